What follows belongs to an exercise in optimizing a design on an open flow for small area, a short achievable clock period and few clock cycles per item; a production flow would make more cautious choices. Where RTL was checked, it was by simulation tests only, not by an equivalence proof against the original. Runs are listed by start time; runs that overlapped did not see each other's results, and the first one shown may already differ from the original design. Some runs may be left out. An edit can pass the tests and still lose a function that they never use. Function not checked in runs 2 to 9, 16 to 18, 22, 25 to 27 and 33: the RTL went through the layout flow alone. Power figures rest on the tool's default switching activity, not on a simulated workload.

<file path="design/flow/design.v">
module tdes_core (
  input  wire         clk,
  input  wire         rst,
  input  wire         cmd_valid,
  output wire         cmd_ready,
  input  wire [1:0]   cmd_op,
  input  wire [167:0] cmd_key,
  input  wire [63:0]  cmd_data,
  output reg          out_valid,
  output reg  [63:0]  out_data
);
  function [63:0] des_ip;
    input [63:0] x;
    begin
      des_ip = {
        x[6], x[14], x[22], x[30], x[38], x[46], x[54], x[62],
        x[4], x[12], x[20], x[28], x[36], x[44], x[52], x[60],
        x[2], x[10], x[18], x[26], x[34], x[42], x[50], x[58],
        x[0], x[8], x[16], x[24], x[32], x[40], x[48], x[56],
        x[7], x[15], x[23], x[31], x[39], x[47], x[55], x[63],
        x[5], x[13], x[21], x[29], x[37], x[45], x[53], x[61],
        x[3], x[11], x[19], x[27], x[35], x[43], x[51], x[59],
        x[1], x[9], x[17], x[25], x[33], x[41], x[49], x[57]
      };
    end
  endfunction
  function [63:0] des_fp;
    input [63:0] x;
    begin
      des_fp = {
        x[24], x[56], x[16], x[48], x[8], x[40], x[0], x[32],
        x[25], x[57], x[17], x[49], x[9], x[41], x[1], x[33],
        x[26], x[58], x[18], x[50], x[10], x[42], x[2], x[34],
        x[27], x[59], x[19], x[51], x[11], x[43], x[3], x[35],
        x[28], x[60], x[20], x[52], x[12], x[44], x[4], x[36],
        x[29], x[61], x[21], x[53], x[13], x[45], x[5], x[37],
        x[30], x[62], x[22], x[54], x[14], x[46], x[6], x[38],
        x[31], x[63], x[23], x[55], x[15], x[47], x[7], x[39]
      };
    end
  endfunction
  function [47:0] des_e;
    input [31:0] x;
    begin
      des_e = {
        x[0], x[31], x[30], x[29], x[28], x[27], x[28], x[27],
        x[26], x[25], x[24], x[23], x[24], x[23], x[22], x[21],
        x[20], x[19], x[20], x[19], x[18], x[17], x[16], x[15],
        x[16], x[15], x[14], x[13], x[12], x[11], x[12], x[11],
        x[10], x[9], x[8], x[7], x[8], x[7], x[6], x[5],
        x[4], x[3], x[4], x[3], x[2], x[1], x[0], x[31]
      };
    end
  endfunction
  function [31:0] des_p;
    input [31:0] x;
    begin
      des_p = {
        x[16], x[25], x[12], x[11], x[3], x[20], x[4], x[15],
        x[31], x[17], x[9], x[6], x[27], x[14], x[1], x[22],
        x[30], x[24], x[8], x[18], x[0], x[5], x[29], x[23],
        x[13], x[19], x[2], x[26], x[10], x[21], x[28], x[7]
      };
    end
  endfunction
  function [55:0] des_pc1;
    input [63:0] x;
    begin
      des_pc1 = {
        x[7], x[15], x[23], x[31], x[39], x[47], x[55], x[63],
        x[6], x[14], x[22], x[30], x[38], x[46], x[54], x[62],
        x[5], x[13], x[21], x[29], x[37], x[45], x[53], x[61],
        x[4], x[12], x[20], x[28], x[1], x[9], x[17], x[25],
        x[33], x[41], x[49], x[57], x[2], x[10], x[18], x[26],
        x[34], x[42], x[50], x[58], x[3], x[11], x[19], x[27],
        x[35], x[43], x[51], x[59], x[36], x[44], x[52], x[60]
      };
    end
  endfunction
  function [47:0] des_pc2;
    input [55:0] x;
    begin
      des_pc2 = {
        x[42], x[39], x[45], x[32], x[55], x[51], x[53], x[28],
        x[41], x[50], x[35], x[46], x[33], x[37], x[44], x[52],
        x[30], x[48], x[40], x[49], x[29], x[36], x[43], x[54],
        x[15], x[4], x[25], x[19], x[9], x[1], x[26], x[16],
        x[5], x[11], x[23], x[8], x[12], x[7], x[17], x[0],
        x[22], x[3], x[10], x[14], x[6], x[20], x[27], x[24]
      };
    end
  endfunction
  function [3:0] sbox0;
    input [5:0] c;
    begin
      case (c)
        6'd0: sbox0 = 4'd14;
        6'd1: sbox0 = 4'd0;
        6'd2: sbox0 = 4'd4;
        6'd3: sbox0 = 4'd15;
        6'd4: sbox0 = 4'd13;
        6'd5: sbox0 = 4'd7;
        6'd6: sbox0 = 4'd1;
        6'd7: sbox0 = 4'd4;
        6'd8: sbox0 = 4'd2;
        6'd9: sbox0 = 4'd14;
        6'd10: sbox0 = 4'd15;
        6'd11: sbox0 = 4'd2;
        6'd12: sbox0 = 4'd11;
        6'd13: sbox0 = 4'd13;
        6'd14: sbox0 = 4'd8;
        6'd15: sbox0 = 4'd1;
        6'd16: sbox0 = 4'd3;
        6'd17: sbox0 = 4'd10;
        6'd18: sbox0 = 4'd10;
        6'd19: sbox0 = 4'd6;
        6'd20: sbox0 = 4'd6;
        6'd21: sbox0 = 4'd12;
        6'd22: sbox0 = 4'd12;
        6'd23: sbox0 = 4'd11;
        6'd24: sbox0 = 4'd5;
        6'd25: sbox0 = 4'd9;
        6'd26: sbox0 = 4'd9;
        6'd27: sbox0 = 4'd5;
        6'd28: sbox0 = 4'd0;
        6'd29: sbox0 = 4'd3;
        6'd30: sbox0 = 4'd7;
        6'd31: sbox0 = 4'd8;
        6'd32: sbox0 = 4'd4;
        6'd33: sbox0 = 4'd15;
        6'd34: sbox0 = 4'd1;
        6'd35: sbox0 = 4'd12;
        6'd36: sbox0 = 4'd14;
        6'd37: sbox0 = 4'd8;
        6'd38: sbox0 = 4'd8;
        6'd39: sbox0 = 4'd2;
        6'd40: sbox0 = 4'd13;
        6'd41: sbox0 = 4'd4;
        6'd42: sbox0 = 4'd6;
        6'd43: sbox0 = 4'd9;
        6'd44: sbox0 = 4'd2;
        6'd45: sbox0 = 4'd1;
        6'd46: sbox0 = 4'd11;
        6'd47: sbox0 = 4'd7;
        6'd48: sbox0 = 4'd15;
        6'd49: sbox0 = 4'd5;
        6'd50: sbox0 = 4'd12;
        6'd51: sbox0 = 4'd11;
        6'd52: sbox0 = 4'd9;
        6'd53: sbox0 = 4'd3;
        6'd54: sbox0 = 4'd7;
        6'd55: sbox0 = 4'd14;
        6'd56: sbox0 = 4'd3;
        6'd57: sbox0 = 4'd10;
        6'd58: sbox0 = 4'd10;
        6'd59: sbox0 = 4'd0;
        6'd60: sbox0 = 4'd5;
        6'd61: sbox0 = 4'd6;
        6'd62: sbox0 = 4'd0;
        6'd63: sbox0 = 4'd13;
        default: sbox0 = 4'd0;
      endcase
    end
  endfunction
  function [3:0] sbox1;
    input [5:0] c;
    begin
      case (c)
        6'd0: sbox1 = 4'd15;
        6'd1: sbox1 = 4'd3;
        6'd2: sbox1 = 4'd1;
        6'd3: sbox1 = 4'd13;
        6'd4: sbox1 = 4'd8;
        6'd5: sbox1 = 4'd4;
        6'd6: sbox1 = 4'd14;
        6'd7: sbox1 = 4'd7;
        6'd8: sbox1 = 4'd6;
        6'd9: sbox1 = 4'd15;
        6'd10: sbox1 = 4'd11;
        6'd11: sbox1 = 4'd2;
        6'd12: sbox1 = 4'd3;
        6'd13: sbox1 = 4'd8;
        6'd14: sbox1 = 4'd4;
        6'd15: sbox1 = 4'd14;
        6'd16: sbox1 = 4'd9;
        6'd17: sbox1 = 4'd12;
        6'd18: sbox1 = 4'd7;
        6'd19: sbox1 = 4'd0;
        6'd20: sbox1 = 4'd2;
        6'd21: sbox1 = 4'd1;
        6'd22: sbox1 = 4'd13;
        6'd23: sbox1 = 4'd10;
        6'd24: sbox1 = 4'd12;
        6'd25: sbox1 = 4'd6;
        6'd26: sbox1 = 4'd0;
        6'd27: sbox1 = 4'd9;
        6'd28: sbox1 = 4'd5;
        6'd29: sbox1 = 4'd11;
        6'd30: sbox1 = 4'd10;
        6'd31: sbox1 = 4'd5;
        6'd32: sbox1 = 4'd0;
        6'd33: sbox1 = 4'd13;
        6'd34: sbox1 = 4'd14;
        6'd35: sbox1 = 4'd8;
        6'd36: sbox1 = 4'd7;
        6'd37: sbox1 = 4'd10;
        6'd38: sbox1 = 4'd11;
        6'd39: sbox1 = 4'd1;
        6'd40: sbox1 = 4'd10;
        6'd41: sbox1 = 4'd3;
        6'd42: sbox1 = 4'd4;
        6'd43: sbox1 = 4'd15;
        6'd44: sbox1 = 4'd13;
        6'd45: sbox1 = 4'd4;
        6'd46: sbox1 = 4'd1;
        6'd47: sbox1 = 4'd2;
        6'd48: sbox1 = 4'd5;
        6'd49: sbox1 = 4'd11;
        6'd50: sbox1 = 4'd8;
        6'd51: sbox1 = 4'd6;
        6'd52: sbox1 = 4'd12;
        6'd53: sbox1 = 4'd7;
        6'd54: sbox1 = 4'd6;
        6'd55: sbox1 = 4'd12;
        6'd56: sbox1 = 4'd9;
        6'd57: sbox1 = 4'd0;
        6'd58: sbox1 = 4'd3;
        6'd59: sbox1 = 4'd5;
        6'd60: sbox1 = 4'd2;
        6'd61: sbox1 = 4'd14;
        6'd62: sbox1 = 4'd15;
        6'd63: sbox1 = 4'd9;
        default: sbox1 = 4'd0;
      endcase
    end
  endfunction
  function [3:0] sbox2;
    input [5:0] c;
    begin
      case (c)
        6'd0: sbox2 = 4'd10;
        6'd1: sbox2 = 4'd13;
        6'd2: sbox2 = 4'd0;
        6'd3: sbox2 = 4'd7;
        6'd4: sbox2 = 4'd9;
        6'd5: sbox2 = 4'd0;
        6'd6: sbox2 = 4'd14;
        6'd7: sbox2 = 4'd9;
        6'd8: sbox2 = 4'd6;
        6'd9: sbox2 = 4'd3;
        6'd10: sbox2 = 4'd3;
        6'd11: sbox2 = 4'd4;
        6'd12: sbox2 = 4'd15;
        6'd13: sbox2 = 4'd6;
        6'd14: sbox2 = 4'd5;
        6'd15: sbox2 = 4'd10;
        6'd16: sbox2 = 4'd1;
        6'd17: sbox2 = 4'd2;
        6'd18: sbox2 = 4'd13;
        6'd19: sbox2 = 4'd8;
        6'd20: sbox2 = 4'd12;
        6'd21: sbox2 = 4'd5;
        6'd22: sbox2 = 4'd7;
        6'd23: sbox2 = 4'd14;
        6'd24: sbox2 = 4'd11;
        6'd25: sbox2 = 4'd12;
        6'd26: sbox2 = 4'd4;
        6'd27: sbox2 = 4'd11;
        6'd28: sbox2 = 4'd2;
        6'd29: sbox2 = 4'd15;
        6'd30: sbox2 = 4'd8;
        6'd31: sbox2 = 4'd1;
        6'd32: sbox2 = 4'd13;
        6'd33: sbox2 = 4'd1;
        6'd34: sbox2 = 4'd6;
        6'd35: sbox2 = 4'd10;
        6'd36: sbox2 = 4'd4;
        6'd37: sbox2 = 4'd13;
        6'd38: sbox2 = 4'd9;
        6'd39: sbox2 = 4'd0;
        6'd40: sbox2 = 4'd8;
        6'd41: sbox2 = 4'd6;
        6'd42: sbox2 = 4'd15;
        6'd43: sbox2 = 4'd9;
        6'd44: sbox2 = 4'd3;
        6'd45: sbox2 = 4'd8;
        6'd46: sbox2 = 4'd0;
        6'd47: sbox2 = 4'd7;
        6'd48: sbox2 = 4'd11;
        6'd49: sbox2 = 4'd4;
        6'd50: sbox2 = 4'd1;
        6'd51: sbox2 = 4'd15;
        6'd52: sbox2 = 4'd2;
        6'd53: sbox2 = 4'd14;
        6'd54: sbox2 = 4'd12;
        6'd55: sbox2 = 4'd3;
        6'd56: sbox2 = 4'd5;
        6'd57: sbox2 = 4'd11;
        6'd58: sbox2 = 4'd10;
        6'd59: sbox2 = 4'd5;
        6'd60: sbox2 = 4'd14;
        6'd61: sbox2 = 4'd2;
        6'd62: sbox2 = 4'd7;
        6'd63: sbox2 = 4'd12;
        default: sbox2 = 4'd0;
      endcase
    end
  endfunction
  function [3:0] sbox3;
    input [5:0] c;
    begin
      case (c)
        6'd0: sbox3 = 4'd7;
        6'd1: sbox3 = 4'd13;
        6'd2: sbox3 = 4'd13;
        6'd3: sbox3 = 4'd8;
        6'd4: sbox3 = 4'd14;
        6'd5: sbox3 = 4'd11;
        6'd6: sbox3 = 4'd3;
        6'd7: sbox3 = 4'd5;
        6'd8: sbox3 = 4'd0;
        6'd9: sbox3 = 4'd6;
        6'd10: sbox3 = 4'd6;
        6'd11: sbox3 = 4'd15;
        6'd12: sbox3 = 4'd9;
        6'd13: sbox3 = 4'd0;
        6'd14: sbox3 = 4'd10;
        6'd15: sbox3 = 4'd3;
        6'd16: sbox3 = 4'd1;
        6'd17: sbox3 = 4'd4;
        6'd18: sbox3 = 4'd2;
        6'd19: sbox3 = 4'd7;
        6'd20: sbox3 = 4'd8;
        6'd21: sbox3 = 4'd2;
        6'd22: sbox3 = 4'd5;
        6'd23: sbox3 = 4'd12;
        6'd24: sbox3 = 4'd11;
        6'd25: sbox3 = 4'd1;
        6'd26: sbox3 = 4'd12;
        6'd27: sbox3 = 4'd10;
        6'd28: sbox3 = 4'd4;
        6'd29: sbox3 = 4'd14;
        6'd30: sbox3 = 4'd15;
        6'd31: sbox3 = 4'd9;
        6'd32: sbox3 = 4'd10;
        6'd33: sbox3 = 4'd3;
        6'd34: sbox3 = 4'd6;
        6'd35: sbox3 = 4'd15;
        6'd36: sbox3 = 4'd9;
        6'd37: sbox3 = 4'd0;
        6'd38: sbox3 = 4'd0;
        6'd39: sbox3 = 4'd6;
        6'd40: sbox3 = 4'd12;
        6'd41: sbox3 = 4'd10;
        6'd42: sbox3 = 4'd11;
        6'd43: sbox3 = 4'd1;
        6'd44: sbox3 = 4'd7;
        6'd45: sbox3 = 4'd13;
        6'd46: sbox3 = 4'd13;
        6'd47: sbox3 = 4'd8;
        6'd48: sbox3 = 4'd15;
        6'd49: sbox3 = 4'd9;
        6'd50: sbox3 = 4'd1;
        6'd51: sbox3 = 4'd4;
        6'd52: sbox3 = 4'd3;
        6'd53: sbox3 = 4'd5;
        6'd54: sbox3 = 4'd14;
        6'd55: sbox3 = 4'd11;
        6'd56: sbox3 = 4'd5;
        6'd57: sbox3 = 4'd12;
        6'd58: sbox3 = 4'd2;
        6'd59: sbox3 = 4'd7;
        6'd60: sbox3 = 4'd8;
        6'd61: sbox3 = 4'd2;
        6'd62: sbox3 = 4'd4;
        6'd63: sbox3 = 4'd14;
        default: sbox3 = 4'd0;
      endcase
    end
  endfunction
  function [3:0] sbox4;
    input [5:0] c;
    begin
      case (c)
        6'd0: sbox4 = 4'd2;
        6'd1: sbox4 = 4'd14;
        6'd2: sbox4 = 4'd12;
        6'd3: sbox4 = 4'd11;
        6'd4: sbox4 = 4'd4;
        6'd5: sbox4 = 4'd2;
        6'd6: sbox4 = 4'd1;
        6'd7: sbox4 = 4'd12;
        6'd8: sbox4 = 4'd7;
        6'd9: sbox4 = 4'd4;
        6'd10: sbox4 = 4'd10;
        6'd11: sbox4 = 4'd7;
        6'd12: sbox4 = 4'd11;
        6'd13: sbox4 = 4'd13;
        6'd14: sbox4 = 4'd6;
        6'd15: sbox4 = 4'd1;
        6'd16: sbox4 = 4'd8;
        6'd17: sbox4 = 4'd5;
        6'd18: sbox4 = 4'd5;
        6'd19: sbox4 = 4'd0;
        6'd20: sbox4 = 4'd3;
        6'd21: sbox4 = 4'd15;
        6'd22: sbox4 = 4'd15;
        6'd23: sbox4 = 4'd10;
        6'd24: sbox4 = 4'd13;
        6'd25: sbox4 = 4'd3;
        6'd26: sbox4 = 4'd0;
        6'd27: sbox4 = 4'd9;
        6'd28: sbox4 = 4'd14;
        6'd29: sbox4 = 4'd8;
        6'd30: sbox4 = 4'd9;
        6'd31: sbox4 = 4'd6;
        6'd32: sbox4 = 4'd4;
        6'd33: sbox4 = 4'd11;
        6'd34: sbox4 = 4'd2;
        6'd35: sbox4 = 4'd8;
        6'd36: sbox4 = 4'd1;
        6'd37: sbox4 = 4'd12;
        6'd38: sbox4 = 4'd11;
        6'd39: sbox4 = 4'd7;
        6'd40: sbox4 = 4'd10;
        6'd41: sbox4 = 4'd1;
        6'd42: sbox4 = 4'd13;
        6'd43: sbox4 = 4'd14;
        6'd44: sbox4 = 4'd7;
        6'd45: sbox4 = 4'd2;
        6'd46: sbox4 = 4'd8;
        6'd47: sbox4 = 4'd13;
        6'd48: sbox4 = 4'd15;
        6'd49: sbox4 = 4'd6;
        6'd50: sbox4 = 4'd9;
        6'd51: sbox4 = 4'd15;
        6'd52: sbox4 = 4'd12;
        6'd53: sbox4 = 4'd0;
        6'd54: sbox4 = 4'd5;
        6'd55: sbox4 = 4'd9;
        6'd56: sbox4 = 4'd6;
        6'd57: sbox4 = 4'd10;
        6'd58: sbox4 = 4'd3;
        6'd59: sbox4 = 4'd4;
        6'd60: sbox4 = 4'd0;
        6'd61: sbox4 = 4'd5;
        6'd62: sbox4 = 4'd14;
        6'd63: sbox4 = 4'd3;
        default: sbox4 = 4'd0;
      endcase
    end
  endfunction
  function [3:0] sbox5;
    input [5:0] c;
    begin
      case (c)
        6'd0: sbox5 = 4'd12;
        6'd1: sbox5 = 4'd10;
        6'd2: sbox5 = 4'd1;
        6'd3: sbox5 = 4'd15;
        6'd4: sbox5 = 4'd10;
        6'd5: sbox5 = 4'd4;
        6'd6: sbox5 = 4'd15;
        6'd7: sbox5 = 4'd2;
        6'd8: sbox5 = 4'd9;
        6'd9: sbox5 = 4'd7;
        6'd10: sbox5 = 4'd2;
        6'd11: sbox5 = 4'd12;
        6'd12: sbox5 = 4'd6;
        6'd13: sbox5 = 4'd9;
        6'd14: sbox5 = 4'd8;
        6'd15: sbox5 = 4'd5;
        6'd16: sbox5 = 4'd0;
        6'd17: sbox5 = 4'd6;
        6'd18: sbox5 = 4'd13;
        6'd19: sbox5 = 4'd1;
        6'd20: sbox5 = 4'd3;
        6'd21: sbox5 = 4'd13;
        6'd22: sbox5 = 4'd4;
        6'd23: sbox5 = 4'd14;
        6'd24: sbox5 = 4'd14;
        6'd25: sbox5 = 4'd0;
        6'd26: sbox5 = 4'd7;
        6'd27: sbox5 = 4'd11;
        6'd28: sbox5 = 4'd5;
        6'd29: sbox5 = 4'd3;
        6'd30: sbox5 = 4'd11;
        6'd31: sbox5 = 4'd8;
        6'd32: sbox5 = 4'd9;
        6'd33: sbox5 = 4'd4;
        6'd34: sbox5 = 4'd14;
        6'd35: sbox5 = 4'd3;
        6'd36: sbox5 = 4'd15;
        6'd37: sbox5 = 4'd2;
        6'd38: sbox5 = 4'd5;
        6'd39: sbox5 = 4'd12;
        6'd40: sbox5 = 4'd2;
        6'd41: sbox5 = 4'd9;
        6'd42: sbox5 = 4'd8;
        6'd43: sbox5 = 4'd5;
        6'd44: sbox5 = 4'd12;
        6'd45: sbox5 = 4'd15;
        6'd46: sbox5 = 4'd3;
        6'd47: sbox5 = 4'd10;
        6'd48: sbox5 = 4'd7;
        6'd49: sbox5 = 4'd11;
        6'd50: sbox5 = 4'd0;
        6'd51: sbox5 = 4'd14;
        6'd52: sbox5 = 4'd4;
        6'd53: sbox5 = 4'd1;
        6'd54: sbox5 = 4'd10;
        6'd55: sbox5 = 4'd7;
        6'd56: sbox5 = 4'd1;
        6'd57: sbox5 = 4'd6;
        6'd58: sbox5 = 4'd13;
        6'd59: sbox5 = 4'd0;
        6'd60: sbox5 = 4'd11;
        6'd61: sbox5 = 4'd8;
        6'd62: sbox5 = 4'd6;
        6'd63: sbox5 = 4'd13;
        default: sbox5 = 4'd0;
      endcase
    end
  endfunction
  function [3:0] sbox6;
    input [5:0] c;
    begin
      case (c)
        6'd0: sbox6 = 4'd4;
        6'd1: sbox6 = 4'd13;
        6'd2: sbox6 = 4'd11;
        6'd3: sbox6 = 4'd0;
        6'd4: sbox6 = 4'd2;
        6'd5: sbox6 = 4'd11;
        6'd6: sbox6 = 4'd14;
        6'd7: sbox6 = 4'd7;
        6'd8: sbox6 = 4'd15;
        6'd9: sbox6 = 4'd4;
        6'd10: sbox6 = 4'd0;
        6'd11: sbox6 = 4'd9;
        6'd12: sbox6 = 4'd8;
        6'd13: sbox6 = 4'd1;
        6'd14: sbox6 = 4'd13;
        6'd15: sbox6 = 4'd10;
        6'd16: sbox6 = 4'd3;
        6'd17: sbox6 = 4'd14;
        6'd18: sbox6 = 4'd12;
        6'd19: sbox6 = 4'd3;
        6'd20: sbox6 = 4'd9;
        6'd21: sbox6 = 4'd5;
        6'd22: sbox6 = 4'd7;
        6'd23: sbox6 = 4'd12;
        6'd24: sbox6 = 4'd5;
        6'd25: sbox6 = 4'd2;
        6'd26: sbox6 = 4'd10;
        6'd27: sbox6 = 4'd15;
        6'd28: sbox6 = 4'd6;
        6'd29: sbox6 = 4'd8;
        6'd30: sbox6 = 4'd1;
        6'd31: sbox6 = 4'd6;
        6'd32: sbox6 = 4'd1;
        6'd33: sbox6 = 4'd6;
        6'd34: sbox6 = 4'd4;
        6'd35: sbox6 = 4'd11;
        6'd36: sbox6 = 4'd11;
        6'd37: sbox6 = 4'd13;
        6'd38: sbox6 = 4'd13;
        6'd39: sbox6 = 4'd8;
        6'd40: sbox6 = 4'd12;
        6'd41: sbox6 = 4'd1;
        6'd42: sbox6 = 4'd3;
        6'd43: sbox6 = 4'd4;
        6'd44: sbox6 = 4'd7;
        6'd45: sbox6 = 4'd10;
        6'd46: sbox6 = 4'd14;
        6'd47: sbox6 = 4'd7;
        6'd48: sbox6 = 4'd10;
        6'd49: sbox6 = 4'd9;
        6'd50: sbox6 = 4'd15;
        6'd51: sbox6 = 4'd5;
        6'd52: sbox6 = 4'd6;
        6'd53: sbox6 = 4'd0;
        6'd54: sbox6 = 4'd8;
        6'd55: sbox6 = 4'd15;
        6'd56: sbox6 = 4'd0;
        6'd57: sbox6 = 4'd14;
        6'd58: sbox6 = 4'd5;
        6'd59: sbox6 = 4'd2;
        6'd60: sbox6 = 4'd9;
        6'd61: sbox6 = 4'd3;
        6'd62: sbox6 = 4'd2;
        6'd63: sbox6 = 4'd12;
        default: sbox6 = 4'd0;
      endcase
    end
  endfunction
  function [3:0] sbox7;
    input [5:0] c;
    begin
      case (c)
        6'd0: sbox7 = 4'd13;
        6'd1: sbox7 = 4'd1;
        6'd2: sbox7 = 4'd2;
        6'd3: sbox7 = 4'd15;
        6'd4: sbox7 = 4'd8;
        6'd5: sbox7 = 4'd13;
        6'd6: sbox7 = 4'd4;
        6'd7: sbox7 = 4'd8;
        6'd8: sbox7 = 4'd6;
        6'd9: sbox7 = 4'd10;
        6'd10: sbox7 = 4'd15;
        6'd11: sbox7 = 4'd3;
        6'd12: sbox7 = 4'd11;
        6'd13: sbox7 = 4'd7;
        6'd14: sbox7 = 4'd1;
        6'd15: sbox7 = 4'd4;
        6'd16: sbox7 = 4'd10;
        6'd17: sbox7 = 4'd12;
        6'd18: sbox7 = 4'd9;
        6'd19: sbox7 = 4'd5;
        6'd20: sbox7 = 4'd3;
        6'd21: sbox7 = 4'd6;
        6'd22: sbox7 = 4'd14;
        6'd23: sbox7 = 4'd11;
        6'd24: sbox7 = 4'd5;
        6'd25: sbox7 = 4'd0;
        6'd26: sbox7 = 4'd0;
        6'd27: sbox7 = 4'd14;
        6'd28: sbox7 = 4'd12;
        6'd29: sbox7 = 4'd9;
        6'd30: sbox7 = 4'd7;
        6'd31: sbox7 = 4'd2;
        6'd32: sbox7 = 4'd7;
        6'd33: sbox7 = 4'd2;
        6'd34: sbox7 = 4'd11;
        6'd35: sbox7 = 4'd1;
        6'd36: sbox7 = 4'd4;
        6'd37: sbox7 = 4'd14;
        6'd38: sbox7 = 4'd1;
        6'd39: sbox7 = 4'd7;
        6'd40: sbox7 = 4'd9;
        6'd41: sbox7 = 4'd4;
        6'd42: sbox7 = 4'd12;
        6'd43: sbox7 = 4'd10;
        6'd44: sbox7 = 4'd14;
        6'd45: sbox7 = 4'd8;
        6'd46: sbox7 = 4'd2;
        6'd47: sbox7 = 4'd13;
        6'd48: sbox7 = 4'd0;
        6'd49: sbox7 = 4'd15;
        6'd50: sbox7 = 4'd6;
        6'd51: sbox7 = 4'd12;
        6'd52: sbox7 = 4'd10;
        6'd53: sbox7 = 4'd9;
        6'd54: sbox7 = 4'd13;
        6'd55: sbox7 = 4'd0;
        6'd56: sbox7 = 4'd15;
        6'd57: sbox7 = 4'd3;
        6'd58: sbox7 = 4'd3;
        6'd59: sbox7 = 4'd5;
        6'd60: sbox7 = 4'd5;
        6'd61: sbox7 = 4'd6;
        6'd62: sbox7 = 4'd8;
        6'd63: sbox7 = 4'd11;
        default: sbox7 = 4'd0;
      endcase
    end
  endfunction
  function [27:0] rol28;
    input [27:0] x;
    input        two;
    begin
      rol28 = two ? {x[25:0], x[27:26]} : {x[26:0], x[27]};
    end
  endfunction
  function [27:0] ror28;
    input [27:0] x;
    input        two;
    begin
      ror28 = two ? {x[1:0], x[27:2]} : {x[0], x[27:1]};
    end
  endfunction
  function shift_two;
    input [3:0] r;
    begin
      shift_two = !(r == 4'd0 || r == 4'd1 || r == 4'd8 || r == 4'd15);
    end
  endfunction
  function [31:0] feistel;
    input [31:0] h;
    input [47:0] k;
    reg   [47:0] x;
    begin
      x = des_e(h) ^ k;
      feistel = des_p({sbox0(x[47:42]), sbox1(x[41:36]), sbox2(x[35:30]),
                       sbox3(x[29:24]), sbox4(x[23:18]), sbox5(x[17:12]),
                       sbox6(x[11:6]),  sbox7(x[5:0])});
    end
  endfunction
  reg [167:0] key;         
  reg         key_tdes;    
  reg         busy;        
  reg         op_dec;      
  reg  [1:0]  stage;       
  reg  [3:0]  round;       
  reg  [31:0] L, R;        
  reg  [27:0] C, D;        
  assign cmd_ready = !busy;
  wire accept    = cmd_valid && cmd_ready;
  wire accept_bl = accept && !cmd_op[1];
  wire accept_kl = accept &&  cmd_op[1];
  function [1:0] stage_key;
    input       tdes;
    input       dec;
    input [1:0] stg;
    begin
      if (!tdes)
        stage_key = 2'd0;
      else if (!dec)
        stage_key = stg;
      else
        stage_key = 2'd2 - stg;
    end
  endfunction
  function stage_dec;
    input       tdes;
    input       dec;
    input [1:0] stg;
    begin
      stage_dec = dec ^ (tdes && stg == 2'd1);
    end
  endfunction
  function [55:0] stage_cd;
    input [167:0] k;
    input [1:0]   sel;
    input         dec;
    reg   [55:0]  third;
    reg   [55:0]  pk;
    begin
      case (sel)
        2'd0:    third = k[167:112];
        2'd1:    third = k[111:56];
        default: third = k[55:0];
      endcase
      pk = des_pc1({8'h00, third});
      if (dec)
        stage_cd = pk;
      else
        stage_cd = {rol28(pk[55:28], 1'b0), rol28(pk[27:0], 1'b0)};
    end
  endfunction
  wire        cur_tdes = key_tdes;
  wire        cur_dec  = stage_dec(cur_tdes, op_dec, stage);
  wire        last_stage = !cur_tdes || stage == 2'd2;
  wire [47:0] subkey   = des_pc2({C, D});
  wire [31:0] new_L    = R;
  wire [31:0] new_R    = L ^ feistel(R, subkey);
  wire [63:0] stage_out = des_fp({new_R, new_L});
  wire [27:0] next_C = cur_dec ? ror28(C, shift_two(4'd15 - round))
                               : rol28(C, shift_two(round + 4'd1));
  wire [27:0] next_D = cur_dec ? ror28(D, shift_two(4'd15 - round))
                               : rol28(D, shift_two(round + 4'd1));
  always @(posedge clk) begin
    if (rst) begin
      busy      <= 1'b0;
      out_valid <= 1'b0;
    end else begin
      out_valid <= 1'b0;
      if (accept_kl) begin
        key      <= cmd_key;
        key_tdes <= cmd_op[0];
      end
      if (accept_bl) begin
        busy    <= 1'b1;
        op_dec  <= cmd_op[0];
        stage   <= 2'd0;
        round   <= 4'd0;
        {L, R}  <= des_ip(cmd_data);
        {C, D}  <= stage_cd(key, stage_key(key_tdes, cmd_op[0], 2'd0),
                            stage_dec(key_tdes, cmd_op[0], 2'd0));
      end else if (busy) begin
        if (round == 4'd15) begin
          if (last_stage) begin
            busy      <= 1'b0;
            out_valid <= 1'b1;
            out_data  <= stage_out;
          end else begin
            stage  <= stage + 2'd1;
            round  <= 4'd0;
            {L, R} <= des_ip(stage_out);
            {C, D} <= stage_cd(key, stage_key(cur_tdes, op_dec, stage + 2'd1),
                               stage_dec(cur_tdes, op_dec, stage + 2'd1));
          end
        end else begin
          round <= round + 4'd1;
          L     <= new_L;
          R     <= new_R;
          C     <= next_C;
          D     <= next_D;
        end
      end
    end
  end
endmodule
</file>
<file path="design/flow/run.sh">
#!/bin/bash
# synth_recipe.tcl (not shown) runs the flow's synth.tcl, then flattens the netlist and writes it again
# the make line also repeats each setting of config.mk as NAME=value (left out here)
make -C /OpenROAD-flow-scripts/flow DESIGN_CONFIG=/design/flow/config.mk WORK_HOME=/design/flow/orfs CLKGATE_MAP_FILE= SYNTH_SCRIPT=/design/flow/synth_recipe.tcl finish
</file>
<file path="design/flow/config.mk">
export PLATFORM = sky130hd
export DESIGN_NAME = tdes_core
export DESIGN_NICKNAME = tdes_core
export VERILOG_FILES = /design/flow/design.v
export SDC_FILE = /design/flow/constraint.sdc
export NUM_CORES = 4
export LEC_CHECK = 0
export CAP_MARGIN = 20
export CORE_MARGIN = 2
export CORE_UTILIZATION = 40
export SLEW_MARGIN = 20
</file>
<file path="design/flow/constraint.sdc">
create_clock -name core_clock -period 5.0 [get_ports {clk}]
set_input_delay 1.0000 -clock core_clock [delete_from_list [all_inputs] [get_ports {clk}]]
set_output_delay 1.0000 -clock core_clock [all_outputs]
set_load 0.01 [all_outputs]
</file>
==> results of run 1 <==
## flip-flops by register name, summed over array words and instances (netlist names)
name,count
out_data,64
D,28
R,32
key_tdes,1
stage,2
L,32
out_valid,1
op_dec,1
round,4
C,28
busy,1
key,147
## placed cells by master (no fill, tap or decap), types with 10 or more instances in the layout
cell | Yosys | final
a22oi_1 | 14 | 14
mux2_2 | 83 | 83
a211oi_1 | 52 | 52
xnor2_1 | 66 | 63
buf_4 | 2 | 45
clkinv_2 | 0 | 10
nor2_1 | 105 | 102
a222oi_1 | 42 | 42
a21oi_1 | 57 | 56
a21o_1 | 20 | 20
o221ai_1 | 23 | 23
nand2_1 | 238 | 238
mux2i_1 | 153 | 153
clkbuf_16 | 0 | 40
clkdlybuf4s50_1 | 0 | 280
a22o_1 | 17 | 16
o21ai_0 | 92 | 92
inv_1 | 47 | 47
xor2_2 | 10 | 14
a31oi_1 | 47 | 47
mux4_2 | 32 | 32
nor3_1 | 26 | 26
a221o_1 | 11 | 11
ha_1 | 65 | 65
o211ai_1 | 62 | 62
or3_1 | 12 | 12
xor2_1 | 49 | 44
nand3_1 | 43 | 42
edfxtp_1 | 339 | 339
## power groups by stage
| stage | Clock [W] | Sequential [W] | Combinational [W] |
|---|---|---|---|
| 6_report | 0.00291 | 0.00359 | 0.00291 |
| 5_1_grt | 0.00309 | 0.00361 | 0.00317 |
| 4_1_cts | 0.00297 | 0.00359 | 0.00289 |
| 3_5_place_dp | 0 | 0.00365 | 0.00288 |
| 3_3_place_gp | 0 | 0.00364 | 0.00284 |
| 2_1_floorplan | 0 | 0.00356 | 0.00207 |
## how the worst max path moves through the flow
stage | endpoint | startpoint | slack, ns | cells past startpoint
3_3_place_gp | R[17] | R[0] | 1.27 | 10
6_report | R[17] | R[0] | 1.16 | 10
3_5_place_dp | R[15] | R[27] | 1.22 | 8
2_1_floorplan | key[100] | rst | -1.29 | 2
5_1_grt | R[17] | D[27] | 1.01 | 10
4_1_cts | R[17] | R[0] | 1.22 | 10
## kinds of logic (layout without fill, tap and decap cells)
group	count (synthesis)	count (layout)	share of synthesized area (%)
multiplexers	271	271	15.0
flip-flops	341	341	47.0
AND/OR/NAND/NOR	449	449	8.60
adder cells (fa/ha/maj)	65	65	3.74
AO/OA/AOI/OAI	499	499	16.4
buffers and inverters	191	456	3.48
XOR/XNOR	131	131	5.83
## per-stage QoR
step | total power [W] | instance area, um2
finish | 0.00942 | 26800
CTS | 0.00945 | 26800
global placement | 0.00648 | 25400
floorplan | 0.00563 | 21800
global route | 0.00987 | 26800
detailed placement | 0.00652 | 25500
## area by class of cell
cell class                 instances  area [um2]  share of cell area (%)
clock inverter                    28         280                    1.05
tap                              696         871                    3.25
multi-input combinational       1415       11000                    40.9
sequential                       341       10200                    38.1
timing repair buffer             332        3260                    12.2
clock buffer                      45        1020                    3.81
inverter                          51         191                   0.714
## layer usage
layer	vias up	global-route usage (%)	wire, um
met5	-	0	0
met4	0	9.64	2860
met3	124	4.25	4880
met2	729	37.1	31100
met1	8426	32.4	29000
li1	7963	-	-
==> flow_summary.yaml, run 1 <==
timing:
  skew_ns: 0.0188
  finalHoldViolations: 0
  max_slew_margin_pct: 28.2
  timing.hold.ws_ns: 0.584
  worst_slew_pin_slew_ns: 1.07
  finalCriticalPeriod_ns: 3.84
  timing.final.ws_setup_ns: 1.16
  rsz0062_at_grt: "false"
  drv_slew: 0
  setup_viol: 0
  fmax_ghz: 0.261
  min_period_over_period_pct: 76.7
  tns_ns: 0
detailed_routing:
  dr.pass1.iters: 6
  routedWlPerCell_um: 23.3
  wl_um: 67800
  ant_nets: 0
  drcViolationCount: 0
  vias: 17242
  drt_iter0_drc: 1670
  vias_per_cell: 5.93
clock_network:
  clockBufferDepth: 3
  tritoncts: "done"
  clock-root-buffer: "clkbuf_16"
  cts_resized: 0
  cts_hold_buf: 0
  cts_sinks: 341
  clkTransAtPathRegs_ns: 0.06
  postCtsSetupBuffers: 0
  cts_made_buffers: 40
  clk_latency_ns: 0.59
  cts_max_level: 2
die:
  core-area_um2: 53800
  die_height_um: 237
  fp.dieArea_um2: 56300
  ios: 303
  die_x_um: 237
  start_util_pct: 40.4
  num_rows: 85
synth:
  synth_most_common_cell: "edfxtp_1"
  yosys_most_used_dff: "edfxtp_1"
  synth_top_area_cell: "edfxtp_1"
  synth_seq_cells: 341
  yosysUniqueCellTypes: 67
  yosysSeqAreaShare_pct: 47.0
  synthTopCellsByArea: "edfxtp_1 47%, mux2i_1 7.0%, mux2_2 4.3%"
  synth_edf_count: 339
  syn_area_um2: 21800
  synth_cells: 1947
  syn_avg_cell_area_um2: 11.2
  yosys-top-cells-count: "339 x edfxtp_1, 238 x nand2_1, 153 x mux2i_1, 105 x nor2_1, 94 x clkbuf_1"
  ys_async_sr_fraction_pct: 0
  yosys_warnings: 1
  synth_top_area_share_pct: 46.8
  synth_fp_nets: 2249
critical_path:
  rrSetupSlack_ns: 1.16
  slowest_delay_ns: 0.56
  critPathMaxFanout: 10
  worstPathArrival_ns: 4.16
  worst-path-buf-inv: 1
  critPathCaptureType: "flop"
  reg2reg_depth: 10
  path_delay_family: "multiplexers"
  worstSetupStartpointType: "flop"
  path_class: "reg -> reg"
  crit_slowest_cell: "edfxtp_1"
  crit_path_cell_trace: "xor2_2 -> inv_2 -> ha_1 -> or2_2 -> mux4_2 -> nand2_1 -> nand3_1 -> o21ai_0 -> xnor2_1 -> mux2_2"
  r2r_start: "R[0]"
  required_ns: 5.32
  worstReg2RegEnd: "R[17]"
cells_and_area:
  layout.nets: 2483
  finalNonFillerCells: 2908
  insertedDiodeCount: 0
  syn_to_final_growth_pct: 23.2
  nFillCells: 4821
  postLayoutCoreUtil_pct: 49.8
  drive_above_1_share_pct: 12.4
min_path:
  hold_class: "reg -> reg"
  holdPathEnd: "out_data[51]"
  hold_path_depth: 0
  hp-start: "R[9]"
pwr:
  switchingPower_w: 0.00308
  clkPwrFrac_pct: 30.9
  p_per_area_nw_per_um2: 351
  pwr-share-seq_pct: 38.1
  p_sw_share_pct: 32.7
  vdd_drop_max_mv: 0.270
  intPower_w: 0.00634
  power_frac_comb_pct: 30.9
  power.leakage_nw: 9.75
grt:
  grt_max_degree: 89
  grt_pass1_wl_um: 102000
  antenna_found_initial: 0
  globalRouteOverflowTotal: 0
  grt_use_total_pct: 23.6
  grt_pass1_vias: 16646
placement:
  place_congestion: 0.889
  io_buffers: 281
  pre_cts_ws_ns: 1.22
  placed_cells: 2835
  dp_hpwl_um: 49000
status:
  outcome: "complete, no violations"
job:
  max-cap-violations: 0
Testbench counts, summed over its fixed seeds: cycles 146,392, blocks 4,205.
==> inputs of run 2 (changes only) <==
--- a/design/flow/design.v
+++ b/design/flow/design.v
@@ -707,7 +707,5 @@
   reg  [27:0] C, D;        
   assign cmd_ready = !busy;
-  wire accept    = cmd_valid && cmd_ready;
-  wire accept_bl = accept && !cmd_op[1];
-  wire accept_kl = accept &&  cmd_op[1];
+  wire accept    = cmd_valid && !busy;
   function [1:0] stage_key;
     input       tdes;
@@ -750,15 +748,11 @@
     end
   endfunction
-  wire        cur_tdes = key_tdes;
-  wire        cur_dec  = stage_dec(cur_tdes, op_dec, stage);
-  wire        last_stage = !cur_tdes || stage == 2'd2;
-  wire [47:0] subkey   = des_pc2({C, D});
-  wire [31:0] new_L    = R;
-  wire [31:0] new_R    = L ^ feistel(R, subkey);
-  wire [63:0] stage_out = des_fp({new_R, new_L});
-  wire [27:0] next_C = cur_dec ? ror28(C, shift_two(4'd15 - round))
-                               : rol28(C, shift_two(round + 4'd1));
-  wire [27:0] next_D = cur_dec ? ror28(D, shift_two(4'd15 - round))
-                               : rol28(D, shift_two(round + 4'd1));
+  wire        cur_dec    = stage_dec(key_tdes, op_dec, stage);
+  wire        last_stage = !key_tdes || stage == 2'd2;
+  wire        last_round = round == 4'd15;
+  wire [47:0] subkey = des_pc2({C, D});
+  wire [31:0] f      = L ^ feistel(R, subkey);
+  wire        one    = round == 4'd0 || round == 4'd7 || round == 4'd14;
+  always @(*) out_data = des_fp({L, R});
   always @(posedge clk) begin
     if (rst) begin
@@ -766,37 +760,33 @@
       out_valid <= 1'b0;
     end else begin
-      out_valid <= 1'b0;
-      if (accept_kl) begin
-        key      <= cmd_key;
-        key_tdes <= cmd_op[0];
-      end
-      if (accept_bl) begin
-        busy    <= 1'b1;
-        op_dec  <= cmd_op[0];
-        stage   <= 2'd0;
-        round   <= 4'd0;
-        {L, R}  <= des_ip(cmd_data);
-        {C, D}  <= stage_cd(key, stage_key(key_tdes, cmd_op[0], 2'd0),
-                            stage_dec(key_tdes, cmd_op[0], 2'd0));
-      end else if (busy) begin
-        if (round == 4'd15) begin
-          if (last_stage) begin
-            busy      <= 1'b0;
-            out_valid <= 1'b1;
-            out_data  <= stage_out;
-          end else begin
-            stage  <= stage + 2'd1;
-            round  <= 4'd0;
-            {L, R} <= des_ip(stage_out);
-            {C, D} <= stage_cd(key, stage_key(cur_tdes, op_dec, stage + 2'd1),
-                               stage_dec(cur_tdes, op_dec, stage + 2'd1));
-          end
-        end else begin
-          round <= round + 4'd1;
-          L     <= new_L;
-          R     <= new_R;
-          C     <= next_C;
-          D     <= next_D;
-        end
+      out_valid <= busy && last_round && last_stage;
+      if (!busy)
+        busy <= cmd_valid && !cmd_op[1];
+      else if (last_round && last_stage)
+        busy <= 1'b0;
+    end
+    if (accept && cmd_op[1]) begin
+      key      <= cmd_key;
+      key_tdes <= cmd_op[0];
+    end
+    if (!busy) begin
+      op_dec <= cmd_op[0];
+      stage  <= 2'd0;
+      round  <= 4'd0;
+      {L, R} <= des_ip(cmd_data);
+      {C, D} <= stage_cd(key, stage_key(key_tdes, cmd_op[0], 2'd0),
+                         stage_dec(key_tdes, cmd_op[0], 2'd0));
+    end else begin
+      round <= round + 4'd1;
+      if (last_round) begin
+        L      <= f;
+        stage  <= stage + 2'd1;
+        {C, D} <= stage_cd(key, stage_key(key_tdes, op_dec, stage + 2'd1),
+                           stage_dec(key_tdes, op_dec, stage + 2'd1));
+      end else begin
+        L <= R;
+        R <= f;
+        C <= cur_dec ? ror28(C, !one) : rol28(C, !one);
+        D <= cur_dec ? ror28(D, !one) : rol28(D, !one);
       end
     end
==> run 2 against run 1 <==
Net effect: register-to-register slack gained 0.03 ns; clock skew grew 0.011 ns; still clean on timing, DRC and antenna; highest routed layer unchanged; largest power group is now combinational logic; fmax up 0.91%; synthesized cell count down 1.6%.
==> flow_summary.yaml, run 2 <==
detailed_routing:
  ant_nets: 0
  route.met3.wl_um: 5040
  wl_um: 63500
  drt_iter0_drc: 1768
  dr_wl_met2_um: 28200
  vias: 17212
  routedWlPerCell_um: 23.0
  m1WireLength_um: 28900
  vias_per_cell: 6.23
  routed.top_layer: "met4"
  drcViolationCount: 0
  dr.pass1.iters: 11
clock_network:
  clock-root-buffer: "clkbuf_16"
  tritoncts: "done"
  clk_latency_ns: 0.57
  clkTransAtPathRegs_ns: 0.06
  clockBufferDepth: 3
  cts_max_level: 2
  cts_hold_buf: 0
  postCtsSetupBuffers: 0
  cts_made_buffers: 34
  cts_sinks: 277
  cts_resized: 0
timing:
  min_period_over_period_pct: 76.0
  rsz0062_at_grt: "false"
  drv_slew: 0
  finalCriticalPeriod_ns: 3.80
  finalHoldViolations: 0
  fmax_ghz: 0.263
  timing.hold.ws_ns: 0.466
  max_slew_margin_pct: 25.6
  skew_ns: 0.0298
  tns_ns: 0
  worst_slew_pin_slew_ns: 1.11
  setup_viol: 0
critical_path:
  critPathMaxFanout: 12
  path_class: "reg -> reg"
  critPathCaptureType: "flop"
  worstPathArrival_ns: 4.05
  worstSetupStartpointType: "flop"
  required_ns: 5.25
grt:
  globalRouteOverflowTotal: 0
  grt_pass1_wl_um: 96900
  antenna_found_initial: 0
  grt_use_total_pct: 24.5
  grt_max_degree: 110
  grt_pass1_vias: 16390
synth:
  syn_area_um2: 19500
  synth_most_common_cell: "nand2_1"
  synth_seq_cells: 277
  synth_top_area_cell: "edfxtp_1"
  synth_fp_nets: 2213
  yosys_warnings: 1
  synth_edf_count: 181
  yosysUniqueCellTypes: 86
  yosysSeqAreaShare_pct: 37.7
  synth_cells: 1916
  yosys_most_used_dff: "edfxtp_1"
  syn_avg_cell_area_um2: 10.2
  synth_top_area_share_pct: 27.8
  yosys-top-cells-count: "212 x nand2_1, 181 x edfxtp_1, 147 x mux2i_1, 110 x a21oi_1, 98 x clkbuf_1"
  ys_async_sr_fraction_pct: 0
  synthTopCellsByArea: "edfxtp_1 28%, dfxtp_1 9.8%, mux4_2 8.3%"
cells_and_area:
  drive_above_1_share_pct: 10.2
  final_common_cell: "clkdlybuf4s50_1"
  multi_input_area_um2: 11500
  final_cell_mix: "280 x clkdlybuf4s50_1, 211 x nand2_1, 181 x edfxtp_1"
  reg.largest.list: "key x147, L x32, R x32"
  insertedDiodeCount: 0
  postLayoutCoreUtil_pct: 50.1
  nFillCells: 4311
  syn_to_final_growth_pct: 23.0
  layout.nets: 2421
  max_flop_register: "key"
  seq_area_um2: 7360
  largest_reg_flops: 147
die:
  num_rows: 80
  die_height_um: 225
  fp.dieArea_um2: 50600
  ios: 303
  start_util_pct: 40.7
  core-area_um2: 47900
  die_x_um: 225
min_path:
  hold_class: "reg -> reg"
pwr:
  vdd_drop_max_mv: 0.203
  p_total_w: 0.00987
  power.leakage_nw: 8.78
  p_per_area_nw_per_um2: 411
placement:
  io_buffers: 281
  dp_hpwl_um: 45300
  place_congestion: 0.896
job:
  max-cap-violations: 0
status:
  outcome: "complete, no violations"
run 2: changes by cell type after synthesis, moves of 32 or more:
cell,before,now
a21oi_1,57,110
a22oi_1,14,46
a31oi_1,47,8
dfxtp_1,2,96
edfxtp_1,339,181
mux2_2,83,17
mux4_2,32,72
run 2: worst max-delay path, stage by stage, from the launching register on:
cell and delay [ns]:
edfxtp_1 0.52, xnor2_1 0.76, inv_1 0.25, ha_1 0.53, inv_1 0.25, mux2i_1 0.10
mux4_2 0.51, mux2i_1 0.26, xor2_1 0.21, a21oi_1 0.10
run 2: area by class of cell:
cell class                      instances  area share (%)
Multi-Input combinational cell       1449            47.8
Sequential cell                       277            30.6
Timing Repair Buffer                  320            13.0
Clock buffer                           41            3.65
Tap cell                              615            3.20
Clock inverter                         20            1.00
Inverter                               42           0.687
run 2: routing by layer:
| metal | vias up | track usage (%) |
|---|---|---|
| li1 | 7909 | - |
| met1 | 8464 | 35.7 |
| met2 | 777 | 37.7 |
| met3 | 62 | 4.02 |
| met4 | 0 | 6.30 |
| met5 | - | 0 |
run 2: final timing paths:
| path | startpoint | endpoint | slack, ns | depth (start not counted) |
|---|---|---|---|---|
| worst max-delay path | R[12] | R[24] | 1.20 | 9 |
| worst min-delay path | round[0] | round[0] | 0.47 | 1 |
| worst max register to register | R[12] | R[24] | 1.20 | 9 |
| worst min register to register | round[0] | round[0] | 0.47 | 1 |
run 2: logic make-up (layout without fill, tap and decap cells):
kind of cell,after synthesis,in the layout,synth area share [%]
AO/OA/AOI/OAI,532,532,19.5
AND/OR/NAND/NOR,506,506,12.0
flip-flops,277,277,37.7
multiplexers,238,238,17.0
buffers and inverters,190,423,4.27
XOR/XNOR,113,113,5.71
adder cells (fa/ha/maj),60,60,3.84
run 2: report_power, final:
group	internal (W)	total (W)	switching [W]
clock	0.00148	0.00252	0.00105
combinational	0.00191	0.00432	0.00242
sequential	0.00266	0.00302	0.000357
run 2: through the flow:
stage	instances	setup slack [ns]	instance area, um2
3_3_place_gp	2702	1.30	22800
3_5_place_dp	2702	1.24	22800
6_report	2764	1.20	24000
2_1_floorplan	1916	0.0238	19500
5_1_grt	2764	0.940	24000
4_1_cts	2763	1.21	24000
==> inputs of run 3 (changes only) <==
--- a/design/flow/config.mk
+++ b/design/flow/config.mk
@@ -6,6 +6,8 @@
 export NUM_CORES = 4
 export LEC_CHECK = 0
+export ABC_CLOCK_PERIOD_IN_PS = 2000
 export CAP_MARGIN = 20
 export CORE_MARGIN = 2
 export CORE_UTILIZATION = 40
+export SETUP_SLACK_MARGIN = 3.0
 export SLEW_MARGIN = 20
==> run 3 against run 2 <==
Net effect: synthesized cell count stayed put; sequential cell count stayed put; final cell count grew 14%; die area unchanged; setup slack improved by 1.1 ns; core utilization increased by 14 points.
==> flow_summary.yaml, run 3 <==
status:
  outcome: "complete, no violations"
critical_path:
  reg2reg_depth: 9
  worstPathArrival_ns: 3.11
  critPathMaxFanout: 7
  worstReg2RegEnd: "L[17]"
  path_class: "reg -> reg"
  worst-path-buf-inv: 3
  crit_slowest_cell: "mux4_2"
  r2r_start: "R[31]"
  critPathCaptureType: "flop"
  crit_path_cell_trace: "buf_12 -> xor2_4 -> buf_4 -> ha_4 -> inv_1 -> mux4_2 -> a211oi_4 -> nor4_1 -> or3b_1"
  required_ns: 5.43
  slowest_delay_ns: 0.47
  rrSetupSlack_ns: 2.33
  worstSetupStartpointType: "flop"
  path_delay_family: "multiplexers"
clock_network:
  clockBufferDepth: 3
  cts_made_buffers: 34
  cts_sinks: 277
  clk_latency_ns: 0.58
  tritoncts: "done"
  clock-root-buffer: "clkbuf_16"
  cts_max_level: 2
  cts_hold_buf: 0
  clkTransAtPathRegs_ns: 0.07
cells_and_area:
  final_common_cell: "buf_4"
  drive_above_1_share_pct: 41.0
  nFillCells: 3637
  syn_to_final_growth_pct: 58.4
  layout.nets: 2814
  largest_reg_flops: 147
  reg.largest.list: "key x147, L x32, R x32"
  max_flop_register: "key"
  postLayoutCoreUtil_pct: 64.5
  final_cell_mix: "256 x buf_4, 214 x clkdlybuf4s50_1, 202 x nand2_1"
detailed_routing:
  routedWlPerCell_um: 24.2
  vias: 19495
  drt_iter0_drc: 1929
  drcViolationCount: 0
  dr_wl_met2_um: 35300
  ant_nets: 0
  dr.pass1.iters: 7
  routed.top_layer: "met5"
  route.met3.wl_um: 6330
  vias_per_cell: 6.17
  m1WireLength_um: 31800
  wl_um: 76600
grt:
  globalRouteOverflowTotal: 0
  grt_use_total_pct: 28.6
  grt_max_degree: 88
  antenna_found_initial: 1
  grt_pass1_vias: 18889
  grt_pass1_wl_um: 112000
die:
  fp.dieArea_um2: 50600
  die_x_um: 225
  ios: 303
  start_util_pct: 40.7
  num_rows: 80
  core-area_um2: 47900
  die_height_um: 225
pwr:
  p_per_area_nw_per_um2: 415
  vdd_drop_max_mv: 0.208
  power.leakage_nw: 11.6
timing:
  rsz0062_at_grt: "true"
  setup_viol: 0
  skew_ns: 0.0335
  min_period_over_period_pct: 53.5
  tns_ns: 0
  worst_slew_pin_slew_ns: 0.950
  finalHoldViolations: 0
  max_slew_margin_pct: 36.7
  fmax_ghz: 0.374
  drv_slew: 0
  finalCriticalPeriod_ns: 2.67
placement:
  io_buffers: 281
  dp_hpwl_um: 45800
  place_congestion: 0.899
synth:
  synth_fp_nets: 2213
  syn_avg_cell_area_um2: 10.2
  yosys_most_used_dff: "edfxtp_1"
  synth_most_common_cell: "nand2_1"
  synth_edf_count: 181
  ys_async_sr_fraction_pct: 0
  yosysSeqAreaShare_pct: 37.7
  synthTopCellsByArea: "edfxtp_1 28%, dfxtp_1 9.8%, mux4_2 8.3%"
  synth_seq_cells: 277
  synth_top_area_share_pct: 27.8
  synth_cells: 1916
  yosys-top-cells-count: "212 x nand2_1, 181 x edfxtp_1, 147 x mux2i_1, 110 x a21oi_1, 98 x clkbuf_1"
  syn_area_um2: 19500
  yosys_warnings: 1
  synth_top_area_cell: "edfxtp_1"
  yosysUniqueCellTypes: 86
min_path:
  hold_class: "reg -> reg"
  hold_path_depth: 1
  holdPathEnd: "round[0]"
  hp-start: "round[0]"
job:
  max-cap-violations: 0
==> run 3: routing by layer <==
layer / up-vias / global-route usage, %
met5: - / 0
met4: 2 / 10.9
met3: 169 / 4.82
met2: 1010 / 45.4
met1: 9576 / 39.1
li1: 8738 / -
==> run 3: worst register-to-register path, stage by stage, from the launching register on <==
cell	delay [ns]
edfxtp_1	0.42
buf_12	0.17
xor2_4	0.36
buf_4	0.19
ha_4	0.15
inv_1	0.05
mux4_2	0.47
a211oi_4	0.29
nor4_1	0.08
or3b_1	0.36
==> run 3: logic make-up (layout without fill, tap and decap cells) <==
| kind of cell | Yosys count | after routing | synth area share, % |
|---|---|---|---|
| buffers and inverters | 190 | 808 | 4.27 |
| multiplexers | 238 | 238 | 17.0 |
| flip-flops | 277 | 277 | 37.7 |
| AND/OR/NAND/NOR | 506 | 509 | 12.0 |
| AO/OA/AOI/OAI | 532 | 535 | 19.5 |
| adder cells (fa/ha/maj) | 60 | 60 | 3.84 |
| other | 0 | 1 | 0 |
| XOR/XNOR | 113 | 116 | 5.71 |
==> run 3: how the worst max path moves through the flow <==
stage                     endpoint  start  cells after the start  slack [ns]
after floorplan              R[29]  R[12]                      9        2.40
after global placement        R[6]  R[15]                      8        1.74
after detailed placement      R[6]  R[15]                      8        1.69
after CTS                    R[29]  R[12]                     10        2.38
after global routing          R[1]  R[28]                      9        2.23
final                        L[17]  R[31]                      9        2.33
==> run 3: metrics by stage <==
stage	area, um2	total power [W]	cells	hold slack [ns]	worst slack (ns)
2_1_floorplan	20700	0.00662	1916	0.413	2.40
3_3_place_gp	23800	0.00776	2700	0.423	1.74
3_5_place_dp	23800	0.00784	2700	0.438	1.69
4_1_cts	29600	0.0121	3091	0.455	2.38
5_1_grt	30900	0.0134	3158	0.498	2.23
6_report	30900	0.0128	3159	0.471	2.33
==> run 3: timing repair <==
action                                 4_1_cts  5_1_grt
gates cloned                                14        8
setup buffers                              315       59
pin swaps                                  169       97
gates resized for setup                    686      178
endpoints found under the hold margin        0        0
setup endpoints to repair                  348      205
==> run 3: cell type report <==
cell class	instances	area (um2)	area share [%]
multi-input combinational	1458	14200	45.8
timing repair inverter	2	17.5	0.0566
clock buffer	39	891	2.88
clock inverter	23	243	0.785
tap	615	769	2.49
inverter	42	245	0.793
timing repair buffer	702	7150	23.1
antenna	1	2.50	0.00809
sequential	277	7450	24.1
==> run 3: where the power goes <==
part	switching, W	internal (W)
sequential	0.000278	0.00266
combinational	0.00367	0.00366
clock	0.00107	0.00150
total	0.00502	0.00782
==> inputs of run 4 (changes only) <==
--- a/design/flow/design.v
+++ b/design/flow/design.v
@@ -754,4 +754,9 @@
   wire [31:0] f      = L ^ feistel(R, subkey);
   wire        one    = round == 4'd0 || round == 4'd7 || round == 4'd14;
+  wire        ld_tdes = key_tdes;
+  wire        ld_dec  = busy ? op_dec : cmd_op[0];
+  wire [1:0]  ld_stg  = busy ? stage + 2'd1 : 2'd0;
+  wire [55:0] cd_load = stage_cd(key, stage_key(ld_tdes, ld_dec, ld_stg),
+                                 stage_dec(ld_tdes, ld_dec, ld_stg));
   always @(*) out_data = des_fp({L, R});
   always @(posedge clk) begin
@@ -775,20 +780,20 @@
       round  <= 4'd0;
       {L, R} <= des_ip(cmd_data);
-      {C, D} <= stage_cd(key, stage_key(key_tdes, cmd_op[0], 2'd0),
-                         stage_dec(key_tdes, cmd_op[0], 2'd0));
     end else begin
       round <= round + 4'd1;
       if (last_round) begin
-        L      <= f;
-        stage  <= stage + 2'd1;
-        {C, D} <= stage_cd(key, stage_key(key_tdes, op_dec, stage + 2'd1),
-                           stage_dec(key_tdes, op_dec, stage + 2'd1));
+        L     <= f;
+        stage <= stage + 2'd1;
       end else begin
         L <= R;
         R <= f;
-        C <= cur_dec ? ror28(C, !one) : rol28(C, !one);
-        D <= cur_dec ? ror28(D, !one) : rol28(D, !one);
       end
     end
+    if (!busy || last_round)
+      {C, D} <= cd_load;
+    else begin
+      C <= cur_dec ? ror28(C, !one) : rol28(C, !one);
+      D <= cur_dec ? ror28(D, !one) : rol28(D, !one);
+    end
   end
 endmodule
--- a/design/flow/config.mk
+++ b/design/flow/config.mk
@@ -6,8 +6,7 @@
 export NUM_CORES = 4
 export LEC_CHECK = 0
-export ABC_CLOCK_PERIOD_IN_PS = 2000
 export CAP_MARGIN = 20
 export CORE_MARGIN = 2
 export CORE_UTILIZATION = 40
-export SETUP_SLACK_MARGIN = 3.0
+export SETUP_SLACK_MARGIN = 2.5
 export SLEW_MARGIN = 20
==> run 4 against run 3 <==
Net effect: clock-buffer cell count fell by 5; critical path depth increased by 2; clock power down 7%; cell area down 13%; setup slack worse by 0.10 ns; largest power group unchanged; clock skew shrank 0.021 ns; non-clock buffer count down 106; critical endpoint is now R[17]; area after synthesis fell by 10%; still clean.
==> flow_summary.yaml, run 4 <==
synth:
  synth_seq_cells: 277
  synth_edf_count: 180
  ys_async_sr_fraction_pct: 0
  synth_most_common_cell: "edfxtp_1"
  synth_comb_area_leader: "compound AO/OA/AOI/OAI gates"
  yosysUniqueCellTypes: 79
  yosys-mux-area-fraction_pct: 15.5
  synth_cells: 1613
  syn_avg_cell_area_um2: 10.8
  yosysSeqAreaShare_pct: 42.0
  synth_top_area_cell: "edfxtp_1"
  yosys.area_share.simple_pct: 10.6
  synth_xor_area_share_pct: 7.01
  synth_top_area_share_pct: 30.9
  synth_fa_ha_area_share_pct: 4.36
  syn_area_um2: 17500
  synth_compound_area_share_pct: 16.6
  synthTopCellsByArea: "edfxtp_1 31%, dfxtp_1 11%, mux4_2 9.0%"
  yosys_warnings: 1
  yosys_most_used_dff: "edfxtp_1"
  synth_fp_nets: 1911
  yosys-top-cells-count: "180 x edfxtp_1, 135 x nor2_1, 122 x a21oi_1, 97 x dfxtp_1, 95 x nand2_1"
critical_path:
  worstSetupStartpointType: "flop"
  critPathCaptureType: "flop"
  required_ns: 5.34
  crit_slowest_cell: "mux4_2"
  crit_path_start: "R[31]"
  r2r_start: "R[31]"
  critPathMaxFanout: 4
  crit_path_cell_trace: "buf_6 -> xor2_4 -> inv_4 -> ha_4 -> or2_4 -> mux4_2 -> nand2_2 -> a21oi_2 -> a41oi_2 -> xnor2_2 -> mux2_4"
  worstPathArrival_ns: 3.12
  worst-path-buf-inv: 2
  path_class: "reg -> reg"
  path_delay_family: "multiplexers"
  slowest_delay_ns: 0.47
cells_and_area:
  final_cell_mix: "216 x buf_4, 214 x clkdlybuf4s50_1, 180 x edfxtp_1"
  max_flop_register: "key"
  final_common_cell: "buf_4"
  layout.nets: 2431
  final_area_um2: 27000
  syn_to_final_growth_pct: 54.1
  finalNonFillerCells: 2740
  largest_reg_flops: 147
  reg.largest.list: "key x147, L x32, R x32"
  drive_above_1_share_pct: 37.7
  insertedDiodeCount: 0
detailed_routing:
  dr.pass1.iters: 9
  drt_iter0_drc: 1204
  vias_per_cell: 5.96
  ant_nets: 0
  wl_um: 62900
  vias: 16320
  drcViolationCount: 0
  routedWlPerCell_um: 23.0
clock_network:
  cts_max_level: 1
  clkTransAtPathRegs_ns: 0.06
  cts_sinks: 277
  cts_made_buffers: 30
  clock-root-buffer: "clkbuf_16"
  clk_latency_ns: 0.60
  clockBufferDepth: 3
  tritoncts: "done"
  cts_hold_buf: 0
grt:
  grt_use_total_pct: 26.4
  globalRouteOverflowTotal: 0
  grt_pass1_wl_um: 92500
  grt_max_degree: 55
  grt_pass1_vias: 15800
  antenna_found_initial: 2
placement:
  placed_area_um2: 21300
  placed_cells: 2398
  dp_hpwl_um: 37900
  pre_cts_ws_ns: 1.40
  place_congestion: 0.883
  io_buffers: 281
timing:
  finalHoldViolations: 0
  fmax_ghz: 0.360
  finalCriticalPeriod_ns: 2.78
  setup_viol: 0
  tns_ns: 0
  max_slew_margin_pct: 15.7
  drv_slew: 0
  min_period_over_period_pct: 55.5
  rsz0062_at_grt: "true"
  timing.final.ws_setup_ns: 2.22
  skew_ns: 0.0129
  worst_slew_pin_slew_ns: 1.26
job:
  max-cap-violations: 0
die:
  die_height_um: 213
  fp.dieArea_um2: 45400
  ios: 303
  die_x_um: 213
  num_rows: 76
  start_util_pct: 40.6
  core-area_um2: 43100
min_path:
  hold_class: "reg -> reg"
  hp-start: "round[0]"
pwr:
  p_per_area_nw_per_um2: 579
  power.leakage_nw: 9.93
  vdd_drop_max_mv: 0.348
  p_total_w: 0.0156
status:
  outcome: "complete, no violations"
run 4: changes by cell type in the layout (fill, tap and decap cells not counted), moves of 41 or more:
cell and delta:
mux2i_1 -108, nand2_1 -119, a21oi_1 +47, buf_6 -86, a22oi_1 -41, dlygate4sd2_1 +54
run 4: cell families after synthesis:
family | Yosys count
xor gates and xnor gates | 128
and+or+nand+nor | 408
muxes | 166
adders and majority gates | 61
DFF | 277
AOI/OAI and AO/OA | 416
buffers and inverters | 157
run 4: report_power, final:
group          switching (W)  leakage [nW]  internal (W)
clock               0.000987         0.505       0.00141
sequential          0.000376          2.53       0.00272
combinational        0.00511          6.89       0.00499
total                0.00648          9.93       0.00913
run 4: routing by layer:
metal,GRT usage [%],vias to the layer above,share of wire (%)
met5,0,-,0.033
met4,8.75,4,3.5
met3,4.24,109,7.8
met2,41.9,798,47
met1,36.7,8065,42
li1,-,7344,-
run 4: timing repair:
action / CTS / global route
gates resized for setup: 328 / 233
setup buffers: 211 / 67
pin swaps: 113 / 119
endpoints found under the setup margin: 323 / 223
gates cloned: 8 / 2
run 4: worst register-to-register path, delay by kind of cell, from the launching register on:
kind                       cells  cell delay [ns]
DFF                            1             0.41
adders and majority gates      1             0.17
xor gates and xnor gates       2             0.28
and+or+nand+nor                2             0.35
AOI/OAI and AO/OA              2             0.34
muxes                          2             0.73
buffers and inverters          2             0.24
run 4: final cells by class:
cell class | instances | area (um2)
clock inverters | 20 | 283
well taps | 585 | 732
fillers | 3357 | 16100
inverters | 42 | 215
repair buffers | 596 | 5660
multi-input cells | 1186 | 11900
flip-flops and latches | 277 | 7370
clock buffers | 34 | 766
run 4: worst paths after layout:
path / endpoint / slack (ns) / cells after the start
worst min-delay path: round[0] / 0.46 / 1
worst max-delay path: R[17] / 2.22 / 11
worst min register to register: round[0] / 0.46 / 1
worst max register to register: R[17] / 2.22 / 11
run 4: metrics by stage:
| step | hold WS (ns) | utilization (%) |
|---|---|---|
| floorplan | 0.415 | - |
| global placement | 0.433 | 49.4 |
| detailed placement | 0.458 | 49.5 |
| CTS | 0.473 | 58.9 |
| global route | 0.490 | 62.6 |
| finish | 0.458 | 62.6 |
==> inputs of run 5 (changes only) <==
==> design/flow/design.v (replaced) <==
module tdes_core (
  input  wire         clk,
  input  wire         rst,
  input  wire         cmd_valid,
  output wire         cmd_ready,
  input  wire [1:0]   cmd_op,
  input  wire [167:0] cmd_key,
  input  wire [63:0]  cmd_data,
  output reg          out_valid,
  output reg  [63:0]  out_data
);
  function [63:0] des_ip;
    input [63:0] x;
    begin
      des_ip = {
        x[6], x[14], x[22], x[30], x[38], x[46], x[54], x[62],
        x[4], x[12], x[20], x[28], x[36], x[44], x[52], x[60],
        x[2], x[10], x[18], x[26], x[34], x[42], x[50], x[58],
        x[0], x[8], x[16], x[24], x[32], x[40], x[48], x[56],
        x[7], x[15], x[23], x[31], x[39], x[47], x[55], x[63],
        x[5], x[13], x[21], x[29], x[37], x[45], x[53], x[61],
        x[3], x[11], x[19], x[27], x[35], x[43], x[51], x[59],
        x[1], x[9], x[17], x[25], x[33], x[41], x[49], x[57]
      };
    end
  endfunction
  function [63:0] des_fp;
    input [63:0] x;
    begin
      des_fp = {
        x[24], x[56], x[16], x[48], x[8], x[40], x[0], x[32],
        x[25], x[57], x[17], x[49], x[9], x[41], x[1], x[33],
        x[26], x[58], x[18], x[50], x[10], x[42], x[2], x[34],
        x[27], x[59], x[19], x[51], x[11], x[43], x[3], x[35],
        x[28], x[60], x[20], x[52], x[12], x[44], x[4], x[36],
        x[29], x[61], x[21], x[53], x[13], x[45], x[5], x[37],
        x[30], x[62], x[22], x[54], x[14], x[46], x[6], x[38],
        x[31], x[63], x[23], x[55], x[15], x[47], x[7], x[39]
      };
    end
  endfunction
  function [47:0] des_e;
    input [31:0] x;
    begin
      des_e = {
        x[0], x[31], x[30], x[29], x[28], x[27], x[28], x[27],
        x[26], x[25], x[24], x[23], x[24], x[23], x[22], x[21],
        x[20], x[19], x[20], x[19], x[18], x[17], x[16], x[15],
        x[16], x[15], x[14], x[13], x[12], x[11], x[12], x[11],
        x[10], x[9], x[8], x[7], x[8], x[7], x[6], x[5],
        x[4], x[3], x[4], x[3], x[2], x[1], x[0], x[31]
      };
    end
  endfunction
  function [31:0] des_p;
    input [31:0] x;
    begin
      des_p = {
        x[16], x[25], x[12], x[11], x[3], x[20], x[4], x[15],
        x[31], x[17], x[9], x[6], x[27], x[14], x[1], x[22],
        x[30], x[24], x[8], x[18], x[0], x[5], x[29], x[23],
        x[13], x[19], x[2], x[26], x[10], x[21], x[28], x[7]
      };
    end
  endfunction
  function [55:0] des_pc1;
    input [63:0] x;
    begin
      des_pc1 = {
        x[7], x[15], x[23], x[31], x[39], x[47], x[55], x[63],
        x[6], x[14], x[22], x[30], x[38], x[46], x[54], x[62],
        x[5], x[13], x[21], x[29], x[37], x[45], x[53], x[61],
        x[4], x[12], x[20], x[28], x[1], x[9], x[17], x[25],
        x[33], x[41], x[49], x[57], x[2], x[10], x[18], x[26],
        x[34], x[42], x[50], x[58], x[3], x[11], x[19], x[27],
        x[35], x[43], x[51], x[59], x[36], x[44], x[52], x[60]
      };
    end
  endfunction
  function [47:0] des_pc2;
    input [55:0] x;
    begin
      des_pc2 = {
        x[42], x[39], x[45], x[32], x[55], x[51], x[53], x[28],
        x[41], x[50], x[35], x[46], x[33], x[37], x[44], x[52],
        x[30], x[48], x[40], x[49], x[29], x[36], x[43], x[54],
        x[15], x[4], x[25], x[19], x[9], x[1], x[26], x[16],
        x[5], x[11], x[23], x[8], x[12], x[7], x[17], x[0],
        x[22], x[3], x[10], x[14], x[6], x[20], x[27], x[24]
      };
    end
  endfunction
  function [27:0] rol28;
    input [27:0] x;
    input        two;
    begin
      rol28 = two ? {x[25:0], x[27:26]} : {x[26:0], x[27]};
    end
  endfunction
  function [27:0] ror28;
    input [27:0] x;
    input        two;
    begin
      ror28 = two ? {x[1:0], x[27:2]} : {x[0], x[27:1]};
    end
  endfunction
  function shift_two;
    input [3:0] r;
    begin
      shift_two = !(r == 4'd0 || r == 4'd1 || r == 4'd8 || r == 4'd15);
    end
  endfunction
  reg [167:0] key;         
  reg         key_tdes;    
  reg         busy;        
  reg         op_dec;      
  reg  [1:0]  stage;       
  reg  [3:0]  round;       
  reg  [31:0] L, R;        
  reg  [27:0] C, D;        
  assign cmd_ready = !busy;
  wire accept    = cmd_valid && !busy;
  function [1:0] stage_key;
    input       tdes;
    input       dec;
    input [1:0] stg;
    begin
      if (!tdes)
        stage_key = 2'd0;
      else if (!dec)
        stage_key = stg;
      else
        stage_key = 2'd2 - stg;
    end
  endfunction
  function stage_dec;
    input       tdes;
    input       dec;
    input [1:0] stg;
    begin
      stage_dec = dec ^ (tdes && stg == 2'd1);
    end
  endfunction
  function [55:0] stage_cd;
    input [167:0] k;
    input [1:0]   sel;
    input         dec;
    reg   [55:0]  third;
    reg   [55:0]  pk;
    begin
      case (sel)
        2'd0:    third = k[167:112];
        2'd1:    third = k[111:56];
        default: third = k[55:0];
      endcase
      pk = des_pc1({8'h00, third});
      if (dec)
        stage_cd = pk;
      else
        stage_cd = {rol28(pk[55:28], 1'b0), rol28(pk[27:0], 1'b0)};
    end
  endfunction
  wire        cur_dec    = stage_dec(key_tdes, op_dec, stage);
  wire        last_stage = !key_tdes || stage == 2'd2;
  wire        last_round = round == 4'd15;
  wire [47:0] subkey = des_pc2({C, D});
  wire [47:0] sx     = des_e(R) ^ subkey;
  wire [31:0] so;
  sbg0 u_s0 (.c(sx[47:42]), .y(so[31:28]));
  sbg1 u_s1 (.c(sx[41:36]), .y(so[27:24]));
  sbg2 u_s2 (.c(sx[35:30]), .y(so[23:20]));
  sbg3 u_s3 (.c(sx[29:24]), .y(so[19:16]));
  sbg4 u_s4 (.c(sx[23:18]), .y(so[15:12]));
  sbg5 u_s5 (.c(sx[17:12]), .y(so[11:8]));
  sbg6 u_s6 (.c(sx[11:6]),  .y(so[7:4]));
  sbg7 u_s7 (.c(sx[5:0]),   .y(so[3:0]));
  wire [31:0] f      = L ^ des_p(so);
  wire        one    = round == 4'd0 || round == 4'd7 || round == 4'd14;
  wire        ld_tdes = key_tdes;
  wire        ld_dec  = busy ? op_dec : cmd_op[0];
  wire [1:0]  ld_stg  = busy ? stage + 2'd1 : 2'd0;
  wire [55:0] cd_load = stage_cd(key, stage_key(ld_tdes, ld_dec, ld_stg),
                                 stage_dec(ld_tdes, ld_dec, ld_stg));
  always @(*) out_data = des_fp({L, R});
  always @(posedge clk) begin
    if (rst) begin
      busy      <= 1'b0;
      out_valid <= 1'b0;
    end else begin
      out_valid <= busy && last_round && last_stage;
      if (!busy)
        busy <= cmd_valid && !cmd_op[1];
      else if (last_round && last_stage)
        busy <= 1'b0;
    end
    if (accept && cmd_op[1]) begin
      key      <= cmd_key;
      key_tdes <= cmd_op[0];
    end
    if (!busy) begin
      op_dec <= cmd_op[0];
      stage  <= 2'd0;
      round  <= 4'd0;
      {L, R} <= des_ip(cmd_data);
    end else begin
      round <= round + 4'd1;
      if (last_round) begin
        L     <= f;
        stage <= stage + 2'd1;
      end else begin
        L <= R;
        R <= f;
      end
    end
    if (!busy || last_round)
      {C, D} <= cd_load;
    else begin
      C <= cur_dec ? ror28(C, !one) : rol28(C, !one);
      D <= cur_dec ? ror28(D, !one) : rol28(D, !one);
    end
  end
endmodule
module sbg0(c, y);
  input [5:0] c;
  wire [5:0] c;
  output [3:0] y;
  wire [3:0] y;
  wire _000_;
  wire _001_;
  wire _002_;
  wire _003_;
  wire _004_;
  wire _005_;
  wire _006_;
  wire _007_;
  wire _008_;
  wire _009_;
  wire _010_;
  wire _011_;
  wire _012_;
  wire _013_;
  wire _014_;
  wire _015_;
  wire _016_;
  wire _017_;
  wire _018_;
  wire _019_;
  wire _020_;
  wire _021_;
  wire _022_;
  wire _023_;
  wire _024_;
  wire _025_;
  wire _026_;
  wire _027_;
  wire _028_;
  wire _029_;
  wire _030_;
  wire _031_;
  wire _032_;
  wire _033_;
  wire _034_;
  wire _035_;
  wire _036_;
  wire _037_;
  wire _038_;
  wire _039_;
  wire _040_;
  wire _041_;
  wire _042_;
  wire _043_;
  wire _044_;
  wire _045_;
  wire _046_;
  wire _047_;
  wire _048_;
  wire _049_;
  wire _050_;
  wire _051_;
  wire _052_;
  wire _053_;
  wire _054_;
  wire _055_;
  wire _056_;
  wire _057_;
  wire _058_;
  wire _059_;
  wire _060_;
  wire _061_;
  wire _062_;
  wire _063_;
  wire _064_;
  wire _065_;
  wire _066_;
  wire _067_;
  wire _068_;
  wire _069_;
  wire _070_;
  wire _071_;
  wire _072_;
  wire _073_;
  wire _074_;
  wire _075_;
  wire _076_;
  wire _077_;
  wire _078_;
  wire _079_;
  wire _080_;
  wire _081_;
  wire _082_;
  wire _083_;
  wire _084_;
  wire _085_;
  wire _086_;
  wire _087_;
  wire _088_;
  wire _089_;
  wire _090_;
  wire _091_;
  wire _092_;
  wire _093_;
  assign _008_ = c[0] & c[1];
  assign _009_ = _008_ ^ c[2];
  assign _010_ = c[1] & ~(c[0]);
  assign _011_ = c[2] ? _008_ : _010_;
  assign _012_ = ~c[3];
  assign _013_ = _012_ ? _011_ : _009_;
  assign _014_ = _008_ | c[3];
  assign _015_ = ~(c[0] | c[1]);
  assign _016_ = ~c[2];
  assign _017_ = _015_ | _016_;
  assign _018_ = ~(_014_ | _017_);
  assign _019_ = ~(_013_ | _018_);
  assign _020_ = _019_ | c[4];
  assign _021_ = c[2] & ~(_010_);
  assign _022_ = _021_ | _014_;
  assign _023_ = _021_ & _014_;
  assign _024_ = ~c[4];
  assign _025_ = _023_ | _024_;
  assign _026_ = _022_ & ~(_025_);
  assign _027_ = _020_ & ~(_026_);
  assign _028_ = ~c[5];
  assign _029_ = _027_ | _028_;
  assign _030_ = ~(_015_ | _008_);
  assign _031_ = c[2] ? _015_ : _030_;
  assign _032_ = _012_ & ~(_031_);
  assign _033_ = _009_ | ~(_032_);
  assign _034_ = _030_ & ~(c[2]);
  assign _035_ = _034_ | _023_;
  assign _036_ = _033_ & ~(_035_);
  assign _037_ = ~(_036_ & c[4]);
  assign _038_ = ~(_010_ & _016_);
  assign _039_ = c[0] & ~(c[1]);
  assign _040_ = _039_ | _012_;
  assign _041_ = _038_ & ~(_040_);
  assign _042_ = _024_ & ~(_041_);
  assign _043_ = ~(c[0] | c[2]);
  assign _044_ = ~(_022_ | _043_);
  assign _045_ = _042_ & ~(_044_);
  assign _046_ = _045_ | c[5];
  assign _047_ = _037_ & ~(_046_);
  assign y[2] = _029_ & ~(_047_);
  assign _048_ = _037_ | ~(c[1]);
  assign _049_ = c[2] & ~(_030_);
  assign _050_ = c[3] & ~(_049_);
  assign _051_ = c[4] & ~(_050_);
  assign _052_ = _048_ & ~(_051_);
  assign _053_ = _052_ | _032_;
  assign _054_ = _016_ & ~(_030_);
  assign _055_ = ~(_040_ | _054_);
  assign _056_ = _024_ & ~(_055_);
  assign _057_ = _039_ & ~(_016_);
  assign _058_ = _057_ | c[3];
  assign _059_ = _058_ | _054_;
  assign _060_ = ~(_059_ | _010_);
  assign _061_ = _056_ & ~(_060_);
  assign _062_ = _053_ & ~(_061_);
  assign _063_ = c[3] & ~(_017_);
  assign _064_ = _063_ | c[4];
  assign _065_ = _059_ & ~(_064_);
  assign _066_ = _030_ & ~(_016_);
  assign _067_ = _066_ | _012_;
  assign _068_ = _018_ | _024_;
  assign _069_ = _067_ & ~(_068_);
  assign _070_ = _065_ | _069_;
  assign y[1] = _028_ ? _070_ : _062_;
  assign _071_ = _020_ & ~(_056_);
  assign _072_ = c[3] & c[1];
  assign _073_ = _009_ & ~(_072_);
  assign _074_ = _071_ | _073_;
  assign _075_ = _051_ & _033_;
  assign _076_ = _074_ & ~(_075_);
  assign _077_ = ~_031_;
  assign _078_ = c[3] ? _077_ : _034_;
  assign _079_ = ~_015_;
  assign _080_ = ~(_050_ & _079_);
  assign _081_ = _011_ & ~(c[3]);
  assign _082_ = _080_ & ~(_081_);
  assign _083_ = c[4] ? _082_ : _078_;
  assign y[0] = c[5] ? _083_ : _076_;
  assign _084_ = _044_ | _028_;
  assign _085_ = _084_ | _036_;
  assign _086_ = _030_ & ~(_012_);
  assign _087_ = _086_ | c[5];
  assign _088_ = c[2] ? _079_ : _030_;
  assign _089_ = ~(_088_ | _050_);
  assign _090_ = ~(_087_ | _089_);
  assign _091_ = _090_ | c[4];
  assign _092_ = _085_ & ~(_091_);
  assign _093_ = c[4] & ~(_082_);
  assign _000_ = _093_ | _051_;
  assign _001_ = _011_ | c[3];
  assign _002_ = c[5] & ~(_088_);
  assign _003_ = ~(_001_ | _002_);
  assign _004_ = _003_ & ~(_090_);
  assign _005_ = _009_ & ~(_012_);
  assign _006_ = _004_ | _005_;
  assign _007_ = _000_ & ~(_006_);
  assign y[3] = _092_ | _007_;
endmodule
module sbg1(c, y);
  input [5:0] c;
  wire [5:0] c;
  output [3:0] y;
  wire [3:0] y;
  wire _000_;
  wire _001_;
  wire _002_;
  wire _003_;
  wire _004_;
  wire _005_;
  wire _006_;
  wire _007_;
  wire _008_;
  wire _009_;
  wire _010_;
  wire _011_;
  wire _012_;
  wire _013_;
  wire _014_;
  wire _015_;
  wire _016_;
  wire _017_;
  wire _018_;
  wire _019_;
  wire _020_;
  wire _021_;
  wire _022_;
  wire _023_;
  wire _024_;
  wire _025_;
  wire _026_;
  wire _027_;
  wire _028_;
  wire _029_;
  wire _030_;
  wire _031_;
  wire _032_;
  wire _033_;
  wire _034_;
  wire _035_;
  wire _036_;
  wire _037_;
  wire _038_;
  wire _039_;
  wire _040_;
  wire _041_;
  wire _042_;
  wire _043_;
  wire _044_;
  wire _045_;
  wire _046_;
  wire _047_;
  wire _048_;
  wire _049_;
  wire _050_;
  wire _051_;
  wire _052_;
  wire _053_;
  wire _054_;
  wire _055_;
  wire _056_;
  wire _057_;
  wire _058_;
  wire _059_;
  wire _060_;
  wire _061_;
  wire _062_;
  wire _063_;
  wire _064_;
  wire _065_;
  wire _066_;
  wire _067_;
  wire _068_;
  wire _069_;
  wire _070_;
  wire _071_;
  wire _072_;
  wire _073_;
  wire _074_;
  wire _075_;
  wire _076_;
  wire _077_;
  wire _078_;
  wire _079_;
  wire _080_;
  wire _081_;
  wire _082_;
  wire _083_;
  wire _084_;
  wire _085_;
  wire _086_;
  wire _087_;
  wire _088_;
  wire _089_;
  wire _090_;
  wire _091_;
  wire _092_;
  wire _093_;
  wire _094_;
  wire _095_;
  wire _096_;
  wire _097_;
  wire _098_;
  assign _010_ = ~(c[1] | c[0]);
  assign _014_ = ~(c[1] & c[0]);
  assign _015_ = _014_ ? _010_ : c[2];
  assign _016_ = ~(c[1] | c[2]);
  assign _017_ = c[3] & ~(_016_);
  assign _018_ = _015_ | ~(_017_);
  assign _019_ = ~c[3];
  assign _020_ = ~c[0];
  assign _021_ = _020_ ? c[1] : _016_;
  assign _022_ = _019_ & ~(_021_);
  assign _023_ = _018_ & ~(_022_);
  assign _024_ = ~c[4];
  assign _025_ = _023_ | _024_;
  assign _026_ = _014_ & ~(_010_);
  assign _027_ = _026_ ^ c[2];
  assign _028_ = _027_ & ~(c[3]);
  assign _029_ = _028_ | _017_;
  assign _030_ = c[1] & c[2];
  assign _031_ = _030_ | c[4];
  assign _032_ = _029_ & ~(_031_);
  assign _033_ = _025_ & ~(_032_);
  assign _034_ = _033_ | c[5];
  assign _035_ = ~c[2];
  assign _036_ = _026_ ? _035_ : _023_;
  assign _037_ = _036_ | _024_;
  assign _038_ = ~c[5];
  assign _039_ = _032_ | _038_;
  assign _040_ = _037_ & ~(_039_);
  assign y[2] = _034_ & ~(_040_);
  assign _041_ = c[2] & ~(c[0]);
  assign _042_ = c[1] & ~(_041_);
  assign _043_ = _010_ | _019_;
  assign _044_ = ~(_042_ | _043_);
  assign _045_ = _044_ | _024_;
  assign _046_ = _016_ & ~(_020_);
  assign _047_ = _028_ & ~(_046_);
  assign _048_ = _045_ | _047_;
  assign _049_ = _026_ & ~(_035_);
  assign _050_ = _049_ | _019_;
  assign _051_ = ~(_030_ | _016_);
  assign _052_ = _019_ & ~(_051_);
  assign _053_ = _052_ | c[4];
  assign _054_ = _050_ & ~(_053_);
  assign _055_ = _054_ | c[5];
  assign _056_ = _048_ & ~(_055_);
  assign _057_ = _014_ & ~(_016_);
  assign _058_ = ~_057_;
  assign _059_ = _019_ ? _015_ : _058_;
  assign _060_ = ~(_059_ | _047_);
  assign _061_ = _060_ | _024_;
  assign _062_ = _057_ ^ c[3];
  assign _063_ = _024_ & ~(_062_);
  assign _064_ = _063_ | _038_;
  assign _065_ = _061_ & ~(_064_);
  assign y[1] = _056_ | _065_;
  assign _066_ = _019_ & ~(_026_);
  assign _067_ = c[0] & ~(_066_);
  assign _068_ = _067_ ^ _035_;
  assign _069_ = c[5] & ~(_068_);
  assign _070_ = _069_ | c[4];
  assign _071_ = _051_ & ~(_049_);
  assign _072_ = ~(_071_ | _046_);
  assign _073_ = ~_027_;
  assign _074_ = ~(_072_ | _073_);
  assign _075_ = _074_ | _066_;
  assign _076_ = _074_ & _066_;
  assign _077_ = _076_ | c[5];
  assign _078_ = _075_ & ~(_077_);
  assign _079_ = _070_ | _078_;
  assign _080_ = _067_ | c[3];
  assign _081_ = c[1] ? c[0] : c[2];
  assign _082_ = _080_ & ~(_081_);
  assign _083_ = _082_ | c[5];
  assign _084_ = _081_ & ~(_080_);
  assign _085_ = _083_ | _084_;
  assign _086_ = _080_ | _016_;
  assign _087_ = _035_ & ~(_014_);
  assign _088_ = ~(_043_ | _087_);
  assign _089_ = _088_ | _017_;
  assign _090_ = _089_ & ~(c[1]);
  assign _091_ = _090_ | _038_;
  assign _092_ = _086_ & ~(_091_);
  assign _093_ = _092_ | _024_;
  assign _094_ = _085_ & ~(_093_);
  assign y[0] = _079_ & ~(_094_);
  assign _095_ = _028_ | _038_;
  assign _096_ = _072_ & ~(_019_);
  assign _097_ = _095_ | _096_;
  assign _098_ = _027_ | _019_;
  assign _000_ = _052_ | c[5];
  assign _001_ = _098_ & ~(_000_);
  assign _002_ = _001_ | _024_;
  assign _003_ = _097_ & ~(_002_);
  assign _004_ = _073_ & ~(_080_);
  assign _005_ = _088_ & ~(_041_);
  assign _006_ = _004_ | _005_;
  assign _007_ = _006_ | _077_;
  assign _008_ = ~(_015_ & _019_);
  assign _009_ = _008_ & ~(_088_);
  assign _011_ = c[5] & ~(_009_);
  assign _012_ = _011_ | c[4];
  assign _013_ = _007_ & ~(_012_);
  assign y[3] = _003_ | _013_;
endmodule
module sbg2(c, y);
  input [5:0] c;
  wire [5:0] c;
  output [3:0] y;
  wire [3:0] y;
  wire _000_;
  wire _001_;
  wire _002_;
  wire _003_;
  wire _004_;
  wire _005_;
  wire _006_;
  wire _007_;
  wire _008_;
  wire _009_;
  wire _010_;
  wire _011_;
  wire _012_;
  wire _013_;
  wire _014_;
  wire _015_;
  wire _016_;
  wire _017_;
  wire _018_;
  wire _019_;
  wire _020_;
  wire _021_;
  wire _022_;
  wire _023_;
  wire _024_;
  wire _025_;
  wire _026_;
  wire _027_;
  wire _028_;
  wire _029_;
  wire _030_;
  wire _031_;
  wire _032_;
  wire _033_;
  wire _034_;
  wire _035_;
  wire _036_;
  wire _037_;
  wire _038_;
  wire _039_;
  wire _040_;
  wire _041_;
  wire _042_;
  wire _043_;
  wire _044_;
  wire _045_;
  wire _046_;
  wire _047_;
  wire _048_;
  wire _049_;
  wire _050_;
  wire _051_;
  wire _052_;
  wire _053_;
  wire _054_;
  wire _055_;
  wire _056_;
  wire _057_;
  wire _058_;
  wire _059_;
  wire _060_;
  wire _061_;
  wire _062_;
  wire _063_;
  wire _064_;
  wire _065_;
  wire _066_;
  wire _067_;
  wire _068_;
  wire _069_;
  wire _070_;
  wire _071_;
  wire _072_;
  wire _073_;
  wire _074_;
  wire _075_;
  wire _076_;
  wire _077_;
  wire _078_;
  wire _079_;
  wire _080_;
  wire _081_;
  assign _000_ = ~c[3];
  assign _001_ = ~(c[0] | c[2]);
  assign _002_ = _000_ & ~(_001_);
  assign _003_ = c[1] | ~(c[0]);
  assign _004_ = c[1] & ~(c[0]);
  assign _005_ = _003_ & ~(_004_);
  assign _006_ = ~c[2];
  assign _007_ = _005_ & ~(_006_);
  assign _008_ = _002_ & ~(_007_);
  assign _009_ = ~c[4];
  assign _010_ = _008_ | _009_;
  assign _011_ = _005_ ^ c[2];
  assign _012_ = ~(_011_ & c[3]);
  assign _013_ = c[1] & ~(_012_);
  assign _014_ = ~(_005_ & c[3]);
  assign _015_ = _013_ | ~(_014_);
  assign _016_ = _010_ | _015_;
  assign _017_ = c[0] & c[1];
  assign _018_ = ~_005_;
  assign _019_ = _006_ ? _018_ : _017_;
  assign _020_ = _019_ | _000_;
  assign _021_ = c[2] & ~(c[1]);
  assign _022_ = _002_ & ~(_021_);
  assign _023_ = _020_ & ~(_022_);
  assign _024_ = _009_ & ~(_023_);
  assign _025_ = _016_ & ~(_024_);
  assign _026_ = ~(_017_ & c[2]);
  assign _027_ = _026_ & ~(_023_);
  assign _028_ = _004_ | c[3];
  assign _029_ = _028_ | c[2];
  assign _030_ = _029_ & ~(_015_);
  assign _031_ = c[4] ? _030_ : _027_;
  assign _032_ = ~c[5];
  assign y[2] = _032_ ? _031_ : _025_;
  assign _033_ = _005_ ^ _000_;
  assign _034_ = _033_ & ~(_021_);
  assign _035_ = c[4] & ~(_034_);
  assign _036_ = _035_ | _032_;
  assign _037_ = c[1] & ~(c[2]);
  assign _038_ = _000_ & ~(_037_);
  assign _039_ = _038_ | c[4];
  assign _040_ = _012_ & ~(_039_);
  assign _041_ = _036_ | _040_;
  assign _042_ = _028_ | ~(_019_);
  assign _043_ = _014_ & ~(_030_);
  assign _044_ = _027_ & ~(_043_);
  assign _045_ = _042_ & ~(_044_);
  assign _046_ = _045_ | _009_;
  assign _047_ = _011_ & _003_;
  assign _048_ = _047_ | c[3];
  assign _049_ = _013_ | c[4];
  assign _050_ = _048_ & ~(_049_);
  assign _051_ = _050_ | c[5];
  assign _052_ = _046_ & ~(_051_);
  assign y[1] = _041_ & ~(_052_);
  assign _053_ = ~(_037_ | _007_);
  assign _054_ = _053_ ^ _000_;
  assign _055_ = _009_ & ~(_054_);
  assign _056_ = _055_ | _032_;
  assign _057_ = c[3] & ~(_044_);
  assign _058_ = ~(_001_ | _017_);
  assign _059_ = _057_ ^ _058_;
  assign _060_ = c[4] & ~(_059_);
  assign _061_ = _056_ | _060_;
  assign _062_ = c[4] ^ c[0];
  assign _063_ = c[1] ? c[3] : c[2];
  assign _064_ = _062_ ^ _063_;
  assign _065_ = _032_ & ~(_064_);
  assign y[0] = _061_ & ~(_065_);
  assign _066_ = c[2] & ~(_003_);
  assign _067_ = _038_ & ~(_066_);
  assign _068_ = _067_ | c[4];
  assign _069_ = c[2] & ~(_014_);
  assign _070_ = _068_ | _069_;
  assign _071_ = c[4] & ~(_013_);
  assign _072_ = _071_ & ~(_054_);
  assign _073_ = _070_ & ~(_072_);
  assign _074_ = _073_ | c[5];
  assign _075_ = _053_ | _000_;
  assign _076_ = _075_ & ~(_044_);
  assign _077_ = _076_ | _070_;
  assign _078_ = c[4] & c[3];
  assign _079_ = _011_ ? _000_ : _078_;
  assign _080_ = _079_ | _032_;
  assign _081_ = _077_ & ~(_080_);
  assign y[3] = _074_ & ~(_081_);
endmodule
module sbg3(c, y);
  input [5:0] c;
  wire [5:0] c;
  output [3:0] y;
  wire [3:0] y;
  wire _000_;
  wire _001_;
  wire _002_;
  wire _003_;
  wire _004_;
  wire _005_;
  wire _006_;
  wire _007_;
  wire _008_;
  wire _009_;
  wire _010_;
  wire _011_;
  wire _012_;
  wire _013_;
  wire _014_;
  wire _015_;
  wire _016_;
  wire _017_;
  wire _018_;
  wire _019_;
  wire _020_;
  wire _021_;
  wire _022_;
  wire _023_;
  wire _024_;
  wire _025_;
  wire _026_;
  wire _027_;
  wire _028_;
  wire _029_;
  wire _030_;
  wire _031_;
  wire _032_;
  wire _033_;
  wire _034_;
  wire _035_;
  wire _036_;
  wire _037_;
  wire _038_;
  wire _039_;
  wire _040_;
  wire _041_;
  wire _042_;
  wire _043_;
  wire _044_;
  wire _045_;
  wire _046_;
  wire _047_;
  wire _048_;
  wire _049_;
  wire _050_;
  wire _051_;
  wire _052_;
  wire _053_;
  wire _054_;
  wire _055_;
  wire _056_;
  wire _057_;
  wire _058_;
  wire _059_;
  wire _060_;
  wire _061_;
  wire _062_;
  wire _063_;
  wire _064_;
  wire _065_;
  wire _066_;
  wire _067_;
  wire _068_;
  wire _069_;
  wire _070_;
  wire _071_;
  wire _072_;
  wire _073_;
  wire _074_;
  wire _075_;
  wire _076_;
  wire _077_;
  wire _078_;
  wire _079_;
  wire _080_;
  wire _081_;
  wire _082_;
  wire _083_;
  wire _084_;
  wire _085_;
  wire _086_;
  wire _087_;
  wire _088_;
  wire _089_;
  wire _090_;
  wire _091_;
  wire _092_;
  wire _093_;
  assign _008_ = ~(c[1] | c[0]);
  assign _009_ = c[1] & c[0];
  assign _010_ = ~(_008_ | _009_);
  assign _011_ = _010_ & ~(c[2]);
  assign _012_ = _011_ | c[4];
  assign _013_ = ~c[3];
  assign _014_ = c[1] & c[2];
  assign _015_ = _013_ & ~(_014_);
  assign _016_ = _015_ & ~(_008_);
  assign _017_ = c[2] ? c[0] : c[1];
  assign _018_ = c[3] & ~(_017_);
  assign _019_ = ~(_016_ | _018_);
  assign _020_ = c[2] & ~(_010_);
  assign _021_ = _020_ | _011_;
  assign _022_ = c[1] & ~(_021_);
  assign _023_ = ~c[2];
  assign _024_ = _023_ & ~(_010_);
  assign _025_ = ~_024_;
  assign _026_ = c[3] ? _025_ : _022_;
  assign _027_ = _019_ & ~(_026_);
  assign _028_ = _012_ | _027_;
  assign _029_ = ~_009_;
  assign _030_ = c[2] ? c[0] : _029_;
  assign _031_ = c[1] ^ c[2];
  assign _032_ = c[0] & ~(c[2]);
  assign _033_ = _031_ & ~(_032_);
  assign _034_ = c[3] & ~(_033_);
  assign _035_ = ~(_030_ & _034_);
  assign _036_ = _013_ & ~(_032_);
  assign _037_ = _036_ & ~(_014_);
  assign _038_ = _024_ & ~(_013_);
  assign _039_ = _037_ | _038_;
  assign _040_ = _035_ & ~(_039_);
  assign _041_ = c[4] & ~(_040_);
  assign _042_ = _028_ & ~(_041_);
  assign _043_ = _029_ & ~(_011_);
  assign _044_ = _043_ & ~(_013_);
  assign _045_ = _044_ | c[4];
  assign _046_ = _013_ & ~(_043_);
  assign _047_ = ~c[1];
  assign _048_ = _046_ & ~(_047_);
  assign _049_ = _045_ | _048_;
  assign _050_ = _021_ | c[3];
  assign _051_ = ~c[4];
  assign _052_ = _034_ | _051_;
  assign _053_ = _050_ & ~(_052_);
  assign _054_ = _049_ & ~(_053_);
  assign y[2] = c[5] ? _054_ : _042_;
  assign _055_ = _020_ & ~(c[3]);
  assign _056_ = c[4] & ~(_055_);
  assign _057_ = ~_017_;
  assign _058_ = c[3] ? _021_ : _057_;
  assign _059_ = _056_ & ~(_058_);
  assign _060_ = _059_ | c[5];
  assign _061_ = ~(_044_ & _047_);
  assign _062_ = _046_ | c[4];
  assign _063_ = _061_ & ~(_062_);
  assign _064_ = _060_ | _063_;
  assign _065_ = _008_ & ~(_023_);
  assign _066_ = c[3] & ~(_065_);
  assign _067_ = _066_ & ~(_011_);
  assign _068_ = _067_ | c[4];
  assign _069_ = _013_ & ~(_024_);
  assign _070_ = _069_ & _043_;
  assign _071_ = _068_ | _070_;
  assign _072_ = ~(_019_ & c[4]);
  assign _073_ = ~(_072_ & c[5]);
  assign _074_ = _071_ & ~(_073_);
  assign y[1] = _064_ & ~(_074_);
  assign _075_ = _036_ & ~(_065_);
  assign _076_ = _075_ | ~(_035_);
  assign _077_ = c[4] ? _026_ : _076_;
  assign _078_ = ~(_077_ & c[5]);
  assign _079_ = _033_ | _051_;
  assign _080_ = c[0] & ~(_026_);
  assign _081_ = _079_ | _080_;
  assign _082_ = c[3] & ~(_020_);
  assign _083_ = _023_ ? _009_ : _008_;
  assign _084_ = _083_ ? _013_ : _082_;
  assign _085_ = _051_ & ~(_084_);
  assign _086_ = _085_ | c[5];
  assign _087_ = _081_ & ~(_086_);
  assign y[0] = _078_ & ~(_087_);
  assign _088_ = _008_ & ~(c[2]);
  assign _089_ = _015_ & ~(_088_);
  assign _090_ = _089_ | c[4];
  assign _091_ = _030_ | _013_;
  assign _092_ = _090_ | ~(_091_);
  assign _093_ = _032_ & ~(c[1]);
  assign _000_ = _066_ & ~(_093_);
  assign _001_ = _056_ & ~(_000_);
  assign _002_ = _092_ & ~(_001_);
  assign _003_ = _083_ ? c[3] : _069_;
  assign _004_ = _051_ & ~(_003_);
  assign _005_ = _001_ | ~(_079_);
  assign _006_ = _005_ & ~(_059_);
  assign _007_ = _004_ | _006_;
  assign y[3] = c[5] ? _007_ : _002_;
endmodule
module sbg4(c, y);
  input [5:0] c;
  wire [5:0] c;
  output [3:0] y;
  wire [3:0] y;
  wire _000_;
  wire _001_;
  wire _002_;
  wire _003_;
  wire _004_;
  wire _005_;
  wire _006_;
  wire _007_;
  wire _008_;
  wire _009_;
  wire _010_;
  wire _011_;
  wire _012_;
  wire _013_;
  wire _014_;
  wire _015_;
  wire _016_;
  wire _017_;
  wire _018_;
  wire _019_;
  wire _020_;
  wire _021_;
  wire _022_;
  wire _023_;
  wire _024_;
  wire _025_;
  wire _026_;
  wire _027_;
  wire _028_;
  wire _029_;
  wire _030_;
  wire _031_;
  wire _032_;
  wire _033_;
  wire _034_;
  wire _035_;
  wire _036_;
  wire _037_;
  wire _038_;
  wire _039_;
  wire _040_;
  wire _041_;
  wire _042_;
  wire _043_;
  wire _044_;
  wire _045_;
  wire _046_;
  wire _047_;
  wire _048_;
  wire _049_;
  wire _050_;
  wire _051_;
  wire _052_;
  wire _053_;
  wire _054_;
  wire _055_;
  wire _056_;
  wire _057_;
  wire _058_;
  wire _059_;
  wire _060_;
  wire _061_;
  wire _062_;
  wire _063_;
  wire _064_;
  wire _065_;
  wire _066_;
  wire _067_;
  wire _068_;
  wire _069_;
  wire _070_;
  wire _071_;
  wire _072_;
  wire _073_;
  wire _074_;
  wire _075_;
  wire _076_;
  wire _077_;
  wire _078_;
  wire _079_;
  wire _080_;
  wire _081_;
  wire _082_;
  wire _083_;
  wire _084_;
  wire _085_;
  wire _086_;
  wire _087_;
  wire _088_;
  wire _089_;
  wire _090_;
  wire _091_;
  wire _092_;
  assign _007_ = c[1] | ~(c[0]);
  assign _008_ = c[1] & ~(c[0]);
  assign _009_ = _007_ & ~(_008_);
  assign _010_ = ~c[2];
  assign _011_ = _009_ ^ _010_;
  assign _012_ = ~(_011_ & c[3]);
  assign _013_ = _010_ & ~(_008_);
  assign _014_ = _012_ | _013_;
  assign _015_ = ~c[3];
  assign _016_ = _015_ & ~(_011_);
  assign _017_ = _014_ & ~(_016_);
  assign _018_ = _017_ | c[4];
  assign _019_ = ~(_009_ & c[3]);
  assign _020_ = c[0] & c[1];
  assign _021_ = c[2] ? _008_ : _020_;
  assign _022_ = _019_ | _021_;
  assign _023_ = _015_ & ~(_009_);
  assign _024_ = ~c[4];
  assign _025_ = _023_ | _024_;
  assign _026_ = _022_ & ~(_025_);
  assign _027_ = _026_ | c[5];
  assign _028_ = _018_ & ~(_027_);
  assign _029_ = ~(_021_ & _015_);
  assign _030_ = _015_ & ~(_020_);
  assign _031_ = _030_ & _011_;
  assign _032_ = _029_ & ~(_031_);
  assign _033_ = ~(_032_ & _024_);
  assign _034_ = _020_ | _015_;
  assign _035_ = _014_ & ~(_034_);
  assign _036_ = _033_ | _035_;
  assign _037_ = c[2] ? c[0] : _008_;
  assign _038_ = c[3] ? _011_ : _037_;
  assign _039_ = c[4] & ~(_038_);
  assign _040_ = _036_ & ~(_039_);
  assign _041_ = c[5] & ~(_040_);
  assign y[2] = _028_ | _041_;
  assign _042_ = c[0] & ~(_030_);
  assign _043_ = _009_ & ~(c[2]);
  assign _044_ = _042_ & ~(_043_);
  assign _045_ = _024_ & ~(_044_);
  assign _046_ = ~(_032_ | c[0]);
  assign _047_ = _045_ & ~(_046_);
  assign _048_ = _046_ | _038_;
  assign _049_ = _008_ & ~(c[2]);
  assign _050_ = _049_ | _024_;
  assign _051_ = _048_ & ~(_050_);
  assign _052_ = _047_ | _051_;
  assign _053_ = ~(_020_ & _010_);
  assign _054_ = c[2] & ~(c[1]);
  assign _055_ = _053_ & ~(_054_);
  assign _056_ = _055_ & ~(_043_);
  assign _057_ = c[3] & ~(_056_);
  assign _058_ = _024_ & ~(_057_);
  assign _059_ = _056_ & ~(c[3]);
  assign _060_ = ~_059_;
  assign _061_ = ~(_058_ & _060_);
  assign _062_ = _015_ ? _013_ : _055_;
  assign _063_ = c[4] & ~(_062_);
  assign _064_ = _061_ & ~(_063_);
  assign y[1] = c[5] ? _064_ : _052_;
  assign _065_ = _037_ | _015_;
  assign _066_ = _007_ & ~(_054_);
  assign _067_ = _015_ & ~(_066_);
  assign _068_ = _067_ | _024_;
  assign _069_ = _065_ & ~(_068_);
  assign _070_ = _014_ & ~(_069_);
  assign _071_ = _070_ | _025_;
  assign _072_ = c[3] ? _009_ : _021_;
  assign _073_ = _058_ & ~(_072_);
  assign _074_ = _071_ & ~(_073_);
  assign _075_ = _046_ | _059_;
  assign _076_ = _075_ & ~(_049_);
  assign _077_ = _012_ & ~(_076_);
  assign _078_ = _024_ & ~(_077_);
  assign _079_ = _069_ | _078_;
  assign y[0] = c[5] ? _079_ : _074_;
  assign _080_ = c[0] & ~(c[3]);
  assign _081_ = _054_ ? c[3] : _080_;
  assign _082_ = _081_ | _049_;
  assign _083_ = c[3] & ~(_066_);
  assign _084_ = ~(_008_ & c[2]);
  assign _085_ = _084_ & _007_;
  assign _086_ = _085_ & ~(c[3]);
  assign _087_ = _086_ & _053_;
  assign _088_ = ~(_083_ | _087_);
  assign _089_ = c[5] ? _088_ : _082_;
  assign _090_ = c[2] & ~(_034_);
  assign _091_ = _090_ | c[5];
  assign _092_ = _091_ | _057_;
  assign _000_ = _084_ & ~(_032_);
  assign _001_ = _015_ & ~(_000_);
  assign _002_ = _092_ | _001_;
  assign _003_ = _085_ | _065_;
  assign _004_ = _086_ | ~(c[5]);
  assign _005_ = _003_ & ~(_004_);
  assign _006_ = _002_ & ~(_005_);
  assign y[3] = c[4] ? _006_ : _089_;
endmodule
module sbg5(c, y);
  input [5:0] c;
  wire [5:0] c;
  output [3:0] y;
  wire [3:0] y;
  wire _000_;
  wire _001_;
  wire _002_;
  wire _003_;
  wire _004_;
  wire _005_;
  wire _006_;
  wire _007_;
  wire _008_;
  wire _009_;
  wire _010_;
  wire _011_;
  wire _012_;
  wire _013_;
  wire _014_;
  wire _015_;
  wire _016_;
  wire _017_;
  wire _018_;
  wire _019_;
  wire _020_;
  wire _021_;
  wire _022_;
  wire _023_;
  wire _024_;
  wire _025_;
  wire _026_;
  wire _027_;
  wire _028_;
  wire _029_;
  wire _030_;
  wire _031_;
  wire _032_;
  wire _033_;
  wire _034_;
  wire _035_;
  wire _036_;
  wire _037_;
  wire _038_;
  wire _039_;
  wire _040_;
  wire _041_;
  wire _042_;
  wire _043_;
  wire _044_;
  wire _045_;
  wire _046_;
  wire _047_;
  wire _048_;
  wire _049_;
  wire _050_;
  wire _051_;
  wire _052_;
  wire _053_;
  wire _054_;
  wire _055_;
  wire _056_;
  wire _057_;
  wire _058_;
  wire _059_;
  wire _060_;
  wire _061_;
  wire _062_;
  wire _063_;
  wire _064_;
  wire _065_;
  wire _066_;
  wire _067_;
  wire _068_;
  wire _069_;
  wire _070_;
  wire _071_;
  wire _072_;
  wire _073_;
  wire _074_;
  wire _075_;
  wire _076_;
  wire _077_;
  wire _078_;
  wire _079_;
  wire _080_;
  wire _081_;
  wire _082_;
  wire _083_;
  wire _084_;
  wire _085_;
  wire _086_;
  wire _087_;
  wire _088_;
  wire _089_;
  wire _090_;
  wire _091_;
  wire _092_;
  wire _093_;
  wire _094_;
  wire _095_;
  assign _010_ = ~(c[3] | c[1]);
  assign _011_ = c[3] & c[1];
  assign _012_ = ~(_010_ | _011_);
  assign _013_ = ~_012_;
  assign _014_ = ~c[1];
  assign _015_ = c[2] ? _014_ : _013_;
  assign _016_ = ~c[0];
  assign _017_ = _016_ ? _012_ : _015_;
  assign _018_ = c[4] & ~(_017_);
  assign _019_ = ~c[5];
  assign _020_ = _018_ | _019_;
  assign _021_ = c[3] & ~(_015_);
  assign _022_ = c[1] & ~(c[0]);
  assign _023_ = ~_022_;
  assign _024_ = c[0] & ~(c[1]);
  assign _025_ = _024_ & ~(c[2]);
  assign _026_ = ~c[2];
  assign _027_ = _024_ | _026_;
  assign _028_ = _027_ | ~(_023_);
  assign _029_ = _025_ | ~(_028_);
  assign _030_ = _029_ | c[3];
  assign _031_ = _023_ & ~(_030_);
  assign _032_ = ~(_021_ | _031_);
  assign _033_ = _022_ & ~(c[2]);
  assign _034_ = _033_ | c[4];
  assign _035_ = ~c[4];
  assign _036_ = ~(c[0] | c[2]);
  assign _037_ = c[1] | c[2];
  assign _038_ = _036_ | ~(_037_);
  assign _039_ = _029_ ^ c[3];
  assign _040_ = _038_ & ~(_039_);
  assign _041_ = _028_ & ~(_040_);
  assign _042_ = _035_ & ~(_041_);
  assign _043_ = _034_ & ~(_042_);
  assign _044_ = _032_ & ~(_043_);
  assign _045_ = _020_ | _044_;
  assign _046_ = c[1] & ~(c[2]);
  assign _047_ = _039_ & ~(_046_);
  assign _048_ = _047_ | _034_;
  assign _049_ = c[1] ? c[2] : c[0];
  assign _050_ = ~c[3];
  assign _051_ = ~(_049_ & _050_);
  assign _052_ = c[1] & c[2];
  assign _053_ = ~(_010_ | _052_);
  assign _054_ = _053_ & ~(c[0]);
  assign _055_ = _051_ & ~(_054_);
  assign _056_ = c[4] & ~(_055_);
  assign _057_ = _056_ | c[5];
  assign _058_ = _048_ & ~(_057_);
  assign y[2] = _045_ & ~(_058_);
  assign _059_ = _011_ | _036_;
  assign _060_ = _024_ & ~(_026_);
  assign _061_ = ~(_059_ | _060_);
  assign _062_ = _061_ | _043_;
  assign _063_ = c[4] & ~(_039_);
  assign _064_ = _062_ & ~(_063_);
  assign _065_ = c[3] & ~(c[0]);
  assign _066_ = c[1] ? _050_ : _065_;
  assign _067_ = _026_ ? _010_ : _066_;
  assign _068_ = _067_ | _035_;
  assign _069_ = c[2] ? _016_ : _023_;
  assign _070_ = _069_ & _028_;
  assign _071_ = _070_ & ~(_017_);
  assign _072_ = _068_ | _071_;
  assign _073_ = ~(_066_ & _026_);
  assign _074_ = c[2] & ~(_066_);
  assign _075_ = _074_ | c[4];
  assign _076_ = _073_ & ~(_075_);
  assign _077_ = _072_ & ~(_076_);
  assign y[1] = c[5] ? _077_ : _064_;
  assign _078_ = _053_ ^ _016_;
  assign _079_ = ~_069_;
  assign _080_ = c[3] ? _029_ : _079_;
  assign _081_ = _080_ | _027_;
  assign _082_ = _053_ & ~(_065_);
  assign _083_ = _081_ & ~(_082_);
  assign _084_ = c[4] ? _083_ : _078_;
  assign _085_ = _052_ & ~(_065_);
  assign _086_ = _037_ & ~(_085_);
  assign _087_ = _086_ | _035_;
  assign _088_ = _030_ | _014_;
  assign _089_ = c[2] ? _016_ : c[1];
  assign _090_ = c[3] & ~(_089_);
  assign _091_ = _090_ | c[4];
  assign _092_ = _088_ & ~(_091_);
  assign _093_ = _087_ & ~(_092_);
  assign y[0] = _019_ ? _093_ : _084_;
  assign _094_ = c[3] & ~(_070_);
  assign _095_ = _094_ | _019_;
  assign _000_ = _095_ | _042_;
  assign _001_ = ~(_061_ & c[4]);
  assign _002_ = _041_ & ~(_001_);
  assign _003_ = _000_ | _002_;
  assign _004_ = _080_ | _043_;
  assign _005_ = c[3] & ~(_029_);
  assign _006_ = _005_ ^ _069_;
  assign _007_ = c[4] & ~(_006_);
  assign _008_ = _007_ | c[5];
  assign _009_ = _004_ & ~(_008_);
  assign y[3] = _003_ & ~(_009_);
endmodule
module sbg6(c, y);
  input [5:0] c;
  wire [5:0] c;
  output [3:0] y;
  wire [3:0] y;
  wire _000_;
  wire _001_;
  wire _002_;
  wire _003_;
  wire _004_;
  wire _005_;
  wire _006_;
  wire _007_;
  wire _008_;
  wire _009_;
  wire _010_;
  wire _011_;
  wire _012_;
  wire _013_;
  wire _014_;
  wire _015_;
  wire _016_;
  wire _017_;
  wire _018_;
  wire _019_;
  wire _020_;
  wire _021_;
  wire _022_;
  wire _023_;
  wire _024_;
  wire _025_;
  wire _026_;
  wire _027_;
  wire _028_;
  wire _029_;
  wire _030_;
  wire _031_;
  wire _032_;
  wire _033_;
  wire _034_;
  wire _035_;
  wire _036_;
  wire _037_;
  wire _038_;
  wire _039_;
  wire _040_;
  wire _041_;
  wire _042_;
  wire _043_;
  wire _044_;
  wire _045_;
  wire _046_;
  wire _047_;
  wire _048_;
  wire _049_;
  wire _050_;
  wire _051_;
  wire _052_;
  wire _053_;
  wire _054_;
  wire _055_;
  wire _056_;
  wire _057_;
  wire _058_;
  wire _059_;
  wire _060_;
  wire _061_;
  wire _062_;
  wire _063_;
  wire _064_;
  wire _065_;
  wire _066_;
  wire _067_;
  wire _068_;
  wire _069_;
  wire _070_;
  wire _071_;
  wire _072_;
  wire _073_;
  wire _074_;
  wire _075_;
  wire _076_;
  wire _077_;
  wire _078_;
  wire _079_;
  wire _080_;
  wire _081_;
  wire _082_;
  wire _083_;
  wire _084_;
  wire _085_;
  wire _086_;
  wire _087_;
  wire _088_;
  wire _089_;
  wire _090_;
  assign _005_ = ~c[3];
  assign _006_ = c[0] | c[1];
  assign _007_ = c[0] & c[1];
  assign _008_ = _006_ & ~(_007_);
  assign _009_ = _005_ & ~(_008_);
  assign _010_ = c[2] & c[1];
  assign _011_ = ~_010_;
  assign _012_ = ~(_009_ & _011_);
  assign _013_ = _008_ & ~(_005_);
  assign _014_ = ~c[4];
  assign _015_ = _013_ | _014_;
  assign _016_ = _012_ & ~(_015_);
  assign _017_ = _016_ | c[5];
  assign _018_ = c[2] | ~(c[0]);
  assign _019_ = c[2] & ~(_006_);
  assign _020_ = ~_008_;
  assign _021_ = ~_007_;
  assign _022_ = c[2] ? _021_ : _020_;
  assign _023_ = _019_ | ~(_022_);
  assign _024_ = _023_ | _005_;
  assign _025_ = c[3] | ~(c[0]);
  assign _026_ = _008_ & ~(c[2]);
  assign _027_ = _021_ & ~(_026_);
  assign _028_ = _005_ & ~(_027_);
  assign _029_ = _025_ & ~(_028_);
  assign _030_ = _012_ & ~(_029_);
  assign _031_ = _024_ & ~(_030_);
  assign _032_ = _007_ | c[2];
  assign _033_ = c[0] | ~(c[3]);
  assign _034_ = _010_ | ~(_033_);
  assign _035_ = _032_ & ~(_034_);
  assign _036_ = _031_ & ~(_035_);
  assign _037_ = _018_ & ~(_036_);
  assign _038_ = _037_ | _005_;
  assign _039_ = ~c[2];
  assign _040_ = _038_ | _039_;
  assign _041_ = c[1] & ~(c[0]);
  assign _042_ = _041_ & ~(c[2]);
  assign _043_ = _042_ | _035_;
  assign _044_ = _043_ | c[4];
  assign _045_ = _040_ & ~(_044_);
  assign _046_ = _017_ | _045_;
  assign _047_ = _018_ & ~(_019_);
  assign _048_ = _005_ & ~(_047_);
  assign _049_ = _048_ ^ _022_;
  assign _050_ = _049_ | _014_;
  assign _051_ = ~(_013_ & _011_);
  assign _052_ = _009_ | c[4];
  assign _053_ = _051_ & ~(_052_);
  assign _054_ = ~c[5];
  assign _055_ = _053_ | _054_;
  assign _056_ = _050_ & ~(_055_);
  assign y[2] = _046_ & ~(_056_);
  assign _057_ = _039_ & ~(_041_);
  assign _058_ = c[3] & ~(_057_);
  assign _059_ = _058_ | c[4];
  assign _060_ = _059_ | _048_;
  assign _061_ = _033_ & _025_;
  assign _062_ = ~(_061_ & _011_);
  assign _063_ = _010_ & ~(_061_);
  assign _064_ = _063_ | _014_;
  assign _065_ = _062_ & ~(_064_);
  assign _066_ = _065_ | _054_;
  assign _067_ = _060_ & ~(_066_);
  assign _068_ = _037_ | _014_;
  assign _069_ = _037_ | _010_;
  assign _070_ = _013_ | c[4];
  assign _071_ = _069_ & ~(_070_);
  assign _072_ = _068_ & ~(_071_);
  assign _073_ = _054_ & ~(_072_);
  assign y[1] = _067_ | _073_;
  assign _074_ = _005_ & ~(_023_);
  assign _075_ = _031_ | c[4];
  assign _076_ = _074_ | _075_;
  assign _077_ = _058_ & ~(_010_);
  assign _078_ = _077_ | _014_;
  assign _079_ = ~(_078_ | _028_);
  assign _080_ = _079_ | _054_;
  assign _081_ = _076_ & ~(_080_);
  assign _082_ = _022_ & ~(_078_);
  assign _083_ = _075_ & ~(_082_);
  assign _084_ = _054_ & ~(_083_);
  assign y[0] = _081_ | _084_;
  assign _085_ = c[3] & ~(_043_);
  assign _086_ = c[4] & ~(_085_);
  assign _087_ = _086_ & ~(_074_);
  assign _088_ = _087_ | _053_;
  assign _089_ = _033_ | _019_;
  assign _090_ = _035_ | _014_;
  assign _000_ = _089_ & ~(_090_);
  assign _001_ = _005_ & ~(_032_);
  assign _002_ = _001_ | c[4];
  assign _003_ = _038_ & ~(_002_);
  assign _004_ = _000_ | _003_;
  assign y[3] = c[5] ? _004_ : _088_;
endmodule
module sbg7(c, y);
  input [5:0] c;
  wire [5:0] c;
  output [3:0] y;
  wire [3:0] y;
  wire _000_;
  wire _001_;
  wire _002_;
  wire _003_;
  wire _004_;
  wire _005_;
  wire _006_;
  wire _007_;
  wire _008_;
  wire _009_;
  wire _010_;
  wire _011_;
  wire _012_;
  wire _013_;
  wire _014_;
  wire _015_;
  wire _016_;
  wire _017_;
  wire _018_;
  wire _019_;
  wire _020_;
  wire _021_;
  wire _022_;
  wire _023_;
  wire _024_;
  wire _025_;
  wire _026_;
  wire _027_;
  wire _028_;
  wire _029_;
  wire _030_;
  wire _031_;
  wire _032_;
  wire _033_;
  wire _034_;
  wire _035_;
  wire _036_;
  wire _037_;
  wire _038_;
  wire _039_;
  wire _040_;
  wire _041_;
  wire _042_;
  wire _043_;
  wire _044_;
  wire _045_;
  wire _046_;
  wire _047_;
  wire _048_;
  wire _049_;
  wire _050_;
  wire _051_;
  wire _052_;
  wire _053_;
  wire _054_;
  wire _055_;
  wire _056_;
  wire _057_;
  wire _058_;
  wire _059_;
  wire _060_;
  wire _061_;
  wire _062_;
  wire _063_;
  wire _064_;
  wire _065_;
  wire _066_;
  wire _067_;
  wire _068_;
  wire _069_;
  wire _070_;
  wire _071_;
  wire _072_;
  wire _073_;
  wire _074_;
  wire _075_;
  wire _076_;
  wire _077_;
  wire _078_;
  wire _079_;
  wire _080_;
  wire _081_;
  wire _082_;
  wire _083_;
  wire _084_;
  wire _085_;
  wire _086_;
  wire _087_;
  wire _088_;
  wire _089_;
  assign _004_ = ~c[3];
  assign _005_ = c[2] | ~(c[0]);
  assign _006_ = c[1] & ~(c[0]);
  assign _007_ = _005_ & ~(_006_);
  assign _008_ = _004_ & ~(_007_);
  assign _009_ = c[1] ? c[2] : _004_;
  assign _010_ = ~c[2];
  assign _011_ = c[0] & ~(c[1]);
  assign _012_ = ~(_011_ | _006_);
  assign _013_ = _010_ & ~(_012_);
  assign _014_ = ~(_009_ | _013_);
  assign _015_ = ~(_008_ | _014_);
  assign _016_ = c[4] & ~(_015_);
  assign _017_ = c[3] & ~(c[0]);
  assign _018_ = ~(_014_ | _017_);
  assign _019_ = _006_ | c[2];
  assign _020_ = ~(c[3] ^ c[0]);
  assign _021_ = ~(_019_ | _020_);
  assign _022_ = ~(_018_ | _021_);
  assign _023_ = c[1] & ~(_022_);
  assign _024_ = ~c[1];
  assign _025_ = _013_ | _024_;
  assign _026_ = _017_ & ~(_019_);
  assign _027_ = c[3] & ~(c[2]);
  assign _028_ = _024_ & ~(_020_);
  assign _029_ = _027_ | _028_;
  assign _030_ = _020_ & ~(_025_);
  assign _031_ = _029_ | _030_;
  assign _032_ = _007_ & ~(c[2]);
  assign _033_ = ~(_031_ | _032_);
  assign _034_ = _026_ | _033_;
  assign _035_ = _025_ & ~(_034_);
  assign _036_ = c[3] & ~(_035_);
  assign _037_ = _023_ | ~(_036_);
  assign _038_ = _008_ | c[4];
  assign _039_ = _037_ & ~(_038_);
  assign _040_ = _016_ | _039_;
  assign _041_ = ~c[4];
  assign _042_ = _028_ | _041_;
  assign _043_ = ~(c[0] ^ c[2]);
  assign _044_ = c[1] & ~(_043_);
  assign _045_ = _042_ | _044_;
  assign _046_ = c[1] & ~(c[3]);
  assign _047_ = _046_ ^ _043_;
  assign _048_ = _041_ & ~(_047_);
  assign _049_ = _045_ & ~(_048_);
  assign _050_ = ~c[5];
  assign y[2] = _050_ ? _049_ : _040_;
  assign _051_ = _009_ & _005_;
  assign _052_ = _051_ | _041_;
  assign _053_ = _052_ | _030_;
  assign _054_ = _009_ & ~(c[4]);
  assign _055_ = _054_ | c[5];
  assign _056_ = _053_ & ~(_055_);
  assign _057_ = _008_ & ~(_012_);
  assign _058_ = ~(_057_ | _009_);
  assign _059_ = ~(_046_ & _043_);
  assign _060_ = ~(_009_ & c[2]);
  assign _061_ = _059_ & ~(_060_);
  assign _062_ = _061_ | _021_;
  assign _063_ = ~(_062_ | _013_);
  assign _064_ = _058_ & ~(_063_);
  assign _065_ = _020_ & ~(_010_);
  assign _066_ = _064_ | _065_;
  assign _067_ = c[4] & ~(_008_);
  assign _068_ = _066_ | ~(_067_);
  assign _069_ = _066_ & ~(_067_);
  assign _070_ = _069_ | _050_;
  assign _071_ = _068_ & ~(_070_);
  assign y[1] = _056_ | _071_;
  assign _072_ = _034_ | _041_;
  assign _073_ = _019_ & ~(_011_);
  assign _074_ = _004_ & ~(_073_);
  assign _075_ = _041_ & ~(_074_);
  assign _076_ = _075_ & ~(_022_);
  assign _077_ = _072_ & ~(_076_);
  assign _078_ = _032_ | c[4];
  assign _079_ = _078_ | _023_;
  assign _080_ = c[4] & ~(_031_);
  assign _081_ = _079_ & ~(_080_);
  assign y[0] = c[5] ? _081_ : _077_;
  assign _082_ = _057_ | c[5];
  assign _083_ = _082_ | _063_;
  assign _084_ = c[5] & ~(_062_);
  assign _085_ = _084_ | _041_;
  assign _086_ = _083_ & ~(_085_);
  assign _087_ = _082_ | _036_;
  assign _088_ = _012_ | _043_;
  assign _089_ = _012_ & ~(c[3]);
  assign _000_ = _089_ | _050_;
  assign _001_ = _088_ & ~(_000_);
  assign _002_ = _087_ & ~(_001_);
  assign _003_ = _041_ & ~(_002_);
  assign y[3] = _086_ | _003_;
endmodule
==> run 5 against run 4 <==
Net effect: still clean on timing, DRC and antenna; register-to-register slack worse by 0.07 ns; cell area fell by 2.7%; clock skew fell by 0.0017 ns; global-route usage rose by 0.51 points; hold slack worse by 0.00090 ns; critical path depth grew 1; area after synthesis shrank 3.3%; sequential cell count did not move; core utilization grew 0.083 points; synthesized cell count decreased by 1.7%; largest cell class unchanged.
==> flow_summary.yaml, run 5 <==
status:
  outcome: "complete, no violations"
cells_and_area:
  layout.nets: 2370
  syn_to_final_growth_pct: 55.1
  reg.largest.list: "key x147, L x32, R x32"
  finalNonFillerCells: 2653
  max_flop_register: "key"
  nFillCells: 3284
  final_common_cell: "clkdlybuf4s50_1"
  drive_above_1_share_pct: 36.9
  largest_reg_flops: 147
  final_cell_mix: "215 x clkdlybuf4s50_1, 203 x buf_4, 180 x edfxtp_1"
timing:
  fmax_ghz: 0.351
  drv_slew: 0
  worst_slew_pin_slew_ns: 0.929
  min_period_over_period_pct: 57.0
  timing.final.ws_setup_ns: 2.15
  finalHoldViolations: 0
  rsz0062_at_grt: "true"
  tns_ns: 0
  setup_viol: 0
  skew_ns: 0.0112
  max_slew_margin_pct: 37.9
  finalCriticalPeriod_ns: 2.85
grt:
  use_met1_pct: 37.4
  met3_usage_pct: 4.49
  grt_use_total_pct: 26.9
  grt_pass1_wl_um: 91400
  grt.busiest_layer: "met2"
  gr-usage-met2_pct: 43.8
  antenna_found_initial: 4
  globalRouteOverflowTotal: 0
  grt_max_degree: 84
  grt_pass1_vias: 15392
clock_network:
  clock-root-buffer: "clkbuf_16"
  clkTransAtPathRegs_ns: 0.06
  clk_latency_ns: 0.58
  cts_max_level: 1
  tritoncts: "done"
  cts_made_buffers: 31
  cts_sinks: 277
  cts_hold_buf: 0
  clockBufferDepth: 3
detailed_routing:
  drt_iter0_drc: 1265
  routedWlPerCell_um: 23.6
  wl_um: 62500
  vias: 16062
  dr.pass1.iters: 5
  ant_nets: 0
  vias_per_cell: 6.05
  drcViolationCount: 0
critical_path:
  reg2reg_depth: 12
  path_delay_family: "compound AO/OA/AOI/OAI gates"
  worst-path-buf-inv: 3
  crit_path_cell_trace: "buf_6 -> xor2_4 -> buf_4 -> inv_1 -> ha_4 -> nor2_2 -> a211oi_2 -> o22ai_1 -> a311o_1 -> o21ai_2 -> xor2_1 -> mux2_2"
  cp.depth: 12
  required_ns: 5.33
  path_class: "reg -> reg"
  worstSetupStartpointType: "flop"
  slowest_delay_ns: 0.50
  critPathCaptureType: "flop"
  crit_path_start: "R[23]"
  worstPathArrival_ns: 3.18
  r2r_start: "R[23]"
  critPathMaxFanout: 4
  crit_slowest_cell: "edfxtp_1"
synth:
  yosys_warnings: 1
  synth_seq_cells: 277
  syn_area_um2: 16900
  yosys-top-cells-count: "180 x edfxtp_1, 114 x nor2_1, 112 x a21oi_1, 97 x dfxtp_1, 90 x nand2_1"
  synth_top_area_share_pct: 32.0
  synth_most_common_cell: "edfxtp_1"
  synth_fp_nets: 1867
  ys_async_sr_fraction_pct: 0
  syn_avg_cell_area_um2: 10.7
  synth_top_area_cell: "edfxtp_1"
  synth_edf_count: 180
  synth_cells: 1586
  yosysUniqueCellTypes: 83
  yosys_most_used_dff: "edfxtp_1"
  synthTopCellsByArea: "edfxtp_1 32%, dfxtp_1 11%, mux4_2 7.5%"
  yosysSeqAreaShare_pct: 43.4
pwr:
  vdd_drop_max_mv: 0.297
  p_total_w: 0.0165
  p_per_area_nw_per_um2: 629
  power.leakage_nw: 9.75
placement:
  pre_cts_ws_ns: 1.55
  dp_hpwl_um: 38500
  placed_cells: 2335
  io_buffers: 281
  place_congestion: 0.902
die:
  ios: 303
  die_x_um: 210
  fp.dieArea_um2: 43900
  core-area_um2: 41900
  num_rows: 75
  start_util_pct: 40.4
  die_height_um: 210
min_path:
  hold_class: "reg -> reg"
  hp-start: "round[0]"
  hold_path_depth: 1
job:
  max-cap-violations: 0
-- run 5: final timing paths --
path,end,slack [ns]
max,R[4],2.15
min,round[0],0.46
max reg2reg,R[4],2.15
min reg2reg,round[0],0.46
-- run 5: kinds of logic (layout without fill, tap and decap cells) --
group / Yosys count / after routing / synth area share [%]
adder cells (fa/ha/maj): 44 / 44 / 3.34
buffers and inverters: 144 / 668 / 3.31
AO/OA/AOI/OAI: 441 / 443 / 18.6
flip-flops: 277 / 277 / 43.4
other: 0 / 1 / 0
AND/OR/NAND/NOR: 423 / 423 / 12.1
XOR/XNOR: 119 / 120 / 6.52
multiplexers: 138 / 138 / 12.7
-- run 5: final cells by class --
class	count	area, um2	share of cell area, %
multi-input cells	1168	11300	43.2
flip-flops and latches	277	7370	28.1
repair buffers	570	5440	20.8
clock buffers	36	815	3.11
well taps	539	674	2.57
clock inverters	21	363	1.38
inverters	41	210	0.802
diodes	1	2.50	0.00954
-- run 5: metrics by stage --
stage	hold WS, ns	cell area (um2)	util [%]
CTS	0.457	25000	59.7
floorplan	0.414	17400	-
global route	0.508	26200	62.6
detailed placement	0.442	20700	49.4
finish	0.458	26200	62.6
global placement	0.434	20700	49.4
-- run 5: repair_timing --
item,4_1_cts,5_1_grt
gates resized for setup,383,166
endpoints found under the setup margin,214,133
setup buffers,207,44
cloned,4,5
pin swaps,152,113
-- run 5: metal layers --
layer | wire length (um) | vias up
met5 | 11 | -
met4 | 1820 | 2
met3 | 5560 | 104
met2 | 29100 | 817
met1 | 26000 | 7948
li1 | - | 7191
-- run 5: worst register-to-register path, stage by stage (launching register included) --
cell and delay [ns]:
edfxtp_1 0.50, buf_6 0.19, xor2_4 0.19, buf_4 0.17
inv_1 0.12, ha_4 0.18, nor2_2 0.06, a211oi_2 0.18
o22ai_1 0.12, a311o_1 0.37, o21ai_2 0.12, xor2_1 0.12
mux2_2 0.28
-- run 5: where the power goes --
group	switching (W)	internal (W)
sequential	0.000395	0.00274
combinational	0.00547	0.00525
clock	0.000962	0.00167
total	0.00683	0.00966
==> inputs of run 6 (changes only) <==
--- a/design/flow/design.v
+++ b/design/flow/design.v
@@ -116,5 +116,5 @@
   reg         op_dec;      
   reg  [1:0]  stage;       
-  reg  [3:0]  round;       
+  reg  [2:0]  pair;        
   reg  [31:0] L, R;        
   reg  [27:0] C, D;        
@@ -163,23 +163,38 @@
   wire        cur_dec    = stage_dec(key_tdes, op_dec, stage);
   wire        last_stage = !key_tdes || stage == 2'd2;
-  wire        last_round = round == 4'd15;
-  wire [47:0] subkey = des_pc2({C, D});
-  wire [47:0] sx     = des_e(R) ^ subkey;
-  wire [31:0] so;
-  sbg0 u_s0 (.c(sx[47:42]), .y(so[31:28]));
-  sbg1 u_s1 (.c(sx[41:36]), .y(so[27:24]));
-  sbg2 u_s2 (.c(sx[35:30]), .y(so[23:20]));
-  sbg3 u_s3 (.c(sx[29:24]), .y(so[19:16]));
-  sbg4 u_s4 (.c(sx[23:18]), .y(so[15:12]));
-  sbg5 u_s5 (.c(sx[17:12]), .y(so[11:8]));
-  sbg6 u_s6 (.c(sx[11:6]),  .y(so[7:4]));
-  sbg7 u_s7 (.c(sx[5:0]),   .y(so[3:0]));
-  wire [31:0] f      = L ^ des_p(so);
-  wire        one    = round == 4'd0 || round == 4'd7 || round == 4'd14;
-  wire        ld_tdes = key_tdes;
+  wire        last_pair  = pair == 3'd7;
+  wire        in_one  = pair == 3'd0 || pair == 3'd7;
+  wire        out_three = pair == 3'd0 || pair == 3'd3;
+  function [27:0] rot28;
+    input [27:0] x;
+    input        right;
+    input [2:0]  n;
+    begin
+      case ({right, n})
+        4'b0001: rot28 = {x[26:0], x[27]};
+        4'b0010: rot28 = {x[25:0], x[27:26]};
+        4'b0011: rot28 = {x[24:0], x[27:25]};
+        4'b0100: rot28 = {x[23:0], x[27:24]};
+        4'b1001: rot28 = {x[0], x[27:1]};
+        4'b1010: rot28 = {x[1:0], x[27:2]};
+        4'b1011: rot28 = {x[2:0], x[27:3]};
+        4'b1100: rot28 = {x[3:0], x[27:4]};
+        default: rot28 = x;
+      endcase
+    end
+  endfunction
+  wire [27:0] Cb = rot28(C, cur_dec, in_one ? 3'd1 : 3'd2);
+  wire [27:0] Db = rot28(D, cur_dec, in_one ? 3'd1 : 3'd2);
+  wire [47:0] subkey_a = des_pc2({C, D});
+  wire [47:0] subkey_b = des_pc2({Cb, Db});
+  wire [31:0] fa, fb;
+  wire [31:0] r1       = L ^ fa;
+  wire [31:0] r2       = R ^ fb;
+  des_f u_fa (.h(R),  .k(subkey_a), .y(fa));
+  des_f u_fb (.h(r1), .k(subkey_b), .y(fb));
   wire        ld_dec  = busy ? op_dec : cmd_op[0];
   wire [1:0]  ld_stg  = busy ? stage + 2'd1 : 2'd0;
-  wire [55:0] cd_load = stage_cd(key, stage_key(ld_tdes, ld_dec, ld_stg),
-                                 stage_dec(ld_tdes, ld_dec, ld_stg));
+  wire [55:0] cd_load = stage_cd(key, stage_key(key_tdes, ld_dec, ld_stg),
+                                 stage_dec(key_tdes, ld_dec, ld_stg));
   always @(*) out_data = des_fp({L, R});
   always @(posedge clk) begin
@@ -188,8 +203,8 @@
       out_valid <= 1'b0;
     end else begin
-      out_valid <= busy && last_round && last_stage;
+      out_valid <= busy && last_pair && last_stage;
       if (!busy)
         busy <= cmd_valid && !cmd_op[1];
-      else if (last_round && last_stage)
+      else if (last_pair && last_stage)
         busy <= 1'b0;
     end
@@ -201,24 +216,66 @@
       op_dec <= cmd_op[0];
       stage  <= 2'd0;
-      round  <= 4'd0;
+      pair   <= 3'd0;
       {L, R} <= des_ip(cmd_data);
     end else begin
-      round <= round + 4'd1;
-      if (last_round) begin
-        L     <= f;
+      pair <= pair + 3'd1;
+      if (last_pair) begin
+        L     <= r2;
+        R     <= r1;
         stage <= stage + 2'd1;
       end else begin
-        L <= R;
-        R <= f;
+        L <= r1;
+        R <= r2;
       end
     end
-    if (!busy || last_round)
+    if (!busy || last_pair)
       {C, D} <= cd_load;
     else begin
-      C <= cur_dec ? ror28(C, !one) : rol28(C, !one);
-      D <= cur_dec ? ror28(D, !one) : rol28(D, !one);
+      C <= rot28(C, cur_dec, out_three ? 3'd3 : 3'd4);
+      D <= rot28(D, cur_dec, out_three ? 3'd3 : 3'd4);
     end
   end
 endmodule
+module des_f (
+  input  wire [31:0] h,
+  input  wire [47:0] k,
+  output wire [31:0] y
+);
+  function [47:0] des_e;
+    input [31:0] x;
+    begin
+      des_e = {
+        x[0], x[31], x[30], x[29], x[28], x[27], x[28], x[27],
+        x[26], x[25], x[24], x[23], x[24], x[23], x[22], x[21],
+        x[20], x[19], x[20], x[19], x[18], x[17], x[16], x[15],
+        x[16], x[15], x[14], x[13], x[12], x[11], x[12], x[11],
+        x[10], x[9], x[8], x[7], x[8], x[7], x[6], x[5],
+        x[4], x[3], x[4], x[3], x[2], x[1], x[0], x[31]
+      };
+    end
+  endfunction
+  function [31:0] des_p;
+    input [31:0] x;
+    begin
+      des_p = {
+        x[16], x[25], x[12], x[11], x[3], x[20], x[4], x[15],
+        x[31], x[17], x[9], x[6], x[27], x[14], x[1], x[22],
+        x[30], x[24], x[8], x[18], x[0], x[5], x[29], x[23],
+        x[13], x[19], x[2], x[26], x[10], x[21], x[28], x[7]
+      };
+    end
+  endfunction
+  wire [47:0] x = des_e(h) ^ k;
+  wire [31:0] s;
+  sbg0 u_s0 (.c(x[47:42]), .y(s[31:28]));
+  sbg1 u_s1 (.c(x[41:36]), .y(s[27:24]));
+  sbg2 u_s2 (.c(x[35:30]), .y(s[23:20]));
+  sbg3 u_s3 (.c(x[29:24]), .y(s[19:16]));
+  sbg4 u_s4 (.c(x[23:18]), .y(s[15:12]));
+  sbg5 u_s5 (.c(x[17:12]), .y(s[11:8]));
+  sbg6 u_s6 (.c(x[11:6]),  .y(s[7:4]));
+  sbg7 u_s7 (.c(x[5:0]),   .y(s[3:0]));
+  assign y = des_p(s);
+endmodule
 module sbg0(c, y);
   input [5:0] c;
--- a/design/flow/config.mk
+++ b/design/flow/config.mk
@@ -9,4 +9,4 @@
 export CORE_MARGIN = 2
 export CORE_UTILIZATION = 40
-export SETUP_SLACK_MARGIN = 2.5
+export SETUP_SLACK_MARGIN = 0.8
 export SLEW_MARGIN = 20
==> run 6 against run 5 <==
Net effect: still clean on timing, DRC and antenna; non-clock buffer count increased by 219; hold slack lost 0.012 ns; sequential cell count down 1; cell area rose by 36%; wire length increased by 69%; core utilization is 3.7 points lower; setup slack lost 1.9 ns; area after synthesis rose by 45%.
==> flow_summary.yaml, run 6 <==
status:
  outcome: "complete, no violations"
timing:
  fmax_ghz: 0.209
  drv_slew: 0
  timing.final.ws_setup_ns: 0.214
  setup_viol: 0
  finalCriticalPeriod_ns: 4.79
  skew_ns: 0.0376
  rsz0062_at_grt: "true"
  min_period_over_period_pct: 95.7
  finalHoldViolations: 0
  max_slew_margin_pct: 35.7
  tns_ns: 0
  worst_slew_pin_slew_ns: 0.965
grt:
  antenna_found_initial: 3
  globalRouteOverflowTotal: 0
  grt_use_total_pct: 31.8
  grt_pass1_wl_um: 155000
  grt_max_degree: 102
  grt_pass1_vias: 24774
clock_network:
  cts_hold_buf: 0
  clock-root-buffer: "clkbuf_16"
  cts_made_buffers: 36
  tritoncts: "done"
  cts_max_level: 2
  clk_latency_ns: 0.58
  clockBufferDepth: 3
  cts_sinks: 276
  clkTransAtPathRegs_ns: 0.06
cells_and_area:
  layout.nets: 3680
  final_cell_mix: "428 x buf_4, 281 x clkdlybuf4s50_1, 262 x nand2_1"
  drive_above_1_share_pct: 31.2
  final_common_cell: "buf_4"
  nFillCells: 5187
  reg.largest.list: "key x147, L x32, R x32"
  insertedDiodeCount: 0
  syn_to_final_growth_pct: 45.2
  final_area_um2: 35700
  postLayoutCoreUtil_pct: 58.9
  largest_reg_flops: 147
  max_flop_register: "key"
detailed_routing:
  drt_iter0_drc: 2877
  ant_nets: 0
  wl_um: 106000
  routedWlPerCell_um: 25.4
  dr.pass1.iters: 8
  vias: 26300
  vias_per_cell: 6.33
  drcViolationCount: 0
die:
  ios: 303
  num_rows: 90
  core-area_um2: 60600
  die_height_um: 252
  fp.dieArea_um2: 63500
  start_util_pct: 40.6
  die_x_um: 252
critical_path:
  worstPathArrival_ns: 5.30
  r2r_start: "D[0]"
  worstSetupStartpointType: "flop"
  crit_path_cell_trace: "xor2_4 -> inv_2 -> fa_1 -> nor2_2 -> mux2i_2 -> a2bb2oi_2 -> o211ai_1 -> a31oi_1 -> buf_4 -> or2_4 -> xnor2_4 -> ha_4 -> ha_4 -> o211a_1 -> o21ai_2 -> a21o_1 -> a2111oi_4 -> a31oi_2 -> or4b_1 -> nand3_1"
  slowest_delay_ns: 0.58
  path_class: "reg -> reg"
  reg2reg_depth: 20
  rrSetupSlack_ns: 0.21
  crit_slowest_cell: "fa_1"
  critPathMaxFanout: 3
  critPathCaptureType: "flop"
  required_ns: 5.51
  worstReg2RegEnd: "R[2]"
  cpMostUsedCell: "ha_4"
synth:
  synth_most_common_cell: "nand2_1"
  yosys-top-cells-count: "273 x nand2_1, 204 x edfxtp_1, 172 x a21oi_1, 172 x clkbuf_1, 163 x nor2_1"
  synth_cells: 2782
  yosysSeqAreaShare_pct: 30.8
  syn_avg_cell_area_um2: 8.84
  synth_top_area_cell: "edfxtp_1"
  yosys_warnings: 2
  synthTopCellsByArea: "edfxtp_1 25%, dfxtp_1 5.9%, ha_1 4.6%"
  syn_area_um2: 24600
  synth_top_area_share_pct: 24.9
  synth_seq_cells: 276
  yosys_most_used_dff: "edfxtp_1"
  yosysUniqueCellTypes: 103
  ys_async_sr_fraction_pct: 0
  synth_fp_nets: 3114
  synth_edf_count: 204
placement:
  placed_area_um2: 31100
  dp_hpwl_um: 77400
  place_congestion: 0.987
  pre_cts_ws_ns: 0.0404
  io_buffers: 281
min_path:
  hold_path_depth: 1
  hold_class: "reg -> reg"
  holdPathEnd: "pair[0]"
  hp-start: "pair[0]"
job:
  max-cap-violations: 0
==> run 6: cell types whose count changed after synthesis, sizes merged, moves of 53 or more <==
cell    change
a22oi     +113
inv        +55
a21oi      +61
nand3      +81
nand2     +182
clkbuf     +90
buf        +68
o21ai      +53
mux2i      +55
==> run 6: worst max path at each step <==
| stage | startpoint | end | slack, ns | cells past startpoint |
|---|---|---|---|---|
| 3_5_place_dp | D[8] | L[15] | 0.04 | 24 |
| 6_report | D[0] | R[2] | 0.21 | 20 |
| 5_1_grt | D[0] | R[2] | 0.05 | 21 |
| 4_1_cts | D[8] | L[1] | 0.27 | 23 |
| 3_3_place_gp | D[8] | L[15] | 0.04 | 24 |
| 2_1_floorplan | D[0] | R[2] | 0.36 | 22 |
==> run 6: cell families after synthesis <==
family / count (synthesis) / synth area share [%]
XOR/XNOR: 199 / 7.85
AND/OR/NAND/NOR: 818 / 15.7
buffers and inverters: 358 / 5.99
flip-flops: 276 / 30.8
multiplexers: 148 / 8.51
AO/OA/AOI/OAI: 888 / 26.2
adder cells (fa/ha/maj): 95 / 4.96
==> run 6: final cells by class <==
cell class              count  area [um2]  area share [%]
multi-input cells        2148       18300            51.4
flip-flops and latches    276        7590            21.3
repair buffers            789        7110            19.9
well taps                 782         978            2.74
clock buffers              43         948            2.66
inverters                  97         413            1.16
clock inverters            21         327           0.914
==> run 6: per-layer routing <==
metal  track usage [%]  vias to the layer above  routed length [um]  share of wire, %
li1                  -                    11829                   -                 -
met1              43.0                    12856               43500                41
met2              51.5                     1414               48700                46
met3              4.90                      201                8790               8.3
met4              11.9                        0                4560               4.3
met5                 0                        -                   0                 0
==> run 6: what timing repair did <==
| item | CTS | global route |
|---|---|---|
| gates resized for setup | 249 | 176 |
| gates cloned | 3 | 0 |
| setup buffers | 99 | 41 |
| pin swaps | 153 | 126 |
| endpoints found under the setup margin | 64 | 64 |
==> run 6: through the flow <==
stage          std cells  hold WS (ns)
3_5_place_dp        3949         0.430
2_1_floorplan       2782         0.402
3_3_place_gp        3949         0.415
4_1_cts             4115         0.443
5_1_grt             4156         0.484
6_report            4156         0.445
==> run 6: critical path: cells and delay by family, from the launching register on <==
family	cells	cell delay (ns)
compound gates	8	1.36
simple gates	4	0.94
fa+ha+maj	3	1.10
flops	1	0.46
buf+inv	2	0.23
xor+xnor	2	0.40
mux	1	0.24
Power of run 6 is not shown: default switching activity piles up to over one toggle a cycle in this logic, so the estimate is an artifact.
==> inputs of run 7 (changes only) <==
==> design/flow/design.v: back to that of run 4 <==
==> design/flow/flow/run.sh (new file) <==
#!/bin/bash
# Standard layout, but the port buffers are the smallest buffer cell.
set -euo pipefail
export BUFFER_PORTS_ARGS="-buffer_cell sky130_fd_sc_hd__buf_1"
bash standard.sh finish > standard_flow.log 2>&1
==> design/flow/standard.sh (new file) <==
#!/bin/bash
# synth_recipe.tcl (not shown) runs the flow's synth.tcl, then flattens the netlist and writes it again
# the make line also repeats each setting of config.mk as NAME=value (left out here)
make -C /OpenROAD-flow-scripts/flow DESIGN_CONFIG=/design/flow/config.mk WORK_HOME=/design/flow/orfs CLKGATE_MAP_FILE= SYNTH_SCRIPT=/design/flow/synth_recipe.tcl "${@:-finish}"
--- a/design/flow/config.mk
+++ b/design/flow/config.mk
@@ -9,4 +9,5 @@
 export CORE_MARGIN = 2
 export CORE_UTILIZATION = 40
-export SETUP_SLACK_MARGIN = 0.8
+export CTS_BUF_LIST = sky130_fd_sc_hd__clkbuf_8
+export SETUP_SLACK_MARGIN = 2.5
 export SLEW_MARGIN = 20
removed: design/flow/run.sh
==> run 7 against run 6 <==
Net effect: still clean on timing, DRC and antenna; clock skew is 0.0057 ns lower; global-route usage down 5.5 points; via count fell by 36%; area after synthesis is 29% lower; synthesized cell count decreased by 42%; cell area decreased by 28%.
==> flow_summary.yaml, run 7 <==
status:
  outcome: "complete, no violations"
critical_path:
  worstPathArrival_ns: 3.23
  rrSetupSlack_ns: 2.15
  crit_slowest_cell: "edfxtp_1"
  worstSetupStartpointType: "flop"
  critPathCaptureType: "flop"
  worst-path-buf-inv: 1
  crit_path_cell_trace: "xor2_4 -> buf_6 -> ha_4 -> or2_4 -> mux4_2 -> nand2_2 -> a21oi_2 -> a41oi_2 -> xnor2_2 -> mux2_4"
  required_ns: 5.38
  critPathMaxFanout: 4
  path_class: "reg -> reg"
  worstReg2RegEnd: "R[17]"
  r2r_start: "R[0]"
  reg2reg_depth: 10
  slowest_delay_ns: 0.54
  path_delay_family: "multiplexers"
placement:
  dp_hpwl_um: 37100
  place_congestion: 0.915
  pre_cts_ws_ns: 1.53
  io_buffers: 281
  placed_area_um2: 19500
cells_and_area:
  postLayoutCoreUtil_pct: 59.5
  nFillCells: 3457
  max_flop_register: "key"
  layout.nets: 2489
  reg.largest.list: "key x147, L x32, R x32"
  final_area_um2: 25600
  seq_area_um2: 7370
  syn_to_final_growth_pct: 46.6
  drive_above_1_share_pct: 39.2
  final_cell_mix: "269 x buf_1, 241 x buf_4, 180 x edfxtp_1"
  final_common_cell: "buf_1"
  largest_reg_flops: 147
  multi_input_area_um2: 12000
synth:
  yosys_warnings: 1
  synth_seq_cells: 277
  synth_top_area_share_pct: 30.9
  synth_top_area_cell: "edfxtp_1"
  yosysSeqAreaShare_pct: 42.0
  syn_avg_cell_area_um2: 10.8
  synth_fp_nets: 1911
  ys_async_sr_fraction_pct: 0
  yosys_most_used_dff: "edfxtp_1"
  synth_most_common_cell: "edfxtp_1"
  yosys-top-cells-count: "180 x edfxtp_1, 135 x nor2_1, 122 x a21oi_1, 97 x dfxtp_1, 95 x nand2_1"
  syn_area_um2: 17500
  synthTopCellsByArea: "edfxtp_1 31%, dfxtp_1 11%, mux4_2 9.0%"
  synth_edf_count: 180
  synth_cells: 1613
  yosysUniqueCellTypes: 79
min_path:
  hold_class: "reg -> reg"
  hp-start: "round[0]"
  holdPathEnd: "round[0]"
  hold_path_depth: 1
grt:
  grt_pass1_vias: 15779
  met3_usage_pct: 5.78
  globalRouteOverflowTotal: 0
  use_met1_pct: 35.5
  grt.busiest_layer: "met2"
  grt_use_total_pct: 26.4
  grt_pass1_wl_um: 91600
  antenna_found_initial: 2
  grt_max_degree: 107
  gr-usage-met2_pct: 41.8
die:
  ios: 303
  die_height_um: 213
  num_rows: 76
  start_util_pct: 40.6
  die_x_um: 213
  fp.dieArea_um2: 45400
  core-area_um2: 43100
detailed_routing:
  vias: 16778
  drcViolationCount: 0
  ant_nets: 0
  drt_iter0_drc: 1393
  vias_per_cell: 5.95
  routedWlPerCell_um: 22.7
  wl_um: 63900
  dr.pass1.iters: 6
timing:
  min_period_over_period_pct: 56.9
  finalHoldViolations: 0
  skew_ns: 0.0319
  drv_slew: 0
  timing.hold.ws_ns: 0.452
  max_slew_margin_pct: 47.3
  worst_slew_pin_slew_ns: 0.790
  tns_ns: 0
  setup_viol: 0
  rsz0062_at_grt: "true"
  finalCriticalPeriod_ns: 2.85
  timing.final.ws_setup_ns: 2.15
  fmax_ghz: 0.351
clock_network:
  clockBufferDepth: 3
  clkTransAtPathRegs_ns: 0.06
  cts_sinks: 277
  tritoncts: "done"
  cts_made_buffers: 48
  clock-root-buffer: "clkbuf_8"
  cts_hold_buf: 0
  cts_max_level: 2
  clk_latency_ns: 0.65
pwr:
  power.leakage_nw: 9.36
  p_per_area_nw_per_um2: 604
  vdd_drop_max_mv: 0.250
job:
  max-cap-violations: 0
[run 7: where the power goes]
part	internal, W	switching (W)
combinational	0.00510	0.00526
clock	0.000975	0.000994
sequential	0.00273	0.000446
total	0.00880	0.00670
[run 7: worst max-delay path by stage]
| stage | slack (ns) | from | depth (start not counted) | end |
|---|---|---|---|---|
| 2_1_floorplan | 2.20 | R[31] | 10 | R[17] |
| 3_3_place_gp | 1.63 | R[15] | 9 | R[31] |
| 3_5_place_dp | 1.53 | R[15] | 9 | R[31] |
| 4_1_cts | 2.19 | R[0] | 10 | R[17] |
| 5_1_grt | 2.10 | R[0] | 11 | R[5] |
| 6_report | 2.15 | R[0] | 10 | R[17] |
[run 7: timing repair]
action / in CTS / in global routing
setup buffers: 223 / 94
gates resized for setup: 311 / 208
pin swaps: 176 / 116
cloned: 12 / 2
setup endpoints to repair: 234 / 138
[run 7: metrics by stage]
stage | power (W) | std cells
detailed placement | 0.00923 | 2395
floorplan | 0.00777 | 1613
finish | 0.0155 | 2818
global route | 0.0162 | 2817
global placement | 0.00911 | 2395
CTS | 0.0138 | 2720
[run 7: kinds of logic (layout without fill, tap and decap cells)]
logic type | Yosys count | after routing | share of synthesized area, %
compound gates | 416 | 417 | 16.6
xor+xnor | 128 | 130 | 7.01
fa+ha+maj | 61 | 61 | 4.36
buf+inv | 157 | 765 | 3.93
flops | 277 | 277 | 42.0
mux | 166 | 166 | 15.5
other cells | 0 | 2 | 0
simple gates | 408 | 415 | 10.6
[run 7: cell type report]
class / instances / area share (%)
Antenna cell: 2 / 0.0195
Clock buffer: 49 / 2.63
Clock inverter: 41 / 0.839
Inverter: 42 / 0.849
Multi-Input combinational cell: 1189 / 47.0
Sequential cell: 277 / 28.8
Tap cell: 585 / 2.85
Timing Repair Buffer: 632 / 17.1
Timing Repair inverter: 1 / 0.0244
[run 7: routing by layer]
layer | vias up | part of all wire (%)
met4 | 2 | 3.7
met2 | 835 | 47
met3 | 134 | 9.2
met1 | 8351 | 40
li1 | 7456 | -
met5 | - | 0.014
[run 7: worst reg2reg max path, delay by kind of cell, from the launching register on]
kind / cells / cell delay [ns]
muxes: 2 / 0.73
DFF: 1 / 0.54
AOI/OAI and AO/OA: 2 / 0.36
xor gates and xnor gates: 2 / 0.33
and+or+nand+nor: 2 / 0.33
buffers and inverters: 1 / 0.16
adders and majority gates: 1 / 0.15
--- run 8: outline of the changes from run 7 ---
design/flow/design.v: 799 -> 1813 lines; modules unchanged: 0
  tdes_core: edited, 799 -> 214 lines, shown in part
  des_f: new, 41 lines
  sbg0: new, 198 lines, not shown
  sbg1: new, 208 lines, not shown
  sbg2: new, 174 lines
  sbg3: new, 198 lines, not shown
  sbg4: new, 196 lines, not shown
  sbg5: new, 202 lines, not shown
  sbg6: new, 192 lines, not shown
  sbg7: new, 190 lines, not shown
==> module tdes_core as of run 8, first 48 of 214 lines <==
module tdes_core (
  input  wire         clk,
  input  wire         rst,
  input  wire         cmd_valid,
  output wire         cmd_ready,
  input  wire [1:0]   cmd_op,
  input  wire [167:0] cmd_key,
  input  wire [63:0]  cmd_data,
  output reg          out_valid,
  output reg  [63:0]  out_data
);
  function [63:0] des_ip;
    input [63:0] x;
    begin
      des_ip = {
        x[6], x[14], x[22], x[30], x[38], x[46], x[54], x[62],
        x[4], x[12], x[20], x[28], x[36], x[44], x[52], x[60],
        x[2], x[10], x[18], x[26], x[34], x[42], x[50], x[58],
        x[0], x[8], x[16], x[24], x[32], x[40], x[48], x[56],
        x[7], x[15], x[23], x[31], x[39], x[47], x[55], x[63],
        x[5], x[13], x[21], x[29], x[37], x[45], x[53], x[61],
        x[3], x[11], x[19], x[27], x[35], x[43], x[51], x[59],
        x[1], x[9], x[17], x[25], x[33], x[41], x[49], x[57]
      };
    end
  endfunction
  function [63:0] des_fp;
    input [63:0] x;
    begin
      des_fp = {
        x[24], x[56], x[16], x[48], x[8], x[40], x[0], x[32],
        x[25], x[57], x[17], x[49], x[9], x[41], x[1], x[33],
        x[26], x[58], x[18], x[50], x[10], x[42], x[2], x[34],
        x[27], x[59], x[19], x[51], x[11], x[43], x[3], x[35],
        x[28], x[60], x[20], x[52], x[12], x[44], x[4], x[36],
        x[29], x[61], x[21], x[53], x[13], x[45], x[5], x[37],
        x[30], x[62], x[22], x[54], x[14], x[46], x[6], x[38],
        x[31], x[63], x[23], x[55], x[15], x[47], x[7], x[39]
      };
    end
  endfunction
  function [47:0] des_e;
    input [31:0] x;
    begin
      des_e = {
        x[0], x[31], x[30], x[29], x[28], x[27], x[28], x[27],
        x[26], x[25], x[24], x[23], x[24], x[23], x[22], x[21],
        x[20], x[19], x[20], x[19], x[18], x[17], x[16], x[15],
==> module des_f as of run 8 <==
module des_f (
  input  wire [31:0] h,
  input  wire [47:0] k,
  output wire [31:0] y
);
  function [47:0] des_e;
    input [31:0] x;
    begin
      des_e = {
        x[0], x[31], x[30], x[29], x[28], x[27], x[28], x[27],
        x[26], x[25], x[24], x[23], x[24], x[23], x[22], x[21],
        x[20], x[19], x[20], x[19], x[18], x[17], x[16], x[15],
        x[16], x[15], x[14], x[13], x[12], x[11], x[12], x[11],
        x[10], x[9], x[8], x[7], x[8], x[7], x[6], x[5],
        x[4], x[3], x[4], x[3], x[2], x[1], x[0], x[31]
      };
    end
  endfunction
  function [31:0] des_p;
    input [31:0] x;
    begin
      des_p = {
        x[16], x[25], x[12], x[11], x[3], x[20], x[4], x[15],
        x[31], x[17], x[9], x[6], x[27], x[14], x[1], x[22],
        x[30], x[24], x[8], x[18], x[0], x[5], x[29], x[23],
        x[13], x[19], x[2], x[26], x[10], x[21], x[28], x[7]
      };
    end
  endfunction
  wire [47:0] x = des_e(h) ^ k;
  wire [31:0] s;
  sbg0 u_s0 (.c(x[47:42]), .y(s[31:28]));
  sbg1 u_s1 (.c(x[41:36]), .y(s[27:24]));
  sbg2 u_s2 (.c(x[35:30]), .y(s[23:20]));
  sbg3 u_s3 (.c(x[29:24]), .y(s[19:16]));
  sbg4 u_s4 (.c(x[23:18]), .y(s[15:12]));
  sbg5 u_s5 (.c(x[17:12]), .y(s[11:8]));
  sbg6 u_s6 (.c(x[11:6]),  .y(s[7:4]));
  sbg7 u_s7 (.c(x[5:0]),   .y(s[3:0]));
  assign y = des_p(s);
endmodule
==> module sbg2 as of run 8 <==
module sbg2(c, y);
  input [5:0] c;
  wire [5:0] c;
  output [3:0] y;
  wire [3:0] y;
  wire _000_;
  wire _001_;
  wire _002_;
  wire _003_;
  wire _004_;
  wire _005_;
  wire _006_;
  wire _007_;
  wire _008_;
  wire _009_;
  wire _010_;
  wire _011_;
  wire _012_;
  wire _013_;
  wire _014_;
  wire _015_;
  wire _016_;
  wire _017_;
  wire _018_;
  wire _019_;
  wire _020_;
  wire _021_;
  wire _022_;
  wire _023_;
  wire _024_;
  wire _025_;
  wire _026_;
  wire _027_;
  wire _028_;
  wire _029_;
  wire _030_;
  wire _031_;
  wire _032_;
  wire _033_;
  wire _034_;
  wire _035_;
  wire _036_;
  wire _037_;
  wire _038_;
  wire _039_;
  wire _040_;
  wire _041_;
  wire _042_;
  wire _043_;
  wire _044_;
  wire _045_;
  wire _046_;
  wire _047_;
  wire _048_;
  wire _049_;
  wire _050_;
  wire _051_;
  wire _052_;
  wire _053_;
  wire _054_;
  wire _055_;
  wire _056_;
  wire _057_;
  wire _058_;
  wire _059_;
  wire _060_;
  wire _061_;
  wire _062_;
  wire _063_;
  wire _064_;
  wire _065_;
  wire _066_;
  wire _067_;
  wire _068_;
  wire _069_;
  wire _070_;
  wire _071_;
  wire _072_;
  wire _073_;
  wire _074_;
  wire _075_;
  wire _076_;
  wire _077_;
  wire _078_;
  wire _079_;
  wire _080_;
  wire _081_;
  assign _000_ = ~c[3];
  assign _001_ = ~(c[0] | c[2]);
  assign _002_ = _000_ & ~(_001_);
  assign _003_ = c[1] | ~(c[0]);
  assign _004_ = c[1] & ~(c[0]);
  assign _005_ = _003_ & ~(_004_);
  assign _006_ = ~c[2];
  assign _007_ = _005_ & ~(_006_);
  assign _008_ = _002_ & ~(_007_);
  assign _009_ = ~c[4];
  assign _010_ = _008_ | _009_;
  assign _011_ = _005_ ^ c[2];
  assign _012_ = ~(_011_ & c[3]);
  assign _013_ = c[1] & ~(_012_);
  assign _014_ = ~(_005_ & c[3]);
  assign _015_ = _013_ | ~(_014_);
  assign _016_ = _010_ | _015_;
  assign _017_ = c[0] & c[1];
  assign _018_ = ~_005_;
  assign _019_ = _006_ ? _018_ : _017_;
  assign _020_ = _019_ | _000_;
  assign _021_ = c[2] & ~(c[1]);
  assign _022_ = _002_ & ~(_021_);
  assign _023_ = _020_ & ~(_022_);
  assign _024_ = _009_ & ~(_023_);
  assign _025_ = _016_ & ~(_024_);
  assign _026_ = ~(_017_ & c[2]);
  assign _027_ = _026_ & ~(_023_);
  assign _028_ = _004_ | c[3];
  assign _029_ = _028_ | c[2];
  assign _030_ = _029_ & ~(_015_);
  assign _031_ = c[4] ? _030_ : _027_;
  assign _032_ = ~c[5];
  assign y[2] = _032_ ? _031_ : _025_;
  assign _033_ = _005_ ^ _000_;
  assign _034_ = _033_ & ~(_021_);
  assign _035_ = c[4] & ~(_034_);
  assign _036_ = _035_ | _032_;
  assign _037_ = c[1] & ~(c[2]);
  assign _038_ = _000_ & ~(_037_);
  assign _039_ = _038_ | c[4];
  assign _040_ = _012_ & ~(_039_);
  assign _041_ = _036_ | _040_;
  assign _042_ = _028_ | ~(_019_);
  assign _043_ = _014_ & ~(_030_);
  assign _044_ = _027_ & ~(_043_);
  assign _045_ = _042_ & ~(_044_);
  assign _046_ = _045_ | _009_;
  assign _047_ = _011_ & _003_;
  assign _048_ = _047_ | c[3];
  assign _049_ = _013_ | c[4];
  assign _050_ = _048_ & ~(_049_);
  assign _051_ = _050_ | c[5];
  assign _052_ = _046_ & ~(_051_);
  assign y[1] = _041_ & ~(_052_);
  assign _053_ = ~(_037_ | _007_);
  assign _054_ = _053_ ^ _000_;
  assign _055_ = _009_ & ~(_054_);
  assign _056_ = _055_ | _032_;
  assign _057_ = c[3] & ~(_044_);
  assign _058_ = ~(_001_ | _017_);
  assign _059_ = _057_ ^ _058_;
  assign _060_ = c[4] & ~(_059_);
  assign _061_ = _056_ | _060_;
  assign _062_ = c[4] ^ c[0];
  assign _063_ = c[1] ? c[3] : c[2];
  assign _064_ = _062_ ^ _063_;
  assign _065_ = _032_ & ~(_064_);
  assign y[0] = _061_ & ~(_065_);
  assign _066_ = c[2] & ~(_003_);
  assign _067_ = _038_ & ~(_066_);
  assign _068_ = _067_ | c[4];
  assign _069_ = c[2] & ~(_014_);
  assign _070_ = _068_ | _069_;
  assign _071_ = c[4] & ~(_013_);
  assign _072_ = _071_ & ~(_054_);
  assign _073_ = _070_ & ~(_072_);
  assign _074_ = _073_ | c[5];
  assign _075_ = _053_ | _000_;
  assign _076_ = _075_ & ~(_044_);
  assign _077_ = _076_ | _070_;
  assign _078_ = c[4] & c[3];
  assign _079_ = _011_ ? _000_ : _078_;
  assign _080_ = _079_ | _032_;
  assign _081_ = _077_ & ~(_080_);
  assign y[3] = _074_ & ~(_081_);
endmodule
==> run 8 against run 7 <==
Net effect: still clean on timing, DRC and antenna; die area decreased by 1.5%; sequential power about the same; sequential cell count unchanged; combinational power decreased by 26%; via count decreased by 1.1%; clock power increased by about 10%; cell area decreased by 4.5%; final cell count decreased by 1.8%; critical endpoint is now L[4]; highest routed layer unchanged.
==> flow_summary.yaml, run 8 <==
detailed_routing:
  vias_per_cell: 6.00
  dr.pass1.iters: 5
  routedWlPerCell_um: 22.6
  drt_iter0_drc: 1429
  drcViolationCount: 0
  ant_nets: 0
  vias: 16595
  wl_um: 62700
cells_and_area:
  layout.nets: 2463
  reg.largest.list: "key x147, L x32, R x32"
  syn_to_final_growth_pct: 42.2
  drive_above_1_share_pct: 32.3
  largest_reg_flops: 147
  nFillCells: 3581
  seq_area_um2: 7210
  multi_input_area_um2: 12100
  insertedDiodeCount: 0
  final_common_cell: "buf_1"
  max_flop_register: "key"
  final_cell_mix: "281 x buf_1, 148 x edfxtp_1, 142 x buf_4"
clock_network:
  clockBufferDepth: 3
  cts_max_level: 2
  cts_hold_buf: 0
  cts_made_buffers: 51
  clkTransAtPathRegs_ns: 0.07
  cts_sinks: 277
  clock-root-buffer: "clkbuf_8"
  tritoncts: "done"
  clk_latency_ns: 0.66
pwr:
  pwr-share-seq_pct: 24.4
  vdd_drop_max_mv: 0.287
  clkPwrFrac_pct: 16.7
  p_per_area_nw_per_um2: 531
  power_frac_comb_pct: 58.9
  intPower_w: 0.00744
  p_total_w: 0.0130
  power.leakage_nw: 8.86
  switchingPower_w: 0.00557
  p_sw_share_pct: 42.8
synth:
  yosysUniqueCellTypes: 82
  synth_fp_nets: 2046
  yosysSeqAreaShare_pct: 40.8
  ys_async_sr_fraction_pct: 0
  yosys_most_used_dff: "edfxtp_1"
  synth_most_common_cell: "nor2_1"
  synth_cells: 1764
  synth_top_area_share_pct: 25.8
  syn_avg_cell_area_um2: 9.76
  syn_area_um2: 17200
  yosys_warnings: 2
  yosys-top-cells-count: "160 x nor2_1, 148 x edfxtp_1, 141 x nand2_1, 129 x dfxtp_1, 122 x a21oi_1"
  synth_edf_count: 148
  synthTopCellsByArea: "edfxtp_1 26%, dfxtp_1 15%, mux4_2 6.9%"
  synth_seq_cells: 277
  synth_top_area_cell: "edfxtp_1"
timing:
  drv_slew: 0
  worst_slew_pin_slew_ns: 1.06
  timing.hold.ws_ns: 0.484
  setup_viol: 0
  tns_ns: 0
  fmax_ghz: 0.372
  rsz0062_at_grt: "true"
  finalCriticalPeriod_ns: 2.69
  max_slew_margin_pct: 29.0
  skew_ns: 0.0329
  min_period_over_period_pct: 53.7
  finalHoldViolations: 0
min_path:
  hold_path_depth: 1
  hp-start: "round[0]"
  holdPathEnd: "round[0]"
  hold_class: "reg -> reg"
placement:
  io_buffers: 281
  place_congestion: 0.911
  dp_hpwl_um: 37500
critical_path:
  worstPathArrival_ns: 3.28
  required_ns: 5.60
  r2r_start: "C[7]"
  critPathCaptureType: "flop"
  crit_path_cell_trace: "xor2_4 -> ha_4 -> ha_4 -> and2_4 -> o21ai_4 -> mux2i_2 -> o311ai_4 -> buf_4 -> or4_1 -> nand3_1"
  cpMostUsedCell: "ha_4"
  rrSetupSlack_ns: 2.31
  path_class: "reg -> reg"
  critPathMaxFanout: 4
  worstReg2RegEnd: "L[4]"
  worstSetupStartpointType: "flop"
  crit_slowest_cell: "dfxtp_4"
  slowest_delay_ns: 0.42
  reg2reg_depth: 10
grt:
  grt_max_degree: 100
  grt_pass1_vias: 15563
  antenna_found_initial: 3
  grt_use_total_pct: 26.3
  grt_pass1_wl_um: 90400
  globalRouteOverflowTotal: 0
die:
  die_height_um: 211
  core-area_um2: 42800
  start_util_pct: 40.2
  die_x_um: 211
  ios: 303
  fp.dieArea_um2: 44700
  num_rows: 76
job:
  max-cap-violations: 0
status:
  outcome: "complete, no violations"
-- run 8: cell types whose count changed after synthesis, sizes merged, moves of 25 or more --
cell | previous run | this run
nand3 | 55 | 30
o221ai | 5 | 45
dfxtp | 97 | 129
inv | 41 | 69
o21ai | 64 | 116
a222oi | 49 | 0
edfxtp | 180 | 148
mux2 | 54 | 11
xnor2 | 69 | 40
nand2 | 95 | 141
o22ai | 5 | 58
mux2i | 36 | 92
-- run 8: cell type report --
cell class | instances | area share [%]
timing repair buffer | 480 | 13.0
tap | 546 | 2.79
sequential | 277 | 29.4
clock buffer | 53 | 2.98
inverter | 73 | 1.34
multi-input combinational | 1298 | 49.4
clock inverter | 40 | 1.07
-- run 8: cells by family (layout without fill, tap and decap cells) --
logic type      count (synthesis)  after routing  share of synthesized area (%)
simple gates                  475            476                           12.5
fa+ha+maj                      45             45                           3.36
buf+inv                       193            646                           4.70
xor+xnor                       89             90                           4.83
flops                         277            277                           40.8
compound gates                525            527                           20.2
mux                           160            160                           13.6
-- run 8: worst max path at each step --
stage | from | end | slack, ns
6_report | C[7] | L[4] | 2.31
5_1_grt | D[0] | R[0] | 2.21
4_1_cts | round[1] | D[21] | 2.27
3_5_place_dp | cmd_op[0] | C[22] | 1.54
3_3_place_gp | busy | C[22] | 1.60
2_1_floorplan | R[23] | R[4] | 2.40
-- run 8: per-layer routing --
layer / wire length, um / vias up / track usage, % / share of wire, %
li1: - / 7567 / - / -
met1: 26100 / 8099 / 35.8 / 42
met2: 29000 / 787 / 41.7 / 46
met3: 5190 / 138 / 4.72 / 8.3
met4: 2360 / 4 / 10.4 / 3.8
met5: 27 / - / 0 / 0.043
-- run 8: what timing repair did --
item / in CTS / in global routing
hold endpoints to repair: 0 / 0
setup endpoints to repair: 179 / 123
gates resized for setup: 334 / 296
setup buffers: 109 / 50
pin swaps: 80 / 126
cloned: 17 / 6
-- run 8: power by group through the flow --
stage / combinational (W) / clock [W] / sequential, W
global route: 0.00815 / 0.00231 / 0.00321
global placement: 0.00502 / 0 / 0.00312
finish: 0.00766 / 0.00217 / 0.00318
CTS: 0.00645 / 0.00222 / 0.00314
floorplan: 0.00391 / 0 / 0.00297
detailed placement: 0.00505 / 0 / 0.00314
-- run 8: stage by stage --
step / cell area [um2] / setup WS, ns / cells / utilization [%]
floorplan: 17700 / 2.40 / 1764 / -
global placement: 19000 / 1.60 / 2492 / 44.4
detailed placement: 19000 / 1.54 / 2492 / 44.4
CTS: 22700 / 2.27 / 2711 / 53.1
global route: 24500 / 2.21 / 2767 / 57.2
finish: 24500 / 2.31 / 2767 / 57.2
-- run 8: critical path, delay by kind of cell, from the launching register on --
kind | cells | cell delay (ns)
compound gates | 2 | 0.30
xor+xnor | 1 | 0.28
fa+ha+maj | 2 | 0.53
buf+inv | 1 | 0.19
flops | 1 | 0.42
mux | 1 | 0.27
simple gates | 3 | 0.64
==> inputs of run 9 (changes only) <==
==> design/flow/design.v (replaced) <==
module tdes_core (
  input  wire         clk,
  input  wire         rst,
  input  wire         cmd_valid,
  output wire         cmd_ready,
  input  wire [1:0]   cmd_op,
  input  wire [167:0] cmd_key,
  input  wire [63:0]  cmd_data,
  output reg          out_valid,
  output reg  [63:0]  out_data
);
  function [63:0] des_ip;
    input [63:0] x;
    begin
      des_ip = {
        x[6], x[14], x[22], x[30], x[38], x[46], x[54], x[62],
        x[4], x[12], x[20], x[28], x[36], x[44], x[52], x[60],
        x[2], x[10], x[18], x[26], x[34], x[42], x[50], x[58],
        x[0], x[8], x[16], x[24], x[32], x[40], x[48], x[56],
        x[7], x[15], x[23], x[31], x[39], x[47], x[55], x[63],
        x[5], x[13], x[21], x[29], x[37], x[45], x[53], x[61],
        x[3], x[11], x[19], x[27], x[35], x[43], x[51], x[59],
        x[1], x[9], x[17], x[25], x[33], x[41], x[49], x[57]
      };
    end
  endfunction
  function [63:0] des_fp;
    input [63:0] x;
    begin
      des_fp = {
        x[24], x[56], x[16], x[48], x[8], x[40], x[0], x[32],
        x[25], x[57], x[17], x[49], x[9], x[41], x[1], x[33],
        x[26], x[58], x[18], x[50], x[10], x[42], x[2], x[34],
        x[27], x[59], x[19], x[51], x[11], x[43], x[3], x[35],
        x[28], x[60], x[20], x[52], x[12], x[44], x[4], x[36],
        x[29], x[61], x[21], x[53], x[13], x[45], x[5], x[37],
        x[30], x[62], x[22], x[54], x[14], x[46], x[6], x[38],
        x[31], x[63], x[23], x[55], x[15], x[47], x[7], x[39]
      };
    end
  endfunction
  function [47:0] des_e;
    input [31:0] x;
    begin
      des_e = {
        x[0], x[31], x[30], x[29], x[28], x[27], x[28], x[27],
        x[26], x[25], x[24], x[23], x[24], x[23], x[22], x[21],
        x[20], x[19], x[20], x[19], x[18], x[17], x[16], x[15],
        x[16], x[15], x[14], x[13], x[12], x[11], x[12], x[11],
        x[10], x[9], x[8], x[7], x[8], x[7], x[6], x[5],
        x[4], x[3], x[4], x[3], x[2], x[1], x[0], x[31]
      };
    end
  endfunction
  function [31:0] des_p;
    input [31:0] x;
    begin
      des_p = {
        x[16], x[25], x[12], x[11], x[3], x[20], x[4], x[15],
        x[31], x[17], x[9], x[6], x[27], x[14], x[1], x[22],
        x[30], x[24], x[8], x[18], x[0], x[5], x[29], x[23],
        x[13], x[19], x[2], x[26], x[10], x[21], x[28], x[7]
      };
    end
  endfunction
  function [55:0] des_pc1;
    input [63:0] x;
    begin
      des_pc1 = {
        x[7], x[15], x[23], x[31], x[39], x[47], x[55], x[63],
        x[6], x[14], x[22], x[30], x[38], x[46], x[54], x[62],
        x[5], x[13], x[21], x[29], x[37], x[45], x[53], x[61],
        x[4], x[12], x[20], x[28], x[1], x[9], x[17], x[25],
        x[33], x[41], x[49], x[57], x[2], x[10], x[18], x[26],
        x[34], x[42], x[50], x[58], x[3], x[11], x[19], x[27],
        x[35], x[43], x[51], x[59], x[36], x[44], x[52], x[60]
      };
    end
  endfunction
  function [47:0] des_pc2;
    input [55:0] x;
    begin
      des_pc2 = {
        x[42], x[39], x[45], x[32], x[55], x[51], x[53], x[28],
        x[41], x[50], x[35], x[46], x[33], x[37], x[44], x[52],
        x[30], x[48], x[40], x[49], x[29], x[36], x[43], x[54],
        x[15], x[4], x[25], x[19], x[9], x[1], x[26], x[16],
        x[5], x[11], x[23], x[8], x[12], x[7], x[17], x[0],
        x[22], x[3], x[10], x[14], x[6], x[20], x[27], x[24]
      };
    end
  endfunction
  function [27:0] rol28;
    input [27:0] x;
    input        two;
    begin
      rol28 = two ? {x[25:0], x[27:26]} : {x[26:0], x[27]};
    end
  endfunction
  function [27:0] ror28;
    input [27:0] x;
    input        two;
    begin
      ror28 = two ? {x[1:0], x[27:2]} : {x[0], x[27:1]};
    end
  endfunction
  function shift_two;
    input [3:0] r;
    begin
      shift_two = !(r == 4'd0 || r == 4'd1 || r == 4'd8 || r == 4'd15);
    end
  endfunction
  reg [167:0] key;         
  reg         key_tdes;    
  reg         busy;        
  reg         op_dec;      
  reg  [1:0]  stage;       
  reg  [3:0]  round;       
  reg  [31:0] L, R;        
  reg  [27:0] C, D;        
  assign cmd_ready = !busy;
  wire accept    = cmd_valid && !busy;
  function [1:0] stage_key;
    input       tdes;
    input       dec;
    input [1:0] stg;
    begin
      if (!tdes)
        stage_key = 2'd0;
      else if (!dec)
        stage_key = stg;
      else
        stage_key = 2'd2 - stg;
    end
  endfunction
  function stage_dec;
    input       tdes;
    input       dec;
    input [1:0] stg;
    begin
      stage_dec = dec ^ (tdes && stg == 2'd1);
    end
  endfunction
  function [55:0] stage_cd;
    input [167:0] k;
    input [1:0]   sel;
    input         dec;
    reg   [55:0]  third;
    reg   [55:0]  pk;
    begin
      case (sel)
        2'd0:    third = k[167:112];
        2'd1:    third = k[111:56];
        default: third = k[55:0];
      endcase
      pk = des_pc1({8'h00, third});
      if (dec)
        stage_cd = pk;
      else
        stage_cd = {rol28(pk[55:28], 1'b0), rol28(pk[27:0], 1'b0)};
    end
  endfunction
  wire        cur_dec    = stage_dec(key_tdes, op_dec, stage);
  wire        last_stage = !key_tdes || stage == 2'd2;
  wire        last_round = round == 4'd15;
  wire [47:0] subkey = des_pc2({C, D});
  wire [31:0] fo;
  des_f u_f (.h(R), .k(subkey), .y(fo));
  wire [63:0] ip   = des_ip(cmd_data);
  wire        en_l = busy &&  last_round;
  wire        en_r = busy && !last_round;
  wire [31:0] xl   = !busy ? ip[63:32] : last_round ? L : R;
  wire [31:0] xr   = !busy ? ip[31:0]  : last_round ? R : L;
  wire        one    = round == 4'd0 || round == 4'd7 || round == 4'd14;
  wire        ld_tdes = key_tdes;
  wire        ld_dec  = busy ? op_dec : cmd_op[0];
  wire [1:0]  ld_stg  = busy ? stage + 2'd1 : 2'd0;
  wire [55:0] cd_load = stage_cd(key, stage_key(ld_tdes, ld_dec, ld_stg),
                                 stage_dec(ld_tdes, ld_dec, ld_stg));
  always @(*) out_data = des_fp({L, R});
  always @(posedge clk) begin
    if (rst) begin
      busy      <= 1'b0;
      out_valid <= 1'b0;
    end else begin
      out_valid <= busy && last_round && last_stage;
      if (!busy)
        busy <= cmd_valid && !cmd_op[1];
      else if (last_round && last_stage)
        busy <= 1'b0;
    end
    if (accept && cmd_op[1]) begin
      key      <= cmd_key;
      key_tdes <= cmd_op[0];
    end
    if (!busy) begin
      op_dec <= cmd_op[0];
      stage  <= 2'd0;
      round  <= 4'd0;
    end else begin
      round <= round + 4'd1;
      if (last_round)
        stage <= stage + 2'd1;
    end
    L <= xl ^ (fo & {32{ en_l}});
    R <= xr ^ (fo & {32{ en_r}});
    if (!busy || last_round)
      {C, D} <= cd_load;
    else begin
      C <= cur_dec ? ror28(C, !one) : rol28(C, !one);
      D <= cur_dec ? ror28(D, !one) : rol28(D, !one);
    end
  end
endmodule
module des_f (
  input  wire [31:0] h,
  input  wire [47:0] k,
  output wire [31:0] y
);
  function [47:0] des_e;
    input [31:0] x;
    begin
      des_e = {
        x[0], x[31], x[30], x[29], x[28], x[27], x[28], x[27],
        x[26], x[25], x[24], x[23], x[24], x[23], x[22], x[21],
        x[20], x[19], x[20], x[19], x[18], x[17], x[16], x[15],
        x[16], x[15], x[14], x[13], x[12], x[11], x[12], x[11],
        x[10], x[9], x[8], x[7], x[8], x[7], x[6], x[5],
        x[4], x[3], x[4], x[3], x[2], x[1], x[0], x[31]
      };
    end
  endfunction
  function [31:0] des_p;
    input [31:0] x;
    begin
      des_p = {
        x[16], x[25], x[12], x[11], x[3], x[20], x[4], x[15],
        x[31], x[17], x[9], x[6], x[27], x[14], x[1], x[22],
        x[30], x[24], x[8], x[18], x[0], x[5], x[29], x[23],
        x[13], x[19], x[2], x[26], x[10], x[21], x[28], x[7]
      };
    end
  endfunction
  wire [47:0] x = des_e(h) ^ k;
  wire [31:0] s;
  sbm0 u_s0 (.c(x[47:42]), .y(s[31:28]));
  sbm1 u_s1 (.c(x[41:36]), .y(s[27:24]));
  sbm2 u_s2 (.c(x[35:30]), .y(s[23:20]));
  sbm3 u_s3 (.c(x[29:24]), .y(s[19:16]));
  sbm4 u_s4 (.c(x[23:18]), .y(s[15:12]));
  sbm5 u_s5 (.c(x[17:12]), .y(s[11:8]));
  sbm6 u_s6 (.c(x[11:6]),  .y(s[7:4]));
  sbm7 u_s7 (.c(x[5:0]),   .y(s[3:0]));
  assign y = des_p(s);
endmodule
module sbm0(input [5:0] c, output [3:0] y);
  reg [3:0] r0, r1, r2, r3;
  always @(*) begin
    case (c[4:1])
      4'd0: begin r0 = 4'd14; r1 = 4'd0; r2 = 4'd4; r3 = 4'd15; end
      4'd1: begin r0 = 4'd4; r1 = 4'd15; r2 = 4'd1; r3 = 4'd12; end
      4'd2: begin r0 = 4'd13; r1 = 4'd7; r2 = 4'd14; r3 = 4'd8; end
      4'd3: begin r0 = 4'd1; r1 = 4'd4; r2 = 4'd8; r3 = 4'd2; end
      4'd4: begin r0 = 4'd2; r1 = 4'd14; r2 = 4'd13; r3 = 4'd4; end
      4'd5: begin r0 = 4'd15; r1 = 4'd2; r2 = 4'd6; r3 = 4'd9; end
      4'd6: begin r0 = 4'd11; r1 = 4'd13; r2 = 4'd2; r3 = 4'd1; end
      4'd7: begin r0 = 4'd8; r1 = 4'd1; r2 = 4'd11; r3 = 4'd7; end
      4'd8: begin r0 = 4'd3; r1 = 4'd10; r2 = 4'd15; r3 = 4'd5; end
      4'd9: begin r0 = 4'd10; r1 = 4'd6; r2 = 4'd12; r3 = 4'd11; end
      4'd10: begin r0 = 4'd6; r1 = 4'd12; r2 = 4'd9; r3 = 4'd3; end
      4'd11: begin r0 = 4'd12; r1 = 4'd11; r2 = 4'd7; r3 = 4'd14; end
      4'd12: begin r0 = 4'd5; r1 = 4'd9; r2 = 4'd3; r3 = 4'd10; end
      4'd13: begin r0 = 4'd9; r1 = 4'd5; r2 = 4'd10; r3 = 4'd0; end
      4'd14: begin r0 = 4'd0; r1 = 4'd3; r2 = 4'd5; r3 = 4'd6; end
      4'd15: begin r0 = 4'd7; r1 = 4'd8; r2 = 4'd0; r3 = 4'd13; end
    endcase
  end
  assign y = c[5] ? (c[0] ? r3 : r2) : (c[0] ? r1 : r0);
endmodule
module sbm1(input [5:0] c, output [3:0] y);
  reg [3:0] r0, r1, r2, r3;
  always @(*) begin
    case (c[4:1])
      4'd0: begin r0 = 4'd15; r1 = 4'd3; r2 = 4'd0; r3 = 4'd13; end
      4'd1: begin r0 = 4'd1; r1 = 4'd13; r2 = 4'd14; r3 = 4'd8; end
      4'd2: begin r0 = 4'd8; r1 = 4'd4; r2 = 4'd7; r3 = 4'd10; end
      4'd3: begin r0 = 4'd14; r1 = 4'd7; r2 = 4'd11; r3 = 4'd1; end
      4'd4: begin r0 = 4'd6; r1 = 4'd15; r2 = 4'd10; r3 = 4'd3; end
      4'd5: begin r0 = 4'd11; r1 = 4'd2; r2 = 4'd4; r3 = 4'd15; end
      4'd6: begin r0 = 4'd3; r1 = 4'd8; r2 = 4'd13; r3 = 4'd4; end
      4'd7: begin r0 = 4'd4; r1 = 4'd14; r2 = 4'd1; r3 = 4'd2; end
      4'd8: begin r0 = 4'd9; r1 = 4'd12; r2 = 4'd5; r3 = 4'd11; end
      4'd9: begin r0 = 4'd7; r1 = 4'd0; r2 = 4'd8; r3 = 4'd6; end
      4'd10: begin r0 = 4'd2; r1 = 4'd1; r2 = 4'd12; r3 = 4'd7; end
      4'd11: begin r0 = 4'd13; r1 = 4'd10; r2 = 4'd6; r3 = 4'd12; end
      4'd12: begin r0 = 4'd12; r1 = 4'd6; r2 = 4'd9; r3 = 4'd0; end
      4'd13: begin r0 = 4'd0; r1 = 4'd9; r2 = 4'd3; r3 = 4'd5; end
      4'd14: begin r0 = 4'd5; r1 = 4'd11; r2 = 4'd2; r3 = 4'd14; end
      4'd15: begin r0 = 4'd10; r1 = 4'd5; r2 = 4'd15; r3 = 4'd9; end
    endcase
  end
  assign y = c[5] ? (c[0] ? r3 : r2) : (c[0] ? r1 : r0);
endmodule
module sbm2(input [5:0] c, output [3:0] y);
  reg [3:0] r0, r1, r2, r3;
  always @(*) begin
    case (c[4:1])
      4'd0: begin r0 = 4'd10; r1 = 4'd13; r2 = 4'd13; r3 = 4'd1; end
      4'd1: begin r0 = 4'd0; r1 = 4'd7; r2 = 4'd6; r3 = 4'd10; end
      4'd2: begin r0 = 4'd9; r1 = 4'd0; r2 = 4'd4; r3 = 4'd13; end
      4'd3: begin r0 = 4'd14; r1 = 4'd9; r2 = 4'd9; r3 = 4'd0; end
      4'd4: begin r0 = 4'd6; r1 = 4'd3; r2 = 4'd8; r3 = 4'd6; end
      4'd5: begin r0 = 4'd3; r1 = 4'd4; r2 = 4'd15; r3 = 4'd9; end
      4'd6: begin r0 = 4'd15; r1 = 4'd6; r2 = 4'd3; r3 = 4'd8; end
      4'd7: begin r0 = 4'd5; r1 = 4'd10; r2 = 4'd0; r3 = 4'd7; end
      4'd8: begin r0 = 4'd1; r1 = 4'd2; r2 = 4'd11; r3 = 4'd4; end
      4'd9: begin r0 = 4'd13; r1 = 4'd8; r2 = 4'd1; r3 = 4'd15; end
      4'd10: begin r0 = 4'd12; r1 = 4'd5; r2 = 4'd2; r3 = 4'd14; end
      4'd11: begin r0 = 4'd7; r1 = 4'd14; r2 = 4'd12; r3 = 4'd3; end
      4'd12: begin r0 = 4'd11; r1 = 4'd12; r2 = 4'd5; r3 = 4'd11; end
      4'd13: begin r0 = 4'd4; r1 = 4'd11; r2 = 4'd10; r3 = 4'd5; end
      4'd14: begin r0 = 4'd2; r1 = 4'd15; r2 = 4'd14; r3 = 4'd2; end
      4'd15: begin r0 = 4'd8; r1 = 4'd1; r2 = 4'd7; r3 = 4'd12; end
    endcase
  end
  assign y = c[5] ? (c[0] ? r3 : r2) : (c[0] ? r1 : r0);
endmodule
module sbm3(input [5:0] c, output [3:0] y);
  reg [3:0] r0, r1, r2, r3;
  always @(*) begin
    case (c[4:1])
      4'd0: begin r0 = 4'd7; r1 = 4'd13; r2 = 4'd10; r3 = 4'd3; end
      4'd1: begin r0 = 4'd13; r1 = 4'd8; r2 = 4'd6; r3 = 4'd15; end
      4'd2: begin r0 = 4'd14; r1 = 4'd11; r2 = 4'd9; r3 = 4'd0; end
      4'd3: begin r0 = 4'd3; r1 = 4'd5; r2 = 4'd0; r3 = 4'd6; end
      4'd4: begin r0 = 4'd0; r1 = 4'd6; r2 = 4'd12; r3 = 4'd10; end
      4'd5: begin r0 = 4'd6; r1 = 4'd15; r2 = 4'd11; r3 = 4'd1; end
      4'd6: begin r0 = 4'd9; r1 = 4'd0; r2 = 4'd7; r3 = 4'd13; end
      4'd7: begin r0 = 4'd10; r1 = 4'd3; r2 = 4'd13; r3 = 4'd8; end
      4'd8: begin r0 = 4'd1; r1 = 4'd4; r2 = 4'd15; r3 = 4'd9; end
      4'd9: begin r0 = 4'd2; r1 = 4'd7; r2 = 4'd1; r3 = 4'd4; end
      4'd10: begin r0 = 4'd8; r1 = 4'd2; r2 = 4'd3; r3 = 4'd5; end
      4'd11: begin r0 = 4'd5; r1 = 4'd12; r2 = 4'd14; r3 = 4'd11; end
      4'd12: begin r0 = 4'd11; r1 = 4'd1; r2 = 4'd5; r3 = 4'd12; end
      4'd13: begin r0 = 4'd12; r1 = 4'd10; r2 = 4'd2; r3 = 4'd7; end
      4'd14: begin r0 = 4'd4; r1 = 4'd14; r2 = 4'd8; r3 = 4'd2; end
      4'd15: begin r0 = 4'd15; r1 = 4'd9; r2 = 4'd4; r3 = 4'd14; end
    endcase
  end
  assign y = c[5] ? (c[0] ? r3 : r2) : (c[0] ? r1 : r0);
endmodule
module sbm4(input [5:0] c, output [3:0] y);
  reg [3:0] r0, r1, r2, r3;
  always @(*) begin
    case (c[4:1])
      4'd0: begin r0 = 4'd2; r1 = 4'd14; r2 = 4'd4; r3 = 4'd11; end
      4'd1: begin r0 = 4'd12; r1 = 4'd11; r2 = 4'd2; r3 = 4'd8; end
      4'd2: begin r0 = 4'd4; r1 = 4'd2; r2 = 4'd1; r3 = 4'd12; end
      4'd3: begin r0 = 4'd1; r1 = 4'd12; r2 = 4'd11; r3 = 4'd7; end
      4'd4: begin r0 = 4'd7; r1 = 4'd4; r2 = 4'd10; r3 = 4'd1; end
      4'd5: begin r0 = 4'd10; r1 = 4'd7; r2 = 4'd13; r3 = 4'd14; end
      4'd6: begin r0 = 4'd11; r1 = 4'd13; r2 = 4'd7; r3 = 4'd2; end
      4'd7: begin r0 = 4'd6; r1 = 4'd1; r2 = 4'd8; r3 = 4'd13; end
      4'd8: begin r0 = 4'd8; r1 = 4'd5; r2 = 4'd15; r3 = 4'd6; end
      4'd9: begin r0 = 4'd5; r1 = 4'd0; r2 = 4'd9; r3 = 4'd15; end
      4'd10: begin r0 = 4'd3; r1 = 4'd15; r2 = 4'd12; r3 = 4'd0; end
      4'd11: begin r0 = 4'd15; r1 = 4'd10; r2 = 4'd5; r3 = 4'd9; end
      4'd12: begin r0 = 4'd13; r1 = 4'd3; r2 = 4'd6; r3 = 4'd10; end
      4'd13: begin r0 = 4'd0; r1 = 4'd9; r2 = 4'd3; r3 = 4'd4; end
      4'd14: begin r0 = 4'd14; r1 = 4'd8; r2 = 4'd0; r3 = 4'd5; end
      4'd15: begin r0 = 4'd9; r1 = 4'd6; r2 = 4'd14; r3 = 4'd3; end
    endcase
  end
  assign y = c[5] ? (c[0] ? r3 : r2) : (c[0] ? r1 : r0);
endmodule
module sbm5(input [5:0] c, output [3:0] y);
  reg [3:0] r0, r1, r2, r3;
  always @(*) begin
    case (c[4:1])
      4'd0: begin r0 = 4'd12; r1 = 4'd10; r2 = 4'd9; r3 = 4'd4; end
      4'd1: begin r0 = 4'd1; r1 = 4'd15; r2 = 4'd14; r3 = 4'd3; end
      4'd2: begin r0 = 4'd10; r1 = 4'd4; r2 = 4'd15; r3 = 4'd2; end
      4'd3: begin r0 = 4'd15; r1 = 4'd2; r2 = 4'd5; r3 = 4'd12; end
      4'd4: begin r0 = 4'd9; r1 = 4'd7; r2 = 4'd2; r3 = 4'd9; end
      4'd5: begin r0 = 4'd2; r1 = 4'd12; r2 = 4'd8; r3 = 4'd5; end
      4'd6: begin r0 = 4'd6; r1 = 4'd9; r2 = 4'd12; r3 = 4'd15; end
      4'd7: begin r0 = 4'd8; r1 = 4'd5; r2 = 4'd3; r3 = 4'd10; end
      4'd8: begin r0 = 4'd0; r1 = 4'd6; r2 = 4'd7; r3 = 4'd11; end
      4'd9: begin r0 = 4'd13; r1 = 4'd1; r2 = 4'd0; r3 = 4'd14; end
      4'd10: begin r0 = 4'd3; r1 = 4'd13; r2 = 4'd4; r3 = 4'd1; end
      4'd11: begin r0 = 4'd4; r1 = 4'd14; r2 = 4'd10; r3 = 4'd7; end
      4'd12: begin r0 = 4'd14; r1 = 4'd0; r2 = 4'd1; r3 = 4'd6; end
      4'd13: begin r0 = 4'd7; r1 = 4'd11; r2 = 4'd13; r3 = 4'd0; end
      4'd14: begin r0 = 4'd5; r1 = 4'd3; r2 = 4'd11; r3 = 4'd8; end
      4'd15: begin r0 = 4'd11; r1 = 4'd8; r2 = 4'd6; r3 = 4'd13; end
    endcase
  end
  assign y = c[5] ? (c[0] ? r3 : r2) : (c[0] ? r1 : r0);
endmodule
module sbm6(input [5:0] c, output [3:0] y);
  reg [3:0] r0, r1, r2, r3;
  always @(*) begin
    case (c[4:1])
      4'd0: begin r0 = 4'd4; r1 = 4'd13; r2 = 4'd1; r3 = 4'd6; end
      4'd1: begin r0 = 4'd11; r1 = 4'd0; r2 = 4'd4; r3 = 4'd11; end
      4'd2: begin r0 = 4'd2; r1 = 4'd11; r2 = 4'd11; r3 = 4'd13; end
      4'd3: begin r0 = 4'd14; r1 = 4'd7; r2 = 4'd13; r3 = 4'd8; end
      4'd4: begin r0 = 4'd15; r1 = 4'd4; r2 = 4'd12; r3 = 4'd1; end
      4'd5: begin r0 = 4'd0; r1 = 4'd9; r2 = 4'd3; r3 = 4'd4; end
      4'd6: begin r0 = 4'd8; r1 = 4'd1; r2 = 4'd7; r3 = 4'd10; end
      4'd7: begin r0 = 4'd13; r1 = 4'd10; r2 = 4'd14; r3 = 4'd7; end
      4'd8: begin r0 = 4'd3; r1 = 4'd14; r2 = 4'd10; r3 = 4'd9; end
      4'd9: begin r0 = 4'd12; r1 = 4'd3; r2 = 4'd15; r3 = 4'd5; end
      4'd10: begin r0 = 4'd9; r1 = 4'd5; r2 = 4'd6; r3 = 4'd0; end
      4'd11: begin r0 = 4'd7; r1 = 4'd12; r2 = 4'd8; r3 = 4'd15; end
      4'd12: begin r0 = 4'd5; r1 = 4'd2; r2 = 4'd0; r3 = 4'd14; end
      4'd13: begin r0 = 4'd10; r1 = 4'd15; r2 = 4'd5; r3 = 4'd2; end
      4'd14: begin r0 = 4'd6; r1 = 4'd8; r2 = 4'd9; r3 = 4'd3; end
      4'd15: begin r0 = 4'd1; r1 = 4'd6; r2 = 4'd2; r3 = 4'd12; end
    endcase
  end
  assign y = c[5] ? (c[0] ? r3 : r2) : (c[0] ? r1 : r0);
endmodule
module sbm7(input [5:0] c, output [3:0] y);
  reg [3:0] r0, r1, r2, r3;
  always @(*) begin
    case (c[4:1])
      4'd0: begin r0 = 4'd13; r1 = 4'd1; r2 = 4'd7; r3 = 4'd2; end
      4'd1: begin r0 = 4'd2; r1 = 4'd15; r2 = 4'd11; r3 = 4'd1; end
      4'd2: begin r0 = 4'd8; r1 = 4'd13; r2 = 4'd4; r3 = 4'd14; end
      4'd3: begin r0 = 4'd4; r1 = 4'd8; r2 = 4'd1; r3 = 4'd7; end
      4'd4: begin r0 = 4'd6; r1 = 4'd10; r2 = 4'd9; r3 = 4'd4; end
      4'd5: begin r0 = 4'd15; r1 = 4'd3; r2 = 4'd12; r3 = 4'd10; end
      4'd6: begin r0 = 4'd11; r1 = 4'd7; r2 = 4'd14; r3 = 4'd8; end
      4'd7: begin r0 = 4'd1; r1 = 4'd4; r2 = 4'd2; r3 = 4'd13; end
      4'd8: begin r0 = 4'd10; r1 = 4'd12; r2 = 4'd0; r3 = 4'd15; end
      4'd9: begin r0 = 4'd9; r1 = 4'd5; r2 = 4'd6; r3 = 4'd12; end
      4'd10: begin r0 = 4'd3; r1 = 4'd6; r2 = 4'd10; r3 = 4'd9; end
      4'd11: begin r0 = 4'd14; r1 = 4'd11; r2 = 4'd13; r3 = 4'd0; end
      4'd12: begin r0 = 4'd5; r1 = 4'd0; r2 = 4'd15; r3 = 4'd3; end
      4'd13: begin r0 = 4'd0; r1 = 4'd14; r2 = 4'd3; r3 = 4'd5; end
      4'd14: begin r0 = 4'd12; r1 = 4'd9; r2 = 4'd5; r3 = 4'd6; end
      4'd15: begin r0 = 4'd7; r1 = 4'd2; r2 = 4'd8; r3 = 4'd11; end
    endcase
  end
  assign y = c[5] ? (c[0] ? r3 : r2) : (c[0] ? r1 : r0);
endmodule
==> run 9 against run 8 <==
Net effect: area after synthesis rose by 0.22%; hold slack got worse by 0.032 ns; fmax fell by 3.7%; setup slack got worse by 0.10 ns; highest routed layer is now met4; non-clock buffer count rose by 19; still clean; core utilization fell by 2.7 points; largest cell class unchanged; synthesized cell count fell by 6.8%; sequential share of layout area rose by 1.3 points.
==> flow_summary.yaml, run 9 <==
clock_network:
  clkTransAtPathRegs_ns: 0.06
  clk_latency_ns: 0.64
  cts_hold_buf: 0
  tritoncts: "done"
  cts_max_level: 2
  clock-root-buffer: "clkbuf_8"
  cts_sinks: 277
  cts_made_buffers: 49
  clockBufferDepth: 3
synth:
  synth_top_area_share_pct: 25.8
  synth_cells: 1644
  synth_fa_ha_area_share_pct: 3.67
  yosys-mux-area-fraction_pct: 17.0
  synth_comb_area_leader: "multiplexers"
  synth_seq_cells: 277
  synthTopCellsByArea: "edfxtp_1 26%, dfxtp_1 15%, mux4_2 9.1%"
  yosysUniqueCellTypes: 76
  syn_area_um2: 17300
  yosysSeqAreaShare_pct: 40.7
  synth_most_common_cell: "edfxtp_1"
  synth_compound_area_share_pct: 16.8
  ys_async_sr_fraction_pct: 0
  synth_xor_area_share_pct: 6.79
  yosys_most_used_dff: "edfxtp_1"
  yosys-top-cells-count: "148 x edfxtp_1, 133 x nor2_1, 129 x dfxtp_1, 118 x nand2_1, 116 x a21oi_1"
  synth_edf_count: 148
  syn_avg_cell_area_um2: 10.5
  yosys_warnings: 10
  yosys.area_share.simple_pct: 10.9
  synth_top_area_cell: "edfxtp_1"
  synth_fp_nets: 1930
die:
  start_util_pct: 40.3
  die_height_um: 212
  num_rows: 76
  core-area_um2: 42800
  fp.dieArea_um2: 44800
  ios: 303
  die_x_um: 212
detailed_routing:
  dr.pass1.iters: 5
  routedWlPerCell_um: 21.7
  vias_per_cell: 5.93
  ant_nets: 0
  drcViolationCount: 0
  vias: 15741
  wl_um: 57600
  drt_iter0_drc: 1621
timing:
  finalHoldViolations: 0
  worst_slew_pin_slew_ns: 0.834
  rsz0062_at_grt: "true"
  drv_slew: 0
  fmax_ghz: 0.358
  tns_ns: 0
  finalCriticalPeriod_ns: 2.79
  skew_ns: 0.0423
  setup_viol: 0
  min_period_over_period_pct: 55.8
  max_slew_margin_pct: 44.2
cells_and_area:
  syn_to_final_growth_pct: 35.3
  postLayoutCoreUtil_pct: 54.6
  drive_above_1_share_pct: 31.4
  layout.nets: 2358
  final_cell_mix: "280 x buf_1, 174 x buf_4, 148 x edfxtp_1"
  max_flop_register: "key"
  insertedDiodeCount: 0
  largest_reg_flops: 147
  final_common_cell: "buf_1"
  reg.largest.list: "key x147, L x32, R x32"
  final_area_um2: 23300
critical_path:
  slowest_delay_ns: 0.35
  required_ns: 5.53
  worstPathArrival_ns: 3.32
  path_class: "reg -> reg"
  rrSetupSlack_ns: 2.21
  endpoint: "C[14]"
  crit_slowest_cell: "dfxtp_4"
  worstReg2RegEnd: "C[14]"
  r2r_start: "stage[0]"
  cp.depth: 14
  worst-path-buf-inv: 5
  crit_path_cell_trace: "inv_2 -> ha_4 -> nand2b_4 -> ha_4 -> and2_4 -> o21ai_4 -> a21oi_4 -> buf_6 -> buf_8 -> clkbuf_16 -> a222oi_1 -> buf_4 -> mux2_2 -> a21oi_1"
  crit_path_start: "stage[0]"
  cpMostUsedCell: "ha_4"
  critPathMaxFanout: 12
  worstSetupStartpointType: "flop"
  path_delay_family: "buffers and inverters"
  critPathCaptureType: "flop"
  reg2reg_depth: 14
grt:
  met3_usage_pct: 4.11
  antenna_found_initial: 0
  grt_use_total_pct: 24.7
  grt_pass1_vias: 14836
  globalRouteOverflowTotal: 0
  grt.busiest_layer: "met2"
  grt_pass1_wl_um: 86000
  use_met1_pct: 34.2
  grt_max_degree: 87
  gr-usage-met2_pct: 39.1
pwr:
  power.leakage_nw: 8.57
  vdd_drop_max_mv: 0.264
  p_per_area_nw_per_um2: 524
placement:
  placed_area_um2: 19000
  place_congestion: 0.907
  io_buffers: 281
  dp_hpwl_um: 36400
min_path:
  hp-start: "round[0]"
  hold_class: "reg -> reg"
status:
  outcome: "complete, no violations"
job:
  max-cap-violations: 0
[run 9: cell types whose count changed after synthesis, sizes merged, moves of 24 or more]
| cell | previous run | this run |
|---|---|---|
| a222oi | 0 | 49 |
| mux2 | 11 | 53 |
| xnor2 | 40 | 72 |
| mux2i | 92 | 68 |
| o22ai | 58 | 7 |
| nor2 | 160 | 133 |
| o21ai | 116 | 56 |
[run 9: worst min path at each step]
stage,slack [ns],cells after the start,end
finish,0.45,1,round[0]
global route,0.49,1,round[0]
CTS,0.46,1,round[0]
detailed placement,0.44,1,round[0]
global placement,0.43,1,round[0]
floorplan,0.41,1,round[0]
[run 9: layout make-up]
| class | count | area [um2] |
|---|---|---|
| tap | 546 | 683 |
| clock buffer | 52 | 716 |
| inverter | 56 | 255 |
| fill | 3737 | 19400 |
| multi-input combinational | 1189 | 11200 |
| sequential | 277 | 7170 |
| timing repair buffer | 499 | 3050 |
| clock inverter | 36 | 244 |
[run 9: metrics by stage]
stage	hold WS (ns)	std cells	setup WS [ns]	power (W)
finish	0.452	2655	2.21	0.0122
global route	0.492	2655	2.12	0.0129
CTS	0.458	2602	2.27	0.0115
detailed placement	0.443	2374	1.56	0.00821
global placement	0.431	2374	1.62	0.00815
floorplan	0.414	1644	2.44	0.00693
[run 9: metal layers]
layer	share of wire, %	vias to the layer above	wire length (um)
met2	47	705	27000
met1	43	7732	24700
met3	7.1	92	4080
li1	-	7212	-
met4	3.1	0	1790
met5	0	-	0
[run 9: power by group]
group / internal, W / switching (W)
registers: 0.00268 / 0.000525
clock network: 0.00112 / 0.00100
logic: 0.00334 / 0.00357
[run 9: cells by family after synthesis]
family	after synthesis
compound gates	407
xor+xnor	121
flops	277
fa+ha+maj	51
buf+inv	182
simple gates	412
mux	194
[run 9: what timing repair did]
| action | 4_1_cts | 5_1_grt |
|---|---|---|
| setup buffers | 133 | 50 |
| resized for setup | 277 | 123 |
| setup endpoints to repair | 129 | 115 |
| endpoints found under the hold margin | 0 | 0 |
| gates cloned | 7 | 3 |
| pin swaps | 98 | 78 |
==> inputs of run 10 (changes only) <==
==> design/flow/design.v (replaced) <==
module tdes_core (
  input  wire         clk,
  input  wire         rst,
  input  wire         cmd_valid,
  output wire         cmd_ready,
  input  wire [1:0]   cmd_op,
  input  wire [167:0] cmd_key,
  input  wire [63:0]  cmd_data,
  output reg          out_valid,
  output reg  [63:0]  out_data
);
  function [63:0] des_ip;
    input [63:0] x;
    begin
      des_ip = {
        x[6], x[14], x[22], x[30], x[38], x[46], x[54], x[62],
        x[4], x[12], x[20], x[28], x[36], x[44], x[52], x[60],
        x[2], x[10], x[18], x[26], x[34], x[42], x[50], x[58],
        x[0], x[8], x[16], x[24], x[32], x[40], x[48], x[56],
        x[7], x[15], x[23], x[31], x[39], x[47], x[55], x[63],
        x[5], x[13], x[21], x[29], x[37], x[45], x[53], x[61],
        x[3], x[11], x[19], x[27], x[35], x[43], x[51], x[59],
        x[1], x[9], x[17], x[25], x[33], x[41], x[49], x[57]
      };
    end
  endfunction
  function [63:0] des_fp;
    input [63:0] x;
    begin
      des_fp = {
        x[24], x[56], x[16], x[48], x[8], x[40], x[0], x[32],
        x[25], x[57], x[17], x[49], x[9], x[41], x[1], x[33],
        x[26], x[58], x[18], x[50], x[10], x[42], x[2], x[34],
        x[27], x[59], x[19], x[51], x[11], x[43], x[3], x[35],
        x[28], x[60], x[20], x[52], x[12], x[44], x[4], x[36],
        x[29], x[61], x[21], x[53], x[13], x[45], x[5], x[37],
        x[30], x[62], x[22], x[54], x[14], x[46], x[6], x[38],
        x[31], x[63], x[23], x[55], x[15], x[47], x[7], x[39]
      };
    end
  endfunction
  function [47:0] des_e;
    input [31:0] x;
    begin
      des_e = {
        x[0], x[31], x[30], x[29], x[28], x[27], x[28], x[27],
        x[26], x[25], x[24], x[23], x[24], x[23], x[22], x[21],
        x[20], x[19], x[20], x[19], x[18], x[17], x[16], x[15],
        x[16], x[15], x[14], x[13], x[12], x[11], x[12], x[11],
        x[10], x[9], x[8], x[7], x[8], x[7], x[6], x[5],
        x[4], x[3], x[4], x[3], x[2], x[1], x[0], x[31]
      };
    end
  endfunction
  function [31:0] des_p;
    input [31:0] x;
    begin
      des_p = {
        x[16], x[25], x[12], x[11], x[3], x[20], x[4], x[15],
        x[31], x[17], x[9], x[6], x[27], x[14], x[1], x[22],
        x[30], x[24], x[8], x[18], x[0], x[5], x[29], x[23],
        x[13], x[19], x[2], x[26], x[10], x[21], x[28], x[7]
      };
    end
  endfunction
  function [55:0] des_pc1;
    input [63:0] x;
    begin
      des_pc1 = {
        x[7], x[15], x[23], x[31], x[39], x[47], x[55], x[63],
        x[6], x[14], x[22], x[30], x[38], x[46], x[54], x[62],
        x[5], x[13], x[21], x[29], x[37], x[45], x[53], x[61],
        x[4], x[12], x[20], x[28], x[1], x[9], x[17], x[25],
        x[33], x[41], x[49], x[57], x[2], x[10], x[18], x[26],
        x[34], x[42], x[50], x[58], x[3], x[11], x[19], x[27],
        x[35], x[43], x[51], x[59], x[36], x[44], x[52], x[60]
      };
    end
  endfunction
  function [47:0] des_pc2;
    input [55:0] x;
    begin
      des_pc2 = {
        x[42], x[39], x[45], x[32], x[55], x[51], x[53], x[28],
        x[41], x[50], x[35], x[46], x[33], x[37], x[44], x[52],
        x[30], x[48], x[40], x[49], x[29], x[36], x[43], x[54],
        x[15], x[4], x[25], x[19], x[9], x[1], x[26], x[16],
        x[5], x[11], x[23], x[8], x[12], x[7], x[17], x[0],
        x[22], x[3], x[10], x[14], x[6], x[20], x[27], x[24]
      };
    end
  endfunction
  function [3:0] sbox0;
    input [5:0] c;
    begin
      case (c)
        6'd0: sbox0 = 4'd14;
        6'd1: sbox0 = 4'd0;
        6'd2: sbox0 = 4'd4;
        6'd3: sbox0 = 4'd15;
        6'd4: sbox0 = 4'd13;
        6'd5: sbox0 = 4'd7;
        6'd6: sbox0 = 4'd1;
        6'd7: sbox0 = 4'd4;
        6'd8: sbox0 = 4'd2;
        6'd9: sbox0 = 4'd14;
        6'd10: sbox0 = 4'd15;
        6'd11: sbox0 = 4'd2;
        6'd12: sbox0 = 4'd11;
        6'd13: sbox0 = 4'd13;
        6'd14: sbox0 = 4'd8;
        6'd15: sbox0 = 4'd1;
        6'd16: sbox0 = 4'd3;
        6'd17: sbox0 = 4'd10;
        6'd18: sbox0 = 4'd10;
        6'd19: sbox0 = 4'd6;
        6'd20: sbox0 = 4'd6;
        6'd21: sbox0 = 4'd12;
        6'd22: sbox0 = 4'd12;
        6'd23: sbox0 = 4'd11;
        6'd24: sbox0 = 4'd5;
        6'd25: sbox0 = 4'd9;
        6'd26: sbox0 = 4'd9;
        6'd27: sbox0 = 4'd5;
        6'd28: sbox0 = 4'd0;
        6'd29: sbox0 = 4'd3;
        6'd30: sbox0 = 4'd7;
        6'd31: sbox0 = 4'd8;
        6'd32: sbox0 = 4'd4;
        6'd33: sbox0 = 4'd15;
        6'd34: sbox0 = 4'd1;
        6'd35: sbox0 = 4'd12;
        6'd36: sbox0 = 4'd14;
        6'd37: sbox0 = 4'd8;
        6'd38: sbox0 = 4'd8;
        6'd39: sbox0 = 4'd2;
        6'd40: sbox0 = 4'd13;
        6'd41: sbox0 = 4'd4;
        6'd42: sbox0 = 4'd6;
        6'd43: sbox0 = 4'd9;
        6'd44: sbox0 = 4'd2;
        6'd45: sbox0 = 4'd1;
        6'd46: sbox0 = 4'd11;
        6'd47: sbox0 = 4'd7;
        6'd48: sbox0 = 4'd15;
        6'd49: sbox0 = 4'd5;
        6'd50: sbox0 = 4'd12;
        6'd51: sbox0 = 4'd11;
        6'd52: sbox0 = 4'd9;
        6'd53: sbox0 = 4'd3;
        6'd54: sbox0 = 4'd7;
        6'd55: sbox0 = 4'd14;
        6'd56: sbox0 = 4'd3;
        6'd57: sbox0 = 4'd10;
        6'd58: sbox0 = 4'd10;
        6'd59: sbox0 = 4'd0;
        6'd60: sbox0 = 4'd5;
        6'd61: sbox0 = 4'd6;
        6'd62: sbox0 = 4'd0;
        6'd63: sbox0 = 4'd13;
        default: sbox0 = 4'd0;
      endcase
    end
  endfunction
  function [3:0] sbox1;
    input [5:0] c;
    begin
      case (c)
        6'd0: sbox1 = 4'd15;
        6'd1: sbox1 = 4'd3;
        6'd2: sbox1 = 4'd1;
        6'd3: sbox1 = 4'd13;
        6'd4: sbox1 = 4'd8;
        6'd5: sbox1 = 4'd4;
        6'd6: sbox1 = 4'd14;
        6'd7: sbox1 = 4'd7;
        6'd8: sbox1 = 4'd6;
        6'd9: sbox1 = 4'd15;
        6'd10: sbox1 = 4'd11;
        6'd11: sbox1 = 4'd2;
        6'd12: sbox1 = 4'd3;
        6'd13: sbox1 = 4'd8;
        6'd14: sbox1 = 4'd4;
        6'd15: sbox1 = 4'd14;
        6'd16: sbox1 = 4'd9;
        6'd17: sbox1 = 4'd12;
        6'd18: sbox1 = 4'd7;
        6'd19: sbox1 = 4'd0;
        6'd20: sbox1 = 4'd2;
        6'd21: sbox1 = 4'd1;
        6'd22: sbox1 = 4'd13;
        6'd23: sbox1 = 4'd10;
        6'd24: sbox1 = 4'd12;
        6'd25: sbox1 = 4'd6;
        6'd26: sbox1 = 4'd0;
        6'd27: sbox1 = 4'd9;
        6'd28: sbox1 = 4'd5;
        6'd29: sbox1 = 4'd11;
        6'd30: sbox1 = 4'd10;
        6'd31: sbox1 = 4'd5;
        6'd32: sbox1 = 4'd0;
        6'd33: sbox1 = 4'd13;
        6'd34: sbox1 = 4'd14;
        6'd35: sbox1 = 4'd8;
        6'd36: sbox1 = 4'd7;
        6'd37: sbox1 = 4'd10;
        6'd38: sbox1 = 4'd11;
        6'd39: sbox1 = 4'd1;
        6'd40: sbox1 = 4'd10;
        6'd41: sbox1 = 4'd3;
        6'd42: sbox1 = 4'd4;
        6'd43: sbox1 = 4'd15;
        6'd44: sbox1 = 4'd13;
        6'd45: sbox1 = 4'd4;
        6'd46: sbox1 = 4'd1;
        6'd47: sbox1 = 4'd2;
        6'd48: sbox1 = 4'd5;
        6'd49: sbox1 = 4'd11;
        6'd50: sbox1 = 4'd8;
        6'd51: sbox1 = 4'd6;
        6'd52: sbox1 = 4'd12;
        6'd53: sbox1 = 4'd7;
        6'd54: sbox1 = 4'd6;
        6'd55: sbox1 = 4'd12;
        6'd56: sbox1 = 4'd9;
        6'd57: sbox1 = 4'd0;
        6'd58: sbox1 = 4'd3;
        6'd59: sbox1 = 4'd5;
        6'd60: sbox1 = 4'd2;
        6'd61: sbox1 = 4'd14;
        6'd62: sbox1 = 4'd15;
        6'd63: sbox1 = 4'd9;
        default: sbox1 = 4'd0;
      endcase
    end
  endfunction
  function [3:0] sbox2;
    input [5:0] c;
    begin
      case (c)
        6'd0: sbox2 = 4'd10;
        6'd1: sbox2 = 4'd13;
        6'd2: sbox2 = 4'd0;
        6'd3: sbox2 = 4'd7;
        6'd4: sbox2 = 4'd9;
        6'd5: sbox2 = 4'd0;
        6'd6: sbox2 = 4'd14;
        6'd7: sbox2 = 4'd9;
        6'd8: sbox2 = 4'd6;
        6'd9: sbox2 = 4'd3;
        6'd10: sbox2 = 4'd3;
        6'd11: sbox2 = 4'd4;
        6'd12: sbox2 = 4'd15;
        6'd13: sbox2 = 4'd6;
        6'd14: sbox2 = 4'd5;
        6'd15: sbox2 = 4'd10;
        6'd16: sbox2 = 4'd1;
        6'd17: sbox2 = 4'd2;
        6'd18: sbox2 = 4'd13;
        6'd19: sbox2 = 4'd8;
        6'd20: sbox2 = 4'd12;
        6'd21: sbox2 = 4'd5;
        6'd22: sbox2 = 4'd7;
        6'd23: sbox2 = 4'd14;
        6'd24: sbox2 = 4'd11;
        6'd25: sbox2 = 4'd12;
        6'd26: sbox2 = 4'd4;
        6'd27: sbox2 = 4'd11;
        6'd28: sbox2 = 4'd2;
        6'd29: sbox2 = 4'd15;
        6'd30: sbox2 = 4'd8;
        6'd31: sbox2 = 4'd1;
        6'd32: sbox2 = 4'd13;
        6'd33: sbox2 = 4'd1;
        6'd34: sbox2 = 4'd6;
        6'd35: sbox2 = 4'd10;
        6'd36: sbox2 = 4'd4;
        6'd37: sbox2 = 4'd13;
        6'd38: sbox2 = 4'd9;
        6'd39: sbox2 = 4'd0;
        6'd40: sbox2 = 4'd8;
        6'd41: sbox2 = 4'd6;
        6'd42: sbox2 = 4'd15;
        6'd43: sbox2 = 4'd9;
        6'd44: sbox2 = 4'd3;
        6'd45: sbox2 = 4'd8;
        6'd46: sbox2 = 4'd0;
        6'd47: sbox2 = 4'd7;
        6'd48: sbox2 = 4'd11;
        6'd49: sbox2 = 4'd4;
        6'd50: sbox2 = 4'd1;
        6'd51: sbox2 = 4'd15;
        6'd52: sbox2 = 4'd2;
        6'd53: sbox2 = 4'd14;
        6'd54: sbox2 = 4'd12;
        6'd55: sbox2 = 4'd3;
        6'd56: sbox2 = 4'd5;
        6'd57: sbox2 = 4'd11;
        6'd58: sbox2 = 4'd10;
        6'd59: sbox2 = 4'd5;
        6'd60: sbox2 = 4'd14;
        6'd61: sbox2 = 4'd2;
        6'd62: sbox2 = 4'd7;
        6'd63: sbox2 = 4'd12;
        default: sbox2 = 4'd0;
      endcase
    end
  endfunction
  function [3:0] sbox3;
    input [5:0] c;
    begin
      case (c)
        6'd0: sbox3 = 4'd7;
        6'd1: sbox3 = 4'd13;
        6'd2: sbox3 = 4'd13;
        6'd3: sbox3 = 4'd8;
        6'd4: sbox3 = 4'd14;
        6'd5: sbox3 = 4'd11;
        6'd6: sbox3 = 4'd3;
        6'd7: sbox3 = 4'd5;
        6'd8: sbox3 = 4'd0;
        6'd9: sbox3 = 4'd6;
        6'd10: sbox3 = 4'd6;
        6'd11: sbox3 = 4'd15;
        6'd12: sbox3 = 4'd9;
        6'd13: sbox3 = 4'd0;
        6'd14: sbox3 = 4'd10;
        6'd15: sbox3 = 4'd3;
        6'd16: sbox3 = 4'd1;
        6'd17: sbox3 = 4'd4;
        6'd18: sbox3 = 4'd2;
        6'd19: sbox3 = 4'd7;
        6'd20: sbox3 = 4'd8;
        6'd21: sbox3 = 4'd2;
        6'd22: sbox3 = 4'd5;
        6'd23: sbox3 = 4'd12;
        6'd24: sbox3 = 4'd11;
        6'd25: sbox3 = 4'd1;
        6'd26: sbox3 = 4'd12;
        6'd27: sbox3 = 4'd10;
        6'd28: sbox3 = 4'd4;
        6'd29: sbox3 = 4'd14;
        6'd30: sbox3 = 4'd15;
        6'd31: sbox3 = 4'd9;
        6'd32: sbox3 = 4'd10;
        6'd33: sbox3 = 4'd3;
        6'd34: sbox3 = 4'd6;
        6'd35: sbox3 = 4'd15;
        6'd36: sbox3 = 4'd9;
        6'd37: sbox3 = 4'd0;
        6'd38: sbox3 = 4'd0;
        6'd39: sbox3 = 4'd6;
        6'd40: sbox3 = 4'd12;
        6'd41: sbox3 = 4'd10;
        6'd42: sbox3 = 4'd11;
        6'd43: sbox3 = 4'd1;
        6'd44: sbox3 = 4'd7;
        6'd45: sbox3 = 4'd13;
        6'd46: sbox3 = 4'd13;
        6'd47: sbox3 = 4'd8;
        6'd48: sbox3 = 4'd15;
        6'd49: sbox3 = 4'd9;
        6'd50: sbox3 = 4'd1;
        6'd51: sbox3 = 4'd4;
        6'd52: sbox3 = 4'd3;
        6'd53: sbox3 = 4'd5;
        6'd54: sbox3 = 4'd14;
        6'd55: sbox3 = 4'd11;
        6'd56: sbox3 = 4'd5;
        6'd57: sbox3 = 4'd12;
        6'd58: sbox3 = 4'd2;
        6'd59: sbox3 = 4'd7;
        6'd60: sbox3 = 4'd8;
        6'd61: sbox3 = 4'd2;
        6'd62: sbox3 = 4'd4;
        6'd63: sbox3 = 4'd14;
        default: sbox3 = 4'd0;
      endcase
    end
  endfunction
  function [3:0] sbox4;
    input [5:0] c;
    begin
      case (c)
        6'd0: sbox4 = 4'd2;
        6'd1: sbox4 = 4'd14;
        6'd2: sbox4 = 4'd12;
        6'd3: sbox4 = 4'd11;
        6'd4: sbox4 = 4'd4;
        6'd5: sbox4 = 4'd2;
        6'd6: sbox4 = 4'd1;
        6'd7: sbox4 = 4'd12;
        6'd8: sbox4 = 4'd7;
        6'd9: sbox4 = 4'd4;
        6'd10: sbox4 = 4'd10;
        6'd11: sbox4 = 4'd7;
        6'd12: sbox4 = 4'd11;
        6'd13: sbox4 = 4'd13;
        6'd14: sbox4 = 4'd6;
        6'd15: sbox4 = 4'd1;
        6'd16: sbox4 = 4'd8;
        6'd17: sbox4 = 4'd5;
        6'd18: sbox4 = 4'd5;
        6'd19: sbox4 = 4'd0;
        6'd20: sbox4 = 4'd3;
        6'd21: sbox4 = 4'd15;
        6'd22: sbox4 = 4'd15;
        6'd23: sbox4 = 4'd10;
        6'd24: sbox4 = 4'd13;
        6'd25: sbox4 = 4'd3;
        6'd26: sbox4 = 4'd0;
        6'd27: sbox4 = 4'd9;
        6'd28: sbox4 = 4'd14;
        6'd29: sbox4 = 4'd8;
        6'd30: sbox4 = 4'd9;
        6'd31: sbox4 = 4'd6;
        6'd32: sbox4 = 4'd4;
        6'd33: sbox4 = 4'd11;
        6'd34: sbox4 = 4'd2;
        6'd35: sbox4 = 4'd8;
        6'd36: sbox4 = 4'd1;
        6'd37: sbox4 = 4'd12;
        6'd38: sbox4 = 4'd11;
        6'd39: sbox4 = 4'd7;
        6'd40: sbox4 = 4'd10;
        6'd41: sbox4 = 4'd1;
        6'd42: sbox4 = 4'd13;
        6'd43: sbox4 = 4'd14;
        6'd44: sbox4 = 4'd7;
        6'd45: sbox4 = 4'd2;
        6'd46: sbox4 = 4'd8;
        6'd47: sbox4 = 4'd13;
        6'd48: sbox4 = 4'd15;
        6'd49: sbox4 = 4'd6;
        6'd50: sbox4 = 4'd9;
        6'd51: sbox4 = 4'd15;
        6'd52: sbox4 = 4'd12;
        6'd53: sbox4 = 4'd0;
        6'd54: sbox4 = 4'd5;
        6'd55: sbox4 = 4'd9;
        6'd56: sbox4 = 4'd6;
        6'd57: sbox4 = 4'd10;
        6'd58: sbox4 = 4'd3;
        6'd59: sbox4 = 4'd4;
        6'd60: sbox4 = 4'd0;
        6'd61: sbox4 = 4'd5;
        6'd62: sbox4 = 4'd14;
        6'd63: sbox4 = 4'd3;
        default: sbox4 = 4'd0;
      endcase
    end
  endfunction
  function [3:0] sbox5;
    input [5:0] c;
    begin
      case (c)
        6'd0: sbox5 = 4'd12;
        6'd1: sbox5 = 4'd10;
        6'd2: sbox5 = 4'd1;
        6'd3: sbox5 = 4'd15;
        6'd4: sbox5 = 4'd10;
        6'd5: sbox5 = 4'd4;
        6'd6: sbox5 = 4'd15;
        6'd7: sbox5 = 4'd2;
        6'd8: sbox5 = 4'd9;
        6'd9: sbox5 = 4'd7;
        6'd10: sbox5 = 4'd2;
        6'd11: sbox5 = 4'd12;
        6'd12: sbox5 = 4'd6;
        6'd13: sbox5 = 4'd9;
        6'd14: sbox5 = 4'd8;
        6'd15: sbox5 = 4'd5;
        6'd16: sbox5 = 4'd0;
        6'd17: sbox5 = 4'd6;
        6'd18: sbox5 = 4'd13;
        6'd19: sbox5 = 4'd1;
        6'd20: sbox5 = 4'd3;
        6'd21: sbox5 = 4'd13;
        6'd22: sbox5 = 4'd4;
        6'd23: sbox5 = 4'd14;
        6'd24: sbox5 = 4'd14;
        6'd25: sbox5 = 4'd0;
        6'd26: sbox5 = 4'd7;
        6'd27: sbox5 = 4'd11;
        6'd28: sbox5 = 4'd5;
        6'd29: sbox5 = 4'd3;
        6'd30: sbox5 = 4'd11;
        6'd31: sbox5 = 4'd8;
        6'd32: sbox5 = 4'd9;
        6'd33: sbox5 = 4'd4;
        6'd34: sbox5 = 4'd14;
        6'd35: sbox5 = 4'd3;
        6'd36: sbox5 = 4'd15;
        6'd37: sbox5 = 4'd2;
        6'd38: sbox5 = 4'd5;
        6'd39: sbox5 = 4'd12;
        6'd40: sbox5 = 4'd2;
        6'd41: sbox5 = 4'd9;
        6'd42: sbox5 = 4'd8;
        6'd43: sbox5 = 4'd5;
        6'd44: sbox5 = 4'd12;
        6'd45: sbox5 = 4'd15;
        6'd46: sbox5 = 4'd3;
        6'd47: sbox5 = 4'd10;
        6'd48: sbox5 = 4'd7;
        6'd49: sbox5 = 4'd11;
        6'd50: sbox5 = 4'd0;
        6'd51: sbox5 = 4'd14;
        6'd52: sbox5 = 4'd4;
        6'd53: sbox5 = 4'd1;
        6'd54: sbox5 = 4'd10;
        6'd55: sbox5 = 4'd7;
        6'd56: sbox5 = 4'd1;
        6'd57: sbox5 = 4'd6;
        6'd58: sbox5 = 4'd13;
        6'd59: sbox5 = 4'd0;
        6'd60: sbox5 = 4'd11;
        6'd61: sbox5 = 4'd8;
        6'd62: sbox5 = 4'd6;
        6'd63: sbox5 = 4'd13;
        default: sbox5 = 4'd0;
      endcase
    end
  endfunction
  function [3:0] sbox6;
    input [5:0] c;
    begin
      case (c)
        6'd0: sbox6 = 4'd4;
        6'd1: sbox6 = 4'd13;
        6'd2: sbox6 = 4'd11;
        6'd3: sbox6 = 4'd0;
        6'd4: sbox6 = 4'd2;
        6'd5: sbox6 = 4'd11;
        6'd6: sbox6 = 4'd14;
        6'd7: sbox6 = 4'd7;
        6'd8: sbox6 = 4'd15;
        6'd9: sbox6 = 4'd4;
        6'd10: sbox6 = 4'd0;
        6'd11: sbox6 = 4'd9;
        6'd12: sbox6 = 4'd8;
        6'd13: sbox6 = 4'd1;
        6'd14: sbox6 = 4'd13;
        6'd15: sbox6 = 4'd10;
        6'd16: sbox6 = 4'd3;
        6'd17: sbox6 = 4'd14;
        6'd18: sbox6 = 4'd12;
        6'd19: sbox6 = 4'd3;
        6'd20: sbox6 = 4'd9;
        6'd21: sbox6 = 4'd5;
        6'd22: sbox6 = 4'd7;
        6'd23: sbox6 = 4'd12;
        6'd24: sbox6 = 4'd5;
        6'd25: sbox6 = 4'd2;
        6'd26: sbox6 = 4'd10;
        6'd27: sbox6 = 4'd15;
        6'd28: sbox6 = 4'd6;
        6'd29: sbox6 = 4'd8;
        6'd30: sbox6 = 4'd1;
        6'd31: sbox6 = 4'd6;
        6'd32: sbox6 = 4'd1;
        6'd33: sbox6 = 4'd6;
        6'd34: sbox6 = 4'd4;
        6'd35: sbox6 = 4'd11;
        6'd36: sbox6 = 4'd11;
        6'd37: sbox6 = 4'd13;
        6'd38: sbox6 = 4'd13;
        6'd39: sbox6 = 4'd8;
        6'd40: sbox6 = 4'd12;
        6'd41: sbox6 = 4'd1;
        6'd42: sbox6 = 4'd3;
        6'd43: sbox6 = 4'd4;
        6'd44: sbox6 = 4'd7;
        6'd45: sbox6 = 4'd10;
        6'd46: sbox6 = 4'd14;
        6'd47: sbox6 = 4'd7;
        6'd48: sbox6 = 4'd10;
        6'd49: sbox6 = 4'd9;
        6'd50: sbox6 = 4'd15;
        6'd51: sbox6 = 4'd5;
        6'd52: sbox6 = 4'd6;
        6'd53: sbox6 = 4'd0;
        6'd54: sbox6 = 4'd8;
        6'd55: sbox6 = 4'd15;
        6'd56: sbox6 = 4'd0;
        6'd57: sbox6 = 4'd14;
        6'd58: sbox6 = 4'd5;
        6'd59: sbox6 = 4'd2;
        6'd60: sbox6 = 4'd9;
        6'd61: sbox6 = 4'd3;
        6'd62: sbox6 = 4'd2;
        6'd63: sbox6 = 4'd12;
        default: sbox6 = 4'd0;
      endcase
    end
  endfunction
  function [3:0] sbox7;
    input [5:0] c;
    begin
      case (c)
        6'd0: sbox7 = 4'd13;
        6'd1: sbox7 = 4'd1;
        6'd2: sbox7 = 4'd2;
        6'd3: sbox7 = 4'd15;
        6'd4: sbox7 = 4'd8;
        6'd5: sbox7 = 4'd13;
        6'd6: sbox7 = 4'd4;
        6'd7: sbox7 = 4'd8;
        6'd8: sbox7 = 4'd6;
        6'd9: sbox7 = 4'd10;
        6'd10: sbox7 = 4'd15;
        6'd11: sbox7 = 4'd3;
        6'd12: sbox7 = 4'd11;
        6'd13: sbox7 = 4'd7;
        6'd14: sbox7 = 4'd1;
        6'd15: sbox7 = 4'd4;
        6'd16: sbox7 = 4'd10;
        6'd17: sbox7 = 4'd12;
        6'd18: sbox7 = 4'd9;
        6'd19: sbox7 = 4'd5;
        6'd20: sbox7 = 4'd3;
        6'd21: sbox7 = 4'd6;
        6'd22: sbox7 = 4'd14;
        6'd23: sbox7 = 4'd11;
        6'd24: sbox7 = 4'd5;
        6'd25: sbox7 = 4'd0;
        6'd26: sbox7 = 4'd0;
        6'd27: sbox7 = 4'd14;
        6'd28: sbox7 = 4'd12;
        6'd29: sbox7 = 4'd9;
        6'd30: sbox7 = 4'd7;
        6'd31: sbox7 = 4'd2;
        6'd32: sbox7 = 4'd7;
        6'd33: sbox7 = 4'd2;
        6'd34: sbox7 = 4'd11;
        6'd35: sbox7 = 4'd1;
        6'd36: sbox7 = 4'd4;
        6'd37: sbox7 = 4'd14;
        6'd38: sbox7 = 4'd1;
        6'd39: sbox7 = 4'd7;
        6'd40: sbox7 = 4'd9;
        6'd41: sbox7 = 4'd4;
        6'd42: sbox7 = 4'd12;
        6'd43: sbox7 = 4'd10;
        6'd44: sbox7 = 4'd14;
        6'd45: sbox7 = 4'd8;
        6'd46: sbox7 = 4'd2;
        6'd47: sbox7 = 4'd13;
        6'd48: sbox7 = 4'd0;
        6'd49: sbox7 = 4'd15;
        6'd50: sbox7 = 4'd6;
        6'd51: sbox7 = 4'd12;
        6'd52: sbox7 = 4'd10;
        6'd53: sbox7 = 4'd9;
        6'd54: sbox7 = 4'd13;
        6'd55: sbox7 = 4'd0;
        6'd56: sbox7 = 4'd15;
        6'd57: sbox7 = 4'd3;
        6'd58: sbox7 = 4'd3;
        6'd59: sbox7 = 4'd5;
        6'd60: sbox7 = 4'd5;
        6'd61: sbox7 = 4'd6;
        6'd62: sbox7 = 4'd8;
        6'd63: sbox7 = 4'd11;
        default: sbox7 = 4'd0;
      endcase
    end
  endfunction
  function [27:0] rol28;
    input [27:0] x;
    input        two;
    begin
      rol28 = two ? {x[25:0], x[27:26]} : {x[26:0], x[27]};
    end
  endfunction
  function [27:0] ror28;
    input [27:0] x;
    input        two;
    begin
      ror28 = two ? {x[1:0], x[27:2]} : {x[0], x[27:1]};
    end
  endfunction
  function shift_two;
    input [3:0] r;
    begin
      shift_two = !(r == 4'd0 || r == 4'd1 || r == 4'd8 || r == 4'd15);
    end
  endfunction
  function [31:0] feistel;
    input [31:0] h;
    input [47:0] k;
    reg   [47:0] x;
    begin
      x = des_e(h) ^ k;
      feistel = des_p({sbox0(x[47:42]), sbox1(x[41:36]), sbox2(x[35:30]),
                       sbox3(x[29:24]), sbox4(x[23:18]), sbox5(x[17:12]),
                       sbox6(x[11:6]),  sbox7(x[5:0])});
    end
  endfunction
  reg [167:0] key;         
  reg         key_tdes;    
  reg         busy;        
  reg         op_dec;      
  reg  [1:0]  stage;       
  reg  [3:0]  round;       
  reg  [31:0] L, R;        
  reg  [27:0] C, D;        
  assign cmd_ready = !busy;
  wire accept    = cmd_valid && !busy;
  function [1:0] stage_key;
    input       tdes;
    input       dec;
    input [1:0] stg;
    begin
      if (!tdes)
        stage_key = 2'd0;
      else if (!dec)
        stage_key = stg;
      else
        stage_key = 2'd2 - stg;
    end
  endfunction
  function stage_dec;
    input       tdes;
    input       dec;
    input [1:0] stg;
    begin
      stage_dec = dec ^ (tdes && stg == 2'd1);
    end
  endfunction
  function [55:0] stage_cd;
    input [167:0] k;
    input [1:0]   sel;
    input         dec;
    reg   [55:0]  third;
    reg   [55:0]  pk;
    begin
      case (sel)
        2'd0:    third = k[167:112];
        2'd1:    third = k[111:56];
        default: third = k[55:0];
      endcase
      pk = des_pc1({8'h00, third});
      if (dec)
        stage_cd = pk;
      else
        stage_cd = {rol28(pk[55:28], 1'b0), rol28(pk[27:0], 1'b0)};
    end
  endfunction
  wire        cur_dec    = stage_dec(key_tdes, op_dec, stage);
  wire        last_stage = !key_tdes || stage == 2'd2;
  wire        last_round = round == 4'd15;
  wire [47:0] subkey = des_pc2({C, D});
  wire [31:0] fo     = feistel(R, subkey);
  wire [63:0] ip   = des_ip(cmd_data);
  wire        en_l = busy &&  last_round;
  wire        en_r = busy && !last_round;
  wire [31:0] xl   = !busy ? ip[63:32] : last_round ? L : R;
  wire [31:0] xr   = !busy ? ip[31:0]  : last_round ? R : L;
  wire        one    = round == 4'd0 || round == 4'd7 || round == 4'd14;
  wire        ld_tdes = key_tdes;
  wire        ld_dec  = busy ? op_dec : cmd_op[0];
  wire [1:0]  ld_stg  = busy ? stage + 2'd1 : 2'd0;
  wire [55:0] cd_load = stage_cd(key, stage_key(ld_tdes, ld_dec, ld_stg),
                                 stage_dec(ld_tdes, ld_dec, ld_stg));
  always @(*) out_data = des_fp({L, R});
  always @(posedge clk) begin
    if (rst) begin
      busy      <= 1'b0;
      out_valid <= 1'b0;
    end else begin
      out_valid <= busy && last_round && last_stage;
      if (!busy)
        busy <= cmd_valid && !cmd_op[1];
      else if (last_round && last_stage)
        busy <= 1'b0;
    end
    if (accept && cmd_op[1]) begin
      key      <= cmd_key;
      key_tdes <= cmd_op[0];
    end
    if (!busy) begin
      op_dec <= cmd_op[0];
      stage  <= 2'd0;
      round  <= 4'd0;
    end else begin
      round <= round + 4'd1;
      if (last_round)
        stage <= stage + 2'd1;
    end
    L <= xl ^ (fo & {32{ en_l}});
    R <= xr ^ (fo & {32{ en_r}});
    if (!busy || last_round)
      {C, D} <= cd_load;
    else begin
      C <= cur_dec ? ror28(C, !one) : rol28(C, !one);
      D <= cur_dec ? ror28(D, !one) : rol28(D, !one);
    end
  end
endmodule
--- a/design/flow/config.mk
+++ b/design/flow/config.mk
@@ -10,4 +10,4 @@
 export CORE_UTILIZATION = 40
 export CTS_BUF_LIST = sky130_fd_sc_hd__clkbuf_8
-export SETUP_SLACK_MARGIN = 2.5
+export SETUP_SLACK_MARGIN = 3.0
 export SLEW_MARGIN = 20
==> run 10 against run 9 <==
Net effect: area after synthesis rose by 4.3%; first-iteration DRC count rose by 6.8%; cell area grew 17%; sequential share of layout area shrank 4.1 points; core utilization rose by 7.3 points; still clean; setup slack improved by 0.20 ns; clock skew is 0.0045 ns higher; critical path depth is 1 lower; critical endpoint is now C[24].
==> flow_summary.yaml, run 10 <==
die:
  num_rows: 77
  fp.dieArea_um2: 46700
  core-area_um2: 44300
  ios: 303
  die_height_um: 216
  start_util_pct: 40.6
  die_x_um: 216
timing:
  timing.hold.ws_ns: 0.462
  setup_viol: 0
  drv_slew: 0
  worst_slew_pin_slew_ns: 0.970
  finalCriticalPeriod_ns: 2.59
  skew_ns: 0.0468
  max_slew_margin_pct: 35.0
  timing.final.ws_setup_ns: 2.41
  fmax_ghz: 0.386
  rsz0062_at_grt: "true"
  tns_ns: 0
  finalHoldViolations: 0
  min_period_over_period_pct: 51.9
detailed_routing:
  wl_um: 69800
  routedWlPerCell_um: 23.6
  vias: 18215
  drt_iter0_drc: 1731
  vias_per_cell: 6.17
  ant_nets: 0
  dr.pass1.iters: 6
  drcViolationCount: 0
critical_path:
  critPathMaxFanout: 6
  cpMostUsedCell: "ha_4"
  critPathCaptureType: "flop"
  path_class: "reg -> reg"
  crit_path_cell_trace: "inv_2 -> ha_4 -> nand2b_4 -> ha_4 -> nand2_4 -> a21oi_4 -> o21ai_4 -> buf_12 -> buf_16 -> and3_4 -> a221o_1 -> mux2i_1 -> a21oi_1"
  worstSetupStartpointType: "flop"
  worstPathArrival_ns: 3.12
  crit_slowest_cell: "dfxtp_2"
  required_ns: 5.53
  slowest_delay_ns: 0.33
placement:
  placed_cells: 2526
  dp_hpwl_um: 39300
  io_buffers: 281
  place_congestion: 0.883
  pre_cts_ws_ns: 1.71
grt:
  grt_max_degree: 94
  grt_pass1_wl_um: 100000
  globalRouteOverflowTotal: 0
  grt_use_total_pct: 27.4
  grt_pass1_vias: 17138
  antenna_found_initial: 5
synth:
  synth_top_area_share_pct: 24.7
  yosys-top-cells-count: "148 x edfxtp_1, 142 x nor2_1, 129 x dfxtp_1, 119 x a21oi_1"
  synth_edf_count: 148
  synth_fp_nets: 2049
  yosys_most_used_dff: "edfxtp_1"
  ys_async_sr_fraction_pct: 0
  synth_seq_cells: 277
  yosysUniqueCellTypes: 80
  synth_top_area_cell: "edfxtp_1"
  syn_area_um2: 18000
  synthTopCellsByArea: "edfxtp_1 25%, dfxtp_1 14%, mux4_2 7.6%"
  yosysSeqAreaShare_pct: 39.0
  syn_avg_cell_area_um2: 10.1
  yosys_warnings: 1
  synth_cells: 1774
  synth_most_common_cell: "edfxtp_1"
cells_and_area:
  final_cell_mix: "250 x buf_4, 214 x buf_1, 148 x edfxtp_1"
  finalNonFillerCells: 2953
  drive_above_1_share_pct: 43.1
  syn_to_final_growth_pct: 52.2
  largest_reg_flops: 147
  postLayoutCoreUtil_pct: 61.8
  reg.largest.list: "key x147, L x32, R x32"
  layout.nets: 2595
  final_common_cell: "buf_4"
  insertedDiodeCount: 0
  max_flop_register: "key"
clock_network:
  clkTransAtPathRegs_ns: 0.06
  cts_made_buffers: 51
  cts_max_level: 2
  clk_latency_ns: 0.67
  cts_sinks: 277
  clockBufferDepth: 3
  tritoncts: "done"
  clock-root-buffer: "clkbuf_8"
pwr:
  p_per_area_nw_per_um2: 540
  power.leakage_nw: 10.3
  vdd_drop_max_mv: 0.265
job:
  max-cap-violations: 0
status:
  outcome: "complete, no violations"
min_path:
  hold_class: "reg -> reg"
-- run 10: changes by cell type after synthesis, sizes merged, moves of 11 or more --
cell / delta
mux2: -46
buf: +18
and3: +55
o21ai: +18
a222oi: -49
mux2i: +31
a211oi: +24
xnor2: -11
nand2: -27
ha: -11
a22o: +15
a221o: +47
-- run 10: worst paths after layout --
path	from	slack, ns	cells after the start	end
hold / removal	round[0]	0.46	1	round[0]
setup reg to reg	stage[0]	2.41	13	C[24]
hold reg to reg	round[0]	0.46	1	round[0]
setup / recovery	stage[0]	2.41	13	C[24]
-- run 10: repair_timing --
| item | 4_1_cts | 5_1_grt |
|---|---|---|
| endpoints found under the setup margin | 337 | 282 |
| pin swaps | 241 | 116 |
| setup buffers | 248 | 64 |
| hold buffers | 0 | 0 |
| cloned | 17 | 4 |
| resized for setup | 595 | 158 |
-- run 10: worst max-delay path, delay by kind of cell (launching register included) --
kind	cells	cell delay, ns
AOI/OAI and AO/OA	4	0.72
buffers and inverters	3	0.37
muxes	1	0.19
DFF	1	0.33
and+or+nand+nor	3	0.34
adders and majority gates	2	0.50
-- run 10: per-stage QoR --
stage / total power (W) / instance area [um2]
2_1_floorplan: 0.00762 / 18900
3_3_place_gp: 0.00871 / 20100
3_5_place_dp: 0.00882 / 20100
4_1_cts: 0.0134 / 26000
5_1_grt: 0.0154 / 27400
6_report: 0.0148 / 27400
-- run 10: routing by layer --
layer  track usage, %  part of all wire (%)  up-vias  routed length [um]
li1                 -                     -     8008                   -
met1             36.6                    39     8890               27300
met5                0                 0.099        -                  69
met3             5.74                   9.5      205                6630
met2             43.4                    47     1102               32500
met4             11.1                   4.7       10                3250
-- run 10: logic make-up (layout without fill, tap and decap cells) --
| family | after synthesis | after routing | synth area share (%) |
|---|---|---|---|
| and+or+nand+nor | 461 | 463 | 12.3 |
| adders and majority gates | 38 | 38 | 2.64 |
| buffers and inverters | 198 | 776 | 4.51 |
| AOI/OAI and AO/OA | 510 | 513 | 20.5 |
| DFF | 277 | 277 | 39.0 |
| muxes | 173 | 173 | 14.5 |
| xor gates and xnor gates | 117 | 121 | 6.55 |
-- run 10: report_power, final --
part | leakage (nW) | switching, W | internal, W | total (W)
clock | 0.593 | 0.00104 | 0.00116 | 0.00220
combinational | 7.24 | 0.00485 | 0.00456 | 0.00941
sequential | 2.49 | 0.000495 | 0.00270 | 0.00320
-- run 10: final cells by class --
class                           count  area [um2]
Sequential cell                   277        7290
Inverter                           50         260
Tap cell                          592         741
Multi-Input combinational cell   1308       13100
Timing Repair Buffer              632        4970
Fill cell                        3394       16900
Clock inverter                     37         236
Clock buffer                       57         785
Testbench counts for the RTL of run 10, summed over its fixed seeds: cycles 146,392, blocks 4,205.
==> inputs of run 11 (changes only) <==
--- a/design/flow/config.mk
+++ b/design/flow/config.mk
@@ -10,4 +10,4 @@
 export CORE_UTILIZATION = 40
 export CTS_BUF_LIST = sky130_fd_sc_hd__clkbuf_8
-export SETUP_SLACK_MARGIN = 3.0
+export SETUP_SLACK_MARGIN = 2.5
 export SLEW_MARGIN = 20
==> run 11 against run 10 <==
Net effect: clock power is essentially flat; first-iteration DRC count is 4.9% lower; setup slack lost 0.066 ns; critical path type unchanged; largest cell class unchanged; largest power group unchanged.
==> flow_summary.yaml, run 11 <==
clock_network:
  cts_max_level: 2
  clock-root-buffer: "clkbuf_8"
  clkTransAtPathRegs_ns: 0.06
  tritoncts: "done"
  cts_hold_buf: 0
  cts_made_buffers: 51
  clockBufferDepth: 3
  cts_sinks: 277
  clk_latency_ns: 0.66
grt:
  grt_pass1_vias: 15541
  antenna_found_initial: 0
  grt_pass1_wl_um: 90600
  gr-usage-met2_pct: 38.8
  globalRouteOverflowTotal: 0
  grt_max_degree: 108
  grt_use_total_pct: 24.5
  use_met1_pct: 33.9
  met3_usage_pct: 4.86
  grt.busiest_layer: "met2"
min_path:
  holdPathEnd: "round[0]"
  hold_path_depth: 1
  hp-start: "round[0]"
  hold_class: "reg -> reg"
placement:
  io_buffers: 281
  pre_cts_ws_ns: 1.47
  dp_hpwl_um: 38000
  placed_area_um2: 19600
  place_congestion: 0.913
synth:
  synth_top_area_share_pct: 24.7
  synth_edf_count: 148
  synthTopCellsByArea: "edfxtp_1 25%, dfxtp_1 14%, mux4_2 7.6%"
  synth_top_area_cell: "edfxtp_1"
  synth_cells: 1774
  syn_avg_cell_area_um2: 10.1
  yosys_warnings: 1
  syn_area_um2: 18000
  synth_seq_cells: 277
  yosysUniqueCellTypes: 80
  ys_async_sr_fraction_pct: 0
  yosys-top-cells-count: "148 x edfxtp_1, 142 x nor2_1, 129 x dfxtp_1, 119 x a21oi_1"
  synth_most_common_cell: "edfxtp_1"
  yosys_most_used_dff: "edfxtp_1"
  yosysSeqAreaShare_pct: 39.0
  synth_fp_nets: 2049
cells_and_area:
  final_common_cell: "buf_1"
  postLayoutCoreUtil_pct: 53.2
  largest_reg_flops: 147
  multi_input_area_um2: 11800
  final_cell_mix: "281 x buf_1, 148 x edfxtp_1, 143 x buf_4"
  layout.nets: 2411
  drive_above_1_share_pct: 27.0
  max_flop_register: "key"
  insertedDiodeCount: 0
  nFillCells: 3911
  syn_to_final_growth_pct: 30.8
  final_area_um2: 23600
  seq_area_um2: 7170
  reg.largest.list: "key x147, L x32, R x32"
critical_path:
  path_class: "reg -> reg"
  rrSetupSlack_ns: 2.34
  worstReg2RegEnd: "R[21]"
  critPathCaptureType: "flop"
  worstSetupStartpointType: "flop"
  reg2reg_depth: 11
  worstPathArrival_ns: 3.23
  r2r_start: "R[8]"
  required_ns: 5.57
  critPathMaxFanout: 4
timing:
  timing.final.ws_setup_ns: 2.34
  max_slew_margin_pct: 30.9
  worst_slew_pin_slew_ns: 1.04
  setup_viol: 0
  rsz0062_at_grt: "true"
  drv_slew: 0
  skew_ns: 0.0290
  fmax_ghz: 0.376
  tns_ns: 0
  finalHoldViolations: 0
  min_period_over_period_pct: 53.2
  finalCriticalPeriod_ns: 2.66
detailed_routing:
  drt_iter0_drc: 1646
  routedWlPerCell_um: 21.8
  vias: 16750
  wl_um: 60400
  ant_nets: 0
  vias_per_cell: 6.06
  dr.pass1.iters: 5
  drcViolationCount: 0
die:
  num_rows: 77
  die_x_um: 216
  ios: 303
  core-area_um2: 44300
  start_util_pct: 40.6
  die_height_um: 216
  fp.dieArea_um2: 46700
status:
  outcome: "complete, no violations"
pwr:
  power.leakage_nw: 8.62
  vdd_drop_max_mv: 0.296
  p_per_area_nw_per_um2: 525
job:
  max-cap-violations: 0
-- run 11: cell counts after synthesis --
No cell type changed its count.
-- run 11: cell families (layout without fill, tap and decap cells) --
family	Yosys count	in the layout	synth area share [%]
muxes	173	173	14.5
and+or+nand+nor	461	461	12.3
AOI/OAI and AO/OA	510	512	20.5
xor gates and xnor gates	117	120	6.55
buffers and inverters	198	593	4.51
DFF	277	277	39.0
adders and majority gates	38	38	2.64
-- run 11: routing by layer --
metal | share of wire [%] | up-vias
met4 | 2.7 | 0
met1 | 42 | 8186
met2 | 47 | 816
li1 | - | 7644
met5 | 0 | -
met3 | 8.3 | 104
-- run 11: critical path, cell delays in order, from the launching register on --
cell	delay, ns
dfxtp_4	0.38
xor2_2	0.15
buf_6	0.13
clkinvlp_4	0.10
buf_6	0.13
ha_4	0.13
inv_2	0.05
mux4_2	0.47
mux4_2	0.61
xnor2_2	0.21
nor2_1	0.06
o2bb2ai_1	0.16
-- run 11: per-stage QoR --
step,cells,power (W),hold slack (ns)
after floorplan,1774,0.00715,0.414
after global placement,2530,0.00834,0.434
after detailed placement,2530,0.00844,0.441
after CTS,2687,0.0115,0.449
after global routing,2766,0.0130,0.485
final,2766,0.0124,0.454
-- run 11: how the worst max path moves through the flow --
stage | start | slack (ns) | end | depth (start not counted)
2_1_floorplan | cmd_op[1] | 2.44 | key[100] | 1
3_3_place_gp | R[27] | 1.43 | L[15] | 9
3_5_place_dp | R[27] | 1.47 | R[15] | 9
4_1_cts | R[8] | 2.34 | R[3] | 11
5_1_grt | R[7] | 2.23 | L[3] | 9
6_report | R[8] | 2.34 | R[21] | 11
-- run 11: cell type report --
type / count / area share (%)
Timing Repair Buffer: 452 / 11.1
Clock buffer: 57 / 3.33
Clock inverter: 34 / 1.04
Sequential cell: 277 / 30.4
Tap cell: 592 / 3.14
Inverter: 50 / 0.914
Multi-Input combinational cell: 1304 / 50.0
-- run 11: power by group --
part	switching (W)	internal (W)
Sequential	0.000529	0.00268
Combinational	0.00371	0.00320
Clock	0.00103	0.00121
Total	0.00526	0.00709
-- run 11: repair_timing --
| action | in CTS | in global routing |
|---|---|---|
| gates resized for setup | 223 | 100 |
| setup endpoints to repair | 127 | 115 |
| setup buffers | 56 | 77 |
| pin swaps | 121 | 67 |
| cloned | 10 | 2 |
==> inputs of run 12 (changes only) <==
--- a/design/flow/config.mk
+++ b/design/flow/config.mk
@@ -8,5 +8,5 @@
 export CAP_MARGIN = 20
 export CORE_MARGIN = 2
-export CORE_UTILIZATION = 40
+export CORE_UTILIZATION = 60
 export CTS_BUF_LIST = sky130_fd_sc_hd__clkbuf_8
 export SETUP_SLACK_MARGIN = 2.5
==> run 12 against run 11 <==
Net effect: via count up 1.6%; critical path depth did not move; fmax shrank 1.2%; core utilization increased by 25 points; non-clock buffer count shrank 9; still clean; clock-buffer cell count is 7 lower; combinational power is essentially flat; register-to-register slack worse by 0.03 ns; clock skew shrank 0.0072 ns; sequential share of layout area increased by 0.50 points; power fell by 2.6%.
==> flow_summary.yaml, run 12 <==
status:
  outcome: "complete, no violations"
synth:
  synth_top_area_cell: "edfxtp_1"
  ys_async_sr_fraction_pct: 0
  synth_most_common_cell: "edfxtp_1"
  synth_fp_nets: 2049
  synth_edf_count: 148
  synth_top_area_share_pct: 24.7
  yosys_most_used_dff: "edfxtp_1"
  yosysUniqueCellTypes: 80
  yosys_warnings: 1
  synth_cells: 1774
  synth_seq_cells: 277
  synthTopCellsByArea: "edfxtp_1 25%, dfxtp_1 14%, mux4_2 7.6%"
  syn_avg_cell_area_um2: 10.1
  syn_area_um2: 18000
  yosys-top-cells-count: "148 x edfxtp_1, 142 x nor2_1, 129 x dfxtp_1, 119 x a21oi_1"
  yosysSeqAreaShare_pct: 39.0
detailed_routing:
  drt_iter0_drc: 2059
  ant_nets: 0
  wl_um: 57800
  dr.pass1.iters: 6
  routedWlPerCell_um: 22.7
  vias: 17014
  vias_per_cell: 6.69
  drcViolationCount: 0
grt:
  globalRouteOverflowTotal: 0
  grt_pass1_vias: 15568
  grt_pass1_wl_um: 86400
  antenna_found_initial: 0
  grt_max_degree: 99
  grt_use_total_pct: 35.2
cells_and_area:
  drive_above_1_share_pct: 26.1
  syn_to_final_growth_pct: 28.3
  postLayoutCoreUtil_pct: 78.1
  reg.largest.list: "key x147, L x32, R x32"
  insertedDiodeCount: 0
  nFillCells: 1908
  largest_reg_flops: 147
  final_cell_mix: "281 x buf_1, 148 x edfxtp_1, 134 x buf_4"
  max_flop_register: "key"
  multi_input_area_um2: 11800
  layout.nets: 2395
  seq_area_um2: 7140
  final_common_cell: "buf_1"
timing:
  max_slew_margin_pct: 38.9
  setup_viol: 0
  skew_ns: 0.0218
  drv_slew: 0
  worst_slew_pin_slew_ns: 0.917
  timing.final.ws_setup_ns: 2.31
  fmax_ghz: 0.371
  min_period_over_period_pct: 53.8
  finalCriticalPeriod_ns: 2.69
  finalHoldViolations: 0
  tns_ns: 0
  rsz0062_at_grt: "true"
die:
  die_height_um: 177
  core-area_um2: 29600
  ios: 303
  die_x_um: 177
  start_util_pct: 60.9
  num_rows: 63
  fp.dieArea_um2: 31400
critical_path:
  path_class: "reg -> reg"
  critPathCaptureType: "flop"
  path_delay_family: "multiplexers"
  critPathMaxFanout: 4
  worstPathArrival_ns: 3.19
  crit_slowest_cell: "mux4_2"
  slowest_delay_ns: 0.54
  crit_path_cell_trace: "xor2_2 -> buf_6 -> clkinvlp_4 -> ha_4 -> nor2_4 -> inv_2 -> mux4_2 -> mux4_2 -> xor2_2 -> nor2_1 -> o2bb2ai_1"
  worstSetupStartpointType: "flop"
  worst-path-buf-inv: 3
  required_ns: 5.50
placement:
  pre_cts_ws_ns: 1.60
  dp_hpwl_um: 35400
  io_buffers: 281
  place_congestion: 0.952
clock_network:
  cts_sinks: 277
  clk_latency_ns: 0.60
  cts_made_buffers: 46
  tritoncts: "done"
  clock-root-buffer: "clkbuf_8"
  clkTransAtPathRegs_ns: 0.07
  cts_max_level: 2
  cts_hold_buf: 0
  clockBufferDepth: 3
pwr:
  vdd_drop_max_mv: 0.274
  p_per_area_nw_per_um2: 521
  p_total_w: 0.0120
  power.leakage_nw: 8.50
min_path:
  hold_class: "reg -> reg"
job:
  max-cap-violations: 0
[run 12: cells by family (layout without fill, tap and decap cells)]
logic type | count (synthesis) | count (layout) | share of synthesized area, %
AOI/OAI and AO/OA | 510 | 512 | 20.5
xor gates and xnor gates | 117 | 118 | 6.55
adders and majority gates | 38 | 38 | 2.64
buffers and inverters | 198 | 575 | 4.51
DFF | 277 | 277 | 39.0
muxes | 173 | 173 | 14.5
and+or+nand+nor | 461 | 461 | 12.3
[run 12: through the flow]
step                      hold WS (ns)  area (um2)  cells
after floorplan                  0.414       18200   1774
after global placement           0.432       19400   2323
after detailed placement         0.433       19400   2323
after CTS                        0.452       22100   2486
after global routing             0.472       23100   2544
final                            0.448       23100   2544
[run 12: path summary, 6_finish.rpt]
kind	startpoint	end	slack [ns]	depth (start not counted)
worst max-delay path	R[8]	L[3]	2.31	11
worst min-delay path	round[0]	round[0]	0.45	1
worst max register to register	R[8]	L[3]	2.31	11
worst min register to register	round[0]	round[0]	0.45	1
[run 12: layout make-up]
| type | instances | share of cell area, % |
|---|---|---|
| inverters | 50 | 0.910 |
| multi-input cells | 1302 | 51.2 |
| clock buffers | 50 | 2.98 |
| clock inverters | 32 | 0.769 |
| well taps | 390 | 2.11 |
| repair buffers | 443 | 11.1 |
| flip-flops and latches | 277 | 30.9 |
[run 12: routing by layer]
layer | wire, um | part of all wire [%] | track usage, % | vias up
met5 | 0 | 0 | 0 | -
met2 | 26600 | 46 | 55.0 | 1100
met1 | 22700 | 39 | 48.6 | 8157
li1 | - | - | - | 7594
met4 | 2470 | 4.3 | 13.8 | 0
met3 | 5960 | 10 | 6.79 | 163
[run 12: report_power, final]
part	switching (W)	internal, W	total (W)
Combinational	0.00372	0.00317	0.00689
Sequential	0.000519	0.00268	0.00319
Clock	0.000971	0.000975	0.00195
Total	0.00521	0.00682	0.0120
[run 12: timing repair]
action / 4_1_cts / 5_1_grt
pin swaps: 109 / 63
endpoints found under the setup margin: 121 / 114
gates cloned: 9 / 1
setup buffers: 72 / 57
gates resized for setup: 203 / 109
==> inputs of run 13 (changes only) <==
--- a/design/flow/config.mk
+++ b/design/flow/config.mk
@@ -8,6 +8,6 @@
 export CAP_MARGIN = 20
 export CORE_MARGIN = 2
-export CORE_UTILIZATION = 60
+export CORE_UTILIZATION = 40
 export CTS_BUF_LIST = sky130_fd_sc_hd__clkbuf_8
-export SETUP_SLACK_MARGIN = 2.5
+export SETUP_SLACK_MARGIN = 2.0
 export SLEW_MARGIN = 20
==> run 13 against run 12 <==
Net effect: still clean on timing, DRC and antenna; critical path depth decreased by 4; area after synthesis is the same; first-iteration DRC count is 35% lower; highest routed layer is now met5.
==> flow_summary.yaml, run 13 <==
status:
  outcome: "complete, no violations"
die:
  start_util_pct: 40.6
  die_x_um: 216
  core-area_um2: 44300
  die_height_um: 216
  ios: 303
  num_rows: 77
  fp.dieArea_um2: 46700
clock_network:
  cts_sinks: 277
  clk_latency_ns: 0.64
  cts_max_level: 2
  cts_made_buffers: 49
  tritoncts: "done"
  clock-root-buffer: "clkbuf_8"
  clockBufferDepth: 3
  cts_hold_buf: 0
  clkTransAtPathRegs_ns: 0.06
pwr:
  p_total_w: 0.0109
  p_per_area_nw_per_um2: 516
  clkPwrFrac_pct: 19.6
  switchingPower_w: 0.00472
  pwr-share-seq_pct: 28.7
  vdd_drop_max_mv: 0.241
  power_frac_comb_pct: 51.7
  p_sw_share_pct: 43.5
  power.leakage_nw: 7.70
  intPower_w: 0.00614
cells_and_area:
  nFillCells: 4177
  layout.nets: 2274
  final_cell_mix: "281 x buf_1, 148 x edfxtp_1, 141 x nor2_1"
  largest_reg_flops: 147
  syn_to_final_growth_pct: 16.8
  insertedDiodeCount: 0
  max_flop_register: "key"
  final_common_cell: "buf_1"
  reg.largest.list: "key x147, L x32, R x32"
  drive_above_1_share_pct: 13.4
  final_area_um2: 21000
timing:
  skew_ns: 0.0324
  setup_viol: 0
  drv_slew: 0
  min_period_over_period_pct: 58.7
  rsz0062_at_grt: "true"
  fmax_ghz: 0.340
  max_slew_margin_pct: 28.2
  finalHoldViolations: 0
  tns_ns: 0
  finalCriticalPeriod_ns: 2.94
  worst_slew_pin_slew_ns: 1.08
critical_path:
  worstPathArrival_ns: 3.44
  crit_slowest_cell: "dfxtp_1"
  critPathMaxFanout: 18
  slowest_delay_ns: 0.71
  worst-path-buf-inv: 0
  path_delay_family: "compound AO/OA/AOI/OAI gates"
  crit_path_cell_trace: "xor2_4 -> nor3_1 -> o21a_1 -> o311a_1 -> a211oi_2 -> nor4_1 -> or3_1"
  worstSetupStartpointType: "flop"
  critPathCaptureType: "flop"
  required_ns: 5.51
  path_class: "reg -> reg"
grt:
  grt_max_degree: 109
  globalRouteOverflowTotal: 0
  grt_pass1_vias: 14738
  grt_use_total_pct: 22.6
  grt_pass1_wl_um: 84200
  antenna_found_initial: 2
detailed_routing:
  ant_nets: 0
  wl_um: 55200
  dr.pass1.iters: 6
  drt_iter0_drc: 1344
  drcViolationCount: 0
  vias_per_cell: 6.03
  vias: 15830
  routedWlPerCell_um: 21.0
synth:
  synth_top_area_share_pct: 24.7
  synth_top_area_cell: "edfxtp_1"
  synth_fp_nets: 2049
  yosysSeqAreaShare_pct: 39.0
  yosys_most_used_dff: "edfxtp_1"
  synth_seq_cells: 277
  syn_area_um2: 18000
  yosysUniqueCellTypes: 80
  synth_most_common_cell: "edfxtp_1"
  yosys-top-cells-count: "148 x edfxtp_1, 142 x nor2_1, 129 x dfxtp_1, 119 x a21oi_1"
  ys_async_sr_fraction_pct: 0
  synth_edf_count: 148
  yosys_warnings: 1
  synthTopCellsByArea: "edfxtp_1 25%, dfxtp_1 14%, mux4_2 7.6%"
  syn_avg_cell_area_um2: 10.1
  synth_cells: 1774
placement:
  placed_area_um2: 19500
  place_congestion: 0.911
  dp_hpwl_um: 38000
  io_buffers: 281
job:
  max-cap-violations: 0
min_path:
  hold_class: "reg -> reg"
run 13: worst register-to-register path: stages, from the launching register on:
cell,delay (ns)
dfxtp_1,0.71
xor2_4,0.47
nor3_1,0.14
o21a_1,0.20
o311a_1,0.34
a211oi_2,0.49
nor4_1,0.09
or3_1,0.38
run 13: what timing repair did:
action                     4_1_cts  5_1_grt
cloned                           0        1
setup buffers                    0       10
gates resized for setup         46       34
setup endpoints to repair      104       93
pin swaps                        3        8
run 13: cells by family after synthesis:
group / count (synthesis) / share of synthesized area [%]
AO/OA/AOI/OAI: 510 / 20.5
XOR/XNOR: 117 / 6.55
adder cells (fa/ha/maj): 38 / 2.64
buffers and inverters: 198 / 4.51
flip-flops: 277 / 39.0
multiplexers: 173 / 14.5
AND/OR/NAND/NOR: 461 / 12.3
run 13: worst paths after layout:
path             from        to  slack, ns  depth (start not counted)
max             R[18]     R[12]       2.06                          7
min          round[0]  round[0]       0.46                          1
max reg2reg     R[18]     R[12]       2.06                          7
min reg2reg  round[0]  round[0]       0.46                          1
run 13: power by group through the flow:
stage                     sequential (W)  clock (W)  combinational [W]
after floorplan                  0.00296          0            0.00408
after global placement           0.00309          0            0.00518
after detailed placement         0.00310          0            0.00527
after CTS                        0.00309    0.00219            0.00539
after global routing             0.00316    0.00229            0.00607
final                            0.00312    0.00213            0.00561
run 13: routing by layer:
layer	wire [um]	global-route usage [%]	vias to the layer above
li1	-	-	7340
met1	24300	32.0	7658
met2	24600	34.6	745
met3	4950	5.54	83
met4	1330	5.96	4
met5	28	0	-
run 13: through the flow:
step           instances  worst slack [ns]  util [%]  hold WS (ns)
5_1_grt             2626              1.91      47.4         0.487
6_report            2626              2.06      47.4         0.456
3_3_place_gp        2529              1.34      44.0         0.429
3_5_place_dp        2529              1.30      44.0         0.446
2_1_floorplan       1774              2.10         -         0.414
4_1_cts             2615              2.00      46.8         0.460
run 13: area by class of cell:
class | instances | area [um2] | area share, %
inverters | 50 | 189 | 0.899
well taps | 592 | 741 | 3.52
flip-flops and latches | 277 | 7050 | 33.6
clock inverters | 32 | 230 | 1.10
clock buffers | 54 | 743 | 3.54
repair buffers | 321 | 1390 | 6.60
multi-input cells | 1300 | 10700 | 50.8
==> inputs of run 14 (changes only) <==
--- a/design/flow/config.mk
+++ b/design/flow/config.mk
@@ -10,4 +10,6 @@
 export CORE_UTILIZATION = 40
 export CTS_BUF_LIST = sky130_fd_sc_hd__clkbuf_8
-export SETUP_SLACK_MARGIN = 2.0
+export CTS_CLUSTER_DIAMETER = 80
+export CTS_CLUSTER_SIZE = 20
+export SETUP_SLACK_MARGIN = 2.5
 export SLEW_MARGIN = 20
==> run 14 against run 13 <==
Net effect: clock-buffer cell count down 32; clock power is 36% lower; still clean on timing, DRC and antenna; hold slack improved by 0.0056 ns; cell area up 11%; combinational power is 27% higher; critical path type unchanged.
==> flow_summary.yaml, run 14 <==
status:
  outcome: "complete, no violations"
timing:
  rsz0062_at_grt: "true"
  worst_slew_pin_slew_ns: 1.04
  setup_viol: 0
  finalHoldViolations: 0
  min_period_over_period_pct: 53.1
  drv_slew: 0
  finalCriticalPeriod_ns: 2.65
  tns_ns: 0
  skew_ns: 0.0513
  fmax_ghz: 0.377
  max_slew_margin_pct: 30.4
detailed_routing:
  vias: 16692
  drt_iter0_drc: 2003
  dr.pass1.iters: 5
  routedWlPerCell_um: 22.2
  drcViolationCount: 0
  vias_per_cell: 6.11
  ant_nets: 0
  wl_um: 60500
die:
  ios: 303
  num_rows: 77
  die_x_um: 216
  die_height_um: 216
  core-area_um2: 44300
  start_util_pct: 40.6
  fp.dieArea_um2: 46700
grt:
  globalRouteOverflowTotal: 0
  grt_pass1_wl_um: 89900
  grt_use_total_pct: 24.3
  grt_pass1_vias: 15221
  antenna_found_initial: 0
  grt_max_degree: 108
critical_path:
  worstSetupStartpointType: "flop"
  path_delay_family: "compound AO/OA/AOI/OAI gates"
  crit_slowest_cell: "dfxtp_2"
  crit_path_cell_trace: "inv_2 -> ha_4 -> nand2b_4 -> ha_4 -> nand2_4 -> a21oi_4 -> o21ai_4 -> buf_12 -> buf_16 -> and3_4 -> a221o_1 -> mux2i_1 -> a21oi_1"
  critPathCaptureType: "flop"
  worst-path-buf-inv: 3
  rrSetupSlack_ns: 2.35
  worstPathArrival_ns: 3.16
  slowest_delay_ns: 0.35
  critPathMaxFanout: 6
  cpMostUsedCell: "ha_4"
  path_class: "reg -> reg"
  required_ns: 5.51
synth:
  synthTopCellsByArea: "edfxtp_1 25%, dfxtp_1 14%, mux4_2 7.6%"
  synth_fp_nets: 2049
  synth_most_common_cell: "edfxtp_1"
  synth_top_area_share_pct: 24.7
  synth_xor_area_share_pct: 6.55
  synth_comb_area_leader: "compound AO/OA/AOI/OAI gates"
  ys_async_sr_fraction_pct: 0
  syn_area_um2: 18000
  yosysSeqAreaShare_pct: 39.0
  synth_cells: 1774
  synth_fa_ha_area_share_pct: 2.64
  synth_seq_cells: 277
  syn_avg_cell_area_um2: 10.1
  synth_compound_area_share_pct: 20.5
  yosys_most_used_dff: "edfxtp_1"
  synth_top_area_cell: "edfxtp_1"
  yosys-top-cells-count: "148 x edfxtp_1, 142 x nor2_1, 129 x dfxtp_1, 119 x a21oi_1"
  yosys-mux-area-fraction_pct: 14.5
  yosys.area_share.simple_pct: 12.3
  yosys_warnings: 1
  yosysUniqueCellTypes: 80
  synth_edf_count: 148
clock_network:
  cts_made_buffers: 21
  clockBufferDepth: 3
  cts_sinks: 277
  tritoncts: "done"
  cts_max_level: 1
  clkTransAtPathRegs_ns: 0.11
  clk_latency_ns: 0.63
  clock-root-buffer: "clkbuf_8"
pwr:
  p_per_area_nw_per_um2: 501
  vdd_drop_max_mv: 0.235
  power.leakage_nw: 8.42
job:
  max-cap-violations: 0
cells_and_area:
  largest_reg_flops: 147
  nFillCells: 3926
  max_flop_register: "key"
  layout.nets: 2400
  insertedDiodeCount: 0
  reg.largest.list: "key x147, L x32, R x32"
  syn_to_final_growth_pct: 29.3
  final_area_um2: 23300
  drive_above_1_share_pct: 26.8
  final_cell_mix: "281 x buf_1, 150 x buf_4, 148 x edfxtp_1"
  final_common_cell: "buf_1"
placement:
  place_congestion: 0.913
  io_buffers: 281
  placed_area_um2: 19600
  dp_hpwl_um: 38000
min_path:
  hold_class: "reg -> reg"
## run 14: final timing paths
path,endpoint,start,cells past startpoint
max,C[24],stage[0],13
min,round[0],round[0],1
max reg2reg,C[24],stage[0],13
min reg2reg,round[0],round[0],1
## run 14: repair_timing
action                     in CTS  in global routing
pin swaps                     120                 61
hold buffers                    0                  0
setup endpoints to repair     125                116
gates resized for setup       214                125
setup buffers                  62                 88
gates cloned                   12                  2
hold endpoints to repair        0                  0
## run 14: kinds of logic after synthesis
kind of cell	Yosys count
compound gates	510
simple gates	461
mux	173
xor+xnor	117
buf+inv	198
flops	277
fa+ha+maj	38
## run 14: per-layer routing
metal | part of all wire (%) | vias to the layer above | global-route usage, %
met2 | 47 | 798 | 38.9
met5 | 0 | - | 0
met3 | 7.5 | 72 | 3.62
met4 | 2.6 | 0 | 5.57
met1 | 43 | 8230 | 34.6
li1 | - | 7592 | -
## run 14: layout make-up
class	instances	area [um2]	share of cell area [%]
Tap cell	592	741	3.18
Clock inverter	16	156	0.672
Sequential cell	277	7180	30.9
Timing Repair Buffer	471	2870	12.3
Multi-Input combinational cell	1304	11800	50.7
Inverter	50	216	0.930
Clock buffer	22	303	1.30
## run 14: where the power goes
part / switching, W / internal, W
Sequential: 0.000521 / 0.00268
Clock: 0.000833 / 0.000536
Combinational: 0.00377 / 0.00333
## run 14: through the flow
step           std cells  power (W)  setup WS (ns)  util [%]  hold WS, ns
2_1_floorplan       1774    0.00715           2.44         -        0.414
3_3_place_gp        2530    0.00834           1.43      44.3        0.434
3_5_place_dp        2530    0.00844           1.47      44.3        0.441
4_1_cts             2642     0.0106           2.34      49.6        0.464
5_1_grt             2732     0.0123           2.24      52.5        0.509
6_report            2732     0.0117           2.35      52.5        0.461
==> inputs of run 15 (changes only) <==
--- a/design/flow/config.mk
+++ b/design/flow/config.mk
@@ -10,6 +10,5 @@
 export CORE_UTILIZATION = 40
 export CTS_BUF_LIST = sky130_fd_sc_hd__clkbuf_8
-export CTS_CLUSTER_DIAMETER = 80
-export CTS_CLUSTER_SIZE = 20
-export SETUP_SLACK_MARGIN = 2.5
+export SETUP_SLACK_MARGIN = 2.7
 export SLEW_MARGIN = 20
+export TNS_END_PERCENT = 5
==> run 15 against run 14 <==
Net effect: largest power group unchanged; critical path depth fell by 4; core utilization is 2.6 points lower; sequential power hardly changed.
==> flow_summary.yaml, run 15 <==
status:
  outcome: "complete, no violations"
synth:
  synth_compound_area_share_pct: 20.5
  yosys.area_share.simple_pct: 12.3
  yosysUniqueCellTypes: 80
  synth_fp_nets: 2049
  yosys-mux-area-fraction_pct: 14.5
  synth_most_common_cell: "edfxtp_1"
  synth_cells: 1774
  yosysSeqAreaShare_pct: 39.0
  synth_comb_area_leader: "compound AO/OA/AOI/OAI gates"
  synth_seq_cells: 277
  synth_edf_count: 148
  syn_area_um2: 18000
  synth_top_area_share_pct: 24.7
  synth_xor_area_share_pct: 6.55
  syn_avg_cell_area_um2: 10.1
  yosys-top-cells-count: "148 x edfxtp_1, 142 x nor2_1, 129 x dfxtp_1, 119 x a21oi_1"
  ys_async_sr_fraction_pct: 0
  synth_fa_ha_area_share_pct: 2.64
  yosys_warnings: 1
  synth_top_area_cell: "edfxtp_1"
  synthTopCellsByArea: "edfxtp_1 25%, dfxtp_1 14%, mux4_2 7.6%"
  yosys_most_used_dff: "edfxtp_1"
clock_network:
  cts_sinks: 277
  clk_latency_ns: 0.64
  clock-root-buffer: "clkbuf_8"
  cts_made_buffers: 50
  clkTransAtPathRegs_ns: 0.06
  cts_hold_buf: 0
  clockBufferDepth: 3
  cts_max_level: 2
  tritoncts: "done"
detailed_routing:
  vias: 16253
  ant_nets: 0
  wl_um: 58500
  dr.pass1.iters: 5
  drt_iter0_drc: 1517
  drcViolationCount: 0
  routedWlPerCell_um: 21.8
  vias_per_cell: 6.06
die:
  ios: 303
  die_x_um: 216
  start_util_pct: 40.6
  fp.dieArea_um2: 46700
  die_height_um: 216
  num_rows: 77
  core-area_um2: 44300
cells_and_area:
  largest_reg_flops: 147
  reg.largest.list: "key x147, L x32, R x32"
  max_flop_register: "key"
  final_cell_mix: "281 x buf_1, 148 x edfxtp_1, 140 x nor2_1"
  layout.nets: 2326
  final_common_cell: "buf_1"
  syn_to_final_growth_pct: 22.9
  final_area_um2: 22100
  drive_above_1_share_pct: 18.8
placement:
  placed_area_um2: 19600
  io_buffers: 281
  dp_hpwl_um: 38200
  place_congestion: 0.906
  pre_cts_ws_ns: 1.43
pwr:
  switchingPower_w: 0.00493
  vdd_drop_max_mv: 0.240
  p_sw_share_pct: 43.4
  clkPwrFrac_pct: 18.7
  intPower_w: 0.00644
  power.leakage_nw: 8.08
  pwr-share-seq_pct: 27.9
  power_frac_comb_pct: 53.4
  p_per_area_nw_per_um2: 514
critical_path:
  path_delay_family: "compound AO/OA/AOI/OAI gates"
  reg2reg_depth: 9
  required_ns: 5.50
  worstSetupStartpointType: "flop"
  crit_slowest_cell: "dfxtp_1"
  endpoint: "L[20]"
  worst-path-buf-inv: 1
  worstReg2RegEnd: "L[20]"
  rrSetupSlack_ns: 2.31
  crit_path_start: "D[3]"
  critPathCaptureType: "flop"
  path_class: "reg -> reg"
  r2r_start: "D[3]"
  slowest_delay_ns: 0.54
  cp.depth: 9
  critPathMaxFanout: 11
  worstPathArrival_ns: 3.20
  crit_path_cell_trace: "xnor2_4 -> inv_2 -> ha_1 -> nor2_1 -> a211oi_2 -> a2111o_1 -> a31oi_1 -> xor2_1 -> o21ai_1"
timing:
  fmax_ghz: 0.371
  setup_viol: 0
  finalCriticalPeriod_ns: 2.69
  rsz0062_at_grt: "true"
  skew_ns: 0.0227
  finalHoldViolations: 0
  tns_ns: 0
  worst_slew_pin_slew_ns: 1.00
  min_period_over_period_pct: 53.9
  timing.final.ws_setup_ns: 2.31
  drv_slew: 0
  max_slew_margin_pct: 33.0
min_path:
  hp-start: "round[0]"
  hold_class: "reg -> reg"
grt:
  grt_pass1_wl_um: 89200
  grt_max_degree: 107
  antenna_found_initial: 2
  grt_use_total_pct: 24.2
  grt_pass1_vias: 15542
  globalRouteOverflowTotal: 0
job:
  max-cap-violations: 0
==> run 15: cell types whose count changed in the layout (fill, tap and decap cells not counted), moves of 10 or more <==
cell | previous run | this run
xnor2_1 | 35 | 45
ha_1 | 14 | 26
buf_12 | 16 | 5
dfxtp_1 | 68 | 91
and3_1 | 28 | 64
clkbuf_8 | 22 | 54
clkinv_1 | 0 | 11
dfxtp_4 | 32 | 11
and3_4 | 48 | 13
buf_4 | 150 | 70
==> run 15: worst min-delay path by stage <==
stage	endpoint	slack, ns	cells past startpoint
CTS	round[0]	0.46	1
global placement	round[0]	0.43	1
finish	round[0]	0.46	1
global route	round[0]	0.48	1
floorplan	round[0]	0.41	1
detailed placement	round[0]	0.45	1
==> run 15: cells by family (layout without fill, tap and decap cells) <==
family	after synthesis	count (layout)
multiplexers	173	173
AO/OA/AOI/OAI	510	512
other	0	1
flip-flops	277	277
XOR/XNOR	117	119
AND/OR/NAND/NOR	461	461
buffers and inverters	198	508
adder cells (fa/ha/maj)	38	38
==> run 15: area by class of cell <==
| type | instances | area (um2) |
|---|---|---|
| Inverter | 50 | 201 |
| Multi-Input combinational cell | 1303 | 11200 |
| Tap cell | 592 | 741 |
| Sequential cell | 277 | 7100 |
| Timing Repair Buffer | 369 | 1950 |
| Clock inverter | 35 | 231 |
| Fill cell | 4087 | 22200 |
| Antenna cell | 1 | 2.50 |
| Clock buffer | 54 | 743 |
==> run 15: through the flow <==
step	utilization, %	std cells	hold WS, ns	total power (W)
3_5_place_dp	44.2	2532	0.445	0.00840
6_report	49.9	2681	0.458	0.0114
2_1_floorplan	-	1774	0.414	0.00708
3_3_place_gp	44.2	2532	0.431	0.00830
5_1_grt	49.9	2680	0.482	0.0121
4_1_cts	49.4	2670	0.458	0.0112
==> run 15: power groups by stage <==
stage	clock network, W	logic, W	registers [W]
after floorplan	0	0.00411	0.00297
after global placement	0	0.00519	0.00310
after detailed placement	0	0.00529	0.00311
after CTS	0.00219	0.00584	0.00314
after global routing	0.00228	0.00657	0.00320
final	0.00213	0.00608	0.00317
==> run 15: timing repair <==
action	CTS	global route
cloned	9	1
setup endpoints to repair	300	243
pin swaps	44	9
setup buffers	40	9
endpoints found under the hold margin	0	0
gates resized for setup	151	30
==> run 15: metal layers <==
metal  wire length [um]  GRT usage [%]
met1              25100           33.0
met2              26600           37.9
met3               4790           5.09
met4               1950           8.86
met5                 26              0
==> inputs of run 16 (changes only) <==
--- a/design/flow/design.v
+++ b/design/flow/design.v
@@ -701,4 +701,5 @@
   reg         key_tdes;    
   reg         busy;        
+  reg         ready;       
   reg         op_dec;      
   reg  [1:0]  stage;       
@@ -706,5 +707,5 @@
   reg  [31:0] L, R;        
   reg  [27:0] C, D;        
-  assign cmd_ready = !busy;
+  assign cmd_ready = ready;
   wire accept    = cmd_valid && !busy;
   function [1:0] stage_key;
@@ -768,11 +769,15 @@
     if (rst) begin
       busy      <= 1'b0;
+      ready     <= 1'b1;
       out_valid <= 1'b0;
     end else begin
       out_valid <= busy && last_round && last_stage;
-      if (!busy)
-        busy <= cmd_valid && !cmd_op[1];
-      else if (last_round && last_stage)
-        busy <= 1'b0;
+      if (!busy) begin
+        busy  <= cmd_valid && !cmd_op[1];
+        ready <= !(cmd_valid && !cmd_op[1]);
+      end else if (last_round && last_stage) begin
+        busy  <= 1'b0;
+        ready <= 1'b1;
+      end
     end
     if (accept && cmd_op[1]) begin
--- a/design/flow/config.mk
+++ b/design/flow/config.mk
@@ -10,5 +10,4 @@
 export CORE_UTILIZATION = 40
 export CTS_BUF_LIST = sky130_fd_sc_hd__clkbuf_8
-export SETUP_SLACK_MARGIN = 2.7
+export SETUP_SLACK_MARGIN = 2.5
 export SLEW_MARGIN = 20
-export TNS_END_PERCENT = 5
==> run 16 against run 15 <==
Net effect: setup slack better by 0.027 ns; register-to-register slack improved by 0.03 ns; hold slack worse by 0.011 ns; via count rose by 4.6%; synthesized cell count increased by 0.96%; first-iteration DRC count is 24% higher; sequential cell count grew 1; combinational power is about 20% higher; clock-buffer cell count rose by 7; critical path depth grew 4; critical path type unchanged; largest cell class unchanged; highest routed layer is now met4.
==> flow_summary.yaml, run 16 <==
synth:
  synth_seq_cells: 278
  yosys_warnings: 1
  syn_area_um2: 18100
  yosys_most_used_dff: "edfxtp_1"
  synth_top_area_cell: "edfxtp_1"
  synth_top_area_share_pct: 24.5
  synth_cells: 1791
  ys_async_sr_fraction_pct: 0
  yosysSeqAreaShare_pct: 38.9
  synthTopCellsByArea: "edfxtp_1 25%, dfxtp_1 14%, mux4_2 8.3%"
  syn_avg_cell_area_um2: 10.1
  synth_most_common_cell: "edfxtp_1"
  yosysUniqueCellTypes: 80
  synth_fp_nets: 2066
  yosys-top-cells-count: "148 x edfxtp_1, 132 x nor2_1, 130 x dfxtp_1, 125 x a21oi_1, 103 x nand2_1"
  synth_edf_count: 148
pwr:
  p_per_area_nw_per_um2: 536
  power.leakage_nw: 8.85
  vdd_drop_max_mv: 0.248
detailed_routing:
  drcViolationCount: 0
  vias: 17006
  vias_per_cell: 6.03
  routedWlPerCell_um: 22.5
  drt_iter0_drc: 1882
  ant_nets: 0
  wl_um: 63300
  dr.pass1.iters: 6
critical_path:
  r2r_start: "stage[0]"
  rrSetupSlack_ns: 2.33
  critPathMaxFanout: 7
  path_class: "reg -> reg"
  endpoint: "C[15]"
  worstReg2RegEnd: "C[15]"
  worstSetupStartpointType: "flop"
  reg2reg_depth: 13
  crit_path_start: "stage[0]"
  critPathCaptureType: "flop"
  worstPathArrival_ns: 3.21
  required_ns: 5.54
clock_network:
  clkTransAtPathRegs_ns: 0.06
  tritoncts: "done"
  clk_latency_ns: 0.67
  clock-root-buffer: "clkbuf_8"
  clockBufferDepth: 3
  cts_max_level: 2
  cts_hold_buf: 0
  cts_sinks: 278
  cts_made_buffers: 52
grt:
  grt_pass1_wl_um: 93200
  grt_pass1_vias: 15802
  grt_use_total_pct: 25.4
  grt_max_degree: 80
  antenna_found_initial: 0
  globalRouteOverflowTotal: 0
die:
  fp.dieArea_um2: 47000
  die_x_um: 217
  core-area_um2: 44500
  num_rows: 77
  start_util_pct: 40.7
  die_height_um: 217
  ios: 303
cells_and_area:
  syn_to_final_growth_pct: 32.9
  drive_above_1_share_pct: 27.1
  max_flop_register: "key"
  layout.nets: 2458
  insertedDiodeCount: 0
  reg.largest.list: "key x147, L x32, R x32"
  final_cell_mix: "279 x buf_1, 148 x edfxtp_1, 145 x buf_4"
  final_common_cell: "buf_1"
  largest_reg_flops: 147
  postLayoutCoreUtil_pct: 54.1
status:
  outcome: "complete, no violations"
timing:
  worst_slew_pin_slew_ns: 1.08
  skew_ns: 0.0221
  fmax_ghz: 0.375
  rsz0062_at_grt: "true"
  setup_viol: 0
  finalCriticalPeriod_ns: 2.67
  max_slew_margin_pct: 27.4
  min_period_over_period_pct: 53.3
  tns_ns: 0
  drv_slew: 0
  finalHoldViolations: 0
placement:
  dp_hpwl_um: 39200
  place_congestion: 0.951
  io_buffers: 281
job:
  max-cap-violations: 0
min_path:
  hold_class: "reg -> reg"
## run 16: cell count changes after synthesis, moves of 10 or more
cell	previous run	this run
nand2_1	91	103
o21ai_0	59	78
o21ai_1	15	4
buf_2	43	28
nor2_1	142	132
## run 16: cell families (layout without fill, tap and decap cells)
family / Yosys count / in the layout / synth area share (%)
compound gates: 511 / 513 / 20.2
simple gates: 477 / 477 / 12.7
flops: 278 / 278 / 38.9
buf+inv: 198 / 630 / 4.71
mux: 176 / 176 / 14.8
xor+xnor: 113 / 114 / 6.06
fa+ha+maj: 38 / 38 / 2.62
## run 16: cell type report
class                   instances  area, um2
clock buffers                  61        840
clock inverters                36        283
fillers                      3934      20400
inverters                      57        248
multi-input cells            1318      11800
flip-flops and latches        278       7170
well taps                     592        741
repair buffers                476       2990
## run 16: worst min-delay path by stage
stage / start / to / slack (ns) / cells past startpoint
final: round[0] / round[0] / 0.45 / 1
after detailed placement: round[0] / round[0] / 0.45 / 1
after global placement: round[0] / round[0] / 0.43 / 1
after global routing: cmd_key[67] / key[67] / 0.46 / 1
after CTS: cmd_key[11] / key[11] / 0.44 / 1
after floorplan: round[0] / round[0] / 0.41 / 1
## run 16: metal layers
metal  up-vias  global-route usage [%]  part of all wire [%]
li1       7742                       -                     -
met1      8284                    34.3                    41
met2       855                    41.0                    47
met3       125                    5.07                   8.7
met4         0                    8.11                   3.1
met5         -                       0                     0
## run 16: worst max-delay path, cell delays in order (launching register included)
cell      delay (ns)
dfxtp_2         0.33
inv_2           0.04
ha_4            0.27
nand2b_4        0.13
ha_4            0.21
nand2_4         0.07
a21oi_4         0.06
buf_4           0.13
buf_4           0.13
o21a_4          0.29
buf_12          0.16
a221o_1         0.38
mux2i_1         0.23
a21oi_1         0.10
## run 16: power breakdown
| part | total (W) | internal [W] | leakage [nW] | switching [W] |
|---|---|---|---|---|
| registers | 0.00318 | 0.00268 | 2.48 | 0.000493 |
| logic | 0.00731 | 0.00340 | 5.73 | 0.00391 |
| clock network | 0.00242 | 0.00133 | 0.635 | 0.00109 |
| total | 0.0129 | 0.00741 | 8.85 | 0.00550 |
## run 16: timing repair
item	CTS	global route
setup buffers	83	62
gates resized for setup	201	135
pin swaps	96	89
endpoints found under the setup margin	126	121
gates cloned	9	5
## run 16: stage by stage
stage	hold WS [ns]	setup slack [ns]	power, W	cells	area, um2
finish	0.446	2.33	0.0129	2818	24100
CTS	0.436	2.35	0.0119	2751	22800
global route	0.459	2.23	0.0136	2818	24100
floorplan	0.414	2.44	0.00715	1791	18300
global placement	0.430	1.65	0.00842	2562	19800
detailed placement	0.446	1.65	0.00852	2562	19800
==> inputs of run 17 (changes only) <==
--- a/design/flow/config.mk
+++ b/design/flow/config.mk
@@ -10,4 +10,5 @@
 export CORE_UTILIZATION = 40
 export CTS_BUF_LIST = sky130_fd_sc_hd__clkbuf_8
-export SETUP_SLACK_MARGIN = 2.5
+export SETUP_SLACK_MARGIN = 3.0
 export SLEW_MARGIN = 20
+export TNS_END_PERCENT = 5
==> run 17 against run 16 <==
Net effect: still clean; non-clock buffer count up 2; combinational power up 2%; clock power down 3%; hold slack better by 0.0033 ns; global-route usage down 0.26 points; core utilization down 0.50 points; register-to-register slack better by 0.06 ns; clock skew down 0.0057 ns; sequential power about the same.
==> flow_summary.yaml, run 17 <==
clock_network:
  cts_max_level: 2
  clk_latency_ns: 0.63
  clkTransAtPathRegs_ns: 0.06
  cts_hold_buf: 0
  cts_sinks: 278
  tritoncts: "done"
  clockBufferDepth: 3
  cts_made_buffers: 51
  clock-root-buffer: "clkbuf_8"
timing:
  fmax_ghz: 0.383
  drv_slew: 0
  rsz0062_at_grt: "true"
  tns_ns: 0
  max_slew_margin_pct: 42.5
  min_period_over_period_pct: 52.2
  worst_slew_pin_slew_ns: 0.863
  setup_viol: 0
  skew_ns: 0.0163
  finalHoldViolations: 0
  finalCriticalPeriod_ns: 2.61
  timing.hold.ws_ns: 0.449
synth:
  yosysSeqAreaShare_pct: 38.9
  synth_top_area_share_pct: 24.5
  synth_edf_count: 148
  syn_avg_cell_area_um2: 10.1
  synth_seq_cells: 278
  ys_async_sr_fraction_pct: 0
  synth_fp_nets: 2066
  syn_area_um2: 18100
  yosys_most_used_dff: "edfxtp_1"
  yosysUniqueCellTypes: 80
  synth_top_area_cell: "edfxtp_1"
  synth_most_common_cell: "edfxtp_1"
  yosys_warnings: 1
  synthTopCellsByArea: "edfxtp_1 25%, dfxtp_1 14%, mux4_2 8.3%"
  synth_cells: 1791
  yosys-top-cells-count: "148 x edfxtp_1, 132 x nor2_1, 130 x dfxtp_1, 125 x a21oi_1, 103 x nand2_1"
critical_path:
  critPathCaptureType: "flop"
  rrSetupSlack_ns: 2.39
  worst-path-buf-inv: 2
  worstPathArrival_ns: 3.12
  path_delay_family: "multiplexers"
  crit_path_cell_trace: "xor2_4 -> buf_6 -> ha_4 -> clkinvlp_4 -> mux4_2 -> a211oi_4 -> a31oi_4 -> mux2i_1 -> a211o_1"
  worstSetupStartpointType: "flop"
  cp.depth: 9
  endpoint: "L[13]"
  r2r_start: "R[8]"
  critPathMaxFanout: 6
  path_class: "reg -> reg"
  required_ns: 5.51
  slowest_delay_ns: 0.52
  reg2reg_depth: 9
  crit_slowest_cell: "mux4_2"
  crit_path_start: "R[8]"
  worstReg2RegEnd: "L[13]"
pwr:
  vdd_drop_max_mv: 0.280
  power.leakage_nw: 8.76
  p_per_area_nw_per_um2: 543
cells_and_area:
  reg.largest.list: "key x147, L x32, R x32"
  nFillCells: 3926
  syn_to_final_growth_pct: 31.7
  max_flop_register: "key"
  layout.nets: 2463
  largest_reg_flops: 147
  drive_above_1_share_pct: 26.5
  final_common_cell: "buf_1"
  final_cell_mix: "281 x buf_1, 163 x buf_4, 148 x edfxtp_1"
grt:
  globalRouteOverflowTotal: 0
  met3_usage_pct: 4.26
  grt.busiest_layer: "met2"
  grt_pass1_vias: 15876
  antenna_found_initial: 1
  grt_pass1_wl_um: 92800
  gr-usage-met2_pct: 40.1
  grt_max_degree: 76
  use_met1_pct: 35.3
  grt_use_total_pct: 25.1
die:
  core-area_um2: 44500
  die_x_um: 217
  num_rows: 77
  start_util_pct: 40.7
  fp.dieArea_um2: 47000
  ios: 303
  die_height_um: 217
detailed_routing:
  vias: 17154
  drcViolationCount: 0
  dr.pass1.iters: 7
  routedWlPerCell_um: 22.2
  ant_nets: 0
  drt_iter0_drc: 1854
  wl_um: 62500
  vias_per_cell: 6.08
placement:
  io_buffers: 281
  place_congestion: 0.923
  dp_hpwl_um: 39400
min_path:
  hold_path_depth: 1
  hold_class: "reg -> reg"
status:
  outcome: "complete, no violations"
job:
  max-cap-violations: 0
[run 17: cell types whose count changed in the layout (fill, tap and decap cells not counted), moves of 5 or more]
cell	delta
dfxtp_4	+8
and3_1	+25
and3_4	-26
buf_12	-6
o21ai_0	-5
buf_4	+18
o21ai_1	+5
buf_16	-5
[run 17: worst min path at each step]
| stage | start | end | slack (ns) |
|---|---|---|---|
| 4_1_cts | round[0] | round[0] | 0.45 |
| 3_5_place_dp | round[0] | round[0] | 0.44 |
| 6_report | round[0] | round[0] | 0.45 |
| 3_3_place_gp | round[0] | round[0] | 0.43 |
| 2_1_floorplan | round[0] | round[0] | 0.41 |
| 5_1_grt | round[0] | round[0] | 0.49 |
[run 17: routing by layer]
metal / up-vias / wire length (um) / share of wire, %
met5: - / 0 / 0
met4: 0 / 1780 / 2.8
met3: 126 / 5720 / 9.2
met2: 934 / 28600 / 46
met1: 8301 / 26400 / 42
li1: 7793 / - / -
[run 17: kinds of logic after synthesis]
family | after synthesis | share of synthesized area, %
multiplexers | 176 | 14.8
XOR/XNOR | 113 | 6.06
AO/OA/AOI/OAI | 511 | 20.2
flip-flops | 278 | 38.9
adder cells (fa/ha/maj) | 38 | 2.62
AND/OR/NAND/NOR | 477 | 12.7
buffers and inverters | 198 | 4.71
[run 17: stage by stage]
stage	utilization, %	cells	instance area [um2]	worst slack, ns	power, W
floorplan	-	1791	18300	2.44	0.00714
global placement	44.4	2561	19800	1.64	0.00840
detailed placement	44.5	2561	19800	1.62	0.00852
CTS	51.0	2753	22700	2.44	0.0119
global route	53.6	2819	23900	2.31	0.0136
finish	53.6	2820	23900	2.39	0.0130
[run 17: timing repair]
item	4_1_cts	5_1_grt
cloned	7	1
pin swaps	68	44
gates resized for setup	209	137
setup buffers	93	65
setup endpoints to repair	339	300
[run 17: final cells by class]
cell class	instances	area [um2]	share of cell area [%]
Sequential cell	278	7190	30.1
Antenna cell	1	2.50	0.0105
Tap cell	592	741	3.10
Multi-Input combinational cell	1322	11800	49.6
Clock inverter	34	294	1.23
Clock buffer	58	798	3.34
Timing Repair Buffer	478	2750	11.5
Inverter	57	259	1.09
[run 17: worst register-to-register path, stage by stage (launching register included)]
cell,delay (ns)
dfxtp_4,0.39
xor2_4,0.22
buf_6,0.14
ha_4,0.29
clkinvlp_4,0.14
mux4_2,0.52
a211oi_4,0.27
a31oi_4,0.09
mux2i_1,0.17
a211o_1,0.27
[run 17: power by group]
part           switching [W]  total, W  internal [W]
Combinational        0.00398   0.00742       0.00344
Sequential          0.000506   0.00320       0.00269
Clock                0.00102   0.00234       0.00132
==> run 18: too many edits to list; what changed since run 17 <==
design/flow/design.v: 805 -> 1797 lines; modules unchanged: 0
  tdes_core: edited, 805 -> 213 lines, shown in part
  des_sp: new, 26 lines
  sbg0: new, 198 lines, not shown
  sbg1: new, 208 lines, not shown
  sbg2: new, 174 lines
  sbg3: new, 198 lines, not shown
  sbg4: new, 196 lines, not shown
  sbg5: new, 202 lines, not shown
  sbg6: new, 192 lines, not shown
  sbg7: new, 190 lines, not shown
==> module tdes_core as of run 18, first 48 of 213 lines <==
module tdes_core (
  input  wire         clk,
  input  wire         rst,
  input  wire         cmd_valid,
  output wire         cmd_ready,
  input  wire [1:0]   cmd_op,
  input  wire [167:0] cmd_key,
  input  wire [63:0]  cmd_data,
  output reg          out_valid,
  output reg  [63:0]  out_data
);
  function [63:0] des_ip;
    input [63:0] x;
    begin
      des_ip = {
        x[6], x[14], x[22], x[30], x[38], x[46], x[54], x[62],
        x[4], x[12], x[20], x[28], x[36], x[44], x[52], x[60],
        x[2], x[10], x[18], x[26], x[34], x[42], x[50], x[58],
        x[0], x[8], x[16], x[24], x[32], x[40], x[48], x[56],
        x[7], x[15], x[23], x[31], x[39], x[47], x[55], x[63],
        x[5], x[13], x[21], x[29], x[37], x[45], x[53], x[61],
        x[3], x[11], x[19], x[27], x[35], x[43], x[51], x[59],
        x[1], x[9], x[17], x[25], x[33], x[41], x[49], x[57]
      };
    end
  endfunction
  function [63:0] des_fp;
    input [63:0] x;
    begin
      des_fp = {
        x[24], x[56], x[16], x[48], x[8], x[40], x[0], x[32],
        x[25], x[57], x[17], x[49], x[9], x[41], x[1], x[33],
        x[26], x[58], x[18], x[50], x[10], x[42], x[2], x[34],
        x[27], x[59], x[19], x[51], x[11], x[43], x[3], x[35],
        x[28], x[60], x[20], x[52], x[12], x[44], x[4], x[36],
        x[29], x[61], x[21], x[53], x[13], x[45], x[5], x[37],
        x[30], x[62], x[22], x[54], x[14], x[46], x[6], x[38],
        x[31], x[63], x[23], x[55], x[15], x[47], x[7], x[39]
      };
    end
  endfunction
  function [47:0] des_e;
    input [31:0] x;
    begin
      des_e = {
        x[0], x[31], x[30], x[29], x[28], x[27], x[28], x[27],
        x[26], x[25], x[24], x[23], x[24], x[23], x[22], x[21],
        x[20], x[19], x[20], x[19], x[18], x[17], x[16], x[15],
==> module des_sp as of run 18 <==
module des_sp (
  input  wire [47:0] x,
  output wire [31:0] y
);
  function [31:0] des_p;
    input [31:0] x;
    begin
      des_p = {
        x[16], x[25], x[12], x[11], x[3], x[20], x[4], x[15],
        x[31], x[17], x[9], x[6], x[27], x[14], x[1], x[22],
        x[30], x[24], x[8], x[18], x[0], x[5], x[29], x[23],
        x[13], x[19], x[2], x[26], x[10], x[21], x[28], x[7]
      };
    end
  endfunction
  wire [31:0] s;
  sbg0 u_s0 (.c(x[47:42]), .y(s[31:28]));
  sbg1 u_s1 (.c(x[41:36]), .y(s[27:24]));
  sbg2 u_s2 (.c(x[35:30]), .y(s[23:20]));
  sbg3 u_s3 (.c(x[29:24]), .y(s[19:16]));
  sbg4 u_s4 (.c(x[23:18]), .y(s[15:12]));
  sbg5 u_s5 (.c(x[17:12]), .y(s[11:8]));
  sbg6 u_s6 (.c(x[11:6]), .y(s[7:4]));
  sbg7 u_s7 (.c(x[5:0]), .y(s[3:0]));
  assign y = des_p(s);
endmodule
==> module sbg2 as of run 18 <==
module sbg2(c, y);
  input [5:0] c;
  wire [5:0] c;
  output [3:0] y;
  wire [3:0] y;
  wire _000_;
  wire _001_;
  wire _002_;
  wire _003_;
  wire _004_;
  wire _005_;
  wire _006_;
  wire _007_;
  wire _008_;
  wire _009_;
  wire _010_;
  wire _011_;
  wire _012_;
  wire _013_;
  wire _014_;
  wire _015_;
  wire _016_;
  wire _017_;
  wire _018_;
  wire _019_;
  wire _020_;
  wire _021_;
  wire _022_;
  wire _023_;
  wire _024_;
  wire _025_;
  wire _026_;
  wire _027_;
  wire _028_;
  wire _029_;
  wire _030_;
  wire _031_;
  wire _032_;
  wire _033_;
  wire _034_;
  wire _035_;
  wire _036_;
  wire _037_;
  wire _038_;
  wire _039_;
  wire _040_;
  wire _041_;
  wire _042_;
  wire _043_;
  wire _044_;
  wire _045_;
  wire _046_;
  wire _047_;
  wire _048_;
  wire _049_;
  wire _050_;
  wire _051_;
  wire _052_;
  wire _053_;
  wire _054_;
  wire _055_;
  wire _056_;
  wire _057_;
  wire _058_;
  wire _059_;
  wire _060_;
  wire _061_;
  wire _062_;
  wire _063_;
  wire _064_;
  wire _065_;
  wire _066_;
  wire _067_;
  wire _068_;
  wire _069_;
  wire _070_;
  wire _071_;
  wire _072_;
  wire _073_;
  wire _074_;
  wire _075_;
  wire _076_;
  wire _077_;
  wire _078_;
  wire _079_;
  wire _080_;
  wire _081_;
  assign _000_ = ~c[3];
  assign _001_ = ~(c[0] | c[2]);
  assign _002_ = _000_ & ~(_001_);
  assign _003_ = c[1] | ~(c[0]);
  assign _004_ = c[1] & ~(c[0]);
  assign _005_ = _003_ & ~(_004_);
  assign _006_ = ~c[2];
  assign _007_ = _005_ & ~(_006_);
  assign _008_ = _002_ & ~(_007_);
  assign _009_ = ~c[4];
  assign _010_ = _008_ | _009_;
  assign _011_ = _005_ ^ c[2];
  assign _012_ = ~(_011_ & c[3]);
  assign _013_ = c[1] & ~(_012_);
  assign _014_ = ~(_005_ & c[3]);
  assign _015_ = _013_ | ~(_014_);
  assign _016_ = _010_ | _015_;
  assign _017_ = c[0] & c[1];
  assign _018_ = ~_005_;
  assign _019_ = _006_ ? _018_ : _017_;
  assign _020_ = _019_ | _000_;
  assign _021_ = c[2] & ~(c[1]);
  assign _022_ = _002_ & ~(_021_);
  assign _023_ = _020_ & ~(_022_);
  assign _024_ = _009_ & ~(_023_);
  assign _025_ = _016_ & ~(_024_);
  assign _026_ = ~(_017_ & c[2]);
  assign _027_ = _026_ & ~(_023_);
  assign _028_ = _004_ | c[3];
  assign _029_ = _028_ | c[2];
  assign _030_ = _029_ & ~(_015_);
  assign _031_ = c[4] ? _030_ : _027_;
  assign _032_ = ~c[5];
  assign y[2] = _032_ ? _031_ : _025_;
  assign _033_ = _005_ ^ _000_;
  assign _034_ = _033_ & ~(_021_);
  assign _035_ = c[4] & ~(_034_);
  assign _036_ = _035_ | _032_;
  assign _037_ = c[1] & ~(c[2]);
  assign _038_ = _000_ & ~(_037_);
  assign _039_ = _038_ | c[4];
  assign _040_ = _012_ & ~(_039_);
  assign _041_ = _036_ | _040_;
  assign _042_ = _028_ | ~(_019_);
  assign _043_ = _014_ & ~(_030_);
  assign _044_ = _027_ & ~(_043_);
  assign _045_ = _042_ & ~(_044_);
  assign _046_ = _045_ | _009_;
  assign _047_ = _011_ & _003_;
  assign _048_ = _047_ | c[3];
  assign _049_ = _013_ | c[4];
  assign _050_ = _048_ & ~(_049_);
  assign _051_ = _050_ | c[5];
  assign _052_ = _046_ & ~(_051_);
  assign y[1] = _041_ & ~(_052_);
  assign _053_ = ~(_037_ | _007_);
  assign _054_ = _053_ ^ _000_;
  assign _055_ = _009_ & ~(_054_);
  assign _056_ = _055_ | _032_;
  assign _057_ = c[3] & ~(_044_);
  assign _058_ = ~(_001_ | _017_);
  assign _059_ = _057_ ^ _058_;
  assign _060_ = c[4] & ~(_059_);
  assign _061_ = _056_ | _060_;
  assign _062_ = c[4] ^ c[0];
  assign _063_ = c[1] ? c[3] : c[2];
  assign _064_ = _062_ ^ _063_;
  assign _065_ = _032_ & ~(_064_);
  assign y[0] = _061_ & ~(_065_);
  assign _066_ = c[2] & ~(_003_);
  assign _067_ = _038_ & ~(_066_);
  assign _068_ = _067_ | c[4];
  assign _069_ = c[2] & ~(_014_);
  assign _070_ = _068_ | _069_;
  assign _071_ = c[4] & ~(_013_);
  assign _072_ = _071_ & ~(_054_);
  assign _073_ = _070_ & ~(_072_);
  assign _074_ = _073_ | c[5];
  assign _075_ = _053_ | _000_;
  assign _076_ = _075_ & ~(_044_);
  assign _077_ = _076_ | _070_;
  assign _078_ = c[4] & c[3];
  assign _079_ = _011_ ? _000_ : _078_;
  assign _080_ = _079_ | _032_;
  assign _081_ = _077_ & ~(_080_);
  assign y[3] = _074_ & ~(_081_);
endmodule
==> run 18 against run 17 <==
Net effect: global-route usage increased by 0.26 points; highest routed layer unchanged; sequential share of layout area increased by 3.3 points; via count decreased by 2.1%; critical path type unchanged; power increased by 9.6%; area after synthesis increased by 3.6%; first-iteration DRC count decreased by 21%; setup slack got worse by 0.18 ns; sequential power increased by 32%; die area increased by 3.5%; clock power increased by 18%; still clean; hold slack got worse by 0.0050 ns; combinational power decreased by 2%.
==> flow_summary.yaml, run 18 <==
clock_network:
  cts_max_level: 2
  clock-root-buffer: "clkbuf_8"
  clk_latency_ns: 0.67
  cts_sinks: 325
  clkTransAtPathRegs_ns: 0.07
  cts_made_buffers: 56
  clockBufferDepth: 3
  cts_hold_buf: 0
  tritoncts: "done"
die:
  die_height_um: 221
  start_util_pct: 40.4
  ios: 303
  fp.dieArea_um2: 48700
  die_x_um: 221
  num_rows: 79
  core-area_um2: 46500
cells_and_area:
  reg.largest.list: "key x147, S x48"
  insertedDiodeCount: 0
  max_flop_register: "key"
  final_common_cell: "buf_1"
  drive_above_1_share_pct: 23.5
  layout.nets: 2476
  final_area_um2: 24200
  final_cell_mix: "281 x buf_1, 148 x edfxtp_1, 141 x dfxtp_1"
  syn_to_final_growth_pct: 28.9
  largest_reg_flops: 147
critical_path:
  rrSetupSlack_ns: 2.21
  worstReg2RegEnd: "S[19]"
  critPathMaxFanout: 6
  r2r_start: "stage[0]"
  worstSetupStartpointType: "flop"
  reg2reg_depth: 11
  critPathCaptureType: "flop"
  worstPathArrival_ns: 3.29
  required_ns: 5.50
  path_class: "reg -> reg"
timing:
  min_period_over_period_pct: 55.8
  worst_slew_pin_slew_ns: 0.745
  max_slew_margin_pct: 50.3
  skew_ns: 0.0328
  drv_slew: 0
  finalCriticalPeriod_ns: 2.79
  setup_viol: 0
  rsz0062_at_grt: "true"
  finalHoldViolations: 0
  tns_ns: 0
  fmax_ghz: 0.359
synth:
  syn_area_um2: 18800
  yosys-top-cells-count: "177 x dfxtp_1, 148 x edfxtp_1, 135 x nand2_1, 122 x o21ai_0, 105 x a21oi_1"
  yosysUniqueCellTypes: 100
  synth_fp_nets: 2132
  synth_most_common_cell: "dfxtp_1"
  synth_top_area_share_pct: 23.7
  synthTopCellsByArea: "edfxtp_1 24%, dfxtp_1 19%, mux4_2 5.4%"
  synth_edf_count: 148
  yosys_most_used_dff: "dfxtp_1"
  synth_cells: 1847
  syn_avg_cell_area_um2: 10.2
  ys_async_sr_fraction_pct: 0
  yosysSeqAreaShare_pct: 42.5
  synth_seq_cells: 325
  yosys_warnings: 2
  synth_top_area_cell: "edfxtp_1"
pwr:
  vdd_drop_max_mv: 0.276
  power.leakage_nw: 8.91
  p_per_area_nw_per_um2: 587
grt:
  globalRouteOverflowTotal: 0
  grt_pass1_wl_um: 94500
  gr-usage-met2_pct: 40.0
  grt_max_degree: 75
  grt_pass1_vias: 15682
  grt.busiest_layer: "met2"
  antenna_found_initial: 0
  grt_use_total_pct: 25.4
  met3_usage_pct: 4.30
  use_met1_pct: 35.6
placement:
  placed_area_um2: 20200
  io_buffers: 281
  place_congestion: 0.884
  dp_hpwl_um: 41900
detailed_routing:
  ant_nets: 0
  routedWlPerCell_um: 22.8
  drcViolationCount: 0
  vias: 16800
  wl_um: 64700
  drt_iter0_drc: 1471
  dr.pass1.iters: 7
  vias_per_cell: 5.91
min_path:
  hold_class: "reg -> reg"
  hp-start: "round[0]"
  holdPathEnd: "round[0]"
  hold_path_depth: 1
status:
  outcome: "complete, no violations"
job:
  max-cap-violations: 0
[run 18: cell count changes in the layout (fill, tap and decap cells not counted), sizes merged, moves of 22 or more]
cell	previous run	this run
a21oi	127	105
a221o	53	2
a221oi	4	39
a22oi	5	32
and3	80	20
buf	476	419
dfxtp	130	177
mux2i	96	64
nand2	103	135
nor2	133	104
nor2b	1	28
o21ai	85	128
[run 18: worst max path at each step]
stage	slack, ns	start	cells after the start	end
after global placement	1.39	cmd_op[0]	9	S[45]
after CTS	2.24	S[30]	12	S[39]
after global routing	2.14	stage[0]	11	S[19]
after detailed placement	1.31	cmd_op[0]	9	S[45]
final	2.21	stage[0]	11	S[19]
after floorplan	2.44	cmd_op[1]	1	key[100]
[run 18: what timing repair did]
item / in CTS / in global routing
cloned: 15 / 2
gates resized for setup: 195 / 119
endpoints found under the setup margin: 382 / 342
pin swaps: 78 / 57
setup buffers: 59 / 48
[run 18: cell type report]
cell class / count / area (um2)
Tap cell: 607 / 759
Sequential cell: 325 / 8080
Clock buffer: 62 / 853
Timing Repair Buffer: 424 / 2740
Fill cell: 4141 / 22300
Multi-Input combinational cell: 1316 / 11100
Clock inverter: 39 / 393
Inverter: 68 / 274
[run 18: cells by family after synthesis]
family                     Yosys count  synth area share [%]
AOI/OAI and AO/OA                  575                  21.5
xor gates and xnor gates           115                  5.52
adders and majority gates           48                  3.28
buffers and inverters              210                  5.10
DFF                                325                  42.5
muxes                              124                  10.3
and+or+nand+nor                    450                  11.7
[run 18: power breakdown]
| group | leakage [nW] | switching [W] | internal (W) | total, W |
|---|---|---|---|---|
| registers | 2.88 | 0.000882 | 0.00332 | 0.00421 |
| clock network | 0.666 | 0.00119 | 0.00156 | 0.00275 |
| logic | 5.37 | 0.00389 | 0.00336 | 0.00725 |
| total | 8.91 | 0.00596 | 0.00824 | 0.0142 |
[run 18: routing by layer]
layer	share of wire, %	wire [um]
met5	0	0
met4	2.7	1750
met3	8.9	5730
met2	45	29200
met1	43	28000
[run 18: through the flow]
stage | util (%) | std cells | setup WS (ns) | total power, W | hold WS [ns]
after floorplan | - | 1847 | 2.44 | 0.00825 | 0.415
after global placement | 43.5 | 2616 | 1.39 | 0.00975 | 0.432
after detailed placement | 43.5 | 2616 | 1.31 | 0.00982 | 0.443
after CTS | 50.1 | 2791 | 2.24 | 0.0135 | 0.454
after global routing | 52.1 | 2841 | 2.14 | 0.0150 | 0.458
final | 52.1 | 2841 | 2.21 | 0.0142 | 0.444
[run 18: critical path, stage by stage (launching register included)]
cell       delay [ns]
dfxtp_4          0.36
inv_4            0.04
ha_4             0.21
nand2b_4         0.15
ha_4             0.33
a21o_4           0.15
o2111ai_4        0.14
buf_12           0.20
a222oi_1         0.48
a22o_1           0.34
xnor2_1          0.14
o221ai_1         0.11
==> inputs of run 19 (changes only) <==
==> design/flow/design.v: back to that of run 10 <==
--- a/design/flow/config.mk
+++ b/design/flow/config.mk
@@ -6,9 +6,10 @@
 export NUM_CORES = 4
 export LEC_CHECK = 0
+export ABC_AREA = 1
 export CAP_MARGIN = 20
 export CORE_MARGIN = 2
 export CORE_UTILIZATION = 40
 export CTS_BUF_LIST = sky130_fd_sc_hd__clkbuf_8
-export SETUP_SLACK_MARGIN = 3.0
+export SETUP_SLACK_MARGIN = 2.7
 export SLEW_MARGIN = 20
 export TNS_END_PERCENT = 5
==> run 19 against run 18 <==
Net effect: sequential power fell by about 20%; clock-buffer cell count fell by 7; hold slack improved by 0.018 ns; clock power fell by 16%; core utilization fell by 3.4 points; first-iteration DRC count rose by 6.5%; fmax rose by 16%; still clean on timing, DRC and antenna; global-route usage rose by 1.1 points; wire length fell by 3.1%.
==> flow_summary.yaml, run 19 <==
status:
  outcome: "complete, no violations"
critical_path:
  worstPathArrival_ns: 1.39
  crit_path_cell_trace: "clkbuf_2"
  worstReg2RegEnd: "D[26]"
  worstSetupStartpointType: "flop"
  reg2reg_depth: 13
  critPathCaptureType: "output pin"
  r2r_start: "stage[0]"
  rrSetupSlack_ns: 2.65
  path_class: "reg -> out"
  worst-path-buf-inv: 1
  slowest_delay_ns: 0.49
  required_ns: 4.00
  crit_slowest_cell: "dfxtp_1"
  critPathMaxFanout: 6
  path_delay_family: "flip-flops"
timing:
  skew_ns: 0.0528
  finalCriticalPeriod_ns: 2.39
  worst_slew_pin_slew_ns: 0.851
  tns_ns: 0
  min_period_over_period_pct: 47.9
  rsz0062_at_grt: "true"
  finalHoldViolations: 0
  fmax_ghz: 0.418
  drv_slew: 0
  max_slew_margin_pct: 43.1
  setup_viol: 0
clock_network:
  tritoncts: "done"
  cts_hold_buf: 0
  clk_latency_ns: 0.66
  clock-root-buffer: "clkbuf_8"
  clkTransAtPathRegs_ns: 0.06
  cts_sinks: 277
  cts_made_buffers: 50
  cts_max_level: 2
  clockBufferDepth: 3
placement:
  place_congestion: 0.910
  placed_cells: 3290
  io_buffers: 281
  dp_hpwl_um: 43800
grt:
  grt.busiest_layer: "met2"
  antenna_found_initial: 0
  met3_usage_pct: 3.20
  grt_max_degree: 118
  use_met1_pct: 35.8
  globalRouteOverflowTotal: 0
  gr-usage-met2_pct: 44.0
  grt_use_total_pct: 26.5
  grt_pass1_vias: 17429
  grt_pass1_wl_um: 96700
synth:
  ys_async_sr_fraction_pct: 0
  syn_area_um2: 17600
  synth_top_area_share_pct: 25.2
  yosys_warnings: 1
  yosysSeqAreaShare_pct: 39.9
  yosys_most_used_dff: "edfxtp_1"
  synth_top_area_cell: "edfxtp_1"
  synth_most_common_cell: "nand2_1"
  synth_fp_nets: 2805
  synth_seq_cells: 277
  yosysUniqueCellTypes: 33
  syn_avg_cell_area_um2: 6.97
  synth_cells: 2530
  yosys-top-cells-count: "922 x nand2_1, 586 x nand3_1, 181 x inv_1, 148 x edfxtp_1, 129 x dfxtp_1"
  synth_edf_count: 148
  synthTopCellsByArea: "edfxtp_1 25%, nand2_1 20%, nand3_1 17%"
die:
  die_height_um: 214
  ios: 303
  core-area_um2: 43300
  num_rows: 76
  start_util_pct: 40.7
  fp.dieArea_um2: 45800
  die_x_um: 214
detailed_routing:
  drt_iter0_drc: 1567
  routedWlPerCell_um: 18.4
  wl_um: 62700
  dr.pass1.iters: 5
  drcViolationCount: 0
  vias_per_cell: 5.50
  ant_nets: 0
  vias: 18696
pwr:
  clkPwrFrac_pct: 18.2
  power_frac_comb_pct: 55.3
  p_sw_share_pct: 50.5
  intPower_w: 0.00629
  vdd_drop_max_mv: 0.236
  switchingPower_w: 0.00642
  power.leakage_nw: 9.34
  p_per_area_nw_per_um2: 603
  pwr-share-seq_pct: 26.5
cells_and_area:
  largest_reg_flops: 147
  max_flop_register: "key"
  drive_above_1_share_pct: 7.92
  syn_to_final_growth_pct: 19.6
  finalNonFillerCells: 3400
  layout.nets: 3053
  final_common_cell: "nand2_1"
  final_cell_mix: "912 x nand2_1, 568 x nand3_1, 280 x buf_1"
  reg.largest.list: "key x147, L x32, R x32"
  insertedDiodeCount: 0
  postLayoutCoreUtil_pct: 48.7
min_path:
  hold_path_depth: 1
  hp-start: "round[0]"
  holdPathEnd: "round[0]"
  hold_class: "reg -> reg"
job:
  max-cap-violations: 0
run 19: changes by cell type in the layout (fill, tap and decap cells not counted), moves of 30 or more:
cell | previous run | this run
nand2_1 | 123 | 912
nand3_1 | 38 | 568
inv_1 | 61 | 187
nand4_1 | 3 | 78
buf_4 | 97 | 28
nor2_1 | 99 | 35
mux2i_1 | 60 | 0
o21ai_0 | 115 | 63
xor2_1 | 54 | 7
mux4_2 | 45 | 0
a21oi_1 | 97 | 53
dfxtp_1 | 141 | 100
nand3b_1 | 1 | 32
nor3_1 | 33 | 3
run 19: logic make-up after synthesis:
group	share of synthesized area (%)
xor gates and xnor gates	2.61
adders and majority gates	2.70
DFF	39.9
AOI/OAI and AO/OA	6.29
buffers and inverters	7.10
and+or+nand+nor	41.4
run 19: layout make-up:
cell class                 count  area (um2)
timing repair buffer         330        1680
multi-input combinational   1932        9820
clock buffer                  55         757
timing repair inverter         2        15.0
clock inverter                34         292
inverter                     185         712
fill                        4452       22200
tap                          585         732
sequential                   277        7080
run 19: worst max-delay path by stage:
stage,startpoint,endpoint,cells after the start
6_report,R[15],out_data[3],1
5_1_grt,R[12],out_data[27],1
4_1_cts,busy,cmd_ready,3
3_5_place_dp,key_tdes,C[18],8
3_3_place_gp,key_tdes,C[3],8
2_1_floorplan,cmd_valid,key[100],2
run 19: per-layer routing:
metal  routed length, um  part of all wire, %  vias to the layer above
li1                    -                    -                     9080
met1               26900                   43                     8768
met2               29900                   48                      736
met3                4030                  6.4                      112
met4                1860                  3.0                        0
met5                   0                    0                        -
run 19: power by group through the flow:
stage | logic (W) | clock network [W] | registers [W]
after floorplan | 0.00488 | 0 | 0.00311
after global placement | 0.00663 | 0 | 0.00333
after detailed placement | 0.00664 | 0 | 0.00333
after CTS | 0.00676 | 0.00235 | 0.00329
after global routing | 0.00787 | 0.00244 | 0.00341
final | 0.00702 | 0.00231 | 0.00337
run 19: timing repair:
| item | CTS | global route |
|---|---|---|
| gates cloned | 6 | 1 |
| resized for setup | 39 | 92 |
| setup buffers | 7 | 7 |
| pin swaps | 3 | 8 |
| setup endpoints to repair | 279 | 264 |
run 19: through the flow:
step	hold slack, ns	instance area (um2)	total power, W	setup slack (ns)
floorplan	0.430	17600	0.00799	1.31
global placement	0.447	19200	0.00995	1.78
detailed placement	0.456	19200	0.00997	1.75
CTS	0.469	20600	0.0124	2.46
global route	0.503	21100	0.0137	2.56
finish	0.462	21100	0.0127	2.61
Testbench counts for the RTL of run 19, summed over its fixed seeds: cycles 146,392, blocks 4,205.
==> inputs of run 20 (changes only) <==
--- a/design/flow/design.v
+++ b/design/flow/design.v
@@ -701,10 +701,15 @@
   reg         key_tdes;    
   reg         busy;        
+  reg         ready;       
   reg         op_dec;      
   reg  [1:0]  stage;       
   reg  [3:0]  round;       
+  reg         last_r;      
+  reg         one_r;       
+  reg  [1:0]  nx_sel;      
+  reg         nx_dec;      
   reg  [31:0] L, R;        
   reg  [27:0] C, D;        
-  assign cmd_ready = !busy;
+  assign cmd_ready = ready;
   wire accept    = cmd_valid && !busy;
   function [1:0] stage_key;
@@ -750,5 +755,5 @@
   wire        cur_dec    = stage_dec(key_tdes, op_dec, stage);
   wire        last_stage = !key_tdes || stage == 2'd2;
-  wire        last_round = round == 4'd15;
+  wire        last_round = last_r;
   wire [47:0] subkey = des_pc2({C, D});
   wire [31:0] fo     = feistel(R, subkey);
@@ -758,21 +763,23 @@
   wire [31:0] xl   = !busy ? ip[63:32] : last_round ? L : R;
   wire [31:0] xr   = !busy ? ip[31:0]  : last_round ? R : L;
-  wire        one    = round == 4'd0 || round == 4'd7 || round == 4'd14;
-  wire        ld_tdes = key_tdes;
-  wire        ld_dec  = busy ? op_dec : cmd_op[0];
-  wire [1:0]  ld_stg  = busy ? stage + 2'd1 : 2'd0;
-  wire [55:0] cd_load = stage_cd(key, stage_key(ld_tdes, ld_dec, ld_stg),
-                                 stage_dec(ld_tdes, ld_dec, ld_stg));
+  wire        one    = one_r;
+  wire [1:0]  ld_sel  = busy ? nx_sel : stage_key(key_tdes, cmd_op[0], 2'd0);
+  wire        ld_dec  = busy ? nx_dec : cmd_op[0];
+  wire [55:0] cd_load = stage_cd(key, ld_sel, ld_dec);
   always @(*) out_data = des_fp({L, R});
   always @(posedge clk) begin
     if (rst) begin
       busy      <= 1'b0;
+      ready     <= 1'b1;
       out_valid <= 1'b0;
     end else begin
       out_valid <= busy && last_round && last_stage;
-      if (!busy)
-        busy <= cmd_valid && !cmd_op[1];
-      else if (last_round && last_stage)
-        busy <= 1'b0;
+      if (!busy) begin
+        busy  <= cmd_valid && !cmd_op[1];
+        ready <= !(cmd_valid && !cmd_op[1]);
+      end else if (last_round && last_stage) begin
+        busy  <= 1'b0;
+        ready <= 1'b1;
+      end
     end
     if (accept && cmd_op[1]) begin
@@ -784,8 +791,17 @@
       stage  <= 2'd0;
       round  <= 4'd0;
+      last_r <= 1'b0;
+      one_r  <= 1'b1;
+      nx_sel <= stage_key(key_tdes, cmd_op[0], 2'd1);
+      nx_dec <= stage_dec(key_tdes, cmd_op[0], 2'd1);
     end else begin
-      round <= round + 4'd1;
-      if (last_round)
-        stage <= stage + 2'd1;
+      round  <= round + 4'd1;
+      last_r <= round == 4'd14;
+      one_r  <= round == 4'd15 || round == 4'd6 || round == 4'd13;
+      if (last_round) begin
+        stage  <= stage + 2'd1;
+        nx_sel <= stage_key(key_tdes, op_dec, stage + 2'd2);
+        nx_dec <= stage_dec(key_tdes, op_dec, stage + 2'd2);
+      end
     end
     L <= xl ^ (fo & {32{ en_l}});
==> run 20 against run 19 <==
Net effect: wire length rose by 5.2%; setup slack better by 0.029 ns; power shrank 22%; register-to-register slack gained 0.06 ns; sequential power down 8.6%; global-route usage rose by 0.64 points; sequential cell count is 6 higher; combinational power fell by 32%; clock skew shrank 0.012 ns; non-clock buffer count fell by 24; first-iteration DRC count up 32%; hold slack improved by 0.023 ns; critical endpoint is now out_data[53]; highest routed layer unchanged.
==> flow_summary.yaml, run 20 <==
synth:
  yosysSeqAreaShare_pct: 38.9
  synthTopCellsByArea: "edfxtp_1 25%, nand2_1 20%, dfxtp_1 14%"
  syn_avg_cell_area_um2: 6.99
  syn_area_um2: 18500
  yosys_warnings: 1
  synth_most_common_cell: "nand2_1"
  synth_top_area_share_pct: 24.7
  synth_edf_count: 152
  ys_async_sr_fraction_pct: 0
  synth_seq_cells: 283
  yosys_most_used_dff: "edfxtp_1"
  synth_top_area_cell: "edfxtp_1"
  synth_fp_nets: 2945
  yosys-top-cells-count: "1007 x nand2_1, 523 x nand3_1, 228 x inv_1, 152 x edfxtp_1, 131 x dfxtp_1"
  yosysUniqueCellTypes: 39
  synth_cells: 2642
timing:
  drv_slew: 0
  finalHoldViolations: 0
  worst_slew_pin_slew_ns: 0.846
  setup_viol: 0
  min_period_over_period_pct: 47.3
  finalCriticalPeriod_ns: 2.36
  tns_ns: 0
  rsz0062_at_grt: "true"
  fmax_ghz: 0.423
  max_slew_margin_pct: 43.2
  timing.final.ws_setup_ns: 2.64
  skew_ns: 0.0410
critical_path:
  slowest_delay_ns: 0.52
  path_delay_family: "flip-flops"
  critPathMaxFanout: 4
  path_class: "reg -> out"
  crit_path_cell_trace: "buf_1"
  worstSetupStartpointType: "flop"
  critPathCaptureType: "output pin"
  crit_slowest_cell: "dfxtp_1"
  worstPathArrival_ns: 1.36
  required_ns: 4.00
  rrSetupSlack_ns: 2.71
  worst-path-buf-inv: 1
grt:
  grt_use_total_pct: 27.1
  grt_max_degree: 76
  grt_pass1_vias: 17605
  antenna_found_initial: 0
  globalRouteOverflowTotal: 0
  grt_pass1_wl_um: 101000
pwr:
  intPower_w: 0.00528
  pwr-share-seq_pct: 30.9
  p_sw_share_pct: 46.9
  power_frac_comb_pct: 47.6
  switchingPower_w: 0.00467
  clkPwrFrac_pct: 21.5
  vdd_drop_max_mv: 0.236
  power.leakage_nw: 9.53
  p_per_area_nw_per_um2: 468
  p_total_w: 0.00996
detailed_routing:
  drt_iter0_drc: 2074
  drcViolationCount: 0
  vias: 19275
  ant_nets: 0
  wl_um: 66000
  vias_per_cell: 5.48
  dr.pass1.iters: 6
  routedWlPerCell_um: 18.8
die:
  fp.dieArea_um2: 47900
  num_rows: 78
  start_util_pct: 40.6
  die_height_um: 219
  core-area_um2: 45500
  die_x_um: 219
  ios: 303
cells_and_area:
  syn_to_final_growth_pct: 15.2
  drive_above_1_share_pct: 7.33
  final_common_cell: "nand2_1"
  layout.nets: 3186
  insertedDiodeCount: 0
  final_cell_mix: "980 x nand2_1, 518 x nand3_1, 280 x buf_1"
  max_flop_register: "key"
  reg.largest.list: "key x147, L x32, R x32"
  largest_reg_flops: 147
  final_area_um2: 21300
placement:
  place_congestion: 0.950
  placed_area_um2: 19900
  io_buffers: 281
  dp_hpwl_um: 48500
  pre_cts_ws_ns: 1.68
status:
  outcome: "complete, no violations"
clock_network:
  cts_sinks: 283
  clk_latency_ns: 0.66
  clockBufferDepth: 3
  clkTransAtPathRegs_ns: 0.06
  cts_made_buffers: 51
  tritoncts: "done"
  cts_max_level: 2
  clock-root-buffer: "clkbuf_8"
min_path:
  hold_class: "reg -> reg"
job:
  max-cap-violations: 0
==> run 20: cell families (layout without fill, tap and decap cells) <==
group / after synthesis / count (layout) / synth area share, %
flip-flops: 283 / 283 / 38.9
AND/OR/NAND/NOR: 1620 / 1622 / 37.7
buffers and inverters: 354 / 628 / 7.76
adder cells (fa/ha/maj): 66 / 66 / 4.47
XOR/XNOR: 32 / 32 / 1.98
AO/OA/AOI/OAI: 287 / 287 / 9.16
==> run 20: worst reg2reg max path, cell delays in order, from the launching register on <==
cell,delay (ns)
dfxtp_1,0.43
inv_1,0.12
nand2_1,0.07
nand2_1,0.35
inv_2,0.36
nand3_1,0.19
nand3_1,0.10
nand3_1,0.11
nand2_1,0.25
nand2_1,0.08
nand2_1,0.08
nand2_1,0.05
==> run 20: what timing repair did <==
item,4_1_cts,5_1_grt
cloned,2,0
setup endpoints to repair,302,285
endpoints found under the hold margin,0,0
gates resized for setup,31,68
hold buffers,0,0
pin swaps,2,2
setup buffers,3,6
==> run 20: final timing paths <==
check / startpoint / to / cells after the start
worst max-delay path: R[17] / out_data[53] / 1
worst min-delay path: round[3] / last_r / 2
worst max register to register: R[10] / R[13] / 11
worst min register to register: round[3] / last_r / 2
==> run 20: layer usage <==
metal | vias up | GRT usage, % | wire [um]
met5 | - | 0 | 0
met4 | 0 | 8.74 | 1800
met3 | 95 | 3.37 | 4890
met2 | 859 | 41.5 | 28500
met1 | 8969 | 39.6 | 30800
li1 | 9352 | - | -
==> run 20: metrics by stage <==
stage | hold WS [ns] | utilization, % | std cells
after floorplan | 0.445 | - | 2642
after global placement | 0.458 | 43.8 | 3419
after detailed placement | 0.468 | 43.8 | 3419
after CTS | 0.469 | 46.2 | 3512
after global routing | 0.494 | 46.8 | 3518
final | 0.486 | 46.8 | 3518
==> run 20: layout make-up <==
cell class	instances	area [um2]
clock buffer	56	771
sequential	283	7250
inverter	234	912
multi-input combinational	2007	10100
timing repair buffer	306	1310
tap	600	751
clock inverter	32	196
fill	4694	24200
==> run 20: power groups by stage <==
stage                     sequential, W  combinational (W)  clock [W]
after floorplan                 0.00297            0.00325          0
after global placement          0.00309            0.00448          0
after detailed placement        0.00310            0.00448          0
after CTS                       0.00305            0.00453    0.00220
after global routing            0.00310            0.00530    0.00230
final                           0.00308            0.00474    0.00214
Testbench counts for the RTL of run 20, summed over its fixed seeds: cycles 146,392, blocks 4,205.
==> inputs of run 21 (changes only) <==
==> design/flow/design.v: back to that of run 10 <==
--- a/design/flow/config.mk
+++ b/design/flow/config.mk
@@ -11,5 +11,5 @@
 export CORE_UTILIZATION = 40
 export CTS_BUF_LIST = sky130_fd_sc_hd__clkbuf_8
-export SETUP_SLACK_MARGIN = 2.7
+export SETUP_SLACK_MARGIN = 3.0
 export SLEW_MARGIN = 20
-export TNS_END_PERCENT = 5
+export TNS_END_PERCENT = 10
==> run 21 against run 20 <==
Net effect: via count is 1.1% lower; largest power group unchanged; critical path depth stayed put; core utilization grew 4.9 points; register-to-register slack gained 0.09 ns; power is 37% higher; global-route usage shrank 0.31 points; critical endpoint is now out_data[7]; clock power up 7%; still clean; hold slack got worse by 0.051 ns; cell area is 5.1% higher.
==> flow_summary.yaml, run 21 <==
critical_path:
  path_delay_family: "flip-flops"
  rrSetupSlack_ns: 2.80
  worstReg2RegEnd: "key[153]"
  crit_slowest_cell: "dfxtp_4"
  critPathCaptureType: "output pin"
  r2r_start: "busy"
  path_class: "reg -> out"
  worst-path-buf-inv: 1
  worstSetupStartpointType: "flop"
  reg2reg_depth: 6
  crit_path_cell_trace: "buf_2"
  required_ns: 4.00
  worstPathArrival_ns: 1.27
  slowest_delay_ns: 0.46
  critPathMaxFanout: 4
timing:
  min_period_over_period_pct: 45.4
  skew_ns: 0.0499
  max_slew_margin_pct: 40.7
  setup_viol: 0
  rsz0062_at_grt: "true"
  finalHoldViolations: 0
  finalCriticalPeriod_ns: 2.27
  worst_slew_pin_slew_ns: 0.889
  tns_ns: 0
  fmax_ghz: 0.441
  drv_slew: 0
detailed_routing:
  drcViolationCount: 0
  dr.pass1.iters: 6
  ant_nets: 0
  drt_iter0_drc: 1439
  wl_um: 64700
  vias_per_cell: 5.51
  vias: 19067
  routedWlPerCell_um: 18.7
cells_and_area:
  syn_to_final_growth_pct: 26.9
  largest_reg_flops: 147
  final_common_cell: "nand2_1"
  drive_above_1_share_pct: 14.2
  reg.largest.list: "key x147, L x32, R x32"
  finalNonFillerCells: 3461
  max_flop_register: "key"
  final_cell_mix: "875 x nand2_1, 551 x nand3_1, 269 x buf_1"
  insertedDiodeCount: 0
  layout.nets: 3114
clock_network:
  clockBufferDepth: 3
  clock-root-buffer: "clkbuf_8"
  tritoncts: "done"
  cts_made_buffers: 50
  cts_hold_buf: 0
  cts_sinks: 277
  clkTransAtPathRegs_ns: 0.05
  clk_latency_ns: 0.65
  cts_max_level: 2
status:
  outcome: "complete, no violations"
synth:
  synth_fp_nets: 2805
  synth_seq_cells: 277
  yosys_warnings: 1
  synth_most_common_cell: "nand2_1"
  syn_area_um2: 17600
  yosysSeqAreaShare_pct: 39.9
  synth_top_area_share_pct: 25.2
  ys_async_sr_fraction_pct: 0
  synthTopCellsByArea: "edfxtp_1 25%, nand2_1 20%, nand3_1 17%"
  yosys-top-cells-count: "922 x nand2_1, 586 x nand3_1, 181 x inv_1, 148 x edfxtp_1, 129 x dfxtp_1"
  synth_top_area_cell: "edfxtp_1"
  synth_cells: 2530
  syn_avg_cell_area_um2: 6.97
  synth_edf_count: 148
  yosys_most_used_dff: "edfxtp_1"
  yosysUniqueCellTypes: 33
grt:
  antenna_found_initial: 0
  use_met1_pct: 35.8
  grt_pass1_wl_um: 97900
  grt.busiest_layer: "met2"
  met3_usage_pct: 3.51
  gr-usage-met2_pct: 44.5
  grt_use_total_pct: 26.8
  globalRouteOverflowTotal: 0
  grt_max_degree: 118
  grt_pass1_vias: 17584
job:
  max-cap-violations: 0
die:
  fp.dieArea_um2: 45800
  ios: 303
  num_rows: 76
  die_height_um: 214
  die_x_um: 214
  start_util_pct: 40.7
  core-area_um2: 43300
placement:
  dp_hpwl_um: 43800
  place_congestion: 0.910
  placed_cells: 3290
  io_buffers: 281
min_path:
  hold_path_depth: 1
  holdPathEnd: "round[0]"
  hp-start: "round[0]"
  hold_class: "reg -> reg"
pwr:
  p_per_area_nw_per_um2: 608
  power.leakage_nw: 9.81
  vdd_drop_max_mv: 0.238
-- run 21: cell types whose count changed in the layout (fill, tap and decap cells not counted), moves of 30 or more --
| cell | change |
|---|---|
| inv_1 | -60 |
| a31oi_1 | -31 |
| ha_1 | -35 |
| buf_4 | +56 |
| o21ai_0 | -53 |
| nand3_1 | +33 |
| nand3b_1 | +30 |
| nand2_1 | -105 |
| nand4_1 | +38 |
-- run 21: worst max path at each step --
stage / from / end / slack, ns / cells past startpoint
6_report: R[31] / out_data[7] / 2.73 / 1
5_1_grt: R[21] / out_data[21] / 2.71 / 1
4_1_cts: busy / cmd_ready / 2.71 / 3
3_5_place_dp: key_tdes / C[18] / 1.75 / 8
3_3_place_gp: key_tdes / C[3] / 1.78 / 8
2_1_floorplan: cmd_valid / key[100] / 1.31 / 2
-- run 21: cells by family after synthesis --
logic type / synth area share, %
AOI/OAI and AO/OA: 6.29
xor gates and xnor gates: 2.61
adders and majority gates: 2.70
buffers and inverters: 7.10
DFF: 39.9
and+or+nand+nor: 41.4
-- run 21: repair_timing --
item                       in CTS  in global routing
resized for setup             153                180
setup buffers                  21                 50
cloned                          8                  2
setup endpoints to repair     336                303
pin swaps                       5                 32
-- run 21: report_power, final --
group / internal, W / total (W) / switching [W] / leakage (nW)
combinational: 0.00276 / 0.00789 / 0.00513 / 6.76
sequential: 0.00280 / 0.00341 / 0.000612 / 2.47
clock: 0.00127 / 0.00230 / 0.00103 / 0.574
-- run 21: area by class of cell --
cell class	count	area [um2]
fill	4314	20900
multi-input combinational	1932	10400
sequential	277	7160
timing repair buffer	390	2330
clock buffer	55	757
tap	585	732
inverter	185	731
clock inverter	34	292
timing repair inverter	3	20.0
-- run 21: metal layers --
| metal | share of wire (%) | vias up |
|---|---|---|
| li1 | - | 9202 |
| met1 | 42 | 8965 |
| met2 | 48 | 788 |
| met3 | 6.6 | 112 |
| met4 | 3.3 | 0 |
| met5 | 0 | - |
-- run 21: per-stage QoR --
step                      power, W  hold slack, ns  area (um2)  setup slack [ns]  util (%)
after floorplan            0.00799           0.430       17600              1.31         -
after CTS                   0.0126           0.469       21200              2.71      48.9
after detailed placement   0.00997           0.456       19200              1.75      44.4
final                       0.0136           0.435       22400              2.73      51.7
after global routing        0.0146           0.468       22400              2.71      51.7
after global placement     0.00995           0.447       19200              1.78      44.4
Testbench counts for the RTL of run 21, summed over its fixed seeds: cycles 146,392, blocks 4,205.
--- run 22: outline of the changes from run 21 ---
design/flow/design.v: 800 -> 1829 lines; modules unchanged: 0
  tdes_core: edited, 800 -> 230 lines, shown in part
  des_f: new, 41 lines
  sbg0: new, 198 lines, not shown
  sbg1: new, 208 lines, not shown
  sbg2: new, 174 lines
  sbg3: new, 198 lines, not shown
  sbg4: new, 196 lines, not shown
  sbg5: new, 202 lines, not shown
  sbg6: new, 192 lines, not shown
  sbg7: new, 190 lines, not shown
==> module tdes_core as of run 22, first 48 of 230 lines <==
module tdes_core (
  input  wire         clk,
  input  wire         rst,
  input  wire         cmd_valid,
  output wire         cmd_ready,
  input  wire [1:0]   cmd_op,
  input  wire [167:0] cmd_key,
  input  wire [63:0]  cmd_data,
  output reg          out_valid,
  output reg  [63:0]  out_data
);
  function [63:0] des_ip;
    input [63:0] x;
    begin
      des_ip = {
        x[6], x[14], x[22], x[30], x[38], x[46], x[54], x[62],
        x[4], x[12], x[20], x[28], x[36], x[44], x[52], x[60],
        x[2], x[10], x[18], x[26], x[34], x[42], x[50], x[58],
        x[0], x[8], x[16], x[24], x[32], x[40], x[48], x[56],
        x[7], x[15], x[23], x[31], x[39], x[47], x[55], x[63],
        x[5], x[13], x[21], x[29], x[37], x[45], x[53], x[61],
        x[3], x[11], x[19], x[27], x[35], x[43], x[51], x[59],
        x[1], x[9], x[17], x[25], x[33], x[41], x[49], x[57]
      };
    end
  endfunction
  function [63:0] des_fp;
    input [63:0] x;
    begin
      des_fp = {
        x[24], x[56], x[16], x[48], x[8], x[40], x[0], x[32],
        x[25], x[57], x[17], x[49], x[9], x[41], x[1], x[33],
        x[26], x[58], x[18], x[50], x[10], x[42], x[2], x[34],
        x[27], x[59], x[19], x[51], x[11], x[43], x[3], x[35],
        x[28], x[60], x[20], x[52], x[12], x[44], x[4], x[36],
        x[29], x[61], x[21], x[53], x[13], x[45], x[5], x[37],
        x[30], x[62], x[22], x[54], x[14], x[46], x[6], x[38],
        x[31], x[63], x[23], x[55], x[15], x[47], x[7], x[39]
      };
    end
  endfunction
  function [47:0] des_e;
    input [31:0] x;
    begin
      des_e = {
        x[0], x[31], x[30], x[29], x[28], x[27], x[28], x[27],
        x[26], x[25], x[24], x[23], x[24], x[23], x[22], x[21],
        x[20], x[19], x[20], x[19], x[18], x[17], x[16], x[15],
==> module des_f as of run 22 <==
module des_f (
  input  wire [31:0] h,
  input  wire [47:0] k,
  output wire [31:0] y
);
  function [47:0] des_e;
    input [31:0] x;
    begin
      des_e = {
        x[0], x[31], x[30], x[29], x[28], x[27], x[28], x[27],
        x[26], x[25], x[24], x[23], x[24], x[23], x[22], x[21],
        x[20], x[19], x[20], x[19], x[18], x[17], x[16], x[15],
        x[16], x[15], x[14], x[13], x[12], x[11], x[12], x[11],
        x[10], x[9], x[8], x[7], x[8], x[7], x[6], x[5],
        x[4], x[3], x[4], x[3], x[2], x[1], x[0], x[31]
      };
    end
  endfunction
  function [31:0] des_p;
    input [31:0] x;
    begin
      des_p = {
        x[16], x[25], x[12], x[11], x[3], x[20], x[4], x[15],
        x[31], x[17], x[9], x[6], x[27], x[14], x[1], x[22],
        x[30], x[24], x[8], x[18], x[0], x[5], x[29], x[23],
        x[13], x[19], x[2], x[26], x[10], x[21], x[28], x[7]
      };
    end
  endfunction
  wire [47:0] x = des_e(h) ^ k;
  wire [31:0] s;
  sbg0 u_s0 (.c(x[47:42]), .y(s[31:28]));
  sbg1 u_s1 (.c(x[41:36]), .y(s[27:24]));
  sbg2 u_s2 (.c(x[35:30]), .y(s[23:20]));
  sbg3 u_s3 (.c(x[29:24]), .y(s[19:16]));
  sbg4 u_s4 (.c(x[23:18]), .y(s[15:12]));
  sbg5 u_s5 (.c(x[17:12]), .y(s[11:8]));
  sbg6 u_s6 (.c(x[11:6]),  .y(s[7:4]));
  sbg7 u_s7 (.c(x[5:0]),   .y(s[3:0]));
  assign y = des_p(s);
endmodule
==> module sbg2 as of run 22 <==
module sbg2(c, y);
  input [5:0] c;
  wire [5:0] c;
  output [3:0] y;
  wire [3:0] y;
  wire _000_;
  wire _001_;
  wire _002_;
  wire _003_;
  wire _004_;
  wire _005_;
  wire _006_;
  wire _007_;
  wire _008_;
  wire _009_;
  wire _010_;
  wire _011_;
  wire _012_;
  wire _013_;
  wire _014_;
  wire _015_;
  wire _016_;
  wire _017_;
  wire _018_;
  wire _019_;
  wire _020_;
  wire _021_;
  wire _022_;
  wire _023_;
  wire _024_;
  wire _025_;
  wire _026_;
  wire _027_;
  wire _028_;
  wire _029_;
  wire _030_;
  wire _031_;
  wire _032_;
  wire _033_;
  wire _034_;
  wire _035_;
  wire _036_;
  wire _037_;
  wire _038_;
  wire _039_;
  wire _040_;
  wire _041_;
  wire _042_;
  wire _043_;
  wire _044_;
  wire _045_;
  wire _046_;
  wire _047_;
  wire _048_;
  wire _049_;
  wire _050_;
  wire _051_;
  wire _052_;
  wire _053_;
  wire _054_;
  wire _055_;
  wire _056_;
  wire _057_;
  wire _058_;
  wire _059_;
  wire _060_;
  wire _061_;
  wire _062_;
  wire _063_;
  wire _064_;
  wire _065_;
  wire _066_;
  wire _067_;
  wire _068_;
  wire _069_;
  wire _070_;
  wire _071_;
  wire _072_;
  wire _073_;
  wire _074_;
  wire _075_;
  wire _076_;
  wire _077_;
  wire _078_;
  wire _079_;
  wire _080_;
  wire _081_;
  assign _000_ = ~c[3];
  assign _001_ = ~(c[0] | c[2]);
  assign _002_ = _000_ & ~(_001_);
  assign _003_ = c[1] | ~(c[0]);
  assign _004_ = c[1] & ~(c[0]);
  assign _005_ = _003_ & ~(_004_);
  assign _006_ = ~c[2];
  assign _007_ = _005_ & ~(_006_);
  assign _008_ = _002_ & ~(_007_);
  assign _009_ = ~c[4];
  assign _010_ = _008_ | _009_;
  assign _011_ = _005_ ^ c[2];
  assign _012_ = ~(_011_ & c[3]);
  assign _013_ = c[1] & ~(_012_);
  assign _014_ = ~(_005_ & c[3]);
  assign _015_ = _013_ | ~(_014_);
  assign _016_ = _010_ | _015_;
  assign _017_ = c[0] & c[1];
  assign _018_ = ~_005_;
  assign _019_ = _006_ ? _018_ : _017_;
  assign _020_ = _019_ | _000_;
  assign _021_ = c[2] & ~(c[1]);
  assign _022_ = _002_ & ~(_021_);
  assign _023_ = _020_ & ~(_022_);
  assign _024_ = _009_ & ~(_023_);
  assign _025_ = _016_ & ~(_024_);
  assign _026_ = ~(_017_ & c[2]);
  assign _027_ = _026_ & ~(_023_);
  assign _028_ = _004_ | c[3];
  assign _029_ = _028_ | c[2];
  assign _030_ = _029_ & ~(_015_);
  assign _031_ = c[4] ? _030_ : _027_;
  assign _032_ = ~c[5];
  assign y[2] = _032_ ? _031_ : _025_;
  assign _033_ = _005_ ^ _000_;
  assign _034_ = _033_ & ~(_021_);
  assign _035_ = c[4] & ~(_034_);
  assign _036_ = _035_ | _032_;
  assign _037_ = c[1] & ~(c[2]);
  assign _038_ = _000_ & ~(_037_);
  assign _039_ = _038_ | c[4];
  assign _040_ = _012_ & ~(_039_);
  assign _041_ = _036_ | _040_;
  assign _042_ = _028_ | ~(_019_);
  assign _043_ = _014_ & ~(_030_);
  assign _044_ = _027_ & ~(_043_);
  assign _045_ = _042_ & ~(_044_);
  assign _046_ = _045_ | _009_;
  assign _047_ = _011_ & _003_;
  assign _048_ = _047_ | c[3];
  assign _049_ = _013_ | c[4];
  assign _050_ = _048_ & ~(_049_);
  assign _051_ = _050_ | c[5];
  assign _052_ = _046_ & ~(_051_);
  assign y[1] = _041_ & ~(_052_);
  assign _053_ = ~(_037_ | _007_);
  assign _054_ = _053_ ^ _000_;
  assign _055_ = _009_ & ~(_054_);
  assign _056_ = _055_ | _032_;
  assign _057_ = c[3] & ~(_044_);
  assign _058_ = ~(_001_ | _017_);
  assign _059_ = _057_ ^ _058_;
  assign _060_ = c[4] & ~(_059_);
  assign _061_ = _056_ | _060_;
  assign _062_ = c[4] ^ c[0];
  assign _063_ = c[1] ? c[3] : c[2];
  assign _064_ = _062_ ^ _063_;
  assign _065_ = _032_ & ~(_064_);
  assign y[0] = _061_ & ~(_065_);
  assign _066_ = c[2] & ~(_003_);
  assign _067_ = _038_ & ~(_066_);
  assign _068_ = _067_ | c[4];
  assign _069_ = c[2] & ~(_014_);
  assign _070_ = _068_ | _069_;
  assign _071_ = c[4] & ~(_013_);
  assign _072_ = _071_ & ~(_054_);
  assign _073_ = _070_ & ~(_072_);
  assign _074_ = _073_ | c[5];
  assign _075_ = _053_ | _000_;
  assign _076_ = _075_ & ~(_044_);
  assign _077_ = _076_ | _070_;
  assign _078_ = c[4] & c[3];
  assign _079_ = _011_ ? _000_ : _078_;
  assign _080_ = _079_ | _032_;
  assign _081_ = _077_ & ~(_080_);
  assign y[3] = _074_ & ~(_081_);
endmodule
--- a/design/flow/config.mk
+++ b/design/flow/config.mk
@@ -11,5 +11,5 @@
 export CORE_UTILIZATION = 40
 export CTS_BUF_LIST = sky130_fd_sc_hd__clkbuf_8
-export SETUP_SLACK_MARGIN = 3.0
+export SETUP_SLACK_MARGIN = 2.7
 export SLEW_MARGIN = 20
-export TNS_END_PERCENT = 10
+export TNS_END_PERCENT = 5
==> run 22 against run 21 <==
Net effect: still clean on timing, DRC and antenna; hold slack better by 0.042 ns; synthesized cell count down 16%; global-route usage is 1.5 points lower.
==> flow_summary.yaml, run 22 <==
die:
  ios: 303
  start_util_pct: 40.5
  die_x_um: 208
  fp.dieArea_um2: 43100
  die_height_um: 208
  core-area_um2: 40900
  num_rows: 74
detailed_routing:
  wl_um: 56600
  ant_nets: 0
  dr.pass1.iters: 7
  vias: 16475
  drt_iter0_drc: 1496
  routedWlPerCell_um: 18.7
  drcViolationCount: 0
  vias_per_cell: 5.45
timing:
  fmax_ghz: 0.419
  finalHoldViolations: 0
  setup_viol: 0
  skew_ns: 0.0263
  drv_slew: 0
  min_period_over_period_pct: 47.7
  worst_slew_pin_slew_ns: 0.939
  max_slew_margin_pct: 37.4
  timing.hold.ws_ns: 0.477
  rsz0062_at_grt: "true"
  tns_ns: 0
  finalCriticalPeriod_ns: 2.39
cells_and_area:
  finalNonFillerCells: 3025
  largest_reg_flops: 147
  final_cell_mix: "602 x nand2_1, 281 x buf_1, 198 x inv_1"
  nFillCells: 3971
  layout.nets: 2734
  final_common_cell: "nand2_1"
  seq_area_um2: 7310
  reg.largest.list: "key x147, L x32, R x32"
  drive_above_1_share_pct: 16.0
  insertedDiodeCount: 0
  syn_to_final_growth_pct: 25.2
  max_flop_register: "key"
  multi_input_area_um2: 8910
job:
  max-cap-violations: 0
status:
  outcome: "complete, no violations"
critical_path:
  worst-path-buf-inv: 1
  r2r_start: "R[11]"
  worstSetupStartpointType: "flop"
  slowest_delay_ns: 0.55
  path_delay_family: "flip-flops"
  critPathMaxFanout: 4
  crit_slowest_cell: "dfxtp_1"
  worstPathArrival_ns: 1.39
  crit_path_cell_trace: "buf_1"
  crit_path_start: "R[25]"
  critPathCaptureType: "output pin"
  path_class: "reg -> out"
  required_ns: 4.00
grt:
  grt_max_degree: 149
  grt_pass1_wl_um: 86300
  globalRouteOverflowTotal: 0
  grt_use_total_pct: 25.4
  antenna_found_initial: 0
  grt_pass1_vias: 15710
clock_network:
  cts_made_buffers: 51
  clockBufferDepth: 3
  tritoncts: "done"
  cts_hold_buf: 0
  clkTransAtPathRegs_ns: 0.06
  clock-root-buffer: "clkbuf_8"
  clk_latency_ns: 0.64
  cts_sinks: 283
  cts_max_level: 2
min_path:
  hold_class: "reg -> reg"
  hp-start: "round[3]"
synth:
  synth_cells: 2125
  synth_seq_cells: 283
  synth_fp_nets: 2408
  synth_top_area_cell: "edfxtp_1"
  yosys_most_used_dff: "edfxtp_1"
  synth_edf_count: 152
  synthTopCellsByArea: "edfxtp_1 28%, dfxtp_1 16%, nand2_1 15%"
  yosysSeqAreaShare_pct: 43.3
  ys_async_sr_fraction_pct: 0
  yosys_warnings: 2
  yosysUniqueCellTypes: 49
  synth_top_area_share_pct: 27.5
  syn_avg_cell_area_um2: 7.81
  yosys-top-cells-count: "653 x nand2_1, 226 x inv_1, 177 x nand3_1, 152 x edfxtp_1, 131 x dfxtp_1"
  syn_area_um2: 16600
  synth_most_common_cell: "nand2_1"
placement:
  io_buffers: 281
  placed_cells: 2862
  place_congestion: 0.897
  dp_hpwl_um: 40000
pwr:
  vdd_drop_max_mv: 0.282
  p_per_area_nw_per_um2: 564
  power.leakage_nw: 8.70
==> run 22: cell count changes in the layout (fill, tap and decap cells not counted), moves of 24 or more <==
cell,previous run,this run
xnor2_1,15,39
nand2_1,875,602
o221ai_1,35,73
o21ai_0,60,110
nand3_1,551,164
a21oi_1,52,80
o211ai_1,18,45
o21ai_1,2,29
nand4_1,78,13
a31oi_1,1,38
==> run 22: path summary, 6_finish.rpt <==
path                        to  slack [ns]  depth (start not counted)
setup / recovery  out_data[55]        2.61                          1
setup reg to reg         R[29]        2.62                         18
hold / removal          last_r        0.48                          2
hold reg to reg         last_r        0.48                          2
==> run 22: layout make-up <==
cell class | instances | area share, %
tap | 532 | 3.21
sequential | 283 | 35.2
multi-input combinational | 1514 | 42.9
timing repair inverter | 1 | 0.0241
clock inverter | 34 | 1.57
clock buffer | 61 | 4.04
inverter | 239 | 4.52
timing repair buffer | 361 | 8.50
==> run 22: logic make-up after synthesis <==
kind of cell	count (synthesis)	share of synthesized area (%)
DFF	283	43.3
muxes	1	0.0603
xor gates and xnor gates	84	5.20
AOI/OAI and AO/OA	438	16.7
and+or+nand+nor	943	23.5
adders and majority gates	46	3.56
buffers and inverters	330	7.64
==> run 22: stage by stage <==
step,area (um2),setup slack (ns),utilization [%],power [W]
global placement,18100,1.57,44.3,0.00797
floorplan,16600,1.32,-,0.00655
CTS,20000,2.59,48.9,0.0110
finish,20800,2.61,50.7,0.0117
detailed placement,18100,1.54,44.3,0.00801
global route,20800,2.47,50.7,0.0125
==> run 22: worst min-delay path: stages, from the launching register on <==
cell and delay (ns):
dfxtp_1 0.31, nand3_1 0.08, nor2_1 0.04
==> run 22: layer usage <==
| layer | wire [um] | up-vias | track usage (%) | share of wire (%) |
|---|---|---|---|---|
| met2 | 26300 | 727 | 41.7 | 46 |
| met3 | 4210 | 127 | 4.96 | 7.4 |
| met4 | 2100 | 0 | 9.73 | 3.7 |
| li1 | - | 7915 | - | - |
| met5 | 0 | - | 0 | 0 |
| met1 | 24000 | 7706 | 33.0 | 42 |
==> run 22: what timing repair did <==
action                     in CTS  in global routing
setup buffers                  23                 40
gates cloned                    5                  0
pin swaps                      20                 47
setup endpoints to repair     290                281
gates resized for setup       131                141
==> run 22: power by group <==
group | internal, W | switching, W
combinational | 0.00225 | 0.00377
sequential | 0.00278 | 0.000435
clock | 0.00143 | 0.00105
total | 0.00646 | 0.00526
==> inputs of run 23 (changes only) <==
==> design/flow/design.v: back to that of run 20 <==
--- a/design/flow/config.mk
+++ b/design/flow/config.mk
@@ -11,5 +11,5 @@
 export CORE_UTILIZATION = 40
 export CTS_BUF_LIST = sky130_fd_sc_hd__clkbuf_8
-export SETUP_SLACK_MARGIN = 2.7
+export SETUP_SLACK_MARGIN = 3.0
 export SLEW_MARGIN = 20
-export TNS_END_PERCENT = 5
+export TNS_END_PERCENT = 10
==> run 23 against run 22 <==
Net effect: die area rose by 11%; clock-buffer cell count fell by 5; sequential power is 5% lower.
==> flow_summary.yaml, run 23 <==
status:
  outcome: "complete, no violations"
synth:
  yosysSeqAreaShare_pct: 38.9
  yosysUniqueCellTypes: 39
  syn_avg_cell_area_um2: 6.99
  yosys_most_used_dff: "edfxtp_1"
  synth_most_common_cell: "nand2_1"
  synth_top_area_share_pct: 24.7
  synth_fp_nets: 2945
  yosys-top-cells-count: "1007 x nand2_1, 523 x nand3_1, 228 x inv_1, 152 x edfxtp_1, 131 x dfxtp_1"
  synthTopCellsByArea: "edfxtp_1 25%, nand2_1 20%, dfxtp_1 14%"
  synth_cells: 2642
  synth_edf_count: 152
  synth_top_area_cell: "edfxtp_1"
  ys_async_sr_fraction_pct: 0
  yosys_warnings: 1
  syn_area_um2: 18500
  synth_seq_cells: 283
cells_and_area:
  max_flop_register: "key"
  insertedDiodeCount: 0
  postLayoutCoreUtil_pct: 50.8
  largest_reg_flops: 147
  final_common_cell: "nand2_1"
  seq_area_um2: 7320
  final_cell_mix: "902 x nand2_1, 452 x nand3_1, 238 x buf_1"
  finalNonFillerCells: 3570
  nFillCells: 4536
  syn_to_final_growth_pct: 25.0
  drive_above_1_share_pct: 17.6
  multi_input_area_um2: 11200
  layout.nets: 3238
  reg.largest.list: "key x147, L x32, R x32"
timing:
  min_period_over_period_pct: 44.4
  skew_ns: 0.0454
  drv_slew: 0
  fmax_ghz: 0.450
  setup_viol: 0
  worst_slew_pin_slew_ns: 0.875
  finalCriticalPeriod_ns: 2.22
  finalHoldViolations: 0
  max_slew_margin_pct: 41.6
  timing.hold.ws_ns: 0.487
  tns_ns: 0
  rsz0062_at_grt: "true"
min_path:
  hold_class: "reg -> reg"
pwr:
  p_per_area_nw_per_um2: 475
  power.leakage_nw: 10.2
  vdd_drop_max_mv: 0.235
grt:
  grt_pass1_vias: 17742
  grt_use_total_pct: 27.4
  grt_max_degree: 76
  grt_pass1_wl_um: 102000
  globalRouteOverflowTotal: 0
  antenna_found_initial: 0
die:
  die_height_um: 219
  core-area_um2: 45500
  num_rows: 78
  die_x_um: 219
  ios: 303
  start_util_pct: 40.6
  fp.dieArea_um2: 47900
critical_path:
  crit_path_cell_trace: "buf_2"
  critPathMaxFanout: 3
  slowest_delay_ns: 0.39
  critPathCaptureType: "output pin"
  required_ns: 4.00
  worstSetupStartpointType: "flop"
  crit_slowest_cell: "dfxtp_1"
  path_delay_family: "flip-flops"
  worst-path-buf-inv: 1
  path_class: "reg -> out"
  worstPathArrival_ns: 1.22
clock_network:
  cts_hold_buf: 0
  cts_made_buffers: 51
  clockBufferDepth: 3
  clkTransAtPathRegs_ns: 0.06
  cts_sinks: 283
  tritoncts: "done"
  clk_latency_ns: 0.67
  clock-root-buffer: "clkbuf_8"
  cts_max_level: 2
detailed_routing:
  drt_iter0_drc: 2072
  vias_per_cell: 5.51
  ant_nets: 0
  drcViolationCount: 0
  routedWlPerCell_um: 19.0
  wl_um: 67700
  vias: 19679
  dr.pass1.iters: 5
placement:
  dp_hpwl_um: 48500
  place_congestion: 0.950
  placed_cells: 3419
  io_buffers: 281
job:
  max-cap-violations: 0
==> run 23: changes by cell type after synthesis, sizes merged, moves of 27 or more <==
| cell | delta |
|---|---|
| xnor2 | -35 |
| nand4 | +27 |
| o221ai | -50 |
| nor2 | -42 |
| buf | +38 |
| o21ai | -33 |
| nand2 | +348 |
| nand3 | +361 |
==> run 23: cell type report <==
| class | count | area share [%] |
|---|---|---|
| timing repair buffer | 358 | 8.11 |
| tap | 600 | 3.25 |
| sequential | 283 | 31.7 |
| clock buffer | 56 | 3.34 |
| inverter | 234 | 4.17 |
| multi-input combinational | 2007 | 48.6 |
| clock inverter | 32 | 0.851 |
==> run 23: routing by layer <==
layer / global-route usage, % / share of wire, % / wire length [um]
met5: 0 / 0 / 0
met4: 9.08 / 3.0 / 2020
met3: 3.47 / 7.6 / 5170
met2: 41.7 / 44 / 29600
met1: 40.0 / 46 / 30900
==> run 23: report_power, final <==
part           internal [W]  leakage (nW)  switching [W]
registers           0.00274          2.53       0.000324
clock network       0.00113         0.559        0.00101
logic               0.00194          7.09        0.00383
==> run 23: kinds of logic (layout without fill, tap and decap cells) <==
kind of cell | Yosys count | after routing | share of synthesized area, %
xor+xnor | 32 | 32 | 1.98
buf+inv | 354 | 680 | 7.76
flops | 283 | 283 | 38.9
compound gates | 287 | 287 | 9.16
fa+ha+maj | 66 | 66 | 4.47
simple gates | 1620 | 1622 | 37.7
==> run 23: repair_timing <==
action                                  in CTS  in global routing
gates resized for setup                    189                286
pin swaps                                    6                 72
cloned                                       2                  0
setup buffers                               23                 38
endpoints found under the setup margin     339                334
==> run 23: worst paths after layout <==
path / end / start / slack [ns] / depth (start not counted)
worst max-delay path: out_data[50] / L[9] / 2.78 / 1
worst min-delay path: last_r / round[3] / 0.49 / 2
worst max register to register: C[16] / one_r / 2.91 / 6
worst min register to register: last_r / round[3] / 0.49 / 2
==> run 23: per-stage QoR <==
step                      worst slack, ns  power [W]  area, um2
after floorplan                      1.32    0.00623      18500
after global placement               1.76    0.00757      19900
after detailed placement             1.68    0.00757      19900
after CTS                            2.75     0.0101      21600
after global routing                 2.77     0.0117      23100
final                                2.78     0.0110      23100
Testbench counts for the RTL of run 23, summed over its fixed seeds: cycles 146,392, blocks 4,205.
==> inputs of run 24 (changes only) <==
==> design/flow/design.v: back to that of run 10 <==
--- a/design/flow/config.mk
+++ b/design/flow/config.mk
@@ -10,5 +10,7 @@
 export CORE_MARGIN = 2
 export CORE_UTILIZATION = 40
-export CTS_BUF_LIST = sky130_fd_sc_hd__clkbuf_8
+export CTS_BUF_LIST = sky130_fd_sc_hd__clkbuf_16
+export CTS_CLUSTER_DIAMETER = 100
+export CTS_CLUSTER_SIZE = 30
 export SETUP_SLACK_MARGIN = 3.0
 export SLEW_MARGIN = 20
==> run 24 against run 23 <==
Net effect: area after synthesis fell by 4.6%; clock-buffer cell count fell by 40; sequential power rose by 12%; clock skew rose by 0.019 ns; still clean on timing, DRC and antenna; sequential share of layout area fell by 0.40 points; die area fell by 4.5%; combinational power rose by 41%; wire length barely moved; clock power fell by about 30%.
==> flow_summary.yaml, run 24 <==
pwr:
  p_per_area_nw_per_um2: 574
  power.leakage_nw: 9.93
  pwr-share-seq_pct: 26.2
  switchingPower_w: 0.00677
  vdd_drop_max_mv: 0.269
  power_frac_comb_pct: 62.4
  clkPwrFrac_pct: 11.4
  intPower_w: 0.00629
  p_sw_share_pct: 51.8
grt:
  globalRouteOverflowTotal: 0
  grt_use_total_pct: 27.9
  grt_pass1_wl_um: 101000
  grt_max_degree: 118
  grt_pass1_vias: 17717
  antenna_found_initial: 0
die:
  fp.dieArea_um2: 45800
  ios: 303
  die_x_um: 214
  num_rows: 76
  start_util_pct: 40.7
  die_height_um: 214
  core-area_um2: 43300
timing:
  max_slew_margin_pct: 37.3
  tns_ns: 0
  rsz0062_at_grt: "true"
  worst_slew_pin_slew_ns: 0.940
  timing.final.ws_setup_ns: 2.70
  fmax_ghz: 0.434
  finalHoldViolations: 0
  drv_slew: 0
  finalCriticalPeriod_ns: 2.30
  min_period_over_period_pct: 46.1
  setup_viol: 0
  skew_ns: 0.0648
critical_path:
  crit_slowest_cell: "dfxtp_4"
  worstSetupStartpointType: "flop"
  critPathCaptureType: "flop"
  path_class: "reg -> reg"
  worstPathArrival_ns: 2.76
  slowest_delay_ns: 0.38
  required_ns: 5.45
  worst-path-buf-inv: 5
  crit_path_cell_trace: "inv_4 -> ha_4 -> inv_4 -> nand2_4 -> ha_4 -> nand2_4 -> o21ai_4 -> buf_6 -> nand2_8 -> buf_8 -> buf_16 -> nand4_1 -> nand3_2 -> nand2_1 -> nand3_1"
  path_delay_family: "simple AND/OR/NAND/NOR gates"
  critPathMaxFanout: 6
clock_network:
  cts_max_level: 1
  clkTransAtPathRegs_ns: 0.12
  cts_hold_buf: 0
  clock-root-buffer: "clkbuf_16"
  clockBufferDepth: 3
  tritoncts: "done"
  clk_latency_ns: 0.57
  cts_sinks: 277
  cts_made_buffers: 16
placement:
  place_congestion: 0.910
  placed_cells: 3290
  dp_hpwl_um: 43800
  io_buffers: 281
  pre_cts_ws_ns: 1.75
cells_and_area:
  drive_above_1_share_pct: 16.0
  multi_input_area_um2: 10800
  final_common_cell: "nand2_1"
  syn_to_final_growth_pct: 29.1
  max_flop_register: "key"
  largest_reg_flops: 147
  nFillCells: 4218
  final_cell_mix: "842 x nand2_1, 505 x nand3_1, 276 x buf_1"
  reg.largest.list: "key x147, L x32, R x32"
  finalNonFillerCells: 3418
  layout.nets: 3098
  insertedDiodeCount: 0
  seq_area_um2: 7130
detailed_routing:
  vias: 19158
  drt_iter0_drc: 1597
  vias_per_cell: 5.61
  dr.pass1.iters: 8
  ant_nets: 0
  wl_um: 67600
  routedWlPerCell_um: 19.8
  drcViolationCount: 0
synth:
  yosys_warnings: 1
  syn_area_um2: 17600
  syn_avg_cell_area_um2: 6.97
  yosysUniqueCellTypes: 33
  synth_fp_nets: 2805
  synth_top_area_share_pct: 25.2
  synth_cells: 2530
  synthTopCellsByArea: "edfxtp_1 25%, nand2_1 20%, nand3_1 17%"
  synth_seq_cells: 277
  yosys_most_used_dff: "edfxtp_1"
  yosys-top-cells-count: "922 x nand2_1, 586 x nand3_1, 181 x inv_1, 148 x edfxtp_1, 129 x dfxtp_1"
  synth_top_area_cell: "edfxtp_1"
  yosysSeqAreaShare_pct: 39.9
  ys_async_sr_fraction_pct: 0
  synth_edf_count: 148
  synth_most_common_cell: "nand2_1"
min_path:
  hold_class: "reg -> reg"
job:
  max-cap-violations: 0
status:
  outcome: "complete, no violations"
run 24: changes by cell type in the layout (fill, tap and decap cells not counted), sizes merged, moves of 38 or more:
cell / before / now
clkbuf: 60 / 18
o21ai: 113 / 68
nand3: 539 / 586
buf: 354 / 402
nand2: 1013 / 923
inv: 238 / 186
nand4: 40 / 78
run 24: path summary, 6_finish.rpt:
path,start,to,slack [ns],cells after the start
hold / removal,round[0],round[0],0.44,1
hold reg to reg,round[0],round[0],0.44,1
setup reg to reg,stage[0],D[26],2.70,15
setup / recovery,stage[0],D[26],2.70,15
run 24: routing by layer:
metal  up-vias  track usage (%)  part of all wire, %
met5         -                0                    0
met4         0             9.21                  3.2
met3       113             2.90                  6.4
met2       804             47.6                   49
met1      9080             36.9                   42
li1       9161                -                    -
run 24: cell families (layout without fill, tap and decap cells):
family	after synthesis	count (layout)	share of synthesized area [%]
compound gates	180	181	6.29
xor+xnor	50	50	2.61
buf+inv	322	624	7.10
simple gates	1663	1663	41.4
fa+ha+maj	38	38	2.70
flops	277	277	39.9
run 24: power by group through the flow:
stage                     Sequential (W)  Combinational (W)  Clock (W)
after global placement           0.00333            0.00663          0
after CTS                        0.00334            0.00705    0.00152
final                            0.00342            0.00814    0.00149
after global routing             0.00346            0.00897    0.00160
after detailed placement         0.00333            0.00664          0
after floorplan                  0.00311            0.00488          0
run 24: cell type report:
type | count | area share, %
Multi-Input combinational cell | 1932 | 47.6
Timing Repair Buffer | 408 | 12.2
Clock inverter | 12 | 0.484
Inverter | 185 | 3.23
Sequential cell | 277 | 31.3
Timing Repair inverter | 3 | 0.0990
Clock buffer | 16 | 1.76
Tap cell | 585 | 3.22
run 24: worst register-to-register path, stage by stage, from the launching register on:
cell and delay (ns):
dfxtp_4 0.38, inv_4 0.04, ha_4 0.24, inv_4 0.07, nand2_4 0.06, ha_4 0.28, nand2_4 0.05, o21ai_4 0.10
buf_6 0.16, nand2_8 0.07, buf_8 0.16, buf_16 0.15, nand4_1 0.09, nand3_2 0.13, nand2_1 0.12, nand3_1 0.10
run 24: metrics by stage:
stage	util (%)	cell area (um2)	hold slack [ns]	power, W
6_report	52.6	22800	0.443	0.0131
5_1_grt	52.6	22800	0.476	0.0140
4_1_cts	49.4	21400	0.483	0.0119
3_5_place_dp	44.4	19200	0.456	0.00997
3_3_place_gp	44.4	19200	0.447	0.00995
2_1_floorplan	-	17600	0.430	0.00799
run 24: timing repair:
item,in CTS,in global routing
pin swaps,25,69
gates cloned,20,3
resized for setup,212,235
endpoints found under the setup margin,336,303
setup buffers,31,46
Testbench counts for the RTL of run 24, summed over its fixed seeds: cycles 146,392, blocks 4,205.
==> inputs of run 25 (changes only) <==
==> design/flow/design.v: back to that of run 22 <==
--- a/design/flow/config.mk
+++ b/design/flow/config.mk
@@ -10,7 +10,5 @@
 export CORE_MARGIN = 2
 export CORE_UTILIZATION = 40
-export CTS_BUF_LIST = sky130_fd_sc_hd__clkbuf_16
-export CTS_CLUSTER_DIAMETER = 100
-export CTS_CLUSTER_SIZE = 30
+export CTS_BUF_LIST = sky130_fd_sc_hd__clkbuf_8
 export SETUP_SLACK_MARGIN = 3.0
 export SLEW_MARGIN = 20
==> run 25 against run 24 <==
Net effect: clock-buffer cell count is 45 higher; non-clock buffer count decreased by 5; largest cell class unchanged; critical path type is now reg -> out; sequential cell count increased by 6; hold slack better by 0.032 ns; fmax is 1.7% lower; die area shrank 5.8%; core utilization rose by 0.47 points; global-route usage down 1.8 points; setup slack got worse by 0.041 ns.
==> flow_summary.yaml, run 25 <==
status:
  outcome: "complete, no violations"
synth:
  synth_seq_cells: 283
  synth_cells: 2125
  yosysSeqAreaShare_pct: 43.3
  ys_async_sr_fraction_pct: 0
  synth_xor_area_share_pct: 5.20
  synth_fa_ha_area_share_pct: 3.56
  synth_top_area_share_pct: 27.5
  yosys_warnings: 2
  syn_area_um2: 16600
  synth_most_common_cell: "nand2_1"
  synth_edf_count: 152
  yosys.area_share.simple_pct: 23.5
  yosys_most_used_dff: "edfxtp_1"
  yosys-top-cells-count: "653 x nand2_1, 226 x inv_1, 177 x nand3_1, 152 x edfxtp_1, 131 x dfxtp_1"
  synth_compound_area_share_pct: 16.7
  synth_comb_area_leader: "simple AND/OR/NAND/NOR gates"
  synth_fp_nets: 2408
  yosysUniqueCellTypes: 49
  yosys-mux-area-fraction_pct: 0.0603
  synth_top_area_cell: "edfxtp_1"
  synthTopCellsByArea: "edfxtp_1 28%, dfxtp_1 16%, nand2_1 15%"
  syn_avg_cell_area_um2: 7.81
timing:
  fmax_ghz: 0.426
  finalCriticalPeriod_ns: 2.34
  drv_slew: 0
  rsz0062_at_grt: "true"
  timing.final.ws_setup_ns: 2.66
  timing.hold.ws_ns: 0.475
  finalHoldViolations: 0
  min_period_over_period_pct: 46.9
  tns_ns: 0
  max_slew_margin_pct: 44.3
  skew_ns: 0.0279
  setup_viol: 0
  worst_slew_pin_slew_ns: 0.836
cells_and_area:
  insertedDiodeCount: 0
  drive_above_1_share_pct: 21.1
  largest_reg_flops: 147
  final_common_cell: "nand2_1"
  final_cell_mix: "585 x nand2_1, 278 x buf_1, 185 x inv_1"
  syn_to_final_growth_pct: 30.9
  seq_area_um2: 7350
  multi_input_area_um2: 9370
  nFillCells: 3840
  max_flop_register: "key"
  layout.nets: 2776
  reg.largest.list: "key x147, L x32, R x32"
critical_path:
  critPathCaptureType: "output pin"
  critPathMaxFanout: 5
  required_ns: 4.00
  path_class: "reg -> out"
  worstSetupStartpointType: "flop"
  worstPathArrival_ns: 1.34
placement:
  io_buffers: 281
  pre_cts_ws_ns: 1.54
  place_congestion: 0.897
  dp_hpwl_um: 40000
min_path:
  hold_class: "reg -> reg"
clock_network:
  cts_made_buffers: 51
  clkTransAtPathRegs_ns: 0.06
  cts_hold_buf: 0
  tritoncts: "done"
  clock-root-buffer: "clkbuf_8"
  cts_sinks: 283
  clk_latency_ns: 0.64
  clockBufferDepth: 3
  cts_max_level: 2
die:
  ios: 303
  die_x_um: 208
  die_height_um: 208
  fp.dieArea_um2: 43100
  num_rows: 74
  start_util_pct: 40.5
  core-area_um2: 40900
detailed_routing:
  ant_nets: 0
  vias_per_cell: 5.49
  drcViolationCount: 0
  vias: 16833
  wl_um: 58500
  routedWlPerCell_um: 19.1
  drt_iter0_drc: 1582
  dr.pass1.iters: 6
grt:
  globalRouteOverflowTotal: 0
  grt_pass1_vias: 16206
  grt_use_total_pct: 26.1
  grt_pass1_wl_um: 89200
  antenna_found_initial: 0
  grt_max_degree: 149
pwr:
  power.leakage_nw: 9.03
  vdd_drop_max_mv: 0.284
  p_per_area_nw_per_um2: 569
job:
  max-cap-violations: 0
==> run 25: what timing repair did <==
item | CTS | global route
pin swaps | 67 | 62
endpoints found under the setup margin | 334 | 334
setup buffers | 75 | 27
gates resized for setup | 291 | 134
cloned | 6 | 2
==> run 25: cell type report <==
cell class | instances | share of cell area [%]
well taps | 532 | 3.06
multi-input cells | 1514 | 43.2
flip-flops and latches | 283 | 33.8
inverters | 239 | 4.44
repair buffers | 403 | 10.1
clock inverters | 34 | 1.50
repair inverters | 1 | 0.0346
clock buffers | 61 | 3.87
==> run 25: path summary, 6_finish.rpt <==
path                            startpoint      endpoint  slack [ns]  depth (start not counted)
worst max-delay path                 R[19]  out_data[37]        2.66                          2
worst min-delay path                 ready         ready        0.48                          2
worst max register to register        D[1]         R[29]        2.78                         18
worst min register to register       ready         ready        0.48                          2
==> run 25: critical path, stage by stage, from the launching register on <==
cell     delay (ns)
dfxtp_4        0.42
buf_4          0.13
buf_1          0.15
==> run 25: cell families (layout without fill, tap and decap cells) <==
kind of cell | after synthesis | count (layout)
AND/OR/NAND/NOR | 943 | 944
AO/OA/AOI/OAI | 438 | 439
buffers and inverters | 330 | 738
flip-flops | 283 | 283
XOR/XNOR | 84 | 84
adder cells (fa/ha/maj) | 46 | 46
multiplexers | 1 | 1
==> run 25: where the power goes <==
part	leakage (nW)	internal (W)	total, W	switching [W]
Clock	0.617	0.00143	0.00248	0.00105
Combinational	5.88	0.00258	0.00664	0.00407
Sequential	2.54	0.00279	0.00324	0.000451
Total	9.03	0.00679	0.0124	0.00557
==> run 25: metrics by stage <==
stage               total power, W  cell area (um2)  utilization [%]  std cells
finish                      0.0124            21700             53.1       3067
global route                0.0132            21700             53.1       3067
CTS                         0.0116            21000             51.3       3038
detailed placement         0.00801            18100             44.3       2862
global placement           0.00797            18100             44.3       2862
floorplan                  0.00655            16600                -       2125
==> run 25: routing by layer <==
metal	track usage, %	routed length (um)	vias up
li1	-	-	8008
met1	34.4	24600	7919
met2	43.2	27300	767
met3	3.69	4190	139
met4	10.6	2360	0
met5	0	0	-
==> inputs of run 26 (changes only) <==
--- a/design/flow/design.v
+++ b/design/flow/design.v
@@ -114,15 +114,10 @@
   reg         key_tdes;    
   reg         busy;        
-  reg         ready;       
   reg         op_dec;      
   reg  [1:0]  stage;       
-  reg  [3:0]  round;       
-  reg         last_r;      
-  reg         one_r;       
-  reg  [1:0]  nx_sel;      
-  reg         nx_dec;      
+  reg  [2:0]  pair;        
   reg  [31:0] L, R;        
   reg  [27:0] C, D;        
-  assign cmd_ready = ready;
+  assign cmd_ready = !busy;
   wire accept    = cmd_valid && !busy;
   function [1:0] stage_key;
@@ -168,32 +163,52 @@
   wire        cur_dec    = stage_dec(key_tdes, op_dec, stage);
   wire        last_stage = !key_tdes || stage == 2'd2;
-  wire        last_round = last_r;
-  wire [47:0] subkey = des_pc2({C, D});
-  wire [31:0] fo;
-  des_f u_f (.h(R), .k(subkey), .y(fo));
+  wire        last_pair  = pair == 3'd7;
+  wire        in_one  = pair == 3'd0 || pair == 3'd7;
+  wire        out_three = pair == 3'd0 || pair == 3'd3;
+  function [27:0] rot28;
+    input [27:0] x;
+    input        right;
+    input [2:0]  n;
+    begin
+      case ({right, n[1:0]})
+        3'b001:  rot28 = {x[26:0], x[27]};
+        3'b010:  rot28 = {x[25:0], x[27:26]};
+        3'b011:  rot28 = {x[24:0], x[27:25]};
+        3'b000:  rot28 = {x[23:0], x[27:24]};
+        3'b101:  rot28 = {x[0], x[27:1]};
+        3'b110:  rot28 = {x[1:0], x[27:2]};
+        3'b111:  rot28 = {x[2:0], x[27:3]};
+        default: rot28 = {x[3:0], x[27:4]};
+      endcase
+    end
+  endfunction
+  wire [27:0] Cb = rot28(C, cur_dec, in_one ? 3'd1 : 3'd2);
+  wire [27:0] Db = rot28(D, cur_dec, in_one ? 3'd1 : 3'd2);
+  wire [47:0] subkey_a = des_pc2({C, D});
+  wire [47:0] subkey_b = des_pc2({Cb, Db});
+  wire [31:0] fa, fb;
+  wire [31:0] r1       = L ^ fa;
   wire [63:0] ip   = des_ip(cmd_data);
-  wire        en_l = busy &&  last_round;
-  wire        en_r = busy && !last_round;
-  wire [31:0] xl   = !busy ? ip[63:32] : last_round ? L : R;
-  wire [31:0] xr   = !busy ? ip[31:0]  : last_round ? R : L;
-  wire        one    = one_r;
-  wire [1:0]  ld_sel  = busy ? nx_sel : stage_key(key_tdes, cmd_op[0], 2'd0);
-  wire        ld_dec  = busy ? nx_dec : cmd_op[0];
-  wire [55:0] cd_load = stage_cd(key, ld_sel, ld_dec);
+  wire        en_l = busy &&  last_pair;
+  wire        en_r = busy && !last_pair;
+  wire [31:0] xl   = !busy ? ip[63:32] : last_pair ? R  : r1;
+  wire [31:0] xr   = !busy ? ip[31:0]  : last_pair ? r1 : R;
+  des_f u_fa (.h(R),  .k(subkey_a), .y(fa));
+  des_f u_fb (.h(r1), .k(subkey_b), .y(fb));
+  wire        ld_dec  = busy ? op_dec : cmd_op[0];
+  wire [1:0]  ld_stg  = busy ? stage + 2'd1 : 2'd0;
+  wire [55:0] cd_load = stage_cd(key, stage_key(key_tdes, ld_dec, ld_stg),
+                                 stage_dec(key_tdes, ld_dec, ld_stg));
   always @(*) out_data = des_fp({L, R});
   always @(posedge clk) begin
     if (rst) begin
       busy      <= 1'b0;
-      ready     <= 1'b1;
       out_valid <= 1'b0;
     end else begin
-      out_valid <= busy && last_round && last_stage;
-      if (!busy) begin
-        busy  <= cmd_valid && !cmd_op[1];
-        ready <= !(cmd_valid && !cmd_op[1]);
-      end else if (last_round && last_stage) begin
-        busy  <= 1'b0;
-        ready <= 1'b1;
-      end
+      out_valid <= busy && last_pair && last_stage;
+      if (!busy)
+        busy <= cmd_valid && !cmd_op[1];
+      else if (last_pair && last_stage)
+        busy <= 1'b0;
     end
     if (accept && cmd_op[1]) begin
@@ -204,26 +219,17 @@
       op_dec <= cmd_op[0];
       stage  <= 2'd0;
-      round  <= 4'd0;
-      last_r <= 1'b0;
-      one_r  <= 1'b1;
-      nx_sel <= stage_key(key_tdes, cmd_op[0], 2'd1);
-      nx_dec <= stage_dec(key_tdes, cmd_op[0], 2'd1);
+      pair   <= 3'd0;
     end else begin
-      round  <= round + 4'd1;
-      last_r <= round == 4'd14;
-      one_r  <= round == 4'd15 || round == 4'd6 || round == 4'd13;
-      if (last_round) begin
-        stage  <= stage + 2'd1;
-        nx_sel <= stage_key(key_tdes, op_dec, stage + 2'd2);
-        nx_dec <= stage_dec(key_tdes, op_dec, stage + 2'd2);
-      end
-    end
-    L <= xl ^ (fo & {32{ en_l}});
-    R <= xr ^ (fo & {32{ en_r}});
-    if (!busy || last_round)
+      pair <= pair + 3'd1;
+      if (last_pair)
+        stage <= stage + 2'd1;
+    end
+    L <= xl ^ (fb & {32{ en_l}});
+    R <= xr ^ (fb & {32{ en_r}});
+    if (!busy || last_pair)
       {C, D} <= cd_load;
     else begin
-      C <= cur_dec ? ror28(C, !one) : rol28(C, !one);
-      D <= cur_dec ? ror28(D, !one) : rol28(D, !one);
+      C <= rot28(C, cur_dec, out_three ? 3'd3 : 3'd4);
+      D <= rot28(D, cur_dec, out_three ? 3'd3 : 3'd4);
     end
   end
--- a/design/flow/config.mk
+++ b/design/flow/config.mk
@@ -11,5 +11,5 @@
 export CORE_UTILIZATION = 40
 export CTS_BUF_LIST = sky130_fd_sc_hd__clkbuf_8
-export SETUP_SLACK_MARGIN = 3.0
+export SETUP_SLACK_MARGIN = 1.3
 export SLEW_MARGIN = 20
 export TNS_END_PERCENT = 10
==> run 26 against run 25 <==
Net effect: still clean; cell area is 33% higher; global-route usage rose by 2.7 points; register-to-register slack worse by 1.6 ns; core utilization decreased by 1.8 points; synthesized cell count increased by 58%; largest cell class unchanged; wire length rose by 53%; clock skew increased by 0.053 ns; sequential share of layout area is 9.1 points lower; first-iteration DRC count rose by 62%.
==> flow_summary.yaml, run 26 <==
clock_network:
  clk_latency_ns: 0.70
  cts_max_level: 2
  clockBufferDepth: 3
  clock-root-buffer: "clkbuf_8"
  cts_made_buffers: 51
  tritoncts: "done"
  cts_sinks: 276
  clkTransAtPathRegs_ns: 0.07
cells_and_area:
  largest_reg_flops: 147
  layout.nets: 4087
  final_cell_mix: "982 x nand2_1, 337 x nand3_1, 298 x inv_1"
  syn_to_final_growth_pct: 26.4
  final_common_cell: "nand2_1"
  postLayoutCoreUtil_pct: 51.3
  drive_above_1_share_pct: 21.5
  max_flop_register: "key"
  insertedDiodeCount: 0
  reg.largest.list: "key x147, L x32, R x32"
grt:
  grt_max_degree: 85
  grt_use_total_pct: 28.8
  grt_pass1_wl_um: 133000
  globalRouteOverflowTotal: 0
  grt_pass1_vias: 22877
  antenna_found_initial: 0
detailed_routing:
  ant_nets: 0
  dr.pass1.iters: 6
  vias: 25396
  routedWlPerCell_um: 19.7
  drt_iter0_drc: 2556
  vias_per_cell: 5.58
  wl_um: 89500
  drcViolationCount: 0
critical_path:
  worstPathArrival_ns: 4.35
  worstSetupStartpointType: "flop"
  path_class: "reg -> reg"
  critPathCaptureType: "flop"
  critPathMaxFanout: 4
  required_ns: 5.57
synth:
  synth_edf_count: 148
  synth_seq_cells: 276
  yosysSeqAreaShare_pct: 30.6
  syn_avg_cell_area_um2: 6.83
  syn_area_um2: 22900
  synth_fp_nets: 3683
  yosysUniqueCellTypes: 58
  synth_top_area_share_pct: 19.4
  synth_cells: 3355
  yosys_most_used_dff: "edfxtp_1"
  synth_most_common_cell: "nand2_1"
  synth_top_area_cell: "edfxtp_1"
  ys_async_sr_fraction_pct: 0
  synthTopCellsByArea: "edfxtp_1 19%, nand2_1 18%, dfxtp_1 11%"
  yosys_warnings: 2
  yosys-top-cells-count: "1080 x nand2_1, 387 x nand3_1, 319 x inv_1, 152 x nor2_1, 148 x edfxtp_1"
placement:
  place_congestion: 1.03
  io_buffers: 281
  dp_hpwl_um: 67700
timing:
  rsz0062_at_grt: "true"
  finalCriticalPeriod_ns: 3.78
  finalHoldViolations: 0
  worst_slew_pin_slew_ns: 1.06
  tns_ns: 0
  drv_slew: 0
  max_slew_margin_pct: 28.7
  setup_viol: 0
  min_period_over_period_pct: 75.6
  timing.hold.ws_ns: 0.451
  skew_ns: 0.0807
  fmax_ghz: 0.264
die:
  die_x_um: 243
  start_util_pct: 40.6
  ios: 303
  num_rows: 87
  fp.dieArea_um2: 59200
  die_height_um: 243
  core-area_um2: 56500
status:
  outcome: "complete, no violations"
min_path:
  hold_class: "reg -> reg"
job:
  max-cap-violations: 0
run 26: changes by cell type after synthesis, moves of 48 or more:
cell	delta
a221oi_1	+48
nand3_1	+210
nor2_1	+90
nand2_1	+427
inv_1	+93
nand2_2	+67
o22ai_1	+119
run 26: final cells by class:
class / count / area (um2)
Multi-Input combinational cell: 2589 / 15800
Sequential cell: 276 / 7160
Clock buffer: 58 / 798
Fill cell: 5665 / 27500
Tap cell: 756 / 946
Inverter: 383 / 1490
Timing Repair Buffer: 458 / 2520
Clock inverter: 34 / 239
run 26: metal layers:
metal  up-vias  track usage [%]  share of wire [%]
li1      12185                -                  -
met2      1226             45.7                 45
met4         0             12.6                4.8
met3       201             5.18                8.7
met1     11784             38.2                 41
met5         -                0                  0
run 26: cell families (layout without fill, tap and decap cells):
logic type	Yosys count	count (layout)	share of synthesized area, %
buf+inv	492	933	8.45
fa+ha+maj	91	91	5.10
compound gates	567	567	15.8
xor+xnor	87	87	4.73
flops	276	276	30.6
simple gates	1842	1844	35.3
run 26: worst max-delay path, stage by stage (launching register included):
cell      delay [ns]
dfxtp_4         0.39
xnor2_4         0.24
inv_2           0.09
ha_4            0.27
ha_4            0.28
nand2_2         0.06
nor2_4          0.12
nor2_2          0.05
o211ai_1        0.08
nand3_1         0.14
nand2_4         0.12
xor2_4          0.22
xnor2_2         0.15
inv_2           0.09
fa_1            0.59
nand2_1         0.07
nand2_1         0.08
nand2_2         0.08
buf_4           0.13
a21oi_1         0.12
nand2_1         0.13
nand4_1         0.11
nand2_1         0.08
run 26: stage by stage:
stage | setup WS [ns] | instance area (um2) | cells
global route | 1.05 | 29000 | 4554
floorplan | 1.28 | 22900 | 3355
finish | 1.22 | 29000 | 4554
CTS | 1.27 | 27600 | 4491
global placement | 0.537 | 25000 | 4349
detailed placement | 0.519 | 25000 | 4349
run 26: worst paths after layout:
path,startpoint,endpoint,slack [ns],depth (start not counted)
worst max-delay path,C[20],R[31],1.22,22
worst max register to register,C[20],R[31],1.22,22
worst min-delay path,pair[0],pair[0],0.45,1
worst min register to register,pair[0],pair[0],0.45,1
run 26: timing repair:
action                     in CTS  in global routing
setup buffers                  48                 63
pin swaps                      74                138
gates resized for setup       264                226
setup endpoints to repair      64                 64
gates cloned                    2                  0
hold buffers                    0                  0
Power of run 26 is left out: the tool's default activity adds up to more than one toggle a clock period on the data nets, which glitch-free logic cannot reach.
==> inputs of run 27 (changes only) <==
==> design/flow/design.v: back to that of run 22 <==
--- a/design/flow/config.mk
+++ b/design/flow/config.mk
@@ -7,9 +7,9 @@
 export LEC_CHECK = 0
 export ABC_AREA = 1
-export CAP_MARGIN = 20
+export CAP_MARGIN = 5
 export CORE_MARGIN = 2
 export CORE_UTILIZATION = 40
 export CTS_BUF_LIST = sky130_fd_sc_hd__clkbuf_8
-export SETUP_SLACK_MARGIN = 1.3
-export SLEW_MARGIN = 20
-export TNS_END_PERCENT = 10
+export SETUP_SLACK_MARGIN = 2.85
+export SLEW_MARGIN = 5
+export TNS_END_PERCENT = 5
==> run 27 against run 26 <==
Net effect: still clean; wire length down 36%; area after synthesis shrank 28%; fmax rose by 61%; via count decreased by 34%; sequential share of layout area up 9.5 points; register-to-register slack gained 1.5 ns; non-clock buffer count shrank 59; critical path type is now reg -> out; highest routed layer unchanged.
==> flow_summary.yaml, run 27 <==
cells_and_area:
  layout.nets: 2772
  insertedDiodeCount: 0
  final_cell_mix: "587 x nand2_1, 278 x buf_1, 188 x inv_1"
  max_flop_register: "key"
  final_area_um2: 21500
  largest_reg_flops: 147
  syn_to_final_growth_pct: 29.5
  final_common_cell: "nand2_1"
  reg.largest.list: "key x147, L x32, R x32"
  drive_above_1_share_pct: 20.1
grt:
  grt_max_degree: 149
  grt_use_total_pct: 25.8
  grt_pass1_vias: 16074
  grt_pass1_wl_um: 88200
  antenna_found_initial: 0
  globalRouteOverflowTotal: 0
synth:
  syn_avg_cell_area_um2: 7.81
  synth_xor_area_share_pct: 5.20
  yosys-mux-area-fraction_pct: 0.0603
  synthTopCellsByArea: "edfxtp_1 28%, dfxtp_1 16%, nand2_1 15%"
  synth_fa_ha_area_share_pct: 3.56
  yosysUniqueCellTypes: 49
  synth_comb_area_leader: "simple AND/OR/NAND/NOR gates"
  synth_edf_count: 152
  yosys-top-cells-count: "653 x nand2_1, 226 x inv_1, 177 x nand3_1, 152 x edfxtp_1, 131 x dfxtp_1"
  synth_seq_cells: 283
  yosys.area_share.simple_pct: 23.5
  synth_fp_nets: 2408
  yosys_most_used_dff: "edfxtp_1"
  yosysSeqAreaShare_pct: 43.3
  ys_async_sr_fraction_pct: 0
  synth_top_area_share_pct: 27.5
  syn_area_um2: 16600
  synth_top_area_cell: "edfxtp_1"
  yosys_warnings: 2
  synth_compound_area_share_pct: 16.7
  synth_most_common_cell: "nand2_1"
  synth_cells: 2125
pwr:
  vdd_drop_max_mv: 0.283
  switchingPower_w: 0.00549
  clkPwrFrac_pct: 20.3
  p_per_area_nw_per_um2: 568
  p_total_w: 0.0122
  intPower_w: 0.00671
  pwr-share-seq_pct: 26.5
  p_sw_share_pct: 45.0
  power_frac_comb_pct: 53.2
  power.leakage_nw: 8.98
clock_network:
  cts_hold_buf: 0
  cts_sinks: 283
  clock-root-buffer: "clkbuf_8"
  cts_max_level: 2
  clk_latency_ns: 0.64
  clkTransAtPathRegs_ns: 0.06
  clockBufferDepth: 3
  cts_made_buffers: 51
  tritoncts: "done"
detailed_routing:
  wl_um: 57600
  drt_iter0_drc: 1552
  drcViolationCount: 0
  dr.pass1.iters: 6
  routedWlPerCell_um: 18.8
  ant_nets: 0
  vias_per_cell: 5.47
  vias: 16766
die:
  die_height_um: 208
  num_rows: 74
  core-area_um2: 40900
  die_x_um: 208
  fp.dieArea_um2: 43100
  ios: 303
  start_util_pct: 40.5
timing:
  skew_ns: 0.0262
  finalCriticalPeriod_ns: 2.34
  max_slew_margin_pct: 43.5
  min_period_over_period_pct: 46.8
  timing.final.ws_setup_ns: 2.66
  tns_ns: 0
  drv_slew: 0
  rsz0062_at_grt: "true"
  fmax_ghz: 0.427
  setup_viol: 0
  finalHoldViolations: 0
  worst_slew_pin_slew_ns: 0.847
  timing.hold.ws_ns: 0.476
critical_path:
  slowest_delay_ns: 0.42
  critPathCaptureType: "output pin"
  crit_path_start: "R[19]"
  path_class: "reg -> out"
  crit_path_cell_trace: "buf_4 -> buf_1"
  required_ns: 4.00
  worstPathArrival_ns: 1.34
  critPathMaxFanout: 5
  worstSetupStartpointType: "flop"
  r2r_start: "R[19]"
  rrSetupSlack_ns: 2.74
  crit_slowest_cell: "dfxtp_4"
placement:
  dp_hpwl_um: 40000
  pre_cts_ws_ns: 1.54
  placed_area_um2: 18100
  place_congestion: 0.897
  io_buffers: 281
status:
  outcome: "complete, no violations"
job:
  max-cap-violations: 0
min_path:
  hp-start: "ready"
  hold_class: "reg -> reg"
-- run 27: worst max-delay path, delay by kind of cell, from the launching register on --
family | cells | cell delay, ns
flops | 1 | 0.42
buf+inv | 2 | 0.28
-- run 27: timing repair --
| item | 4_1_cts | 5_1_grt |
|---|---|---|
| setup buffers | 63 | 37 |
| endpoints found under the setup margin | 329 | 331 |
| resized for setup | 229 | 159 |
| cloned | 5 | 1 |
| pin swaps | 53 | 59 |
-- run 27: final timing paths --
kind | cells past startpoint | end
max | 2 | out_data[37]
min | 2 | ready
min reg2reg | 2 | ready
max reg2reg | 20 | R[26]
-- run 27: layer usage --
layer | wire (um) | vias to the layer above | part of all wire [%] | global-route usage [%]
met5 | 0 | - | 0 | 0
met1 | 24200 | 7867 | 42 | 34.1
met3 | 4240 | 126 | 7.4 | 3.83
met2 | 27000 | 769 | 47 | 42.7
li1 | - | 8004 | - | -
met4 | 2120 | 0 | 3.7 | 9.56
-- run 27: cell families after synthesis --
family / after synthesis
XOR/XNOR: 84
AND/OR/NAND/NOR: 943
adder cells (fa/ha/maj): 46
AO/OA/AOI/OAI: 438
flip-flops: 283
multiplexers: 1
buffers and inverters: 330
-- run 27: area by class of cell --
class | instances | area [um2]
fillers | 3865 | 19400
multi-input cells | 1514 | 9210
flip-flops and latches | 283 | 7340
repair buffers | 399 | 2140
inverters | 239 | 957
clock buffers | 61 | 840
well taps | 532 | 666
clock inverters | 34 | 325
repair inverters | 1 | 7.51
-- run 27: power groups by stage --
stage	Clock [W]	Sequential (W)	Combinational (W)
final	0.00247	0.00323	0.00649
after global routing	0.00265	0.00326	0.00713
after CTS	0.00254	0.00320	0.00569
after detailed placement	0	0.00316	0.00485
after global placement	0	0.00316	0.00481
after floorplan	0	0.00304	0.00351
-- run 27: per-stage QoR --
| stage | instances | util [%] |
|---|---|---|
| 6_report | 3063 | 52.5 |
| 5_1_grt | 3063 | 52.5 |
| 4_1_cts | 3025 | 50.3 |
| 3_5_place_dp | 2862 | 44.3 |
| 3_3_place_gp | 2862 | 44.3 |
| 2_1_floorplan | 2125 | - |
==> inputs of run 28 (changes only) <==
==> design/flow/design.v: back to that of run 10 <==
--- a/design/flow/config.mk
+++ b/design/flow/config.mk
@@ -7,9 +7,9 @@
 export LEC_CHECK = 0
 export ABC_AREA = 1
-export CAP_MARGIN = 5
+export CAP_MARGIN = 0
 export CORE_MARGIN = 2
 export CORE_UTILIZATION = 40
 export CTS_BUF_LIST = sky130_fd_sc_hd__clkbuf_8
-export SETUP_SLACK_MARGIN = 2.85
-export SLEW_MARGIN = 5
-export TNS_END_PERCENT = 5
+export SETUP_SLACK_MARGIN = 3.0
+export SLEW_MARGIN = 0
+export TNS_END_PERCENT = 8
==> run 28 against run 27 <==
Net effect: first-iteration DRC count shrank 9.9%; via count increased by 13%; still clean; critical path depth fell by 1; power grew 11%.
==> flow_summary.yaml, run 28 <==
critical_path:
  path_delay_family: "flip-flops"
  crit_slowest_cell: "dfxtp_4"
  critPathMaxFanout: 6
  worstPathArrival_ns: 1.26
  critPathCaptureType: "output pin"
  crit_path_cell_trace: "buf_6"
  worst-path-buf-inv: 1
  path_class: "reg -> out"
  required_ns: 4.00
  worstSetupStartpointType: "flop"
  slowest_delay_ns: 0.47
synth:
  synth_most_common_cell: "nand2_1"
  synth_top_area_cell: "edfxtp_1"
  synth_fp_nets: 2805
  syn_avg_cell_area_um2: 6.97
  yosysSeqAreaShare_pct: 39.9
  yosys_warnings: 1
  syn_area_um2: 17600
  synth_edf_count: 148
  synth_seq_cells: 277
  synth_cells: 2530
  ys_async_sr_fraction_pct: 0
  yosysUniqueCellTypes: 33
  synth_top_area_share_pct: 25.2
  synthTopCellsByArea: "edfxtp_1 25%, nand2_1 20%, nand3_1 17%"
  yosys_most_used_dff: "edfxtp_1"
  yosys-top-cells-count: "922 x nand2_1, 586 x nand3_1, 181 x inv_1, 148 x edfxtp_1, 129 x dfxtp_1"
placement:
  placed_area_um2: 19200
  placed_cells: 3290
  io_buffers: 281
  place_congestion: 0.910
  dp_hpwl_um: 43800
cells_and_area:
  insertedDiodeCount: 0
  drive_above_1_share_pct: 13.4
  syn_to_final_growth_pct: 26.2
  reg.largest.list: "key x147, L x32, R x32"
  layout.nets: 3106
  max_flop_register: "key"
  finalNonFillerCells: 3453
  largest_reg_flops: 147
  final_common_cell: "nand2_1"
  final_area_um2: 22300
  final_cell_mix: "879 x nand2_1, 551 x nand3_1, 269 x buf_1"
grt:
  antenna_found_initial: 0
  grt_pass1_vias: 17586
  grt_use_total_pct: 26.8
  grt_max_degree: 118
  globalRouteOverflowTotal: 0
  grt_pass1_wl_um: 97900
die:
  start_util_pct: 40.7
  fp.dieArea_um2: 45800
  die_height_um: 214
  core-area_um2: 43300
  ios: 303
  die_x_um: 214
  num_rows: 76
timing:
  timing.hold.ws_ns: 0.465
  tns_ns: 0
  rsz0062_at_grt: "true"
  setup_viol: 0
  skew_ns: 0.0506
  worst_slew_pin_slew_ns: 0.871
  fmax_ghz: 0.443
  finalHoldViolations: 0
  finalCriticalPeriod_ns: 2.26
  max_slew_margin_pct: 41.9
  min_period_over_period_pct: 45.1
  drv_slew: 0
detailed_routing:
  routedWlPerCell_um: 18.5
  drt_iter0_drc: 1398
  wl_um: 63900
  vias: 18954
  dr.pass1.iters: 5
  ant_nets: 0
  vias_per_cell: 5.49
  drcViolationCount: 0
clock_network:
  cts_hold_buf: 0
  clockBufferDepth: 3
  cts_sinks: 277
  clkTransAtPathRegs_ns: 0.05
  clock-root-buffer: "clkbuf_8"
  cts_made_buffers: 50
  tritoncts: "done"
  clk_latency_ns: 0.65
  cts_max_level: 2
job:
  max-cap-violations: 0
pwr:
  vdd_drop_max_mv: 0.239
  power.leakage_nw: 9.75
  p_per_area_nw_per_um2: 608
status:
  outcome: "complete, no violations"
min_path:
  hold_class: "reg -> reg"
==> run 28: changes by cell type in the layout (fill, tap and decap cells not counted), sizes merged, moves of 33 or more <==
| cell | change |
|---|---|
| o21ai | -78 |
| o221ai | -37 |
| inv | -51 |
| a21oi | -33 |
| nand2 | +258 |
| nand4 | +65 |
| a31oi | -37 |
| nand3 | +408 |
==> run 28: stage by stage <==
stage | worst slack, ns | total power [W] | util (%)
4_1_cts | 2.71 | 0.0126 | 48.9
6_report | 2.74 | 0.0135 | 51.4
3_5_place_dp | 1.75 | 0.00997 | 44.4
5_1_grt | 2.71 | 0.0145 | 51.4
2_1_floorplan | 1.31 | 0.00799 | -
3_3_place_gp | 1.78 | 0.00995 | 44.4
==> run 28: kinds of logic (layout without fill, tap and decap cells) <==
group | count (synthesis) | count (layout) | share of synthesized area [%]
AND/OR/NAND/NOR | 1663 | 1663 | 41.4
flip-flops | 277 | 277 | 39.9
adder cells (fa/ha/maj) | 38 | 38 | 2.70
buffers and inverters | 322 | 659 | 7.10
AO/OA/AOI/OAI | 180 | 181 | 6.29
XOR/XNOR | 50 | 50 | 2.61
==> run 28: path summary, 6_finish.rpt <==
| path | from | end | slack (ns) | cells after the start |
|---|---|---|---|---|
| setup / recovery | R[0] | out_data[57] | 2.74 | 1 |
| hold / removal | round[0] | round[0] | 0.46 | 1 |
| setup reg to reg | D[7] | L[20] | 2.81 | 8 |
| hold reg to reg | round[0] | round[0] | 0.46 | 1 |
==> run 28: timing repair <==
| action | 4_1_cts | 5_1_grt |
|---|---|---|
| setup endpoints to repair | 336 | 303 |
| cloned | 8 | 1 |
| setup buffers | 21 | 44 |
| pin swaps | 5 | 28 |
| endpoints found under the hold margin | 0 | 0 |
| resized for setup | 151 | 169 |
==> run 28: routing by layer <==
metal  GRT usage, %  part of all wire [%]  routed length, um
met2           44.6                    48              30700
met5              0                     0                  0
met4           9.39                   3.3               2120
met1           35.9                    42              27000
met3           3.45                   6.5               4140
==> run 28: final cells by class <==
cell class                      count  area, um2
Inverter                          185        731
Fill cell                        4323      21000
Timing Repair Buffer              382       2230
Multi-Input combinational cell   1932      10300
Timing Repair inverter              3       20.0
Tap cell                          585        732
Clock buffer                       55        757
Sequential cell                   277       7150
Clock inverter                     34        292
==> run 28: power by group <==
part / leakage, nW / internal (W) / switching, W
Combinational: 6.70 / 0.00273 / 0.00508
Clock: 0.574 / 0.00127 / 0.00102
Sequential: 2.47 / 0.00280 / 0.000623
Testbench counts for the RTL of run 28, summed over its fixed seeds: cycles 146,392, blocks 4,205.
==> inputs of run 29 (changes only) <==
--- a/design/flow/config.mk
+++ b/design/flow/config.mk
@@ -9,7 +9,7 @@
 export CAP_MARGIN = 0
 export CORE_MARGIN = 2
-export CORE_UTILIZATION = 40
+export CORE_UTILIZATION = 50
 export CTS_BUF_LIST = sky130_fd_sc_hd__clkbuf_8
-export SETUP_SLACK_MARGIN = 3.0
+export SETUP_SLACK_MARGIN = 2.85
 export SLEW_MARGIN = 0
-export TNS_END_PERCENT = 8
+export TNS_END_PERCENT = 5
==> run 29 against run 28 <==
Net effect: still clean on timing, DRC and antenna; clock skew down 0.027 ns; hold slack better by 0.050 ns; non-clock buffer count down 22; final cell count down 4.3%; setup slack worse by 0.031 ns; power down 5.9%; sequential power down 2%; critical path depth unchanged; clock power down 9.6%; fmax down 1.4%; critical endpoint is now out_data[63]; largest cell class unchanged; largest power group unchanged; highest routed layer unchanged.
==> flow_summary.yaml, run 29 <==
critical_path:
  crit_slowest_cell: "dfxtp_2"
  reg2reg_depth: 10
  r2r_start: "round[0]"
  worstSetupStartpointType: "flop"
  crit_path_cell_trace: "buf_2"
  worst-path-buf-inv: 1
  worstPathArrival_ns: 1.29
  worstReg2RegEnd: "D[27]"
  critPathMaxFanout: 5
  slowest_delay_ns: 0.45
  path_class: "reg -> out"
  path_delay_family: "flip-flops"
  required_ns: 4.00
  critPathCaptureType: "output pin"
  rrSetupSlack_ns: 2.77
placement:
  place_congestion: 1.01
  pre_cts_ws_ns: 1.79
  io_buffers: 281
  placed_cells: 3157
  dp_hpwl_um: 40200
timing:
  worst_slew_pin_slew_ns: 1.01
  skew_ns: 0.0240
  fmax_ghz: 0.437
  tns_ns: 0
  finalCriticalPeriod_ns: 2.29
  rsz0062_at_grt: "true"
  max_slew_margin_pct: 32.2
  min_period_over_period_pct: 45.7
  drv_slew: 0
  timing.final.ws_setup_ns: 2.71
  finalHoldViolations: 0
  setup_viol: 0
detailed_routing:
  routed.top_layer: "met4"
  vias_per_cell: 5.75
  ant_nets: 0
  routedWlPerCell_um: 18.2
  dr_wl_met2_um: 28200
  route.met3.wl_um: 4500
  m1WireLength_um: 24800
  dr.pass1.iters: 10
  wl_um: 60000
  vias: 19014
  drcViolationCount: 0
  drt_iter0_drc: 2070
grt:
  grt_pass1_wl_um: 90400
  grt_use_total_pct: 31.6
  antenna_found_initial: 0
  grt_max_degree: 83
  grt_pass1_vias: 17038
  globalRouteOverflowTotal: 0
clock_network:
  tritoncts: "done"
  clock-root-buffer: "clkbuf_8"
  clk_latency_ns: 0.64
  cts_max_level: 2
  cts_made_buffers: 48
  cts_sinks: 277
  clkTransAtPathRegs_ns: 0.06
  clockBufferDepth: 3
pwr:
  p_total_w: 0.0127
  vdd_drop_max_mv: 0.386
  p_per_area_nw_per_um2: 593
  power.leakage_nw: 9.59
die:
  core-area_um2: 34600
  die_x_um: 192
  start_util_pct: 50.9
  num_rows: 68
  die_height_um: 192
  fp.dieArea_um2: 36800
  ios: 303
synth:
  synth_top_area_cell: "edfxtp_1"
  synth_most_common_cell: "nand2_1"
  yosys_warnings: 1
  syn_avg_cell_area_um2: 6.97
  synthTopCellsByArea: "edfxtp_1 25%, nand2_1 20%, nand3_1 17%"
  synth_fp_nets: 2805
  yosys_most_used_dff: "edfxtp_1"
  ys_async_sr_fraction_pct: 0
  yosysSeqAreaShare_pct: 39.9
  synth_seq_cells: 277
  syn_area_um2: 17600
  synth_cells: 2530
  yosys-top-cells-count: "922 x nand2_1, 586 x nand3_1, 181 x inv_1, 148 x edfxtp_1, 129 x dfxtp_1"
  yosysUniqueCellTypes: 33
  synth_top_area_share_pct: 25.2
  synth_edf_count: 148
min_path:
  hold_class: "reg -> reg"
  hold_path_depth: 1
  hp-start: "round[0]"
  holdPathEnd: "round[0]"
cells_and_area:
  nFillCells: 3198
  final_common_cell: "nand2_1"
  max_flop_register: "key"
  largest_reg_flops: 147
  layout.nets: 3085
  drive_above_1_share_pct: 11.0
  multi_input_area_um2: 10100
  seq_area_um2: 7110
  reg.largest.list: "key x147, L x32, R x32"
  insertedDiodeCount: 0
  finalNonFillerCells: 3304
  syn_to_final_growth_pct: 21.8
  final_cell_mix: "900 x nand2_1, 549 x nand3_1, 274 x buf_1"
job:
  max-cap-violations: 0
status:
  outcome: "complete, no violations"
-- run 29: cell counts after synthesis --
No cell type changed its count.
-- run 29: layout make-up --
class	count	share of cell area [%]
Sequential cell	277	33.1
Clock buffer	53	3.40
Multi-Input combinational cell	1934	47.0
Timing Repair Buffer	360	9.34
Clock inverter	36	1.03
Timing Repair inverter	4	0.128
Tap cell	455	2.65
Inverter	185	3.38
-- run 29: cells by family after synthesis --
kind of cell,count (synthesis),synth area share (%)
flops,277,39.9
xor+xnor,50,2.61
simple gates,1663,41.4
buf+inv,322,7.10
fa+ha+maj,38,2.70
compound gates,180,6.29
-- run 29: how the worst max path moves through the flow --
stage / startpoint / slack, ns / to / cells after the start
finish: R[24] / 2.71 / out_data[63] / 1
global route: D[19] / 2.66 / R[29] / 11
CTS: busy / 2.69 / cmd_ready / 3
detailed placement: key_tdes / 1.79 / D[26] / 8
global placement: key_tdes / 1.84 / D[26] / 8
floorplan: cmd_valid / 1.31 / key[100] / 2
-- run 29: power by group --
group	total, W	internal [W]	switching, W	leakage [nW]
Combinational	0.00729	0.00242	0.00488	6.58
Sequential	0.00336	0.00278	0.000582	2.47
Clock	0.00207	0.00108	0.000989	0.551
-- run 29: layer usage --
| metal | vias up | track usage, % |
|---|---|---|
| li1 | 9152 | - |
| met1 | 8779 | 40.8 |
| met2 | 946 | 53.1 |
| met3 | 137 | 4.17 |
| met4 | 0 | 13.4 |
| met5 | - | 0 |
-- run 29: what timing repair did --
| item | CTS | global route |
|---|---|---|
| hold buffers | 0 | 0 |
| pin swaps | 9 | 17 |
| gates cloned | 12 | 2 |
| setup endpoints to repair | 331 | 300 |
| setup buffers | 23 | 21 |
| gates resized for setup | 133 | 97 |
-- run 29: per-stage QoR --
stage / area [um2] / hold WS [ns] / util, %
CTS: 20900 / 0.469 / 60.4
finish: 21500 / 0.515 / 62.0
floorplan: 17600 / 0.430 / -
detailed placement: 19000 / 0.455 / 54.9
global route: 21500 / 0.507 / 62.0
global placement: 19000 / 0.446 / 54.9
==> inputs of run 30 (changes only) <==
--- a/design/flow/config.mk
+++ b/design/flow/config.mk
@@ -7,9 +7,9 @@
 export LEC_CHECK = 0
 export ABC_AREA = 1
-export CAP_MARGIN = 0
+export CAP_MARGIN = 5
 export CORE_MARGIN = 2
-export CORE_UTILIZATION = 50
+export CORE_UTILIZATION = 40
 export CTS_BUF_LIST = sky130_fd_sc_hd__clkbuf_8
 export SETUP_SLACK_MARGIN = 2.85
-export SLEW_MARGIN = 0
+export SLEW_MARGIN = 5
 export TNS_END_PERCENT = 5
==> run 30 against run 29 <==
Net effect: first-iteration DRC count is 28% lower; final cell count increased by 3.8%; sequential share of layout area fell by 0.23 points; register-to-register slack is essentially flat; via count shrank 0.18%; wire length grew 7.9%; highest routed layer unchanged; hold slack got worse by 0.048 ns; combinational power about the same; still clean on timing, DRC and antenna; largest cell class unchanged; setup slack gained 0.021 ns.
==> flow_summary.yaml, run 30 <==
cells_and_area:
  nFillCells: 4383
  insertedDiodeCount: 0
  layout.nets: 3081
  max_flop_register: "key"
  largest_reg_flops: 147
  finalNonFillerCells: 3428
  syn_to_final_growth_pct: 22.9
  final_common_cell: "nand2_1"
  postLayoutCoreUtil_pct: 50.1
  drive_above_1_share_pct: 10.7
  final_cell_mix: "900 x nand2_1, 560 x nand3_1, 269 x buf_1"
  reg.largest.list: "key x147, L x32, R x32"
  seq_area_um2: 7130
  multi_input_area_um2: 10000
clock_network:
  clockBufferDepth: 3
  clkTransAtPathRegs_ns: 0.06
  cts_sinks: 277
  clock-root-buffer: "clkbuf_8"
  tritoncts: "done"
  clk_latency_ns: 0.66
  cts_made_buffers: 50
  cts_max_level: 2
  cts_hold_buf: 0
grt:
  globalRouteOverflowTotal: 0
  antenna_found_initial: 0
  grt_use_total_pct: 26.7
  grt_pass1_vias: 17524
  grt_max_degree: 118
  grt_pass1_wl_um: 97300
timing:
  max_slew_margin_pct: 42.0
  fmax_ghz: 0.441
  timing.hold.ws_ns: 0.467
  skew_ns: 0.0586
  min_period_over_period_pct: 45.3
  tns_ns: 0
  drv_slew: 0
  finalCriticalPeriod_ns: 2.27
  timing.final.ws_setup_ns: 2.73
  worst_slew_pin_slew_ns: 0.869
  rsz0062_at_grt: "true"
  finalHoldViolations: 0
  setup_viol: 0
detailed_routing:
  wl_um: 64700
  routedWlPerCell_um: 18.9
  ant_nets: 0
  vias: 18979
  drcViolationCount: 0
  dr.pass1.iters: 6
  vias_per_cell: 5.54
  drt_iter0_drc: 1495
die:
  core-area_um2: 43300
  start_util_pct: 40.7
  die_x_um: 214
  die_height_um: 214
  ios: 303
  fp.dieArea_um2: 45800
  num_rows: 76
critical_path:
  required_ns: 4.00
  path_delay_family: "flip-flops"
  worstPathArrival_ns: 1.27
  critPathMaxFanout: 6
  path_class: "reg -> out"
  crit_slowest_cell: "dfxtp_4"
  crit_path_start: "R[0]"
  r2r_start: "stage[0]"
  worst-path-buf-inv: 1
  critPathCaptureType: "output pin"
  rrSetupSlack_ns: 2.78
  slowest_delay_ns: 0.48
  worstSetupStartpointType: "flop"
  crit_path_cell_trace: "buf_6"
synth:
  synth_most_common_cell: "nand2_1"
  synth_top_area_cell: "edfxtp_1"
  synth_top_area_share_pct: 25.2
  syn_area_um2: 17600
  synth_edf_count: 148
  ys_async_sr_fraction_pct: 0
  yosys-top-cells-count: "922 x nand2_1, 586 x nand3_1, 181 x inv_1, 148 x edfxtp_1, 129 x dfxtp_1"
  synthTopCellsByArea: "edfxtp_1 25%, nand2_1 20%, nand3_1 17%"
  synth_cells: 2530
  yosysSeqAreaShare_pct: 39.9
  yosysUniqueCellTypes: 33
  yosys_most_used_dff: "edfxtp_1"
  synth_fp_nets: 2805
  synth_seq_cells: 277
  yosys_warnings: 1
  syn_avg_cell_area_um2: 6.97
min_path:
  hold_class: "reg -> reg"
  hp-start: "round[0]"
placement:
  dp_hpwl_um: 43800
  pre_cts_ws_ns: 1.75
  placed_cells: 3290
  place_congestion: 0.910
  io_buffers: 281
status:
  outcome: "complete, no violations"
pwr:
  vdd_drop_max_mv: 0.237
  power.leakage_nw: 9.60
  p_per_area_nw_per_um2: 601
job:
  max-cap-violations: 0
[run 30: cell types whose count changed in the layout (fill, tap and decap cells not counted), sizes merged, moves of 5 or more]
cell | before | now
inv | 200 | 194
clkinv | 13 | 18
clkinvlp | 10 | 4
buf | 356 | 349
clkbuf | 54 | 62
[run 30: cell families (layout without fill, tap and decap cells)]
kind of cell | after synthesis | after routing | share of synthesized area [%]
xor gates and xnor gates | 50 | 50 | 2.61
adders and majority gates | 38 | 38 | 2.70
AOI/OAI and AO/OA | 180 | 181 | 6.29
and+or+nand+nor | 1663 | 1663 | 41.4
DFF | 277 | 277 | 39.9
buffers and inverters | 322 | 634 | 7.10
[run 30: path summary, 6_finish.rpt]
check,end,cells past startpoint
max,out_data[57],1
min,round[0],1
max reg2reg,D[11],13
min reg2reg,round[0],1
[run 30: worst reg2reg max path, cell delays in order (launching register included)]
cell	delay [ns]
dfxtp_4	0.35
inv_2	0.05
ha_4	0.23
inv_1	0.06
nand2_2	0.07
ha_4	0.27
nand2_2	0.07
o21ai_4	0.15
nand2_4	0.19
clkbuf_16	0.23
nand4_1	0.11
nand3_2	0.16
nand2_1	0.11
nand3_1	0.07
[run 30: per-stage QoR]
stage | instance area [um2] | total power, W
2_1_floorplan | 17600 | 0.00799
3_3_place_gp | 19200 | 0.00995
3_5_place_dp | 19200 | 0.00997
4_1_cts | 21000 | 0.0125
5_1_grt | 21700 | 0.0140
6_report | 21700 | 0.0130
[run 30: routing by layer]
metal  vias to the layer above  part of all wire, %  GRT usage (%)
met1                      8936                   42           35.6
met3                       119                  6.9           3.54
met5                         -                    0              0
met4                         0                  3.2           8.72
li1                       9137                    -              -
met2                       787                   48           44.7
[run 30: area by class of cell]
| cell class | count | share of cell area [%] |
|---|---|---|
| multi-input cells | 1932 | 46.2 |
| flip-flops and latches | 277 | 32.9 |
| repair buffers | 358 | 9.37 |
| clock buffers | 55 | 3.49 |
| well taps | 585 | 3.38 |
| inverters | 185 | 3.29 |
| clock inverters | 34 | 1.35 |
| repair inverters | 2 | 0.0693 |
[run 30: power by group]
| part | total, W | internal, W | switching, W |
|---|---|---|---|
| Sequential | 0.00341 | 0.00279 | 0.000612 |
| Combinational | 0.00730 | 0.00241 | 0.00489 |
| Clock | 0.00231 | 0.00127 | 0.00103 |
[run 30: timing repair]
item,4_1_cts,5_1_grt
resized for setup,125,90
pin swaps,5,18
setup buffers,17,21
cloned,6,5
setup endpoints to repair,326,295
==> inputs of run 31 (changes only) <==
==> design/flow/design.v: back to that of run 20 <==
==> run 31 against run 30 <==
Net effect: register-to-register slack better by 0.07 ns; clock power down 9.1%; clock-buffer cell count up 2; setup slack better by 0.061 ns; hold slack better by 0.021 ns; power down 22%; fmax up 2.7%; critical path type unchanged; critical endpoint is now out_data[7]; largest cell class unchanged.
==> flow_summary.yaml, run 31 <==
timing:
  worst_slew_pin_slew_ns: 0.826
  min_period_over_period_pct: 44.1
  finalCriticalPeriod_ns: 2.21
  finalHoldViolations: 0
  timing.hold.ws_ns: 0.488
  max_slew_margin_pct: 44.5
  fmax_ghz: 0.453
  rsz0062_at_grt: "true"
  tns_ns: 0
  setup_viol: 0
  timing.final.ws_setup_ns: 2.79
  drv_slew: 0
  skew_ns: 0.0423
critical_path:
  slowest_delay_ns: 0.41
  required_ns: 4.00
  worstSetupStartpointType: "flop"
  path_class: "reg -> out"
  worstPathArrival_ns: 1.21
  critPathMaxFanout: 6
  crit_path_cell_trace: "buf_2"
  crit_slowest_cell: "dfxtp_4"
  path_delay_family: "flip-flops"
  critPathCaptureType: "output pin"
  worst-path-buf-inv: 1
synth:
  synth_top_area_cell: "edfxtp_1"
  yosysUniqueCellTypes: 39
  synth_fp_nets: 2945
  synth_edf_count: 152
  yosys-top-cells-count: "1007 x nand2_1, 523 x nand3_1, 228 x inv_1, 152 x edfxtp_1, 131 x dfxtp_1"
  synth_cells: 2642
  syn_avg_cell_area_um2: 6.99
  yosysSeqAreaShare_pct: 38.9
  ys_async_sr_fraction_pct: 0
  yosys_warnings: 1
  yosys_most_used_dff: "edfxtp_1"
  synth_seq_cells: 283
  synth_most_common_cell: "nand2_1"
  syn_area_um2: 18500
  synth_top_area_share_pct: 24.7
  synthTopCellsByArea: "edfxtp_1 25%, nand2_1 20%, dfxtp_1 14%"
cells_and_area:
  max_flop_register: "key"
  final_common_cell: "nand2_1"
  layout.nets: 3209
  nFillCells: 4756
  largest_reg_flops: 147
  syn_to_final_growth_pct: 18.3
  multi_input_area_um2: 10300
  seq_area_um2: 7320
  postLayoutCoreUtil_pct: 48.0
  final_cell_mix: "965 x nand2_1, 510 x nand3_1, 245 x buf_1"
  finalNonFillerCells: 3541
  drive_above_1_share_pct: 11.3
  reg.largest.list: "key x147, L x32, R x32"
die:
  fp.dieArea_um2: 47900
  die_x_um: 219
  num_rows: 78
  ios: 303
  die_height_um: 219
  start_util_pct: 40.6
  core-area_um2: 45500
min_path:
  hold_class: "reg -> reg"
job:
  max-cap-violations: 0
placement:
  place_congestion: 0.950
  placed_cells: 3419
  io_buffers: 281
  dp_hpwl_um: 48500
  pre_cts_ws_ns: 1.69
clock_network:
  cts_sinks: 283
  clock-root-buffer: "clkbuf_8"
  tritoncts: "done"
  cts_max_level: 2
  clk_latency_ns: 0.66
  cts_made_buffers: 51
  clockBufferDepth: 3
  clkTransAtPathRegs_ns: 0.06
detailed_routing:
  wl_um: 66600
  vias_per_cell: 5.45
  drt_iter0_drc: 1990
  routedWlPerCell_um: 18.8
  ant_nets: 0
  drcViolationCount: 0
  dr.pass1.iters: 6
  vias: 19302
grt:
  grt_max_degree: 76
  grt_pass1_vias: 17680
  grt_use_total_pct: 27.3
  antenna_found_initial: 0
  grt_pass1_wl_um: 101000
  globalRouteOverflowTotal: 0
pwr:
  vdd_drop_max_mv: 0.214
  p_per_area_nw_per_um2: 465
  power.leakage_nw: 9.78
status:
  outcome: "complete, no violations"
## run 31: cell count changes in the layout (fill, tap and decap cells not counted), sizes merged, moves of 16 or more
cell and change:
nand2 +90, nand3 -47, o21ai +45, inv +41, nand4 -38, a31oi +31, nand3b -30, ha +28
buf -20, a21oi +18, o211ai +17, nor2 -16
## run 31: repair_timing
| action | CTS | global route |
|---|---|---|
| pin swaps | 3 | 8 |
| endpoints found under the setup margin | 337 | 319 |
| setup buffers | 21 | 11 |
| hold buffers | 0 | 0 |
| cloned | 2 | 0 |
| gates resized for setup | 153 | 88 |
## run 31: path summary, 6_finish.rpt
path | cells after the start | slack (ns) | start | to
setup reg to reg | 14 | 2.85 | R[3] | R[25]
hold / removal | 2 | 0.49 | ready | ready
hold reg to reg | 2 | 0.49 | ready | ready
setup / recovery | 1 | 2.79 | R[31] | out_data[7]
## run 31: metrics by stage
| stage | cell area (um2) | total power [W] |
|---|---|---|
| floorplan | 18500 | 0.00623 |
| global placement | 19900 | 0.00757 |
| detailed placement | 19900 | 0.00757 |
| CTS | 21400 | 0.00992 |
| global route | 21800 | 0.0109 |
| finish | 21800 | 0.0102 |
## run 31: area by class of cell
| cell class | count | share of cell area (%) |
|---|---|---|
| Tap cell | 600 | 3.44 |
| Antenna cell | 1 | 0.0115 |
| Timing Repair Buffer | 329 | 7.31 |
| Clock buffer | 57 | 3.59 |
| Clock inverter | 30 | 0.744 |
| Sequential cell | 283 | 33.5 |
| Multi-Input combinational cell | 2007 | 47.1 |
| Inverter | 234 | 4.27 |
## run 31: routing by layer
metal / wire length (um) / global-route usage, %
met1: 30500 / 39.4
met2: 28700 / 41.4
met3: 5450 / 4.92
met4: 1900 / 7.97
met5: 0 / 0
## run 31: logic make-up after synthesis
logic type                 Yosys count  synth area share, %
and+or+nand+nor                   1620                 37.7
buffers and inverters              354                 7.76
AOI/OAI and AO/OA                  287                 9.16
DFF                                283                 38.9
adders and majority gates           66                 4.47
xor gates and xnor gates            32                 1.98
## run 31: power by group
group	total [W]	internal, W	switching (W)
clock	0.00210	0.00109	0.00101
sequential	0.00306	0.00274	0.000321
combinational	0.00501	0.00158	0.00342
Testbench counts for the RTL of run 31, summed over its fixed seeds: cycles 146,392, blocks 4,205.
==> inputs of run 32 (changes only) <==
--- a/design/flow/config.mk
+++ b/design/flow/config.mk
@@ -11,5 +11,5 @@
 export CORE_UTILIZATION = 40
 export CTS_BUF_LIST = sky130_fd_sc_hd__clkbuf_8
-export SETUP_SLACK_MARGIN = 2.85
+export SETUP_SLACK_MARGIN = 3.0
 export SLEW_MARGIN = 5
 export TNS_END_PERCENT = 5
==> run 32 against run 31 <==
Net effect: global-route usage about the same; sequential cell count unchanged; sequential power about the same; still clean on timing, DRC and antenna; critical path type unchanged; setup slack improved by 0.017 ns; die area unchanged; via count increased by 0.63%.
==> flow_summary.yaml, run 32 <==
status:
  outcome: "complete, no violations"
clock_network:
  cts_max_level: 2
  cts_made_buffers: 51
  cts_sinks: 283
  clock-root-buffer: "clkbuf_8"
  clockBufferDepth: 3
  cts_hold_buf: 0
  clk_latency_ns: 0.66
  tritoncts: "done"
  clkTransAtPathRegs_ns: 0.06
cells_and_area:
  syn_to_final_growth_pct: 21.5
  largest_reg_flops: 147
  seq_area_um2: 7330
  final_common_cell: "nand2_1"
  final_area_um2: 22400
  finalNonFillerCells: 3561
  layout.nets: 3229
  multi_input_area_um2: 10600
  reg.largest.list: "key x147, L x32, R x32"
  nFillCells: 4689
  drive_above_1_share_pct: 14.2
  final_cell_mix: "943 x nand2_1, 491 x nand3_1, 235 x buf_1"
  max_flop_register: "key"
critical_path:
  reg2reg_depth: 14
  critPathCaptureType: "output pin"
  worstPathArrival_ns: 1.19
  crit_slowest_cell: "dfxtp_4"
  crit_path_start: "R[4]"
  path_class: "reg -> out"
  worstSetupStartpointType: "flop"
  r2r_start: "R[3]"
  required_ns: 4.00
  worstReg2RegEnd: "R[25]"
  critPathMaxFanout: 4
  endpoint: "out_data[25]"
  crit_path_cell_trace: "buf_6"
  worst-path-buf-inv: 1
  path_delay_family: "flip-flops"
  cp.depth: 1
  slowest_delay_ns: 0.43
  rrSetupSlack_ns: 2.87
grt:
  antenna_found_initial: 1
  grt_pass1_vias: 17739
  globalRouteOverflowTotal: 0
  grt_pass1_wl_um: 102000
  grt_max_degree: 76
  grt_use_total_pct: 27.3
synth:
  synth_seq_cells: 283
  syn_avg_cell_area_um2: 6.99
  ys_async_sr_fraction_pct: 0
  synth_most_common_cell: "nand2_1"
  synth_edf_count: 152
  synth_cells: 2642
  synthTopCellsByArea: "edfxtp_1 25%, nand2_1 20%, dfxtp_1 14%"
  yosysUniqueCellTypes: 39
  yosysSeqAreaShare_pct: 38.9
  yosys_warnings: 1
  yosys-top-cells-count: "1007 x nand2_1, 523 x nand3_1, 228 x inv_1, 152 x edfxtp_1, 131 x dfxtp_1"
  synth_top_area_cell: "edfxtp_1"
  synth_fp_nets: 2945
  syn_area_um2: 18500
  synth_top_area_share_pct: 24.7
  yosys_most_used_dff: "edfxtp_1"
timing:
  worst_slew_pin_slew_ns: 0.861
  setup_viol: 0
  tns_ns: 0
  timing.hold.ws_ns: 0.488
  fmax_ghz: 0.457
  finalCriticalPeriod_ns: 2.19
  rsz0062_at_grt: "true"
  max_slew_margin_pct: 42.2
  min_period_over_period_pct: 43.8
  drv_slew: 0
  skew_ns: 0.0424
  finalHoldViolations: 0
die:
  die_height_um: 219
  fp.dieArea_um2: 47900
  die_x_um: 219
  num_rows: 78
  start_util_pct: 40.6
  core-area_um2: 45500
  ios: 303
placement:
  placed_area_um2: 19900
  place_congestion: 0.950
  dp_hpwl_um: 48500
  io_buffers: 281
  placed_cells: 3419
pwr:
  vdd_drop_max_mv: 0.214
  power.leakage_nw: 9.99
  p_total_w: 0.0105
  p_per_area_nw_per_um2: 466
job:
  max-cap-violations: 0
detailed_routing:
  drt_iter0_drc: 1989
  dr.pass1.iters: 6
  vias: 19423
  routed.top_layer: "met5"
  routedWlPerCell_um: 18.8
  ant_nets: 0
  route.met3.wl_um: 5330
  wl_um: 66800
  m1WireLength_um: 30700
  dr_wl_met2_um: 28800
  drcViolationCount: 0
  vias_per_cell: 5.45
min_path:
  hold_class: "reg -> reg"
## run 32: cell counts after synthesis
Identical to the previous run, type by type.
## run 32: cell families (layout without fill, tap and decap cells)
family,Yosys count,count (layout),synth area share [%]
DFF,283,283,38.9
and+or+nand+nor,1620,1622,37.7
other,0,1,0
AOI/OAI and AO/OA,287,287,9.16
buffers and inverters,354,670,7.76
xor gates and xnor gates,32,32,1.98
adders and majority gates,66,66,4.47
## run 32: where the power goes
group / switching, W / internal, W
Clock: 0.00101 / 0.00109
Combinational: 0.00356 / 0.00174
Sequential: 0.000320 / 0.00274
## run 32: final cells by class
cell class	instances	area share [%]
inverter	234	4.32
sequential	283	32.7
clock inverter	30	0.725
timing repair inverter	1	0.0223
tap	600	3.35
clock buffer	57	3.50
timing repair buffer	348	8.08
multi-input combinational	2007	47.3
antenna	1	0.0112
## run 32: per-layer routing
layer  vias up  track usage (%)
li1       9448                -
met1      9068             39.3
met2       790             41.6
met3       115             5.11
met4         2             7.84
met5         -                0
## run 32: timing repair
item,in CTS,in global routing
setup endpoints to repair,339,324
setup buffers,26,25
pin swaps,5,24
hold endpoints to repair,0,0
resized for setup,183,163
gates cloned,2,1
## run 32: how the worst min path moves through the flow
stage / start / end / cells after the start
finish: round[3] / last_r / 2
global route: cmd_key[63] / key[63] / 1
CTS: round[3] / last_r / 2
detailed placement: round[3] / last_r / 2
global placement: round[3] / last_r / 2
floorplan: round[0] / round[0] / 1
## run 32: stage by stage
| stage | worst slack [ns] | utilization (%) |
|---|---|---|
| after global routing | 2.76 | 49.3 |
| final | 2.81 | 49.3 |
| after global placement | 1.76 | 43.8 |
| after floorplan | 1.32 | - |
| after detailed placement | 1.69 | 43.8 |
| after CTS | 2.76 | 47.4 |
==> inputs of run 33 (changes only) <==
==> design/flow/design.v (replaced) <==
module tdes_core (
  input  wire         clk,
  input  wire         rst,
  input  wire         cmd_valid,
  output wire         cmd_ready,
  input  wire [1:0]   cmd_op,
  input  wire [167:0] cmd_key,
  input  wire [63:0]  cmd_data,
  output reg          out_valid,
  output reg  [63:0]  out_data
);
  function [63:0] des_ip;
    input [63:0] x;
    begin
      des_ip = {
        x[6], x[14], x[22], x[30], x[38], x[46], x[54], x[62],
        x[4], x[12], x[20], x[28], x[36], x[44], x[52], x[60],
        x[2], x[10], x[18], x[26], x[34], x[42], x[50], x[58],
        x[0], x[8], x[16], x[24], x[32], x[40], x[48], x[56],
        x[7], x[15], x[23], x[31], x[39], x[47], x[55], x[63],
        x[5], x[13], x[21], x[29], x[37], x[45], x[53], x[61],
        x[3], x[11], x[19], x[27], x[35], x[43], x[51], x[59],
        x[1], x[9], x[17], x[25], x[33], x[41], x[49], x[57]
      };
    end
  endfunction
  function [63:0] des_fp;
    input [63:0] x;
    begin
      des_fp = {
        x[24], x[56], x[16], x[48], x[8], x[40], x[0], x[32],
        x[25], x[57], x[17], x[49], x[9], x[41], x[1], x[33],
        x[26], x[58], x[18], x[50], x[10], x[42], x[2], x[34],
        x[27], x[59], x[19], x[51], x[11], x[43], x[3], x[35],
        x[28], x[60], x[20], x[52], x[12], x[44], x[4], x[36],
        x[29], x[61], x[21], x[53], x[13], x[45], x[5], x[37],
        x[30], x[62], x[22], x[54], x[14], x[46], x[6], x[38],
        x[31], x[63], x[23], x[55], x[15], x[47], x[7], x[39]
      };
    end
  endfunction
  function [47:0] des_e;
    input [31:0] x;
    begin
      des_e = {
        x[0], x[31], x[30], x[29], x[28], x[27], x[28], x[27],
        x[26], x[25], x[24], x[23], x[24], x[23], x[22], x[21],
        x[20], x[19], x[20], x[19], x[18], x[17], x[16], x[15],
        x[16], x[15], x[14], x[13], x[12], x[11], x[12], x[11],
        x[10], x[9], x[8], x[7], x[8], x[7], x[6], x[5],
        x[4], x[3], x[4], x[3], x[2], x[1], x[0], x[31]
      };
    end
  endfunction
  function [31:0] des_p;
    input [31:0] x;
    begin
      des_p = {
        x[16], x[25], x[12], x[11], x[3], x[20], x[4], x[15],
        x[31], x[17], x[9], x[6], x[27], x[14], x[1], x[22],
        x[30], x[24], x[8], x[18], x[0], x[5], x[29], x[23],
        x[13], x[19], x[2], x[26], x[10], x[21], x[28], x[7]
      };
    end
  endfunction
  function [55:0] des_pc1;
    input [63:0] x;
    begin
      des_pc1 = {
        x[7], x[15], x[23], x[31], x[39], x[47], x[55], x[63],
        x[6], x[14], x[22], x[30], x[38], x[46], x[54], x[62],
        x[5], x[13], x[21], x[29], x[37], x[45], x[53], x[61],
        x[4], x[12], x[20], x[28], x[1], x[9], x[17], x[25],
        x[33], x[41], x[49], x[57], x[2], x[10], x[18], x[26],
        x[34], x[42], x[50], x[58], x[3], x[11], x[19], x[27],
        x[35], x[43], x[51], x[59], x[36], x[44], x[52], x[60]
      };
    end
  endfunction
  function [47:0] des_pc2;
    input [55:0] x;
    begin
      des_pc2 = {
        x[42], x[39], x[45], x[32], x[55], x[51], x[53], x[28],
        x[41], x[50], x[35], x[46], x[33], x[37], x[44], x[52],
        x[30], x[48], x[40], x[49], x[29], x[36], x[43], x[54],
        x[15], x[4], x[25], x[19], x[9], x[1], x[26], x[16],
        x[5], x[11], x[23], x[8], x[12], x[7], x[17], x[0],
        x[22], x[3], x[10], x[14], x[6], x[20], x[27], x[24]
      };
    end
  endfunction
  function [27:0] rol28;
    input [27:0] x;
    input        two;
    begin
      rol28 = two ? {x[25:0], x[27:26]} : {x[26:0], x[27]};
    end
  endfunction
  function [27:0] ror28;
    input [27:0] x;
    input        two;
    begin
      ror28 = two ? {x[1:0], x[27:2]} : {x[0], x[27:1]};
    end
  endfunction
  function shift_two;
    input [3:0] r;
    begin
      shift_two = !(r == 4'd0 || r == 4'd1 || r == 4'd8 || r == 4'd15);
    end
  endfunction
  reg [167:0] key;         
  reg         key_tdes;    
  reg         busy;        
  reg         ready;       
  reg         op_dec;      
  reg  [1:0]  stage;       
  reg  [3:0]  round;       
  reg         last_r;      
  reg         one_r;       
  reg  [1:0]  nx_sel;      
  reg         nx_dec;      
  reg  [31:0] L, R;        
  reg  [27:0] C, D;        
  assign cmd_ready = ready;
  wire accept    = cmd_valid && !busy;
  function [1:0] stage_key;
    input       tdes;
    input       dec;
    input [1:0] stg;
    begin
      if (!tdes)
        stage_key = 2'd0;
      else if (!dec)
        stage_key = stg;
      else
        stage_key = 2'd2 - stg;
    end
  endfunction
  function stage_dec;
    input       tdes;
    input       dec;
    input [1:0] stg;
    begin
      stage_dec = dec ^ (tdes && stg == 2'd1);
    end
  endfunction
  function [55:0] stage_cd;
    input [167:0] k;
    input [1:0]   sel;
    input         dec;
    reg   [55:0]  third;
    reg   [55:0]  pk;
    begin
      case (sel)
        2'd0:    third = k[167:112];
        2'd1:    third = k[111:56];
        default: third = k[55:0];
      endcase
      pk = des_pc1({8'h00, third});
      if (dec)
        stage_cd = pk;
      else
        stage_cd = {rol28(pk[55:28], 1'b0), rol28(pk[27:0], 1'b0)};
    end
  endfunction
  wire        cur_dec    = stage_dec(key_tdes, op_dec, stage);
  wire        last_stage = !key_tdes || stage == 2'd2;
  wire        last_round = last_r;
  wire [47:0] subkey = des_pc2({C, D});
  wire [31:0] fo;
  des_f u_f (.h(R), .k(subkey), .y(fo));
  wire [63:0] ip   = des_ip(cmd_data);
  wire        en_l = busy &&  last_round;
  wire        en_r = busy && !last_round;
  wire [31:0] xl   = !busy ? ip[63:32] : last_round ? L : R;
  wire [31:0] xr   = !busy ? ip[31:0]  : last_round ? R : L;
  wire        one    = one_r;
  wire [1:0]  ld_sel  = busy ? nx_sel : stage_key(key_tdes, cmd_op[0], 2'd0);
  wire        ld_dec  = busy ? nx_dec : cmd_op[0];
  wire [55:0] cd_load = stage_cd(key, ld_sel, ld_dec);
  always @(*) out_data = des_fp({L, R});
  always @(posedge clk) begin
    if (rst) begin
      busy      <= 1'b0;
      ready     <= 1'b1;
      out_valid <= 1'b0;
    end else begin
      out_valid <= busy && last_round && last_stage;
      if (!busy) begin
        busy  <= cmd_valid && !cmd_op[1];
        ready <= !(cmd_valid && !cmd_op[1]);
      end else if (last_round && last_stage) begin
        busy  <= 1'b0;
        ready <= 1'b1;
      end
    end
    if (accept && cmd_op[1]) begin
      key      <= cmd_key;
      key_tdes <= cmd_op[0];
    end
    if (!busy) begin
      op_dec <= cmd_op[0];
      stage  <= 2'd0;
      round  <= 4'd0;
      last_r <= 1'b0;
      one_r  <= 1'b1;
      nx_sel <= stage_key(key_tdes, cmd_op[0], 2'd1);
      nx_dec <= stage_dec(key_tdes, cmd_op[0], 2'd1);
    end else begin
      round  <= round + 4'd1;
      last_r <= round == 4'd14;
      one_r  <= round == 4'd15 || round == 4'd6 || round == 4'd13;
      if (last_round) begin
        stage  <= stage + 2'd1;
        nx_sel <= stage_key(key_tdes, op_dec, stage + 2'd2);
        nx_dec <= stage_dec(key_tdes, op_dec, stage + 2'd2);
      end
    end
    L <= xl ^ (fo & {32{ en_l}});
    R <= xr ^ (fo & {32{ en_r}});
    if (!busy || last_round)
      {C, D} <= cd_load;
    else begin
      C <= cur_dec ? ror28(C, !one) : rol28(C, !one);
      D <= cur_dec ? ror28(D, !one) : rol28(D, !one);
    end
  end
endmodule
module des_f (
  input  wire [31:0] h,
  input  wire [47:0] k,
  output wire [31:0] y
);
  function [47:0] des_e;
    input [31:0] x;
    begin
      des_e = {
        x[0], x[31], x[30], x[29], x[28], x[27], x[28], x[27],
        x[26], x[25], x[24], x[23], x[24], x[23], x[22], x[21],
        x[20], x[19], x[20], x[19], x[18], x[17], x[16], x[15],
        x[16], x[15], x[14], x[13], x[12], x[11], x[12], x[11],
        x[10], x[9], x[8], x[7], x[8], x[7], x[6], x[5],
        x[4], x[3], x[4], x[3], x[2], x[1], x[0], x[31]
      };
    end
  endfunction
  function [31:0] des_p;
    input [31:0] x;
    begin
      des_p = {
        x[16], x[25], x[12], x[11], x[3], x[20], x[4], x[15],
        x[31], x[17], x[9], x[6], x[27], x[14], x[1], x[22],
        x[30], x[24], x[8], x[18], x[0], x[5], x[29], x[23],
        x[13], x[19], x[2], x[26], x[10], x[21], x[28], x[7]
      };
    end
  endfunction
  wire [47:0] x = des_e(h) ^ k;
  wire [31:0] s;
  sbm0 u_s0 (.c(x[47:42]), .y(s[31:28]));
  sbm1 u_s1 (.c(x[41:36]), .y(s[27:24]));
  sbm2 u_s2 (.c(x[35:30]), .y(s[23:20]));
  sbm3 u_s3 (.c(x[29:24]), .y(s[19:16]));
  sbm4 u_s4 (.c(x[23:18]), .y(s[15:12]));
  sbm5 u_s5 (.c(x[17:12]), .y(s[11:8]));
  sbm6 u_s6 (.c(x[11:6]),  .y(s[7:4]));
  sbm7 u_s7 (.c(x[5:0]),   .y(s[3:0]));
  assign y = des_p(s);
endmodule
module sbm0(input [5:0] c, output [3:0] y);
  reg [3:0] r0, r1, r2, r3;
  always @(*) begin
    case (c[4:1])
      4'd0: begin r0 = 4'd14; r1 = 4'd0; r2 = 4'd4; r3 = 4'd15; end
      4'd1: begin r0 = 4'd4; r1 = 4'd15; r2 = 4'd1; r3 = 4'd12; end
      4'd2: begin r0 = 4'd13; r1 = 4'd7; r2 = 4'd14; r3 = 4'd8; end
      4'd3: begin r0 = 4'd1; r1 = 4'd4; r2 = 4'd8; r3 = 4'd2; end
      4'd4: begin r0 = 4'd2; r1 = 4'd14; r2 = 4'd13; r3 = 4'd4; end
      4'd5: begin r0 = 4'd15; r1 = 4'd2; r2 = 4'd6; r3 = 4'd9; end
      4'd6: begin r0 = 4'd11; r1 = 4'd13; r2 = 4'd2; r3 = 4'd1; end
      4'd7: begin r0 = 4'd8; r1 = 4'd1; r2 = 4'd11; r3 = 4'd7; end
      4'd8: begin r0 = 4'd3; r1 = 4'd10; r2 = 4'd15; r3 = 4'd5; end
      4'd9: begin r0 = 4'd10; r1 = 4'd6; r2 = 4'd12; r3 = 4'd11; end
      4'd10: begin r0 = 4'd6; r1 = 4'd12; r2 = 4'd9; r3 = 4'd3; end
      4'd11: begin r0 = 4'd12; r1 = 4'd11; r2 = 4'd7; r3 = 4'd14; end
      4'd12: begin r0 = 4'd5; r1 = 4'd9; r2 = 4'd3; r3 = 4'd10; end
      4'd13: begin r0 = 4'd9; r1 = 4'd5; r2 = 4'd10; r3 = 4'd0; end
      4'd14: begin r0 = 4'd0; r1 = 4'd3; r2 = 4'd5; r3 = 4'd6; end
      4'd15: begin r0 = 4'd7; r1 = 4'd8; r2 = 4'd0; r3 = 4'd13; end
    endcase
  end
  assign y = c[5] ? (c[0] ? r3 : r2) : (c[0] ? r1 : r0);
endmodule
module sbm1(input [5:0] c, output [3:0] y);
  reg [3:0] r0, r1, r2, r3;
  always @(*) begin
    case (c[4:1])
      4'd0: begin r0 = 4'd15; r1 = 4'd3; r2 = 4'd0; r3 = 4'd13; end
      4'd1: begin r0 = 4'd1; r1 = 4'd13; r2 = 4'd14; r3 = 4'd8; end
      4'd2: begin r0 = 4'd8; r1 = 4'd4; r2 = 4'd7; r3 = 4'd10; end
      4'd3: begin r0 = 4'd14; r1 = 4'd7; r2 = 4'd11; r3 = 4'd1; end
      4'd4: begin r0 = 4'd6; r1 = 4'd15; r2 = 4'd10; r3 = 4'd3; end
      4'd5: begin r0 = 4'd11; r1 = 4'd2; r2 = 4'd4; r3 = 4'd15; end
      4'd6: begin r0 = 4'd3; r1 = 4'd8; r2 = 4'd13; r3 = 4'd4; end
      4'd7: begin r0 = 4'd4; r1 = 4'd14; r2 = 4'd1; r3 = 4'd2; end
      4'd8: begin r0 = 4'd9; r1 = 4'd12; r2 = 4'd5; r3 = 4'd11; end
      4'd9: begin r0 = 4'd7; r1 = 4'd0; r2 = 4'd8; r3 = 4'd6; end
      4'd10: begin r0 = 4'd2; r1 = 4'd1; r2 = 4'd12; r3 = 4'd7; end
      4'd11: begin r0 = 4'd13; r1 = 4'd10; r2 = 4'd6; r3 = 4'd12; end
      4'd12: begin r0 = 4'd12; r1 = 4'd6; r2 = 4'd9; r3 = 4'd0; end
      4'd13: begin r0 = 4'd0; r1 = 4'd9; r2 = 4'd3; r3 = 4'd5; end
      4'd14: begin r0 = 4'd5; r1 = 4'd11; r2 = 4'd2; r3 = 4'd14; end
      4'd15: begin r0 = 4'd10; r1 = 4'd5; r2 = 4'd15; r3 = 4'd9; end
    endcase
  end
  assign y = c[5] ? (c[0] ? r3 : r2) : (c[0] ? r1 : r0);
endmodule
module sbm2(input [5:0] c, output [3:0] y);
  reg [3:0] r0, r1, r2, r3;
  always @(*) begin
    case (c[4:1])
      4'd0: begin r0 = 4'd10; r1 = 4'd13; r2 = 4'd13; r3 = 4'd1; end
      4'd1: begin r0 = 4'd0; r1 = 4'd7; r2 = 4'd6; r3 = 4'd10; end
      4'd2: begin r0 = 4'd9; r1 = 4'd0; r2 = 4'd4; r3 = 4'd13; end
      4'd3: begin r0 = 4'd14; r1 = 4'd9; r2 = 4'd9; r3 = 4'd0; end
      4'd4: begin r0 = 4'd6; r1 = 4'd3; r2 = 4'd8; r3 = 4'd6; end
      4'd5: begin r0 = 4'd3; r1 = 4'd4; r2 = 4'd15; r3 = 4'd9; end
      4'd6: begin r0 = 4'd15; r1 = 4'd6; r2 = 4'd3; r3 = 4'd8; end
      4'd7: begin r0 = 4'd5; r1 = 4'd10; r2 = 4'd0; r3 = 4'd7; end
      4'd8: begin r0 = 4'd1; r1 = 4'd2; r2 = 4'd11; r3 = 4'd4; end
      4'd9: begin r0 = 4'd13; r1 = 4'd8; r2 = 4'd1; r3 = 4'd15; end
      4'd10: begin r0 = 4'd12; r1 = 4'd5; r2 = 4'd2; r3 = 4'd14; end
      4'd11: begin r0 = 4'd7; r1 = 4'd14; r2 = 4'd12; r3 = 4'd3; end
      4'd12: begin r0 = 4'd11; r1 = 4'd12; r2 = 4'd5; r3 = 4'd11; end
      4'd13: begin r0 = 4'd4; r1 = 4'd11; r2 = 4'd10; r3 = 4'd5; end
      4'd14: begin r0 = 4'd2; r1 = 4'd15; r2 = 4'd14; r3 = 4'd2; end
      4'd15: begin r0 = 4'd8; r1 = 4'd1; r2 = 4'd7; r3 = 4'd12; end
    endcase
  end
  assign y = c[5] ? (c[0] ? r3 : r2) : (c[0] ? r1 : r0);
endmodule
module sbm3(input [5:0] c, output [3:0] y);
  reg [3:0] r0, r1, r2, r3;
  always @(*) begin
    case (c[4:1])
      4'd0: begin r0 = 4'd7; r1 = 4'd13; r2 = 4'd10; r3 = 4'd3; end
      4'd1: begin r0 = 4'd13; r1 = 4'd8; r2 = 4'd6; r3 = 4'd15; end
      4'd2: begin r0 = 4'd14; r1 = 4'd11; r2 = 4'd9; r3 = 4'd0; end
      4'd3: begin r0 = 4'd3; r1 = 4'd5; r2 = 4'd0; r3 = 4'd6; end
      4'd4: begin r0 = 4'd0; r1 = 4'd6; r2 = 4'd12; r3 = 4'd10; end
      4'd5: begin r0 = 4'd6; r1 = 4'd15; r2 = 4'd11; r3 = 4'd1; end
      4'd6: begin r0 = 4'd9; r1 = 4'd0; r2 = 4'd7; r3 = 4'd13; end
      4'd7: begin r0 = 4'd10; r1 = 4'd3; r2 = 4'd13; r3 = 4'd8; end
      4'd8: begin r0 = 4'd1; r1 = 4'd4; r2 = 4'd15; r3 = 4'd9; end
      4'd9: begin r0 = 4'd2; r1 = 4'd7; r2 = 4'd1; r3 = 4'd4; end
      4'd10: begin r0 = 4'd8; r1 = 4'd2; r2 = 4'd3; r3 = 4'd5; end
      4'd11: begin r0 = 4'd5; r1 = 4'd12; r2 = 4'd14; r3 = 4'd11; end
      4'd12: begin r0 = 4'd11; r1 = 4'd1; r2 = 4'd5; r3 = 4'd12; end
      4'd13: begin r0 = 4'd12; r1 = 4'd10; r2 = 4'd2; r3 = 4'd7; end
      4'd14: begin r0 = 4'd4; r1 = 4'd14; r2 = 4'd8; r3 = 4'd2; end
      4'd15: begin r0 = 4'd15; r1 = 4'd9; r2 = 4'd4; r3 = 4'd14; end
    endcase
  end
  assign y = c[5] ? (c[0] ? r3 : r2) : (c[0] ? r1 : r0);
endmodule
module sbm4(input [5:0] c, output [3:0] y);
  reg [3:0] r0, r1, r2, r3;
  always @(*) begin
    case (c[4:1])
      4'd0: begin r0 = 4'd2; r1 = 4'd14; r2 = 4'd4; r3 = 4'd11; end
      4'd1: begin r0 = 4'd12; r1 = 4'd11; r2 = 4'd2; r3 = 4'd8; end
      4'd2: begin r0 = 4'd4; r1 = 4'd2; r2 = 4'd1; r3 = 4'd12; end
      4'd3: begin r0 = 4'd1; r1 = 4'd12; r2 = 4'd11; r3 = 4'd7; end
      4'd4: begin r0 = 4'd7; r1 = 4'd4; r2 = 4'd10; r3 = 4'd1; end
      4'd5: begin r0 = 4'd10; r1 = 4'd7; r2 = 4'd13; r3 = 4'd14; end
      4'd6: begin r0 = 4'd11; r1 = 4'd13; r2 = 4'd7; r3 = 4'd2; end
      4'd7: begin r0 = 4'd6; r1 = 4'd1; r2 = 4'd8; r3 = 4'd13; end
      4'd8: begin r0 = 4'd8; r1 = 4'd5; r2 = 4'd15; r3 = 4'd6; end
      4'd9: begin r0 = 4'd5; r1 = 4'd0; r2 = 4'd9; r3 = 4'd15; end
      4'd10: begin r0 = 4'd3; r1 = 4'd15; r2 = 4'd12; r3 = 4'd0; end
      4'd11: begin r0 = 4'd15; r1 = 4'd10; r2 = 4'd5; r3 = 4'd9; end
      4'd12: begin r0 = 4'd13; r1 = 4'd3; r2 = 4'd6; r3 = 4'd10; end
      4'd13: begin r0 = 4'd0; r1 = 4'd9; r2 = 4'd3; r3 = 4'd4; end
      4'd14: begin r0 = 4'd14; r1 = 4'd8; r2 = 4'd0; r3 = 4'd5; end
      4'd15: begin r0 = 4'd9; r1 = 4'd6; r2 = 4'd14; r3 = 4'd3; end
    endcase
  end
  assign y = c[5] ? (c[0] ? r3 : r2) : (c[0] ? r1 : r0);
endmodule
module sbm5(input [5:0] c, output [3:0] y);
  reg [3:0] r0, r1, r2, r3;
  always @(*) begin
    case (c[4:1])
      4'd0: begin r0 = 4'd12; r1 = 4'd10; r2 = 4'd9; r3 = 4'd4; end
      4'd1: begin r0 = 4'd1; r1 = 4'd15; r2 = 4'd14; r3 = 4'd3; end
      4'd2: begin r0 = 4'd10; r1 = 4'd4; r2 = 4'd15; r3 = 4'd2; end
      4'd3: begin r0 = 4'd15; r1 = 4'd2; r2 = 4'd5; r3 = 4'd12; end
      4'd4: begin r0 = 4'd9; r1 = 4'd7; r2 = 4'd2; r3 = 4'd9; end
      4'd5: begin r0 = 4'd2; r1 = 4'd12; r2 = 4'd8; r3 = 4'd5; end
      4'd6: begin r0 = 4'd6; r1 = 4'd9; r2 = 4'd12; r3 = 4'd15; end
      4'd7: begin r0 = 4'd8; r1 = 4'd5; r2 = 4'd3; r3 = 4'd10; end
      4'd8: begin r0 = 4'd0; r1 = 4'd6; r2 = 4'd7; r3 = 4'd11; end
      4'd9: begin r0 = 4'd13; r1 = 4'd1; r2 = 4'd0; r3 = 4'd14; end
      4'd10: begin r0 = 4'd3; r1 = 4'd13; r2 = 4'd4; r3 = 4'd1; end
      4'd11: begin r0 = 4'd4; r1 = 4'd14; r2 = 4'd10; r3 = 4'd7; end
      4'd12: begin r0 = 4'd14; r1 = 4'd0; r2 = 4'd1; r3 = 4'd6; end
      4'd13: begin r0 = 4'd7; r1 = 4'd11; r2 = 4'd13; r3 = 4'd0; end
      4'd14: begin r0 = 4'd5; r1 = 4'd3; r2 = 4'd11; r3 = 4'd8; end
      4'd15: begin r0 = 4'd11; r1 = 4'd8; r2 = 4'd6; r3 = 4'd13; end
    endcase
  end
  assign y = c[5] ? (c[0] ? r3 : r2) : (c[0] ? r1 : r0);
endmodule
module sbm6(input [5:0] c, output [3:0] y);
  reg [3:0] r0, r1, r2, r3;
  always @(*) begin
    case (c[4:1])
      4'd0: begin r0 = 4'd4; r1 = 4'd13; r2 = 4'd1; r3 = 4'd6; end
      4'd1: begin r0 = 4'd11; r1 = 4'd0; r2 = 4'd4; r3 = 4'd11; end
      4'd2: begin r0 = 4'd2; r1 = 4'd11; r2 = 4'd11; r3 = 4'd13; end
      4'd3: begin r0 = 4'd14; r1 = 4'd7; r2 = 4'd13; r3 = 4'd8; end
      4'd4: begin r0 = 4'd15; r1 = 4'd4; r2 = 4'd12; r3 = 4'd1; end
      4'd5: begin r0 = 4'd0; r1 = 4'd9; r2 = 4'd3; r3 = 4'd4; end
      4'd6: begin r0 = 4'd8; r1 = 4'd1; r2 = 4'd7; r3 = 4'd10; end
      4'd7: begin r0 = 4'd13; r1 = 4'd10; r2 = 4'd14; r3 = 4'd7; end
      4'd8: begin r0 = 4'd3; r1 = 4'd14; r2 = 4'd10; r3 = 4'd9; end
      4'd9: begin r0 = 4'd12; r1 = 4'd3; r2 = 4'd15; r3 = 4'd5; end
      4'd10: begin r0 = 4'd9; r1 = 4'd5; r2 = 4'd6; r3 = 4'd0; end
      4'd11: begin r0 = 4'd7; r1 = 4'd12; r2 = 4'd8; r3 = 4'd15; end
      4'd12: begin r0 = 4'd5; r1 = 4'd2; r2 = 4'd0; r3 = 4'd14; end
      4'd13: begin r0 = 4'd10; r1 = 4'd15; r2 = 4'd5; r3 = 4'd2; end
      4'd14: begin r0 = 4'd6; r1 = 4'd8; r2 = 4'd9; r3 = 4'd3; end
      4'd15: begin r0 = 4'd1; r1 = 4'd6; r2 = 4'd2; r3 = 4'd12; end
    endcase
  end
  assign y = c[5] ? (c[0] ? r3 : r2) : (c[0] ? r1 : r0);
endmodule
module sbm7(input [5:0] c, output [3:0] y);
  reg [3:0] r0, r1, r2, r3;
  always @(*) begin
    case (c[4:1])
      4'd0: begin r0 = 4'd13; r1 = 4'd1; r2 = 4'd7; r3 = 4'd2; end
      4'd1: begin r0 = 4'd2; r1 = 4'd15; r2 = 4'd11; r3 = 4'd1; end
      4'd2: begin r0 = 4'd8; r1 = 4'd13; r2 = 4'd4; r3 = 4'd14; end
      4'd3: begin r0 = 4'd4; r1 = 4'd8; r2 = 4'd1; r3 = 4'd7; end
      4'd4: begin r0 = 4'd6; r1 = 4'd10; r2 = 4'd9; r3 = 4'd4; end
      4'd5: begin r0 = 4'd15; r1 = 4'd3; r2 = 4'd12; r3 = 4'd10; end
      4'd6: begin r0 = 4'd11; r1 = 4'd7; r2 = 4'd14; r3 = 4'd8; end
      4'd7: begin r0 = 4'd1; r1 = 4'd4; r2 = 4'd2; r3 = 4'd13; end
      4'd8: begin r0 = 4'd10; r1 = 4'd12; r2 = 4'd0; r3 = 4'd15; end
      4'd9: begin r0 = 4'd9; r1 = 4'd5; r2 = 4'd6; r3 = 4'd12; end
      4'd10: begin r0 = 4'd3; r1 = 4'd6; r2 = 4'd10; r3 = 4'd9; end
      4'd11: begin r0 = 4'd14; r1 = 4'd11; r2 = 4'd13; r3 = 4'd0; end
      4'd12: begin r0 = 4'd5; r1 = 4'd0; r2 = 4'd15; r3 = 4'd3; end
      4'd13: begin r0 = 4'd0; r1 = 4'd14; r2 = 4'd3; r3 = 4'd5; end
      4'd14: begin r0 = 4'd12; r1 = 4'd9; r2 = 4'd5; r3 = 4'd6; end
      4'd15: begin r0 = 4'd7; r1 = 4'd2; r2 = 4'd8; r3 = 4'd11; end
    endcase
  end
  assign y = c[5] ? (c[0] ? r3 : r2) : (c[0] ? r1 : r0);
endmodule
--- a/design/flow/config.mk
+++ b/design/flow/config.mk
@@ -11,5 +11,5 @@
 export CORE_UTILIZATION = 40
 export CTS_BUF_LIST = sky130_fd_sc_hd__clkbuf_8
-export SETUP_SLACK_MARGIN = 3.0
+export SETUP_SLACK_MARGIN = 2.85
 export SLEW_MARGIN = 5
 export TNS_END_PERCENT = 5
==> run 33 against run 32 <==
Net effect: still clean on timing, DRC and antenna; fmax shrank 1.6%; first-iteration DRC count shrank 12%; clock power grew 6%; combinational power grew 32%; critical path depth grew 13; critical path type is now reg -> reg; critical endpoint is now R[28].
==> flow_summary.yaml, run 33 <==
die:
  num_rows: 78
  ios: 303
  start_util_pct: 40.3
  fp.dieArea_um2: 47200
  die_height_um: 217
  die_x_um: 217
  core-area_um2: 45100
clock_network:
  tritoncts: "done"
  cts_hold_buf: 0
  clock-root-buffer: "clkbuf_8"
  cts_made_buffers: 51
  cts_sinks: 283
  clk_latency_ns: 0.66
  cts_max_level: 2
  clkTransAtPathRegs_ns: 0.07
  clockBufferDepth: 3
synth:
  yosys_most_used_dff: "edfxtp_1"
  ys_async_sr_fraction_pct: 0
  synth_seq_cells: 283
  syn_avg_cell_area_um2: 7.09
  yosys_warnings: 10
  synth_fa_ha_area_share_pct: 4.68
  synth_compound_area_share_pct: 9.90
  synth_fp_nets: 2872
  yosys.area_share.simple_pct: 36.3
  synth_edf_count: 152
  synthTopCellsByArea: "edfxtp_1 25%, nand2_1 22%, dfxtp_1 14%"
  yosysSeqAreaShare_pct: 39.5
  synth_cells: 2567
  yosys-mux-area-fraction_pct: 0
  synth_top_area_cell: "edfxtp_1"
  yosysUniqueCellTypes: 43
  synth_top_area_share_pct: 25.1
  synth_most_common_cell: "nand2_1"
  synth_comb_area_leader: "simple AND/OR/NAND/NOR gates"
  yosys-top-cells-count: "1047 x nand2_1, 410 x nand3_1, 197 x inv_1, 152 x edfxtp_1, 131 x dfxtp_1"
  syn_area_um2: 18200
  synth_xor_area_share_pct: 2.15
cells_and_area:
  syn_to_final_growth_pct: 20.0
  postLayoutCoreUtil_pct: 48.4
  largest_reg_flops: 147
  final_area_um2: 21800
  final_common_cell: "nand2_1"
  drive_above_1_share_pct: 11.7
  final_cell_mix: "1009 x nand2_1, 409 x nand3_1, 250 x buf_1"
  insertedDiodeCount: 0
  max_flop_register: "key"
  reg.largest.list: "key x147, L x32, R x32"
  nFillCells: 4643
  layout.nets: 3165
timing:
  setup_viol: 0
  fmax_ghz: 0.450
  max_slew_margin_pct: 38.4
  timing.hold.ws_ns: 0.484
  rsz0062_at_grt: "true"
  worst_slew_pin_slew_ns: 0.924
  tns_ns: 0
  drv_slew: 0
  finalCriticalPeriod_ns: 2.22
  finalHoldViolations: 0
  skew_ns: 0.0239
  min_period_over_period_pct: 44.5
grt:
  grt_pass1_vias: 17135
  grt_use_total_pct: 26.4
  grt_max_degree: 103
  globalRouteOverflowTotal: 0
  grt_pass1_wl_um: 97200
  antenna_found_initial: 0
pwr:
  p_sw_share_pct: 49.4
  intPower_w: 0.00631
  power_frac_comb_pct: 55.9
  clkPwrFrac_pct: 17.9
  pwr-share-seq_pct: 26.2
  vdd_drop_max_mv: 0.278
  power.leakage_nw: 9.77
  p_per_area_nw_per_um2: 571
  switchingPower_w: 0.00616
detailed_routing:
  vias: 18845
  drcViolationCount: 0
  ant_nets: 0
  wl_um: 63400
  drt_iter0_drc: 1752
  vias_per_cell: 5.38
  dr.pass1.iters: 6
  routedWlPerCell_um: 18.1
min_path:
  holdPathEnd: "round[0]"
  hp-start: "round[0]"
  hold_class: "reg -> reg"
  hold_path_depth: 1
critical_path:
  worstPathArrival_ns: 2.75
  crit_path_cell_trace: "inv_1 -> nand2_1 -> nand2_1 -> ha_4 -> inv_1 -> nand2_1 -> nand2_1 -> inv_1 -> o211ai_1 -> nand3_1 -> nand2_1 -> nand2_1 -> nand2_1 -> nand2_1"
  r2r_start: "R[9]"
  worstSetupStartpointType: "flop"
  crit_slowest_cell: "dfxtp_4"
  path_class: "reg -> reg"
  path_delay_family: "simple AND/OR/NAND/NOR gates"
  rrSetupSlack_ns: 2.78
  slowest_delay_ns: 0.36
  worstReg2RegEnd: "R[28]"
  reg2reg_depth: 14
  cpMostUsedCell: "nand2_1"
  required_ns: 5.53
  worst-path-buf-inv: 3
  critPathCaptureType: "flop"
  critPathMaxFanout: 6
status:
  outcome: "complete, no violations"
placement:
  dp_hpwl_um: 45600
  placed_area_um2: 19600
  place_congestion: 0.920
  io_buffers: 281
job:
  max-cap-violations: 0
run 33: changes by cell type in the layout (fill, tap and decap cells not counted), sizes merged, moves of 6 or more:
cell / previous run / this run
a21oi: 71 / 55
clkinvlp: 16 / 5
clkbuf: 68 / 59
nand3: 539 / 414
buf: 337 / 355
o211ai: 35 / 45
nand4: 40 / 34
nand2: 1013 / 1055
clkinv: 18 / 12
nand3b: 2 / 23
run 33: per-stage QoR:
step	setup WS [ns]	total power, W	std cells
floorplan	1.32	0.00763	2567
global placement	1.79	0.00936	3349
detailed placement	1.77	0.00939	3349
CTS	2.76	0.0121	3480
global route	2.61	0.0135	3500
finish	2.78	0.0125	3500
run 33: cells by family after synthesis:
family / after synthesis
XOR/XNOR: 36
buffers and inverters: 331
AND/OR/NAND/NOR: 1556
flip-flops: 283
AO/OA/AOI/OAI: 293
adder cells (fa/ha/maj): 68
run 33: final cells by class:
cell class	count	area [um2]	area share, %
sequential	283	7320	33.5
timing repair buffer	355	1800	8.25
clock buffer	59	812	3.72
inverter	213	841	3.85
clock inverter	34	214	0.980
tap	600	751	3.44
multi-input combinational	1956	10100	46.2
run 33: routing by layer:
metal	vias up	wire, um	track usage [%]
met3	114	4920	4.68
met4	0	2450	10.0
met2	805	28400	41.6
li1	9191	-	-
met5	-	0	0
met1	8735	27700	36.1
run 33: power by group through the flow:
stage / combinational (W) / sequential (W) / clock [W]
2_1_floorplan: 0.00449 / 0.00314 / 0
3_3_place_gp: 0.00607 / 0.00329 / 0
3_5_place_dp: 0.00610 / 0.00329 / 0
5_1_grt: 0.00777 / 0.00329 / 0.00241
6_report: 0.00697 / 0.00326 / 0.00223
4_1_cts: 0.00655 / 0.00322 / 0.00230
run 33: worst max path at each step:
stage / start / end / slack (ns) / cells past startpoint
2_1_floorplan: cmd_valid / key[100] / 1.32 / 2
3_3_place_gp: busy / key[151] / 1.79 / 5
3_5_place_dp: busy / key[30] / 1.77 / 5
4_1_cts: R[16] / out_data[61] / 2.76 / 1
5_1_grt: D[23] / L[3] / 2.61 / 13
6_report: R[9] / R[28] / 2.78 / 14
run 33: timing repair:
action,in CTS,in global routing
setup endpoints to repair,338,327
gates resized for setup,144,81
gates cloned,3,0
setup buffers,35,20
pin swaps,5,6
hold endpoints to repair,0,0

==> what the ideal ports hide <==
The results above use ideal ports. As a check the final layouts listed here were re-extracted and re-timed, cells and wires unchanged. Step 1 assumes that a clkbuf_16 drives the clock port and a buf_2 every other input. Step 2 adds t to the input delays and takes it off the output delays; t is the mean of the earliest and latest rising clock arrival at the registers after step 1. Input paths then give back, and output paths get back, about the clock's delay inside the block. a / b / c = ideal / step 1 / step 2; a / b = the first two.
run | t (ns) | setup slack, ns | worst setup path at the end | worst slew at a driven data input, ns | cell pins on the clock port's net
run 1 | 0.633 | 1.163 / 1.163 / 1.163 | register to register | 0.06 | 1
run 2 | 0.608 | 1.198 / 1.198 / 1.198 | register to register | 0.07 | 1
run 3 | 0.623 | 2.327 / 2.327 / 2.287 | input to register | 0.11 | 1
run 4 | 0.652 | 2.223 / 2.223 / 1.965 | input to register | 0.08 | 1
run 5 | 0.625 | 2.149 / 2.149 / 2.008 | input to register | 0.09 | 1
run 6 | 0.627 | 0.214 / 0.214 / 0.214 | register to register | 0.09 | 1
run 7 | 0.679 | 2.154 / 2.154 / 2.082 | input to register | 0.15 | 1
run 8 | 0.693 | 2.313 / 2.313 / 1.866 | input to register | 0.11 | 1
run 9 | 0.671 | 2.210 / 2.210 / 1.962 | input to register | 0.05 | 1
run 10 | 0.701 | 2.406 / 2.406 / 2.073 | input to register | 0.08 | 1
run 11 | 0.694 | 2.341 / 2.341 / 2.102 | input to register | 0.06 | 1
run 12 | 0.640 | 2.308 / 2.308 / 1.847 | input to register | 0.06 | 1
run 13 | 0.669 | 2.063 / 2.063 / 1.993 | input to register | 0.11 | 1
run 14 | 0.661 | 2.347 / 2.347 / 2.036 | input to register | 0.05 | 1
run 15 | 0.683 | 2.305 / 2.305 / 2.130 | input to register | 0.10 | 1
run 16 | 0.712 | 2.333 / 2.333 / 1.865 | input to register | 0.09 | 1
run 17 | 0.673 | 2.390 / 2.390 / 2.136 | input to register | 0.08 | 1
run 18 | 0.703 | 2.212 / 2.212 / 1.822 | input to register | 0.06 | 1
run 19 | 0.683 | 2.606 / 2.554 / 2.305 | input to register | 0.06 | 1
run 20 | 0.686 | 2.635 / 2.584 / 2.295 | input to register | 0.11 | 1
run 21 | 0.673 | 2.732 / 2.680 / 2.331 | input to register | 0.06 | 1
run 22 | 0.682 | 2.614 / 2.563 / 1.986 | input to register | 0.06 | 1
run 23 | 0.694 | 2.778 / 2.727 / 2.350 | input to register | 0.11 | 1
run 24 | 0.592 | 2.696 / 2.696 / 2.332 | input to register | 0.06 | 1
run 25 | 0.678 | 2.655 / 2.604 / 2.167 | input to register | 0.06 | 1
run 26 | 0.711 | 1.219 / 1.219 / 1.219 | register to register | 0.06 | 1
run 27 | 0.678 | 2.658 / 2.609 / 2.227 | input to register | 0.06 | 1
run 28 | 0.678 | 2.744 / 2.691 / 2.340 | input to register | 0.06 | 1
run 29 | 0.681 | 2.713 / 2.660 / 2.334 | input to register | 0.07 | 1
run 30 | 0.676 | 2.734 / 2.684 / 2.330 | input to register | 0.07 | 1
run 31 | 0.693 | 2.795 / 2.742 / 2.334 | input to register | 0.10 | 1
run 32 | 0.691 | 2.811 / 2.759 / 2.418 | input to register | 0.11 | 1
run 33 | 0.693 | 2.776 / 2.730 / 2.227 | input to register | 0.05 | 1
After both steps every run listed still meets setup and hold. The setup slack of run 22, which loses most, moves by -0.051 ns with the drivers and by -0.628 ns with both steps.
